Context: an optimization exercise on an open-source flow, tuned for small area, a short achievable clock period and few clock cycles per item. The choices shown serve that exercise and are no tape-out recipe. At most, simulation tests tie the RTL to the original design; equivalence was not proved. Order is by start time. A run may have started before the one above it ended, and the first run may already hold edits. Some runs may be left out. An edit can pass the tests and still lose a function that they never use. For runs 3, 4, 6 to 11, 13 to 15, 17, 26, 31 to 33, 36, 39 and 40, only the layout was checked, not whether the RTL still works. No activity file was given, so power comes from the tool's default toggle rates.

==> design.v <==
module adf4350_plan (
    input  wire        clk,
    input  wire        rst,           
    input  wire        in_valid,
    output wire        in_ready,
    input  wire [31:0] in_f,          
    input  wire [15:0] in_ref,        
    output wire        out_valid,
    input  wire        out_ready,
    output reg  [2:0]  out_div,
    output reg  [22:0] out_int,
    output reg  [22:0] out_frac,
    output reg  [22:0] out_mod
);
    localparam [1:0] ST_IDLE     = 2'd0;
    localparam [1:0] ST_DIV_INT  = 2'd1;    
    localparam [1:0] ST_DIV_FRAC = 2'd2;    
    localparam [1:0] ST_DONE     = 2'd3;    
    reg [1:0]  state;
    reg [15:0] ref_mhz;
    reg [31:0] dv_quo;
    reg [25:0] dv_rem;
    reg [25:0] dv_den;
    reg [5:0]  dv_cnt;
    assign in_ready  = (state == ST_IDLE);
    assign out_valid = (state == ST_DONE);
    reg [2:0] div_sel;
    always @(*) begin
        if      (in_f < 32'd68750)   div_sel = 3'd6;
        else if (in_f < 32'd137500)  div_sel = 3'd5;
        else if (in_f < 32'd275000)  div_sel = 3'd4;
        else if (in_f < 32'd550000)  div_sel = 3'd3;
        else if (in_f < 32'd1100000) div_sel = 3'd2;
        else if (in_f < 32'd2200000) div_sel = 3'd1;
        else                         div_sel = 3'd0;
    end
    wire [26:0] dv_trial = {1'b0, dv_rem, dv_quo[31]} - {1'b0, dv_den};
    wire        dv_ge    = !dv_trial[26];
    always @(posedge clk) begin
        if (rst) begin
            state <= ST_IDLE;
        end else begin
            case (state)
                ST_IDLE: begin
                    if (in_valid) begin
                        ref_mhz <= in_ref;
                        out_div <= div_sel;
                        dv_quo  <= in_f << div_sel;      
                        dv_rem  <= 26'd0;
                        dv_den  <= in_ref * 26'd1000;    
                        dv_cnt  <= 6'd0;
                        state   <= ST_DIV_INT;
                    end
                end
                ST_DIV_INT, ST_DIV_FRAC: begin
                    if (dv_cnt != 6'd32) begin
                        dv_rem <= dv_ge ? dv_trial[25:0] : {dv_rem[24:0], dv_quo[31]};
                        dv_quo <= {dv_quo[30:0], dv_ge};
                        dv_cnt <= dv_cnt + 6'd1;
                    end else if (state == ST_DIV_INT) begin
                        out_int <= dv_quo[22:0];
                        dv_quo  <= {6'd0, dv_rem} + 32'd5;
                        dv_rem  <= 26'd0;
                        dv_den  <= 26'd10;
                        dv_cnt  <= 6'd0;
                        state   <= ST_DIV_FRAC;
                    end else begin
                        out_frac <= dv_quo[22:0];
                        out_mod  <= ref_mhz * 23'd100;
                        state    <= ST_DONE;
                    end
                end
                ST_DONE: begin
                    if (out_ready)
                        state <= ST_IDLE;
                end
                default: state <= ST_IDLE;
            endcase
        end
    end
endmodule
==> run.sh <==
#!/bin/bash
# synth_recipe.tcl (not shown) runs the flow's synth.tcl, then flattens the netlist and writes it again
# the make line also repeats each setting of config.mk as NAME=value (left out here)
make -C /OpenROAD-flow-scripts/flow DESIGN_CONFIG=/design/flow/config.mk WORK_HOME=/design/flow/orfs CLKGATE_MAP_FILE= SYNTH_SCRIPT=/design/flow/synth_recipe.tcl finish
==> config.mk <==
export PLATFORM = sky130hd
export DESIGN_NAME = adf4350_plan
export DESIGN_NICKNAME = adf4350_plan
export VERILOG_FILES = /design/flow/design.v
export SDC_FILE = /design/flow/constraint.sdc
export NUM_CORES = 4
export LEC_CHECK = 0
export CAP_MARGIN = 20
export CORE_MARGIN = 2
export CORE_UTILIZATION = 40
export SLEW_MARGIN = 20
==> constraint.sdc <==
create_clock -name core_clock -period 7.0 [get_ports {clk}]
set_input_delay 1.4000 -clock core_clock [delete_from_list [all_inputs] [get_ports {clk}]]
set_output_delay 1.4000 -clock core_clock [all_outputs]
set_load 0.01 [all_outputs]
==> results of run 1 <==
logic make-up (layout without fill, tap and decap cells):
family,count (synthesis),count (layout)
xor+xnor,77,77
fa+ha+maj,203,203
compound gates,245,245
flops,176,176
buf+inv,228,352
other cells,1,2
mux,55,55
simple gates,332,332
layer usage:
metal | vias to the layer above | global-route usage, %
li1 | 4883 | -
met1 | 4801 | 24.23
met2 | 185 | 28.55
met3 | 22 | 2.552
met4 | 0 | 3.936
met5 | - | 0
placed cells by master (no fill, tap or decap), types with 6 or more instances in the layout:
cell,count
inv_1,184
edfxtp_1,174
ha_1,137
clkdlybuf4s50_1,123
nor2_1,99
nand2_1,81
fa_1,65
a21oi_1,64
mux2i_1,49
o21ai_0,47
xnor2_1,43
xor2_1,34
nor3_1,28
nand3_1,28
nand4_1,17
o211ai_1,17
clkbuf_16,17
and3_1,15
a21o_1,14
buf_4,12
a22o_1,10
nand2b_1,9
o21a_1,9
or2_2,8
or3_1,8
o31ai_1,7
o21ai_1,7
nor2b_1,7
a22oi_1,7
a31oi_1,6
mux2_2,6
final cells by class:
class                   count  area, um2
repair buffers            135       1321
clock inverters            14      166.4
inverters                 185      694.4
fillers                  3143      17570
well taps                 448      560.5
flip-flops and latches    176       5265
multi-input cells         914       7528
clock buffers              18      429.2
where the power goes:
| group | internal (mW) | switching [mW] | total (mW) |
|---|---|---|---|
| sequential | 1.41 | 0.0968 | 1.51 |
| combinational | 1.06 | 1.39 | 2.46 |
| clock | 0.482 | 0.481 | 0.963 |
| total | 2.96 | 1.97 | 4.93 |
synthesized netlist by cell type, types with 7 or more instances:
cell / instances / area [um2]
or2_2: 8 / 50.05
o21ai_0: 47 / 235.2
a21oi_1: 65 / 325.3
xor2_1: 34 / 297.8
o21a_1: 9 / 67.56
o21ai_1: 7 / 35.03
nand2_1: 81 / 304.0
a21o_1: 14 / 105.1
or3_1: 8 / 50.05
nor2_1: 101 / 379.1
o211ai_1: 17 / 127.6
nor2b_1: 7 / 43.79
clkbuf_1: 27 / 101.4
a22oi_1: 7 / 52.55
and3_1: 15 / 93.84
ha_1: 138 / 1727
nand4_1: 17 / 106.4
nand3_1: 28 / 140.1
inv_1: 184 / 690.7
a22o_1: 10 / 87.58
edfxtp_1: 174 / 5225
mux2i_1: 49 / 490.5
o31ai_1: 7 / 52.55
xnor2_1: 43 / 376.6
nor3_1: 29 / 145.1
fa_1: 65 / 1301
nand2b_1: 9 / 56.30
critical path, stage by stage:
cell and delay, ns:
clkdlybuf4s50_1 0.55, inv_1 0.18, fa_1 0.59, fa_1 0.46, fa_1 0.51, fa_1 0.51, inv_1 0.04, ha_1 0.36
a21o_1 0.21, a21oi_1 0.25, o21a_1 0.18, o22ai_1 0.08, a21oi_1 0.23, a21oi_1 0.14, a31oi_1 0.21, xor2_1 0.17
nor2_1 0.05
worst max path at each step:
stage               slack (ns)  depth (start not counted)       from         end
floorplan                 1.55                         16  in_ref[5]  dv_den[21]
global placement          0.65                         17  in_ref[4]  dv_den[25]
detailed placement        0.62                         17  in_ref[4]  dv_den[21]
CTS                       1.07                         17  in_ref[7]  dv_den[25]
global route              0.75                         17  in_ref[3]  dv_den[21]
finish                    1.06                         17  in_ref[7]  dv_den[24]
registers in the layout, summed over array words and instances, names as in the netlist:
signal    flops
out_mod      21
dv_den       24
out_int      23
out_div       3
ref_mhz      16
out_frac     23
state         2
dv_quo       32
dv_cnt        6
dv_rem       26
==> results.py, run 1 <==
metrics = {
    "clock_tree": {
        "cts_setup_buffers": 0,
        "clk_latency_ns": 0.45,
        "cts_sinks": 176,
        "cts-root-buf": "clkbuf_16",
        "htree_levels": 4,
        "holdBufCountCts": 0,
        "cts_buffers": 17,
        "ctsLongestPathBuffers": 2,
        "clk_pin_slew_ns": 0.08,
        "cts_tree": "built",
        "ctsResizeCount": 0,
    },
    "setup_path": {
        "path_class": "in2reg",
        "crit_required_ns": 7.18,
        "arrival_ns": 6.12,
        "worst_setup_path_end_kind": "flip-flop",
        "start_kind": "primary input",
        "reg2reg_depth": 14,
        "r2r_slack_ns": 3.01,
        "timing.rr.start": "ref_mhz[4]",
        "r2r_end": "out_mod[21]",
        "worstPathMaxFanout": 5,
    },
    "sta": {
        "post-route-period-util_pct": 84.92,
        "finalSetupTns_ns": 0,
        "slew_headroom_pct": 33.75,
        "hold_viol": 0,
        "tightest_slew_ns": 0.9913,
        "fin_crit_ns": 5.944,
        "fmax_ghz": 0.1682,
        "finalSetupViolations": 0,
        "final_max_slew_viol_count": 0,
        "fin_skew_ns": 0.01533,
        "setup_ws_ns": 1.056,
        "rsz0062_at_grt": "no",
        "finalHoldWorstSlack_ns": 0.4839,
    },
    "logic_synthesis": {
        "synth.yosys.seq_area_share_pct": 38.56,
        "muxShareOfSynthArea_pct": 4.087,
        "ys_ff_latch": 176,
        "ys.warnings.count": 1,
        "synth_top_flop_cell": "edfxtp_1",
        "ys_types": 70,
        "synth.avg_cell_area_um2": 10.37,
        "synth_xor_area_share_pct": 4.940,
        "synth_comb_area_leader": "adder cells",
        "ys_async_sr_fraction_pct": 0,
        "syn-cell-area_um2": 13650,
        "synth-compound-area-share_pct": 11.92,
        "synthCells": 1317,
        "synth_simple_gate_area_share_pct": 11.72,
        "synth-edff-count": 174,
        "yosys.area_share.adder_pct": 22.18,
    },
    "run": {
        "cap_violations": 0,
    },
    "global_routing": {
        "grt_pass1_vias": 10020,
        "track_usage_pct": 17.35,
        "antenna_found_initial": 0,
        "grt_pass1_wl_um": 50170,
        "grt.overflow.total": 0,
        "grt_max_degree": 67,
    },
    "floorplanning": {
        "rows": 67,
        "die_x_um": 188.8,
        "io_pins": 126,
        "start_util_pct": 40.72,
        "die_h_um": 188.8,
        "dieArea_um2": 35630,
        "core_um2": 33530,
    },
    "route": {
        "wl_met3_um": 1146,
        "wl_met2_um": 13930,
        "highest_layer": "met4",
        "route.antenna.remaining_nets": 0,
        "wl_um": 29800,
        "routedWlPerCell_um": 15.77,
        "drc_errors": 0,
        "drtPass1Iterations": 7,
        "vias": 9891,
        "drt-initial-drc-count": 562,
        "vias_per_cell": 5.233,
        "met1Wirelength_um": 14430,
    },
    "placement": {
        "place_area_um2": 15370,
        "dp_hpwl_um": 23170,
        "place_inst": 1858,
        "gp_routability_congestion": 0.8625,
        "port_buffers": 123,
        "dp_slack_ns": 0.6232,
    },
    "layout": {
        "nets": 1684,
        "design_area_um2": 15970,
        "antennaDiodeCount": 0,
        "final_cells": 1890,
        "syn_to_final_growth_pct": 16.94,
        "fin_util_pct": 47.61,
        "layout-drive-gt1-share_pct": 5.340,
    },
    "hold_path": {
        "holdCritPathClass": "reg2reg",
        "hp-start": "dv_quo[3]",
        "holdPathEnd": "out_int[3]",
        "whs_path_depth": 0,
    },
    "run_status": {
        "status": "complete, no violations",
    },
    "pwr": {
        "leakagePower_nw": 6.724,
        "power_per_cell_area_nw_per_um2": 308.7,
        "peakVddDrop_mv": 0.2210,
        "power_mw": 4.929,
    },
}
Testbench counts, summed over its fixed seeds: cycles 108,800, items 1,600.
==> run 2, diff against run 1 <==
==> design.v (replaced) <==
module adf4350_plan (
    input  wire        clk,
    input  wire        rst,           
    input  wire        in_valid,
    output wire        in_ready,
    input  wire [31:0] in_f,          
    input  wire [15:0] in_ref,        
    output wire        out_valid,
    input  wire        out_ready,
    output wire [2:0]  out_div,
    output wire [22:0] out_int,
    output wire [22:0] out_frac,
    output wire [22:0] out_mod
);
    reg        busy;
    reg        done;
    reg [4:0]  cnt;         
    reg [2:0]  div_r;
    reg [22:0] q_r;         
    reg [3:0]  r10;         
    reg [22:0] rem;         
    reg [20:0] mod_q;       
    wire accept = in_valid & in_ready;
    assign in_ready  = ~busy & (~done | out_ready);
    assign out_valid = done;
    reg [2:0] div_sel;
    always @(*) begin
        if      (in_f < 32'd68750)   div_sel = 3'd6;
        else if (in_f < 32'd137500)  div_sel = 3'd5;
        else if (in_f < 32'd275000)  div_sel = 3'd4;
        else if (in_f < 32'd550000)  div_sel = 3'd3;
        else if (in_f < 32'd1100000) div_sel = 3'd2;
        else if (in_f < 32'd2200000) div_sel = 3'd1;
        else                         div_sel = 3'd0;
    end
    wire [8:0] top9 = (div_sel == 3'd0) ? in_f[31:23] : 9'd0;
    wire [5:0] top_q = top9 / 4'd10;
    wire [3:0] top_r = top9 % 4'd10;
    wire        n_bit = q_r[22] & (cnt >= {2'b00, div_r});
    wire [4:0]  t10   = {r10, n_bit};
    wire        b_bit = (t10 >= 5'd10);
    wire [3:0]  r10_n = b_bit ? (t10 - 5'd10) : t10[3:0];
    wire [23:0] rs    = {rem, b_bit};
    wire [24:0] trial = {1'b0, rs} - {2'b00, mod_q, 2'b00};
    wire        ge    = ~trial[24];
    wire [22:0] rem_n = ge ? trial[22:0] : rs[22:0];
    assign out_div  = div_r;
    assign out_int  = q_r;
    assign out_frac = rem + {22'd0, (r10 >= 4'd5)};
    assign out_mod  = {mod_q, 2'b00};
    always @(posedge clk) begin
        if (rst) begin
            busy <= 1'b0;
            done <= 1'b0;
        end else if (accept) begin
            busy <= 1'b1;
            done <= 1'b0;
        end else if (busy) begin
            if (cnt == 5'd0) begin
                busy <= 1'b0;
                done <= 1'b1;
            end
        end else if (out_ready) begin
            done <= 1'b0;
        end
        if (accept) begin
            div_r <= div_sel;
            cnt   <= 5'd22 + {2'b00, div_sel};
            q_r   <= in_f[22:0];
            r10   <= top_r;
            rem   <= {17'd0, top_q};
            mod_q <= in_ref * 5'd25;
        end else if (busy) begin
            cnt <= cnt - 5'd1;
            q_r <= {q_r[21:0], ge};
            r10 <= r10_n;
            rem <= rem_n;
        end
    end
endmodule
==> run 2 against run 1 <==
Still clean. Non-clock buffer count fell by 7. Core utilization rose by 2.8 points. Register-to-register slack improved by 0.61 ns. Die area fell by 45%. Area after synthesis fell by 46%. Count of clock-buffer cells in the layout fell by 9. Cell area fell by 43%. First-iteration DRC count fell by 50%. Critical path type unchanged. Critical endpoint is now mod_q[19]. Largest cell class unchanged. Highest routed layer unchanged.
==> results.py, run 2 <==
metrics = {
    "layout": {
        "layout_commonest_cell": "nand2_1",
        "reg.largest.list": "q_r: 23 flops, rem: 23 flops, mod_q: 21 flops",
        "nFillCells": 1744,
        "nets": 1113,
        "antennaDiodeCount": 0,
        "final_cells": 1199,
        "layout-drive-gt1-share_pct": 4.948,
        "syn_to_final_growth_pct": 23.47,
        "most-common-layout-cells": "nand2_1 (132), clkdlybuf4s50_1 (123), inv_1 (96)",
        "fin_util_pct": 50.44,
    },
    "clock_tree": {
        "clk_pin_slew_ns": 0.06,
        "cts_buffers": 9,
        "ctsLongestPathBuffers": 2,
        "cts-root-buf": "clkbuf_16",
        "htree_levels": 3,
        "cts_sinks": 81,
        "clk_latency_ns": 0.35,
        "cts_setup_buffers": 0,
        "holdBufCountCts": 0,
        "cts_tree": "built",
        "ctsResizeCount": 0,
    },
    "placement": {
        "gp_routability_congestion": 0.7770,
        "dp_hpwl_um": 13250,
        "port_buffers": 123,
        "place_inst": 1183,
    },
    "run_status": {
        "status": "complete, no violations",
    },
    "route": {
        "routedWlPerCell_um": 14.37,
        "drtPass1Iterations": 4,
        "vias_per_cell": 5.166,
        "vias": 6194,
        "drt-initial-drc-count": 283,
        "drc_errors": 0,
        "wl_um": 17230,
        "route.antenna.remaining_nets": 0,
    },
    "logic_synthesis": {
        "yosys.area.top_type": "edfxtp_1",
        "ys_ff_latch": 81,
        "synth.avg_cell_area_um2": 8.582,
        "ys.warnings.count": 1,
        "synth.yosys.seq_area_share_pct": 30.45,
        "synth_top_flop_cell": "edfxtp_1",
        "syn-cell-area_um2": 7363,
        "synthCells": 858,
        "yosysMostFrequentCell": "nand2_1",
        "synthTopCellsByArea": "edfxtp_1 (25%), ha_1 (14%), nand2_1 (6.8%)",
        "ys_async_sr_fraction_pct": 0,
        "synth_commonest_cells": "nand2_1 (133), inv_1 (96), ha_1 (84)",
        "ys_types": 74,
        "synth-edff-count": 62,
        "synth_top_area_share_pct": 25.28,
    },
    "floorplanning": {
        "die_x_um": 139.7,
        "dieArea_um2": 19510,
        "core_um2": 18020,
        "io_pins": 126,
        "die_h_um": 139.7,
        "rows": 49,
        "start_util_pct": 40.85,
    },
    "sta": {
        "slew_headroom_pct": 36.42,
        "hold_viol": 0,
        "post-route-period-util_pct": 74.54,
        "tightest_slew_ns": 0.9504,
        "fin_crit_ns": 5.218,
        "fmax_ghz": 0.1917,
        "finalSetupViolations": 0,
        "rsz0062_at_grt": "no",
        "fin_skew_ns": 0.007897,
        "final_max_slew_viol_count": 0,
        "finalSetupTns_ns": 0,
    },
    "pwr": {
        "peakVddDrop_mv": 0.1881,
        "power_per_cell_area_nw_per_um2": 300.6,
        "leakagePower_nw": 3.995,
        "power_mw": 2.733,
    },
    "global_routing": {
        "antenna_found_initial": 0,
        "track_usage_pct": 18.23,
        "grt_max_degree": 49,
        "grt.overflow.total": 0,
        "grt_pass1_vias": 5935,
        "grt_pass1_wl_um": 29400,
    },
    "setup_path": {
        "r2r_slack_ns": 3.62,
        "slowest_stage": "clkdlybuf4s50_1",
        "worst_setup_path_end_kind": "flip-flop",
        "arrival_ns": 5.37,
        "cpPeakStageDelay_ns": 0.52,
        "crit_chain": "clkdlybuf4s50_1 -> ha_1 -> ha_1 -> inv_1 -> fa_1 -> inv_1 -> ha_1 -> nand2_1 -> o21ai_0 -> o41ai_1 -> o21ai_0 -> nor4_1 -> nor4_1 -> o21a_1 -> o21a_1 -> o311ai_0",
        "reg2reg_depth": 11,
        "r2r_end": "rem[5]",
        "timing.rr.start": "rem[3]",
        "cp-startpoint": "in_ref[4]",
        "cp_common_cell": "ha_1",
        "crit_required_ns": 7.15,
        "worstPathMaxFanout": 5,
        "crit_path_end": "mod_q[19]",
        "start_kind": "primary input",
        "path_class": "in2reg",
    },
    "run": {
        "cap_violations": 0,
    },
    "hold_path": {
        "holdCritPathClass": "reg2reg",
    },
}
-- run 2: cell types whose count changed in the layout (fill, tap and decap cells not counted), moves of 16 or more --
cell,change
a21oi_1,-21
dfxtp_1,+17
edfxtp_1,-112
fa_1,-53
ha_1,-53
inv_1,-88
mux2i_1,-41
nand2_1,+51
nor2_1,-50
o21ai_0,-21
xor2_1,-16
-- run 2: cell type report --
cell class	count	area, um2	area share, %
clock buffers	9	225.2	2.477
multi-input cells	648	4602	50.62
flip-flops and latches	81	2242	24.66
repair buffers	128	1269	13.96
inverters	97	364.1	4.005
clock inverters	7	102.6	1.129
well taps	229	286.5	3.152
-- run 2: critical path: cells and delay by family --
kind / cells / cell delay (ns)
compound gates: 6 / 1.48
fa+ha+maj: 4 / 1.36
buf+inv: 3 / 0.61
simple gates: 3 / 0.53
-- run 2: cell families after synthesis --
kind of cell | Yosys count | synth area share, %
AND/OR/NAND/NOR | 312 | 20.20
AO/OA/AOI/OAI | 169 | 16.06
buffers and inverters | 130 | 7.137
adder cells (fa/ha/maj) | 97 | 17.67
flip-flops | 81 | 30.45
XOR/XNOR | 54 | 6.423
multiplexers | 14 | 2.005
other | 1 | 0.05093
-- run 2: per-layer routing --
metal	wire length, um	vias up	part of all wire (%)	track usage, %
met5	0	-	0	0
met4	282	0	1.6	5.158
met3	744	17	4.3	3.716
met2	7556	116	44	27.84
met1	8641	2839	50	26.19
li1	-	3222	-	-
-- run 2: worst min-delay path by stage --
stage / to / startpoint / slack [ns] / depth (start not counted)
3_3_place_gp: done / done / 0.49 / 2
3_5_place_dp: done / done / 0.50 / 2
4_1_cts: done / done / 0.51 / 2
2_1_floorplan: rem[22] / rem[22] / 0.50 / 2
6_report: done / done / 0.51 / 2
5_1_grt: done / done / 0.52 / 2
-- run 2: per-stage QoR --
| stage | hold slack (ns) | worst slack (ns) | area [um2] |
|---|---|---|---|
| detailed placement | 0.5003 | 1.497 | 8763 |
| finish | 0.5068 | 1.782 | 9091 |
| global placement | 0.4916 | 1.507 | 8763 |
| CTS | 0.5094 | 1.843 | 9091 |
| floorplan | 0.5003 | 2.337 | 7367 |
| global route | 0.5199 | 1.388 | 9091 |
-- run 2: power by group --
part / internal [mW] / leakage, nW / switching [mW]
combinational: 0.690 / 3.08 / 0.709
clock: 0.316 / 0.157 / 0.211
sequential: 0.669 / 0.761 / 0.137
Testbench counts for the RTL of run 2, summed over its fixed seeds: cycles 40,675, items 1,600.
==> run 3, diff against run 2 <==
--- a/design.v
+++ b/design.v
@@ -13,4 +13,5 @@
     output wire [22:0] out_mod
 );
+    reg        prep;
     reg        busy;
     reg        done;
@@ -22,19 +23,21 @@
     reg [20:0] mod_q;       
     wire accept = in_valid & in_ready;
-    assign in_ready  = ~busy & (~done | out_ready);
+    assign in_ready  = ~prep & ~busy & (~done | out_ready);
     assign out_valid = done;
+    wire [31:0] f = {rem[8:0], q_r};
     reg [2:0] div_sel;
     always @(*) begin
-        if      (in_f < 32'd68750)   div_sel = 3'd6;
-        else if (in_f < 32'd137500)  div_sel = 3'd5;
-        else if (in_f < 32'd275000)  div_sel = 3'd4;
-        else if (in_f < 32'd550000)  div_sel = 3'd3;
-        else if (in_f < 32'd1100000) div_sel = 3'd2;
-        else if (in_f < 32'd2200000) div_sel = 3'd1;
-        else                         div_sel = 3'd0;
+        if      (f < 32'd68750)   div_sel = 3'd6;
+        else if (f < 32'd137500)  div_sel = 3'd5;
+        else if (f < 32'd275000)  div_sel = 3'd4;
+        else if (f < 32'd550000)  div_sel = 3'd3;
+        else if (f < 32'd1100000) div_sel = 3'd2;
+        else if (f < 32'd2200000) div_sel = 3'd1;
+        else                      div_sel = 3'd0;
     end
-    wire [8:0] top9 = (div_sel == 3'd0) ? in_f[31:23] : 9'd0;
-    wire [5:0] top_q = top9 / 4'd10;
-    wire [3:0] top_r = top9 % 4'd10;
+    wire [5:0]  top_q = rem[8:0] / 4'd10;
+    wire [3:0]  top_r = rem[8:0] % 4'd10;
+    wire [15:0] ref_r = mod_q[15:0];
+    wire [20:0] mod25 = ({5'd0, ref_r} << 4) + ({5'd0, ref_r} << 3) + {5'd0, ref_r};
     wire        n_bit = q_r[22] & (cnt >= {2'b00, div_r});
     wire [4:0]  t10   = {r10, n_bit};
@@ -51,9 +54,13 @@
     always @(posedge clk) begin
         if (rst) begin
+            prep <= 1'b0;
             busy <= 1'b0;
             done <= 1'b0;
         end else if (accept) begin
+            prep <= 1'b1;
+            done <= 1'b0;
+        end else if (prep) begin
+            prep <= 1'b0;
             busy <= 1'b1;
-            done <= 1'b0;
         end else if (busy) begin
             if (cnt == 5'd0) begin
@@ -65,10 +72,13 @@
         end
         if (accept) begin
+            q_r   <= in_f[22:0];
+            rem   <= {14'd0, in_f[31:23]};
+            mod_q <= {5'd0, in_ref};
+        end else if (prep) begin
             div_r <= div_sel;
             cnt   <= 5'd22 + {2'b00, div_sel};
-            q_r   <= in_f[22:0];
             r10   <= top_r;
             rem   <= {17'd0, top_q};
-            mod_q <= in_ref * 5'd25;
+            mod_q <= mod25;
         end else if (busy) begin
             cnt <= cnt - 5'd1;
--- a/config.mk
+++ b/config.mk
@@ -6,6 +6,8 @@
 export NUM_CORES = 4
 export LEC_CHECK = 0
+export ABC_CLOCK_PERIOD_IN_PS = 3200
 export CAP_MARGIN = 20
 export CORE_MARGIN = 2
 export CORE_UTILIZATION = 40
+export SETUP_SLACK_MARGIN = 3.8
 export SLEW_MARGIN = 20
==> run 3 against run 2 <==
Global-route usage increased by 3.7 points. Largest power group unchanged. Largest cell class unchanged. Area after synthesis grew 2.6%. Sequential power up 3.6%. Critical endpoint is now out_frac[12]. Still clean on timing, DRC and antenna. Critical path depth decreased by 6. Worst setup slack improved by 1.6 ns. Clock skew decreased by 0.00093 ns.
==> results.py, run 3 <==
metrics = {
    "route": {
        "vias": 7270,
        "wl_um": 22580,
        "routedWlPerCell_um": 17.32,
        "drc_errors": 0,
        "route.antenna.remaining_nets": 0,
        "drt-initial-drc-count": 663,
        "drtPass1Iterations": 5,
        "vias_per_cell": 5.575,
    },
    "logic_synthesis": {
        "synth.yosys.seq_area_share_pct": 29.67,
        "ys_ff_latch": 82,
        "synth_top_area_share_pct": 23.85,
        "synth-edff-count": 60,
        "syn-cell-area_um2": 7556,
        "synth_commonest_cells": "nand2_1 (129), edfxtp_1 (60), nor2_1 (58)",
        "yosys.area.top_type": "edfxtp_1",
        "ys_async_sr_fraction_pct": 0,
        "synth_top_flop_cell": "edfxtp_1",
        "yosysMostFrequentCell": "nand2_1",
        "ys_types": 86,
        "synthCells": 901,
        "ys.warnings.count": 1,
        "synthTopCellsByArea": "edfxtp_1 (24%), ha_1 (8.8%), nand2_1 (6.4%)",
        "synth.avg_cell_area_um2": 8.386,
    },
    "layout": {
        "fin_util_pct": 55.49,
        "nets": 1185,
        "layout-drive-gt1-share_pct": 23.36,
        "design_area_um2": 10340,
        "syn_to_final_growth_pct": 36.91,
        "layout_commonest_cell": "nand2_1",
        "nFillCells": 1774,
        "multiInputGateArea_um2": 5354,
        "reg.largest.list": "q_r: 23 flops, rem: 23 flops, mod_q: 21 flops",
        "antennaDiodeCount": 0,
        "final_cells": 1304,
        "regArea_um2": 2250,
        "most-common-layout-cells": "nand2_1 (121), clkdlybuf4s50_1 (98), buf_4 (77)",
    },
    "pwr": {
        "swShare_pct": 44.38,
        "power.share.sequential_pct": 19.1,
        "power_mw": 4.377,
        "power_per_cell_area_nw_per_um2": 423.1,
        "peakVddDrop_mv": 0.3845,
        "leakagePower_nw": 4.309,
        "switching_power_mw": 1.942,
        "intPower_mw": 2.434,
        "p_comb_share_pct": 71.0,
        "p_clk_share_pct": 9.9,
    },
    "run_status": {
        "status": "complete, no violations",
    },
    "placement": {
        "place_inst": 1196,
        "gp_routability_congestion": 0.8443,
        "dp_hpwl_um": 15170,
        "place_area_um2": 8895,
        "port_buffers": 123,
        "dp_slack_ns": 2.643,
    },
    "setup_path": {
        "arrival_ns": 2.20,
        "worst_setup_path_end_kind": "output pin",
        "start_kind": "flip-flop",
        "crit_required_ns": 5.60,
        "worstPathMaxFanout": 4,
        "path_class": "reg2out",
    },
    "sta": {
        "finalSetupViolations": 0,
        "fmax_ghz": 0.2774,
        "rsz0062_at_grt": "yes",
        "slew_headroom_pct": 48.66,
        "final_max_slew_viol_count": 0,
        "fin_crit_ns": 3.605,
        "finalSetupTns_ns": 0,
        "finalHoldWorstSlack_ns": 0.5179,
        "tightest_slew_ns": 0.7684,
        "setup_ws_ns": 3.395,
        "post-route-period-util_pct": 51.49,
        "hold_viol": 0,
        "fin_skew_ns": 0.006968,
    },
    "hold_path": {
        "holdCritPathClass": "reg2reg",
    },
    "floorplanning": {
        "die_x_um": 141.4,
        "rows": 50,
        "io_pins": 126,
        "core_um2": 18640,
        "dieArea_um2": 20010,
        "start_util_pct": 40.53,
        "die_h_um": 141.4,
    },
    "clock_tree": {
        "holdBufCountCts": 0,
        "cts-root-buf": "clkbuf_16",
        "cts_tree": "built",
        "clk_pin_slew_ns": 0.07,
        "cts_sinks": 82,
        "cts_buffers": 9,
        "ctsLongestPathBuffers": 2,
        "htree_levels": 3,
        "clk_latency_ns": 0.35,
    },
    "global_routing": {
        "track_usage_pct": 21.96,
        "antenna_found_initial": 0,
        "grt_pass1_vias": 6709,
        "grt_max_degree": 46,
        "grt_pass1_wl_um": 35070,
        "grt.overflow.total": 0,
    },
    "run": {
        "cap_violations": 0,
    },
}
-- run 3: power by group through the flow --
stage	clock network, mW	logic (mW)	registers (mW)
2_1_floorplan	0	1.89	0.820
3_3_place_gp	0	2.37	0.921
3_5_place_dp	0	2.38	0.919
4_1_cts	0.442	2.83	0.836
5_1_grt	0.464	3.40	0.852
6_report	0.435	3.11	0.835
-- run 3: routing by layer --
metal	GRT usage, %	routed length [um]	vias up
met4	6.053	294	0
met2	33.93	10190	254
met3	3.274	1477	21
met5	0	0	-
met1	32.08	10620	3418
li1	-	-	3577
-- run 3: what timing repair did --
item,in CTS,in global routing
endpoints found under the setup margin,109,49
pin swaps,43,59
resized for setup,163,63
gates cloned,0,0
setup buffers,61,32
-- run 3: layout make-up --
class	count	area share, %
multi-input combinational	700	51.75
sequential	82	21.75
timing repair buffer	222	19.23
tap	234	2.830
clock buffer	10	2.213
inverter	51	1.911
clock inverter	5	0.3145
-- run 3: final timing paths --
path	start	endpoint	slack, ns	depth (start not counted)
max	r10[0]	out_frac[12]	3.40	10
min	rem[10]	rem[10]	0.52	2
max reg2reg	rem[4]	r10[1]	3.43	15
min reg2reg	rem[10]	rem[10]	0.52	2
-- run 3: cell families after synthesis --
family                     count (synthesis)  synth area share, %
other                                      1              0.04963
muxes                                      6               0.8114
xor gates and xnor gates                  49                5.928
and+or+nand+nor                          353                22.64
adders and majority gates                 69                12.77
DFF                                       82                29.67
AOI/OAI and AO/OA                        221                20.35
buffers and inverters                    120                7.783
-- run 3: critical path, cell delays in order, from the launching register on --
cell and delay (ns):
edfxtp_1 0.43, buf_6 0.15, ha_4 0.14, o21ai_2 0.13, nand2_2 0.08, ha_4 0.19
ha_4 0.20, buf_6 0.12, and3_4 0.13, xor2_1 0.13, buf_2 0.15
==> run 4, diff against run 3 <==
--- a/config.mk
+++ b/config.mk
@@ -6,8 +6,6 @@
 export NUM_CORES = 4
 export LEC_CHECK = 0
-export ABC_CLOCK_PERIOD_IN_PS = 3200
 export CAP_MARGIN = 20
 export CORE_MARGIN = 2
 export CORE_UTILIZATION = 40
-export SETUP_SLACK_MARGIN = 3.8
 export SLEW_MARGIN = 20
==> run 4 against run 3 <==
Total power shrank 12%. Register-to-register slack lost 1.3 ns. Highest routed layer unchanged. Worst setup slack lost 1.3 ns. Still clean on timing, DRC and antenna. Core utilization shrank 6.9 points. Sequential share of layout area grew 3.0 points. Critical path depth shrank 2. Cell count shrank 7.1%.
==> results.py, run 4 <==
metrics = {
    "setup_path": {
        "worstPathMaxFanout": 22,
        "path_class": "reg2out",
        "arrival_ns": 3.54,
        "start_kind": "flip-flop",
        "crit_required_ns": 5.60,
        "worst_setup_path_end_kind": "output pin",
    },
    "sta": {
        "hold_viol": 0,
        "fin_skew_ns": 0.01332,
        "setup_ws_ns": 2.059,
        "tightest_slew_ns": 0.8637,
        "finalSetupTns_ns": 0,
        "fin_crit_ns": 4.941,
        "finalSetupViolations": 0,
        "fmax_ghz": 0.2024,
        "post-route-period-util_pct": 70.59,
        "rsz0062_at_grt": "no",
        "final_max_slew_viol_count": 0,
        "slew_headroom_pct": 42.34,
    },
    "route": {
        "drc_errors": 0,
        "drtPass1Iterations": 5,
        "drt-initial-drc-count": 405,
        "route.antenna.remaining_nets": 0,
        "vias": 6831,
        "vias_per_cell": 5.636,
        "routedWlPerCell_um": 17.32,
        "wl_um": 20990,
    },
    "clock_tree": {
        "cts-root-buf": "clkbuf_16",
        "cts_tree": "built",
        "cts_sinks": 82,
        "holdBufCountCts": 0,
        "cts_setup_buffers": 0,
        "clk_latency_ns": 0.35,
        "ctsLongestPathBuffers": 2,
        "cts_buffers": 9,
        "clk_pin_slew_ns": 0.06,
        "htree_levels": 3,
        "ctsResizeCount": 0,
    },
    "logic_synthesis": {
        "synthCells": 901,
        "synth.yosys.seq_area_share_pct": 29.67,
        "ys_ff_latch": 82,
        "synth_top_flop_cell": "edfxtp_1",
        "ys.warnings.count": 1,
        "yosysMostFrequentCell": "nand2_1",
        "synth.avg_cell_area_um2": 8.386,
        "synthTopCellsByArea": "edfxtp_1 (24%), ha_1 (8.8%), nand2_1 (6.4%)",
        "synth_commonest_cells": "nand2_1 (129), edfxtp_1 (60), nor2_1 (58)",
        "synth-edff-count": 60,
        "yosys.area.top_type": "edfxtp_1",
        "ys_types": 86,
        "synth_top_area_share_pct": 23.85,
        "syn-cell-area_um2": 7556,
        "ys_async_sr_fraction_pct": 0,
    },
    "floorplanning": {
        "die_x_um": 141.4,
        "die_h_um": 141.4,
        "core_um2": 18640,
        "dieArea_um2": 20010,
        "io_pins": 126,
        "start_util_pct": 40.53,
        "rows": 50,
    },
    "placement": {
        "place_area_um2": 8736,
        "dp_hpwl_um": 15510,
        "port_buffers": 123,
        "gp_routability_congestion": 0.8324,
        "dp_slack_ns": 2.016,
    },
    "global_routing": {
        "grt.overflow.total": 0,
        "grt_pass1_wl_um": 33820,
        "antenna_found_initial": 0,
        "track_usage_pct": 21.04,
        "grt_pass1_vias": 6454,
        "grt_max_degree": 47,
    },
    "layout": {
        "design_area_um2": 9061,
        "most-common-layout-cells": "nand2_1 (129), clkdlybuf4s50_1 (123), edfxtp_1 (60)",
        "syn_to_final_growth_pct": 19.92,
        "nFillCells": 1868,
        "nets": 1092,
        "layout_commonest_cell": "nand2_1",
        "layout-drive-gt1-share_pct": 4.703,
        "multiInputGateArea_um2": 4733,
        "antennaDiodeCount": 0,
        "reg.largest.list": "q_r: 23 flops, rem: 23 flops, mod_q: 21 flops",
        "regArea_um2": 2242,
    },
    "run": {
        "cap_violations": 0,
    },
    "pwr": {
        "power_per_cell_area_nw_per_um2": 423.2,
        "peakVddDrop_mv": 0.2425,
        "leakagePower_nw": 3.639,
    },
    "hold_path": {
        "holdCritPathClass": "reg2reg",
    },
    "run_status": {
        "status": "complete, no violations",
    },
}
[run 4: cell counts after synthesis]
Identical to the previous run, type by type.
[run 4: per-stage QoR]
stage / util, % / cells / hold slack [ns] / power (mW)
2_1_floorplan: - / 902 / 0.4878 / 2.653
3_3_place_gp: 46.86 / 1196 / 0.5382 / 3.334
3_5_place_dp: 46.86 / 1196 / 0.5158 / 3.327
4_1_cts: 48.60 / 1212 / 0.5315 / 3.860
5_1_grt: 48.60 / 1212 / 0.5787 / 4.209
6_report: 48.60 / 1212 / 0.5401 / 3.835
[run 4: metal layers]
| layer | part of all wire, % | GRT usage [%] | up-vias |
|---|---|---|---|
| met5 | 0 | 0 | - |
| met4 | 1.3 | 5.579 | 0 |
| li1 | - | - | 3394 |
| met3 | 6.2 | 3.915 | 22 |
| met1 | 47 | 29.01 | 3218 |
| met2 | 45 | 34.06 | 197 |
[run 4: worst max-delay path: stages, from the launching register on]
cell	delay, ns
edfxtp_1	0.89
and3_1	0.31
and3_1	0.20
and3_1	0.29
nand3_1	0.28
nor2_1	0.32
nand2_1	0.11
xnor2_1	0.21
clkdlybuf4s50_1	0.57
[run 4: worst paths after layout]
path | end | from | slack, ns | depth (start not counted)
max | out_frac[21] | rem[4] | 2.06 | 8
min | done | done | 0.54 | 2
max reg2reg | rem[8] | prep | 2.11 | 11
min reg2reg | done | done | 0.54 | 2
[run 4: layout make-up]
cell class	instances	share of cell area (%)
Multi-Input combinational cell	700	52.24
Sequential cell	82	24.74
Timing Repair Buffer	129	14.08
Clock buffer	13	3.342
Tap cell	234	3.231
Inverter	51	2.113
Clock inverter	3	0.2486
[run 4: kinds of logic (layout without fill, tap and decap cells)]
| logic type | Yosys count | after routing | synth area share, % |
|---|---|---|---|
| and+or+nand+nor | 353 | 353 | 22.64 |
| buffers and inverters | 120 | 196 | 7.783 |
| other | 1 | 2 | 0.04963 |
| xor gates and xnor gates | 49 | 49 | 5.928 |
| DFF | 82 | 82 | 29.67 |
| AOI/OAI and AO/OA | 221 | 221 | 20.35 |
| muxes | 6 | 6 | 0.8114 |
| adders and majority gates | 69 | 69 | 12.77 |
[run 4: power by group]
group          internal [mW]  switching, mW
registers              0.681          0.222
logic                   1.12           1.30
clock network          0.305          0.204
total                   2.11           1.73
==> run 5, diff against run 4 <==
==> design.v (replaced) <==
module adf4350_plan (
    input  wire        clk,
    input  wire        rst,           
    input  wire        in_valid,
    output wire        in_ready,
    input  wire [31:0] in_f,          
    input  wire [15:0] in_ref,        
    output wire        out_valid,
    input  wire        out_ready,
    output wire [2:0]  out_div,
    output wire [22:0] out_int,
    output wire [22:0] out_frac,
    output wire [22:0] out_mod
);
    reg        busy;
    reg        done;
    reg [3:0]  cnt;         
    reg [2:0]  div_r;
    reg [23:0] q_r;         
    reg        c_r;         
    reg [2:0]  r5;
    reg [22:0] rem;         
    reg [20:0] mod_q;       
    wire accept = in_valid & in_ready;
    assign in_ready  = ~busy & (~done | out_ready);
    assign out_valid = done;
    reg [2:0] div_sel;
    always @(*) begin
        if      (in_f < 32'd68750)   div_sel = 3'd6;
        else if (in_f < 32'd137500)  div_sel = 3'd5;
        else if (in_f < 32'd275000)  div_sel = 3'd4;
        else if (in_f < 32'd550000)  div_sel = 3'd3;
        else if (in_f < 32'd1100000) div_sel = 3'd2;
        else if (in_f < 32'd2200000) div_sel = 3'd1;
        else                         div_sel = 3'd0;
    end
    wire [5:0]  top_d5 = in_f[31:24] / 3'd5;
    wire [2:0]  top_r5 = in_f[31:24] % 3'd5;
    wire [23:0] f_sh   = div_sel[0] ? {in_f[22:0], 1'b0} : in_f[23:0];
    wire [20:0] mod25  = ({5'd0, in_ref} << 4) + ({5'd0, in_ref} << 3) + {5'd0, in_ref};
    wire        zero_in = (cnt < {2'b00, div_r[2:1]});
    wire        n1 = q_r[23] & ~zero_in;
    wire        n2 = q_r[22] & ~zero_in;
    wire [3:0]  t1  = {r5, n1};                  
    wire        c1  = (t1 >= 4'd5);
    wire [2:0]  r51 = c1 ? (t1 - 4'd5) : t1[2:0];
    wire [23:0] rs1 = {rem, c_r};
    wire [24:0] tr1 = {1'b0, rs1} - {2'b00, mod_q, 2'b00};
    wire        ge1 = ~tr1[24];
    wire [22:0] rm1 = ge1 ? tr1[22:0] : rs1[22:0];
    wire [3:0]  t2  = {r51, n2};
    wire        c2  = (t2 >= 4'd5);
    wire [2:0]  r52 = c2 ? (t2 - 4'd5) : t2[2:0];
    wire [23:0] rs2 = {rm1, c1};
    wire [24:0] tr2 = {1'b0, rs2} - {2'b00, mod_q, 2'b00};
    wire        ge2 = ~tr2[24];
    wire [22:0] rm2 = ge2 ? tr2[22:0] : rs2[22:0];
    assign out_div  = div_r;
    assign out_int  = q_r[22:0];
    assign out_frac = rem + {22'd0, c_r};
    assign out_mod  = {mod_q, 2'b00};
    always @(posedge clk) begin
        if (rst) begin
            busy <= 1'b0;
            done <= 1'b0;
        end else if (accept) begin
            busy <= 1'b1;
            done <= 1'b0;
        end else if (busy) begin
            if (cnt == 4'd0) begin
                busy <= 1'b0;
                done <= 1'b1;
            end
        end else if (out_ready) begin
            done <= 1'b0;
        end
        if (accept) begin
            div_r <= div_sel;
            cnt   <= 4'd11 + {2'b00, div_sel[2:1]};
            q_r   <= f_sh;
            c_r   <= top_d5[0];
            r5    <= top_r5;
            rem   <= {18'd0, top_d5[5:1]};
            mod_q <= mod25;
        end else if (busy) begin
            cnt <= cnt - 4'd1;
            q_r <= {q_r[21:0], ge1, ge2};
            c_r <= c2;
            r5  <= r52;
            rem <= rm2;
        end
    end
endmodule
--- a/config.mk
+++ b/config.mk
@@ -6,6 +6,8 @@
 export NUM_CORES = 4
 export LEC_CHECK = 0
+export ABC_CLOCK_PERIOD_IN_PS = 3400
 export CAP_MARGIN = 20
 export CORE_MARGIN = 2
 export CORE_UTILIZATION = 40
+export SETUP_SLACK_MARGIN = 3.6
 export SLEW_MARGIN = 20
==> run 5 against run 4 <==
Count of clock-buffer cells in the layout unchanged. Non-clock buffer count up 94. Clock power down about 10%. Highest routed layer unchanged. Clock skew down 0.0028 ns. Cell count up 15%. Routed wire length up 13%. Die area up 7.6%. Sequential share of layout area down 5.1 points. Area after synthesis up 7.9%. First-iteration DRC count down 2.5%.
==> results.py, run 5 <==
metrics = {
    "run_status": {
        "status": "complete, no violations",
    },
    "logic_synthesis": {
        "syn-cell-area_um2": 8150,
        "synth_commonest_cells": "nand2_1 (97), ha_1 (76), o21ai_0 (67)",
        "ys_types": 68,
        "yosysMostFrequentCell": "nand2_1",
        "ys_async_sr_fraction_pct": 0,
        "synth.yosys.seq_area_share_pct": 27.39,
        "ys_ff_latch": 81,
        "yosys.area.top_type": "edfxtp_1",
        "synthTopCellsByArea": "edfxtp_1 (22%), ha_1 (12%), mux2i_1 (5.0%)",
        "synth_top_flop_cell": "edfxtp_1",
        "synth.avg_cell_area_um2": 8.671,
        "ys.warnings.count": 1,
        "synthCells": 940,
        "synth-edff-count": 61,
        "synth_top_area_share_pct": 22.47,
    },
    "route": {
        "wl_um": 23670,
        "drc_errors": 0,
        "routedWlPerCell_um": 16.94,
        "drt-initial-drc-count": 395,
        "vias_per_cell": 5.439,
        "route.antenna.remaining_nets": 0,
        "drtPass1Iterations": 4,
        "vias": 7598,
    },
    "floorplanning": {
        "die_x_um": 146.7,
        "dieArea_um2": 21530,
        "io_pins": 126,
        "core_um2": 20100,
        "rows": 52,
        "start_util_pct": 40.54,
        "die_h_um": 146.7,
    },
    "global_routing": {
        "antenna_found_initial": 0,
        "grt.overflow.total": 0,
        "grt_pass1_vias": 7365,
        "track_usage_pct": 21.59,
        "grt_pass1_wl_um": 37580,
        "grt_max_degree": 67,
    },
    "clock_tree": {
        "clk_pin_slew_ns": 0.06,
        "holdBufCountCts": 0,
        "ctsLongestPathBuffers": 2,
        "htree_levels": 3,
        "cts_sinks": 81,
        "cts-root-buf": "clkbuf_16",
        "cts_tree": "built",
        "cts_buffers": 9,
        "clk_latency_ns": 0.35,
    },
    "hold_path": {
        "holdPathEnd": "done",
        "holdCritPathClass": "reg2reg",
        "whs_path_depth": 2,
        "hp-start": "done",
    },
    "setup_path": {
        "worst_setup_path_end_kind": "flip-flop",
        "crit_required_ns": 7.20,
        "timing.rr.start": "rem[1]",
        "reg2reg_depth": 22,
        "r2r_slack_ns": 1.98,
        "worstPathMaxFanout": 6,
        "arrival_ns": 5.22,
        "start_kind": "flip-flop",
        "r2r_end": "rem[3]",
        "path_class": "reg2reg",
    },
    "sta": {
        "hold_viol": 0,
        "rsz0062_at_grt": "yes",
        "tightest_slew_ns": 0.6860,
        "finalSetupTns_ns": 0,
        "post-route-period-util_pct": 71.66,
        "fmax_ghz": 0.1994,
        "final_max_slew_viol_count": 0,
        "slew_headroom_pct": 54.22,
        "fin_skew_ns": 0.01054,
        "fin_crit_ns": 5.016,
        "finalSetupViolations": 0,
    },
    "layout": {
        "regArea_um2": 2232,
        "layout-drive-gt1-share_pct": 26.18,
        "nets": 1265,
        "multiInputGateArea_um2": 6187,
        "nFillCells": 1802,
        "final_cells": 1397,
        "layout_commonest_cell": "nand2_1",
        "reg.largest.list": "q_r: 24 flops, rem: 23 flops, mod_q: 21 flops",
        "antennaDiodeCount": 0,
        "most-common-layout-cells": "nand2_1 (91), buf_4 (73), clkdlybuf4s50_1 (68)",
        "syn_to_final_growth_pct": 39.48,
        "top_register": "q_r",
        "largest_register_ffs": 24,
    },
    "placement": {
        "place_inst": 1287,
        "gp_routability_congestion": 0.9047,
        "dp_hpwl_um": 16780,
        "port_buffers": 123,
    },
    "pwr": {
        "peakVddDrop_mv": 0.2054,
        "leakagePower_nw": 4.754,
        "power_per_cell_area_nw_per_um2": 418.5,
    },
    "run": {
        "cap_violations": 0,
    },
}
run 5: area by class of cell:
type	count	area share, %
clock buffer	13	2.201
clock inverter	3	0.2201
inverter	60	2.124
multi-input combinational	747	54.42
sequential	81	19.63
tap	270	2.972
timing repair buffer	223	18.42
run 5: how the worst max path moves through the flow:
stage / cells after the start / to / start / slack [ns]
2_1_floorplan: 23 / rem[2] / rem[1] / 2.23
3_3_place_gp: 21 / rem[3] / rem[1] / 1.16
3_5_place_dp: 21 / rem[3] / rem[1] / 1.01
4_1_cts: 22 / rem[6] / rem[1] / 2.00
5_1_grt: 22 / rem[3] / rem[1] / 1.75
6_report: 22 / rem[3] / rem[1] / 1.98
run 5: power breakdown:
group,internal (mW),total (mW),switching (mW)
clock network,0.253,0.456,0.203
registers,0.669,0.796,0.128
logic,1.79,3.50,1.71
run 5: logic make-up (layout without fill, tap and decap cells):
| logic type | after synthesis | in the layout | share of synthesized area, % |
|---|---|---|---|
| compound gates | 248 | 248 | 19.74 |
| xor+xnor | 69 | 69 | 7.415 |
| fa+ha+maj | 92 | 92 | 15.47 |
| buf+inv | 114 | 299 | 6.647 |
| flops | 81 | 81 | 27.39 |
| mux | 55 | 55 | 6.970 |
| other cells | 1 | 2 | 0.04601 |
| simple gates | 280 | 281 | 16.32 |
run 5: critical path: stages, from the launching register on:
cell	delay (ns)
edfxtp_1	0.39
inv_1	0.07
ha_2	0.18
inv_2	0.04
fa_2	0.41
a211oi_2	0.27
nor2_2	0.09
o2111ai_2	0.21
a211oi_2	0.12
o21ai_2	0.20
and2_4	0.25
buf_6	0.12
mux2_4	0.31
ha_4	0.22
a21o_1	0.19
a2111oi_4	0.28
buf_4	0.18
a31oi_4	0.10
a2111oi_4	0.44
o21ai_4	0.16
buf_8	0.19
mux2_4	0.30
a21oi_2	0.12
run 5: routing by layer:
layer / GRT usage, % / vias up / share of wire [%]
li1: - / 3777 / -
met1: 28.88 / 3620 / 46
met2: 35.63 / 170 / 48
met3: 4.379 / 31 / 4.8
met4: 5.922 / 0 / 1.7
met5: 0 / - / 0
run 5: per-stage QoR:
| stage | utilization, % | power (mW) | hold WS, ns | area, um2 | worst slack, ns |
|---|---|---|---|---|---|
| floorplan | - | 2.916 | 0.4983 | 8501 | 2.227 |
| global placement | 48.43 | 3.547 | 0.5247 | 9736 | 1.160 |
| detailed placement | 48.43 | 3.563 | 0.5370 | 9736 | 1.014 |
| CTS | 54.40 | 4.457 | 0.5490 | 10940 | 2.002 |
| global route | 56.55 | 5.088 | 0.5930 | 11370 | 1.748 |
| finish | 56.55 | 4.757 | 0.5422 | 11370 | 1.984 |
run 5: what timing repair did:
action | 4_1_cts | 5_1_grt
endpoints found under the hold margin | 0 | 0
endpoints found under the setup margin | 149 | 115
pin swaps | 54 | 55
cloned | 4 | 1
setup buffers | 65 | 24
resized for setup | 239 | 101
Testbench counts for the RTL of run 5, summed over its fixed seeds: cycles 21,748, items 1,600.
==> run 6, diff against run 5 <==
--- a/design.v
+++ b/design.v
@@ -45,15 +45,16 @@
     wire        c1  = (t1 >= 4'd5);
     wire [2:0]  r51 = c1 ? (t1 - 4'd5) : t1[2:0];
-    wire [23:0] rs1 = {rem, c_r};
-    wire [24:0] tr1 = {1'b0, rs1} - {2'b00, mod_q, 2'b00};
-    wire        ge1 = ~tr1[24];
-    wire [22:0] rm1 = ge1 ? tr1[22:0] : rs1[22:0];
     wire [3:0]  t2  = {r51, n2};
     wire        c2  = (t2 >= 4'd5);
     wire [2:0]  r52 = c2 ? (t2 - 4'd5) : t2[2:0];
-    wire [23:0] rs2 = {rm1, c1};
-    wire [24:0] tr2 = {1'b0, rs2} - {2'b00, mod_q, 2'b00};
-    wire        ge2 = ~tr2[24];
-    wire [22:0] rm2 = ge2 ? tr2[22:0] : rs2[22:0];
+    wire [23:0] d1 = {1'b0, rem} - {3'd0, mod_q};
+    wire [23:0] d2 = {1'b0, rem} - {2'd0, mod_q, 1'b0};
+    wire [23:0] d3 = {1'b0, rem} - {3'd0, mod_q} - {2'd0, mod_q, 1'b0};
+    wire        ge1 = ~d1[23];
+    wire        ge2 = ~d2[23];
+    wire        ge3 = ~d3[23];
+    wire [1:0]  dig = ge3 ? 2'd3 : ge2 ? 2'd2 : ge1 ? 2'd1 : 2'd0;
+    wire [20:0] rhi = ge3 ? d3[20:0] : ge2 ? d2[20:0] : ge1 ? d1[20:0] : rem[20:0];
+    wire [22:0] rm2 = {rhi, c_r, c1};
     assign out_div  = div_r;
     assign out_int  = q_r[22:0];
@@ -85,5 +86,5 @@
         end else if (busy) begin
             cnt <= cnt - 4'd1;
-            q_r <= {q_r[21:0], ge1, ge2};
+            q_r <= {q_r[21:0], dig};
             c_r <= c2;
             r5  <= r52;
--- a/config.mk
+++ b/config.mk
@@ -6,8 +6,8 @@
 export NUM_CORES = 4
 export LEC_CHECK = 0
-export ABC_CLOCK_PERIOD_IN_PS = 3400
+export ABC_CLOCK_PERIOD_IN_PS = 3100
 export CAP_MARGIN = 20
 export CORE_MARGIN = 2
 export CORE_UTILIZATION = 40
-export SETUP_SLACK_MARGIN = 3.6
+export SETUP_SLACK_MARGIN = 3.9
 export SLEW_MARGIN = 20
==> run 6 against run 5 <==
Still clean. Largest power group unchanged. Highest routed layer unchanged. Sequential power up 5.8%. Synthesized cell count rose by 23%. Combinational power is 32% higher.
==> results.py, run 6 <==
metrics = {
    "route": {
        "route.antenna.remaining_nets": 0,
        "drtPass1Iterations": 5,
        "drc_errors": 0,
        "routedWlPerCell_um": 18.88,
        "drt-initial-drc-count": 713,
        "vias_per_cell": 5.741,
        "wl_um": 31530,
        "vias": 9588,
    },
    "sta": {
        "fmax_ghz": 0.2157,
        "final_max_slew_viol_count": 0,
        "setup_ws_ns": 2.364,
        "fin_skew_ns": 0.01772,
        "finalSetupTns_ns": 0,
        "rsz0062_at_grt": "yes",
        "fin_crit_ns": 4.636,
        "hold_viol": 0,
        "tightest_slew_ns": 0.7059,
        "finalSetupViolations": 0,
        "slew_headroom_pct": 52.94,
        "post-route-period-util_pct": 66.23,
    },
    "clock_tree": {
        "cts-root-buf": "clkbuf_16",
        "clk_pin_slew_ns": 0.08,
        "cts_tree": "built",
        "clk_latency_ns": 0.35,
        "holdBufCountCts": 0,
        "cts_buffers": 9,
        "htree_levels": 3,
        "cts_sinks": 81,
        "ctsLongestPathBuffers": 2,
    },
    "logic_synthesis": {
        "yosys.area_share.adder_pct": 15.91,
        "synth.yosys.seq_area_share_pct": 23.00,
        "ys_ff_latch": 81,
        "yosysMostFrequentCell": "nand2_1",
        "muxShareOfSynthArea_pct": 3.829,
        "synthCells": 1154,
        "ys_types": 85,
        "synth_commonest_cells": "nand2_1 (108), ha_1 (97), inv_1 (73)",
        "ys.warnings.count": 1,
        "synth_top_area_share_pct": 18.88,
        "synth-edff-count": 61,
        "syn-cell-area_um2": 9704,
        "synth-compound-area-share_pct": 24.66,
        "ys_async_sr_fraction_pct": 0,
        "synth_xor_area_share_pct": 7.671,
        "synth.avg_cell_area_um2": 8.409,
        "synth_top_flop_cell": "edfxtp_1",
        "synth_simple_gate_area_share_pct": 17.68,
        "synth_comb_area_leader": "compound AO/OA/AOI/OAI gates",
        "synthTopCellsByArea": "edfxtp_1 (19%), ha_1 (13%), xnor2_1 (5.7%)",
        "yosys.area.top_type": "edfxtp_1",
    },
    "layout": {
        "layout-drive-gt1-share_pct": 26.30,
        "largest_register_ffs": 24,
        "syn_to_final_growth_pct": 34.68,
        "top_register": "q_r",
        "design_area_um2": 13070,
        "nFillCells": 2185,
        "final_cells": 1670,
        "layout_commonest_cell": "nand2_1",
        "antennaDiodeCount": 0,
        "most-common-layout-cells": "nand2_1 (105), buf_4 (89), ha_1 (72)",
        "nets": 1506,
        "reg.largest.list": "q_r: 24 flops, rem: 23 flops, mod_q: 21 flops",
    },
    "hold_path": {
        "holdPathEnd": "q_r[6]",
        "whs_path_depth": 2,
        "hp-start": "q_r[4]",
        "holdCritPathClass": "reg2reg",
    },
    "placement": {
        "port_buffers": 123,
        "dp_slack_ns": 1.605,
        "gp_routability_congestion": 0.9075,
        "place_inst": 1539,
        "dp_hpwl_um": 22050,
        "place_area_um2": 11130,
    },
    "setup_path": {
        "reg2reg_depth": 20,
        "arrival_ns": 4.87,
        "timing.rr.start": "mod_q[0]",
        "path_class": "reg2reg",
        "path_buf_inv": 4,
        "start_kind": "flip-flop",
        "r2r_end": "rem[17]",
        "cp-startpoint": "mod_q[0]",
        "crit_family": "compound AO/OA/AOI/OAI gates",
        "slowest_stage": "edfxtp_1",
        "cpPeakStageDelay_ns": 0.47,
        "r2r_slack_ns": 2.36,
        "worst_setup_path_end_kind": "flip-flop",
        "worstPathMaxFanout": 7,
        "crit_chain": "ha_4 -> inv_2 -> fa_2 -> a211oi_4 -> o21ai_4 -> a2111oi_4 -> buf_4 -> nor2_2 -> xnor2_2 -> ha_4 -> buf_6 -> o2111ai_4 -> a31oi_2 -> o211ai_1 -> a31o_2 -> a21o_1 -> buf_6 -> a22o_4 -> a32o_1 -> a31o_1",
        "crit_required_ns": 7.23,
    },
    "global_routing": {
        "grt_pass1_vias": 9099,
        "grt_pass1_wl_um": 48500,
        "grt_max_degree": 65,
        "track_usage_pct": 23.53,
        "grt.overflow.total": 0,
        "antenna_found_initial": 0,
    },
    "floorplanning": {
        "io_pins": 126,
        "rows": 57,
        "dieArea_um2": 25520,
        "die_h_um": 159.8,
        "die_x_um": 159.8,
        "core_um2": 24030,
        "start_util_pct": 40.38,
    },
    "run_status": {
        "status": "complete, no violations",
    },
    "pwr": {
        "peakVddDrop_mv": 0.1909,
        "leakagePower_nw": 5.342,
        "power_mw": 5.955,
        "power_per_cell_area_nw_per_um2": 455.7,
    },
    "run": {
        "cap_violations": 0,
    },
}
run 6: cell types whose count changed after synthesis, moves of 12 or more:
cell / change
o21ai_1: +27
buf_2: +12
xnor2_1: +17
ha_1: +21
mux2_2: -13
inv_1: +14
o211ai_1: +12
a21o_1: +14
o21ai_0: -23
nand3_1: +20
run 6: worst min-delay path, stage by stage (launching register included):
cell and delay, ns:
edfxtp_1 0.35, nand2_1 0.05, o21ai_1 0.06
run 6: cell type report:
type	instances	area, um2	area share, %
inverter	73	277.8	2.125
tap	324	405.4	3.102
multi-input combinational	931	7664	58.64
timing repair buffer	242	2173	16.63
clock inverter	5	58.81	0.4499
sequential	81	2236	17.11
timing repair inverter	3	22.52	0.1723
clock buffer	11	232.7	1.781
run 6: per-layer routing:
metal	share of wire [%]	track usage [%]
met4	1.8	6.281
met5	0	0
met2	48	39.33
met3	6.0	3.532
met1	45	31.76
run 6: kinds of logic after synthesis:
family	count (synthesis)
adder cells (fa/ha/maj)	114
buffers and inverters	144
AND/OR/NAND/NOR	353
flip-flops	81
AO/OA/AOI/OAI	339
multiplexers	37
other	1
XOR/XNOR	85
run 6: through the flow:
stage	hold slack, ns	util, %
2_1_floorplan	0.5180	-
3_3_place_gp	0.5358	46.31
3_5_place_dp	0.5312	46.31
4_1_cts	0.5645	52.17
5_1_grt	0.6041	54.38
6_report	0.5576	54.38
run 6: power by group:
| part | leakage, nW | switching (mW) | total [mW] | internal, mW |
|---|---|---|---|---|
| Sequential | 0.763 | 0.164 | 0.842 | 0.678 |
| Clock | 0.136 | 0.207 | 0.484 | 0.277 |
| Combinational | 4.44 | 2.51 | 4.63 | 2.12 |
run 6: worst max path at each step:
| stage | to | cells past startpoint |
|---|---|---|
| 2_1_floorplan | r5[0] | 17 |
| 6_report | rem[17] | 20 |
| 3_3_place_gp | r5[0] | 17 |
| 5_1_grt | rem[17] | 20 |
| 3_5_place_dp | r5[1] | 16 |
| 4_1_cts | rem[6] | 20 |
run 6: timing repair:
action | in CTS | in global routing
gates cloned | 6 | 2
resized for setup | 307 | 100
setup buffers | 84 | 23
setup endpoints to repair | 130 | 106
pin swaps | 73 | 71
==> run 7, diff against run 6 <==
--- a/config.mk
+++ b/config.mk
@@ -6,8 +6,8 @@
 export NUM_CORES = 4
 export LEC_CHECK = 0
-export ABC_CLOCK_PERIOD_IN_PS = 3100
+export ABC_CLOCK_PERIOD_IN_PS = 3600
 export CAP_MARGIN = 20
 export CORE_MARGIN = 2
 export CORE_UTILIZATION = 40
-export SETUP_SLACK_MARGIN = 3.9
+export SETUP_SLACK_MARGIN = 3.4
 export SLEW_MARGIN = 20
==> run 7 against run 6 <==
Still clean. Maximum frequency rose by 1.3%. Clock skew down 0.0058 ns. Die area stayed put. Flip-flop and latch count unchanged. Count of clock-buffer cells in the layout fell by 2. Area after synthesis did not move. Register-to-register slack improved by 0.06 ns. Worst setup slack improved by 0.061 ns. Global-route usage down 0.67 points. Core utilization shrank 1.5 points. Clock power rose by 3%. Cell count down 1.3%. Critical endpoint is now rem[14].
==> results.py, run 7 <==
metrics = {
    "global_routing": {
        "track_usage_pct": 22.85,
        "use_met3_pct": 3.688,
        "grt.overflow.total": 0,
        "grt_max_degree": 65,
        "use_met2_pct": 35.83,
        "antenna_found_initial": 0,
        "grt_pass1_vias": 8750,
        "gr-usage-met1_pct": 31.62,
        "grt_pass1_wl_um": 46880,
        "grt.busiest_layer": "met2",
    },
    "logic_synthesis": {
        "synth_commonest_cells": "nand2_1 (108), ha_1 (97), inv_1 (73)",
        "syn-cell-area_um2": 9704,
        "synth_top_area_share_pct": 18.88,
        "yosys.area.top_type": "edfxtp_1",
        "ys_types": 85,
        "ys.warnings.count": 1,
        "yosysMostFrequentCell": "nand2_1",
        "synthTopCellsByArea": "edfxtp_1 (19%), ha_1 (13%), xnor2_1 (5.7%)",
        "synthCells": 1154,
        "synth-edff-count": 61,
        "ys_ff_latch": 81,
        "synth.yosys.seq_area_share_pct": 23.00,
        "ys_async_sr_fraction_pct": 0,
        "synth.avg_cell_area_um2": 8.409,
        "synth_top_flop_cell": "edfxtp_1",
    },
    "setup_path": {
        "worst_setup_path_end_kind": "flip-flop",
        "arrival_ns": 4.83,
        "path_class": "reg2reg",
        "path_buf_inv": 4,
        "crit_family": "compound AO/OA/AOI/OAI gates",
        "slowest_stage": "a21oi_1",
        "worstPathMaxFanout": 6,
        "crit_chain": "inv_1 -> ha_1 -> or2_2 -> a21oi_1 -> nor2_1 -> xnor2_1 -> ha_1 -> buf_4 -> o2111ai_2 -> a31oi_2 -> o211ai_1 -> a31o_2 -> a21o_4 -> a22oi_2 -> buf_4 -> buf_6 -> o2111ai_4 -> o311ai_2",
        "start_kind": "flip-flop",
        "crit_required_ns": 7.26,
        "cpPeakStageDelay_ns": 0.49,
    },
    "pwr": {
        "power.share.sequential_pct": 14.0,
        "power_per_cell_area_nw_per_um2": 470.6,
        "swShare_pct": 48.69,
        "peakVddDrop_mv": 0.2124,
        "intPower_mw": 3.070,
        "p_clk_share_pct": 8.4,
        "p_comb_share_pct": 77.7,
        "leakagePower_nw": 5.370,
        "switching_power_mw": 2.913,
    },
    "placement": {
        "dp_hpwl_um": 22030,
        "port_buffers": 123,
        "gp_routability_congestion": 0.9224,
    },
    "clock_tree": {
        "clk_latency_ns": 0.35,
        "htree_levels": 3,
        "cts-root-buf": "clkbuf_16",
        "clk_pin_slew_ns": 0.07,
        "ctsLongestPathBuffers": 2,
        "holdBufCountCts": 0,
        "cts_buffers": 9,
        "cts_sinks": 81,
        "cts_tree": "built",
    },
    "sta": {
        "fin_crit_ns": 4.575,
        "hold_viol": 0,
        "final_max_slew_viol_count": 0,
        "tightest_slew_ns": 1.195,
        "fin_skew_ns": 0.01190,
        "post-route-period-util_pct": 65.36,
        "finalSetupViolations": 0,
        "fmax_ghz": 0.2186,
        "rsz0062_at_grt": "yes",
        "finalSetupTns_ns": 0,
        "slew_headroom_pct": 20.06,
    },
    "route": {
        "wl_um": 30470,
        "vias": 9324,
        "drtPass1Iterations": 5,
        "routedWlPerCell_um": 18.48,
        "vias_per_cell": 5.654,
        "drt-initial-drc-count": 655,
        "drc_errors": 0,
        "route.antenna.remaining_nets": 0,
    },
    "floorplanning": {
        "die_h_um": 159.8,
        "die_x_um": 159.8,
        "io_pins": 126,
        "core_um2": 24030,
        "start_util_pct": 40.38,
        "dieArea_um2": 25520,
        "rows": 57,
    },
    "layout": {
        "most-common-layout-cells": "nand2_1 (105), buf_4 (87), ha_1 (84)",
        "layout-drive-gt1-share_pct": 21.58,
        "fin_util_pct": 52.90,
        "antennaDiodeCount": 0,
        "nets": 1485,
        "largest_register_ffs": 24,
        "reg.largest.list": "q_r: 24 flops, rem: 23 flops, mod_q: 21 flops",
        "top_register": "q_r",
        "syn_to_final_growth_pct": 31.01,
        "layout_commonest_cell": "nand2_1",
    },
    "hold_path": {
        "holdCritPathClass": "reg2reg",
    },
    "run_status": {
        "status": "complete, no violations",
    },
    "run": {
        "cap_violations": 0,
    },
}
## run 7: changes by cell type in the layout (fill, tap and decap cells not counted), sizes merged
cell,delta
buf,-40
dlymetal6s2s,+14
clkdlybuf4s50,+7
clkinvlp,-5
dlygate4sd2,-4
inv,+4
clkbuf,+3
## run 7: cell families (layout without fill, tap and decap cells)
family                     Yosys count  count (layout)  synth area share, %
muxes                               37              37                3.829
adders and majority gates          114             114                15.91
AOI/OAI and AO/OA                  339             340                24.66
other                                1               2              0.03864
xor gates and xnor gates            85              85                7.671
buffers and inverters              144             313                7.207
DFF                                 81              81                23.00
and+or+nand+nor                    353             353                17.68
## run 7: worst register-to-register path, cell delays in order (launching register included)
cell and delay (ns):
edfxtp_1 0.47, inv_1 0.21, ha_1 0.32, or2_2 0.31
a21oi_1 0.49, nor2_1 0.13, xnor2_1 0.18, ha_1 0.34
buf_4 0.14, o2111ai_2 0.14, a31oi_2 0.22, o211ai_1 0.11
a31o_2 0.30, a21o_4 0.24, a22oi_2 0.34, buf_4 0.19
buf_6 0.13, o2111ai_4 0.12, o311ai_2 0.11
## run 7: final cells by class
cell class              count  area, um2
inverters                  73      276.5
multi-input cells         931       7470
repair buffers            224       2024
well taps                 324      405.4
fillers                  2280      11320
flip-flops and latches     81       2236
clock buffers               9      225.2
clock inverters             7      76.32
## run 7: timing repair
item / CTS / global route
pin swaps: 59 / 61
setup buffers: 58 / 32
setup endpoints to repair: 83 / 73
cloned: 2 / 0
gates resized for setup: 166 / 114
## run 7: path summary, 6_finish.rpt
| kind | from | cells after the start | to | slack (ns) |
|---|---|---|---|---|
| setup / recovery | mod_q[12] | 18 | rem[14] | 2.42 |
| hold / removal | q_r[2] | 2 | q_r[4] | 0.56 |
| setup reg to reg | mod_q[12] | 18 | rem[14] | 2.42 |
| hold reg to reg | q_r[2] | 2 | q_r[4] | 0.56 |
## run 7: power groups by stage
| stage | combinational [mW] | sequential, mW | clock (mW) |
|---|---|---|---|
| after global routing | 5.01 | 0.850 | 0.526 |
| after global placement | 3.69 | 0.842 | 0 |
| after CTS | 4.26 | 0.829 | 0.511 |
| final | 4.65 | 0.835 | 0.500 |
| after detailed placement | 3.70 | 0.842 | 0 |
| after floorplan | 2.83 | 0.785 | 0 |
## run 7: metrics by stage
step | setup WS (ns) | power (mW) | hold slack [ns] | instance area (um2) | cells
after floorplan | 2.662 | 3.616 | 0.5180 | 9832 | 1155
after global placement | 1.692 | 4.530 | 0.5254 | 11110 | 1541
after detailed placement | 1.616 | 4.538 | 0.5443 | 11110 | 1541
after CTS | 2.478 | 5.597 | 0.5581 | 12140 | 1617
after global routing | 2.262 | 6.381 | 0.5905 | 12710 | 1649
final | 2.425 | 5.983 | 0.5552 | 12710 | 1649
## run 7: layer usage
| metal | vias up | part of all wire, % | routed length (um) |
|---|---|---|---|
| met2 | 289 | 45 | 13820 |
| met4 | 0 | 3.2 | 960 |
| li1 | 4581 | - | - |
| met5 | - | 0 | 0 |
| met3 | 56 | 5.4 | 1644 |
| met1 | 4398 | 46 | 14050 |
==> run 8, diff against run 7 <==
--- a/design.v
+++ b/design.v
@@ -17,5 +17,5 @@
     reg [3:0]  cnt;         
     reg [2:0]  div_r;
-    reg [23:0] q_r;         
+    reg [22:0] q_r;         
     reg        c_r;         
     reg [2:0]  r5;
@@ -35,11 +35,14 @@
         else                         div_sel = 3'd0;
     end
-    wire [5:0]  top_d5 = in_f[31:24] / 3'd5;
-    wire [2:0]  top_r5 = in_f[31:24] % 3'd5;
-    wire [23:0] f_sh   = div_sel[0] ? {in_f[22:0], 1'b0} : in_f[23:0];
+    wire [31:0] g      = div_sel[0] ? {in_f[30:0], 1'b0} : in_f;
+    wire [7:0]  top_d5 = g[31:22] / 3'd5;        
+    wire [2:0]  top_r5 = g[31:22] % 3'd5;
+    wire [6:0]  top_p  = top_d5[7:1];
+    wire        top_q  = (in_ref == 16'd1) && (top_p >= 7'd100);
+    wire [6:0]  top_rm = top_q ? (top_p - 7'd100) : top_p;
     wire [20:0] mod25  = ({5'd0, in_ref} << 4) + ({5'd0, in_ref} << 3) + {5'd0, in_ref};
     wire        zero_in = (cnt < {2'b00, div_r[2:1]});
-    wire        n1 = q_r[23] & ~zero_in;
-    wire        n2 = q_r[22] & ~zero_in;
+    wire        n1 = q_r[21] & ~zero_in;
+    wire        n2 = q_r[20] & ~zero_in;
     wire [3:0]  t1  = {r5, n1};                  
     wire        c1  = (t1 >= 4'd5);
@@ -50,5 +53,9 @@
     wire [23:0] d1 = {1'b0, rem} - {3'd0, mod_q};
     wire [23:0] d2 = {1'b0, rem} - {2'd0, mod_q, 1'b0};
-    wire [23:0] d3 = {1'b0, rem} - {3'd0, mod_q} - {2'd0, mod_q, 1'b0};
+    wire [23:0] na  = ~{3'd0, mod_q};
+    wire [23:0] nb  = ~{2'd0, mod_q, 1'b0};
+    wire [23:0] cs  = {1'b0, rem} ^ na ^ nb;
+    wire [23:0] cc  = ({1'b0, rem} & na) | ({1'b0, rem} & nb) | (na & nb);
+    wire [23:0] d3  = cs + {cc[22:0], 1'b0} + 24'd2;
     wire        ge1 = ~d1[23];
     wire        ge2 = ~d2[23];
@@ -58,5 +65,5 @@
     wire [22:0] rm2 = {rhi, c_r, c1};
     assign out_div  = div_r;
-    assign out_int  = q_r[22:0];
+    assign out_int  = q_r;
     assign out_frac = rem + {22'd0, c_r};
     assign out_mod  = {mod_q, 2'b00};
@@ -78,13 +85,13 @@
         if (accept) begin
             div_r <= div_sel;
-            cnt   <= 4'd11 + {2'b00, div_sel[2:1]};
-            q_r   <= f_sh;
+            cnt   <= 4'd10 + {2'b00, div_sel[2:1]};
+            q_r   <= {top_q, g[21:0]};
             c_r   <= top_d5[0];
             r5    <= top_r5;
-            rem   <= {18'd0, top_d5[5:1]};
+            rem   <= {16'd0, top_rm};
             mod_q <= mod25;
         end else if (busy) begin
             cnt <= cnt - 4'd1;
-            q_r <= {q_r[21:0], dig};
+            q_r <= {q_r[22], q_r[19:0], dig};
             c_r <= c2;
             r5  <= r52;
--- a/config.mk
+++ b/config.mk
@@ -6,8 +6,8 @@
 export NUM_CORES = 4
 export LEC_CHECK = 0
-export ABC_CLOCK_PERIOD_IN_PS = 3600
+export ABC_CLOCK_PERIOD_IN_PS = 3800
 export CAP_MARGIN = 20
 export CORE_MARGIN = 2
 export CORE_UTILIZATION = 40
-export SETUP_SLACK_MARGIN = 3.4
+export SETUP_SLACK_MARGIN = 3.0
 export SLEW_MARGIN = 20
==> run 8 against run 7 <==
Synthesized cell count increased by 7.2%. Sequential power decreased by 0.5%. Count of clock-buffer cells in the layout stayed put. Critical path depth grew 4. Maximum frequency decreased by 15%. Clock power is 4% higher. Sequential share of layout area shrank 2.0 points. Critical path type is now in2reg.
==> results.py, run 8 <==
metrics = {
    "run_status": {
        "status": "complete, no violations",
    },
    "run": {
        "cap_violations": 0,
    },
    "logic_synthesis": {
        "ys_ff_latch": 80,
        "ys_async_sr_fraction_pct": 0,
        "synth_top_flop_cell": "edfxtp_1",
        "synthCells": 1237,
        "ys_types": 82,
        "yosysMostFrequentCell": "ha_1",
        "synth_top_area_share_pct": 17.95,
        "synth.yosys.seq_area_share_pct": 21.42,
        "synth.avg_cell_area_um2": 8.387,
        "syn-cell-area_um2": 10370,
        "ys.warnings.count": 1,
        "yosys.area.top_type": "edfxtp_1",
        "synth-edff-count": 62,
        "synthTopCellsByArea": "edfxtp_1 (18%), ha_1 (16%), fa_1 (6.9%)",
        "synth_commonest_cells": "ha_1 (130), nand2_1 (113), nor2_1 (92)",
    },
    "placement": {
        "port_buffers": 123,
        "place_inst": 1662,
        "dp_hpwl_um": 22570,
        "gp_routability_congestion": 0.8693,
    },
    "sta": {
        "finalSetupViolations": 0,
        "rsz0062_at_grt": "yes",
        "slew_headroom_pct": 53.42,
        "hold_viol": 0,
        "fmax_ghz": 0.1864,
        "tightest_slew_ns": 0.6923,
        "fin_skew_ns": 0.01341,
        "post-route-period-util_pct": 76.64,
        "fin_crit_ns": 5.365,
        "finalSetupTns_ns": 0,
        "final_max_slew_viol_count": 0,
    },
    "layout": {
        "nets": 1681,
        "regArea_um2": 2236,
        "nFillCells": 2319,
        "multiInputGateArea_um2": 8463,
        "layout_commonest_cell": "ha_1",
        "syn_to_final_growth_pct": 37.99,
        "most-common-layout-cells": "ha_1 (111), nand2_1 (102), buf_4 (98)",
        "antennaDiodeCount": 0,
        "final_cells": 1798,
        "reg.largest.list": "q_r: 23 flops, rem: 23 flops, mod_q: 21 flops",
        "layout-drive-gt1-share_pct": 23.98,
        "fin_util_pct": 56.53,
    },
    "setup_path": {
        "start_kind": "primary input",
        "worstPathMaxFanout": 18,
        "crit_required_ns": 7.09,
        "cp-startpoint": "in_f[29]",
        "worst_setup_path_end_kind": "flip-flop",
        "arrival_ns": 5.46,
        "path_class": "in2reg",
        "timing.rr.start": "rem[3]",
    },
    "pwr": {
        "peakVddDrop_mv": 0.3729,
        "leakagePower_nw": 6.110,
        "power_per_cell_area_nw_per_um2": 437.5,
    },
    "global_routing": {
        "antenna_found_initial": 0,
        "track_usage_pct": 23.12,
        "grt_pass1_wl_um": 49900,
        "grt_pass1_vias": 9670,
        "grt.overflow.total": 0,
        "grt_max_degree": 53,
    },
    "route": {
        "drtPass1Iterations": 7,
        "vias": 10120,
        "met1Wirelength_um": 14490,
        "wl_met3_um": 1262,
        "wl_um": 31850,
        "highest_layer": "met4",
        "wl_met2_um": 15440,
        "drc_errors": 0,
        "drt-initial-drc-count": 617,
        "vias_per_cell": 5.629,
        "routedWlPerCell_um": 17.71,
        "route.antenna.remaining_nets": 0,
    },
    "clock_tree": {
        "cts_buffers": 9,
        "clk_latency_ns": 0.36,
        "htree_levels": 3,
        "cts_tree": "built",
        "cts-root-buf": "clkbuf_16",
        "holdBufCountCts": 0,
        "ctsLongestPathBuffers": 2,
        "clk_pin_slew_ns": 0.07,
        "cts_sinks": 80,
    },
    "hold_path": {
        "hp-start": "done",
        "holdCritPathClass": "reg2reg",
    },
    "floorplanning": {
        "die_h_um": 165.1,
        "dieArea_um2": 27240,
        "rows": 58,
        "core_um2": 25330,
        "start_util_pct": 40.96,
        "io_pins": 126,
        "die_x_um": 165.1,
    },
}
## run 8: worst paths after layout
check / slack (ns) / cells past startpoint / end
worst max register to register: 2.92 / 17 / rem[5]
worst max-delay path: 1.63 / 22 / r5[0]
worst min register to register: 0.54 / 2 / done
worst min-delay path: 0.54 / 2 / done
## run 8: cells by family after synthesis
kind of cell	synth area share, %
buf+inv	5.270
mux	1.399
flops	21.42
other cells	0.03614
simple gates	17.57
fa+ha+maj	22.73
xor+xnor	7.260
compound gates	24.31
## run 8: area by class of cell
type | count | share of cell area, %
clock buffers | 9 | 1.573
clock inverters | 7 | 0.5856
inverters | 87 | 2.316
multi-input cells | 1022 | 59.12
flip-flops and latches | 80 | 15.62
well taps | 330 | 2.884
repair buffers | 260 | 17.75
repair inverters | 3 | 0.1573
## run 8: critical path: stages
cell      delay (ns)
buf_4           0.15
buf_12          0.16
nand2b_4        0.16
a22oi_2         0.25
a32o_2          0.27
buf_4           0.14
nand4_1         0.11
a31oi_2         0.24
nor3_2          0.07
buf_4           0.15
xor2_4          0.16
o21ai_4         0.17
mux2i_2         0.26
ha_2            0.25
nand2b_4        0.06
o41a_1          0.30
mux2_4          0.29
a221oi_4        0.30
o211a_4         0.23
buf_4           0.12
xnor2_1         0.12
a21oi_1         0.08
## run 8: routing by layer
layer  GRT usage, %  vias to the layer above
li1               -                     4991
met1          31.42                     4844
met2          38.84                      239
met3          2.897                       47
met4          6.166                        0
met5              0                        -
## run 8: per-stage QoR
stage | hold WS (ns) | setup slack (ns) | instance area (um2) | total power [mW]
CTS | 0.5541 | 1.705 | 13590 | 5.921
global placement | 0.5272 | 0.3251 | 12030 | 4.582
detailed placement | 0.5400 | 0.1758 | 12040 | 4.614
global route | 0.5687 | 1.504 | 14320 | 6.756
finish | 0.5404 | 1.635 | 14320 | 6.264
floorplan | 0.5258 | 1.450 | 10470 | 3.561
## run 8: report_power, final
group	switching, mW	total [mW]	internal [mW]
combinational	2.54	4.91	2.38
sequential	0.147	0.831	0.684
clock	0.235	0.519	0.284
total	2.92	6.26	3.34
## run 8: repair_timing
item,in CTS,in global routing
setup endpoints to repair,68,101
setup buffers,80,33
pin swaps,70,99
cloned,5,2
resized for setup,218,130
==> run 9, diff against run 8 <==
--- a/config.mk
+++ b/config.mk
@@ -6,8 +6,8 @@
 export NUM_CORES = 4
 export LEC_CHECK = 0
-export ABC_CLOCK_PERIOD_IN_PS = 3800
+export ABC_CLOCK_PERIOD_IN_PS = 3200
 export CAP_MARGIN = 20
 export CORE_MARGIN = 2
 export CORE_UTILIZATION = 40
-export SETUP_SLACK_MARGIN = 3.0
+export SETUP_SLACK_MARGIN = 3.8
 export SLEW_MARGIN = 20
==> run 9 against run 8 <==
Combinational power up 6.3%. Worst hold slack better by 0.015 ns. Still clean. Total power is 5.3% higher. Sequential power rose by 2.9%. Register-to-register slack about the same. Largest cell class unchanged.
==> results.py, run 9 <==
metrics = {
    "pwr": {
        "switching_power_mw": 3.082,
        "p_comb_share_pct": 79.2,
        "leakagePower_nw": 6.621,
        "power_per_cell_area_nw_per_um2": 431.8,
        "p_clk_share_pct": 7.8,
        "power.share.sequential_pct": 13.0,
        "swShare_pct": 46.74,
        "intPower_mw": 3.512,
        "peakVddDrop_mv": 0.2305,
    },
    "global_routing": {
        "grt_max_degree": 51,
        "grt.overflow.total": 0,
        "grt_pass1_vias": 10090,
        "track_usage_pct": 24.18,
        "antenna_found_initial": 0,
        "grt_pass1_wl_um": 51940,
    },
    "logic_synthesis": {
        "ys_types": 82,
        "synth.yosys.seq_area_share_pct": 21.42,
        "ys.warnings.count": 1,
        "yosys.area.top_type": "edfxtp_1",
        "synthCells": 1237,
        "synthTopCellsByArea": "edfxtp_1 (18%), ha_1 (16%), fa_1 (6.9%)",
        "yosysMostFrequentCell": "ha_1",
        "synth_top_flop_cell": "edfxtp_1",
        "synth_commonest_cells": "ha_1 (130), nand2_1 (113), nor2_1 (92)",
        "synth_top_area_share_pct": 17.95,
        "synth.avg_cell_area_um2": 8.387,
        "ys_ff_latch": 80,
        "synth-edff-count": 62,
        "syn-cell-area_um2": 10370,
        "ys_async_sr_fraction_pct": 0,
    },
    "sta": {
        "finalSetupTns_ns": 0,
        "post-route-period-util_pct": 75.26,
        "tightest_slew_ns": 0.8065,
        "fmax_ghz": 0.1898,
        "hold_viol": 0,
        "fin_crit_ns": 5.268,
        "fin_skew_ns": 0.01103,
        "setup_ws_ns": 1.732,
        "final_max_slew_viol_count": 0,
        "slew_headroom_pct": 45.73,
        "finalSetupViolations": 0,
        "rsz0062_at_grt": "yes",
    },
    "setup_path": {
        "arrival_ns": 5.49,
        "path_buf_inv": 5,
        "crit_required_ns": 7.22,
        "crit_chain": "buf_12 -> buf_8 -> buf_4 -> nand4b_1 -> a32o_2 -> buf_4 -> buf_4 -> nor2_1 -> o32ai_2 -> o211ai_1 -> o211a_1 -> o21ai_4 -> mux2i_4 -> ha_1 -> nand2b_4 -> o41a_1 -> mux2_4 -> a221oi_4 -> o211a_4 -> mux2_4 -> o21ai_2",
        "path_class": "in2reg",
        "cpPeakStageDelay_ns": 0.38,
        "worst_setup_path_end_kind": "flip-flop",
        "start_kind": "primary input",
        "slowest_stage": "a32o_2",
        "crit_family": "compound AO/OA/AOI/OAI gates",
        "cp_common_cell": "buf_4",
        "worstPathMaxFanout": 7,
    },
    "run_status": {
        "status": "complete, no violations",
    },
    "route": {
        "drtPass1Iterations": 5,
        "vias_per_cell": 5.676,
        "vias": 10580,
        "wl_um": 33880,
        "routedWlPerCell_um": 18.19,
        "drt-initial-drc-count": 562,
        "route.antenna.remaining_nets": 0,
        "drc_errors": 0,
    },
    "layout": {
        "reg.largest.list": "q_r: 23 flops, rem: 23 flops, mod_q: 21 flops",
        "most-common-layout-cells": "buf_4 (132), ha_1 (111), nand2_1 (83)",
        "layout-drive-gt1-share_pct": 32.64,
        "layout_commonest_cell": "buf_4",
        "multiInputGateArea_um2": 8881,
        "nFillCells": 2153,
        "regArea_um2": 2238,
        "nets": 1745,
        "syn_to_final_growth_pct": 47.21,
    },
    "clock_tree": {
        "holdBufCountCts": 0,
        "cts_sinks": 80,
        "cts_buffers": 9,
        "htree_levels": 3,
        "clk_pin_slew_ns": 0.07,
        "ctsLongestPathBuffers": 2,
        "cts_tree": "built",
        "clk_latency_ns": 0.36,
        "cts-root-buf": "clkbuf_16",
    },
    "placement": {
        "dp_hpwl_um": 23080,
        "port_buffers": 123,
        "dp_slack_ns": 0.2578,
        "gp_routability_congestion": 0.8827,
    },
    "floorplanning": {
        "io_pins": 126,
        "core_um2": 25330,
        "die_h_um": 165.1,
        "dieArea_um2": 27240,
        "rows": 58,
        "die_x_um": 165.1,
        "start_util_pct": 40.96,
    },
    "hold_path": {
        "holdCritPathClass": "reg2reg",
    },
    "run": {
        "cap_violations": 0,
    },
}
-- run 9: cell count changes in the layout (fill, tap and decap cells not counted), sizes merged, moves of 2 or more --
cell / previous run / this run
dlymetal6s2s: 14 / 5
clkdlybuf4s50: 86 / 71
clkbuf: 15 / 12
buf: 145 / 235
dlygate4sd2: 5 / 7
-- run 9: per-stage QoR --
step                      hold WS, ns  power, mW  cell area [um2]  util (%)  std cells
after detailed placement       0.5288      4.831            12280     48.49       1664
after CTS                      0.5509      6.149            14360     56.68       1821
after global placement         0.5276      4.813            12280     48.49       1664
after global routing           0.6092      7.095            15270     60.30       1862
after floorplan                0.5289      3.807            10790         -       1238
final                          0.5556      6.595            15270     60.31       1863
-- run 9: logic make-up (layout without fill, tap and decap cells) --
kind of cell,Yosys count,count (layout),share of synthesized area (%)
multiplexers,14,14,1.399
adder cells (fa/ha/maj),167,167,22.73
other,1,3,0.03614
AND/OR/NAND/NOR,378,379,17.57
AO/OA/AOI/OAI,375,375,24.31
XOR/XNOR,86,86,7.260
flip-flops,80,80,21.42
buffers and inverters,136,429,5.270
-- run 9: layout make-up --
class / count / area share (%)
inverters: 87 / 2.269
diodes: 1 / 0.01638
clock buffers: 9 / 1.475
flip-flops and latches: 80 / 14.66
clock inverters: 7 / 0.5489
repair buffers: 325 / 20.14
well taps: 330 / 2.703
repair inverters: 1 / 0.04915
multi-input cells: 1023 / 58.15
-- run 9: repair_timing --
item,CTS,global route
resized for setup,366,138
pin swaps,94,84
setup endpoints to repair,134,129
setup buffers,137,39
gates cloned,4,2
-- run 9: final timing paths --
check                 from      to  slack (ns)  depth (start not counted)
hold / removal        done    done        0.56                          2
setup / recovery  in_f[29]   r5[1]        1.73                         21
setup reg to reg    rem[3]  rem[2]        2.91                         16
hold reg to reg       done    done        0.56                          2
-- run 9: layer usage --
layer,vias up,track usage [%],share of wire (%)
li1,5121,-,-
met4,0,7.391,2.5
met3,56,3.047,4.7
met1,5106,31.66,44
met2,292,41.59,49
met5,-,0,0
-- run 9: power groups by stage --
stage | sequential [mW] | clock [mW] | combinational (mW)
3_3_place_gp | 0.879 | 0 | 3.93
5_1_grt | 0.869 | 0.543 | 5.68
6_report | 0.855 | 0.515 | 5.22
4_1_cts | 0.849 | 0.518 | 4.78
2_1_floorplan | 0.828 | 0 | 2.98
3_5_place_dp | 0.880 | 0 | 3.95
-- run 9: worst min-delay path, delay by kind of cell (launching register included) --
family	cells	cell delay, ns
flip-flops	1	0.34
AND/OR/NAND/NOR	1	0.05
AO/OA/AOI/OAI	1	0.13
==> run 10, diff against run 9 <==
--- a/design.v
+++ b/design.v
@@ -35,10 +35,14 @@
         else                         div_sel = 3'd0;
     end
-    wire [31:0] g      = div_sel[0] ? {in_f[30:0], 1'b0} : in_f;
-    wire [7:0]  top_d5 = g[31:22] / 3'd5;        
-    wire [2:0]  top_r5 = g[31:22] % 3'd5;
+    wire        odd    = div_sel[0];
+    wire [21:0] g_lo   = odd ? {in_f[20:0], 1'b0} : in_f[21:0];
+    wire [7:0]  f_d5   = in_f[31:22] / 3'd5;
+    wire [2:0]  f_r5   = in_f[31:22] % 3'd5;
+    wire [7:0]  top_d5 = odd ? 8'd0 : f_d5;      
+    wire [2:0]  top_r5 = odd ? {2'd0, in_f[21]} : f_r5;
     wire [6:0]  top_p  = top_d5[7:1];
-    wire        top_q  = (in_ref == 16'd1) && (top_p >= 7'd100);
-    wire [6:0]  top_rm = top_q ? (top_p - 7'd100) : top_p;
+    wire [6:0]  f_p    = f_d5[7:1];
+    wire        top_q  = (in_ref == 16'd1) && (f_p >= 7'd100);    
+    wire [6:0]  top_rm = top_q ? (f_p - 7'd100) : top_p;
     wire [20:0] mod25  = ({5'd0, in_ref} << 4) + ({5'd0, in_ref} << 3) + {5'd0, in_ref};
     wire        zero_in = (cnt < {2'b00, div_r[2:1]});
@@ -86,5 +90,5 @@
             div_r <= div_sel;
             cnt   <= 4'd10 + {2'b00, div_sel[2:1]};
-            q_r   <= {top_q, g[21:0]};
+            q_r   <= {top_q, g_lo};
             c_r   <= top_d5[0];
             r5    <= top_r5;
--- a/config.mk
+++ b/config.mk
@@ -6,8 +6,9 @@
 export NUM_CORES = 4
 export LEC_CHECK = 0
-export ABC_CLOCK_PERIOD_IN_PS = 3200
+export ABC_AREA = 1
+export ABC_CLOCK_PERIOD_IN_PS = 3600
 export CAP_MARGIN = 20
 export CORE_MARGIN = 2
 export CORE_UTILIZATION = 40
-export SETUP_SLACK_MARGIN = 3.8
+export SETUP_SLACK_MARGIN = 3.0
 export SLEW_MARGIN = 20
==> run 10 against run 9 <==
Total power decreased by 11%. Routed wire length decreased by 7.7%. Core utilization decreased by 5.8 points. Largest power group unchanged. Flip-flop and latch count unchanged. Worst setup slack improved by 0.41 ns. Maximum frequency increased by 8.4%. Cell count increased by 0.59%. First-iteration DRC count increased by 27%.
==> results.py, run 10 <==
metrics = {
    "run_status": {
        "status": "complete, no violations",
    },
    "route": {
        "drt-initial-drc-count": 715,
        "wl_um": 31270,
        "route.antenna.remaining_nets": 0,
        "vias": 9955,
        "vias_per_cell": 5.312,
        "routedWlPerCell_um": 16.68,
        "drtPass1Iterations": 7,
        "drc_errors": 0,
    },
    "placement": {
        "dp_hpwl_um": 22420,
        "port_buffers": 123,
        "gp_routability_congestion": 0.8687,
    },
    "floorplanning": {
        "die_x_um": 162.4,
        "io_pins": 126,
        "dieArea_um2": 26380,
        "core_um2": 24460,
        "start_util_pct": 41.04,
        "rows": 57,
        "die_h_um": 162.4,
    },
    "layout": {
        "nets": 1763,
        "syn_to_final_growth_pct": 32.81,
        "antennaDiodeCount": 0,
        "reg.largest.list": "q_r: 23 flops, rem: 23 flops, mod_q: 21 flops",
        "most-common-layout-cells": "nand2_1 (201), inv_1 (160), ha_1 (118)",
        "layout-drive-gt1-share_pct": 21.16,
        "layout_commonest_cell": "nand2_1",
    },
    "setup_path": {
        "reg2reg_depth": 18,
        "cp-startpoint": "in_f[29]",
        "crit_path_end": "r5[1]",
        "r2r_slack_ns": 3.15,
        "worstPathMaxFanout": 5,
        "path_class": "in2reg",
        "timing.rr.start": "rem[3]",
        "arrival_ns": 4.98,
        "worst_setup_path_end_kind": "flip-flop",
        "cp_common_cell": "nand2_2",
        "crit_required_ns": 7.12,
        "cpPeakStageDelay_ns": 0.22,
        "r2r_end": "rem[6]",
        "start_kind": "primary input",
        "slowest_stage": "or2_4",
    },
    "logic_synthesis": {
        "synthTopCellsByArea": "edfxtp_1 (19%), ha_1 (16%), nand2_1 (8.4%)",
        "ys_types": 53,
        "ys_async_sr_fraction_pct": 0,
        "synth_commonest_cells": "nand2_1 (224), inv_1 (185), ha_1 (130)",
        "syn-cell-area_um2": 10040,
        "synthCells": 1338,
        "synth_top_area_share_pct": 18.54,
        "synth.yosys.seq_area_share_pct": 22.13,
        "synth_top_flop_cell": "edfxtp_1",
        "yosysMostFrequentCell": "nand2_1",
        "synth-edff-count": 62,
        "yosys.area.top_type": "edfxtp_1",
        "synth.avg_cell_area_um2": 7.503,
        "ys.warnings.count": 1,
        "ys_ff_latch": 80,
    },
    "pwr": {
        "power_mw": 5.837,
        "peakVddDrop_mv": 0.1983,
        "leakagePower_nw": 6.027,
        "power_per_cell_area_nw_per_um2": 437.7,
    },
    "sta": {
        "finalSetupViolations": 0,
        "tightest_slew_ns": 1.096,
        "rsz0062_at_grt": "yes",
        "fin_crit_ns": 4.862,
        "fmax_ghz": 0.2057,
        "final_max_slew_viol_count": 0,
        "finalSetupTns_ns": 0,
        "post-route-period-util_pct": 69.45,
        "hold_viol": 0,
        "fin_skew_ns": 0.01322,
        "slew_headroom_pct": 25.07,
    },
    "global_routing": {
        "grt.overflow.total": 0,
        "grt_pass1_vias": 9488,
        "grt_max_degree": 51,
        "antenna_found_initial": 0,
        "grt_pass1_wl_um": 48850,
        "track_usage_pct": 23.29,
    },
    "clock_tree": {
        "ctsLongestPathBuffers": 2,
        "cts-root-buf": "clkbuf_16",
        "cts_buffers": 9,
        "clk_latency_ns": 0.36,
        "cts_tree": "built",
        "cts_sinks": 80,
        "htree_levels": 3,
        "clk_pin_slew_ns": 0.07,
    },
    "hold_path": {
        "holdCritPathClass": "reg2reg",
    },
    "run": {
        "cap_violations": 0,
    },
}
-- run 10: cell count changes after synthesis, moves of 22 or more --
cell,delta
o21ai_0,+47
inv_1,+98
xor2_1,+24
xnor2_1,-35
nand2b_1,-23
a21oi_1,+32
nand2_1,+111
o21a_1,-22
-- run 10: critical path: cells and delay by family --
kind	cells	cell delay, ns
xor gates and xnor gates	1	0.18
AOI/OAI and AO/OA	4	0.72
and+or+nand+nor	20	1.77
adders and majority gates	2	0.37
buffers and inverters	7	0.53
-- run 10: logic make-up after synthesis --
logic type / count (synthesis) / share of synthesized area (%)
DFF: 80 / 22.13
AOI/OAI and AO/OA: 332 / 18.87
buffers and inverters: 222 / 8.387
xor gates and xnor gates: 75 / 6.543
adders and majority gates: 166 / 23.38
and+or+nand+nor: 462 / 20.65
other: 1 / 0.03735
-- run 10: worst min path at each step --
stage	start	end	slack, ns	cells past startpoint
CTS	done	done	0.55	2
global placement	done	done	0.52	2
finish	done	done	0.55	2
floorplan	rem[21]	rem[21]	0.53	2
detailed placement	done	done	0.52	2
global route	done	done	0.56	2
-- run 10: cell type report --
cell class	instances	area, um2
clock buffer	9	225.2
clock inverter	7	53.80
fill	2360	11130
inverter	194	772.0
multi-input combinational	1038	7689
sequential	80	2223
tap	324	405.4
timing repair buffer	219	1946
timing repair inverter	3	20.02
-- run 10: per-layer routing --
layer	global-route usage (%)	part of all wire [%]
met3	2.648	3.9
met5	0	0
met1	31.24	45
met2	39.05	48
met4	8.045	2.7
-- run 10: per-stage QoR --
stage	setup slack (ns)	utilization [%]	hold slack (ns)	std cells	cell area [um2]
final	2.138	54.51	0.5541	1874	13330
after global routing	1.890	54.51	0.5604	1874	13330
after CTS	2.304	51.90	0.5470	1838	12690
after detailed placement	0.9271	48.07	0.5209	1765	11760
after global placement	1.060	48.07	0.5245	1765	11760
after floorplan	2.105	-	0.5282	1339	10180
-- run 10: report_power, final --
part	total, mW	switching (mW)	leakage, nW	internal [mW]
registers	0.845	0.167	0.758	0.677
clock network	0.470	0.226	0.129	0.244
logic	4.52	2.67	5.14	1.85
total	5.84	3.07	6.03	2.77
-- run 10: timing repair --
item / in CTS / in global routing
hold buffers: 0 / 0
setup endpoints to repair: 69 / 67
gates resized for setup: 173 / 111
setup buffers: 54 / 34
gates cloned: 3 / 2
pin swaps: 51 / 57
==> run 11, diff against run 10 <==
--- a/config.mk
+++ b/config.mk
@@ -7,8 +7,8 @@
 export LEC_CHECK = 0
 export ABC_AREA = 1
-export ABC_CLOCK_PERIOD_IN_PS = 3600
+export ABC_CLOCK_PERIOD_IN_PS = 3300
 export CAP_MARGIN = 20
 export CORE_MARGIN = 2
 export CORE_UTILIZATION = 40
-export SETUP_SLACK_MARGIN = 3.0
+export SETUP_SLACK_MARGIN = 3.5
 export SLEW_MARGIN = 20
==> run 11 against run 10 <==
Still clean on timing, DRC and antenna. Area after synthesis unchanged. Clock power grew 18%. First-iteration DRC count down 10%. Worst setup slack got worse by 0.0078 ns. Critical path depth fell by 1.
==> results.py, run 11 <==
metrics = {
    "logic_synthesis": {
        "ys.warnings.count": 1,
        "yosysMostFrequentCell": "nand2_1",
        "synthTopCellsByArea": "edfxtp_1 (19%), ha_1 (16%), nand2_1 (8.4%)",
        "yosys.area.top_type": "edfxtp_1",
        "syn-cell-area_um2": 10040,
        "synth.yosys.seq_area_share_pct": 22.13,
        "ys_ff_latch": 80,
        "synthCells": 1338,
        "synth-edff-count": 62,
        "synth.avg_cell_area_um2": 7.503,
        "synth_commonest_cells": "nand2_1 (224), inv_1 (185), ha_1 (130)",
        "ys_async_sr_fraction_pct": 0,
        "ys_types": 53,
        "synth_top_flop_cell": "edfxtp_1",
        "synth_top_area_share_pct": 18.54,
    },
    "clock_tree": {
        "ctsLongestPathBuffers": 2,
        "cts-root-buf": "clkbuf_16",
        "clk_latency_ns": 0.36,
        "clk_pin_slew_ns": 0.07,
        "htree_levels": 3,
        "cts_sinks": 80,
        "cts_buffers": 9,
        "cts_tree": "built",
        "holdBufCountCts": 0,
    },
    "layout": {
        "reg.largest.list": "q_r: 23 flops, rem: 23 flops, mod_q: 21 flops",
        "layout-drive-gt1-share_pct": 32.45,
        "final_cells": 1946,
        "layout_commonest_cell": "nand2_1",
        "fin_util_pct": 60.58,
        "syn_to_final_growth_pct": 47.61,
        "nets": 1834,
        "most-common-layout-cells": "nand2_1 (193), inv_1 (145), buf_4 (129)",
    },
    "setup_path": {
        "start_kind": "primary input",
        "timing.rr.start": "rem[3]",
        "r2r_slack_ns": 3.12,
        "arrival_ns": 4.99,
        "cpPeakStageDelay_ns": 0.23,
        "cp_common_cell": "nand2_1",
        "reg2reg_depth": 26,
        "worstPathMaxFanout": 7,
        "slowest_stage": "or2_4",
        "r2r_end": "rem[20]",
        "crit_required_ns": 7.12,
        "worst_setup_path_end_kind": "flip-flop",
        "path_class": "in2reg",
        "cp-startpoint": "in_f[31]",
    },
    "hold_path": {
        "whs_path_depth": 2,
        "holdCritPathClass": "reg2reg",
        "holdPathEnd": "q_r[2]",
        "hp-start": "q_r[0]",
    },
    "global_routing": {
        "grt.overflow.total": 0,
        "gr-usage-met1_pct": 33.16,
        "use_met2_pct": 41.80,
        "use_met3_pct": 3.412,
        "grt_pass1_vias": 10070,
        "grt.busiest_layer": "met2",
        "antenna_found_initial": 1,
        "grt_pass1_wl_um": 52070,
        "track_usage_pct": 24.70,
        "grt_max_degree": 43,
    },
    "route": {
        "routedWlPerCell_um": 17.39,
        "vias_per_cell": 5.334,
        "drc_errors": 0,
        "drtPass1Iterations": 5,
        "wl_um": 33840,
        "vias": 10380,
        "drt-initial-drc-count": 643,
        "route.antenna.remaining_nets": 0,
    },
    "floorplanning": {
        "core_um2": 24460,
        "die_h_um": 162.4,
        "rows": 57,
        "dieArea_um2": 26380,
        "die_x_um": 162.4,
        "io_pins": 126,
        "start_util_pct": 41.04,
    },
    "placement": {
        "dp_hpwl_um": 22520,
        "gp_routability_congestion": 0.9059,
        "port_buffers": 123,
        "place_inst": 1764,
    },
    "run": {
        "cap_violations": 0,
    },
    "sta": {
        "fmax_ghz": 0.2054,
        "finalSetupTns_ns": 0,
        "final_max_slew_viol_count": 0,
        "finalSetupViolations": 0,
        "rsz0062_at_grt": "yes",
        "tightest_slew_ns": 0.8541,
        "fin_skew_ns": 0.01008,
        "post-route-period-util_pct": 69.56,
        "fin_crit_ns": 4.869,
        "slew_headroom_pct": 42.92,
        "hold_viol": 0,
    },
    "pwr": {
        "power_per_cell_area_nw_per_um2": 478.1,
        "leakagePower_nw": 6.615,
        "peakVddDrop_mv": 0.2248,
    },
    "run_status": {
        "status": "complete, no violations",
    },
}
-- run 11: layout make-up --
type,instances,area [um2]
Antenna cell,1,2.502
Clock buffer,9,225.2
Clock inverter,7,102.6
Fill cell,2123,9643
Inverter,194,787.0
Multi-Input combinational cell,1038,8419
Sequential cell,80,2231
Tap cell,324,405.4
Timing Repair Buffer,290,2624
Timing Repair inverter,3,22.52
-- run 11: through the flow --
step	area, um2	hold WS (ns)	worst slack (ns)	power [mW]
after floorplan	10300	0.5282	2.105	3.665
after global placement	11870	0.5339	1.049	4.724
after detailed placement	11870	0.5390	0.8766	4.751
after CTS	13780	0.5611	2.290	6.259
after global routing	14820	0.5961	1.931	7.612
final	14820	0.5583	2.131	7.085
-- run 11: metal layers --
| metal | up-vias | wire length [um] |
|---|---|---|
| met4 | 0 | 703 |
| met3 | 57 | 1780 |
| met1 | 4889 | 15130 |
| met2 | 300 | 16220 |
| li1 | 5134 | - |
| met5 | - | 0 |
-- run 11: power breakdown --
group	total, mW	internal, mW	leakage [nW]	switching, mW
registers	0.851	0.680	0.759	0.171
logic	5.68	2.53	5.70	3.15
clock network	0.554	0.317	0.157	0.236
total	7.09	3.53	6.61	3.56
-- run 11: logic make-up (layout without fill, tap and decap cells) --
kind of cell	count (synthesis)	after routing	synth area share [%]
AO/OA/AOI/OAI	332	332	18.87
XOR/XNOR	75	75	6.543
adder cells (fa/ha/maj)	166	166	23.38
buffers and inverters	222	503	8.387
flip-flops	80	80	22.13
other	1	3	0.03735
AND/OR/NAND/NOR	462	463	20.65
-- run 11: worst max-delay path by stage --
stage | endpoint | slack, ns | depth (start not counted)
final | r5[0] | 2.13 | 33
after global routing | r5[0] | 1.93 | 33
after global placement | r5[2] | 1.05 | 37
after floorplan | r5[2] | 2.11 | 34
after CTS | r5[2] | 2.29 | 37
after detailed placement | r5[2] | 0.88 | 37
-- run 11: repair_timing --
action / CTS / global route
cloned: 5 / 2
setup buffers: 111 / 47
hold endpoints to repair: 0 / 0
setup endpoints to repair: 141 / 77
pin swaps: 104 / 115
resized for setup: 363 / 173
-- run 11: worst max-delay path, delay by kind of cell --
kind | cells | cell delay, ns
AO/OA/AOI/OAI | 4 | 0.55
XOR/XNOR | 1 | 0.18
AND/OR/NAND/NOR | 19 | 1.87
buffers and inverters | 7 | 0.62
adder cells (fa/ha/maj) | 2 | 0.36
==> run 12, diff against run 11 <==
==> design.v: back to that of run 5 <==
--- a/config.mk
+++ b/config.mk
@@ -6,9 +6,8 @@
 export NUM_CORES = 4
 export LEC_CHECK = 0
-export ABC_AREA = 1
-export ABC_CLOCK_PERIOD_IN_PS = 3300
+export ABC_CLOCK_PERIOD_IN_PS = 4000
 export CAP_MARGIN = 20
 export CORE_MARGIN = 2
 export CORE_UTILIZATION = 40
-export SETUP_SLACK_MARGIN = 3.5
+export SETUP_SLACK_MARGIN = 3.0
 export SLEW_MARGIN = 20
==> run 12 against run 11 <==
Total power decreased by 33%. Critical path depth down 11. Maximum frequency is 0.94% lower. Combinational power shrank 39%. Worst setup slack worse by 0.046 ns. First-iteration DRC count shrank 43%. Via count decreased by 29%. Worst hold slack got worse by 0.047 ns. Global-route usage down 3.5 points. Cell area down 25%. Largest cell class unchanged.
==> results.py, run 12 <==
metrics = {
    "logic_synthesis": {
        "synth_commonest_cells": "nand2_1 (97), ha_1 (76), o21ai_0 (67)",
        "synth.avg_cell_area_um2": 8.671,
        "ys.warnings.count": 1,
        "synth_simple_gate_area_share_pct": 16.32,
        "yosys.area_share.adder_pct": 15.47,
        "ys_async_sr_fraction_pct": 0,
        "synth_top_area_share_pct": 22.47,
        "synth-edff-count": 61,
        "muxShareOfSynthArea_pct": 6.970,
        "synth_top_flop_cell": "edfxtp_1",
        "yosys.area.top_type": "edfxtp_1",
        "synth_comb_area_leader": "compound AO/OA/AOI/OAI gates",
        "ys_types": 68,
        "synth.yosys.seq_area_share_pct": 27.39,
        "synth_xor_area_share_pct": 7.415,
        "ys_ff_latch": 81,
        "synthTopCellsByArea": "edfxtp_1 (22%), ha_1 (12%), mux2i_1 (5.0%)",
        "synth-compound-area-share_pct": 19.74,
        "syn-cell-area_um2": 8150,
        "yosysMostFrequentCell": "nand2_1",
        "synthCells": 940,
    },
    "sta": {
        "hold_viol": 0,
        "rsz0062_at_grt": "yes",
        "finalSetupViolations": 0,
        "final_max_slew_viol_count": 0,
        "post-route-period-util_pct": 70.22,
        "finalSetupTns_ns": 0,
        "tightest_slew_ns": 0.9173,
        "fmax_ghz": 0.2034,
        "fin_crit_ns": 4.916,
        "fin_skew_ns": 0.009029,
        "slew_headroom_pct": 38.62,
    },
    "run": {
        "cap_violations": 0,
    },
    "placement": {
        "dp_hpwl_um": 17050,
        "gp_routability_congestion": 0.9199,
        "port_buffers": 123,
    },
    "pwr": {
        "peakVddDrop_mv": 0.1769,
        "power_mw": 4.737,
        "p_comb_share_pct": 72.6,
        "swShare_pct": 43.01,
        "intPower_mw": 2.699,
        "switching_power_mw": 2.037,
        "power.share.sequential_pct": 16.8,
        "leakagePower_nw": 4.617,
        "p_clk_share_pct": 10.5,
        "power_per_cell_area_nw_per_um2": 428.8,
    },
    "floorplanning": {
        "die_x_um": 146.7,
        "rows": 52,
        "io_pins": 126,
        "start_util_pct": 40.54,
        "die_h_um": 146.7,
        "dieArea_um2": 21530,
        "core_um2": 20100,
    },
    "layout": {
        "layout-drive-gt1-share_pct": 20.56,
        "antennaDiodeCount": 0,
        "reg.largest.list": "q_r: 24 flops, rem: 23 flops, mod_q: 21 flops",
        "top_register": "q_r",
        "largest_register_ffs": 24,
        "most-common-layout-cells": "nand2_1 (95), clkdlybuf4s50_1 (93), buf_4 (64)",
        "nets": 1237,
        "syn_to_final_growth_pct": 35.54,
        "layout_commonest_cell": "nand2_1",
    },
    "clock_tree": {
        "cts_buffers": 9,
        "clk_pin_slew_ns": 0.07,
        "clk_latency_ns": 0.35,
        "htree_levels": 3,
        "ctsLongestPathBuffers": 2,
        "cts_tree": "built",
        "cts_sinks": 81,
        "cts-root-buf": "clkbuf_16",
    },
    "setup_path": {
        "r2r_slack_ns": 2.08,
        "start_kind": "flip-flop",
        "worst_setup_path_end_kind": "flip-flop",
        "worstPathMaxFanout": 8,
        "path_class": "reg2reg",
        "crit_required_ns": 7.24,
        "arrival_ns": 5.15,
    },
    "hold_path": {
        "holdCritPathClass": "reg2reg",
    },
    "route": {
        "route.antenna.remaining_nets": 0,
        "routedWlPerCell_um": 16.89,
        "wl_um": 23130,
        "drtPass1Iterations": 5,
        "vias": 7418,
        "drt-initial-drc-count": 366,
        "vias_per_cell": 5.419,
        "drc_errors": 0,
    },
    "global_routing": {
        "track_usage_pct": 21.23,
        "grt_max_degree": 66,
        "grt.overflow.total": 0,
        "grt_pass1_wl_um": 36920,
        "antenna_found_initial": 0,
        "grt_pass1_vias": 7216,
    },
    "run_status": {
        "status": "complete, no violations",
    },
}
run 12: cell types whose count changed after synthesis, moves of 24 or more:
| cell | change |
|---|---|
| nor2_1 | -35 |
| xor2_1 | -30 |
| inv_1 | -126 |
| nand3_1 | -36 |
| mux2i_1 | +41 |
| ha_1 | -54 |
| o21ai_0 | -54 |
| nand2_1 | -127 |
| buf_4 | +25 |
| a21oi_1 | -61 |
| xnor2_1 | +24 |
run 12: cells by family (layout without fill, tap and decap cells):
group           count (synthesis)  in the layout
fa+ha+maj                      92             92
simple gates                  280            280
flops                          81             81
mux                            55             55
buf+inv                       114            272
other cells                     1              2
xor+xnor                       69             69
compound gates                248            248
run 12: per-stage QoR:
| stage | instance area (um2) | hold slack [ns] | worst slack (ns) | util, % | cells |
|---|---|---|---|---|---|
| after CTS | 10740 | 0.5418 | 2.033 | 53.40 | 1356 |
| after global placement | 9696 | 0.5213 | 1.178 | 48.23 | 1286 |
| after detailed placement | 9696 | 0.5286 | 1.000 | 48.23 | 1286 |
| after global routing | 11050 | 0.5301 | 1.893 | 54.95 | 1369 |
| after floorplan | 8454 | 0.4983 | 2.227 | - | 941 |
| final | 11050 | 0.5113 | 2.084 | 54.95 | 1369 |
run 12: power by group through the flow:
stage / clock network [mW] / logic [mW] / registers, mW
after detailed placement: 0 / 2.77 / 0.804
after CTS: 0.507 / 3.23 / 0.792
after global routing: 0.518 / 3.73 / 0.814
after floorplan: 0 / 2.14 / 0.767
final: 0.500 / 3.44 / 0.796
after global placement: 0 / 2.77 / 0.801
run 12: metal layers:
metal	wire [um]	GRT usage (%)	part of all wire, %
met5	0	0	0
met4	429	5.922	1.9
met3	1092	4.410	4.7
met2	10800	34.72	47
met1	10810	28.54	47
run 12: worst max-delay path, cell delays in order, from the launching register on:
cell	delay [ns]
edfxtp_1	0.40
inv_1	0.08
ha_2	0.17
inv_2	0.04
fa_2	0.36
a211oi_4	0.25
nor2_2	0.09
o2111ai_2	0.24
a211oi_2	0.12
o21ai_2	0.15
and2_4	0.23
buf_12	0.14
mux2_2	0.36
ha_1	0.32
o21a_1	0.23
o21ai_4	0.21
o2bb2ai_2	0.15
a31oi_4	0.06
a2111oi_4	0.44
o21ai_4	0.15
buf_6	0.19
a21boi_0	0.14
o32ai_1	0.27
run 12: worst paths after layout:
path	from	end	cells past startpoint
hold reg to reg	rem[12]	rem[12]	2
setup / recovery	rem[1]	rem[6]	22
hold / removal	rem[12]	rem[12]	2
setup reg to reg	rem[1]	rem[6]	22
run 12: repair_timing:
item                                   CTS  global route
resized for setup                      137            67
hold buffers                             0             0
endpoints found under the hold margin    0             0
setup endpoints to repair               68            61
pin swaps                               40            45
setup buffers                           54            13
run 12: layout make-up:
type	instances	area (um2)
Timing Repair Buffer	196	1869
Inverter	60	225.2
Sequential cell	81	2235
Clock buffer	11	242.7
Clock inverter	5	63.81
Multi-Input combinational cell	746	6073
Fill cell	1843	9057
Tap cell	270	337.8
Testbench counts for the RTL of run 12, summed over its fixed seeds: cycles 21,748, items 1,600.
==> run 13, diff against run 12 <==
==> design.v (replaced) <==
module adf4350_plan (
    input  wire        clk,
    input  wire        rst,           
    input  wire        in_valid,
    output wire        in_ready,
    input  wire [31:0] in_f,          
    input  wire [15:0] in_ref,        
    output wire        out_valid,
    input  wire        out_ready,
    output wire [2:0]  out_div,
    output wire [22:0] out_int,
    output wire [22:0] out_frac,
    output wire [22:0] out_mod
);
    reg        prep;
    reg        busy;
    reg        done;
    reg [3:0]  cnt;         
    reg [2:0]  div_r;
    reg [22:0] q_r;         
    reg        c_r;         
    reg [2:0]  r5;
    reg [22:0] rem;         
    reg [20:0] mod_q;       
    wire accept = in_valid & in_ready;
    assign in_ready  = ~prep & ~busy & (~done | out_ready);
    assign out_valid = done;
    reg [2:0] div_sel;
    always @(*) begin
        if      (in_f < 32'd68750)   div_sel = 3'd6;
        else if (in_f < 32'd137500)  div_sel = 3'd5;
        else if (in_f < 32'd275000)  div_sel = 3'd4;
        else if (in_f < 32'd550000)  div_sel = 3'd3;
        else if (in_f < 32'd1100000) div_sel = 3'd2;
        else if (in_f < 32'd2200000) div_sel = 3'd1;
        else                         div_sel = 3'd0;
    end
    wire        odd    = div_sel[0];
    wire [21:0] g_lo   = odd ? {in_f[20:0], 1'b0} : in_f[21:0];
    wire [9:0]  xt     = odd ? {9'd0, in_f[21]} : in_f[31:22];
    wire        big    = |in_f[31:23];               
    wire [9:0]  px     = rem[9:0];
    wire [7:0]  p_d5   = px / 3'd5;                  
    wire [2:0]  p_r5   = px % 3'd5;
    wire [6:0]  p_p    = p_d5[7:1];
    wire        p_q    = q_r[22] && (p_p >= 7'd100);
    wire [6:0]  p_rm   = p_q ? (p_p - 7'd100) : p_p;
    wire [20:0] mod25  = ({5'd0, in_ref} << 4) + ({5'd0, in_ref} << 3) + {5'd0, in_ref};
    wire        zero_in = (cnt < {2'b00, div_r[2:1]});
    wire        n1 = q_r[21] & ~zero_in;
    wire        n2 = q_r[20] & ~zero_in;
    wire [3:0]  t1  = {r5, n1};                  
    wire        c1  = (t1 >= 4'd5);
    wire [2:0]  r51 = c1 ? (t1 - 4'd5) : t1[2:0];
    wire [3:0]  t2  = {r51, n2};
    wire        c2  = (t2 >= 4'd5);
    wire [2:0]  r52 = c2 ? (t2 - 4'd5) : t2[2:0];
    wire [23:0] d1 = {1'b0, rem} - {3'd0, mod_q};
    wire [23:0] d2 = {1'b0, rem} - {2'd0, mod_q, 1'b0};
    wire [23:0] na  = ~{3'd0, mod_q};
    wire [23:0] nb  = ~{2'd0, mod_q, 1'b0};
    wire [23:0] cs  = {1'b0, rem} ^ na ^ nb;
    wire [23:0] cc  = ({1'b0, rem} & na) | ({1'b0, rem} & nb) | (na & nb);
    wire [23:0] d3  = cs + {cc[22:0], 1'b0} + 24'd2;
    wire        ge1 = ~d1[23];
    wire        ge2 = ~d2[23];
    wire        ge3 = ~d3[23];
    wire [1:0]  dig = ge3 ? 2'd3 : ge2 ? 2'd2 : ge1 ? 2'd1 : 2'd0;
    wire [20:0] rhi = ge3 ? d3[20:0] : ge2 ? d2[20:0] : ge1 ? d1[20:0] : rem[20:0];
    wire [22:0] rm2 = {rhi, c_r, c1};
    assign out_div  = div_r;
    assign out_int  = q_r;
    assign out_frac = rem + {22'd0, c_r};
    assign out_mod  = {mod_q, 2'b00};
    always @(posedge clk) begin
        if (rst) begin
            prep <= 1'b0;
            busy <= 1'b0;
            done <= 1'b0;
        end else if (accept) begin
            prep <= big;
            busy <= ~big;
            done <= 1'b0;
        end else if (prep) begin
            prep <= 1'b0;
            busy <= 1'b1;
        end else if (busy) begin
            if (cnt == 4'd0) begin
                busy <= 1'b0;
                done <= 1'b1;
            end
        end else if (out_ready) begin
            done <= 1'b0;
        end
        if (accept) begin
            div_r <= div_sel;
            cnt   <= 4'd10 + {2'b00, div_sel[2:1]};
            q_r   <= {big & (in_ref == 16'd1), g_lo};
            c_r   <= 1'b0;
            r5    <= {2'd0, xt[0]};
            rem   <= big ? {13'd0, xt} : 23'd0;
            mod_q <= mod25;
        end else if (prep) begin
            q_r[22] <= p_q;
            c_r     <= p_d5[0];
            r5      <= p_r5;
            rem     <= {16'd0, p_rm};
        end else if (busy) begin
            cnt <= cnt - 4'd1;
            q_r <= {q_r[22], q_r[19:0], dig};
            c_r <= c2;
            r5  <= r52;
            rem <= rm2;
        end
    end
endmodule
--- a/config.mk
+++ b/config.mk
@@ -6,5 +6,6 @@
 export NUM_CORES = 4
 export LEC_CHECK = 0
-export ABC_CLOCK_PERIOD_IN_PS = 4000
+export ABC_AREA = 1
+export ABC_CLOCK_PERIOD_IN_PS = 3600
 export CAP_MARGIN = 20
 export CORE_MARGIN = 2
==> run 13 against run 12 <==
Still clean on timing, DRC and antenna. Cell area increased by 32%. Flip-flop and latch count unchanged. Clock skew increased by 0.0038 ns. Die area increased by 23%. Maximum frequency increased by 11%. Critical endpoint is now rem[4].
==> results.py, run 13 <==
metrics = {
    "global_routing": {
        "antenna_found_initial": 0,
        "grt_max_degree": 60,
        "grt_pass1_vias": 9689,
        "track_usage_pct": 23.23,
        "grt.overflow.total": 0,
        "grt_pass1_wl_um": 49340,
    },
    "logic_synthesis": {
        "syn-cell-area_um2": 10120,
        "ys.warnings.count": 1,
        "yosysMostFrequentCell": "nand2_1",
        "synthCells": 1296,
        "synth-edff-count": 75,
        "yosys.area.top_type": "edfxtp_1",
        "synth_top_flop_cell": "edfxtp_1",
        "ys_async_sr_fraction_pct": 0,
        "ys_types": 59,
        "synth.yosys.seq_area_share_pct": 23.45,
        "synth_commonest_cells": "nand2_1 (203), inv_1 (171), ha_1 (130)",
        "synthTopCellsByArea": "edfxtp_1 (22%), ha_1 (16%), nand2_1 (7.5%)",
        "ys_ff_latch": 81,
        "synth_top_area_share_pct": 22.26,
        "synth.avg_cell_area_um2": 7.806,
    },
    "clock_tree": {
        "htree_levels": 3,
        "cts_buffers": 9,
        "holdBufCountCts": 0,
        "cts_sinks": 81,
        "cts-root-buf": "clkbuf_16",
        "clk_pin_slew_ns": 0.07,
        "clk_latency_ns": 0.36,
        "cts_tree": "built",
        "ctsLongestPathBuffers": 2,
    },
    "floorplanning": {
        "die_x_um": 163.0,
        "die_h_um": 163.0,
        "rows": 58,
        "core_um2": 25040,
        "start_util_pct": 40.40,
        "io_pins": 126,
        "dieArea_um2": 26580,
    },
    "setup_path": {
        "crit_required_ns": 7.10,
        "worst_setup_path_end_kind": "flip-flop",
        "arrival_ns": 4.51,
        "path_class": "reg2reg",
        "worstPathMaxFanout": 7,
        "start_kind": "flip-flop",
    },
    "route": {
        "drt-initial-drc-count": 658,
        "wl_um": 31770,
        "drc_errors": 0,
        "vias_per_cell": 5.294,
        "drtPass1Iterations": 6,
        "vias": 10130,
        "routedWlPerCell_um": 16.61,
        "route.antenna.remaining_nets": 0,
    },
    "layout": {
        "design_area_um2": 14610,
        "antennaDiodeCount": 0,
        "layout-drive-gt1-share_pct": 27.92,
        "multiInputGateArea_um2": 7999,
        "syn_to_final_growth_pct": 44.38,
        "layout_commonest_cell": "nand2_1",
        "nets": 1796,
        "regArea_um2": 2372,
        "reg.largest.list": "q_r: 23 flops, rem: 23 flops, mod_q: 21 flops",
        "most-common-layout-cells": "nand2_1 (178), inv_1 (149), buf_4 (144)",
        "nFillCells": 2209,
    },
    "sta": {
        "tightest_slew_ns": 1.110,
        "fmax_ghz": 0.2264,
        "fin_skew_ns": 0.01285,
        "slew_headroom_pct": 25.89,
        "finalSetupTns_ns": 0,
        "rsz0062_at_grt": "yes",
        "finalSetupViolations": 0,
        "final_max_slew_viol_count": 0,
        "hold_viol": 0,
        "fin_crit_ns": 4.417,
        "post-route-period-util_pct": 63.10,
    },
    "placement": {
        "port_buffers": 123,
        "dp_hpwl_um": 21530,
        "gp_routability_congestion": 0.9057,
        "place_area_um2": 11760,
    },
    "run": {
        "cap_violations": 0,
    },
    "run_status": {
        "status": "complete, no violations",
    },
    "hold_path": {
        "holdCritPathClass": "reg2reg",
    },
}
## run 13: metal layers
layer	GRT usage, %	share of wire (%)	vias up
li1	-	-	5011
met1	32.76	47	4793
met2	37.13	45	282
met3	3.809	5.3	41
met4	5.833	2.2	0
met5	0	0	-
## run 13: layout make-up
| cell class | instances | area share (%) |
|---|---|---|
| well taps | 330 | 2.827 |
| repair inverters | 2 | 0.1285 |
| repair buffers | 298 | 18.99 |
| clock inverters | 7 | 0.5740 |
| flip-flops and latches | 81 | 16.24 |
| clock buffers | 9 | 1.542 |
| inverters | 184 | 4.926 |
| multi-input cells | 1002 | 54.77 |
## run 13: worst max-delay path: stages, from the launching register on
cell and delay, ns:
edfxtp_1 0.45, buf_6 0.15, buf_6 0.11, fa_1 0.48, ha_4 0.30, ha_4 0.20, buf_4 0.14, a21oi_2 0.12
o21a_1 0.13, nand2_2 0.06, a21boi_2 0.19, o21ai_2 0.08, a21oi_1 0.12, o21ai_1 0.10, nand2_1 0.08, nor3_1 0.05
nor2_1 0.14, o21ai_1 0.08, a21oi_1 0.13, o21bai_1 0.10, or2_4 0.27, nand2_8 0.14, buf_12 0.13, inv_8 0.04
nand2_2 0.04, o21ai_1 0.06, a22oi_1 0.19, o21ai_1 0.09
## run 13: cells by family after synthesis
group / after synthesis / synth area share [%]
flip-flops: 81 / 23.45
other: 1 / 0.03707
XOR/XNOR: 81 / 7.013
AO/OA/AOI/OAI: 309 / 17.51
adder cells (fa/ha/maj): 166 / 23.20
buffers and inverters: 215 / 8.386
AND/OR/NAND/NOR: 443 / 20.40
## run 13: worst paths after layout
kind | from | end | slack [ns] | depth (start not counted)
worst min register to register | done | done | 0.53 | 2
worst max register to register | rem[8] | rem[4] | 2.58 | 27
worst min-delay path | done | done | 0.53 | 2
worst max-delay path | rem[8] | rem[4] | 2.58 | 27
## run 13: metrics by stage
stage / setup WS, ns / cells / util [%] / hold WS (ns)
finish: 2.583 / 1913 / 58.34 / 0.5287
CTS: 2.818 / 1863 / 55.03 / 0.5273
global placement: 1.527 / 1726 / 46.96 / 0.5256
global route: 2.432 / 1913 / 58.34 / 0.5444
detailed placement: 1.408 / 1726 / 46.96 / 0.5119
floorplan: 2.872 / 1297 / - / 0.5252
## run 13: repair_timing
item                                    CTS  global route
pin swaps                                89            74
endpoints found under the setup margin   72            66
setup buffers                           115            49
resized for setup                       223           138
gates cloned                              6             1
Power of run 13 is not shown: default switching activity piles up to over one toggle a cycle in this logic, so the estimate is an artifact.
==> run 14, diff against run 13 <==
--- a/config.mk
+++ b/config.mk
@@ -7,8 +7,8 @@
 export LEC_CHECK = 0
 export ABC_AREA = 1
-export ABC_CLOCK_PERIOD_IN_PS = 3600
+export ABC_CLOCK_PERIOD_IN_PS = 3400
 export CAP_MARGIN = 20
 export CORE_MARGIN = 2
 export CORE_UTILIZATION = 40
-export SETUP_SLACK_MARGIN = 3.0
+export SETUP_SLACK_MARGIN = 3.4
 export SLEW_MARGIN = 20
==> run 14 against run 13 <==
Cell count is 0.84% higher. Still clean on timing, DRC and antenna. Worst setup slack gained 0.16 ns. Non-clock buffer count grew 12. Highest routed layer unchanged. Global-route usage rose by 1.2 points. Count of clock-buffer cells in the layout unchanged. Via count is 3.5% higher. Worst hold slack gained 0.013 ns. Critical endpoint is now rem[22]. Sequential share of layout area shrank 0.56 points. Critical path depth fell by 1.
==> results.py, run 14 <==
metrics = {
    "hold_path": {
        "holdCritPathClass": "reg2reg",
    },
    "route": {
        "drtPass1Iterations": 5,
        "wl_um": 33460,
        "vias_per_cell": 5.435,
        "drt-initial-drc-count": 852,
        "vias": 10490,
        "routedWlPerCell_um": 17.35,
        "route.antenna.remaining_nets": 0,
        "drc_errors": 0,
    },
    "setup_path": {
        "timing.rr.start": "rem[7]",
        "worst-path-stages": 26,
        "slowest_stage": "fa_1",
        "path_class": "reg2reg",
        "worstPathMaxFanout": 3,
        "r2r_end": "rem[22]",
        "start_kind": "flip-flop",
        "r2r_slack_ns": 2.74,
        "cp-startpoint": "rem[7]",
        "arrival_ns": 4.36,
        "cp_common_cell": "a21oi_2",
        "crit_path_end": "rem[22]",
        "path_buf_inv": 3,
        "cpPeakStageDelay_ns": 0.54,
        "reg2reg_depth": 26,
        "worst_setup_path_end_kind": "flip-flop",
        "crit_family": "compound AO/OA/AOI/OAI gates",
        "crit_required_ns": 7.10,
    },
    "logic_synthesis": {
        "yosys.area.top_type": "edfxtp_1",
        "ys_async_sr_fraction_pct": 0,
        "synth.yosys.seq_area_share_pct": 23.45,
        "ys_types": 59,
        "ys.warnings.count": 1,
        "synth-edff-count": 75,
        "synth_top_flop_cell": "edfxtp_1",
        "yosysMostFrequentCell": "nand2_1",
        "synth_commonest_cells": "nand2_1 (203), inv_1 (171), ha_1 (130)",
        "syn-cell-area_um2": 10120,
        "synthCells": 1296,
        "synth.avg_cell_area_um2": 7.806,
        "ys_ff_latch": 81,
        "synth_top_area_share_pct": 22.26,
        "synthTopCellsByArea": "edfxtp_1 (22%), ha_1 (16%), nand2_1 (7.5%)",
    },
    "sta": {
        "hold_viol": 0,
        "fin_skew_ns": 0.01092,
        "finalSetupTns_ns": 0,
        "rsz0062_at_grt": "yes",
        "fin_crit_ns": 4.256,
        "final_max_slew_viol_count": 0,
        "tightest_slew_ns": 1.101,
        "slew_headroom_pct": 26.54,
        "finalSetupViolations": 0,
        "fmax_ghz": 0.2349,
        "post-route-period-util_pct": 60.81,
    },
    "layout": {
        "regArea_um2": 2374,
        "nets": 1812,
        "syn_to_final_growth_pct": 49.59,
        "layout_commonest_cell": "nand2_1",
        "antennaDiodeCount": 0,
        "reg.largest.list": "q_r: 23 flops, rem: 23 flops, mod_q: 21 flops",
        "fin_util_pct": 60.44,
        "most-common-layout-cells": "nand2_1 (163), inv_1 (144), buf_4 (130)",
        "layout-drive-gt1-share_pct": 32.65,
        "multiInputGateArea_um2": 8289,
        "nFillCells": 2196,
    },
    "floorplanning": {
        "rows": 58,
        "io_pins": 126,
        "core_um2": 25040,
        "die_x_um": 163.0,
        "die_h_um": 163.0,
        "dieArea_um2": 26580,
        "start_util_pct": 40.40,
    },
    "clock_tree": {
        "cts_tree": "built",
        "clk_latency_ns": 0.35,
        "cts_buffers": 9,
        "cts-root-buf": "clkbuf_16",
        "holdBufCountCts": 0,
        "clk_pin_slew_ns": 0.07,
        "cts_sinks": 81,
        "htree_levels": 3,
        "ctsLongestPathBuffers": 2,
    },
    "global_routing": {
        "grt_pass1_wl_um": 51570,
        "use_met2_pct": 39.31,
        "grt_max_degree": 60,
        "use_met3_pct": 3.047,
        "gr-usage-met1_pct": 35.14,
        "track_usage_pct": 24.41,
        "grt_pass1_vias": 9993,
        "antenna_found_initial": 0,
        "grt.overflow.total": 0,
        "grt.busiest_layer": "met2",
    },
    "placement": {
        "dp_hpwl_um": 22180,
        "gp_routability_congestion": 0.8651,
        "port_buffers": 123,
    },
    "run_status": {
        "status": "complete, no violations",
    },
    "run": {
        "cap_violations": 0,
    },
}
run 14: cell counts after synthesis:
Identical to the previous run, type by type.
run 14: area by class of cell:
class / instances / area share [%]
clock buffers: 9 / 1.488
clock inverters: 7 / 0.7028
inverters: 184 / 5.127
multi-input cells: 1004 / 54.78
flip-flops and latches: 81 / 15.69
well taps: 330 / 2.729
repair buffers: 310 / 19.07
repair inverters: 4 / 0.4217
run 14: worst min path at each step:
stage	to	slack [ns]	from	cells after the start
CTS	done	0.55	done	2
finish	done	0.54	done	2
floorplan	r5[1]	0.53	r5[1]	2
global placement	done	0.53	done	2
global route	done	0.57	done	2
detailed placement	done	0.52	done	2
run 14: what timing repair did:
action | 4_1_cts | 5_1_grt
setup buffers | 141 | 42
cloned | 7 | 0
pin swaps | 118 | 113
endpoints found under the setup margin | 82 | 105
gates resized for setup | 355 | 177
run 14: per-layer routing:
metal	vias to the layer above	share of wire [%]
met1	5023	45
met4	0	1.7
met3	46	6.8
met5	-	0
li1	5030	-
met2	386	47
run 14: worst min-delay path, cell delays in order (launching register included):
cell and delay [ns]:
dfxtp_1 0.32, inv_1 0.08, o21ai_0 0.09
run 14: through the flow:
stage,setup slack (ns),instances,hold WS (ns),instance area [um2]
global route,2.477,1929,0.5657,15130
finish,2.744,1929,0.5419,15130
CTS,2.805,1887,0.5482,14160
floorplan,2.872,1297,0.5252,10490
global placement,1.919,1723,0.5331,11960
detailed placement,1.692,1723,0.5197,11960
run 14: cell families after synthesis:
logic type / synth area share, %
AO/OA/AOI/OAI: 17.51
XOR/XNOR: 7.013
adder cells (fa/ha/maj): 23.20
buffers and inverters: 8.386
flip-flops: 23.45
other: 0.03707
AND/OR/NAND/NOR: 20.40
Power of run 14 is left out for the same reason.
==> run 15, diff against run 14 <==
--- a/config.mk
+++ b/config.mk
@@ -6,9 +6,8 @@
 export NUM_CORES = 4
 export LEC_CHECK = 0
-export ABC_AREA = 1
-export ABC_CLOCK_PERIOD_IN_PS = 3400
+export ABC_CLOCK_PERIOD_IN_PS = 3600
 export CAP_MARGIN = 20
 export CORE_MARGIN = 2
 export CORE_UTILIZATION = 40
-export SETUP_SLACK_MARGIN = 3.4
+export SETUP_SLACK_MARGIN = 2.5
 export SLEW_MARGIN = 20
==> run 15 against run 14 <==
Synthesized cell count down 4.6%. Worst hold slack worse by 0.0015 ns. Critical path depth down 5. Largest cell class unchanged. Sequential share of layout area up 1.2 points. Cell count down 8.5%. Maximum frequency down 10%. Critical path type unchanged. Worst setup slack worse by 0.48 ns. Global-route usage down 3.1 points. Highest routed layer unchanged. Routed wire length down 4.3%. Still clean. Non-clock buffer count down 86. Area after synthesis up 5.0%.
==> results.py, run 15 <==
metrics = {
    "logic_synthesis": {
        "synth-edff-count": 75,
        "synth_comb_area_leader": "adder cells",
        "synth_simple_gate_area_share_pct": 18.13,
        "synthTopCellsByArea": "edfxtp_1 (21%), ha_1 (15%), fa_1 (6.8%)",
        "synth.yosys.seq_area_share_pct": 22.33,
        "yosysMostFrequentCell": "ha_1",
        "syn-cell-area_um2": 10620,
        "ys_types": 101,
        "synth_top_flop_cell": "edfxtp_1",
        "muxShareOfSynthArea_pct": 2.309,
        "ys.warnings.count": 1,
        "synth_xor_area_share_pct": 7.986,
        "synth_commonest_cells": "ha_1 (130), nand2_1 (126), nor2_1 (112)",
        "synth.avg_cell_area_um2": 8.587,
        "yosys.area.top_type": "edfxtp_1",
        "synth_top_area_share_pct": 21.20,
        "synthCells": 1237,
        "yosys.area_share.adder_pct": 22.10,
        "ys_ff_latch": 81,
        "ys_async_sr_fraction_pct": 0,
        "synth-compound-area-share_pct": 21.86,
    },
    "clock_tree": {
        "cts_sinks": 81,
        "cts-root-buf": "clkbuf_16",
        "ctsLongestPathBuffers": 2,
        "htree_levels": 3,
        "clk_pin_slew_ns": 0.07,
        "holdBufCountCts": 0,
        "clk_latency_ns": 0.36,
        "cts_tree": "built",
        "cts_buffers": 9,
    },
    "setup_path": {
        "crit_required_ns": 7.09,
        "worst_setup_path_end_kind": "flip-flop",
        "worstPathMaxFanout": 7,
        "arrival_ns": 4.82,
        "timing.rr.start": "rem[6]",
        "start_kind": "flip-flop",
        "path_class": "reg2reg",
        "cp-startpoint": "rem[6]",
    },
    "floorplanning": {
        "io_pins": 126,
        "dieArea_um2": 27880,
        "die_x_um": 167.0,
        "start_util_pct": 40.76,
        "rows": 59,
        "die_h_um": 167.0,
        "core_um2": 26060,
    },
    "placement": {
        "gp_routability_congestion": 0.8594,
        "dp_hpwl_um": 22230,
        "port_buffers": 123,
    },
    "route": {
        "wl_met2_um": 14530,
        "drtPass1Iterations": 5,
        "drc_errors": 0,
        "wl_um": 32000,
        "drt-initial-drc-count": 784,
        "vias_per_cell": 5.705,
        "wl_met3_um": 2212,
        "routedWlPerCell_um": 18.13,
        "route.antenna.remaining_nets": 0,
        "met1Wirelength_um": 14410,
        "vias": 10070,
        "highest_layer": "met4",
    },
    "sta": {
        "hold_viol": 0,
        "fin_crit_ns": 4.733,
        "slew_headroom_pct": 39.20,
        "fin_skew_ns": 0.01586,
        "finalSetupViolations": 0,
        "rsz0062_at_grt": "yes",
        "tightest_slew_ns": 0.9110,
        "fmax_ghz": 0.2113,
        "finalSetupTns_ns": 0,
        "post-route-period-util_pct": 67.62,
        "final_max_slew_viol_count": 0,
    },
    "global_routing": {
        "grt.overflow.total": 0,
        "grt_max_degree": 74,
        "grt_pass1_wl_um": 48580,
        "antenna_found_initial": 0,
        "track_usage_pct": 21.35,
        "grt_pass1_vias": 9292,
    },
    "layout": {
        "fin_util_pct": 54.00,
        "syn_to_final_growth_pct": 32.46,
        "nets": 1643,
        "antennaDiodeCount": 0,
        "layout_commonest_cell": "nand2_1",
        "layout-drive-gt1-share_pct": 18.53,
        "most-common-layout-cells": "nand2_1 (123), ha_1 (121), clkdlybuf4s50_1 (114)",
        "reg.largest.list": "q_r: 23 flops, rem: 23 flops, mod_q: 21 flops",
    },
    "run": {
        "cap_violations": 0,
    },
    "hold_path": {
        "holdCritPathClass": "reg2reg",
        "hp-start": "done",
    },
    "run_status": {
        "status": "complete, no violations",
    },
}
==> run 15: critical path: stages, from the launching register on <==
cell	delay (ns)
edfxtp_1	0.56
buf_6	0.18
nand3b_1	0.15
a21o_1	0.26
a311oi_4	0.40
o2bb2ai_2	0.17
a21bo_4	0.26
nor4_4	0.17
a211o_4	0.15
and2_4	0.15
ha_4	0.12
and2b_2	0.25
mux2i_4	0.21
nand3_4	0.14
xnor2_4	0.17
ha_2	0.18
nand2b_4	0.14
a21boi_4	0.14
nor4b_4	0.31
nor2_4	0.10
xnor2_1	0.16
o221ai_1	0.11
==> run 15: metal layers <==
metal | global-route usage, % | up-vias
met3 | 4.325 | 54
met5 | 0 | -
li1 | - | 4880
met4 | 7.046 | 0
met2 | 32.21 | 318
met1 | 30.52 | 4818
==> run 15: stage by stage <==
step	instance area (um2)	worst slack, ns	hold WS, ns	instances
after global routing	14070	2.085	0.6343	1765
after CTS	13220	2.398	0.5521	1733
after global placement	12140	1.600	0.5176	1655
after floorplan	10660	2.500	0.5457	1238
after detailed placement	12140	1.613	0.5284	1655
final	14070	2.267	0.5404	1765
==> run 15: final timing paths <==
check          end  slack [ns]  cells past startpoint
max          r5[0]        2.27                     21
max reg2reg  r5[0]        2.27                     21
min reg2reg   done        0.54                      2
min           done        0.54                      2
==> run 15: cell type report <==
type / count / area [um2]
timing repair inverter: 1 / 7.507
inverter: 80 / 315.3
tap: 335 / 419.2
clock buffer: 9 / 225.2
sequential: 81 / 2372
timing repair buffer: 224 / 2173
clock inverter: 7 / 107.6
fill: 2398 / 11990
multi-input combinational: 1028 / 8451
==> run 15: logic make-up after synthesis <==
| logic type | after synthesis |
|---|---|
| simple gates | 404 |
| compound gates | 336 |
| fa+ha+maj | 166 |
| buf+inv | 130 |
| xor+xnor | 96 |
| flops | 81 |
| mux | 23 |
| other cells | 1 |
==> run 15: timing repair <==
item | CTS | global route
pin swaps | 20 | 43
gates resized for setup | 69 | 117
setup buffers | 60 | 27
setup endpoints to repair | 46 | 59
cloned | 2 | 4
Power of run 15 is not shown: the default activity estimate is doubtful for this run.
==> run 16, diff against run 15 <==
==> design.v: back to that of run 5 <==
==> flow/run.sh (new file) <==
#!/bin/bash
set -euo pipefail
export BUFFER_PORTS_ARGS="-buffer_cell sky130_fd_sc_hd__buf_2"
bash standard.sh > orfs_make.log 2>&1
==> standard.sh (new file) <==
#!/bin/bash
# synth_recipe.tcl (not shown) runs the flow's synth.tcl, then flattens the netlist and writes it again
# the make line also repeats each setting of config.mk as NAME=value (left out here)
make -C /OpenROAD-flow-scripts/flow DESIGN_CONFIG=/design/flow/config.mk WORK_HOME=/design/flow/orfs CLKGATE_MAP_FILE= SYNTH_SCRIPT=/design/flow/synth_recipe.tcl "${@:-finish}"
--- a/config.mk
+++ b/config.mk
@@ -6,8 +6,8 @@
 export NUM_CORES = 4
 export LEC_CHECK = 0
-export ABC_CLOCK_PERIOD_IN_PS = 3600
+export ABC_CLOCK_PERIOD_IN_PS = 4000
 export CAP_MARGIN = 20
 export CORE_MARGIN = 2
 export CORE_UTILIZATION = 40
-export SETUP_SLACK_MARGIN = 2.5
+export SETUP_SLACK_MARGIN = 3.0
 export SLEW_MARGIN = 20
removed: run.sh
==> run 16 against run 15 <==
Highest routed layer unchanged. Global-route usage is 0.41 points lower. Still clean on timing, DRC and antenna. Largest cell class unchanged. Worst hold slack got worse by 0.035 ns. Worst setup slack worse by 0.26 ns. Maximum frequency down 5.1%. Cell count down 23%. Critical path depth fell by 1. Routed wire length decreased by 28%. Register-to-register slack got worse by 0.26 ns. Sequential share of layout area grew 4.8 points. Synthesized cell count down 24%.
==> results.py, run 16 <==
metrics = {
    "logic_synthesis": {
        "synth_top_flop_cell": "edfxtp_1",
        "synth_top_area_share_pct": 22.47,
        "ys_ff_latch": 81,
        "synth.yosys.seq_area_share_pct": 27.39,
        "synthTopCellsByArea": "edfxtp_1 (22%), ha_1 (12%), mux2i_1 (5.0%)",
        "ys_types": 68,
        "yosys.area.top_type": "edfxtp_1",
        "synthCells": 940,
        "synth.avg_cell_area_um2": 8.671,
        "synth_commonest_cells": "nand2_1 (97), ha_1 (76), o21ai_0 (67)",
        "ys.warnings.count": 1,
        "yosysMostFrequentCell": "nand2_1",
        "synth-edff-count": 61,
        "syn-cell-area_um2": 8150,
        "ys_async_sr_fraction_pct": 0,
    },
    "run_status": {
        "status": "complete, no violations",
    },
    "global_routing": {
        "track_usage_pct": 20.94,
        "use_met2_pct": 33.08,
        "use_met3_pct": 5.000,
        "grt.busiest_layer": "met2",
        "grt.overflow.total": 0,
        "gr-usage-met1_pct": 28.38,
        "grt_pass1_vias": 7132,
        "grt_pass1_wl_um": 36370,
        "grt_max_degree": 67,
        "antenna_found_initial": 0,
    },
    "setup_path": {
        "crit_family": "compound AO/OA/AOI/OAI gates",
        "cp-startpoint": "mod_q[17]",
        "worstPathMaxFanout": 6,
        "reg2reg_depth": 20,
        "start_kind": "flip-flop",
        "arrival_ns": 5.23,
        "path_class": "reg2reg",
        "crit_chain": "inv_2 -> ha_1 -> a21o_1 -> a21o_1 -> a211oi_1 -> inv_1 -> o21ai_2 -> and2_4 -> buf_6 -> mux2_4 -> ha_4 -> nor2b_4 -> o31ai_4 -> a211o_1 -> a31oi_4 -> a2111oi_4 -> buf_4 -> o21ai_4 -> and4b_1 -> a221o_1",
        "timing.rr.start": "mod_q[17]",
        "r2r_end": "rem[15]",
        "crit_required_ns": 7.24,
        "slowest_stage": "a2111oi_4",
        "worst_setup_path_end_kind": "flip-flop",
        "cpPeakStageDelay_ns": 0.45,
        "path_buf_inv": 4,
        "r2r_slack_ns": 2.01,
        "cp_common_cell": "a21o_1",
    },
    "placement": {
        "dp_slack_ns": 1.030,
        "gp_routability_congestion": 0.9009,
        "dp_hpwl_um": 16920,
        "port_buffers": 123,
    },
    "route": {
        "drtPass1Iterations": 4,
        "vias": 7420,
        "route.antenna.remaining_nets": 0,
        "drt-initial-drc-count": 399,
        "wl_um": 22930,
        "routedWlPerCell_um": 16.92,
        "vias_per_cell": 5.476,
        "drc_errors": 0,
    },
    "pwr": {
        "leakagePower_nw": 4.429,
        "peakVddDrop_mv": 0.1982,
        "power_per_cell_area_nw_per_um2": 454.3,
        "power_mw": 4.674,
    },
    "clock_tree": {
        "cts_sinks": 81,
        "ctsLongestPathBuffers": 2,
        "cts_tree": "built",
        "holdBufCountCts": 0,
        "htree_levels": 3,
        "cts_buffers": 9,
        "clk_pin_slew_ns": 0.07,
        "cts-root-buf": "clkbuf_16",
        "clk_latency_ns": 0.35,
    },
    "floorplanning": {
        "start_util_pct": 40.54,
        "die_h_um": 146.7,
        "core_um2": 20100,
        "dieArea_um2": 21530,
        "rows": 52,
        "io_pins": 126,
        "die_x_um": 146.7,
    },
    "layout": {
        "nets": 1223,
        "syn_to_final_growth_pct": 26.24,
        "reg.largest.list": "q_r: 24 flops, rem: 23 flops, mod_q: 21 flops",
        "largest_register_ffs": 24,
        "layout-drive-gt1-share_pct": 28.39,
        "top_register": "q_r",
        "most-common-layout-cells": "buf_2 (118), nand2_1 (95), edfxtp_1 (61)",
        "antennaDiodeCount": 0,
        "layout_commonest_cell": "buf_2",
    },
    "hold_path": {
        "holdPathEnd": "rem[12]",
        "whs_path_depth": 2,
        "hp-start": "rem[12]",
        "holdCritPathClass": "reg2reg",
    },
    "sta": {
        "fin_crit_ns": 4.989,
        "tightest_slew_ns": 0.7677,
        "fmax_ghz": 0.2005,
        "finalSetupTns_ns": 0,
        "slew_headroom_pct": 48.28,
        "fin_skew_ns": 0.009787,
        "setup_ws_ns": 2.011,
        "finalHoldWorstSlack_ns": 0.5058,
        "final_max_slew_viol_count": 0,
        "hold_viol": 0,
        "post-route-period-util_pct": 71.27,
        "finalSetupViolations": 0,
        "rsz0062_at_grt": "yes",
    },
    "run": {
        "cap_violations": 0,
    },
}
==> run 16: cell count changes in the layout (fill, tap and decap cells not counted), moves of 22 or more <==
cell / previous run / this run
buf_2: 2 / 118
mux2i_1: 13 / 39
ha_1: 121 / 58
fa_1: 34 / 12
buf_4: 73 / 44
nor2_1: 102 / 52
clkdlybuf4s50_1: 114 / 0
xnor2_1: 70 / 43
nand2_1: 123 / 95
==> run 16: final cells by class <==
type	instances	area [um2]
Fill cell	1899	9816
Multi-Input combinational cell	748	6017
Sequential cell	81	2233
Timing Repair Buffer	180	1189
Tap cell	270	337.8
Clock buffer	13	260.3
Inverter	60	226.5
Clock inverter	3	25.02
==> run 16: cell families (layout without fill, tap and decap cells) <==
kind of cell / count (synthesis) / after routing / share of synthesized area (%)
muxes: 55 / 55 / 6.970
adders and majority gates: 92 / 92 / 15.47
xor gates and xnor gates: 69 / 69 / 7.415
and+or+nand+nor: 280 / 281 / 16.32
AOI/OAI and AO/OA: 248 / 249 / 19.74
buffers and inverters: 114 / 256 / 6.647
DFF: 81 / 81 / 27.39
other: 1 / 2 / 0.04601
==> run 16: metal layers <==
metal,up-vias,wire [um]
met1,3509,10500
met5,-,0
met3,34,1330
li1,3712,-
met4,0,474
met2,165,10630
==> run 16: what timing repair did <==
action / 4_1_cts / 5_1_grt
pin swaps: 33 / 26
gates cloned: 3 / 0
setup endpoints to repair: 65 / 64
setup buffers: 37 / 13
gates resized for setup: 78 / 43
==> run 16: worst max-delay path by stage <==
stage | end | slack (ns) | depth (start not counted)
floorplan | rem[2] | 2.23 | 23
global placement | rem[10] | 1.22 | 21
detailed placement | rem[9] | 1.03 | 21
CTS | rem[15] | 2.13 | 20
global route | rem[15] | 1.86 | 22
finish | rem[15] | 2.01 | 20
==> run 16: power by group <==
group | total (mW) | switching [mW] | internal [mW]
Clock | 0.471 | 0.208 | 0.262
Sequential | 0.787 | 0.118 | 0.669
Combinational | 3.42 | 1.74 | 1.68
Total | 4.67 | 2.06 | 2.61
==> run 16: worst reg2reg max path, cell delays in order, from the launching register on <==
cell and delay, ns:
edfxtp_1 0.41, inv_2 0.14, ha_1 0.31, a21o_1 0.20, a21o_1 0.17, a211oi_1 0.38
inv_1 0.14, o21ai_2 0.22, and2_4 0.26, buf_6 0.12, mux2_4 0.31, ha_4 0.22
nor2b_4 0.13, o31ai_4 0.24, a211o_1 0.23, a31oi_4 0.12, a2111oi_4 0.45, buf_4 0.20
o21ai_4 0.10, and4b_1 0.25, a221o_1 0.26
==> run 16: through the flow <==
| stage | util [%] | instances | cell area [um2] |
|---|---|---|---|
| 2_1_floorplan | - | 941 | 8454 |
| 6_report | 51.18 | 1355 | 10290 |
| 3_5_place_dp | 45.16 | 1286 | 9080 |
| 3_3_place_gp | 45.16 | 1286 | 9080 |
| 4_1_cts | 49.93 | 1342 | 10040 |
| 5_1_grt | 51.18 | 1355 | 10290 |
Testbench counts for the RTL of run 16, summed over its fixed seeds: cycles 21,748, items 1,600.
==> run 17, diff against run 16 <==
--- a/design.v
+++ b/design.v
@@ -13,9 +13,10 @@
     output wire [22:0] out_mod
 );
+    reg        prep;
     reg        busy;
     reg        done;
     reg [3:0]  cnt;         
     reg [2:0]  div_r;
-    reg [23:0] q_r;         
+    reg [22:0] q_r;         
     reg        c_r;         
     reg [2:0]  r5;
@@ -23,5 +24,5 @@
     reg [20:0] mod_q;       
     wire accept = in_valid & in_ready;
-    assign in_ready  = ~busy & (~done | out_ready);
+    assign in_ready  = ~prep & ~busy & (~done | out_ready);
     assign out_valid = done;
     reg [2:0] div_sel;
@@ -35,36 +36,49 @@
         else                         div_sel = 3'd0;
     end
-    wire [5:0]  top_d5 = in_f[31:24] / 3'd5;
-    wire [2:0]  top_r5 = in_f[31:24] % 3'd5;
-    wire [23:0] f_sh   = div_sel[0] ? {in_f[22:0], 1'b0} : in_f[23:0];
+    wire        odd    = div_sel[0];
+    wire [21:0] g_lo   = odd ? {in_f[20:0], 1'b0} : in_f[21:0];
+    wire [9:0]  xt     = odd ? {9'd0, in_f[21]} : in_f[31:22];
+    wire        big    = |in_f[31:23];               
+    wire [9:0]  px     = rem[9:0];
+    wire [7:0]  p_d5   = px / 3'd5;                  
+    wire [2:0]  p_r5   = px % 3'd5;
+    wire [6:0]  p_p    = p_d5[7:1];
+    wire        p_q    = q_r[22] && (p_p >= 7'd100);
+    wire [6:0]  p_rm   = p_q ? (p_p - 7'd100) : p_p;
     wire [20:0] mod25  = ({5'd0, in_ref} << 4) + ({5'd0, in_ref} << 3) + {5'd0, in_ref};
     wire        zero_in = (cnt < {2'b00, div_r[2:1]});
-    wire        n1 = q_r[23] & ~zero_in;
-    wire        n2 = q_r[22] & ~zero_in;
+    wire        n1 = q_r[21] & ~zero_in;
+    wire        n2 = q_r[20] & ~zero_in;
     wire [3:0]  t1  = {r5, n1};                  
     wire        c1  = (t1 >= 4'd5);
     wire [2:0]  r51 = c1 ? (t1 - 4'd5) : t1[2:0];
+    wire [3:0]  t2  = {r51, n2};
+    wire        c2  = (t2 >= 4'd5);
+    wire [2:0]  r52 = c2 ? (t2 - 4'd5) : t2[2:0];
     wire [23:0] rs1 = {rem, c_r};
     wire [24:0] tr1 = {1'b0, rs1} - {2'b00, mod_q, 2'b00};
     wire        ge1 = ~tr1[24];
     wire [22:0] rm1 = ge1 ? tr1[22:0] : rs1[22:0];
-    wire [3:0]  t2  = {r51, n2};
-    wire        c2  = (t2 >= 4'd5);
-    wire [2:0]  r52 = c2 ? (t2 - 4'd5) : t2[2:0];
     wire [23:0] rs2 = {rm1, c1};
     wire [24:0] tr2 = {1'b0, rs2} - {2'b00, mod_q, 2'b00};
     wire        ge2 = ~tr2[24];
     wire [22:0] rm2 = ge2 ? tr2[22:0] : rs2[22:0];
+    wire [1:0]  dig = {ge1, ge2};
     assign out_div  = div_r;
-    assign out_int  = q_r[22:0];
+    assign out_int  = q_r;
     assign out_frac = rem + {22'd0, c_r};
     assign out_mod  = {mod_q, 2'b00};
     always @(posedge clk) begin
         if (rst) begin
+            prep <= 1'b0;
             busy <= 1'b0;
             done <= 1'b0;
         end else if (accept) begin
+            prep <= big;
+            busy <= ~big;
+            done <= 1'b0;
+        end else if (prep) begin
+            prep <= 1'b0;
             busy <= 1'b1;
-            done <= 1'b0;
         end else if (busy) begin
             if (cnt == 4'd0) begin
@@ -77,13 +91,18 @@
         if (accept) begin
             div_r <= div_sel;
-            cnt   <= 4'd11 + {2'b00, div_sel[2:1]};
-            q_r   <= f_sh;
-            c_r   <= top_d5[0];
-            r5    <= top_r5;
-            rem   <= {18'd0, top_d5[5:1]};
+            cnt   <= 4'd10 + {2'b00, div_sel[2:1]};
+            q_r   <= {big & (in_ref == 16'd1), g_lo};
+            c_r   <= 1'b0;
+            r5    <= {2'd0, xt[0]};
+            rem   <= big ? {13'd0, xt} : 23'd0;
             mod_q <= mod25;
+        end else if (prep) begin
+            q_r[22] <= p_q;
+            c_r     <= p_d5[0];
+            r5      <= p_r5;
+            rem     <= {16'd0, p_rm};
         end else if (busy) begin
             cnt <= cnt - 4'd1;
-            q_r <= {q_r[21:0], ge1, ge2};
+            q_r <= {q_r[22], q_r[19:0], dig};
             c_r <= c2;
             r5  <= r52;
==> run.sh (new file) <==
#!/bin/bash
# synth_recipe.tcl (not shown) runs the flow's synth.tcl, then flattens the netlist and writes it again
# the make line also repeats each setting of config.mk as NAME=value (left out here)
make -C /OpenROAD-flow-scripts/flow DESIGN_CONFIG=/design/flow/config.mk WORK_HOME=/design/flow/orfs CLKGATE_MAP_FILE= SYNTH_SCRIPT=/design/flow/synth_recipe.tcl finish
removed: flow/run.sh
removed: standard.sh
==> run 17 against run 16 <==
Die area up 9.1%. Sequential share of layout area down 2.8 points. Count of clock-buffer cells in the layout up 1. Critical endpoint is now rem[16]. Cell area up 22%. Area after synthesis up 9.4%. First-iteration DRC count up 47%. Still clean.
==> results.py, run 17 <==
metrics = {
    "run_status": {
        "status": "complete, no violations",
    },
    "logic_synthesis": {
        "syn-cell-area_um2": 8916,
        "yosys.area.top_type": "edfxtp_1",
        "synth.avg_cell_area_um2": 8.733,
        "ys.warnings.count": 1,
        "ys_ff_latch": 81,
        "synth.yosys.seq_area_share_pct": 26.61,
        "ys_async_sr_fraction_pct": 0,
        "synthTopCellsByArea": "edfxtp_1 (25%), ha_1 (12%), xnor2_1 (4.1%)",
        "ys_types": 92,
        "yosysMostFrequentCell": "nor2_1",
        "synthCells": 1021,
        "synth_top_flop_cell": "edfxtp_1",
        "synth_commonest_cells": "nor2_1 (90), ha_1 (85), nand2_1 (84)",
        "synth-edff-count": 75,
        "synth_top_area_share_pct": 25.26,
    },
    "setup_path": {
        "worstPathMaxFanout": 8,
        "crit_required_ns": 7.09,
        "reg2reg_depth": 24,
        "worst_setup_path_end_kind": "flip-flop",
        "path_class": "reg2reg",
        "arrival_ns": 5.26,
        "cp-startpoint": "rem[1]",
        "timing.rr.start": "rem[1]",
        "start_kind": "flip-flop",
        "r2r_slack_ns": 1.83,
        "r2r_end": "rem[16]",
    },
    "clock_tree": {
        "cts_buffers": 9,
        "htree_levels": 3,
        "cts_sinks": 81,
        "clk_pin_slew_ns": 0.07,
        "cts_tree": "built",
        "cts-root-buf": "clkbuf_16",
        "ctsLongestPathBuffers": 2,
        "clk_latency_ns": 0.35,
    },
    "global_routing": {
        "grt_pass1_wl_um": 41570,
        "track_usage_pct": 21.57,
        "grt.overflow.total": 0,
        "grt_pass1_vias": 7926,
        "antenna_found_initial": 0,
        "grt_max_degree": 56,
    },
    "sta": {
        "rsz0062_at_grt": "yes",
        "final_max_slew_viol_count": 0,
        "tightest_slew_ns": 0.7203,
        "finalSetupTns_ns": 0,
        "finalSetupViolations": 0,
        "hold_viol": 0,
        "fin_crit_ns": 5.172,
        "fmax_ghz": 0.1933,
        "setup_ws_ns": 1.828,
        "slew_headroom_pct": 51.65,
        "fin_skew_ns": 0.009015,
        "finalHoldWorstSlack_ns": 0.5456,
        "post-route-period-util_pct": 73.89,
    },
    "route": {
        "wl_um": 27490,
        "drc_errors": 0,
        "route.antenna.remaining_nets": 0,
        "vias": 8676,
        "vias_per_cell": 5.708,
        "drt-initial-drc-count": 587,
        "routedWlPerCell_um": 18.09,
        "drtPass1Iterations": 7,
    },
    "floorplanning": {
        "die_x_um": 153.3,
        "dieArea_um2": 23500,
        "start_util_pct": 40.86,
        "die_h_um": 153.3,
        "core_um2": 21820,
        "io_pins": 126,
        "rows": 54,
    },
    "placement": {
        "gp_routability_congestion": 0.8482,
        "dp_hpwl_um": 18560,
        "dp_slack_ns": 1.018,
        "port_buffers": 123,
    },
    "hold_path": {
        "hp-start": "done",
        "holdPathEnd": "done",
        "whs_path_depth": 2,
        "holdCritPathClass": "reg2reg",
    },
    "layout": {
        "nFillCells": 1884,
        "antennaDiodeCount": 0,
        "nets": 1387,
        "syn_to_final_growth_pct": 40.54,
        "layout-drive-gt1-share_pct": 24.35,
        "most-common-layout-cells": "clkdlybuf4s50_1 (91), buf_4 (88), nor2_1 (81)",
        "layout_commonest_cell": "clkdlybuf4s50_1",
        "reg.largest.list": "q_r: 23 flops, rem: 23 flops, mod_q: 21 flops",
    },
    "run": {
        "cap_violations": 0,
    },
}
==> run 17: cell count changes in the layout (fill, tap and decap cells not counted), moves of 10 or more <==
cell,delta
a21oi_2,+12
buf_2,-115
buf_4,+44
clkdlybuf4s50_1,+91
dfxtp_1,-13
dlygate4sd2_1,+14
edfxtp_1,+14
ha_1,+10
inv_1,+16
mux2i_1,-14
nand2_1,-16
nor2_1,+29
==> run 17: repair_timing <==
item / 4_1_cts / 5_1_grt
setup buffers: 48 / 44
cloned: 4 / 4
pin swaps: 36 / 73
hold buffers: 0 / 0
endpoints found under the setup margin: 72 / 63
resized for setup: 133 / 125
==> run 17: cells by family after synthesis <==
kind of cell    count (synthesis)  synth area share (%)
mux                            36                 4.182
flops                          81                 26.61
fa+ha+maj                     100                 15.30
xor+xnor                       74                 7.269
compound gates                301                 23.35
other cells                     1               0.04206
buf+inv                       113                 5.796
simple gates                  315                 17.46
==> run 17: per-stage QoR <==
step	instance area [um2]	instances	util [%]
finish	12530	1520	57.42
global placement	10510	1403	48.17
detailed placement	10530	1404	48.23
global route	12530	1520	57.42
floorplan	9067	1022	-
CTS	11630	1472	53.28
==> run 17: how the worst max path moves through the flow <==
stage,slack [ns],end,cells after the start
after floorplan,1.96,rem[4],26
after global placement,1.20,rem[9],22
after detailed placement,1.02,rem[9],22
after CTS,1.78,rem[5],23
after global routing,1.71,rem[10],22
final,1.83,rem[16],24
==> run 17: area by class of cell <==
cell class              count  area (um2)  area share (%)
inverters                  75       285.3           2.277
well taps                 280       350.3           2.796
clock inverters             2       15.01          0.1198
clock buffers              14       307.8           2.456
multi-input cells         829        6864           54.78
repair buffers            239        2336           18.64
flip-flops and latches     81        2372           18.93
==> run 17: worst max-delay path, stage by stage (launching register included) <==
cell and delay, ns:
edfxtp_1 0.42, inv_2 0.11, ha_4 0.13, inv_2 0.03, fa_2 0.36, a211oi_4 0.31
o21bai_4 0.11, a31oi_4 0.18, o31ai_4 0.08, a31o_1 0.27, a21boi_4 0.22, buf_6 0.15
buf_16 0.12, buf_8 0.10, mux2_4 0.33, ha_4 0.26, a21o_1 0.21, a21oi_4 0.17
nand2_2 0.10, o311ai_4 0.35, a21oi_4 0.13, nor2b_4 0.27, buf_6 0.21, mux2i_1 0.21
nor2_1 0.07
==> run 17: metal layers <==
| layer | global-route usage (%) | up-vias | routed length [um] |
|---|---|---|---|
| met5 | 0 | - | 0 |
| met4 | 6.481 | 0 | 414 |
| met3 | 3.459 | 30 | 1488 |
| met2 | 34.25 | 272 | 12790 |
| met1 | 30.23 | 4178 | 12800 |
| li1 | - | 4196 | - |
Power of run 17 is not shown: the default activity estimate is doubtful for this run.
==> run 18, diff against run 17 <==
==> design.v: back to that of run 5 <==
==> flow/run.sh (new file) <==
#!/bin/bash
set -euo pipefail
export BUFFER_PORTS_ARGS="-buffer_cell sky130_fd_sc_hd__buf_2"
bash standard.sh > orfs_make.log 2>&1
==> standard.sh (new file) <==
#!/bin/bash
# synth_recipe.tcl (not shown) runs the flow's synth.tcl, then flattens the netlist and writes it again
# the make line also repeats each setting of config.mk as NAME=value (left out here)
make -C /OpenROAD-flow-scripts/flow DESIGN_CONFIG=/design/flow/config.mk WORK_HOME=/design/flow/orfs CLKGATE_MAP_FILE= SYNTH_SCRIPT=/design/flow/synth_recipe.tcl "${@:-finish}"
--- a/config.mk
+++ b/config.mk
@@ -6,8 +6,8 @@
 export NUM_CORES = 4
 export LEC_CHECK = 0
-export ABC_CLOCK_PERIOD_IN_PS = 4000
+export ABC_CLOCK_PERIOD_IN_PS = 5000
 export CAP_MARGIN = 20
 export CORE_MARGIN = 2
 export CORE_UTILIZATION = 40
-export SETUP_SLACK_MARGIN = 3.0
+export SETUP_SLACK_MARGIN = 1.0
 export SLEW_MARGIN = 20
removed: run.sh
==> run 18 against run 17 <==
Still clean. Area after synthesis decreased by 8.6%. Maximum frequency down 7.6%. Global-route usage decreased by 1.9 points. Clock skew is 0.0027 ns higher. Synthesized cell count is 7.9% lower. Flip-flop and latch count did not move. Register-to-register slack worse by 0.42 ns. Core utilization fell by 12 points. Die area fell by 8.4%. Count of clock-buffer cells in the layout fell by 2. Worst setup slack got worse by 0.42 ns. Critical path depth fell by 3. Critical path type unchanged.
==> results.py, run 18 <==
metrics = {
    "layout": {
        "nFillCells": 2006,
        "multiInputGateArea_um2": 5443,
        "top_register": "q_r",
        "design_area_um2": 9205,
        "layout_commonest_cell": "buf_2",
        "most-common-layout-cells": "buf_2 (123), nand2_1 (96), ha_1 (76)",
        "antennaDiodeCount": 0,
        "fin_util_pct": 45.79,
        "regArea_um2": 2232,
        "nets": 1173,
        "largest_register_ffs": 24,
        "reg.largest.list": "q_r: 24 flops, rem: 23 flops, mod_q: 21 flops",
        "layout-drive-gt1-share_pct": 17.10,
        "syn_to_final_growth_pct": 12.94,
    },
    "sta": {
        "fin_crit_ns": 5.596,
        "finalHoldWorstSlack_ns": 0.5361,
        "slew_headroom_pct": 39.94,
        "tightest_slew_ns": 0.8975,
        "rsz0062_at_grt": "no",
        "final_max_slew_viol_count": 0,
        "finalSetupViolations": 0,
        "fmax_ghz": 0.1787,
        "post-route-period-util_pct": 79.95,
        "finalSetupTns_ns": 0,
        "fin_skew_ns": 0.01169,
        "hold_viol": 0,
    },
    "logic_synthesis": {
        "synth_top_flop_cell": "edfxtp_1",
        "syn-cell-area_um2": 8150,
        "synthTopCellsByArea": "edfxtp_1 (22%), ha_1 (12%), mux2i_1 (5.0%)",
        "synth.yosys.seq_area_share_pct": 27.39,
        "ys_ff_latch": 81,
        "synth_top_area_share_pct": 22.47,
        "ys_async_sr_fraction_pct": 0,
        "synth-edff-count": 61,
        "synth.avg_cell_area_um2": 8.671,
        "synthCells": 940,
        "yosys.area.top_type": "edfxtp_1",
        "synth_commonest_cells": "nand2_1 (97), ha_1 (76), o21ai_0 (67)",
        "ys_types": 68,
        "ys.warnings.count": 1,
        "yosysMostFrequentCell": "nand2_1",
    },
    "floorplanning": {
        "die_x_um": 146.7,
        "die_h_um": 146.7,
        "rows": 52,
        "start_util_pct": 40.54,
        "dieArea_um2": 21530,
        "core_um2": 20100,
        "io_pins": 126,
    },
    "clock_tree": {
        "clk_latency_ns": 0.35,
        "holdBufCountCts": 0,
        "clk_pin_slew_ns": 0.06,
        "cts_buffers": 9,
        "cts_tree": "built",
        "cts_sinks": 81,
        "cts-root-buf": "clkbuf_16",
        "htree_levels": 3,
        "ctsLongestPathBuffers": 2,
    },
    "setup_path": {
        "path_class": "reg2reg",
        "path_buf_inv": 3,
        "arrival_ns": 5.67,
        "crit_family": "compound AO/OA/AOI/OAI gates",
        "worstPathMaxFanout": 12,
        "crit_required_ns": 7.07,
        "worst_setup_path_end_kind": "flip-flop",
        "start_kind": "flip-flop",
        "crit_chain": "inv_1 -> ha_1 -> inv_1 -> fa_1 -> a211oi_1 -> nor2_1 -> o2111ai_2 -> a211oi_1 -> o21ai_0 -> and2_4 -> mux2_2 -> ha_1 -> nor2b_1 -> o31ai_1 -> a211o_1 -> a31oi_2 -> a2111oi_4 -> o21ai_4 -> buf_4 -> mux2_2 -> a21oi_1",
        "slowest_stage": "edfxtp_1",
        "cpPeakStageDelay_ns": 0.45,
    },
    "global_routing": {
        "antenna_found_initial": 0,
        "grt_pass1_vias": 6758,
        "grt_max_degree": 67,
        "grt_pass1_wl_um": 34240,
        "grt.overflow.total": 0,
        "track_usage_pct": 19.62,
    },
    "route": {
        "route.antenna.remaining_nets": 0,
        "drc_errors": 0,
        "drt-initial-drc-count": 360,
        "routedWlPerCell_um": 15.91,
        "wl_um": 20770,
        "vias_per_cell": 5.365,
        "drtPass1Iterations": 4,
        "vias": 7001,
    },
    "run_status": {
        "status": "complete, no violations",
    },
    "run": {
        "cap_violations": 0,
    },
    "placement": {
        "dp_hpwl_um": 16360,
        "place_area_um2": 8853,
        "gp_routability_congestion": 0.8901,
        "port_buffers": 123,
    },
    "pwr": {
        "power_per_cell_area_nw_per_um2": 414.4,
        "peakVddDrop_mv": 0.1724,
        "leakagePower_nw": 4.054,
        "power_mw": 3.815,
    },
    "hold_path": {
        "holdCritPathClass": "reg2reg",
    },
}
## run 18: changes by cell type in the layout (fill, tap and decap cells not counted), sizes merged, moves of 9 or more
cell           previous run  this run
xor2                     32        23
nand2                    84        97
o21ai                    80        68
clkbuf                   21        12
nor2                     90        57
edfxtp                   75        61
mux2i                    26        41
dlygate4sd2              14         0
clkdlybuf4s50            91         0
dfxtp                     6        20
inv                      74        61
buf                     116       132
a21oi                    69        55
ha                       85        76
## run 18: cell families (layout without fill, tap and decap cells)
group / after synthesis / count (layout) / synth area share, %
AND/OR/NAND/NOR: 280 / 280 / 16.32
AO/OA/AOI/OAI: 248 / 248 / 19.74
buffers and inverters: 114 / 208 / 6.647
adder cells (fa/ha/maj): 92 / 92 / 15.47
flip-flops: 81 / 81 / 27.39
XOR/XNOR: 69 / 69 / 7.415
multiplexers: 55 / 55 / 6.970
other: 1 / 2 / 0.04601
## run 18: routing by layer
layer	GRT usage, %	vias up	routed length, um
met1	27.55	3228	10000
met2	30.70	148	9311
met4	5.340	0	343
met5	0	-	0
met3	4.161	24	1110
li1	-	3601	-
## run 18: what timing repair did
action / 4_1_cts / 5_1_grt
gates resized for setup: 7 / 5
hold endpoints to repair: 0 / 0
pin swaps: 0 / 1
setup endpoints to repair: 21 / 21
setup buffers: 0 / 1
## run 18: power by group
group	internal [mW]	leakage [nW]	switching, mW
sequential	0.669	0.763	0.117
clock	0.261	0.143	0.199
combinational	1.16	3.15	1.41
total	2.09	4.05	1.73
## run 18: layout make-up
class	instances	area share, %
flip-flops and latches	81	24.25
repair buffers	132	7.421
multi-input cells	746	59.13
clock buffers	12	2.786
clock inverters	4	0.2990
well taps	270	3.670
inverters	60	2.447
## run 18: per-stage QoR
| step | setup WS (ns) | std cells |
|---|---|---|
| after floorplan | 1.342 | 941 |
| after global placement | 0.6435 | 1288 |
| after detailed placement | 0.4822 | 1288 |
| after CTS | 1.046 | 1304 |
| after global routing | 1.030 | 1305 |
| final | 1.404 | 1305 |
## run 18: final timing paths
check               from  endpoint  slack, ns  cells after the start
setup reg to reg  rem[1]    rem[3]       1.40                     21
hold reg to reg     done      done       0.54                      2
hold / removal      done      done       0.54                      2
setup / recovery  rem[1]    rem[3]       1.40                     21
## run 18: worst register-to-register path: cells and delay by family (launching register included)
family                     cells  cell delay [ns]
buffers and inverters          3             0.36
DFF                            1             0.45
adders and majority gates      3             0.90
muxes                          2             0.62
AOI/OAI and AO/OA             10             2.40
and+or+nand+nor                3             0.60
Testbench counts for the RTL of run 18, summed over its fixed seeds: cycles 21,748, items 1,600.
==> run 19, diff against run 18 <==
--- a/config.mk
+++ b/config.mk
@@ -6,8 +6,9 @@
 export NUM_CORES = 4
 export LEC_CHECK = 0
-export ABC_CLOCK_PERIOD_IN_PS = 5000
+export ABC_AREA = 1
+export ABC_CLOCK_PERIOD_IN_PS = 4500
 export CAP_MARGIN = 20
 export CORE_MARGIN = 2
 export CORE_UTILIZATION = 40
-export SETUP_SLACK_MARGIN = 1.0
+export SETUP_SLACK_MARGIN = 1.5
 export SLEW_MARGIN = 20
==> run 19 against run 18 <==
Sequential share of layout area fell by 0.19 points. Total power rose by 7.7%. Maximum frequency grew 11%. Count of clock-buffer cells in the layout down 2. Combinational power up 11%. Worst setup slack improved by 0.53 ns. Cell count grew 12%. Clock power fell by 2%. First-iteration DRC count is 26% higher. Via count rose by 6.1%. Register-to-register slack improved by 0.53 ns. Largest power group unchanged.
==> results.py, run 19 <==
metrics = {
    "run_status": {
        "status": "complete, no violations",
    },
    "placement": {
        "dp_slack_ns": 1.300,
        "gp_routability_congestion": 0.8628,
        "place_area_um2": 8847,
        "port_buffers": 123,
        "dp_hpwl_um": 16560,
    },
    "global_routing": {
        "grt_pass1_vias": 6949,
        "track_usage_pct": 19.79,
        "grt.overflow.total": 0,
        "grt_pass1_wl_um": 34330,
        "grt_max_degree": 52,
        "antenna_found_initial": 0,
    },
    "setup_path": {
        "reg2reg_depth": 29,
        "worstPathMaxFanout": 12,
        "start_kind": "flip-flop",
        "path_class": "reg2reg",
        "cpPeakStageDelay_ns": 0.44,
        "r2r_slack_ns": 1.94,
        "slowest_stage": "edfxtp_1",
        "r2r_end": "rem[2]",
        "arrival_ns": 5.14,
        "worst_setup_path_end_kind": "flip-flop",
        "cp_common_cell": "nand2_1",
        "crit_required_ns": 7.08,
        "timing.rr.start": "rem[1]",
    },
    "hold_path": {
        "holdCritPathClass": "reg2reg",
        "hp-start": "done",
        "holdPathEnd": "done",
        "whs_path_depth": 2,
    },
    "clock_tree": {
        "ctsLongestPathBuffers": 2,
        "cts-root-buf": "clkbuf_16",
        "cts_buffers": 9,
        "cts_tree": "built",
        "cts_sinks": 81,
        "holdBufCountCts": 0,
        "clk_pin_slew_ns": 0.06,
        "htree_levels": 3,
        "clk_latency_ns": 0.35,
    },
    "logic_synthesis": {
        "yosys.area.top_type": "edfxtp_1",
        "syn-cell-area_um2": 8135,
        "synth-edff-count": 61,
        "synth_xor_area_share_pct": 6.783,
        "yosysMostFrequentCell": "nand2_1",
        "yosys.area_share.adder_pct": 15.38,
        "synth_top_flop_cell": "edfxtp_1",
        "muxShareOfSynthArea_pct": 0.8920,
        "ys_async_sr_fraction_pct": 0,
        "synth.avg_cell_area_um2": 7.470,
        "synthCells": 1089,
        "synth_top_area_share_pct": 22.52,
        "ys.warnings.count": 1,
        "synth_commonest_cells": "nand2_1 (235), inv_1 (145), a21oi_1 (78)",
        "synth-compound-area-share_pct": 15.61,
        "synth_simple_gate_area_share_pct": 23.29,
        "ys_ff_latch": 81,
        "ys_types": 56,
        "synthTopCellsByArea": "edfxtp_1 (23%), ha_1 (12%), nand2_1 (11%)",
        "synth_comb_area_leader": "simple AND/OR/NAND/NOR gates",
        "synth.yosys.seq_area_share_pct": 27.44,
    },
    "pwr": {
        "peakVddDrop_mv": 0.1728,
        "power_per_cell_area_nw_per_um2": 443.1,
        "swShare_pct": 50.63,
        "power_mw": 4.110,
        "switching_power_mw": 2.081,
        "power.share.sequential_pct": 19.7,
        "p_clk_share_pct": 10.9,
        "intPower_mw": 2.029,
        "p_comb_share_pct": 69.4,
        "leakagePower_nw": 4.592,
    },
    "sta": {
        "final_max_slew_viol_count": 0,
        "tightest_slew_ns": 0.8937,
        "finalSetupTns_ns": 0,
        "rsz0062_at_grt": "yes",
        "fmax_ghz": 0.1975,
        "slew_headroom_pct": 40.34,
        "setup_ws_ns": 1.937,
        "fin_crit_ns": 5.063,
        "fin_skew_ns": 0.005466,
        "hold_viol": 0,
        "finalSetupViolations": 0,
        "post-route-period-util_pct": 72.32,
    },
    "layout": {
        "antennaDiodeCount": 0,
        "reg.largest.list": "q_r: 24 flops, rem: 23 flops, mod_q: 21 flops",
        "most-common-layout-cells": "nand2_1 (232), inv_1 (143), buf_2 (123)",
        "layout_commonest_cell": "nand2_1",
        "syn_to_final_growth_pct": 14.03,
        "design_area_um2": 9276,
        "top_register": "q_r",
        "fin_util_pct": 46.14,
        "largest_register_ffs": 24,
        "layout-drive-gt1-share_pct": 17.17,
        "nets": 1332,
    },
    "floorplanning": {
        "io_pins": 126,
        "die_h_um": 146.6,
        "core_um2": 20100,
        "dieArea_um2": 21490,
        "start_util_pct": 40.47,
        "die_x_um": 146.6,
        "rows": 52,
    },
    "route": {
        "vias_per_cell": 5.075,
        "drc_errors": 0,
        "vias": 7430,
        "wl_um": 21400,
        "routedWlPerCell_um": 14.61,
        "drtPass1Iterations": 5,
        "route.antenna.remaining_nets": 0,
        "drt-initial-drc-count": 454,
    },
    "run": {
        "cap_violations": 0,
    },
}
[run 19: cell count changes in the layout (fill, tap and decap cells not counted), moves of 12 or more]
cell / before / now
o21a_1: 17 / 2
a21oi_1: 55 / 78
nand3_1: 27 / 45
nand2b_1: 12 / 0
nor2_1: 57 / 72
xor2_1: 23 / 47
mux2_2: 14 / 0
inv_1: 59 / 143
mux2i_1: 41 / 5
o21ai_1: 1 / 23
xnor2_1: 46 / 16
nand2_2: 1 / 15
nand2_1: 96 / 232
and3_1: 15 / 2
[run 19: routing by layer]
metal | up-vias | track usage (%) | share of wire [%]
met4 | 0 | 4.903 | 1.1
met5 | - | 0 | 0
met3 | 17 | 3.688 | 5.7
met2 | 198 | 30.75 | 44
met1 | 3382 | 28.43 | 49
li1 | 3833 | - | -
[run 19: cell type report]
type                            count  area (um2)
Clock buffer                       10       229.0
Clock inverter                      6       43.79
Fill cell                        2059       10830
Inverter                          153       578.1
Multi-Input combinational cell    811        5131
Sequential cell                    81        2232
Tap cell                          270       337.8
Timing Repair Buffer              133       724.4
[run 19: repair_timing]
item,4_1_cts,5_1_grt
hold endpoints to repair,0,0
setup buffers,0,4
cloned,0,3
gates resized for setup,1,18
setup endpoints to repair,12,23
pin swaps,0,0
[run 19: how the worst max path moves through the flow]
| stage | to | cells after the start | slack, ns | startpoint |
|---|---|---|---|---|
| detailed placement | rem[19] | 29 | 1.30 | mod_q[0] |
| global route | rem[2] | 29 | 1.47 | rem[1] |
| floorplan | rem[3] | 31 | 2.41 | rem[1] |
| CTS | rem[19] | 30 | 1.59 | mod_q[0] |
| global placement | rem[19] | 29 | 1.32 | mod_q[0] |
| finish | rem[2] | 29 | 1.94 | rem[1] |
[run 19: per-stage QoR]
step / hold slack (ns) / std cells
3_5_place_dp: 0.5109 / 1441
3_3_place_gp: 0.5148 / 1441
2_1_floorplan: 0.4794 / 1090
6_report: 0.5258 / 1464
4_1_cts: 0.5237 / 1457
5_1_grt: 0.5721 / 1464
[run 19: critical path, delay by kind of cell (launching register included)]
| kind | cells | cell delay [ns] |
|---|---|---|
| compound gates | 10 | 1.49 |
| simple gates | 12 | 1.45 |
| fa+ha+maj | 3 | 0.91 |
| buf+inv | 4 | 0.49 |
| flops | 1 | 0.44 |
[run 19: cells by family after synthesis]
kind of cell	Yosys count
other	1
buffers and inverters	200
DFF	81
xor gates and xnor gates	63
muxes	6
and+or+nand+nor	422
AOI/OAI and AO/OA	225
adders and majority gates	91
[run 19: power groups by stage]
stage	logic (mW)	clock network [mW]	registers, mW
after floorplan	2.07	0	0.775
after global placement	2.62	0	0.816
after detailed placement	2.63	0	0.815
after CTS	2.65	0.460	0.806
after global routing	3.21	0.476	0.828
final	2.85	0.450	0.809
==> run 20, diff against run 19 <==
--- a/config.mk
+++ b/config.mk
@@ -6,9 +6,8 @@
 export NUM_CORES = 4
 export LEC_CHECK = 0
-export ABC_AREA = 1
 export ABC_CLOCK_PERIOD_IN_PS = 4500
 export CAP_MARGIN = 20
 export CORE_MARGIN = 2
 export CORE_UTILIZATION = 40
-export SETUP_SLACK_MARGIN = 1.5
+export SETUP_SLACK_MARGIN = 2.0
 export SLEW_MARGIN = 20
==> run 20 against run 19 <==
Still clean. Die area rose by 0.18%. Count of clock-buffer cells in the layout rose by 2. Synthesized cell count fell by 14%. Critical path depth fell by 6. Cell area rose by 4.5%. Worst setup slack got worse by 0.040 ns. Area after synthesis rose by 0.18%. Flip-flop and latch count did not move. Global-route usage rose by 0.27 points. Critical path type unchanged.
==> results.py, run 20 <==
metrics = {
    "setup_path": {
        "crit_chain": "inv_1 -> ha_2 -> inv_2 -> fa_2 -> a211oi_2 -> nor2_2 -> o2111ai_2 -> a211oi_2 -> o21ai_2 -> and2_4 -> buf_8 -> mux2_4 -> ha_4 -> a21o_1 -> a2111oi_4 -> buf_4 -> a31oi_4 -> a2111oi_4 -> o21ai_4 -> buf_12 -> buf_4 -> mux2i_4 -> o22ai_2",
        "worstPathMaxFanout": 7,
        "r2r_slack_ns": 1.90,
        "timing.rr.start": "rem[1]",
        "start_kind": "flip-flop",
        "path_class": "reg2reg",
        "reg2reg_depth": 23,
        "r2r_end": "rem[9]",
        "path_buf_inv": 6,
        "cpPeakStageDelay_ns": 0.44,
        "arrival_ns": 5.32,
        "crit_family": "compound AO/OA/AOI/OAI gates",
        "slowest_stage": "a2111oi_4",
        "worst_setup_path_end_kind": "flip-flop",
        "crit_required_ns": 7.21,
    },
    "floorplanning": {
        "die_x_um": 146.7,
        "rows": 52,
        "dieArea_um2": 21530,
        "io_pins": 126,
        "start_util_pct": 40.54,
        "core_um2": 20100,
        "die_h_um": 146.7,
    },
    "sta": {
        "final_max_slew_viol_count": 0,
        "fin_crit_ns": 5.102,
        "fmax_ghz": 0.1960,
        "slew_headroom_pct": 53.30,
        "tightest_slew_ns": 0.6997,
        "finalSetupTns_ns": 0,
        "hold_viol": 0,
        "post-route-period-util_pct": 72.89,
        "rsz0062_at_grt": "yes",
        "finalSetupViolations": 0,
        "fin_skew_ns": 0.006321,
    },
    "global_routing": {
        "grt_pass1_vias": 6831,
        "track_usage_pct": 20.06,
        "grt_max_degree": 67,
        "antenna_found_initial": 0,
        "grt_pass1_wl_um": 35040,
        "grt.overflow.total": 0,
    },
    "logic_synthesis": {
        "syn-cell-area_um2": 8150,
        "ys.warnings.count": 1,
        "synth-edff-count": 61,
        "ys_async_sr_fraction_pct": 0,
        "yosys.area_share.adder_pct": 15.47,
        "synth_top_flop_cell": "edfxtp_1",
        "synth_simple_gate_area_share_pct": 16.32,
        "synth_commonest_cells": "nand2_1 (97), ha_1 (76), o21ai_0 (67)",
        "synth.yosys.seq_area_share_pct": 27.39,
        "synth-compound-area-share_pct": 19.74,
        "ys_types": 68,
        "muxShareOfSynthArea_pct": 6.970,
        "yosysMostFrequentCell": "nand2_1",
        "synthTopCellsByArea": "edfxtp_1 (22%), ha_1 (12%), mux2i_1 (5.0%)",
        "yosys.area.top_type": "edfxtp_1",
        "synth_top_area_share_pct": 22.47,
        "synthCells": 940,
        "synth_comb_area_leader": "compound AO/OA/AOI/OAI gates",
        "synth_xor_area_share_pct": 7.415,
        "synth.avg_cell_area_um2": 8.671,
        "ys_ff_latch": 81,
    },
    "pwr": {
        "power_per_cell_area_nw_per_um2": 453.6,
        "leakagePower_nw": 4.198,
        "peakVddDrop_mv": 0.2143,
        "power_mw": 4.399,
    },
    "hold_path": {
        "holdCritPathClass": "reg2reg",
        "hp-start": "done",
        "holdPathEnd": "done",
        "whs_path_depth": 2,
    },
    "placement": {
        "port_buffers": 123,
        "gp_routability_congestion": 0.9179,
        "place_area_um2": 8955,
        "dp_hpwl_um": 16340,
    },
    "layout": {
        "largest_register_ffs": 24,
        "syn_to_final_growth_pct": 18.99,
        "layout_commonest_cell": "buf_2",
        "antennaDiodeCount": 0,
        "reg.largest.list": "q_r: 24 flops, rem: 23 flops, mod_q: 21 flops",
        "nets": 1196,
        "most-common-layout-cells": "buf_2 (123), nand2_1 (96), ha_1 (66)",
        "design_area_um2": 9698,
        "layout-drive-gt1-share_pct": 22.02,
        "top_register": "q_r",
    },
    "route": {
        "drt-initial-drc-count": 439,
        "vias_per_cell": 5.384,
        "drc_errors": 0,
        "wl_um": 21870,
        "route.antenna.remaining_nets": 0,
        "vias": 7150,
        "drtPass1Iterations": 5,
        "routedWlPerCell_um": 16.47,
    },
    "run_status": {
        "status": "complete, no violations",
    },
    "clock_tree": {
        "htree_levels": 3,
        "holdBufCountCts": 0,
        "cts_tree": "built",
        "cts_sinks": 81,
        "clk_pin_slew_ns": 0.06,
        "clk_latency_ns": 0.35,
        "cts_buffers": 9,
        "cts-root-buf": "clkbuf_16",
        "ctsLongestPathBuffers": 2,
    },
    "run": {
        "cap_violations": 0,
    },
}
==> run 20: worst max path at each step <==
stage	cells past startpoint	from	slack (ns)	endpoint
2_1_floorplan	23	rem[1]	1.96	rem[4]
3_3_place_gp	21	rem[1]	0.98	rem[15]
3_5_place_dp	21	rem[1]	0.85	rem[13]
4_1_cts	22	rem[1]	1.99	rem[3]
5_1_grt	20	mod_q[11]	1.72	rem[3]
6_report	23	rem[1]	1.90	rem[9]
==> run 20: logic make-up (layout without fill, tap and decap cells) <==
group / Yosys count / in the layout
buf+inv: 114 / 231
xor+xnor: 69 / 69
simple gates: 280 / 280
flops: 81 / 81
compound gates: 248 / 248
fa+ha+maj: 92 / 92
other cells: 1 / 2
mux: 55 / 55
==> run 20: layout make-up <==
cell class	count	area [um2]
fill	1941	10410
multi-input combinational	746	5694
sequential	81	2233
timing repair buffer	155	909.6
tap	270	337.8
clock buffer	12	246.5
inverter	60	225.2
clock inverter	4	51.30
==> run 20: worst register-to-register path: stages, from the launching register on <==
cell       delay, ns
edfxtp_1        0.40
inv_1           0.08
ha_2            0.18
inv_2           0.04
fa_2            0.34
a211oi_2        0.29
nor2_2          0.09
o2111ai_2       0.27
a211oi_2        0.13
o21ai_2         0.17
and2_4          0.23
buf_8           0.15
mux2_4          0.34
ha_4            0.26
a21o_1          0.20
a2111oi_4       0.30
buf_4           0.20
a31oi_4         0.12
a2111oi_4       0.45
o21ai_4         0.16
buf_12          0.18
buf_4           0.14
mux2i_4         0.18
o22ai_2         0.09
==> run 20: metal layers <==
layer  vias to the layer above  wire length [um]  GRT usage, %
met5                         -                 0             0
met4                         0               357         5.388
met3                        27              1101         4.037
met2                       156             10070         32.16
met1                      3339             10340         27.68
li1                       3628                 -             -
==> run 20: repair_timing <==
item	CTS	global route
gates resized for setup	17	34
setup endpoints to repair	24	25
cloned	0	1
setup buffers	12	11
pin swaps	9	14
==> run 20: where the power goes <==
part           internal, mW  switching [mW]
Sequential            0.669           0.122
Combinational          1.50            1.62
Clock                 0.287           0.202
==> run 20: metrics by stage <==
step,setup WS [ns],util [%],instances,hold WS [ns]
after detailed placement,0.8461,44.54,1288,0.5268
after global placement,0.9781,44.54,1288,0.5131
final,1.898,48.24,1328,0.5287
after global routing,1.724,48.24,1328,0.5723
after floorplan,1.960,-,941,0.4983
after CTS,1.988,46.92,1316,0.5343
==> run 21, diff against run 20 <==
==> flow/run.sh (replaced) <==
#!/bin/bash
set -euo pipefail
export BUFFER_PORTS_ARGS="-buffer_cell sky130_fd_sc_hd__buf_1"
bash standard.sh > orfs_make.log 2>&1
--- a/config.mk
+++ b/config.mk
@@ -6,5 +6,6 @@
 export NUM_CORES = 4
 export LEC_CHECK = 0
-export ABC_CLOCK_PERIOD_IN_PS = 4500
+export ABC_AREA = 1
+export ABC_CLOCK_PERIOD_IN_PS = 4000
 export CAP_MARGIN = 20
 export CORE_MARGIN = 2
==> run 21 against run 20 <==
Maximum frequency grew 7.6%. Sequential share of layout area increased by 0.93 points. Critical path depth increased by 6. Count of clock-buffer cells in the layout down 3.
==> results.py, run 21 <==
metrics = {
    "placement": {
        "place_area_um2": 8701,
        "dp_slack_ns": 1.394,
        "port_buffers": 123,
        "place_inst": 1442,
        "dp_hpwl_um": 16040,
        "gp_routability_congestion": 0.8501,
    },
    "setup_path": {
        "path_class": "reg2reg",
        "worst-path-stages": 29,
        "crit_family": "simple AND/OR/NAND/NOR gates",
        "crit_required_ns": 7.10,
        "slowest_stage": "edfxtp_1",
        "reg2reg_depth": 29,
        "start_kind": "flip-flop",
        "crit_path_end": "rem[3]",
        "path_buf_inv": 4,
        "worst_setup_path_end_kind": "flip-flop",
        "cp-startpoint": "rem[1]",
        "r2r_end": "rem[3]",
        "arrival_ns": 4.84,
        "timing.rr.start": "rem[1]",
        "cpPeakStageDelay_ns": 0.43,
        "r2r_slack_ns": 2.26,
        "worstPathMaxFanout": 9,
    },
    "logic_synthesis": {
        "ys_types": 56,
        "ys.warnings.count": 1,
        "synthTopCellsByArea": "edfxtp_1 (23%), ha_1 (12%), nand2_1 (11%)",
        "synth_top_area_share_pct": 22.52,
        "ys_async_sr_fraction_pct": 0,
        "yosysMostFrequentCell": "nand2_1",
        "synthCells": 1089,
        "synth_commonest_cells": "nand2_1 (235), inv_1 (145), a21oi_1 (78)",
        "synth-edff-count": 61,
        "syn-cell-area_um2": 8135,
        "synth.yosys.seq_area_share_pct": 27.44,
        "ys_ff_latch": 81,
        "synth.avg_cell_area_um2": 7.470,
        "yosys.area.top_type": "edfxtp_1",
        "synth_top_flop_cell": "edfxtp_1",
    },
    "clock_tree": {
        "cts-root-buf": "clkbuf_16",
        "cts_tree": "built",
        "htree_levels": 3,
        "holdBufCountCts": 0,
        "clk_pin_slew_ns": 0.07,
        "cts_sinks": 81,
        "clk_latency_ns": 0.36,
        "cts_buffers": 9,
        "ctsLongestPathBuffers": 2,
    },
    "pwr": {
        "switching_power_mw": 2.131,
        "power.share.sequential_pct": 18.7,
        "power_mw": 4.277,
        "leakagePower_nw": 4.317,
        "peakVddDrop_mv": 0.2068,
        "p_clk_share_pct": 11.6,
        "intPower_mw": 2.146,
        "power_per_cell_area_nw_per_um2": 458.8,
        "swShare_pct": 49.83,
        "p_comb_share_pct": 69.7,
    },
    "route": {
        "drt-initial-drc-count": 355,
        "drtPass1Iterations": 5,
        "vias_per_cell": 5.018,
        "routedWlPerCell_um": 14.27,
        "wl_um": 21000,
        "vias": 7387,
        "route.antenna.remaining_nets": 0,
        "drc_errors": 0,
    },
    "sta": {
        "hold_viol": 0,
        "finalSetupTns_ns": 0,
        "finalSetupViolations": 0,
        "final_max_slew_viol_count": 0,
        "fin_skew_ns": 0.009085,
        "fin_crit_ns": 4.741,
        "post-route-period-util_pct": 67.72,
        "rsz0062_at_grt": "yes",
        "fmax_ghz": 0.2109,
        "tightest_slew_ns": 1.007,
        "slew_headroom_pct": 32.64,
        "setup_ws_ns": 2.259,
        "finalHoldWorstSlack_ns": 0.5317,
    },
    "layout": {
        "largest_register_ffs": 24,
        "syn_to_final_growth_pct": 14.58,
        "nets": 1340,
        "reg.largest.list": "q_r: 24 flops, rem: 23 flops, mod_q: 21 flops",
        "most-common-layout-cells": "nand2_1 (231), inv_1 (143), buf_1 (122)",
        "final_cells": 1472,
        "antennaDiodeCount": 0,
        "top_register": "q_r",
        "fin_util_pct": 46.37,
        "design_area_um2": 9321,
        "layout_commonest_cell": "nand2_1",
        "layout-drive-gt1-share_pct": 9.318,
    },
    "global_routing": {
        "grt.overflow.total": 0,
        "grt_pass1_vias": 6943,
        "grt_max_degree": 52,
        "grt_pass1_wl_um": 34100,
        "antenna_found_initial": 0,
        "track_usage_pct": 19.48,
    },
    "hold_path": {
        "hp-start": "rem[20]",
        "holdCritPathClass": "reg2reg",
    },
    "floorplanning": {
        "start_util_pct": 40.47,
        "dieArea_um2": 21490,
        "io_pins": 126,
        "rows": 52,
        "die_h_um": 146.6,
        "die_x_um": 146.6,
        "core_um2": 20100,
    },
    "run": {
        "cap_violations": 0,
    },
    "run_status": {
        "status": "complete, no violations",
    },
}
==> run 21: cell types whose count changed after synthesis, moves of 23 or more <==
cell / before / now
xnor2_1: 46 / 16
xor2_1: 23 / 47
a21oi_1: 55 / 78
mux2i_1: 41 / 5
nand2_1: 97 / 235
inv_1: 59 / 145
==> run 21: worst min path at each step <==
stage,endpoint,slack (ns),cells after the start
after floorplan,rem[22],0.48,2
after global placement,rem[20],0.53,2
after detailed placement,rem[20],0.52,2
after CTS,rem[20],0.53,2
after global routing,done,0.57,2
final,rem[20],0.53,2
==> run 21: logic make-up (layout without fill, tap and decap cells) <==
family	Yosys count	in the layout	synth area share, %
and+or+nand+nor	422	424	23.29
muxes	6	6	0.8920
buffers and inverters	200	310	10.57
xor gates and xnor gates	63	63	6.782
adders and majority gates	91	91	15.38
AOI/OAI and AO/OA	225	225	15.61
other	1	2	0.04610
DFF	81	81	27.44
==> run 21: final cells by class <==
| class | instances | area [um2] |
|---|---|---|
| multi-input combinational | 811 | 5229 |
| tap | 270 | 337.8 |
| clock buffer | 9 | 225.2 |
| clock inverter | 7 | 78.83 |
| fill | 2071 | 10780 |
| sequential | 81 | 2233 |
| inverter | 153 | 578.1 |
| timing repair buffer | 141 | 639.4 |
==> run 21: metal layers <==
| layer | part of all wire, % | global-route usage (%) | routed length [um] |
|---|---|---|---|
| met1 | 50 | 27.72 | 10460 |
| met5 | 0 | 0 | 0 |
| met3 | 4.4 | 3.969 | 928 |
| met2 | 45 | 30.59 | 9368 |
| met4 | 1.1 | 4.223 | 238 |
==> run 21: power groups by stage <==
stage | clock [mW] | sequential [mW] | combinational, mW
after CTS | 0.507 | 0.796 | 2.75
after global routing | 0.530 | 0.818 | 3.36
after detailed placement | 0 | 0.807 | 2.59
final | 0.498 | 0.798 | 2.98
after floorplan | 0 | 0.775 | 2.07
after global placement | 0 | 0.806 | 2.58
==> run 21: worst reg2reg max path: cells and delay by family (launching register included) <==
kind / cells / cell delay (ns)
adder cells (fa/ha/maj): 3 / 0.89
AND/OR/NAND/NOR: 13 / 1.46
AO/OA/AOI/OAI: 9 / 1.27
flip-flops: 1 / 0.43
buffers and inverters: 4 / 0.44
==> run 21: repair_timing <==
| item | CTS | global route |
|---|---|---|
| resized for setup | 17 | 34 |
| gates cloned | 2 | 2 |
| endpoints found under the hold margin | 0 | 0 |
| setup buffers | 3 | 7 |
| pin swaps | 0 | 7 |
| setup endpoints to repair | 23 | 29 |
==> run 22, diff against run 21 <==
==> flow/run.sh (replaced) <==
#!/bin/bash
set -euo pipefail
export BUFFER_PORTS_ARGS="-buffer_cell sky130_fd_sc_hd__buf_2"
bash standard.sh > orfs_make.log 2>&1
--- a/config.mk
+++ b/config.mk
@@ -7,8 +7,9 @@
 export LEC_CHECK = 0
 export ABC_AREA = 1
-export ABC_CLOCK_PERIOD_IN_PS = 4000
+export ABC_CLOCK_PERIOD_IN_PS = 4500
 export CAP_MARGIN = 20
 export CORE_MARGIN = 2
 export CORE_UTILIZATION = 40
-export SETUP_SLACK_MARGIN = 2.0
+export CTS_BUF_LIST = sky130_fd_sc_hd__clkbuf_4 sky130_fd_sc_hd__clkbuf_8
+export SETUP_SLACK_MARGIN = 1.5
 export SLEW_MARGIN = 20
==> run 22 against run 21 <==
Routed wire length rose by 1.5%. Non-clock buffer count shrank 8. Cell count down 0.54%. Clock power fell by 34%. Worst hold slack worse by 0.0033 ns. Area after synthesis is the same. Largest cell class unchanged. Core utilization down 0.75 points.
==> results.py, run 22 <==
metrics = {
    "setup_path": {
        "worst_setup_path_end_kind": "flip-flop",
        "reg2reg_depth": 29,
        "worstPathMaxFanout": 12,
        "slowest_stage": "edfxtp_1",
        "crit_required_ns": 7.14,
        "path_class": "reg2reg",
        "r2r_slack_ns": 1.88,
        "timing.rr.start": "rem[1]",
        "crit_path_end": "rem[3]",
        "cp_common_cell": "nand2_1",
        "r2r_end": "rem[3]",
        "cpPeakStageDelay_ns": 0.45,
        "arrival_ns": 5.26,
        "cp-startpoint": "rem[1]",
        "start_kind": "flip-flop",
    },
    "layout": {
        "reg.largest.list": "q_r: 24 flops, rem: 23 flops, mod_q: 21 flops",
        "fin_util_pct": 45.61,
        "layout-drive-gt1-share_pct": 17.25,
        "layout_commonest_cell": "nand2_1",
        "final_cells": 1464,
        "antennaDiodeCount": 0,
        "top_register": "q_r",
        "most-common-layout-cells": "nand2_1 (232), inv_1 (143), buf_2 (123)",
        "nets": 1332,
        "syn_to_final_growth_pct": 12.72,
        "design_area_um2": 9170,
        "largest_register_ffs": 24,
    },
    "floorplanning": {
        "core_um2": 20100,
        "start_util_pct": 40.47,
        "die_x_um": 146.6,
        "io_pins": 126,
        "rows": 52,
        "die_h_um": 146.6,
        "dieArea_um2": 21490,
    },
    "pwr": {
        "power.share.sequential_pct": 20.4,
        "p_clk_share_pct": 8.3,
        "power_mw": 3.965,
        "p_comb_share_pct": 71.3,
        "power_per_cell_area_nw_per_um2": 432.4,
        "swShare_pct": 51.71,
        "intPower_mw": 1.915,
        "peakVddDrop_mv": 0.1746,
        "leakagePower_nw": 4.548,
        "switching_power_mw": 2.050,
    },
    "placement": {
        "dp_hpwl_um": 16560,
        "port_buffers": 123,
        "gp_routability_congestion": 0.8628,
        "dp_slack_ns": 1.300,
        "place_area_um2": 8847,
        "place_inst": 1441,
    },
    "sta": {
        "fin_crit_ns": 5.121,
        "final_max_slew_viol_count": 0,
        "fmax_ghz": 0.1953,
        "tightest_slew_ns": 0.9069,
        "hold_viol": 0,
        "post-route-period-util_pct": 73.16,
        "slew_headroom_pct": 39.46,
        "fin_skew_ns": 0.009088,
        "finalSetupTns_ns": 0,
        "finalSetupViolations": 0,
        "setup_ws_ns": 1.879,
        "rsz0062_at_grt": "yes",
        "finalHoldWorstSlack_ns": 0.5284,
    },
    "global_routing": {
        "track_usage_pct": 19.74,
        "grt_pass1_wl_um": 34210,
        "grt.overflow.total": 0,
        "antenna_found_initial": 0,
        "grt_max_degree": 52,
        "grt_pass1_vias": 6934,
    },
    "run_status": {
        "status": "complete, no violations",
    },
    "logic_synthesis": {
        "synth.yosys.seq_area_share_pct": 27.44,
        "yosys.area.top_type": "edfxtp_1",
        "syn-cell-area_um2": 8135,
        "synth_top_area_share_pct": 22.52,
        "synth_commonest_cells": "nand2_1 (235), inv_1 (145), a21oi_1 (78)",
        "synth_top_flop_cell": "edfxtp_1",
        "ys.warnings.count": 1,
        "synth.avg_cell_area_um2": 7.470,
        "ys_ff_latch": 81,
        "synthCells": 1089,
        "synthTopCellsByArea": "edfxtp_1 (23%), ha_1 (12%), nand2_1 (11%)",
        "synth-edff-count": 61,
        "yosysMostFrequentCell": "nand2_1",
        "ys_async_sr_fraction_pct": 0,
        "ys_types": 56,
    },
    "clock_tree": {
        "ctsLongestPathBuffers": 2,
        "holdBufCountCts": 0,
        "clk_latency_ns": 0.39,
        "cts_tree": "built",
        "htree_levels": 3,
        "clk_pin_slew_ns": 0.09,
        "cts_buffers": 9,
        "cts-root-buf": "clkbuf_8",
        "cts_sinks": 81,
    },
    "route": {
        "wl_um": 21310,
        "drt-initial-drc-count": 533,
        "route.antenna.remaining_nets": 0,
        "drtPass1Iterations": 7,
        "vias": 7418,
        "drc_errors": 0,
        "routedWlPerCell_um": 14.56,
        "vias_per_cell": 5.067,
    },
    "hold_path": {
        "holdCritPathClass": "reg2reg",
    },
    "run": {
        "cap_violations": 0,
    },
}
run 22: area by class of cell:
type / count / area, um2
clock inverter: 6 / 43.79
clock buffer: 10 / 131.4
multi-input combinational: 811 / 5122
fill: 2069 / 10930
inverter: 153 / 578.1
tap: 270 / 337.8
timing repair buffer: 133 / 724.4
sequential: 81 / 2232
run 22: cell families (layout without fill, tap and decap cells):
logic type / count (synthesis) / in the layout / synth area share [%]
AOI/OAI and AO/OA: 225 / 225 / 15.61
buffers and inverters: 200 / 302 / 10.57
other: 1 / 2 / 0.04610
muxes: 6 / 6 / 0.8920
DFF: 81 / 81 / 27.44
xor gates and xnor gates: 63 / 63 / 6.782
adders and majority gates: 91 / 91 / 15.38
and+or+nand+nor: 422 / 424 / 23.29
run 22: per-layer routing:
layer	wire length [um]	share of wire (%)	global-route usage (%)	up-vias
li1	-	-	-	3828
met1	10400	49	28.40	3390
met2	9362	44	30.61	183
met3	1262	5.9	3.875	17
met4	286	1.3	4.563	0
met5	0	0	0	-
run 22: how the worst min path moves through the flow:
stage                    to  startpoint  cells after the start  slack, ns
floorplan           rem[22]     rem[22]                      2       0.48
global placement       done        done                      2       0.51
detailed placement     done        done                      2       0.51
CTS                    done        done                      2       0.53
global route         q_r[6]      q_r[4]                      2       0.58
finish                 done        done                      2       0.53
run 22: worst max-delay path, delay by kind of cell (launching register included):
family | cells | cell delay (ns)
simple gates | 13 | 1.54
buf+inv | 4 | 0.49
fa+ha+maj | 3 | 0.92
compound gates | 9 | 1.46
flops | 1 | 0.45
run 22: power by group through the flow:
stage	clock, mW	combinational [mW]	sequential, mW
after floorplan	0	2.07	0.775
after global placement	0	2.62	0.816
after detailed placement	0	2.63	0.815
after CTS	0.339	2.65	0.805
after global routing	0.355	3.19	0.828
final	0.328	2.83	0.808
run 22: timing repair:
action,4_1_cts,5_1_grt
setup buffers,0,4
cloned,0,3
setup endpoints to repair,12,23
gates resized for setup,1,16
==> run 23, diff against run 22 <==
==> flow/run.sh (replaced) <==
#!/bin/bash
set -euo pipefail
export BUFFER_PORTS_ARGS="-buffer_cell sky130_fd_sc_hd__buf_1"
bash standard.sh > orfs_make.log 2>&1
--- a/config.mk
+++ b/config.mk
@@ -7,9 +7,8 @@
 export LEC_CHECK = 0
 export ABC_AREA = 1
-export ABC_CLOCK_PERIOD_IN_PS = 4500
+export ABC_CLOCK_PERIOD_IN_PS = 3400
 export CAP_MARGIN = 20
 export CORE_MARGIN = 2
 export CORE_UTILIZATION = 40
-export CTS_BUF_LIST = sky130_fd_sc_hd__clkbuf_4 sky130_fd_sc_hd__clkbuf_8
-export SETUP_SLACK_MARGIN = 1.5
+export SETUP_SLACK_MARGIN = 2.0
 export SLEW_MARGIN = 20
==> run 23 against run 22 <==
Still clean on timing, DRC and antenna. Combinational power increased by 5%. Cell count increased by 0.55%. Critical path depth unchanged. Critical path type unchanged. Largest cell class unchanged. Largest power group unchanged.
==> results.py, run 23 <==
metrics = {
    "logic_synthesis": {
        "syn-cell-area_um2": 8135,
        "synth_commonest_cells": "nand2_1 (235), inv_1 (145), a21oi_1 (78)",
        "yosysMostFrequentCell": "nand2_1",
        "synthTopCellsByArea": "edfxtp_1 (23%), ha_1 (12%), nand2_1 (11%)",
        "ys_types": 56,
        "ys.warnings.count": 1,
        "ys_ff_latch": 81,
        "synthCells": 1089,
        "yosys.area.top_type": "edfxtp_1",
        "ys_async_sr_fraction_pct": 0,
        "synth_top_area_share_pct": 22.52,
        "synth.avg_cell_area_um2": 7.470,
        "synth.yosys.seq_area_share_pct": 27.44,
        "synth-edff-count": 61,
        "synth_top_flop_cell": "edfxtp_1",
    },
    "setup_path": {
        "slowest_stage": "edfxtp_1",
        "reg2reg_depth": 29,
        "arrival_ns": 4.84,
        "r2r_end": "rem[3]",
        "cp-startpoint": "rem[1]",
        "r2r_slack_ns": 2.26,
        "path_buf_inv": 4,
        "start_kind": "flip-flop",
        "cpPeakStageDelay_ns": 0.43,
        "crit_path_end": "rem[3]",
        "worst-path-stages": 29,
        "crit_required_ns": 7.10,
        "worstPathMaxFanout": 9,
        "crit_family": "simple AND/OR/NAND/NOR gates",
        "timing.rr.start": "rem[1]",
        "path_class": "reg2reg",
        "worst_setup_path_end_kind": "flip-flop",
    },
    "route": {
        "vias": 7387,
        "wl_um": 21000,
        "vias_per_cell": 5.018,
        "drc_errors": 0,
        "routedWlPerCell_um": 14.27,
        "drtPass1Iterations": 5,
        "route.antenna.remaining_nets": 0,
        "drt-initial-drc-count": 355,
    },
    "pwr": {
        "peakVddDrop_mv": 0.2068,
        "leakagePower_nw": 4.317,
        "power_per_cell_area_nw_per_um2": 458.8,
        "power_mw": 4.277,
    },
    "sta": {
        "finalHoldWorstSlack_ns": 0.5317,
        "fin_crit_ns": 4.741,
        "tightest_slew_ns": 1.007,
        "hold_viol": 0,
        "finalSetupViolations": 0,
        "finalSetupTns_ns": 0,
        "final_max_slew_viol_count": 0,
        "fin_skew_ns": 0.009085,
        "slew_headroom_pct": 32.64,
        "post-route-period-util_pct": 67.72,
        "rsz0062_at_grt": "yes",
        "fmax_ghz": 0.2109,
    },
    "clock_tree": {
        "clk_latency_ns": 0.36,
        "clk_pin_slew_ns": 0.07,
        "cts_sinks": 81,
        "cts_buffers": 9,
        "htree_levels": 3,
        "cts-root-buf": "clkbuf_16",
        "ctsLongestPathBuffers": 2,
        "cts_tree": "built",
    },
    "layout": {
        "nFillCells": 2071,
        "antennaDiodeCount": 0,
        "regArea_um2": 2233,
        "multiInputGateArea_um2": 5229,
        "largest_register_ffs": 24,
        "layout-drive-gt1-share_pct": 9.318,
        "top_register": "q_r",
        "syn_to_final_growth_pct": 14.58,
        "most-common-layout-cells": "nand2_1 (231), inv_1 (143), buf_1 (122)",
        "layout_commonest_cell": "nand2_1",
        "nets": 1340,
        "reg.largest.list": "q_r: 24 flops, rem: 23 flops, mod_q: 21 flops",
    },
    "floorplanning": {
        "die_x_um": 146.6,
        "io_pins": 126,
        "rows": 52,
        "dieArea_um2": 21490,
        "core_um2": 20100,
        "die_h_um": 146.6,
        "start_util_pct": 40.47,
    },
    "global_routing": {
        "antenna_found_initial": 0,
        "grt_max_degree": 52,
        "track_usage_pct": 19.48,
        "grt_pass1_vias": 6943,
        "grt.overflow.total": 0,
        "grt_pass1_wl_um": 34100,
    },
    "hold_path": {
        "holdCritPathClass": "reg2reg",
    },
    "run": {
        "cap_violations": 0,
    },
    "placement": {
        "dp_hpwl_um": 16040,
        "gp_routability_congestion": 0.8501,
        "port_buffers": 123,
    },
    "run_status": {
        "status": "complete, no violations",
    },
}
## run 23: cell counts after synthesis
No cell type changed its count.
## run 23: logic make-up (layout without fill, tap and decap cells)
| family | count (synthesis) | in the layout | share of synthesized area [%] |
|---|---|---|---|
| xor gates and xnor gates | 63 | 63 | 6.782 |
| other | 1 | 2 | 0.04610 |
| AOI/OAI and AO/OA | 225 | 225 | 15.61 |
| buffers and inverters | 200 | 310 | 10.57 |
| and+or+nand+nor | 422 | 424 | 23.29 |
| DFF | 81 | 81 | 27.44 |
| muxes | 6 | 6 | 0.8920 |
| adders and majority gates | 91 | 91 | 15.38 |
## run 23: routing by layer
metal,part of all wire [%],up-vias,GRT usage (%),wire length (um)
li1,-,3847,-,-
met1,50,3381,27.72,10460
met2,45,144,30.59,9368
met3,4.4,15,3.969,928
met4,1.1,0,4.223,238
met5,0,-,0,0
## run 23: final cells by class
cell class              count  area share (%)
clock inverters             7          0.8456
inverters                 153           6.201
well taps                 270           3.624
repair buffers            141           6.859
clock buffers               9           2.416
multi-input cells         811           56.09
flip-flops and latches     81           23.96
## run 23: metrics by stage
stage          setup slack [ns]  util (%)  area (um2)  cells
2_1_floorplan             2.413         -        8139   1090
3_3_place_gp              1.562     43.28        8701   1442
3_5_place_dp              1.394     43.28        8701   1442
4_1_cts                   2.045     45.30        9106   1463
5_1_grt                   1.893     46.37        9321   1472
6_report                  2.259     46.37        9321   1472
## run 23: worst reg2reg max path, delay by kind of cell (launching register included)
kind | cells | cell delay (ns)
DFF | 1 | 0.43
adders and majority gates | 3 | 0.89
buffers and inverters | 4 | 0.44
AOI/OAI and AO/OA | 9 | 1.27
and+or+nand+nor | 13 | 1.46
## run 23: timing repair
action                                  4_1_cts  5_1_grt
gates resized for setup                      17       34
setup buffers                                 3        7
hold buffers                                  0        0
pin swaps                                     0        7
gates cloned                                  2        2
endpoints found under the setup margin       23       29
## run 23: how the worst min path moves through the flow
stage                     startpoint  depth (start not counted)      end  slack [ns]
after global routing            done                          2     done        0.57
after global placement       rem[20]                          2  rem[20]        0.53
after floorplan              rem[22]                          2  rem[22]        0.48
after detailed placement     rem[20]                          2  rem[20]        0.52
final                        rem[20]                          2  rem[20]        0.53
after CTS                    rem[20]                          2  rem[20]        0.53
## run 23: where the power goes
group	internal (mW)	switching, mW	total, mW
Sequential	0.678	0.120	0.798
Clock	0.280	0.218	0.498
Combinational	1.19	1.79	2.98
Total	2.15	2.13	4.28
==> run 24, diff against run 23 <==
--- a/config.mk
+++ b/config.mk
@@ -7,8 +7,8 @@
 export LEC_CHECK = 0
 export ABC_AREA = 1
-export ABC_CLOCK_PERIOD_IN_PS = 3400
+export ABC_CLOCK_PERIOD_IN_PS = 3600
 export CAP_MARGIN = 20
 export CORE_MARGIN = 2
 export CORE_UTILIZATION = 40
-export SETUP_SLACK_MARGIN = 2.0
+export SETUP_SLACK_MARGIN = 2.6
 export SLEW_MARGIN = 20
==> run 24 against run 23 <==
Still clean on timing, DRC and antenna. Die area unchanged. Maximum frequency grew 7.4%. Critical path type unchanged. Cell area rose by 12%.
==> results.py, run 24 <==
metrics = {
    "run_status": {
        "status": "complete, no violations",
    },
    "global_routing": {
        "grt.overflow.total": 0,
        "track_usage_pct": 20.21,
        "grt_pass1_vias": 7055,
        "grt_max_degree": 52,
        "antenna_found_initial": 0,
        "grt_pass1_wl_um": 35140,
    },
    "placement": {
        "port_buffers": 123,
        "dp_hpwl_um": 16010,
        "place_inst": 1439,
        "gp_routability_congestion": 0.8523,
    },
    "clock_tree": {
        "cts_sinks": 81,
        "clk_pin_slew_ns": 0.06,
        "cts-root-buf": "clkbuf_16",
        "cts_buffers": 9,
        "cts_tree": "built",
        "ctsLongestPathBuffers": 2,
        "htree_levels": 3,
        "holdBufCountCts": 0,
        "clk_latency_ns": 0.35,
    },
    "sta": {
        "rsz0062_at_grt": "yes",
        "hold_viol": 0,
        "tightest_slew_ns": 0.9949,
        "fin_skew_ns": 0.006613,
        "post-route-period-util_pct": 63.03,
        "fmax_ghz": 0.2266,
        "slew_headroom_pct": 33.67,
        "final_max_slew_viol_count": 0,
        "finalSetupTns_ns": 0,
        "fin_crit_ns": 4.412,
        "finalSetupViolations": 0,
    },
    "pwr": {
        "leakagePower_nw": 4.785,
        "power_per_cell_area_nw_per_um2": 487.8,
        "peakVddDrop_mv": 0.2517,
    },
    "layout": {
        "reg.largest.list": "q_r: 24 flops, rem: 23 flops, mod_q: 21 flops",
        "most-common-layout-cells": "nand2_1 (214), inv_1 (125), buf_1 (110)",
        "layout_commonest_cell": "nand2_1",
        "nets": 1411,
        "top_register": "q_r",
        "antennaDiodeCount": 0,
        "syn_to_final_growth_pct": 28.88,
        "layout-drive-gt1-share_pct": 22.39,
        "nFillCells": 1938,
        "largest_register_ffs": 24,
        "final_cells": 1543,
    },
    "setup_path": {
        "arrival_ns": 4.51,
        "crit_required_ns": 7.10,
        "path_class": "reg2reg",
        "cp_common_cell": "o21ai_2",
        "timing.rr.start": "rem[2]",
        "cpPeakStageDelay_ns": 0.48,
        "r2r_slack_ns": 2.59,
        "cp-startpoint": "rem[2]",
        "crit_path_end": "rem[4]",
        "worst_setup_path_end_kind": "flip-flop",
        "reg2reg_depth": 27,
        "worstPathMaxFanout": 5,
        "start_kind": "flip-flop",
        "slowest_stage": "edfxtp_1",
        "r2r_end": "rem[4]",
    },
    "logic_synthesis": {
        "synth_top_flop_cell": "edfxtp_1",
        "syn-cell-area_um2": 8135,
        "synth_commonest_cells": "nand2_1 (235), inv_1 (145), a21oi_1 (78)",
        "ys.warnings.count": 1,
        "synth-edff-count": 61,
        "yosys.area.top_type": "edfxtp_1",
        "synthCells": 1089,
        "yosysMostFrequentCell": "nand2_1",
        "synthTopCellsByArea": "edfxtp_1 (23%), ha_1 (12%), nand2_1 (11%)",
        "ys_types": 56,
        "ys_ff_latch": 81,
        "synth.avg_cell_area_um2": 7.470,
        "ys_async_sr_fraction_pct": 0,
        "synth.yosys.seq_area_share_pct": 27.44,
        "synth_top_area_share_pct": 22.52,
    },
    "route": {
        "vias": 7944,
        "wl_um": 23760,
        "routedWlPerCell_um": 15.40,
        "drt-initial-drc-count": 592,
        "route.antenna.remaining_nets": 0,
        "drc_errors": 0,
        "vias_per_cell": 5.148,
        "drtPass1Iterations": 5,
    },
    "floorplanning": {
        "core_um2": 20100,
        "die_h_um": 146.6,
        "start_util_pct": 40.47,
        "die_x_um": 146.6,
        "rows": 52,
        "dieArea_um2": 21490,
        "io_pins": 126,
    },
    "run": {
        "cap_violations": 0,
    },
    "hold_path": {
        "holdCritPathClass": "reg2reg",
    },
}
[run 24: worst max-delay path: cells and delay by family (launching register included)]
family                     cells  cell delay (ns)
AOI/OAI and AO/OA             10             1.35
buffers and inverters          2             0.27
DFF                            1             0.48
and+or+nand+nor               13             1.44
adders and majority gates      2             0.63
[run 24: logic make-up (layout without fill, tap and decap cells)]
kind of cell	Yosys count	count (layout)	share of synthesized area, %
other	1	2	0.04610
muxes	6	6	0.8920
and+or+nand+nor	422	432	23.29
adders and majority gates	91	91	15.38
DFF	81	81	27.44
buffers and inverters	200	373	10.57
AOI/OAI and AO/OA	225	225	15.61
xor gates and xnor gates	63	63	6.782
[run 24: cell type report]
type                       count  area [um2]  share of cell area (%)
multi-input combinational    819        5874                   56.03
sequential                    81        2236                   21.32
inverter                     153       591.8                   5.644
clock buffer                  11       232.7                   2.220
clock inverter                 5       80.08                  0.7637
timing repair buffer         204        1132                   10.80
tap                          270       337.8                   3.222
[run 24: repair_timing]
item | in CTS | in global routing
pin swaps | 32 | 56
cloned | 6 | 4
setup buffers | 34 | 44
setup endpoints to repair | 36 | 36
hold endpoints to repair | 0 | 0
resized for setup | 73 | 120
[run 24: power by group]
group          switching [mW]  total, mW  internal, mW
clock                   0.202      0.515         0.313
combinational            2.19       3.78          1.59
sequential              0.135      0.815         0.680
total                    2.53       5.11          2.58
[run 24: metrics by stage]
stage / util, % / hold WS, ns / setup WS [ns] / instance area (um2) / total power [mW]
final: 52.15 / 0.5093 / 2.588 / 10490 / 5.114
after global routing: 52.15 / 0.5364 / 2.315 / 10490 / 5.518
after CTS: 47.92 / 0.5338 / 2.547 / 9634 / 4.448
after detailed placement: 43.34 / 0.5239 / 1.231 / 8713 / 3.390
after global placement: 43.34 / 0.5195 / 1.388 / 8713 / 3.385
after floorplan: - / 0.4828 / 2.605 / 8198 / 2.910
[run 24: metal layers]
metal,vias to the layer above,GRT usage [%],wire (um)
met3,30,3.250,1065
met1,3694,28.64,11420
li1,4022,-,-
met5,-,0,0
met4,0,4.757,401
met2,198,32.37,10880
[run 24: worst min path at each step]
stage	start	end	slack (ns)	cells past startpoint
2_1_floorplan	rem[22]	rem[22]	0.48	2
3_3_place_gp	rem[20]	rem[20]	0.52	2
3_5_place_dp	done	done	0.52	2
4_1_cts	done	done	0.53	2
5_1_grt	rem[12]	rem[12]	0.54	2
6_report	rem[12]	rem[12]	0.51	2
==> run 25, diff against run 24 <==
--- a/config.mk
+++ b/config.mk
@@ -7,8 +7,7 @@
 export LEC_CHECK = 0
 export ABC_AREA = 1
-export ABC_CLOCK_PERIOD_IN_PS = 3600
 export CAP_MARGIN = 20
 export CORE_MARGIN = 2
 export CORE_UTILIZATION = 40
-export SETUP_SLACK_MARGIN = 2.6
+export SETUP_SLACK_MARGIN = 1.8
 export SLEW_MARGIN = 20
==> run 25 against run 24 <==
Cell area fell by 12%. Non-clock buffer count fell by 63. Die area did not move. Count of clock-buffer cells in the layout fell by 2. Clock skew rose by 0.0030 ns. Register-to-register slack got worse by 0.39 ns. Worst setup slack got worse by 0.39 ns. First-iteration DRC count fell by 36%. Critical endpoint unchanged. Largest power group unchanged. Highest routed layer unchanged.
==> results.py, run 25 <==
metrics = {
    "clock_tree": {
        "cts_sinks": 81,
        "holdBufCountCts": 0,
        "cts_tree": "built",
        "clk_latency_ns": 0.36,
        "ctsLongestPathBuffers": 2,
        "cts_buffers": 9,
        "htree_levels": 3,
        "clk_pin_slew_ns": 0.06,
        "cts-root-buf": "clkbuf_16",
    },
    "logic_synthesis": {
        "ys_types": 56,
        "yosysMostFrequentCell": "nand2_1",
        "yosys.area.top_type": "edfxtp_1",
        "syn-cell-area_um2": 8135,
        "ys.warnings.count": 1,
        "synth.avg_cell_area_um2": 7.470,
        "synth_top_area_share_pct": 22.52,
        "synthCells": 1089,
        "synth.yosys.seq_area_share_pct": 27.44,
        "synth-edff-count": 61,
        "synth_top_flop_cell": "edfxtp_1",
        "synthTopCellsByArea": "edfxtp_1 (23%), ha_1 (12%), nand2_1 (11%)",
        "ys_ff_latch": 81,
        "ys_async_sr_fraction_pct": 0,
        "synth_commonest_cells": "nand2_1 (235), inv_1 (145), a21oi_1 (78)",
    },
    "floorplanning": {
        "die_h_um": 146.6,
        "dieArea_um2": 21490,
        "die_x_um": 146.6,
        "start_util_pct": 40.47,
        "rows": 52,
        "io_pins": 126,
        "core_um2": 20100,
    },
    "sta": {
        "fin_crit_ns": 4.805,
        "final_max_slew_viol_count": 0,
        "finalHoldWorstSlack_ns": 0.5269,
        "post-route-period-util_pct": 68.64,
        "finalSetupViolations": 0,
        "fin_skew_ns": 0.009640,
        "finalSetupTns_ns": 0,
        "tightest_slew_ns": 1.009,
        "setup_ws_ns": 2.195,
        "hold_viol": 0,
        "slew_headroom_pct": 32.48,
        "rsz0062_at_grt": "no",
        "fmax_ghz": 0.2081,
    },
    "global_routing": {
        "grt_pass1_vias": 6878,
        "track_usage_pct": 19.24,
        "grt.overflow.total": 0,
        "grt_pass1_wl_um": 33730,
        "antenna_found_initial": 0,
        "grt_max_degree": 52,
    },
    "route": {
        "drt-initial-drc-count": 379,
        "routedWlPerCell_um": 14.21,
        "vias": 7370,
        "route.antenna.remaining_nets": 0,
        "drtPass1Iterations": 6,
        "drc_errors": 0,
        "vias_per_cell": 5.007,
        "wl_um": 20920,
    },
    "layout": {
        "most-common-layout-cells": "nand2_1 (232), inv_1 (143), buf_1 (123)",
        "layout-drive-gt1-share_pct": 8.319,
        "antennaDiodeCount": 0,
        "reg.largest.list": "q_r: 24 flops, rem: 23 flops, mod_q: 21 flops",
        "nFillCells": 2078,
        "nets": 1340,
        "syn_to_final_growth_pct": 14.04,
        "largest_register_ffs": 24,
        "layout_commonest_cell": "nand2_1",
        "top_register": "q_r",
        "fin_util_pct": 46.15,
    },
    "run": {
        "cap_violations": 0,
    },
    "setup_path": {
        "cpPeakStageDelay_ns": 0.43,
        "crit_required_ns": 7.10,
        "worstPathMaxFanout": 8,
        "arrival_ns": 4.91,
        "path_class": "reg2reg",
        "start_kind": "flip-flop",
        "worst_setup_path_end_kind": "flip-flop",
        "cp_common_cell": "nand2_1",
        "slowest_stage": "edfxtp_1",
    },
    "pwr": {
        "leakagePower_nw": 4.312,
        "power_per_cell_area_nw_per_um2": 459.2,
        "peakVddDrop_mv": 0.1999,
    },
    "placement": {
        "dp_slack_ns": 1.394,
        "gp_routability_congestion": 0.8501,
        "port_buffers": 123,
        "dp_hpwl_um": 16040,
    },
    "hold_path": {
        "holdCritPathClass": "reg2reg",
    },
    "run_status": {
        "status": "complete, no violations",
    },
}
## run 25: cell count changes in the layout (fill, tap and decap cells not counted), sizes merged, moves of 2 or more
| cell | change |
|---|---|
| clkbuf | -7 |
| nand3 | -2 |
| nand4 | -5 |
| buf | -58 |
| clkinv | +3 |
## run 25: worst paths after layout
check | from | to | slack (ns) | cells past startpoint
worst min-delay path | rem[20] | rem[20] | 0.53 | 2
worst max-delay path | rem[1] | rem[4] | 2.20 | 32
worst min register to register | rem[20] | rem[20] | 0.53 | 2
worst max register to register | rem[1] | rem[4] | 2.20 | 32
## run 25: cell families after synthesis
family	Yosys count	share of synthesized area [%]
xor gates and xnor gates	63	6.782
muxes	6	0.8920
and+or+nand+nor	422	23.29
adders and majority gates	91	15.38
DFF	81	27.44
buffers and inverters	200	10.57
AOI/OAI and AO/OA	225	15.61
other	1	0.04610
## run 25: layout make-up
class | instances | area (um2) | share of cell area, %
clock buffers | 9 | 225.2 | 2.428
clock inverters | 7 | 78.83 | 0.8496
inverters | 153 | 578.1 | 6.231
multi-input cells | 811 | 5179 | 55.82
flip-flops and latches | 81 | 2232 | 24.06
well taps | 270 | 337.8 | 3.641
repair buffers | 141 | 646.9 | 6.972
## run 25: through the flow
step	area, um2	power [mW]	instances
4_1_cts	9026	3.949	1459
3_3_place_gp	8701	3.383	1442
2_1_floorplan	8139	2.848	1090
3_5_place_dp	8701	3.394	1442
5_1_grt	9278	4.701	1472
6_report	9278	4.260	1472
## run 25: report_power, final
part,switching [mW],internal [mW],total [mW]
logic,1.77,1.20,2.97
registers,0.120,0.677,0.797
clock network,0.216,0.280,0.497
## run 25: per-layer routing
layer  global-route usage, %  wire length, um  vias to the layer above
met5                       0                0                        -
met4                   3.835              183                        0
met3                   3.969              995                       13
met2                   30.40             9337                      149
met1                   27.33            10400                     3366
li1                        -                -                     3842
## run 25: worst max-delay path: cells and delay by family (launching register included)
kind	cells	cell delay (ns)
AOI/OAI and AO/OA	10	1.18
buffers and inverters	5	0.51
and+or+nand+nor	14	1.44
adders and majority gates	3	0.98
DFF	1	0.43
## run 25: what timing repair did
item                                    4_1_cts  5_1_grt
endpoints found under the setup margin       22       23
gates resized for setup                       4       32
pin swaps                                     0        5
setup buffers                                 0       11
gates cloned                                  1        2
==> run 26, diff against run 25 <==
--- a/design.v
+++ b/design.v
@@ -17,5 +17,5 @@
     reg [3:0]  cnt;         
     reg [2:0]  div_r;
-    reg [23:0] q_r;         
+    reg [22:0] q_r;         
     reg        c_r;         
     reg [2:0]  r5;
@@ -35,27 +35,35 @@
         else                         div_sel = 3'd0;
     end
-    wire [5:0]  top_d5 = in_f[31:24] / 3'd5;
-    wire [2:0]  top_r5 = in_f[31:24] % 3'd5;
-    wire [23:0] f_sh   = div_sel[0] ? {in_f[22:0], 1'b0} : in_f[23:0];
+    wire        odd    = div_sel[0];
+    wire [21:0] g_lo   = odd ? {in_f[20:0], 1'b0} : in_f[21:0];
+    wire [7:0]  f_d5   = in_f[31:22] / 3'd5;
+    wire [2:0]  f_r5   = in_f[31:22] % 3'd5;
+    wire [7:0]  top_d5 = odd ? 8'd0 : f_d5;      
+    wire [2:0]  top_r5 = odd ? {2'd0, in_f[21]} : f_r5;
+    wire [6:0]  top_p  = top_d5[7:1];
+    wire [6:0]  f_p    = f_d5[7:1];
+    wire        top_q  = (in_ref == 16'd1) && (f_p >= 7'd100);    
+    wire [6:0]  top_rm = top_q ? (f_p - 7'd100) : top_p;
     wire [20:0] mod25  = ({5'd0, in_ref} << 4) + ({5'd0, in_ref} << 3) + {5'd0, in_ref};
     wire        zero_in = (cnt < {2'b00, div_r[2:1]});
-    wire        n1 = q_r[23] & ~zero_in;
-    wire        n2 = q_r[22] & ~zero_in;
+    wire        n1 = q_r[21] & ~zero_in;
+    wire        n2 = q_r[20] & ~zero_in;
     wire [3:0]  t1  = {r5, n1};                  
     wire        c1  = (t1 >= 4'd5);
     wire [2:0]  r51 = c1 ? (t1 - 4'd5) : t1[2:0];
+    wire [3:0]  t2  = {r51, n2};
+    wire        c2  = (t2 >= 4'd5);
+    wire [2:0]  r52 = c2 ? (t2 - 4'd5) : t2[2:0];
     wire [23:0] rs1 = {rem, c_r};
     wire [24:0] tr1 = {1'b0, rs1} - {2'b00, mod_q, 2'b00};
     wire        ge1 = ~tr1[24];
     wire [22:0] rm1 = ge1 ? tr1[22:0] : rs1[22:0];
-    wire [3:0]  t2  = {r51, n2};
-    wire        c2  = (t2 >= 4'd5);
-    wire [2:0]  r52 = c2 ? (t2 - 4'd5) : t2[2:0];
     wire [23:0] rs2 = {rm1, c1};
     wire [24:0] tr2 = {1'b0, rs2} - {2'b00, mod_q, 2'b00};
     wire        ge2 = ~tr2[24];
     wire [22:0] rm2 = ge2 ? tr2[22:0] : rs2[22:0];
+    wire [1:0]  dig = {ge1, ge2};
     assign out_div  = div_r;
-    assign out_int  = q_r[22:0];
+    assign out_int  = q_r;
     assign out_frac = rem + {22'd0, c_r};
     assign out_mod  = {mod_q, 2'b00};
@@ -77,13 +85,13 @@
         if (accept) begin
             div_r <= div_sel;
-            cnt   <= 4'd11 + {2'b00, div_sel[2:1]};
-            q_r   <= f_sh;
+            cnt   <= 4'd10 + {2'b00, div_sel[2:1]};
+            q_r   <= {top_q, g_lo};
             c_r   <= top_d5[0];
             r5    <= top_r5;
-            rem   <= {18'd0, top_d5[5:1]};
+            rem   <= {16'd0, top_rm};
             mod_q <= mod25;
         end else if (busy) begin
             cnt <= cnt - 4'd1;
-            q_r <= {q_r[21:0], ge1, ge2};
+            q_r <= {q_r[22], q_r[19:0], dig};
             c_r <= c2;
             r5  <= r52;
--- a/config.mk
+++ b/config.mk
@@ -7,7 +7,8 @@
 export LEC_CHECK = 0
 export ABC_AREA = 1
+export ABC_CLOCK_PERIOD_IN_PS = 4000
 export CAP_MARGIN = 20
 export CORE_MARGIN = 2
 export CORE_UTILIZATION = 40
-export SETUP_SLACK_MARGIN = 1.8
+export SETUP_SLACK_MARGIN = 2.0
 export SLEW_MARGIN = 20
==> run 26 against run 25 <==
Still clean. Total power up 16%. Via count up 6.5%. Flip-flop and latch count down 1. Cell area up 10%. Critical path depth up 3. Global-route usage up 0.83 points. Register-to-register slack worse by 0.60 ns. Area after synthesis up 1.3%. Clock power down 8.5%. Worst hold slack worse by 0.015 ns. First-iteration DRC count down 7.1%. Critical path type unchanged.
==> results.py, run 26 <==
metrics = {
    "run_status": {
        "status": "complete, no violations",
    },
    "hold_path": {
        "holdPathEnd": "rem[22]",
        "holdCritPathClass": "reg2reg",
        "whs_path_depth": 2,
        "hp-start": "rem[22]",
    },
    "global_routing": {
        "antenna_found_initial": 0,
        "grt_pass1_wl_um": 35450,
        "grt.overflow.total": 0,
        "grt_max_degree": 65,
        "grt_pass1_vias": 7219,
        "track_usage_pct": 20.07,
    },
    "logic_synthesis": {
        "synth_top_area_share_pct": 22.59,
        "synth-edff-count": 62,
        "ys_ff_latch": 80,
        "ys_types": 53,
        "yosysMostFrequentCell": "nand2_1",
        "syn-cell-area_um2": 8243,
        "synthTopCellsByArea": "edfxtp_1 (23%), ha_1 (13%), nand2_1 (8.8%)",
        "synth_top_flop_cell": "edfxtp_1",
        "synthCells": 1098,
        "yosys.area.top_type": "edfxtp_1",
        "ys_async_sr_fraction_pct": 0,
        "synth.avg_cell_area_um2": 7.507,
        "synth_commonest_cells": "nand2_1 (194), inv_1 (167), o21ai_0 (116)",
        "synth.yosys.seq_area_share_pct": 26.96,
        "ys.warnings.count": 1,
    },
    "layout": {
        "multiInputGateArea_um2": 5766,
        "regArea_um2": 2222,
        "design_area_um2": 10200,
        "layout_commonest_cell": "nand2_1",
        "most-common-layout-cells": "nand2_1 (177), inv_1 (156), buf_1 (119)",
        "antennaDiodeCount": 0,
        "syn_to_final_growth_pct": 23.77,
        "nFillCells": 1998,
        "nets": 1420,
        "reg.largest.list": "q_r: 23 flops, rem: 23 flops, mod_q: 21 flops",
        "layout-drive-gt1-share_pct": 17.06,
    },
    "setup_path": {
        "worstPathMaxFanout": 8,
        "r2r_end": "rem[3]",
        "timing.rr.start": "rem[1]",
        "worst_setup_path_end_kind": "flip-flop",
        "slowest_stage": "edfxtp_1",
        "cpPeakStageDelay_ns": 0.39,
        "arrival_ns": 5.51,
        "r2r_slack_ns": 1.59,
        "path_class": "reg2reg",
        "cp_common_cell": "o21ai_2",
        "start_kind": "flip-flop",
        "reg2reg_depth": 35,
        "crit_required_ns": 7.11,
    },
    "clock_tree": {
        "cts_buffers": 9,
        "cts_sinks": 80,
        "clk_latency_ns": 0.35,
        "ctsLongestPathBuffers": 2,
        "cts-root-buf": "clkbuf_16",
        "htree_levels": 3,
        "clk_pin_slew_ns": 0.06,
        "cts_tree": "built",
    },
    "route": {
        "vias": 7848,
        "drc_errors": 0,
        "drt-initial-drc-count": 352,
        "route.antenna.remaining_nets": 0,
        "routedWlPerCell_um": 14.52,
        "wl_um": 22390,
        "drtPass1Iterations": 5,
        "vias_per_cell": 5.089,
    },
    "run": {
        "cap_violations": 0,
    },
    "sta": {
        "finalHoldWorstSlack_ns": 0.5118,
        "slew_headroom_pct": 46.48,
        "post-route-period-util_pct": 77.22,
        "finalSetupTns_ns": 0,
        "hold_viol": 0,
        "finalSetupViolations": 0,
        "fin_skew_ns": 0.008274,
        "fin_crit_ns": 5.405,
        "rsz0062_at_grt": "yes",
        "fmax_ghz": 0.1850,
        "final_max_slew_viol_count": 0,
        "tightest_slew_ns": 0.7999,
    },
    "placement": {
        "port_buffers": 123,
        "gp_routability_congestion": 0.8990,
        "place_area_um2": 9084,
        "dp_hpwl_um": 16400,
    },
    "floorplanning": {
        "rows": 52,
        "dieArea_um2": 21770,
        "die_h_um": 147.6,
        "die_x_um": 147.6,
        "io_pins": 126,
        "start_util_pct": 40.74,
        "core_um2": 20230,
    },
    "pwr": {
        "peakVddDrop_mv": 0.2302,
        "power_mw": 4.954,
        "leakagePower_nw": 4.648,
        "power_per_cell_area_nw_per_um2": 485.6,
    },
}
## run 26: logic make-up (layout without fill, tap and decap cells)
logic type | count (synthesis) | count (layout) | synth area share, %
simple gates | 389 | 392 | 21.80
fa+ha+maj | 101 | 101 | 16.70
xor+xnor | 72 | 72 | 7.650
compound gates | 251 | 251 | 17.37
other cells | 1 | 2 | 0.04549
flops | 80 | 80 | 26.96
buf+inv | 204 | 374 | 9.487
## run 26: critical path, delay by kind of cell, from the launching register on
kind | cells | cell delay, ns
compound gates | 18 | 2.65
simple gates | 10 | 1.00
fa+ha+maj | 3 | 0.81
flops | 1 | 0.39
buf+inv | 4 | 0.28
## run 26: how the worst max path moves through the flow
stage | startpoint | to | slack (ns) | cells after the start
3_5_place_dp | rem[1] | rem[3] | 0.72 | 37
3_3_place_gp | rem[1] | rem[3] | 0.93 | 37
2_1_floorplan | rem[1] | rem[5] | 1.75 | 36
6_report | rem[1] | rem[3] | 1.59 | 35
4_1_cts | rem[1] | rem[3] | 1.84 | 37
5_1_grt | rem[1] | rem[3] | 1.32 | 35
## run 26: through the flow
stage | instances | setup WS [ns] | utilization, %
floorplan | 1099 | 1.754 | -
global placement | 1474 | 0.9254 | 44.89
detailed placement | 1474 | 0.7209 | 44.89
CTS | 1523 | 1.842 | 48.44
global route | 1542 | 1.322 | 50.42
finish | 1542 | 1.595 | 50.42
## run 26: cell type report
type	count	area share, %
flip-flops and latches	80	21.78
well taps	270	3.311
clock buffers	12	2.416
inverters	179	6.806
clock inverters	4	0.2943
repair buffers	178	8.818
multi-input cells	818	56.51
repair inverters	1	0.06132
## run 26: what timing repair did
item | in CTS | in global routing
pin swaps | 30 | 34
gates resized for setup | 49 | 68
cloned | 4 | 0
setup buffers | 29 | 19
hold buffers | 0 | 0
setup endpoints to repair | 27 | 27
## run 26: power by group
part | internal [mW] | total, mW | switching, mW | leakage (nW)
Combinational | 1.57 | 3.69 | 2.12 | 3.76
Clock | 0.251 | 0.455 | 0.204 | 0.133
Sequential | 0.683 | 0.814 | 0.131 | 0.758
Total | 2.50 | 4.95 | 2.45 | 4.65
## run 26: layer usage
layer,up-vias,global-route usage (%),share of wire [%]
met2,198,31.35,45
met3,28,3.488,5.7
met4,0,5.240,1.6
met1,3603,28.78,48
li1,4019,-,-
met5,-,0,0
==> run 27, diff against run 26 <==
==> design.v: back to that of run 5 <==
--- a/config.mk
+++ b/config.mk
@@ -7,8 +7,7 @@
 export LEC_CHECK = 0
 export ABC_AREA = 1
-export ABC_CLOCK_PERIOD_IN_PS = 4000
 export CAP_MARGIN = 20
 export CORE_MARGIN = 2
-export CORE_UTILIZATION = 40
-export SETUP_SLACK_MARGIN = 2.0
+export CORE_UTILIZATION = 70
+export SETUP_SLACK_MARGIN = 2.4
 export SLEW_MARGIN = 20
==> run 27 against run 26 <==
Via count is 12% higher. Area after synthesis shrank 1.3%. Synthesized cell count down 0.82%.
==> results.py, run 27 <==
metrics = {
    "setup_path": {
        "crit_required_ns": 7.10,
        "worst_setup_path_end_kind": "flip-flop",
        "path_class": "reg2reg",
        "worstPathMaxFanout": 7,
        "reg2reg_depth": 29,
        "cp_common_cell": "o21ai_2",
        "start_kind": "flip-flop",
        "cpPeakStageDelay_ns": 0.41,
        "arrival_ns": 5.14,
        "slowest_stage": "edfxtp_1",
    },
    "clock_tree": {
        "cts_buffers": 9,
        "cts_tree": "built",
        "cts_sinks": 81,
        "htree_levels": 3,
        "cts-root-buf": "clkbuf_16",
        "ctsLongestPathBuffers": 2,
        "clk_latency_ns": 0.35,
        "clk_pin_slew_ns": 0.07,
    },
    "floorplanning": {
        "die_x_um": 111.8,
        "start_util_pct": 71.55,
        "dieArea_um2": 12500,
        "io_pins": 126,
        "rows": 39,
        "die_h_um": 111.8,
        "core_um2": 11370,
    },
    "layout": {
        "top_register": "q_r",
        "layout-drive-gt1-share_pct": 18.61,
        "nets": 1379,
        "most-common-layout-cells": "nand2_1 (213), inv_1 (130), buf_1 (116)",
        "antennaDiodeCount": 0,
        "syn_to_final_growth_pct": 22.25,
        "largest_register_ffs": 24,
        "layout_commonest_cell": "nand2_1",
        "fin_util_pct": 87.48,
        "reg.largest.list": "q_r: 24 flops, rem: 23 flops, mod_q: 21 flops",
        "nFillCells": 593,
    },
    "sta": {
        "rsz0062_at_grt": "yes",
        "final_max_slew_viol_count": 0,
        "fin_crit_ns": 5.041,
        "slew_headroom_pct": 25.00,
        "tightest_slew_ns": 1.121,
        "hold_viol": 0,
        "finalSetupTns_ns": 0,
        "fin_skew_ns": 0.01193,
        "finalHoldWorstSlack_ns": 0.5203,
        "post-route-period-util_pct": 72.02,
        "finalSetupViolations": 0,
        "fmax_ghz": 0.1984,
    },
    "route": {
        "vias_per_cell": 6.347,
        "drt-initial-drc-count": 1015,
        "vias": 8784,
        "routedWlPerCell_um": 19.09,
        "drc_errors": 0,
        "wl_um": 26420,
        "route.antenna.remaining_nets": 0,
        "drtPass1Iterations": 9,
    },
    "logic_synthesis": {
        "synth_top_flop_cell": "edfxtp_1",
        "synth.yosys.seq_area_share_pct": 27.44,
        "syn-cell-area_um2": 8135,
        "ys_ff_latch": 81,
        "synth.avg_cell_area_um2": 7.470,
        "synth_commonest_cells": "nand2_1 (235), inv_1 (145), a21oi_1 (78)",
        "ys_types": 56,
        "yosysMostFrequentCell": "nand2_1",
        "ys.warnings.count": 1,
        "synth_top_area_share_pct": 22.52,
        "ys_async_sr_fraction_pct": 0,
        "synthCells": 1089,
        "synth-edff-count": 61,
        "yosys.area.top_type": "edfxtp_1",
        "synthTopCellsByArea": "edfxtp_1 (23%), ha_1 (12%), nand2_1 (11%)",
    },
    "run_status": {
        "status": "complete, no violations",
    },
    "global_routing": {
        "grt_max_degree": 52,
        "grt_pass1_vias": 7456,
        "grt.overflow.total": 0,
        "track_usage_pct": 33.65,
        "antenna_found_initial": 1,
        "grt_pass1_wl_um": 34310,
    },
    "placement": {
        "gp_routability_congestion": 0.9008,
        "dp_hpwl_um": 14970,
        "port_buffers": 123,
    },
    "run": {
        "cap_violations": 0,
    },
    "hold_path": {
        "whs_path_depth": 2,
        "holdCritPathClass": "reg2reg",
    },
}
[run 27: layer usage]
layer  global-route usage [%]  vias up  wire, um
met5                        0        -        11
met4                    10.95        2      1460
met3                    5.716      163      2821
met2                    57.37      658     12340
met1                    43.71     4026      9783
li1                         -     3935         -
[run 27: final timing paths]
check | start | end | slack, ns
setup / recovery | mod_q[3] | rem[3] | 1.96
hold / removal | rem[21] | rem[21] | 0.52
setup reg to reg | mod_q[3] | rem[3] | 1.96
hold reg to reg | rem[21] | rem[21] | 0.52
[run 27: critical path: cells and delay by family (launching register included)]
family                   cells  cell delay [ns]
flip-flops                   1             0.41
buffers and inverters        4             0.68
AO/OA/AOI/OAI               11             1.73
adder cells (fa/ha/maj)      2             0.61
AND/OR/NAND/NOR             12             1.30
[run 27: final cells by class]
cell class / instances / area (um2) / share of cell area, %
Clock inverter: 4 / 51.30 / 0.5158
Timing Repair Buffer: 181 / 1056 / 10.62
Inverter: 153 / 584.3 / 5.875
Clock buffer: 12 / 246.5 / 2.478
Multi-Input combinational cell: 810 / 5593 / 56.23
Sequential cell: 81 / 2236 / 22.48
Tap cell: 143 / 178.9 / 1.799
[run 27: kinds of logic after synthesis]
logic type                 after synthesis  synth area share, %
adders and majority gates               91                15.38
AOI/OAI and AO/OA                      225                15.61
muxes                                    6               0.8920
other                                    1              0.04610
DFF                                     81                27.44
xor gates and xnor gates                63                6.782
and+or+nand+nor                        422                23.29
buffers and inverters                  200                10.57
[run 27: repair_timing]
action                                  in CTS  in global routing
setup buffers                               17                 32
hold buffers                                 0                  0
endpoints found under the setup margin      29                 35
gates cloned                                 4                  1
pin swaps                                   15                 49
resized for setup                           44                129
[run 27: stage by stage]
step,worst slack [ns],instance area [um2],std cells
CTS,2.348,9205,1351
finish,1.959,9946,1384
global placement,1.674,8532,1314
floorplan,2.413,8139,1090
detailed placement,1.518,8532,1314
global route,1.881,9946,1384
Testbench counts for the RTL of run 27, summed over its fixed seeds: cycles 21,748, items 1,600.
Power of run 27 is not shown: the default activity estimate is doubtful for this run.
==> run 28, diff against run 27 <==
--- a/config.mk
+++ b/config.mk
@@ -9,5 +9,5 @@
 export CAP_MARGIN = 20
 export CORE_MARGIN = 2
-export CORE_UTILIZATION = 70
-export SETUP_SLACK_MARGIN = 2.4
+export CORE_UTILIZATION = 60
+export SETUP_SLACK_MARGIN = 2.7
 export SLEW_MARGIN = 20
==> run 28 against run 27 <==
Non-clock buffer count up 35. Still clean. Flip-flop and latch count stayed put. Worst setup slack improved by 0.36 ns.
==> results.py, run 28 <==
metrics = {
    "placement": {
        "dp_hpwl_um": 15260,
        "port_buffers": 123,
        "gp_routability_congestion": 0.9624,
    },
    "logic_synthesis": {
        "synth_top_area_share_pct": 22.52,
        "synthTopCellsByArea": "edfxtp_1 (23%), ha_1 (12%), nand2_1 (11%)",
        "synth_top_flop_cell": "edfxtp_1",
        "synth_xor_area_share_pct": 6.783,
        "ys_ff_latch": 81,
        "synth-edff-count": 61,
        "synthCells": 1089,
        "synth_comb_area_leader": "simple AND/OR/NAND/NOR gates",
        "yosysMostFrequentCell": "nand2_1",
        "muxShareOfSynthArea_pct": 0.8920,
        "ys_types": 56,
        "syn-cell-area_um2": 8135,
        "ys.warnings.count": 1,
        "yosys.area_share.adder_pct": 15.38,
        "synth.yosys.seq_area_share_pct": 27.44,
        "synth_simple_gate_area_share_pct": 23.29,
        "synth-compound-area-share_pct": 15.61,
        "yosys.area.top_type": "edfxtp_1",
        "synth.avg_cell_area_um2": 7.470,
        "synth_commonest_cells": "nand2_1 (235), inv_1 (145), a21oi_1 (78)",
        "ys_async_sr_fraction_pct": 0,
    },
    "clock_tree": {
        "cts_buffers": 9,
        "holdBufCountCts": 0,
        "cts_sinks": 81,
        "ctsLongestPathBuffers": 2,
        "clk_latency_ns": 0.35,
        "cts-root-buf": "clkbuf_16",
        "clk_pin_slew_ns": 0.07,
        "htree_levels": 3,
        "cts_tree": "built",
    },
    "global_routing": {
        "grt_pass1_wl_um": 36450,
        "grt.busiest_layer": "met2",
        "antenna_found_initial": 0,
        "grt_max_degree": 52,
        "grt.overflow.total": 0,
        "grt_pass1_vias": 7634,
        "gr-usage-met1_pct": 42.01,
        "use_met3_pct": 6.085,
        "use_met2_pct": 50.64,
        "track_usage_pct": 31.39,
    },
    "setup_path": {
        "r2r_end": "rem[10]",
        "worstPathMaxFanout": 6,
        "worst-path-stages": 31,
        "worst_setup_path_end_kind": "flip-flop",
        "cp_common_cell": "buf_4",
        "reg2reg_depth": 31,
        "timing.rr.start": "mod_q[18]",
        "crit_required_ns": 7.24,
        "slowest_stage": "edfxtp_1",
        "crit_path_end": "rem[10]",
        "path_buf_inv": 15,
        "path_class": "reg2reg",
        "arrival_ns": 4.92,
        "r2r_slack_ns": 2.31,
        "crit_family": "buffers and inverters",
        "start_kind": "flip-flop",
        "cp-startpoint": "mod_q[18]",
        "cpPeakStageDelay_ns": 0.43,
    },
    "route": {
        "drc_errors": 0,
        "drt-initial-drc-count": 731,
        "wl_um": 24420,
        "vias_per_cell": 5.754,
        "drtPass1Iterations": 5,
        "vias": 8401,
        "route.antenna.remaining_nets": 0,
        "routedWlPerCell_um": 16.73,
    },
    "sta": {
        "fmax_ghz": 0.2134,
        "final_max_slew_viol_count": 0,
        "rsz0062_at_grt": "yes",
        "slew_headroom_pct": 37.79,
        "finalSetupViolations": 0,
        "fin_crit_ns": 4.685,
        "tightest_slew_ns": 0.9318,
        "post-route-period-util_pct": 66.93,
        "finalSetupTns_ns": 0,
        "fin_skew_ns": 0.01128,
        "hold_viol": 0,
    },
    "layout": {
        "reg.largest.list": "q_r: 24 flops, rem: 23 flops, mod_q: 21 flops",
        "layout-drive-gt1-share_pct": 23.75,
        "largest_register_ffs": 24,
        "top_register": "q_r",
        "most-common-layout-cells": "nand2_1 (209), inv_1 (123), buf_1 (112)",
        "nFillCells": 917,
        "layout_commonest_cell": "nand2_1",
        "antennaDiodeCount": 0,
        "nets": 1422,
        "syn_to_final_growth_pct": 29.51,
    },
    "floorplanning": {
        "die_x_um": 120.4,
        "rows": 42,
        "die_h_um": 120.4,
        "core_um2": 13240,
        "dieArea_um2": 14510,
        "io_pins": 126,
        "start_util_pct": 61.43,
    },
    "run": {
        "cap_violations": 0,
    },
    "hold_path": {
        "holdCritPathClass": "reg2reg",
    },
    "run_status": {
        "status": "complete, no violations",
    },
}
## run 28: repair_timing
item / CTS / global route
setup buffers: 53 / 37
pin swaps: 25 / 54
resized for setup: 98 / 94
gates cloned: 8 / 1
endpoints found under the hold margin: 0 / 0
endpoints found under the setup margin: 71 / 72
## run 28: worst min path at each step
stage | endpoint | cells after the start | slack [ns] | startpoint
2_1_floorplan | rem[8] | 2 | 0.48 | rem[8]
3_3_place_gp | done | 2 | 0.51 | done
3_5_place_dp | done | 2 | 0.53 | done
4_1_cts | done | 2 | 0.54 | done
5_1_grt | done | 2 | 0.57 | done
6_report | done | 2 | 0.53 | done
## run 28: kinds of logic (layout without fill, tap and decap cells)
kind of cell / count (synthesis) / count (layout)
buf+inv: 200 / 386
xor+xnor: 63 / 63
other cells: 1 / 2
simple gates: 422 / 430
fa+ha+maj: 91 / 91
compound gates: 225 / 225
flops: 81 / 81
mux: 6 / 6
## run 28: per-stage QoR
| step | instances | instance area (um2) | hold slack [ns] | utilization (%) | setup slack [ns] |
|---|---|---|---|---|---|
| 6_report | 1460 | 10540 | 0.5349 | 79.56 | 2.315 |
| 3_3_place_gp | 1345 | 8661 | 0.5112 | 65.40 | 1.499 |
| 2_1_floorplan | 1090 | 8263 | 0.4843 | - | 2.704 |
| 3_5_place_dp | 1345 | 8661 | 0.5291 | 65.40 | 1.384 |
| 4_1_cts | 1422 | 9876 | 0.5380 | 74.57 | 2.636 |
| 5_1_grt | 1460 | 10540 | 0.5690 | 79.56 | 2.101 |
## run 28: per-layer routing
layer  up-vias  part of all wire (%)
met3        83                   8.3
met4         0                   3.1
met1      3878                    42
met2       404                    47
met5         -                     0
li1       4036                     -
## run 28: final cells by class
type	instances	area [um2]	area share [%]
clock buffers	10	229.0	2.173
clock inverters	6	66.31	0.6294
inverters	153	599.3	5.688
multi-input cells	817	5976	56.72
flip-flops and latches	81	2233	21.20
well taps	176	220.2	2.090
repair buffers	216	1206	11.45
repair inverters	1	6.256	0.05938
## run 28: worst reg2reg max path: cells and delay by family (launching register included)
kind,cells,cell delay [ns]
adders and majority gates,2,0.54
AOI/OAI and AO/OA,5,0.61
DFF,1,0.43
buffers and inverters,15,1.72
and+or+nand+nor,9,1.29
Power of run 28 is not shown: the default activity estimate is doubtful for this run.
==> run 29, diff against run 28 <==
--- a/config.mk
+++ b/config.mk
@@ -10,4 +10,4 @@
 export CORE_MARGIN = 2
 export CORE_UTILIZATION = 60
-export SETUP_SLACK_MARGIN = 2.7
+export SETUP_SLACK_MARGIN = 2.2
 export SLEW_MARGIN = 20
==> run 29 against run 28 <==
Area after synthesis unchanged. Cell count fell by 4.8%. Core utilization shrank 8.8 points. Flip-flop and latch count did not move. Count of clock-buffer cells in the layout grew 2. Global-route usage is 3.6 points lower. Synthesized cell count did not move. Maximum frequency up 2.7%. Via count down 9.7%. Cell area shrank 11%.
==> results.py, run 29 <==
metrics = {
    "run_status": {
        "status": "complete, no violations",
    },
    "layout": {
        "final_cells": 1390,
        "layout_commonest_cell": "nand2_1",
        "top_register": "q_r",
        "antennaDiodeCount": 0,
        "layout-drive-gt1-share_pct": 11.94,
        "largest_register_ffs": 24,
        "syn_to_final_growth_pct": 15.21,
        "reg.largest.list": "q_r: 24 flops, rem: 23 flops, mod_q: 21 flops",
        "nets": 1352,
        "most-common-layout-cells": "nand2_1 (229), inv_1 (136), buf_1 (121)",
    },
    "logic_synthesis": {
        "ys_async_sr_fraction_pct": 0,
        "synth_simple_gate_area_share_pct": 23.29,
        "yosys.area_share.adder_pct": 15.38,
        "ys_ff_latch": 81,
        "synth_commonest_cells": "nand2_1 (235), inv_1 (145), a21oi_1 (78)",
        "synth.avg_cell_area_um2": 7.470,
        "yosys.area.top_type": "edfxtp_1",
        "syn-cell-area_um2": 8135,
        "synth-edff-count": 61,
        "yosysMostFrequentCell": "nand2_1",
        "synth_top_area_share_pct": 22.52,
        "synth_xor_area_share_pct": 6.783,
        "synth-compound-area-share_pct": 15.61,
        "synth_top_flop_cell": "edfxtp_1",
        "synth_comb_area_leader": "simple AND/OR/NAND/NOR gates",
        "muxShareOfSynthArea_pct": 0.8920,
        "ys_types": 56,
        "synthCells": 1089,
        "synth.yosys.seq_area_share_pct": 27.44,
        "synthTopCellsByArea": "edfxtp_1 (23%), ha_1 (12%), nand2_1 (11%)",
        "ys.warnings.count": 1,
    },
    "floorplanning": {
        "core_um2": 13240,
        "dieArea_um2": 14510,
        "die_x_um": 120.4,
        "io_pins": 126,
        "rows": 42,
        "start_util_pct": 61.43,
        "die_h_um": 120.4,
    },
    "sta": {
        "tightest_slew_ns": 0.9258,
        "post-route-period-util_pct": 65.17,
        "rsz0062_at_grt": "no",
        "hold_viol": 0,
        "finalSetupViolations": 0,
        "final_max_slew_viol_count": 0,
        "slew_headroom_pct": 38.06,
        "fin_skew_ns": 0.009452,
        "finalSetupTns_ns": 0,
        "fmax_ghz": 0.2192,
        "fin_crit_ns": 4.562,
    },
    "hold_path": {
        "holdCritPathClass": "reg2reg",
    },
    "clock_tree": {
        "cts_buffers": 9,
        "cts-root-buf": "clkbuf_16",
        "cts_sinks": 81,
        "holdBufCountCts": 0,
        "clk_pin_slew_ns": 0.07,
        "ctsLongestPathBuffers": 2,
        "cts_tree": "built",
        "htree_levels": 3,
        "clk_latency_ns": 0.36,
    },
    "setup_path": {
        "slowest_stage": "fa_2",
        "worstPathMaxFanout": 8,
        "arrival_ns": 4.67,
        "cp_common_cell": "o21ai_2",
        "cpPeakStageDelay_ns": 0.41,
        "r2r_slack_ns": 2.44,
        "crit_required_ns": 7.11,
        "worst_setup_path_end_kind": "flip-flop",
        "start_kind": "flip-flop",
        "path_class": "reg2reg",
    },
    "route": {
        "drc_errors": 0,
        "vias_per_cell": 5.456,
        "route.antenna.remaining_nets": 0,
        "wl_um": 20320,
        "drt-initial-drc-count": 620,
        "vias": 7584,
        "routedWlPerCell_um": 14.62,
        "drtPass1Iterations": 6,
    },
    "global_routing": {
        "grt_pass1_vias": 6879,
        "grt_pass1_wl_um": 32260,
        "grt_max_degree": 52,
        "grt.overflow.total": 0,
        "antenna_found_initial": 0,
        "track_usage_pct": 27.80,
    },
    "placement": {
        "port_buffers": 123,
        "dp_hpwl_um": 15140,
        "gp_routability_congestion": 0.9596,
        "place_inst": 1347,
    },
    "pwr": {
        "leakagePower_nw": 4.390,
        "peakVddDrop_mv": 0.2334,
        "power_per_cell_area_nw_per_um2": 469.8,
    },
    "run": {
        "cap_violations": 0,
    },
}
-- run 29: cell counts after synthesis --
Identical to the previous run, type by type.
-- run 29: cell type report --
class	instances	area, um2
multi-input cells	810	5293
fillers	1164	3870
flip-flops and latches	81	2233
repair buffers	153	743.2
inverters	153	578.1
clock buffers	12	246.5
well taps	176	220.2
clock inverters	4	51.30
repair inverters	1	7.507
-- run 29: repair_timing --
item,in CTS,in global routing
resized for setup,22,57
setup endpoints to repair,23,29
pin swaps,0,27
cloned,2,1
setup buffers,6,18
-- run 29: per-layer routing --
metal / vias up / track usage, % / wire length [um]
met2: 245 / 44.03 / 9438
met1: 3456 / 38.67 / 9111
li1: 3857 / - / -
met3: 26 / 4.670 / 1361
met5: - / 0 / 0
met4: 0 / 9.375 / 405
-- run 29: worst max-delay path, delay by kind of cell, from the launching register on --
family | cells | cell delay, ns
and+or+nand+nor | 14 | 1.24
buffers and inverters | 6 | 0.59
AOI/OAI and AO/OA | 10 | 1.15
DFF | 1 | 0.40
adders and majority gates | 3 | 0.93
-- run 29: logic make-up (layout without fill, tap and decap cells) --
| kind of cell | Yosys count | after routing |
|---|---|---|
| and+or+nand+nor | 422 | 423 |
| DFF | 81 | 81 |
| AOI/OAI and AO/OA | 225 | 225 |
| other | 1 | 2 |
| muxes | 6 | 6 |
| buffers and inverters | 200 | 323 |
| adders and majority gates | 91 | 91 |
| xor gates and xnor gates | 63 | 63 |
-- run 29: final timing paths --
path	start	end	depth (start not counted)
worst max-delay path	rem[1]	rem[4]	33
worst min-delay path	rem[16]	rem[16]	2
worst max register to register	rem[1]	rem[4]	33
worst min register to register	rem[16]	rem[16]	2
-- run 29: power by group --
part / internal, mW / switching (mW)
Combinational: 1.29 / 1.82
Sequential: 0.678 / 0.124
Clock: 0.287 / 0.203
Total: 2.25 / 2.15
-- run 29: per-stage QoR --
step           util, %  hold WS (ns)  total power, mW  setup slack (ns)  instance area, um2
6_report         70.78        0.5345            4.404             2.438                9373
5_1_grt          70.78        0.5582            4.813             2.137                9373
4_1_cts          68.28        0.5394            4.068             2.210                9042
3_5_place_dp     64.76        0.5290            3.360             1.456                8576
3_3_place_gp     64.76        0.5238            3.336             1.577                8576
2_1_floorplan        -        0.4794            2.848             2.413                8139
==> run 30, diff against run 29 <==
--- a/config.mk
+++ b/config.mk
@@ -9,5 +9,5 @@
 export CAP_MARGIN = 20
 export CORE_MARGIN = 2
-export CORE_UTILIZATION = 60
-export SETUP_SLACK_MARGIN = 2.2
+export CORE_UTILIZATION = 55
+export SETUP_SLACK_MARGIN = 2.0
 export SLEW_MARGIN = 20
==> run 30 against run 29 <==
Cell count is 0.36% higher. Maximum frequency down 5.4%. Sequential share of layout area is 0.17 points higher. Routed wire length rose by 3.4%. Critical path depth shrank 6. Worst setup slack worse by 0.26 ns. Synthesized cell count did not move. Critical path type unchanged. Critical endpoint is now q_r[0]. Highest routed layer unchanged.
==> results.py, run 30 <==
metrics = {
    "setup_path": {
        "arrival_ns": 4.89,
        "r2r_end": "q_r[0]",
        "path_class": "reg2reg",
        "cpPeakStageDelay_ns": 0.43,
        "worst_setup_path_end_kind": "flip-flop",
        "worstPathMaxFanout": 8,
        "r2r_slack_ns": 2.18,
        "reg2reg_depth": 27,
        "timing.rr.start": "mod_q[16]",
        "slowest_stage": "a2111oi_4",
        "crit_required_ns": 7.07,
        "start_kind": "flip-flop",
        "cp_common_cell": "o21ai_2",
    },
    "sta": {
        "finalSetupViolations": 0,
        "fin_crit_ns": 4.820,
        "hold_viol": 0,
        "fmax_ghz": 0.2075,
        "tightest_slew_ns": 0.9088,
        "rsz0062_at_grt": "no",
        "finalSetupTns_ns": 0,
        "post-route-period-util_pct": 68.86,
        "fin_skew_ns": 0.009766,
        "final_max_slew_viol_count": 0,
        "slew_headroom_pct": 39.33,
    },
    "clock_tree": {
        "ctsLongestPathBuffers": 2,
        "holdBufCountCts": 0,
        "cts_sinks": 81,
        "clk_pin_slew_ns": 0.07,
        "htree_levels": 3,
        "clk_latency_ns": 0.34,
        "cts-root-buf": "clkbuf_16",
        "cts_tree": "built",
        "cts_buffers": 9,
    },
    "logic_synthesis": {
        "ys_ff_latch": 81,
        "synth.avg_cell_area_um2": 7.470,
        "synth_top_area_share_pct": 22.52,
        "syn-cell-area_um2": 8135,
        "synth_top_flop_cell": "edfxtp_1",
        "ys.warnings.count": 1,
        "yosysMostFrequentCell": "nand2_1",
        "yosys.area.top_type": "edfxtp_1",
        "synth-edff-count": 61,
        "synth_commonest_cells": "nand2_1 (235), inv_1 (145), a21oi_1 (78)",
        "ys_async_sr_fraction_pct": 0,
        "synthTopCellsByArea": "edfxtp_1 (23%), ha_1 (12%), nand2_1 (11%)",
        "ys_types": 56,
        "synthCells": 1089,
        "synth.yosys.seq_area_share_pct": 27.44,
    },
    "layout": {
        "nFillCells": 1370,
        "layout_commonest_cell": "nand2_1",
        "top_register": "q_r",
        "reg.largest.list": "q_r: 24 flops, rem: 23 flops, mod_q: 21 flops",
        "nets": 1349,
        "layout-drive-gt1-share_pct": 10.16,
        "most-common-layout-cells": "nand2_1 (231), inv_1 (139), buf_1 (122)",
        "largest_register_ffs": 24,
        "antennaDiodeCount": 0,
        "syn_to_final_growth_pct": 14.38,
        "final_cells": 1395,
    },
    "floorplanning": {
        "start_util_pct": 56.19,
        "core_um2": 14480,
        "rows": 44,
        "dieArea_um2": 15780,
        "die_x_um": 125.6,
        "io_pins": 126,
        "die_h_um": 125.6,
    },
    "global_routing": {
        "track_usage_pct": 26.22,
        "grt_pass1_wl_um": 33640,
        "grt.overflow.total": 0,
        "antenna_found_initial": 0,
        "grt_max_degree": 52,
        "grt_pass1_vias": 6988,
    },
    "placement": {
        "dp_hpwl_um": 15710,
        "gp_routability_congestion": 0.9006,
        "place_inst": 1357,
        "port_buffers": 123,
    },
    "hold_path": {
        "holdCritPathClass": "reg2reg",
        "hp-start": "rem[16]",
        "whs_path_depth": 2,
        "holdPathEnd": "rem[16]",
    },
    "route": {
        "vias": 7510,
        "vias_per_cell": 5.384,
        "routedWlPerCell_um": 15.05,
        "wl_um": 21000,
        "drc_errors": 0,
        "drt-initial-drc-count": 450,
        "drtPass1Iterations": 5,
        "route.antenna.remaining_nets": 0,
    },
    "pwr": {
        "p_comb_share_pct": 71.4,
        "peakVddDrop_mv": 0.2167,
        "power.share.sequential_pct": 18.4,
        "leakagePower_nw": 4.373,
        "swShare_pct": 49.47,
        "power_per_cell_area_nw_per_um2": 470.4,
        "switching_power_mw": 2.165,
        "p_clk_share_pct": 10.2,
        "intPower_mw": 2.212,
    },
    "run": {
        "cap_violations": 0,
    },
    "run_status": {
        "status": "complete, no violations",
    },
}
-- run 30: power by group through the flow --
stage	combinational, mW	clock, mW	sequential (mW)
2_1_floorplan	2.07	0	0.775
3_3_place_gp	2.56	0	0.805
3_5_place_dp	2.57	0	0.809
4_1_cts	2.74	0.454	0.799
5_1_grt	3.49	0.471	0.822
6_report	3.13	0.445	0.805
-- run 30: timing repair --
action	CTS	global route
gates resized for setup	15	45
pin swaps	0	21
gates cloned	2	4
setup buffers	1	15
setup endpoints to repair	22	28
-- run 30: worst max path at each step --
stage,from,to,depth (start not counted)
finish,mod_q[16],q_r[0],27
global route,mod_q[16],q_r[0],27
CTS,rem[1],q_r[0],30
detailed placement,rem[1],q_r[0],30
global placement,rem[1],q_r[0],30
floorplan,rem[1],rem[3],31
-- run 30: critical path, delay by kind of cell, from the launching register on --
kind,cells,cell delay (ns)
AOI/OAI and AO/OA,10,1.56
adders and majority gates,2,0.65
buffers and inverters,5,0.68
DFF,1,0.42
and+or+nand+nor,10,1.21
-- run 30: per-stage QoR --
stage                     utilization (%)  area [um2]  worst slack (ns)  total power [mW]  hold WS (ns)
after floorplan                         -        8139             2.413             2.848        0.4794
after global placement              59.38        8598             1.554             3.365        0.5257
after detailed placement            59.38        8598             1.459             3.379        0.5310
after CTS                           61.99        8976             2.009             3.988        0.5394
after global routing                64.27        9305             1.930             4.782        0.5629
final                               64.27        9305             2.180             4.377        0.5273
-- run 30: kinds of logic after synthesis --
logic type | synth area share (%)
muxes | 0.8920
buffers and inverters | 10.57
adders and majority gates | 15.38
other | 0.04610
xor gates and xnor gates | 6.782
AOI/OAI and AO/OA | 15.61
DFF | 27.44
and+or+nand+nor | 23.29
-- run 30: routing by layer --
| layer | vias up | share of wire [%] | GRT usage (%) |
|---|---|---|---|
| li1 | 3863 | - | - |
| met1 | 3434 | 47 | 36.62 |
| met2 | 192 | 45 | 42.42 |
| met3 | 21 | 5.4 | 4.163 |
| met4 | 0 | 1.8 | 7.386 |
| met5 | - | 0 | 0 |
-- run 30: area by class of cell --
type | instances | area, um2 | share of cell area [%]
flip-flops and latches | 81 | 2233 | 24.00
inverters | 153 | 578.1 | 6.212
repair buffers | 149 | 747.0 | 8.027
multi-input cells | 811 | 5246 | 56.38
repair inverters | 1 | 5.005 | 0.05379
clock inverters | 4 | 28.78 | 0.3093
clock buffers | 12 | 236.5 | 2.541
well taps | 184 | 230.2 | 2.474
==> run 31, diff against run 30 <==
--- a/design.v
+++ b/design.v
@@ -13,4 +13,5 @@
     output wire [22:0] out_mod
 );
+    reg        prep;
     reg        busy;
     reg        done;
@@ -23,5 +24,5 @@
     reg [20:0] mod_q;       
     wire accept = in_valid & in_ready;
-    assign in_ready  = ~busy & (~done | out_ready);
+    assign in_ready  = ~prep & ~busy & (~done | out_ready);
     assign out_valid = done;
     reg [2:0] div_sel;
@@ -35,6 +36,7 @@
         else                         div_sel = 3'd0;
     end
-    wire [5:0]  top_d5 = in_f[31:24] / 3'd5;
-    wire [2:0]  top_r5 = in_f[31:24] % 3'd5;
+    wire        big    = |in_f[31:24];
+    wire [5:0]  top_d5 = rem[7:0] / 3'd5;
+    wire [2:0]  top_r5 = rem[7:0] % 3'd5;
     wire [23:0] f_sh   = div_sel[0] ? {in_f[22:0], 1'b0} : in_f[23:0];
     wire [20:0] mod25  = ({5'd0, in_ref} << 4) + ({5'd0, in_ref} << 3) + {5'd0, in_ref};
@@ -62,9 +64,14 @@
     always @(posedge clk) begin
         if (rst) begin
+            prep <= 1'b0;
             busy <= 1'b0;
             done <= 1'b0;
         end else if (accept) begin
+            prep <= big;
+            busy <= ~big;
+            done <= 1'b0;
+        end else if (prep) begin
+            prep <= 1'b0;
             busy <= 1'b1;
-            done <= 1'b0;
         end else if (busy) begin
             if (cnt == 4'd0) begin
@@ -79,8 +86,12 @@
             cnt   <= 4'd11 + {2'b00, div_sel[2:1]};
             q_r   <= f_sh;
+            c_r   <= 1'b0;
+            r5    <= 3'd0;
+            rem   <= {15'd0, in_f[31:24]};
+            mod_q <= mod25;
+        end else if (prep) begin
             c_r   <= top_d5[0];
             r5    <= top_r5;
             rem   <= {18'd0, top_d5[5:1]};
-            mod_q <= mod25;
         end else if (busy) begin
             cnt <= cnt - 4'd1;
--- a/config.mk
+++ b/config.mk
@@ -9,5 +9,5 @@
 export CAP_MARGIN = 20
 export CORE_MARGIN = 2
-export CORE_UTILIZATION = 55
-export SETUP_SLACK_MARGIN = 2.0
+export CORE_UTILIZATION = 60
+export SETUP_SLACK_MARGIN = 2.2
 export SLEW_MARGIN = 20
==> run 31 against run 30 <==
Still clean on timing, DRC and antenna. Register-to-register slack improved by 0.18 ns. Maximum frequency rose by 3.9%. Area after synthesis grew 1.3%. Critical path depth is 4 lower. Worst setup slack improved by 0.18 ns. Flip-flop and latch count increased by 1. Sequential share of layout area increased by 0.075 points. Clock skew is 0.0013 ns higher. Routed wire length barely moved. Cell area about the same. Critical path type unchanged. Largest cell class unchanged. Highest routed layer unchanged.
==> results.py, run 31 <==
metrics = {
    "route": {
        "routedWlPerCell_um": 15.01,
        "drt-initial-drc-count": 502,
        "wl_um": 20990,
        "drtPass1Iterations": 5,
        "vias": 7744,
        "drc_errors": 0,
        "vias_per_cell": 5.539,
        "route.antenna.remaining_nets": 0,
    },
    "placement": {
        "dp_slack_ns": 1.602,
        "dp_hpwl_um": 16050,
        "gp_routability_congestion": 1.009,
        "place_area_um2": 8663,
        "port_buffers": 123,
        "place_inst": 1364,
    },
    "floorplanning": {
        "die_x_um": 121.2,
        "die_h_um": 121.2,
        "core_um2": 13350,
        "rows": 42,
        "io_pins": 126,
        "dieArea_um2": 14690,
        "start_util_pct": 61.73,
    },
    "logic_synthesis": {
        "synth.avg_cell_area_um2": 7.443,
        "yosysMostFrequentCell": "nand2_1",
        "ys_types": 59,
        "synth-edff-count": 60,
        "syn-cell-area_um2": 8239,
        "synth_top_area_share_pct": 21.87,
        "synth_top_flop_cell": "edfxtp_1",
        "synthTopCellsByArea": "edfxtp_1 (22%), ha_1 (12%), nand2_1 (9.7%)",
        "ys.warnings.count": 1,
        "synth_commonest_cells": "nand2_1 (212), inv_1 (155), o21ai_0 (97)",
        "ys_ff_latch": 82,
        "ys_async_sr_fraction_pct": 0,
        "synth.yosys.seq_area_share_pct": 27.21,
        "yosys.area.top_type": "edfxtp_1",
        "synthCells": 1107,
    },
    "global_routing": {
        "track_usage_pct": 28.86,
        "grt_pass1_vias": 6930,
        "grt_pass1_wl_um": 33820,
        "grt_max_degree": 62,
        "grt.overflow.total": 0,
        "antenna_found_initial": 0,
    },
    "layout": {
        "top_register": "q_r",
        "largest_register_ffs": 24,
        "multiInputGateArea_um2": 5286,
        "most-common-layout-cells": "nand2_1 (209), inv_1 (152), buf_1 (123)",
        "nFillCells": 1183,
        "nets": 1360,
        "regArea_um2": 2242,
        "layout_commonest_cell": "nand2_1",
        "final_cells": 1398,
        "reg.largest.list": "q_r: 24 flops, rem: 23 flops, mod_q: 21 flops",
        "design_area_um2": 9313,
        "antennaDiodeCount": 0,
        "syn_to_final_growth_pct": 13.03,
        "layout-drive-gt1-share_pct": 9.738,
    },
    "setup_path": {
        "start_kind": "flip-flop",
        "worst_setup_path_end_kind": "flip-flop",
        "timing.rr.start": "rem[7]",
        "crit_required_ns": 7.10,
        "crit_path_end": "rem[3]",
        "slowest_stage": "edfxtp_1",
        "r2r_slack_ns": 2.36,
        "cpPeakStageDelay_ns": 0.53,
        "path_class": "reg2reg",
        "r2r_end": "rem[3]",
        "worstPathMaxFanout": 12,
        "cp-startpoint": "rem[7]",
        "crit_chain": "ha_1 -> nand2_1 -> nor3_1 -> nand3_2 -> nand3_4 -> buf_12 -> clkinvlp_4 -> buf_4 -> or2_2 -> o21ai_0 -> inv_1 -> ha_1 -> a21oi_1 -> o21ai_0 -> o21bai_2 -> a21oi_2 -> o21ai_2 -> buf_4 -> a21oi_4 -> buf_12 -> nand2_1 -> nand3_1 -> nand3_1",
        "path_buf_inv": 6,
        "worst-path-stages": 23,
        "reg2reg_depth": 23,
        "crit_family": "compound AO/OA/AOI/OAI gates",
        "arrival_ns": 4.74,
    },
    "sta": {
        "post-route-period-util_pct": 66.28,
        "slew_headroom_pct": 41.21,
        "fin_crit_ns": 4.639,
        "setup_ws_ns": 2.361,
        "tightest_slew_ns": 0.8808,
        "hold_viol": 0,
        "finalSetupTns_ns": 0,
        "rsz0062_at_grt": "yes",
        "fmax_ghz": 0.2155,
        "fin_skew_ns": 0.01104,
        "final_max_slew_viol_count": 0,
        "finalSetupViolations": 0,
    },
    "clock_tree": {
        "cts_buffers": 9,
        "ctsLongestPathBuffers": 2,
        "cts-root-buf": "clkbuf_16",
        "htree_levels": 3,
        "clk_pin_slew_ns": 0.07,
        "cts_sinks": 82,
        "clk_latency_ns": 0.35,
        "cts_tree": "built",
    },
    "run_status": {
        "status": "complete, no violations",
    },
    "hold_path": {
        "hp-start": "done",
        "holdCritPathClass": "reg2reg",
    },
    "run": {
        "cap_violations": 0,
    },
}
run 31: worst register-to-register path: cells and delay by family (launching register included):
kind	cells	cell delay, ns
AO/OA/AOI/OAI	7	1.22
adder cells (fa/ha/maj)	2	0.76
buffers and inverters	6	0.80
flip-flops	1	0.53
AND/OR/NAND/NOR	8	1.11
run 31: what timing repair did:
item | 4_1_cts | 5_1_grt
setup buffers | 6 | 8
gates resized for setup | 16 | 30
endpoints found under the setup margin | 22 | 45
pin swaps | 5 | 10
gates cloned | 2 | 2
endpoints found under the hold margin | 0 | 0
hold buffers | 0 | 0
run 31: how the worst min path moves through the flow:
stage               to  slack, ns  cells past startpoint
4_1_cts           done       0.53                      2
6_report          done       0.52                      2
5_1_grt        rem[20]       0.57                      2
3_5_place_dp      done       0.52                      2
2_1_floorplan  rem[20]       0.46                      2
3_3_place_gp   rem[20]       0.51                      2
run 31: routing by layer:
| layer | share of wire [%] | vias up | track usage, % |
|---|---|---|---|
| met5 | 0 | - | 0 |
| met4 | 1.9 | 0 | 6.537 |
| met3 | 8.6 | 43 | 4.887 |
| met2 | 43 | 305 | 43.22 |
| met1 | 47 | 3504 | 43.56 |
| li1 | - | 3892 | - |
run 31: stage by stage:
step	hold slack (ns)	utilization, %
final	0.5236	69.77
after global routing	0.5696	69.77
after CTS	0.5326	67.97
after global placement	0.5142	64.90
after floorplan	0.4601	-
after detailed placement	0.5191	64.90
run 31: final cells by class:
class	instances	area share [%]
inverter	160	6.543
multi-input combinational	821	56.76
clock inverter	7	0.5777
timing repair buffer	143	7.255
clock buffer	9	2.418
tap	176	2.365
sequential	82	24.08
run 31: cells by family (layout without fill, tap and decap cells):
logic type / Yosys count / in the layout / share of synthesized area [%]
compound gates: 242 / 242 / 16.81
xor+xnor: 70 / 70 / 7.441
fa+ha+maj: 91 / 91 / 15.19
buf+inv: 207 / 319 / 10.87
flops: 82 / 82 / 27.21
mux: 1 / 1 / 0.1215
other cells: 1 / 2 / 0.04551
simple gates: 413 / 415 / 22.31
Power of run 31 is not shown: the default activity estimate is doubtful for this run.
==> run 32, diff against run 31 <==
--- a/design.v
+++ b/design.v
@@ -13,5 +13,4 @@
     output wire [22:0] out_mod
 );
-    reg        prep;
     reg        busy;
     reg        done;
@@ -24,5 +23,5 @@
     reg [20:0] mod_q;       
     wire accept = in_valid & in_ready;
-    assign in_ready  = ~prep & ~busy & (~done | out_ready);
+    assign in_ready  = ~busy & (~done | out_ready);
     assign out_valid = done;
     reg [2:0] div_sel;
@@ -36,7 +35,6 @@
         else                         div_sel = 3'd0;
     end
-    wire        big    = |in_f[31:24];
-    wire [5:0]  top_d5 = rem[7:0] / 3'd5;
-    wire [2:0]  top_r5 = rem[7:0] % 3'd5;
+    wire [5:0]  top_d5 = in_f[31:24] / 3'd5;
+    wire [2:0]  top_r5 = in_f[31:24] % 3'd5;
     wire [23:0] f_sh   = div_sel[0] ? {in_f[22:0], 1'b0} : in_f[23:0];
     wire [20:0] mod25  = ({5'd0, in_ref} << 4) + ({5'd0, in_ref} << 3) + {5'd0, in_ref};
@@ -47,15 +45,20 @@
     wire        c1  = (t1 >= 4'd5);
     wire [2:0]  r51 = c1 ? (t1 - 4'd5) : t1[2:0];
-    wire [23:0] rs1 = {rem, c_r};
-    wire [24:0] tr1 = {1'b0, rs1} - {2'b00, mod_q, 2'b00};
-    wire        ge1 = ~tr1[24];
-    wire [22:0] rm1 = ge1 ? tr1[22:0] : rs1[22:0];
     wire [3:0]  t2  = {r51, n2};
     wire        c2  = (t2 >= 4'd5);
     wire [2:0]  r52 = c2 ? (t2 - 4'd5) : t2[2:0];
-    wire [23:0] rs2 = {rm1, c1};
-    wire [24:0] tr2 = {1'b0, rs2} - {2'b00, mod_q, 2'b00};
-    wire        ge2 = ~tr2[24];
-    wire [22:0] rm2 = ge2 ? tr2[22:0] : rs2[22:0];
+    wire [23:0] d1 = {1'b0, rem} - {3'd0, mod_q};
+    wire [23:0] d2 = {1'b0, rem} - {2'd0, mod_q, 1'b0};
+    wire [23:0] na  = ~{3'd0, mod_q};
+    wire [23:0] nb  = ~{2'd0, mod_q, 1'b0};
+    wire [23:0] cs  = {1'b0, rem} ^ na ^ nb;
+    wire [23:0] cc  = ({1'b0, rem} & na) | ({1'b0, rem} & nb) | (na & nb);
+    wire [23:0] d3  = cs + {cc[22:0], 1'b0} + 24'd2;
+    wire        ge1 = ~d1[23];
+    wire        ge2 = ~d2[23];
+    wire        ge3 = ~d3[23];
+    wire [1:0]  dig = ge3 ? 2'd3 : ge2 ? 2'd2 : ge1 ? 2'd1 : 2'd0;
+    wire [20:0] rhi = ge3 ? d3[20:0] : ge2 ? d2[20:0] : ge1 ? d1[20:0] : rem[20:0];
+    wire [22:0] rm2 = {rhi, c_r, c1};
     assign out_div  = div_r;
     assign out_int  = q_r[22:0];
@@ -64,14 +67,9 @@
     always @(posedge clk) begin
         if (rst) begin
-            prep <= 1'b0;
             busy <= 1'b0;
             done <= 1'b0;
         end else if (accept) begin
-            prep <= big;
-            busy <= ~big;
+            busy <= 1'b1;
             done <= 1'b0;
-        end else if (prep) begin
-            prep <= 1'b0;
-            busy <= 1'b1;
         end else if (busy) begin
             if (cnt == 4'd0) begin
@@ -86,15 +84,11 @@
             cnt   <= 4'd11 + {2'b00, div_sel[2:1]};
             q_r   <= f_sh;
-            c_r   <= 1'b0;
-            r5    <= 3'd0;
-            rem   <= {15'd0, in_f[31:24]};
-            mod_q <= mod25;
-        end else if (prep) begin
             c_r   <= top_d5[0];
             r5    <= top_r5;
             rem   <= {18'd0, top_d5[5:1]};
+            mod_q <= mod25;
         end else if (busy) begin
             cnt <= cnt - 4'd1;
-            q_r <= {q_r[21:0], ge1, ge2};
+            q_r <= {q_r[21:0], dig};
             c_r <= c2;
             r5  <= r52;
==> run 32 against run 31 <==
Critical path type is now reg2out. Non-clock buffer count decreased by 8. Largest cell class unchanged. Global-route usage up 0.36 points. Still clean. Area after synthesis grew 20%.
==> results.py, run 32 <==
metrics = {
    "route": {
        "vias": 9198,
        "drtPass1Iterations": 5,
        "drt-initial-drc-count": 616,
        "route.antenna.remaining_nets": 0,
        "vias_per_cell": 5.699,
        "wl_um": 25580,
        "drc_errors": 0,
        "routedWlPerCell_um": 15.85,
    },
    "pwr": {
        "p_clk_share_pct": 8.8,
        "power_per_cell_area_nw_per_um2": 465.0,
        "leakagePower_nw": 4.925,
        "peakVddDrop_mv": 0.1786,
        "p_comb_share_pct": 74.1,
        "intPower_mw": 2.342,
        "power_mw": 5.002,
        "power.share.sequential_pct": 17.1,
        "swShare_pct": 53.18,
        "switching_power_mw": 2.660,
    },
    "layout": {
        "syn_to_final_growth_pct": 8.507,
        "nets": 1602,
        "antennaDiodeCount": 0,
        "largest_register_ffs": 24,
        "top_register": "q_r",
        "layout-drive-gt1-share_pct": 5.937,
        "reg.largest.list": "q_r: 24 flops, rem: 23 flops, mod_q: 21 flops",
        "layout_commonest_cell": "nand2_1",
        "nFillCells": 1475,
        "most-common-layout-cells": "nand2_1 (208), inv_1 (153), o21ai_0 (133)",
    },
    "run_status": {
        "status": "complete, no violations",
    },
    "setup_path": {
        "arrival_ns": 3.23,
        "r2r_end": "rem[2]",
        "path_class": "reg2out",
        "reg2reg_depth": 20,
        "start_kind": "flip-flop",
        "worstPathMaxFanout": 3,
        "timing.rr.start": "rem[1]",
        "crit_required_ns": 5.60,
        "r2r_slack_ns": 2.51,
        "worst_setup_path_end_kind": "output pin",
    },
    "clock_tree": {
        "cts-root-buf": "clkbuf_16",
        "cts_tree": "built",
        "clk_latency_ns": 0.35,
        "holdBufCountCts": 0,
        "htree_levels": 3,
        "cts_sinks": 81,
        "ctsLongestPathBuffers": 2,
        "clk_pin_slew_ns": 0.05,
        "cts_buffers": 9,
    },
    "hold_path": {
        "hp-start": "done",
        "holdPathEnd": "done",
        "whs_path_depth": 2,
        "holdCritPathClass": "reg2reg",
    },
    "sta": {
        "final_max_slew_viol_count": 0,
        "fmax_ghz": 0.2162,
        "fin_skew_ns": 0.01136,
        "post-route-period-util_pct": 66.09,
        "tightest_slew_ns": 1.002,
        "finalSetupTns_ns": 0,
        "finalSetupViolations": 0,
        "rsz0062_at_grt": "yes",
        "slew_headroom_pct": 33.08,
        "fin_crit_ns": 4.626,
        "hold_viol": 0,
    },
    "placement": {
        "port_buffers": 123,
        "gp_routability_congestion": 0.8978,
        "dp_hpwl_um": 20030,
    },
    "logic_synthesis": {
        "yosysMostFrequentCell": "nand2_1",
        "yosys.area.top_type": "edfxtp_1",
        "synth_top_area_share_pct": 18.48,
        "synth-edff-count": 61,
        "synthTopCellsByArea": "edfxtp_1 (18%), ha_1 (15%), nand2_1 (8.0%)",
        "synth.yosys.seq_area_share_pct": 22.52,
        "ys_types": 54,
        "synth.avg_cell_area_um2": 7.631,
        "synthCells": 1299,
        "synth_commonest_cells": "nand2_1 (210), inv_1 (157), o21ai_0 (134)",
        "synth_top_flop_cell": "edfxtp_1",
        "syn-cell-area_um2": 9913,
        "ys_ff_latch": 81,
        "ys_async_sr_fraction_pct": 0,
        "ys.warnings.count": 1,
    },
    "global_routing": {
        "grt_pass1_wl_um": 41840,
        "track_usage_pct": 29.22,
        "grt.overflow.total": 0,
        "grt_max_degree": 58,
        "antenna_found_initial": 0,
        "grt_pass1_vias": 8793,
    },
    "floorplanning": {
        "die_x_um": 132.5,
        "die_h_um": 132.5,
        "dieArea_um2": 17570,
        "start_util_pct": 61.96,
        "core_um2": 16000,
        "io_pins": 126,
        "rows": 46,
    },
    "run": {
        "cap_violations": 0,
    },
}
==> run 32: cell families after synthesis <==
| logic type | count (synthesis) | synth area share (%) |
|---|---|---|
| simple gates | 440 | 19.79 |
| compound gates | 325 | 18.48 |
| buf+inv | 213 | 9.353 |
| fa+ha+maj | 157 | 22.54 |
| flops | 81 | 22.52 |
| xor+xnor | 79 | 6.980 |
| mux | 3 | 0.3029 |
| other cells | 1 | 0.03783 |
==> run 32: how the worst max path moves through the flow <==
stage	slack [ns]	end	start	depth (start not counted)
detailed placement	1.99	r5[2]	in_f[31]	31
CTS	2.33	r5[2]	in_f[31]	31
floorplan	2.50	r5[2]	in_f[29]	27
finish	2.37	out_frac[18]	rem[0]	12
global route	2.11	r5[2]	in_f[29]	28
global placement	2.15	r5[2]	in_f[31]	31
==> run 32: critical path, cell delays in order, from the launching register on <==
cell	delay, ns
edfxtp_1	0.36
ha_1	0.26
ha_1	0.21
nand3_1	0.12
nor3_1	0.35
nand3_1	0.18
nor2_1	0.21
nand3_1	0.15
nor2_1	0.32
nand3_1	0.21
nor2_1	0.17
xor2_1	0.16
buf_1	0.17
==> run 32: repair_timing <==
| action | in CTS | in global routing |
|---|---|---|
| setup buffers | 0 | 5 |
| endpoints found under the setup margin | 0 | 7 |
| gates resized for setup | 0 | 19 |
==> run 32: metrics by stage <==
stage,util (%),instances,hold slack (ns),worst slack [ns],area (um2)
CTS,66.52,1609,0.5581,2.330,10640
finish,67.23,1614,0.5455,2.374,10760
floorplan,-,1300,0.5203,2.501,9917
detailed placement,64.85,1593,0.5429,1.989,10380
global route,67.23,1614,0.5634,2.107,10760
global placement,64.85,1593,0.5361,2.152,10380
==> run 32: layout make-up <==
cell class,instances,area (um2),share of cell area [%]
Clock buffer,12,246.5,2.291
Clock inverter,4,20.02,0.1861
Inverter,160,601.8,5.595
Multi-Input combinational cell,1006,6830,63.50
Sequential cell,81,2232,20.75
Tap cell,216,270.3,2.512
Timing Repair Buffer,135,555.5,5.165
==> run 32: power by group through the flow <==
stage	clock (mW)	combinational [mW]	sequential, mW
after floorplan	0	2.84	0.807
after global placement	0	3.58	0.858
after detailed placement	0	3.62	0.858
after CTS	0.443	3.64	0.850
after global routing	0.467	4.21	0.870
final	0.442	3.71	0.854
==> run 32: metal layers <==
| layer | vias up | track usage (%) | part of all wire [%] |
|---|---|---|---|
| li1 | 4630 | - | - |
| met2 | 253 | 50.09 | 47 |
| met1 | 4280 | 37.82 | 44 |
| met4 | 0 | 7.288 | 1.9 |
| met5 | - | 0 | 0 |
| met3 | 35 | 5.977 | 6.3 |
==> run 33, diff against run 32 <==
--- a/config.mk
+++ b/config.mk
@@ -10,4 +10,4 @@
 export CORE_MARGIN = 2
 export CORE_UTILIZATION = 60
-export SETUP_SLACK_MARGIN = 2.2
+export SETUP_SLACK_MARGIN = 2.6
 export SLEW_MARGIN = 20
==> run 33 against run 32 <==
Critical path type is now in2reg. Routed wire length is 5.4% higher. Critical path depth is 16 higher. Cell area is 4.8% higher. Sequential power is 0.9% higher. Still clean. Clock skew is 0.0052 ns lower. Largest power group unchanged. Register-to-register slack better by 0.35 ns.
==> results.py, run 33 <==
metrics = {
    "run_status": {
        "status": "complete, no violations",
    },
    "sta": {
        "final_max_slew_viol_count": 0,
        "fmax_ghz": 0.2318,
        "rsz0062_at_grt": "yes",
        "slew_headroom_pct": 33.75,
        "finalSetupViolations": 0,
        "hold_viol": 0,
        "tightest_slew_ns": 0.9923,
        "finalSetupTns_ns": 0,
        "post-route-period-util_pct": 61.63,
        "fin_crit_ns": 4.314,
        "fin_skew_ns": 0.006163,
    },
    "route": {
        "drc_errors": 0,
        "drtPass1Iterations": 5,
        "wl_um": 26950,
        "vias": 9420,
        "routedWlPerCell_um": 16.48,
        "vias_per_cell": 5.761,
        "route.antenna.remaining_nets": 0,
        "drt-initial-drc-count": 609,
    },
    "floorplanning": {
        "core_um2": 16000,
        "die_x_um": 132.5,
        "dieArea_um2": 17570,
        "die_h_um": 132.5,
        "start_util_pct": 61.96,
        "rows": 46,
        "io_pins": 126,
    },
    "layout": {
        "antennaDiodeCount": 0,
        "final_cells": 1635,
        "layout_commonest_cell": "nand2_1",
        "syn_to_final_growth_pct": 13.67,
        "nets": 1623,
        "layout-drive-gt1-share_pct": 10.64,
        "fin_util_pct": 70.43,
        "reg.largest.list": "q_r: 24 flops, rem: 23 flops, mod_q: 21 flops",
        "regArea_um2": 2232,
        "most-common-layout-cells": "nand2_1 (203), inv_1 (143), o21ai_0 (131)",
        "top_register": "q_r",
        "nFillCells": 1380,
        "largest_register_ffs": 24,
        "multiInputGateArea_um2": 7077,
    },
    "hold_path": {
        "hp-start": "done",
        "holdPathEnd": "done",
        "whs_path_depth": 2,
        "holdCritPathClass": "reg2reg",
    },
    "global_routing": {
        "grt_pass1_vias": 9034,
        "track_usage_pct": 29.77,
        "grt.overflow.total": 0,
        "antenna_found_initial": 0,
        "grt_max_degree": 58,
        "grt_pass1_wl_um": 42870,
    },
    "setup_path": {
        "start_kind": "primary input",
        "path_class": "in2reg",
        "slowest_stage": "o211ai_1",
        "crit_required_ns": 7.10,
        "reg2reg_depth": 19,
        "crit_family": "simple AND/OR/NAND/NOR gates",
        "r2r_slack_ns": 2.86,
        "timing.rr.start": "mod_q[1]",
        "worstPathMaxFanout": 4,
        "cp_common_cell": "nand2_4",
        "path_buf_inv": 5,
        "worst_setup_path_end_kind": "flip-flop",
        "r2r_end": "q_r[1]",
        "cpPeakStageDelay_ns": 0.31,
        "arrival_ns": 4.41,
    },
    "clock_tree": {
        "cts-root-buf": "clkbuf_16",
        "cts_sinks": 81,
        "cts_tree": "built",
        "ctsLongestPathBuffers": 2,
        "htree_levels": 3,
        "clk_latency_ns": 0.34,
        "clk_pin_slew_ns": 0.06,
        "cts_buffers": 9,
        "holdBufCountCts": 0,
    },
    "logic_synthesis": {
        "synthTopCellsByArea": "edfxtp_1 (18%), ha_1 (15%), nand2_1 (8.0%)",
        "ys_async_sr_fraction_pct": 0,
        "synth-edff-count": 61,
        "synth_top_area_share_pct": 18.48,
        "synthCells": 1299,
        "synth.avg_cell_area_um2": 7.631,
        "synth_top_flop_cell": "edfxtp_1",
        "yosysMostFrequentCell": "nand2_1",
        "yosys.area.top_type": "edfxtp_1",
        "ys_ff_latch": 81,
        "ys_types": 54,
        "synth_commonest_cells": "nand2_1 (210), inv_1 (157), o21ai_0 (134)",
        "ys.warnings.count": 1,
        "syn-cell-area_um2": 9913,
        "synth.yosys.seq_area_share_pct": 22.52,
    },
    "pwr": {
        "leakagePower_nw": 5.117,
        "power_per_cell_area_nw_per_um2": 466.1,
        "peakVddDrop_mv": 0.2086,
        "power_mw": 5.252,
    },
    "placement": {
        "dp_hpwl_um": 20350,
        "place_inst": 1594,
        "port_buffers": 123,
        "gp_routability_congestion": 0.9083,
    },
    "run": {
        "cap_violations": 0,
    },
}
==> run 33: stage by stage <==
stage / setup WS (ns) / cell area [um2] / hold slack (ns)
after CTS: 2.538 / 10840 / 0.5549
after detailed placement: 2.026 / 10410 / 0.5414
after floorplan: 2.570 / 9942 / 0.5203
after global placement: 2.182 / 10410 / 0.5439
final: 2.686 / 11270 / 0.5506
after global routing: 2.497 / 11270 / 0.5776
==> run 33: worst max path at each step <==
| stage | slack, ns | to | cells past startpoint | from |
|---|---|---|---|---|
| global route | 2.50 | mod_q[18] | 19 | in_ref[1] |
| global placement | 2.18 | r5[2] | 31 | in_f[31] |
| finish | 2.69 | r5[2] | 28 | in_f[29] |
| floorplan | 2.57 | r5[2] | 27 | in_f[29] |
| CTS | 2.54 | rem[2] | 20 | mod_q[4] |
| detailed placement | 2.03 | r5[2] | 31 | in_f[31] |
==> run 33: area by class of cell <==
type,count,share of cell area [%]
Inverter,160,5.463
Sequential cell,81,19.81
Multi-Input combinational cell,1007,62.80
Tap cell,216,2.398
Clock inverter,7,1.055
Timing Repair Buffer,154,6.407
Timing Repair inverter,1,0.06662
Clock buffer,9,1.999
==> run 33: worst min-delay path: stages (launching register included) <==
cell and delay (ns):
dfxtp_1 0.34, a21oi_1 0.12, nor3_1 0.05
==> run 33: repair_timing <==
| item | 4_1_cts | 5_1_grt |
|---|---|---|
| pin swaps | 7 | 36 |
| gates resized for setup | 11 | 80 |
| endpoints found under the setup margin | 12 | 39 |
| endpoints found under the hold margin | 0 | 0 |
| cloned | 0 | 2 |
| setup buffers | 5 | 18 |
==> run 33: power breakdown <==
part           leakage [nW]  internal [mW]  switching [mW]
clock network         0.162          0.348           0.200
registers             0.764          0.681           0.181
logic                  4.19           1.47            2.37
total                  5.12           2.50            2.76
==> run 33: layer usage <==
layer,up-vias,routed length [um],track usage [%]
li1,4660,-,-
met4,0,708,10.51
met1,4390,11430,38.60
met3,54,1670,4.138
met2,316,13140,50.92
met5,-,0,0
==> run 33: logic make-up after synthesis <==
group | Yosys count | synth area share [%]
XOR/XNOR | 79 | 6.980
flip-flops | 81 | 22.52
AO/OA/AOI/OAI | 325 | 18.48
buffers and inverters | 213 | 9.353
other | 1 | 0.03783
adder cells (fa/ha/maj) | 157 | 22.54
AND/OR/NAND/NOR | 440 | 19.79
multiplexers | 3 | 0.3029
==> run 34, diff against run 33 <==
--- a/design.v
+++ b/design.v
@@ -45,20 +45,15 @@
     wire        c1  = (t1 >= 4'd5);
     wire [2:0]  r51 = c1 ? (t1 - 4'd5) : t1[2:0];
+    wire [23:0] rs1 = {rem, c_r};
+    wire [24:0] tr1 = {1'b0, rs1} - {2'b00, mod_q, 2'b00};
+    wire        ge1 = ~tr1[24];
+    wire [22:0] rm1 = ge1 ? tr1[22:0] : rs1[22:0];
     wire [3:0]  t2  = {r51, n2};
     wire        c2  = (t2 >= 4'd5);
     wire [2:0]  r52 = c2 ? (t2 - 4'd5) : t2[2:0];
-    wire [23:0] d1 = {1'b0, rem} - {3'd0, mod_q};
-    wire [23:0] d2 = {1'b0, rem} - {2'd0, mod_q, 1'b0};
-    wire [23:0] na  = ~{3'd0, mod_q};
-    wire [23:0] nb  = ~{2'd0, mod_q, 1'b0};
-    wire [23:0] cs  = {1'b0, rem} ^ na ^ nb;
-    wire [23:0] cc  = ({1'b0, rem} & na) | ({1'b0, rem} & nb) | (na & nb);
-    wire [23:0] d3  = cs + {cc[22:0], 1'b0} + 24'd2;
-    wire        ge1 = ~d1[23];
-    wire        ge2 = ~d2[23];
-    wire        ge3 = ~d3[23];
-    wire [1:0]  dig = ge3 ? 2'd3 : ge2 ? 2'd2 : ge1 ? 2'd1 : 2'd0;
-    wire [20:0] rhi = ge3 ? d3[20:0] : ge2 ? d2[20:0] : ge1 ? d1[20:0] : rem[20:0];
-    wire [22:0] rm2 = {rhi, c_r, c1};
+    wire [23:0] rs2 = {rm1, c1};
+    wire [24:0] tr2 = {1'b0, rs2} - {2'b00, mod_q, 2'b00};
+    wire        ge2 = ~tr2[24];
+    wire [22:0] rm2 = ge2 ? tr2[22:0] : rs2[22:0];
     assign out_div  = div_r;
     assign out_int  = q_r[22:0];
@@ -90,5 +85,5 @@
         end else if (busy) begin
             cnt <= cnt - 4'd1;
-            q_r <= {q_r[21:0], dig};
+            q_r <= {q_r[21:0], ge1, ge2};
             c_r <= c2;
             r5  <= r52;
--- a/config.mk
+++ b/config.mk
@@ -10,4 +10,5 @@
 export CORE_MARGIN = 2
 export CORE_UTILIZATION = 60
-export SETUP_SLACK_MARGIN = 2.6
+export SETUP_SLACK_MARGIN = 2.2
 export SLEW_MARGIN = 20
+export TNS_END_PERCENT = 10
==> run 34 against run 33 <==
Highest routed layer unchanged. Routed wire length fell by 25%. Maximum frequency fell by 6.2%. Area after synthesis fell by 18%. Cell count fell by 15%. Critical endpoint is now rem[10]. Die area fell by 17%. Still clean. Register-to-register slack got worse by 0.46 ns. Worst setup slack got worse by 0.28 ns. Synthesized cell count fell by 16%. Via count fell by 20%. Global-route usage fell by 2.0 points. Critical path depth rose by 6. Worst hold slack got worse by 0.018 ns.
==> results.py, run 34 <==
metrics = {
    "setup_path": {
        "r2r_slack_ns": 2.40,
        "worstPathMaxFanout": 8,
        "cp_common_cell": "o21ai_2",
        "slowest_stage": "fa_2",
        "path_class": "reg2reg",
        "crit_required_ns": 7.25,
        "cpPeakStageDelay_ns": 0.41,
        "arrival_ns": 4.84,
        "start_kind": "flip-flop",
        "worst_setup_path_end_kind": "flip-flop",
    },
    "route": {
        "vias_per_cell": 5.455,
        "drtPass1Iterations": 8,
        "routedWlPerCell_um": 14.53,
        "wl_um": 20150,
        "drt-initial-drc-count": 551,
        "route.antenna.remaining_nets": 0,
        "drc_errors": 0,
        "vias": 7560,
    },
    "sta": {
        "tightest_slew_ns": 0.9362,
        "hold_viol": 0,
        "finalSetupTns_ns": 0,
        "fmax_ghz": 0.2175,
        "rsz0062_at_grt": "yes",
        "finalSetupViolations": 0,
        "post-route-period-util_pct": 65.67,
        "setup_ws_ns": 2.403,
        "fin_crit_ns": 4.597,
        "fin_skew_ns": 0.009021,
        "final_max_slew_viol_count": 0,
        "slew_headroom_pct": 37.37,
        "finalHoldWorstSlack_ns": 0.5323,
    },
    "logic_synthesis": {
        "ys_ff_latch": 81,
        "yosysMostFrequentCell": "nand2_1",
        "synth.avg_cell_area_um2": 7.470,
        "ys_types": 56,
        "synth-compound-area-share_pct": 15.61,
        "ys.warnings.count": 1,
        "synth_commonest_cells": "nand2_1 (235), inv_1 (145), a21oi_1 (78)",
        "yosys.area_share.adder_pct": 15.38,
        "synth_top_area_share_pct": 22.52,
        "ys_async_sr_fraction_pct": 0,
        "syn-cell-area_um2": 8135,
        "synthTopCellsByArea": "edfxtp_1 (23%), ha_1 (12%), nand2_1 (11%)",
        "synth-edff-count": 61,
        "synth.yosys.seq_area_share_pct": 27.44,
        "synthCells": 1089,
        "synth_top_flop_cell": "edfxtp_1",
        "synth_xor_area_share_pct": 6.783,
        "synth_comb_area_leader": "simple AND/OR/NAND/NOR gates",
        "muxShareOfSynthArea_pct": 0.8920,
        "yosys.area.top_type": "edfxtp_1",
        "synth_simple_gate_area_share_pct": 23.29,
    },
    "global_routing": {
        "track_usage_pct": 27.77,
        "grt_pass1_vias": 6863,
        "grt_pass1_wl_um": 32230,
        "grt.overflow.total": 0,
        "grt_max_degree": 52,
        "antenna_found_initial": 0,
    },
    "pwr": {
        "leakagePower_nw": 4.363,
        "power_per_cell_area_nw_per_um2": 466.9,
        "peakVddDrop_mv": 0.2247,
        "power_mw": 4.353,
    },
    "layout": {
        "layout_commonest_cell": "nand2_1",
        "most-common-layout-cells": "nand2_1 (229), inv_1 (136), buf_1 (122)",
        "design_area_um2": 9323,
        "antennaDiodeCount": 0,
        "layout-drive-gt1-share_pct": 11.32,
        "syn_to_final_growth_pct": 14.60,
        "nets": 1348,
        "reg.largest.list": "q_r: 24 flops, rem: 23 flops, mod_q: 21 flops",
        "largest_register_ffs": 24,
        "top_register": "q_r",
    },
    "clock_tree": {
        "cts_buffers": 9,
        "ctsLongestPathBuffers": 2,
        "holdBufCountCts": 0,
        "htree_levels": 3,
        "clk_latency_ns": 0.36,
        "clk_pin_slew_ns": 0.06,
        "cts_sinks": 81,
        "cts-root-buf": "clkbuf_16",
        "cts_tree": "built",
    },
    "floorplanning": {
        "core_um2": 13240,
        "die_h_um": 120.4,
        "rows": 42,
        "start_util_pct": 61.43,
        "io_pins": 126,
        "dieArea_um2": 14510,
        "die_x_um": 120.4,
    },
    "placement": {
        "port_buffers": 123,
        "dp_slack_ns": 1.456,
        "place_area_um2": 8576,
        "dp_hpwl_um": 15140,
        "gp_routability_congestion": 0.9596,
    },
    "run": {
        "cap_violations": 0,
    },
    "hold_path": {
        "holdCritPathClass": "reg2reg",
    },
    "run_status": {
        "status": "complete, no violations",
    },
}
==> run 34: changes by cell type after synthesis, sizes merged, moves of 5 or more <==
cell and delta:
ha -45, o21ai -41, a21oi -36, nand2 +25
fa -21, nor2 -17, o211ai -15, xor2 -10
inv -8, nand3 -8, a31oi -7, xnor2 -6
nor3 -5
==> run 34: per-layer routing <==
| metal | up-vias | global-route usage, % | wire length [um] |
|---|---|---|---|
| met5 | - | 0 | 0 |
| met4 | 0 | 9.302 | 406 |
| met3 | 29 | 4.670 | 1249 |
| met2 | 227 | 43.96 | 9268 |
| met1 | 3458 | 38.67 | 9221 |
| li1 | 3846 | - | - |
==> run 34: path summary, 6_finish.rpt <==
| check | from | cells after the start | end |
|---|---|---|---|
| worst min-delay path | rem[16] | 2 | rem[16] |
| worst max-delay path | rem[1] | 34 | rem[10] |
| worst max register to register | rem[1] | 34 | rem[10] |
| worst min register to register | rem[16] | 2 | rem[16] |
==> run 34: critical path: cells and delay by family (launching register included) <==
family	cells	cell delay, ns
AND/OR/NAND/NOR	14	1.23
flip-flops	1	0.40
buffers and inverters	7	0.74
AO/OA/AOI/OAI	10	1.19
adder cells (fa/ha/maj)	3	0.93
==> run 34: report_power, final <==
part / switching [mW] / total (mW) / internal [mW]
Clock: 0.205 / 0.492 / 0.287
Sequential: 0.124 / 0.802 / 0.678
Combinational: 1.80 / 3.06 / 1.26
Total: 2.13 / 4.35 / 2.23
==> run 34: cells by family after synthesis <==
| family | Yosys count |
|---|---|
| flops | 81 |
| other cells | 1 |
| mux | 6 |
| xor+xnor | 63 |
| simple gates | 422 |
| buf+inv | 200 |
| compound gates | 225 |
| fa+ha+maj | 91 |
==> run 34: cell type report <==
cell class                 count  area, um2
timing repair buffer         149      711.9
clock buffer                  12      246.5
sequential                    81       2233
multi-input combinational    810       5276
timing repair inverter         1      5.005
inverter                     153      578.1
tap                          176      220.2
fill                        1175       3920
clock inverter                 4      51.30
==> run 34: metrics by stage <==
stage	cells	utilization [%]
3_5_place_dp	1347	64.76
2_1_floorplan	1090	-
4_1_cts	1371	68.25
6_report	1386	70.40
3_3_place_gp	1347	64.76
5_1_grt	1386	70.40
==> run 34: what timing repair did <==
item                       CTS  global route
setup buffers                6            14
hold endpoints to repair     0             0
pin swaps                    0            24
resized for setup           21            51
setup endpoints to repair   23            29
gates cloned                 2             1
Testbench counts for the RTL of run 34, summed over its fixed seeds: cycles 21,748, items 1,600.
==> run 35, diff against run 34 <==
--- a/config.mk
+++ b/config.mk
@@ -12,3 +12,3 @@
 export SETUP_SLACK_MARGIN = 2.2
 export SLEW_MARGIN = 20
-export TNS_END_PERCENT = 10
+export TNS_END_PERCENT = 0
==> run 35 against run 34 <==
Still clean. Sequential power is essentially flat. Worst hold slack gained 0.00059 ns. Cell area shrank 0.75%. Worst setup slack lost 0.028 ns. Via count shrank 0.89%. Routed wire length shrank 0.88%. Clock skew grew 0.00052 ns. Cell count shrank 0.36%. Maximum frequency shrank 0.60%. Largest cell class unchanged. Highest routed layer unchanged.
==> results.py, run 35 <==
metrics = {
    "layout": {
        "largest_register_ffs": 24,
        "most-common-layout-cells": "nand2_1 (229), inv_1 (138), buf_1 (122)",
        "final_cells": 1381,
        "reg.largest.list": "q_r: 24 flops, rem: 23 flops, mod_q: 21 flops",
        "nFillCells": 1185,
        "top_register": "q_r",
        "layout_commonest_cell": "nand2_1",
        "layout-drive-gt1-share_pct": 10.37,
        "nets": 1343,
        "syn_to_final_growth_pct": 13.73,
        "antennaDiodeCount": 0,
    },
    "setup_path": {
        "arrival_ns": 4.73,
        "r2r_slack_ns": 2.38,
        "crit_required_ns": 7.11,
        "slowest_stage": "fa_2",
        "cpPeakStageDelay_ns": 0.41,
        "r2r_end": "rem[3]",
        "reg2reg_depth": 31,
        "timing.rr.start": "rem[1]",
        "path_class": "reg2reg",
        "worstPathMaxFanout": 8,
        "worst_setup_path_end_kind": "flip-flop",
        "start_kind": "flip-flop",
    },
    "pwr": {
        "power_mw": 4.278,
        "leakagePower_nw": 4.339,
        "peakVddDrop_mv": 0.2195,
        "power_per_cell_area_nw_per_um2": 462.4,
    },
    "route": {
        "vias_per_cell": 5.426,
        "vias": 7493,
        "route.antenna.remaining_nets": 0,
        "drt-initial-drc-count": 578,
        "wl_um": 19970,
        "routedWlPerCell_um": 14.46,
        "drc_errors": 0,
        "drtPass1Iterations": 5,
    },
    "clock_tree": {
        "clk_pin_slew_ns": 0.07,
        "cts_buffers": 9,
        "ctsLongestPathBuffers": 2,
        "clk_latency_ns": 0.36,
        "htree_levels": 3,
        "cts_sinks": 81,
        "cts_tree": "built",
        "cts-root-buf": "clkbuf_16",
    },
    "sta": {
        "fin_skew_ns": 0.009540,
        "post-route-period-util_pct": 66.06,
        "fmax_ghz": 0.2162,
        "slew_headroom_pct": 37.67,
        "finalSetupTns_ns": 0,
        "final_max_slew_viol_count": 0,
        "finalSetupViolations": 0,
        "hold_viol": 0,
        "rsz0062_at_grt": "yes",
        "fin_crit_ns": 4.624,
        "tightest_slew_ns": 0.9316,
    },
    "logic_synthesis": {
        "synth.yosys.seq_area_share_pct": 27.44,
        "synthCells": 1089,
        "yosys.area.top_type": "edfxtp_1",
        "synth_commonest_cells": "nand2_1 (235), inv_1 (145), a21oi_1 (78)",
        "ys_ff_latch": 81,
        "yosysMostFrequentCell": "nand2_1",
        "synthTopCellsByArea": "edfxtp_1 (23%), ha_1 (12%), nand2_1 (11%)",
        "synth.avg_cell_area_um2": 7.470,
        "syn-cell-area_um2": 8135,
        "ys.warnings.count": 1,
        "ys_async_sr_fraction_pct": 0,
        "synth_top_area_share_pct": 22.52,
        "synth-edff-count": 61,
        "ys_types": 56,
        "synth_top_flop_cell": "edfxtp_1",
    },
    "hold_path": {
        "hp-start": "rem[16]",
        "holdPathEnd": "rem[16]",
        "holdCritPathClass": "reg2reg",
        "whs_path_depth": 2,
    },
    "global_routing": {
        "grt.overflow.total": 0,
        "grt_pass1_vias": 6863,
        "grt_pass1_wl_um": 32230,
        "track_usage_pct": 27.77,
        "antenna_found_initial": 0,
        "grt_max_degree": 52,
    },
    "run": {
        "cap_violations": 0,
    },
    "floorplanning": {
        "dieArea_um2": 14510,
        "die_x_um": 120.4,
        "die_h_um": 120.4,
        "io_pins": 126,
        "rows": 42,
        "core_um2": 13240,
        "start_util_pct": 61.43,
    },
    "placement": {
        "port_buffers": 123,
        "gp_routability_congestion": 0.9596,
        "place_inst": 1347,
        "dp_hpwl_um": 15140,
    },
    "run_status": {
        "status": "complete, no violations",
    },
}
run 35: cell count changes in the layout (fill, tap and decap cells not counted), sizes merged:
cell  delta
buf      -5
run 35: metrics by stage:
stage	setup slack (ns)	hold slack, ns	util (%)	cell area, um2
final	2.376	0.5328	69.87	9253
after global routing	2.049	0.5582	69.87	9253
after CTS	2.198	0.5394	68.25	9039
after detailed placement	1.456	0.5290	64.76	8576
after global placement	1.577	0.5238	64.76	8576
after floorplan	2.413	0.4794	-	8139
run 35: power breakdown:
| part | internal (mW) | switching, mW | total, mW |
|---|---|---|---|
| Clock | 0.287 | 0.205 | 0.492 |
| Combinational | 1.22 | 1.77 | 2.98 |
| Sequential | 0.678 | 0.123 | 0.801 |
| Total | 2.18 | 2.10 | 4.28 |
run 35: critical path: cells and delay by family (launching register included):
kind	cells	cell delay, ns
buffers and inverters	5	0.56
and+or+nand+nor	13	1.20
adders and majority gates	3	0.93
DFF	1	0.40
AOI/OAI and AO/OA	10	1.27
run 35: what timing repair did:
action                                  CTS  global route
hold buffers                              0             0
resized for setup                        21            42
cloned                                    2             1
setup buffers                             6             9
endpoints found under the setup margin   23            29
pin swaps                                 0            14
run 35: final cells by class:
cell class	count	area [um2]	area share, %
Timing Repair Buffer	144	674.4	7.289
Clock buffer	12	246.5	2.664
Sequential cell	81	2233	24.14
Timing Repair inverter	1	5.005	0.05409
Inverter	153	578.1	6.247
Clock inverter	4	51.30	0.5544
Tap cell	176	220.2	2.380
Multi-Input combinational cell	810	5244	56.67
run 35: worst max-delay path by stage:
| stage | slack [ns] | start | endpoint |
|---|---|---|---|
| after detailed placement | 1.46 | rem[1] | q_r[0] |
| after floorplan | 2.41 | rem[1] | rem[3] |
| final | 2.38 | rem[1] | rem[3] |
| after global routing | 2.05 | mod_q[16] | rem[10] |
| after global placement | 1.58 | rem[1] | q_r[0] |
| after CTS | 2.20 | rem[1] | rem[10] |
run 35: cells by family after synthesis:
kind of cell / after synthesis / share of synthesized area, %
and+or+nand+nor: 422 / 23.29
DFF: 81 / 27.44
buffers and inverters: 200 / 10.57
AOI/OAI and AO/OA: 225 / 15.61
other: 1 / 0.04610
adders and majority gates: 91 / 15.38
xor gates and xnor gates: 63 / 6.782
muxes: 6 / 0.8920
run 35: routing by layer:
metal	global-route usage [%]	wire, um
met5	0	0
met4	9.302	376
met3	4.670	1245
met2	43.96	9216
met1	38.67	9129
==> run 36, diff against run 35 <==
==> design.v: back to that of run 17 <==
--- a/config.mk
+++ b/config.mk
@@ -12,3 +12,2 @@
 export SETUP_SLACK_MARGIN = 2.2
 export SLEW_MARGIN = 20
-export TNS_END_PERCENT = 0
==> run 36 against run 35 <==
Core utilization is 6.2 points higher. Die area is 3.7% higher. Highest routed layer unchanged. Cell count is 7.5% higher. Register-to-register slack worse by 1.1 ns. Largest cell class unchanged. Maximum frequency is 19% lower. Via count is 14% higher. Sequential share of layout area is 1.6 points lower. Flip-flop and latch count stayed put.
==> results.py, run 36 <==
metrics = {
    "clock_tree": {
        "cts_sinks": 81,
        "cts_tree": "built",
        "clk_latency_ns": 0.35,
        "cts_buffers": 9,
        "htree_levels": 3,
        "ctsLongestPathBuffers": 2,
        "clk_pin_slew_ns": 0.07,
        "cts-root-buf": "clkbuf_16",
        "holdBufCountCts": 0,
    },
    "logic_synthesis": {
        "ys.warnings.count": 1,
        "synth.avg_cell_area_um2": 7.684,
        "synth.yosys.seq_area_share_pct": 28.09,
        "ys_types": 56,
        "synthTopCellsByArea": "edfxtp_1 (27%), ha_1 (13%), nand2_1 (8.5%)",
        "yosysMostFrequentCell": "nand2_1",
        "synthCells": 1099,
        "ys_async_sr_fraction_pct": 0,
        "synth_top_area_share_pct": 26.67,
        "yosys.area.top_type": "edfxtp_1",
        "synth_commonest_cells": "nand2_1 (192), inv_1 (152), a21oi_1 (93)",
        "synth-edff-count": 75,
        "syn-cell-area_um2": 8444,
        "ys_ff_latch": 81,
        "synth_top_flop_cell": "edfxtp_1",
    },
    "floorplanning": {
        "die_x_um": 122.6,
        "io_pins": 126,
        "core_um2": 13830,
        "dieArea_um2": 15040,
        "start_util_pct": 61.07,
        "rows": 43,
        "die_h_um": 122.6,
    },
    "sta": {
        "fin_skew_ns": 0.01068,
        "finalHoldWorstSlack_ns": 0.5609,
        "tightest_slew_ns": 0.9021,
        "hold_viol": 0,
        "slew_headroom_pct": 39.71,
        "fin_crit_ns": 5.695,
        "finalSetupViolations": 0,
        "post-route-period-util_pct": 81.36,
        "finalSetupTns_ns": 0,
        "rsz0062_at_grt": "yes",
        "final_max_slew_viol_count": 0,
        "fmax_ghz": 0.1756,
    },
    "route": {
        "drtPass1Iterations": 5,
        "vias_per_cell": 5.743,
        "drc_errors": 0,
        "vias": 8523,
        "drt-initial-drc-count": 685,
        "route.antenna.remaining_nets": 0,
        "wl_um": 24000,
        "routedWlPerCell_um": 16.17,
    },
    "placement": {
        "port_buffers": 123,
        "gp_routability_congestion": 0.9291,
        "dp_hpwl_um": 16430,
    },
    "layout": {
        "fin_util_pct": 76.10,
        "layout_commonest_cell": "nand2_1",
        "reg.largest.list": "q_r: 23 flops, rem: 23 flops, mod_q: 21 flops",
        "syn_to_final_growth_pct": 24.61,
        "antennaDiodeCount": 0,
        "nets": 1452,
        "most-common-layout-cells": "nand2_1 (176), inv_1 (144), buf_1 (123)",
        "layout-drive-gt1-share_pct": 19.33,
    },
    "global_routing": {
        "grt_pass1_vias": 7422,
        "grt_pass1_wl_um": 35970,
        "grt_max_degree": 58,
        "track_usage_pct": 30.63,
        "antenna_found_initial": 0,
        "grt.overflow.total": 0,
    },
    "setup_path": {
        "worst_setup_path_end_kind": "flip-flop",
        "start_kind": "flip-flop",
        "cp_common_cell": "buf_4",
        "arrival_ns": 5.79,
        "slowest_stage": "edfxtp_1",
        "worstPathMaxFanout": 6,
        "crit_required_ns": 7.09,
        "path_class": "reg2reg",
        "cpPeakStageDelay_ns": 0.42,
    },
    "hold_path": {
        "holdCritPathClass": "reg2reg",
    },
    "run": {
        "cap_violations": 0,
    },
    "run_status": {
        "status": "complete, no violations",
    },
}
==> run 36: cell count changes after synthesis, moves of 9 or more <==
| cell | change |
|---|---|
| o21ai_0 | +9 |
| buf_4 | -24 |
| edfxtp_1 | +14 |
| o21ai_1 | -16 |
| a21oi_1 | +15 |
| nand2_1 | -43 |
| dfxtp_1 | -14 |
| nand3_2 | +9 |
| ha_1 | +9 |
| a211oi_1 | +12 |
| nand3_1 | +12 |
| xnor2_1 | +9 |
==> run 36: metrics by stage <==
| step | instances | cell area [um2] | setup slack (ns) |
|---|---|---|---|
| after global routing | 1484 | 10520 | 0.9832 |
| after CTS | 1461 | 10070 | 1.703 |
| after global placement | 1382 | 9169 | 0.8807 |
| after floorplan | 1100 | 8588 | 1.844 |
| after detailed placement | 1382 | 9169 | 0.6640 |
| final | 1484 | 10520 | 1.305 |
==> run 36: timing repair <==
item | in CTS | in global routing
pin swaps | 26 | 37
setup endpoints to repair | 22 | 28
gates cloned | 5 | 0
gates resized for setup | 35 | 61
setup buffers | 59 | 23
==> run 36: cells by family after synthesis <==
kind of cell	after synthesis	share of synthesized area [%]
AND/OR/NAND/NOR	413	23.17
buffers and inverters	192	8.831
other	1	0.04441
AO/OA/AOI/OAI	242	16.45
flip-flops	81	28.09
XOR/XNOR	70	7.260
adder cells (fa/ha/maj)	100	16.15
==> run 36: final cells by class <==
class                      instances  area (um2)
tap                              180       225.2
fill                            1066        3304
clock buffer                       9       225.2
multi-input combinational        831        5837
inverter                         166       643.1
clock inverter                     6       45.04
sequential                        81        2372
timing repair buffer             211        1175
==> run 36: critical path, delay by kind of cell (launching register included) <==
family,cells,cell delay (ns)
and+or+nand+nor,11,0.98
adders and majority gates,3,0.86
buffers and inverters,13,1.58
xor gates and xnor gates,1,0.14
DFF,1,0.42
AOI/OAI and AO/OA,8,1.48
==> run 36: layer usage <==
metal	track usage, %	share of wire, %	up-vias	routed length, um
met5	0	0	-	0
met4	9.267	3.6	0	871
met3	4.879	8.2	98	1971
met2	47.53	44	386	10530
met1	44.11	44	3926	10620
li1	-	-	4113	-
==> run 36: final timing paths <==
check / startpoint / to / slack, ns / depth (start not counted)
max: rem[1] / rem[2] / 1.30 / 36
min: q_r[19] / q_r[21] / 0.56 / 2
max reg2reg: rem[1] / rem[2] / 1.30 / 36
min reg2reg: q_r[19] / q_r[21] / 0.56 / 2
Power of run 36 is not shown: default switching activity piles up to over one toggle a cycle in this logic, so the estimate is an artifact.
==> run 37, diff against run 36 <==
==> design.v: back to that of run 5 <==
--- a/config.mk
+++ b/config.mk
@@ -10,4 +10,5 @@
 export CORE_MARGIN = 2
 export CORE_UTILIZATION = 60
+export CTS_BUF_LIST = sky130_fd_sc_hd__clkbuf_8
 export SETUP_SLACK_MARGIN = 2.2
 export SLEW_MARGIN = 20
==> run 37 against run 36 <==
Routed wire length fell by 15%. Worst setup slack improved by 1.0 ns. Cell count fell by 6.3%. Largest cell class unchanged. Critical endpoint is now rem[6]. Global-route usage fell by 3.1 points. Critical path depth fell by 2. Maximum frequency rose by 22%. Count of clock-buffer cells in the layout rose by 1. Non-clock buffer count fell by 57.
==> results.py, run 37 <==
metrics = {
    "run_status": {
        "status": "complete, no violations",
    },
    "logic_synthesis": {
        "ys_ff_latch": 81,
        "synth_simple_gate_area_share_pct": 23.29,
        "synth_top_flop_cell": "edfxtp_1",
        "ys.warnings.count": 1,
        "synth_commonest_cells": "nand2_1 (235), inv_1 (145), a21oi_1 (78)",
        "synth_comb_area_leader": "simple AND/OR/NAND/NOR gates",
        "yosys.area.top_type": "edfxtp_1",
        "synth-edff-count": 61,
        "ys_async_sr_fraction_pct": 0,
        "muxShareOfSynthArea_pct": 0.8920,
        "ys_types": 56,
        "yosys.area_share.adder_pct": 15.38,
        "synthTopCellsByArea": "edfxtp_1 (23%), ha_1 (12%), nand2_1 (11%)",
        "synthCells": 1089,
        "synth_top_area_share_pct": 22.52,
        "synth.yosys.seq_area_share_pct": 27.44,
        "synth-compound-area-share_pct": 15.61,
        "yosysMostFrequentCell": "nand2_1",
        "synth_xor_area_share_pct": 6.783,
        "syn-cell-area_um2": 8135,
        "synth.avg_cell_area_um2": 7.470,
    },
    "layout": {
        "nets": 1353,
        "design_area_um2": 9283,
        "syn_to_final_growth_pct": 14.10,
        "top_register": "q_r",
        "layout_commonest_cell": "nand2_1",
        "largest_register_ffs": 24,
        "most-common-layout-cells": "nand2_1 (229), inv_1 (138), buf_1 (121)",
        "antennaDiodeCount": 0,
        "layout-drive-gt1-share_pct": 12.10,
        "reg.largest.list": "q_r: 24 flops, rem: 23 flops, mod_q: 21 flops",
    },
    "sta": {
        "rsz0062_at_grt": "no",
        "hold_viol": 0,
        "finalSetupViolations": 0,
        "post-route-period-util_pct": 66.70,
        "setup_ws_ns": 2.331,
        "fmax_ghz": 0.2142,
        "fin_skew_ns": 0.01396,
        "finalSetupTns_ns": 0,
        "final_max_slew_viol_count": 0,
        "fin_crit_ns": 4.669,
        "tightest_slew_ns": 0.9316,
        "finalHoldWorstSlack_ns": 0.5440,
        "slew_headroom_pct": 37.68,
    },
    "global_routing": {
        "grt_max_degree": 52,
        "grt.overflow.total": 0,
        "grt_pass1_wl_um": 32120,
        "grt_pass1_vias": 6905,
        "antenna_found_initial": 0,
        "track_usage_pct": 27.54,
    },
    "setup_path": {
        "crit_required_ns": 7.30,
        "slowest_stage": "edfxtp_1",
        "worst_setup_path_end_kind": "flip-flop",
        "cpPeakStageDelay_ns": 0.41,
        "cp_common_cell": "nand2_1",
        "path_class": "reg2reg",
        "arrival_ns": 4.97,
        "start_kind": "flip-flop",
        "worstPathMaxFanout": 7,
    },
    "pwr": {
        "power_mw": 4.293,
        "peakVddDrop_mv": 0.1821,
        "leakagePower_nw": 4.358,
        "power_per_cell_area_nw_per_um2": 462.4,
    },
    "clock_tree": {
        "clk_latency_ns": 0.37,
        "cts_buffers": 9,
        "holdBufCountCts": 0,
        "clk_pin_slew_ns": 0.09,
        "ctsLongestPathBuffers": 2,
        "htree_levels": 3,
        "cts_tree": "built",
        "cts_sinks": 81,
        "cts-root-buf": "clkbuf_8",
    },
    "floorplanning": {
        "start_util_pct": 61.43,
        "dieArea_um2": 14510,
        "core_um2": 13240,
        "rows": 42,
        "die_h_um": 120.4,
        "io_pins": 126,
        "die_x_um": 120.4,
    },
    "route": {
        "drc_errors": 0,
        "vias": 7613,
        "vias_per_cell": 5.473,
        "routedWlPerCell_um": 14.62,
        "wl_um": 20340,
        "route.antenna.remaining_nets": 0,
        "drtPass1Iterations": 6,
        "drt-initial-drc-count": 590,
    },
    "placement": {
        "gp_routability_congestion": 0.9596,
        "dp_slack_ns": 1.456,
        "place_area_um2": 8576,
        "dp_hpwl_um": 15140,
        "port_buffers": 123,
    },
    "hold_path": {
        "holdCritPathClass": "reg2reg",
    },
    "run": {
        "cap_violations": 0,
    },
}
## run 37: changes by cell type after synthesis, moves of 12 or more
cell / previous run / this run
edfxtp_1: 75 / 61
a211oi_1: 15 / 3
buf_4: 3 / 27
o21ai_1: 5 / 21
nand2_1: 192 / 235
a21oi_1: 93 / 78
dfxtp_1: 6 / 20
nand3_1: 58 / 46
## run 37: power by group
| part | switching, mW | internal [mW] |
|---|---|---|
| combinational | 1.83 | 1.30 |
| clock | 0.186 | 0.173 |
| sequential | 0.125 | 0.677 |
| total | 2.14 | 2.15 |
## run 37: per-layer routing
metal  global-route usage (%)  share of wire (%)  vias up
li1                         -                  -     3855
met1                    38.43                 46     3518
met2                    43.86                 46      210
met3                    4.670                5.6       30
met4                    8.430                2.1        0
met5                        0                  0        -
## run 37: logic make-up after synthesis
| kind of cell | Yosys count |
|---|---|
| AO/OA/AOI/OAI | 225 |
| AND/OR/NAND/NOR | 422 |
| other | 1 |
| flip-flops | 81 |
| adder cells (fa/ha/maj) | 91 |
| XOR/XNOR | 63 |
| multiplexers | 6 |
| buffers and inverters | 200 |
## run 37: worst paths after layout
path                            cells after the start      to  slack (ns)    from
worst min-delay path                                2  rem[8]        0.54  rem[8]
worst max-delay path                               34  rem[6]        2.33  rem[1]
worst min register to register                      2  rem[8]        0.54  rem[8]
worst max register to register                     34  rem[6]        2.33  rem[1]
## run 37: area by class of cell
type                    instances  area, um2
repair inverters                1      5.005
inverters                     153      578.1
multi-input cells             810       5295
clock inverters                 6      58.81
repair buffers                154      754.5
clock buffers                  10      137.6
well taps                     176      220.2
flip-flops and latches         81       2233
fillers                      1181       3960
## run 37: critical path, delay by kind of cell, from the launching register on
| kind | cells | cell delay [ns] |
|---|---|---|
| buf+inv | 7 | 0.81 |
| fa+ha+maj | 3 | 0.88 |
| simple gates | 15 | 1.33 |
| flops | 1 | 0.41 |
| compound gates | 9 | 1.16 |
## run 37: through the flow
| stage | util, % | instances |
|---|---|---|
| after CTS | 67.49 | 1371 |
| final | 70.10 | 1391 |
| after floorplan | - | 1090 |
| after detailed placement | 64.76 | 1347 |
| after global placement | 64.76 | 1347 |
| after global routing | 70.10 | 1391 |
## run 37: what timing repair did
item	in CTS	in global routing
pin swaps	0	27
setup endpoints to repair	23	30
setup buffers	6	19
cloned	2	1
resized for setup	21	58
Testbench counts for the RTL of run 37, summed over its fixed seeds: cycles 21,748, items 1,600.
==> run 38, diff against run 37 <==
--- a/config.mk
+++ b/config.mk
@@ -10,5 +10,5 @@
 export CORE_MARGIN = 2
 export CORE_UTILIZATION = 60
-export CTS_BUF_LIST = sky130_fd_sc_hd__clkbuf_8
+export PLACE_DENSITY = 0.75
 export SETUP_SLACK_MARGIN = 2.2
 export SLEW_MARGIN = 20
==> run 38 against run 37 <==
Sequential power increased by 1%. Core utilization rose by 1.9 points. Clock skew fell by 0.0055 ns. Via count grew 2.6%. Highest routed layer unchanged. Worst hold slack worse by 0.028 ns.
==> results.py, run 38 <==
metrics = {
    "floorplanning": {
        "rows": 42,
        "start_util_pct": 61.43,
        "core_um2": 13240,
        "dieArea_um2": 14510,
        "die_h_um": 120.4,
        "io_pins": 126,
        "die_x_um": 120.4,
    },
    "logic_synthesis": {
        "synthCells": 1089,
        "synth_xor_area_share_pct": 6.783,
        "ys_types": 56,
        "synth_commonest_cells": "nand2_1 (235), inv_1 (145), a21oi_1 (78)",
        "yosysMostFrequentCell": "nand2_1",
        "synth_top_flop_cell": "edfxtp_1",
        "synth_top_area_share_pct": 22.52,
        "synth.yosys.seq_area_share_pct": 27.44,
        "synth.avg_cell_area_um2": 7.470,
        "synth-compound-area-share_pct": 15.61,
        "ys_ff_latch": 81,
        "muxShareOfSynthArea_pct": 0.8920,
        "synthTopCellsByArea": "edfxtp_1 (23%), ha_1 (12%), nand2_1 (11%)",
        "yosys.area_share.adder_pct": 15.38,
        "syn-cell-area_um2": 8135,
        "yosys.area.top_type": "edfxtp_1",
        "synth_comb_area_leader": "simple AND/OR/NAND/NOR gates",
        "synth_simple_gate_area_share_pct": 23.29,
        "synth-edff-count": 61,
        "ys.warnings.count": 1,
        "ys_async_sr_fraction_pct": 0,
    },
    "placement": {
        "gp_routability_congestion": 0.9661,
        "dp_slack_ns": 1.403,
        "place_inst": 1347,
        "dp_hpwl_um": 15290,
        "port_buffers": 123,
    },
    "clock_tree": {
        "cts-root-buf": "clkbuf_16",
        "cts_buffers": 9,
        "cts_tree": "built",
        "clk_latency_ns": 0.34,
        "clk_pin_slew_ns": 0.06,
        "cts_sinks": 81,
        "htree_levels": 3,
        "ctsLongestPathBuffers": 2,
    },
    "route": {
        "wl_um": 21120,
        "route.antenna.remaining_nets": 0,
        "vias_per_cell": 5.605,
        "drt-initial-drc-count": 796,
        "drc_errors": 0,
        "routedWlPerCell_um": 15.15,
        "drtPass1Iterations": 5,
        "vias": 7814,
    },
    "global_routing": {
        "use_met3_pct": 4.953,
        "antenna_found_initial": 0,
        "grt_pass1_vias": 7095,
        "gr-usage-met1_pct": 37.91,
        "grt_max_degree": 52,
        "grt.busiest_layer": "met2",
        "grt_pass1_wl_um": 32620,
        "grt.overflow.total": 0,
        "track_usage_pct": 27.87,
        "use_met2_pct": 45.09,
    },
    "pwr": {
        "leakagePower_nw": 4.447,
        "peakVddDrop_mv": 0.2278,
        "p_clk_share_pct": 10.5,
        "power_mw": 4.532,
        "power_per_cell_area_nw_per_um2": 475.6,
        "p_comb_share_pct": 71.6,
        "intPower_mw": 2.335,
        "swShare_pct": 48.49,
        "power.share.sequential_pct": 17.9,
        "switching_power_mw": 2.198,
    },
    "sta": {
        "fmax_ghz": 0.2137,
        "fin_skew_ns": 0.008471,
        "finalSetupTns_ns": 0,
        "setup_ws_ns": 2.322,
        "fin_crit_ns": 4.678,
        "rsz0062_at_grt": "no",
        "final_max_slew_viol_count": 0,
        "slew_headroom_pct": 34.74,
        "finalSetupViolations": 0,
        "tightest_slew_ns": 0.9752,
        "hold_viol": 0,
        "post-route-period-util_pct": 66.83,
    },
    "hold_path": {
        "holdCritPathClass": "reg2reg",
        "hp-start": "rem[14]",
    },
    "layout": {
        "most-common-layout-cells": "nand2_1 (228), inv_1 (131), buf_1 (120)",
        "regArea_um2": 2237,
        "nets": 1356,
        "layout-drive-gt1-share_pct": 13.71,
        "layout_commonest_cell": "nand2_1",
        "nFillCells": 1087,
        "multiInputGateArea_um2": 5369,
        "final_cells": 1394,
        "largest_register_ffs": 24,
        "syn_to_final_growth_pct": 17.15,
        "reg.largest.list": "q_r: 24 flops, rem: 23 flops, mod_q: 21 flops",
        "top_register": "q_r",
        "antennaDiodeCount": 0,
    },
    "setup_path": {
        "start_kind": "flip-flop",
        "timing.rr.start": "rem[1]",
        "cp_common_cell": "o21ai_2",
        "crit_required_ns": 7.22,
        "slowest_stage": "edfxtp_1",
        "arrival_ns": 4.90,
        "cpPeakStageDelay_ns": 0.41,
        "worstPathMaxFanout": 11,
        "worst_setup_path_end_kind": "flip-flop",
        "cp-startpoint": "rem[1]",
        "path_class": "reg2reg",
    },
    "run": {
        "cap_violations": 0,
    },
    "run_status": {
        "status": "complete, no violations",
    },
}
## run 38: cell count changes in the layout (fill, tap and decap cells not counted), moves of 3 or more
cell / change
clkbuf_16: +12
clkbuf_8: -10
inv_1: -7
inv_2: +5
ha_1: -4
ha_4: +4
dfxtp_1: -3
dfxtp_2: +3
nor2_2: +3
## run 38: worst max-delay path, delay by kind of cell (launching register included)
kind	cells	cell delay (ns)
fa+ha+maj	3	0.86
buf+inv	6	0.72
compound gates	10	1.27
simple gates	13	1.29
flops	1	0.41
## run 38: logic make-up (layout without fill, tap and decap cells)
family | after synthesis | count (layout)
other cells | 1 | 2
flops | 81 | 81
compound gates | 225 | 225
mux | 6 | 6
simple gates | 422 | 423
fa+ha+maj | 91 | 91
buf+inv | 200 | 327
xor+xnor | 63 | 63
## run 38: metal layers
| metal | vias to the layer above | routed length (um) |
|---|---|---|
| met3 | 49 | 1766 |
| met4 | 0 | 580 |
| met1 | 3575 | 8846 |
| met2 | 311 | 9930 |
| li1 | 3879 | - |
| met5 | - | 0 |
## run 38: cell type report
| type | count | share of cell area, % |
|---|---|---|
| Timing Repair Buffer | 158 | 8.783 |
| Tap cell | 176 | 2.311 |
| Clock buffer | 11 | 2.442 |
| Sequential cell | 81 | 23.47 |
| Clock inverter | 5 | 0.5908 |
| Multi-Input combinational cell | 810 | 56.33 |
| Inverter | 153 | 6.065 |
## run 38: final timing paths
path / endpoint / slack [ns] / cells after the start
min reg2reg: rem[14] / 0.52 / 2
max reg2reg: rem[9] / 2.32 / 32
max: rem[9] / 2.32 / 32
min: rem[14] / 0.52 / 2
## run 38: through the flow
stage               cell area [um2]  utilization [%]  hold WS [ns]
floorplan                      8139                -        0.4794
global placement               8573            64.74        0.5238
detailed placement             8573            64.74        0.5168
CTS                            9024            68.14        0.5302
global route                   9530            71.97        0.5561
finish                         9530            71.97        0.5160
## run 38: repair_timing
action,4_1_cts,5_1_grt
setup buffers,6,20
gates cloned,2,3
pin swaps,0,24
setup endpoints to repair,23,34
hold buffers,0,0
gates resized for setup,21,83
## run 38: power by group through the flow
stage               Sequential [mW]  Clock, mW  Combinational (mW)
floorplan                     0.775          0                2.07
global placement              0.802          0                2.52
detailed placement            0.807          0                2.55
CTS                           0.796      0.478                2.75
global route                  0.828      0.496                3.59
finish                        0.811      0.476                3.25
==> run 39, diff against run 38 <==
--- a/design.v
+++ b/design.v
@@ -46,5 +46,6 @@
     wire [2:0]  r51 = c1 ? (t1 - 4'd5) : t1[2:0];
     wire [23:0] rs1 = {rem, c_r};
-    wire [24:0] tr1 = {1'b0, rs1} - {2'b00, mod_q, 2'b00};
+    wire [24:0] sb1 = busy ? {2'b00, mod_q, 2'b00} : {25{c_r}};
+    wire [24:0] tr1 = {1'b0, rs1} - sb1;
     wire        ge1 = ~tr1[24];
     wire [22:0] rm1 = ge1 ? tr1[22:0] : rs1[22:0];
@@ -58,5 +59,5 @@
     assign out_div  = div_r;
     assign out_int  = q_r[22:0];
-    assign out_frac = rem + {22'd0, c_r};
+    assign out_frac = tr1[23:1];
     assign out_mod  = {mod_q, 2'b00};
     always @(posedge clk) begin
--- a/config.mk
+++ b/config.mk
@@ -10,5 +10,4 @@
 export CORE_MARGIN = 2
 export CORE_UTILIZATION = 60
-export PLACE_DENSITY = 0.75
 export SETUP_SLACK_MARGIN = 2.2
 export SLEW_MARGIN = 20
==> run 39 against run 38 <==
Critical path depth is 13 lower. Die area is 2.1% higher. Largest cell class unchanged. Synthesized cell count is 5.3% higher. Global-route usage is 2.0 points higher. Cell count is 6.7% higher. Non-clock buffer count is 35 higher. Worst hold slack worse by 0.038 ns. Cell area is 8.6% higher. Highest routed layer unchanged. First-iteration DRC count is 16% lower. Routed wire length is 13% higher. Register-to-register slack worse by 0.33 ns.
==> results.py, run 39 <==
metrics = {
    "setup_path": {
        "worst_setup_path_end_kind": "output pin",
        "r2r_end": "rem[21]",
        "crit_required_ns": 5.60,
        "timing.rr.start": "c_r",
        "worstPathMaxFanout": 6,
        "cpPeakStageDelay_ns": 0.45,
        "start_kind": "flip-flop",
        "crit_family": "compound AO/OA/AOI/OAI gates",
        "crit_chain": "nand2_4 -> inv_6 -> a21oi_1 -> ha_1 -> buf_4 -> a21oi_2 -> o21a_1 -> nand3_2 -> a21boi_2 -> nor2_1 -> nor2_2 -> o21ai_2 -> nand2_1 -> nand2_1 -> a21oi_2 -> nor2_1 -> nor2_1 -> xor2_1 -> buf_2",
        "cp_common_cell": "nor2_1",
        "path_buf_inv": 3,
        "r2r_slack_ns": 1.99,
        "slowest_stage": "edfxtp_1",
        "reg2reg_depth": 31,
        "path_class": "reg2out",
        "arrival_ns": 3.65,
        "worst-path-stages": 19,
    },
    "logic_synthesis": {
        "synth-edff-count": 61,
        "synth_top_area_share_pct": 22.03,
        "synthCells": 1147,
        "yosysMostFrequentCell": "nand2_1",
        "synth.yosys.seq_area_share_pct": 26.85,
        "ys.warnings.count": 1,
        "synth_commonest_cells": "nand2_1 (271), inv_1 (171), a21oi_1 (107)",
        "synthTopCellsByArea": "edfxtp_1 (22%), nand2_1 (12%), ha_1 (12%)",
        "ys_async_sr_fraction_pct": 0,
        "synth_top_flop_cell": "edfxtp_1",
        "yosys.area.top_type": "edfxtp_1",
        "synth.avg_cell_area_um2": 7.249,
        "ys_types": 54,
        "ys_ff_latch": 81,
        "syn-cell-area_um2": 8314,
    },
    "clock_tree": {
        "cts_sinks": 81,
        "clk_latency_ns": 0.35,
        "clk_pin_slew_ns": 0.06,
        "cts_buffers": 9,
        "htree_levels": 3,
        "cts-root-buf": "clkbuf_16",
        "cts_tree": "built",
        "ctsLongestPathBuffers": 2,
    },
    "hold_path": {
        "holdCritPathClass": "reg2reg",
        "hp-start": "rem[6]",
        "holdPathEnd": "rem[6]",
        "whs_path_depth": 2,
    },
    "run": {
        "cap_violations": 0,
    },
    "sta": {
        "fin_skew_ns": 0.005833,
        "slew_headroom_pct": 55.80,
        "tightest_slew_ns": 0.6606,
        "finalSetupViolations": 0,
        "final_max_slew_viol_count": 0,
        "finalSetupTns_ns": 0,
        "hold_viol": 0,
        "post-route-period-util_pct": 72.16,
        "fin_crit_ns": 5.051,
        "fmax_ghz": 0.1980,
        "rsz0062_at_grt": "yes",
    },
    "route": {
        "drtPass1Iterations": 6,
        "route.antenna.remaining_nets": 0,
        "routedWlPerCell_um": 16.10,
        "vias_per_cell": 5.614,
        "vias": 8354,
        "drt-initial-drc-count": 669,
        "wl_um": 23950,
        "drc_errors": 0,
    },
    "run_status": {
        "status": "complete, no violations",
    },
    "layout": {
        "antennaDiodeCount": 0,
        "top_register": "q_r",
        "reg.largest.list": "q_r: 24 flops, rem: 23 flops, mod_q: 21 flops",
        "nets": 1447,
        "largest_register_ffs": 24,
        "layout-drive-gt1-share_pct": 18.20,
        "nFillCells": 1105,
        "most-common-layout-cells": "nand2_1 (256), inv_1 (166), buf_1 (121)",
        "syn_to_final_growth_pct": 24.53,
        "layout_commonest_cell": "nand2_1",
    },
    "floorplanning": {
        "dieArea_um2": 14810,
        "rows": 43,
        "start_util_pct": 60.60,
        "core_um2": 13720,
        "die_x_um": 121.7,
        "io_pins": 126,
        "die_h_um": 121.7,
    },
    "global_routing": {
        "grt_pass1_wl_um": 35110,
        "track_usage_pct": 29.88,
        "antenna_found_initial": 0,
        "grt_pass1_vias": 7604,
        "grt_max_degree": 59,
        "grt.overflow.total": 0,
    },
    "placement": {
        "dp_hpwl_um": 15590,
        "gp_routability_congestion": 0.8752,
        "port_buffers": 123,
    },
}
[run 39: changes by cell type in the layout (fill, tap and decap cells not counted), moves of 8 or more]
cell	before	now
nand3_1	40	68
ha_4	6	18
o22ai_1	8	0
inv_2	19	11
xor2_1	47	37
inv_1	131	166
ha_1	69	55
o21a_1	2	19
buf_4	28	60
o21ai_0	61	49
nor2_1	66	44
a21oi_2	7	27
nand2_1	228	256
o21ai_1	27	6
[run 39: logic make-up (layout without fill, tap and decap cells)]
logic type / count (synthesis) / count (layout) / synth area share [%]
xor+xnor: 57 / 58 / 6.095
other cells: 1 / 3 / 0.04510
compound gates: 229 / 229 / 15.82
simple gates: 452 / 453 / 23.94
buf+inv: 234 / 391 / 11.93
flops: 81 / 81 / 26.85
fa+ha+maj: 92 / 92 / 15.20
mux: 1 / 1 / 0.1204
[run 39: worst min-delay path, delay by kind of cell, from the launching register on]
family           cells  cell delay, ns
flip-flops           1            0.33
AND/OR/NAND/NOR      2            0.11
[run 39: metrics by stage]
| step | instances | hold WS (ns) | utilization [%] | area (um2) | setup WS [ns] |
|---|---|---|---|---|---|
| CTS | 1456 | 0.4704 | 70.37 | 9654 | 2.174 |
| finish | 1488 | 0.4778 | 75.47 | 10350 | 1.949 |
| global route | 1488 | 0.4985 | 75.47 | 10350 | 1.761 |
| global placement | 1406 | 0.4619 | 64.08 | 8791 | 1.048 |
| floorplan | 1149 | 0.4326 | - | 8379 | 2.200 |
| detailed placement | 1406 | 0.4568 | 64.08 | 8791 | 0.9456 |
[run 39: how the worst max path moves through the flow]
stage | startpoint | slack (ns) | end
6_report | c_r | 1.95 | out_frac[22]
5_1_grt | busy | 1.76 | rem[17]
4_1_cts | busy | 2.17 | rem[21]
3_5_place_dp | busy | 0.95 | rem[3]
3_3_place_gp | busy | 1.05 | q_r[0]
2_1_floorplan | busy | 2.20 | rem[3]
[run 39: metal layers]
| metal | GRT usage, % | share of wire [%] | vias to the layer above |
|---|---|---|---|
| li1 | - | - | 4078 |
| met1 | 36.24 | 41 | 3871 |
| met2 | 52.18 | 49 | 333 |
| met3 | 5.665 | 6.5 | 72 |
| met4 | 12.28 | 3.9 | 0 |
| met5 | 0 | 0 | - |
[run 39: timing repair]
| action | 4_1_cts | 5_1_grt |
|---|---|---|
| setup buffers | 30 | 30 |
| setup endpoints to repair | 26 | 29 |
| cloned | 4 | 2 |
| gates resized for setup | 68 | 83 |
| hold buffers | 0 | 0 |
| pin swaps | 35 | 50 |
[run 39: cell type report]
cell class	count	area, um2	area share [%]
Clock buffer	13	302.8	2.924
Clock inverter	3	16.27	0.1571
Inverter	180	685.7	6.622
Multi-Input combinational cell	836	5776	55.78
Sequential cell	81	2233	21.57
Tap cell	180	225.2	2.175
Timing Repair Buffer	193	1090	10.53
Timing Repair inverter	2	25.02	0.2417
Power of run 39 is not shown: the default activity estimate is doubtful for this run.
==> run 40, diff against run 39 <==
--- a/design.v
+++ b/design.v
@@ -35,6 +35,9 @@
         else                         div_sel = 3'd0;
     end
-    wire [5:0]  top_d5 = in_f[31:24] / 3'd5;
-    wire [2:0]  top_r5 = in_f[31:24] % 3'd5;
+    wire [3:0]  top_a  = in_f[31:28];
+    wire [4:0]  top_s  = {1'b0, in_f[31:28]} + {1'b0, in_f[27:24]};
+    wire [2:0]  top_sq = top_s / 3'd5;
+    wire [5:0]  top_d5 = {2'd0, top_a} + {1'b0, top_a, 1'b0} + {3'd0, top_sq};
+    wire [2:0]  top_r5 = top_s % 3'd5;
     wire [23:0] f_sh   = div_sel[0] ? {in_f[22:0], 1'b0} : in_f[23:0];
     wire [20:0] mod25  = ({5'd0, in_ref} << 4) + ({5'd0, in_ref} << 3) + {5'd0, in_ref};
@@ -46,6 +49,5 @@
     wire [2:0]  r51 = c1 ? (t1 - 4'd5) : t1[2:0];
     wire [23:0] rs1 = {rem, c_r};
-    wire [24:0] sb1 = busy ? {2'b00, mod_q, 2'b00} : {25{c_r}};
-    wire [24:0] tr1 = {1'b0, rs1} - sb1;
+    wire [24:0] tr1 = {1'b0, rs1} - {2'b00, mod_q, 2'b00};
     wire        ge1 = ~tr1[24];
     wire [22:0] rm1 = ge1 ? tr1[22:0] : rs1[22:0];
@@ -59,5 +61,5 @@
     assign out_div  = div_r;
     assign out_int  = q_r[22:0];
-    assign out_frac = tr1[23:1];
+    assign out_frac = rem + {22'd0, c_r};
     assign out_mod  = {mod_q, 2'b00};
     always @(posedge clk) begin
==> run 40 against run 39 <==
Flip-flop and latch count did not move. Worst hold slack improved by 0.039 ns. Via count rose by 6.0%. Routed wire length rose by 0.33%. Critical endpoint is now rem[4]. Largest cell class unchanged.
==> results.py, run 40 <==
metrics = {
    "sta": {
        "fin_skew_ns": 0.01141,
        "hold_viol": 0,
        "tightest_slew_ns": 0.8509,
        "slew_headroom_pct": 43.20,
        "rsz0062_at_grt": "yes",
        "final_max_slew_viol_count": 0,
        "finalSetupViolations": 0,
        "fin_crit_ns": 4.549,
        "post-route-period-util_pct": 64.99,
        "setup_ws_ns": 2.451,
        "finalSetupTns_ns": 0,
        "fmax_ghz": 0.2198,
    },
    "placement": {
        "place_inst": 1558,
        "gp_routability_congestion": 0.9347,
        "dp_hpwl_um": 18600,
        "port_buffers": 123,
        "dp_slack_ns": 1.593,
    },
    "logic_synthesis": {
        "ys_async_sr_fraction_pct": 0,
        "synth_top_flop_cell": "edfxtp_1",
        "synth_top_area_share_pct": 20.16,
        "ys_types": 50,
        "ys_ff_latch": 81,
        "synth.yosys.seq_area_share_pct": 24.57,
        "yosys.area.top_type": "edfxtp_1",
        "synth_commonest_cells": "nand2_1 (355), inv_1 (170), nand3_1 (134)",
        "synthCells": 1294,
        "yosysMostFrequentCell": "nand2_1",
        "synthTopCellsByArea": "edfxtp_1 (20%), nand2_1 (15%), ha_1 (12%)",
        "syn-cell-area_um2": 9086,
        "ys.warnings.count": 1,
        "synth.avg_cell_area_um2": 7.022,
        "synth-edff-count": 61,
    },
    "setup_path": {
        "reg2reg_depth": 25,
        "slowest_stage": "fa_2",
        "r2r_end": "rem[4]",
        "timing.rr.start": "rem[1]",
        "crit_required_ns": 7.11,
        "arrival_ns": 4.66,
        "cpPeakStageDelay_ns": 0.45,
        "worstPathMaxFanout": 5,
        "cp-startpoint": "in_f[28]",
        "cp_common_cell": "nand2_1",
        "start_kind": "primary input",
        "r2r_slack_ns": 2.47,
        "worst_setup_path_end_kind": "flip-flop",
        "path_class": "in2reg",
        "crit_path_end": "rem[4]",
    },
    "layout": {
        "multiInputGateArea_um2": 6027,
        "regArea_um2": 2232,
        "fin_util_pct": 68.56,
        "syn_to_final_growth_pct": 10.49,
        "antennaDiodeCount": 0,
        "layout_commonest_cell": "nand2_1",
        "layout-drive-gt1-share_pct": 6.071,
        "most-common-layout-cells": "nand2_1 (350), inv_1 (170), nand3_1 (133)",
        "nets": 1554,
        "reg.largest.list": "q_r: 24 flops, rem: 23 flops, mod_q: 21 flops",
        "largest_register_ffs": 24,
        "top_register": "q_r",
        "nFillCells": 1327,
        "final_cells": 1584,
    },
    "clock_tree": {
        "holdBufCountCts": 0,
        "clk_latency_ns": 0.35,
        "htree_levels": 3,
        "cts_tree": "built",
        "cts-root-buf": "clkbuf_16",
        "clk_pin_slew_ns": 0.07,
        "ctsLongestPathBuffers": 2,
        "cts_buffers": 9,
        "cts_sinks": 81,
    },
    "route": {
        "vias": 8856,
        "drc_errors": 0,
        "drt-initial-drc-count": 775,
        "drtPass1Iterations": 6,
        "wl_um": 24030,
        "route.antenna.remaining_nets": 0,
        "routedWlPerCell_um": 15.17,
        "vias_per_cell": 5.591,
    },
    "pwr": {
        "peakVddDrop_mv": 0.2704,
        "power_per_cell_area_nw_per_um2": 476.0,
        "leakagePower_nw": 4.913,
    },
    "floorplanning": {
        "dieArea_um2": 16140,
        "core_um2": 14640,
        "die_x_um": 127.1,
        "start_util_pct": 62.05,
        "rows": 44,
        "die_h_um": 127.1,
        "io_pins": 126,
    },
    "global_routing": {
        "grt_pass1_wl_um": 38550,
        "grt_max_degree": 59,
        "track_usage_pct": 29.10,
        "antenna_found_initial": 0,
        "grt.overflow.total": 0,
        "grt_pass1_vias": 8112,
    },
    "run_status": {
        "status": "complete, no violations",
    },
    "hold_path": {
        "holdCritPathClass": "reg2reg",
    },
    "run": {
        "cap_violations": 0,
    },
}
-- run 40: cell types whose count changed after synthesis, moves of 12 or more --
| cell | before | now |
|---|---|---|
| a21oi_1 | 107 | 79 |
| o21a_1 | 19 | 4 |
| nand4_1 | 12 | 24 |
| nand2_1 | 271 | 355 |
| nor2_1 | 48 | 68 |
| nand3_1 | 74 | 134 |
| clkbuf_1 | 20 | 6 |
-- run 40: stage by stage --
step | area (um2) | total power [mW] | hold slack (ns)
after floorplan | 9090 | 3.337 | 0.4613
after global placement | 9497 | 3.965 | 0.5038
after detailed placement | 9497 | 3.997 | 0.5085
after CTS | 9863 | 4.592 | 0.5166
after global routing | 10040 | 5.238 | 0.5484
final | 10040 | 4.779 | 0.5168
-- run 40: worst max-delay path, delay by kind of cell --
kind | cells | cell delay (ns)
adders and majority gates | 6 | 1.43
xor gates and xnor gates | 1 | 0.17
and+or+nand+nor | 14 | 1.17
buffers and inverters | 4 | 0.34
AOI/OAI and AO/OA | 1 | 0.14
-- run 40: routing by layer --
metal	track usage, %	wire length (um)	share of wire, %	vias up
li1	-	-	-	4475
met1	40.40	11240	47	4057
met2	47.28	10890	45	288
met3	5.444	1508	6.3	36
met4	7.111	399	1.7	0
met5	0	0	0	-
-- run 40: worst min-delay path by stage --
stage	startpoint	end	cells after the start
2_1_floorplan	rem[13]	rem[13]	2
3_3_place_gp	rem[22]	rem[22]	2
3_5_place_dp	rem[22]	rem[22]	2
4_1_cts	rem[22]	rem[22]	2
5_1_grt	rem[22]	rem[22]	2
6_report	rem[22]	rem[22]	2
-- run 40: cells by family after synthesis --
group,count (synthesis),synth area share (%)
simple gates,639,31.23
buf+inv,224,10.78
compound gates,176,10.70
fa+ha+maj,107,16.30
flops,81,24.57
xor+xnor,65,6.265
other cells,1,0.04127
mux,1,0.1102
-- run 40: final cells by class --
type / count / share of cell area (%)
timing repair buffer: 134 / 5.421
clock inverter: 7 / 1.159
tap: 184 / 2.293
clock buffer: 9 / 2.243
sequential: 81 / 22.23
multi-input combinational: 994 / 60.03
inverter: 175 / 6.618
-- run 40: repair_timing --
item | in CTS | in global routing
gates cloned | 0 | 4
gates resized for setup | 4 | 29
setup buffers | 0 | 6
endpoints found under the setup margin | 22 | 23
pin swaps | 0 | 8
-- run 40: power breakdown --
group	total (mW)	internal (mW)	leakage (nW)	switching [mW]
Sequential	0.836	0.690	0.764	0.146
Clock	0.554	0.349	0.168	0.205
Combinational	3.39	1.20	3.98	2.19
Total	4.78	2.24	4.91	2.54

==> static timing again, ports no longer ideal <==
The results above use ideal ports. As a check the final layouts listed here were re-extracted and re-timed, cells and wires unchanged.
Step 1: set_driving_cell puts a clkbuf_16 on clk and a buf_2 on each other input, an assumption about the parent block.
Step 2 times the ports against the registers' clock, not the clock port: input delays grow and output delays shrink by t, the midpoint of the rising clock arrivals with the driver on.
a / b / c = ideal / step 1 / step 2; a / b = the first two.
| run | t, ns | slack for setup (ns) | worst setup path at the end | worst data-port slew with drivers (ns) | cell pins on the clock port's net |
|---|---|---|---|---|---|
| run 1 | 0.485 | 1.056 / 1.074 / 0.589 | input to register | 0.05 | 1 |
| run 2 | 0.394 | 1.782 / 1.803 / 1.409 | input to register | 0.04 | 1 |
| run 3 | 0.388 | 3.395 / 3.352 / 3.435 | register to register | 0.07 | 1 |
| run 4 | 0.385 | 2.059 / 2.015 / 1.973 | input to register | 0.07 | 1 |
| run 5 | 0.387 | 1.984 / 1.984 / 1.984 | register to register | 0.06 | 1 |
| run 6 | 0.381 | 2.364 / 2.364 / 2.364 | register to register | 0.06 | 1 |
| run 7 | 0.392 | 2.425 / 2.425 / 2.425 | register to register | 0.06 | 1 |
| run 8 | 0.400 | 1.635 / 1.655 / 1.255 | input to register | 0.07 | 1 |
| run 9 | 0.404 | 1.732 / 1.718 / 1.313 | input to register | 0.11 | 1 |
| run 10 | 0.402 | 2.138 / 2.125 / 1.722 | input to register | 0.06 | 1 |
| run 11 | 0.406 | 2.131 / 2.122 / 1.716 | input to register | 0.06 | 1 |
| run 12 | 0.391 | 2.084 / 2.084 / 2.084 | register to register | 0.06 | 1 |
| run 13 | 0.397 | 2.583 / 2.583 / 2.583 | register to register | 0.06 | 1 |
| run 14 | 0.396 | 2.744 / 2.744 / 2.575 | input to register | 0.06 | 1 |
| run 15 | 0.398 | 2.267 / 2.267 / 2.267 | register to register | 0.05 | 1 |
| run 16 | 0.394 | 2.011 / 2.011 / 2.011 | register to register | 0.06 | 1 |
| run 17 | 0.389 | 1.828 / 1.828 / 1.828 | register to register | 0.06 | 1 |
| run 18 | 0.392 | 1.404 / 1.404 / 1.404 | register to register | 0.05 | 1 |
| run 19 | 0.397 | 1.937 / 1.937 / 1.937 | register to register | 0.04 | 1 |
| run 20 | 0.392 | 1.898 / 1.898 / 1.898 | register to register | 0.05 | 1 |
| run 21 | 0.400 | 2.259 / 2.259 / 2.008 | input to register | 0.05 | 1 |
| run 22 | 0.421 | 1.879 / 1.879 / 1.879 | register to register | 0.04 | 1 |
| run 23 | 0.400 | 2.259 / 2.259 / 2.008 | input to register | 0.05 | 1 |
| run 24 | 0.390 | 2.588 / 2.588 / 2.370 | input to register | 0.05 | 1 |
| run 25 | 0.399 | 2.195 / 2.195 / 1.966 | input to register | 0.05 | 1 |
| run 26 | 0.387 | 1.595 / 1.595 / 1.595 | register to register | 0.05 | 1 |
| run 27 | 0.387 | 1.959 / 1.959 / 1.959 | register to register | 0.04 | 1 |
| run 28 | 0.386 | 2.315 / 2.315 / 2.315 | register to register | 0.05 | 1 |
| run 29 | 0.390 | 2.438 / 2.405 / 2.173 | input to register | 0.05 | 1 |
| run 30 | 0.383 | 2.180 / 2.180 / 2.098 | input to register | 0.04 | 1 |
| run 31 | 0.386 | 2.361 / 2.361 / 2.233 | input to register | 0.05 | 1 |
| run 32 | 0.388 | 2.374 / 2.333 / 2.047 | input to register | 0.05 | 1 |
| run 33 | 0.378 | 2.686 / 2.701 / 2.323 | input to register | 0.05 | 1 |
| run 34 | 0.390 | 2.403 / 2.403 / 2.089 | input to register | 0.05 | 1 |
| run 35 | 0.391 | 2.376 / 2.376 / 2.086 | input to register | 0.05 | 1 |
| run 36 | 0.387 | 1.305 / 1.305 / 1.305 | register to register | 0.04 | 1 |
| run 37 | 0.402 | 2.331 / 2.331 / 2.183 | input to register | 0.05 | 1 |
| run 38 | 0.381 | 2.322 / 2.322 / 2.174 | input to register | 0.04 | 1 |
| run 39 | 0.389 | 1.949 / 1.907 / 1.985 | register to register | 0.05 | 1 |
| run 40 | 0.392 | 2.451 / 2.474 / 2.083 | input to register | 0.05 | 1 |
After both steps every run listed still meets setup and hold. For run 1, which loses most, drivers alone change the setup slack by +0.018 ns; drivers and shift together by -0.467 ns.
